What follows belongs to an exercise in optimizing a design on an open flow for small area, a short achievable clock period and few clock cycles; a production flow would make more cautious choices. At most, simulation tests tie the RTL to the original design; equivalence was not proved. The runs stand in the order in which they began. Some may have run side by side, so a run need not build on the results above it, and the first need not be the original design. The series may have gaps, and a smaller design here may also do less where the tests do not look. For runs 2, 3, 6 to 14, 17 to 20 and 24 to 31, only the layout was checked, not whether the RTL still works. No activity file was given, so power comes from the tool's default toggle rates.

## flow/design.v

```verilog
module rlec_chan_enc (
    input  wire        clk,
    input  wire        rst_n,
    input  wire        in_valid,
    output wire        in_ready,
    input  wire [31:0] in_data,
    input  wire        in_last,
    output reg         out_valid,
    input  wire        out_ready,
    output reg  [31:0] out_data,
    output reg  [1:0]  out_kind,
    output reg         out_last
);
    localparam NS = 15;                     
    localparam [1:0] O_IDLE = 2'd0, O_DC = 2'd1, O_TAB = 2'd2, O_RUN = 2'd3;
    function [31:0] norm;
        input [31:0] v;
        norm = (v == 32'h80000000) ? 32'h0 : v;
    endfunction
    function [31:0] okey;
        input [31:0] v;
        okey = v[31] ? ~v : (v ^ 32'h80000000);
    endfunction
    function [3:0] enc15;
        input [NS-1:0] oh;
        integer e;
        begin
            enc15 = 4'd0;
            for (e = 0; e < NS; e = e + 1)
                if (oh[e]) enc15 = enc15 | e[3:0];
        end
    endfunction
    function [3:0] pop15;
        input [NS-1:0] b;
        integer e;
        begin
            pop15 = 4'd0;
            for (e = 0; e < NS; e = e + 1)
                pop15 = pop15 + {3'd0, b[e]};
        end
    endfunction
    reg [31:0]   val   [0:NS-1];    
    reg [NS-1:0] valid_l;           
    reg [NS-1:0] valid_o;           
    reg [3:0]    cnt   [0:NS-1];    
    reg [3:0]    rank_l[0:NS-1];    
    reg [3:0]    rank_o[0:NS-1];    
    reg [3:0]    nd_l;              
    reg [4:0]    occ;               
    reg [31:0]   dc_l, dc_o;
    reg [3:0]    run_sl [0:NS-1];   
    reg [3:0]    run_ll [0:NS-1];   
    reg [3:0]    run_so [0:NS-1];   
    reg [3:0]    run_lo [0:NS-1];   
    reg [3:0]    ridx;              
    reg [3:0]    rlen;              
    reg [NS-1:0] prevh;             
    reg          ir;
    reg          bfirst;            
    reg          vR, fR, lR;
    reg  [31:0]  xR;
    wire         in_fire = in_valid & ir;
    assign in_ready = ir;
    reg          l_has;             
    reg          l_done;            
    reg  [1:0]   ophase;
    wire         o_idle = (ophase == O_IDLE);
    reg          cv, cac, clast, cfa, afa;
    reg [NS-1:0] ch, clt;
    reg          dv, dac, dlast;
    reg [NS-1:0] dh, dinc, dahead;
    wire l_ready = l_done | (dv & dlast);
    wire hand    = l_has & l_ready & o_idle;
    wire cA      = vR & (~fR | ~l_has | hand);
    wire acA     = vR & ~fR;                  
    reg [NS-1:0] eq, lt, freev, ns;
    reg          hit;
    integer j;
    always @(*) begin
        for (j = 0; j < NS; j = j + 1) begin
            eq[j] = valid_l[j] & (val[j] == xR);
            lt[j] = okey(val[j]) < okey(xR);
            freev[j] = ~valid_l[j] & ~valid_o[j];
        end
        hit = |eq;
        ns = freev & ~(freev - 1'b1);         
    end
    wire [NS-1:0] hsel  = hit ? eq : ns;
    wire          alloc = acA & ~hit;
    reg [3:0]    cp;
    reg [NS-1:0] inc_c, ahead_c;
    always @(*) begin
        cp = 4'd0;
        for (j = 0; j < NS; j = j + 1)
            if (ch[j]) cp = cp | cnt[j];
        for (j = 0; j < NS; j = j + 1) begin
            inc_c[j]   = valid_l[j] & ~ch[j] &
                         (((cnt[j] == cp) & ~clt[j]) | ((cnt[j] == cp - 4'd1) & clt[j]));
            ahead_c[j] = valid_l[j] & ~ch[j] &
                         ((cnt[j] > cp) | ((cnt[j] == cp) & clt[j]));
        end
    end
    wire       same  = |(ch & prevh);
    wire [3:0] cslot = enc15(ch);
    wire [3:0] pc = pop15(dahead);
    reg  [3:0] rank_n [0:NS-1];
    always @(*) begin
        for (j = 0; j < NS; j = j + 1) begin
            rank_n[j] = rank_l[j];
            if (dv & dac) begin
                if (dh[j])        rank_n[j] = pc;
                else if (dinc[j]) rank_n[j] = rank_l[j] + 4'd1;
            end
        end
    end
    reg [3:0]    nd_o, k, rrem;
    reg          len1_o;
    wire         can_load = ~out_valid | out_ready;
    reg [NS-1:0] sel;
    reg [31:0]   tabv;
    reg [3:0]    code;
    always @(*) begin
        tabv = 32'd0;
        code = 4'd0;
        for (j = 0; j < NS; j = j + 1) begin
            sel[j] = valid_o[j] & (rank_o[j] == k);
            if (sel[j]) tabv = tabv | val[j];
            if (run_so[0] == j[3:0]) code = rank_o[j];
        end
    end
    wire emit = (ophase == O_TAB) & can_load;
    wire       vR_n     = in_fire | (vR & ~cA);
    wire       fR_n     = in_fire ? bfirst : fR;
    wire       bfirst_n = in_fire ? in_last : bfirst;
    wire       l_has_n  = (l_has & ~hand) | (cA & fR);
    wire       l_done_n = (l_done | (dv & dlast)) & ~hand;
    wire       l_rdy_n  = l_done_n | (cv & clast);
    wire       o_idle_n = o_idle & ~hand;
    wire       hand_n   = l_has_n & l_rdy_n & o_idle_n;
    wire       commit_n = ~fR_n | ~l_has_n | hand_n;
    wire [4:0] occ_b    = occ + {4'd0, acA} + {4'd0, vR_n & ~fR_n};
    wire       ir_n     = (~vR_n | commit_n) & (bfirst_n | (occ_b <= 5'd14));
    integer q;
    always @(posedge clk) begin
        if (!rst_n) begin
            ir <= 1'b0; bfirst <= 1'b1; vR <= 1'b0;
            l_has <= 1'b0; l_done <= 1'b0;
            cv <= 1'b0; dv <= 1'b0;
            valid_l <= {NS{1'b0}}; valid_o <= {NS{1'b0}};
            nd_l <= 4'd0; occ <= 5'd0;
            ophase <= O_IDLE;
            out_valid <= 1'b0; out_data <= 32'd0; out_kind <= 2'd0; out_last <= 1'b0;
        end else begin
            ir <= ir_n;
            bfirst <= bfirst_n;
            vR <= vR_n;
            if (in_fire) begin
                xR <= norm(in_data);
                fR <= bfirst;
                lR <= in_last;
            end
            if (cA & fR) dc_l <= xR;
            if (alloc) begin
                for (j = 0; j < NS; j = j + 1)
                    if (ns[j]) begin
                        val[j] <= xR;
                        cnt[j] <= 4'd1;
                    end
            end
            if (acA & hit) begin
                for (j = 0; j < NS; j = j + 1)
                    if (eq[j]) cnt[j] <= cnt[j] + 4'd1;
            end
            cv <= cA;
            cac <= acA;
            clast <= lR;
            if (cA) afa <= fR;    
            cfa <= afa;
            if (cA) begin
                ch <= hsel;
                clt <= lt;
            end
            dv <= cv;
            dac <= cac;
            dlast <= clast;
            dh <= ch;
            dinc <= inc_c;
            dahead <= ahead_c;
            if (cv & cac) begin
                prevh <= ch;
                if (cfa | ~same) begin
                    rlen <= 4'd1;
                    for (j = 0; j < NS; j = j + 1)
                        if ((cfa ? 4'd0 : ridx + 4'd1) == j[3:0]) begin
                            run_sl[j] <= cslot;
                            run_ll[j] <= 4'd1;
                        end
                    ridx <= cfa ? 4'd0 : ridx + 4'd1;
                end else begin
                    rlen <= rlen + 4'd1;
                    for (j = 0; j < NS; j = j + 1)
                        if (ridx == j[3:0]) run_ll[j] <= rlen + 4'd1;
                end
            end
            for (j = 0; j < NS; j = j + 1) rank_l[j] <= rank_n[j];
            l_has  <= l_has_n;
            l_done <= l_done_n;
            if (hand) begin
                valid_l <= {NS{1'b0}};
                nd_l <= 4'd0;
            end else if (alloc) begin
                valid_l <= valid_l | ns;
                nd_l <= nd_l + 4'd1;
            end
            occ <= occ + {4'd0, alloc} - {4'd0, emit};
            if (out_valid & out_ready) out_valid <= 1'b0;
            if (hand) begin
                for (j = 0; j < NS; j = j + 1) begin
                    rank_o[j] <= rank_n[j];
                    run_so[j] <= run_sl[j];
                    run_lo[j] <= run_ll[j];
                end
                valid_o <= valid_l;
                nd_o <= nd_l;
                rrem <= ridx;
                len1_o <= (nd_l == 4'd0);
                dc_o <= dc_l;
                k <= 4'd0;
                if (can_load) begin
                    out_valid <= 1'b1;
                    out_data  <= dc_l;
                    out_kind  <= 2'd0;
                    out_last  <= (nd_l == 4'd0);
                    ophase    <= (nd_l == 4'd0) ? O_IDLE : O_TAB;
                end else begin
                    ophase    <= O_DC;
                end
            end else if (can_load) begin
                case (ophase)
                    O_DC: begin
                        out_valid <= 1'b1;
                        out_data  <= dc_o;
                        out_kind  <= 2'd0;
                        out_last  <= len1_o;
                        ophase    <= len1_o ? O_IDLE : O_TAB;
                    end
                    O_TAB: begin
                        out_valid <= 1'b1;
                        out_data  <= tabv;
                        out_kind  <= 2'd1;
                        out_last  <= 1'b0;
                        valid_o   <= valid_o & ~sel;
                        k         <= k + 4'd1;
                        if (k + 4'd1 == nd_o) ophase <= O_RUN;
                    end
                    O_RUN: begin
                        out_valid <= 1'b1;
                        out_data  <= {12'd0, code, 12'd0, run_lo[0]};
                        out_kind  <= 2'd2;
                        out_last  <= (rrem == 4'd0);
                        for (q = 0; q < NS - 1; q = q + 1) begin
                            run_so[q] <= run_so[q+1];
                            run_lo[q] <= run_lo[q+1];
                        end
                        rrem <= rrem - 4'd1;
                        if (rrem == 4'd0) ophase <= O_IDLE;
                    end
                    default: ;
                endcase
            end
        end
    end
endmodule
```

## flow/run.sh

```bash
#!/bin/bash
# synth_recipe.tcl (not shown) runs the flow's synth.tcl, then flattens the netlist and writes it again
# the make line also repeats each setting of config.mk as NAME=value (left out here)
make -C /OpenROAD-flow-scripts/flow DESIGN_CONFIG=/design/flow/config.mk WORK_HOME=/design/flow/orfs CLKGATE_MAP_FILE= SYNTH_SCRIPT=/design/flow/synth_recipe.tcl finish
```

## flow/config.mk

```make
export PLATFORM = sky130hd
export DESIGN_NAME = rlec_chan_enc
export DESIGN_NICKNAME = rlec_chan_enc
export VERILOG_FILES = /design/flow/design.v
export SDC_FILE = /design/flow/constraint.sdc
export NUM_CORES = 4
export LEC_CHECK = 0
export CAP_MARGIN = 20
export CORE_MARGIN = 2
export CORE_UTILIZATION = 40
export SLEW_MARGIN = 20
```

## flow/constraint.sdc

```tcl
create_clock -name core_clock -period 10.0 [get_ports {clk}]
set_input_delay 2.0000 -clock core_clock [delete_from_list [all_inputs] [get_ports {clk}]]
set_output_delay 2.0000 -clock core_clock [all_outputs]
set_load 0.01 [all_outputs]
```

==> impl_metrics.py, run 1 <==
metrics = {
    "place": {
        "hpwl_um": 210000,
        "place_congestion": 1.03,
        "port_buffers": 73,
    },
    "clock_network": {
        "cts.sinks": 1199,
        "cts_hold_buffers": 0,
        "cts_max_level": 4,
        "clock_path_buffers": 3,
        "clk_latency_ps": 820,
        "root_buffer": "clkbuf_16",
        "cts_tree": "done",
        "cts-resized-gates": 0,
        "postCtsSetupRepairBufs": 0,
        "cts_made_buffers": 141,
        "clk_pin_slew_worst_paths_ps": 60,
    },
    "critical_path": {
        "setup.worst_path.end_class": "flop",
        "worstPathCellList": "buf_4, xor2_1, nor4_1, nand4_1, nor2_1, nor4_1, nand4_1, nor4_1, and3_2",
        "worstSetupStartpointType": "flop",
        "cp.arrival_ps": 6290,
        "slowest_delay_ps": 1050,
        "cp_slowest_cell": "nor4_1",
        "critPathMaxFanout": 32,
        "required_ps": 10400,
        "criticalPathCategory": "reg2reg",
        "path_common_cell": "nor4_1",
    },
    "detailed_routing": {
        "detail_route.wl_per_cell_um": 33.5,
        "wl_um": 292000,
        "via_count": 54415,
        "drc": 0,
        "postRouteAntennaNets": 0,
        "drt_pre_antenna_iters": 7,
        "drt_iter0_markers": 7161,
        "vias_per_cell": 6.24,
    },
    "synth": {
        "synth_edf_count": 1115,
        "avgSynthCellArea_um2": 11.4,
        "synth-seq-cells": 1199,
        "synthCells": 6218,
        "yosysUniqueCellTypes": 74,
        "synth_nets": 6842,
        "synth-main-ff-cell": "edfxtp_1",
        "ys_seq_area_share_pct": 49.5,
        "synth_area_um2": 71100,
        "ys_warn_count": 10,
        "ys_async_sr_fraction_pct": 0,
    },
    "sta": {
        "slew_headroom_pct": 22.6,
        "report.final.slew_viol_count": 0,
        "finalCriticalPeriod_ps": 5880,
        "max_freq_mhz": 170,
        "skew_ps": 47.2,
        "hold_viol_final": 0,
        "tightest_slew_ps": 1160,
        "min_period_over_period_pct": 58.8,
        "rsz0062_at_grt": "no",
        "finalSetupTns_ps": 0,
        "report.final.setup_viol": 0,
    },
    "floorplanning": {
        "start_util_pct": 40.3,
        "die_y_um": 426,
        "pin_count": 74,
        "rows": 154,
        "fp.dieW_um": 426,
        "core_area_um2": 176000,
        "die_area_um2": 181000,
    },
    "power": {
        "p_per_area_nw_per_um2": 156,
        "ir_drop_mv": 0.126,
        "p_leak_nw": 29.9,
    },
    "final_layout": {
        "multi_input_area_um2": 34200,
        "most-common-layout-cells": "edfxtp_1 (1115), xor2_1 (960), ha_1 (575), nand2_1 (552), o21ai_0 (296)",
        "drive_gt1_share_pct": 7.60,
        "layout.nets": 6876,
        "final_common_cell": "edfxtp_1",
        "n_fill_cell": 16129,
        "utilization_pct": 45.2,
        "seq_area_um2": 35200,
        "syn_to_final_growth_pct": 12.1,
    },
    "job": {
        "maxCapViolCount": 0,
    },
    "status": {
        "outcome": "timing/DRC/antenna clean",
    },
    "global_route": {
        "grt_use_total_pct": 31.6,
        "grt_pass1_wl_um": 404000,
        "grt_antenna_before_repair": 13,
        "grt_start_max_net_pins": 183,
        "grt_pass1_vias": 51296,
        "gr-total-overflow": 0,
    },
    "worst_hold_path": {
        "hp-class": "reg2reg",
    },
}
==> layer usage <==
layer	up-vias	part of all wire (%)	global-route usage (%)
met1	26944	39	40.8
met5	-	0.010	0
met3	820	9.6	7.20
met2	3299	43	46.7
met4	4	8.5	22.2
li1	23348	-	-
==> path summary, 6_finish.rpt <==
path            startpoint            end  slack [ps]  cells past startpoint
max                 xR[26]     val[2][21]        4120                      9
min          run_ll[14][3]  run_lo[14][3]         420                      0
max reg2reg         xR[26]     val[2][21]        4120                      9
min reg2reg  run_ll[14][3]  run_lo[14][3]         420                      0
==> registers in the layout (all words and copies together), names as in the netlist, 60 cells and up <==
register	count
val	480
cnt	60
rank_l	60
rank_o	60
run_ll	60
run_lo	60
run_sl	60
run_so	60
==> synth_stat cells (84+ instances only) <==
cell type	n	area share, %
nor4_1	155	1.4
nand4_1	154	1.4
nor2_1	171	0.90
o21ai_0	296	2.1
xnor2_1	122	1.5
nand2_1	553	2.9
inv_1	123	0.65
a22oi_1	164	1.7
xor2_1	961	12
a21oi_1	270	1.9
nand3_1	142	1.0
nor3_1	88	0.62
ha_1	575	10
dfxtp_1	84	2.4
clkbuf_1	204	1.1
edfxtp_1	1115	47
a21o_1	139	1.5
==> metrics by stage <==
step	hold WS (ps)	cells	cell area (µm²)	setup WS [ps]	total power [W]
final	420	8714	79700	4120	0.0124
after floorplan	400	6218	71100	1840	0.00650
after global routing	427	8708	79700	3880	0.0128
after detailed placement	406	8447	74800	4290	0.00707
after CTS	422	8706	79600	4230	0.0125
after global placement	402	8446	74800	4340	0.00705
==> report_power, final <==
group	switching (W)	leakage, nW	total, W	internal, W
combinational	0.000852	16.9	0.00132	0.000464
sequential	0.0000984	10.7	0.00567	0.00557
clock	0.00232	2.33	0.00543	0.00311
total	0.00327	29.9	0.0124	0.00915
==> layout make-up <==
class / instances / area share, %
timing repair buffer: 246 / 2.62
tap: 2340 / 3.68
inverter: 125 / 0.589
multi-input combinational: 4539 / 42.9
clock buffer: 171 / 4.67
clock inverter: 88 / 1.39
antenna: 6 / 0.0188
sequential: 1199 / 44.1
==> critical path: cells and delay by family (launching register included) <==
kind	cells	cell delay (ps)
buffers and inverters	1	580
AND/OR/NAND/NOR	7	3760
XOR/XNOR	1	230
flip-flops	1	800
==> cells by family (layout without fill, tap and decap cells) <==
| logic type | Yosys count | count (layout) | synth area share (%) |
|---|---|---|---|
| other | 0 | 6 | 0 |
| AOI/OAI and AO/OA | 1297 | 1297 | 12.1 |
| muxes | 25 | 25 | 0.479 |
| buffers and inverters | 480 | 630 | 3.10 |
| xor gates and xnor gates | 1083 | 1083 | 13.3 |
| adders and majority gates | 587 | 587 | 10.5 |
| DFF | 1199 | 1199 | 49.5 |
| and+or+nand+nor | 1547 | 1547 | 11.1 |
Testbench counts, summed over its fixed seeds: cycles 10,409.
==> run 2: changes to the inputs <==
--- a/flow/design.v
+++ b/flow/design.v
@@ -17,9 +17,33 @@
         input [31:0] v;
         norm = (v == 32'h80000000) ? 32'h0 : v;
     endfunction
-    function [31:0] okey;
-        input [31:0] v;
-        okey = v[31] ? ~v : (v ^ 32'h80000000);
+    function [1:0] cmp31;
+        input [30:0] a, b;
+        reg [31:0] l, e;
+        integer w, i;
+        begin
+            l = {1'b0, ~a & b};
+            e = {1'b1, ~(a ^ b)};
+            for (w = 1; w < 32; w = w * 2)
+                for (i = 0; i < 32; i = i + 2 * w) begin
+                    l[i] = l[i + w] | (e[i + w] & l[i]);
+                    e[i] = e[i + w] & e[i];
+                end
+            cmp31 = {l[0], e[0]};
+        end
+    endfunction
+    function [1:0] kcmp;
+        input [31:0] a, b;
+        reg [1:0] m;
+        begin
+            m = cmp31(a[30:0], b[30:0]);
+            case ({a[31], b[31]})
+                2'b00: kcmp = {m[1], m[0]};
+                2'b01: kcmp = 2'b00;
+                2'b10: kcmp = 2'b10;
+                default: kcmp = {~m[1] & ~m[0], m[0]};
+            endcase
+        end
     endfunction
     function [3:0] enc15;
         input [NS-1:0] oh;
@@ -78,8 +102,8 @@
     integer j;
     always @(*) begin
         for (j = 0; j < NS; j = j + 1) begin
-            eq[j] = valid_l[j] & (val[j] == xR);
-            lt[j] = okey(val[j]) < okey(xR);
+            {lt[j], eq[j]} = kcmp(val[j], xR);
+            eq[j] = eq[j] & valid_l[j];
             freev[j] = ~valid_l[j] & ~valid_o[j];
         end
         hit = |eq;
@@ -160,7 +184,7 @@
                 lR <= in_last;
             end
             if (cA & fR) dc_l <= xR;
-            if (alloc) begin
+            if (acA) begin
                 for (j = 0; j < NS; j = j + 1)
                     if (ns[j]) begin
                         val[j] <= xR;
@@ -176,10 +200,8 @@
             clast <= lR;
             if (cA) afa <= fR;    
             cfa <= afa;
-            if (cA) begin
-                ch <= hsel;
-                clt <= lt;
-            end
+            ch <= hsel;
+            clt <= lt;
             dv <= cv;
             dac <= cac;
             dlast <= clast;
--- a/flow/config.mk
+++ b/flow/config.mk
@@ -5,7 +5,9 @@
 export SDC_FILE = /design/flow/constraint.sdc
 export NUM_CORES = 4
 export LEC_CHECK = 0
+export ABC_CLOCK_PERIOD_IN_PS = 4000
 export CAP_MARGIN = 20
 export CORE_MARGIN = 2
 export CORE_UTILIZATION = 40
+export SETUP_SLACK_MARGIN = 5
 export SLEW_MARGIN = 20
==> run 2 against run 1 <==
  * Still clean on timing, DRC and antenna
  * Design area decreased by 11%
  * Sequential share of layout area increased by 5.4 points
  * Die area decreased by 11%
  * Routed wire length decreased by 23%
  * Power decreased by 9.3%
  * Register-to-register slack improved by 910 ps
  * Critical path type unchanged
==> impl_metrics.py, run 2 <==
metrics = {
    "status": {
        "outcome": "timing/DRC/antenna clean",
    },
    "detailed_routing": {
        "via_count": 47371,
        "detail_route.wl_per_cell_um": 28.6,
        "vias_per_cell": 6.06,
        "drc": 0,
        "postRouteAntennaNets": 0,
        "drt_pre_antenna_iters": 9,
        "wl_um": 223000,
        "drt_iter0_markers": 6699,
    },
    "synth": {
        "synth-main-ff-cell": "edfxtp_1",
        "synthTopCellsByArea": "edfxtp_1 (53%), ha_1 (11%), nand2_1 (3.4%), inv_1 (3.3%), dfxtp_1 (2.7%)",
        "synth_fa_ha_area_share_pct": 11.8,
        "synth_area_um2": 63000,
        "ys_seq_area_share_pct": 55.8,
        "avgSynthCellArea_um2": 11.4,
        "ys_warn_count": 10,
        "ys_async_sr_fraction_pct": 0,
        "synth_comb_area_leader": "compound AO/OA/AOI/OAI gates",
        "synth_nets": 6169,
        "synth.largest_area_cell": "edfxtp_1",
        "synth-simple-area-share_pct": 11.8,
        "synthCells": 5545,
        "synth_xor_area_share_pct": 2.10,
        "synth_most_common_cell": "edfxtp_1",
        "synth-compound-area-share_pct": 13.3,
        "synth_edf_count": 1115,
        "muxShareOfSynthArea_pct": 0.389,
        "synth-seq-cells": 1199,
        "yosysUniqueCellTypes": 77,
        "synth_top_area_share_pct": 53.1,
        "synthTopCellsByCount": "edfxtp_1 (1115), ha_1 (575), nand2_1 (572)",
    },
    "critical_path": {
        "r2r-start": "xR[1]",
        "crit_start": "xR[1]",
        "setup.worst_path.end_class": "flop",
        "worstSetupStartpointType": "flop",
        "cp.arrival_ps": 5620,
        "endpoint": "occ[4]",
        "critPathMaxFanout": 31,
        "rr_endpoint": "occ[4]",
        "required_ps": 10640,
        "r2r_setup_slack_ps": 5030,
        "reg2reg_depth": 20,
        "criticalPathCategory": "reg2reg",
    },
    "clock_network": {
        "cts_tree": "done",
        "cts.sinks": 1199,
        "cts_max_level": 3,
        "clock_path_buffers": 3,
        "clk_pin_slew_worst_paths_ps": 60,
        "clk_latency_ps": 800,
        "root_buffer": "clkbuf_16",
        "cts_made_buffers": 121,
    },
    "power": {
        "p_per_area_nw_per_um2": 159,
        "ir_drop_mv": 0.139,
        "intPower_w": 0.00862,
        "p_switching_w": 0.00264,
        "p_leak_nw": 27.3,
        "seqPwrFrac_pct": 50.1,
        "p_sw_share_pct": 23.4,
        "pwr-share-clk_pct": 43.5,
        "combPwrFrac_pct": 6.4,
    },
    "global_route": {
        "grt_pass1_wl_um": 319000,
        "grt_pass1_vias": 45017,
        "grt_use_total_pct": 27.1,
        "grt_start_max_net_pins": 159,
        "grt_antenna_before_repair": 11,
        "gr-total-overflow": 0,
    },
    "place": {
        "hpwl_um": 154000,
        "place_congestion": 1.00,
        "port_buffers": 73,
        "place_area_um2": 66600,
    },
    "final_layout": {
        "final_common_cell": "edfxtp_1",
        "top_register": "val",
        "drive_gt1_share_pct": 7.23,
        "layout.nets": 6274,
        "n_fill_cell": 14305,
        "largest_reg_flops": 480,
        "syn_to_final_growth_pct": 12.6,
        "fin_area_um2": 70900,
        "utilization_pct": 45.4,
        "most-common-layout-cells": "edfxtp_1 (1115), ha_1 (575), nand2_1 (571), inv_1 (555), a21oi_1 (287)",
    },
    "floorplanning": {
        "fp.dieW_um": 401,
        "die_area_um2": 161000,
        "rows": 145,
        "start_util_pct": 40.3,
        "die_y_um": 401,
        "pin_count": 74,
        "core_area_um2": 156000,
    },
    "sta": {
        "hold_viol_final": 0,
        "rsz0062_at_grt": "no",
        "report.final.slew_viol_count": 0,
        "skew_ps": 38.7,
        "finalSetupTns_ps": 0,
        "max_freq_mhz": 201,
        "finalCriticalPeriod_ps": 4970,
        "tightest_slew_ps": 1180,
        "report.final.setup_viol": 0,
        "slew_headroom_pct": 21.3,
        "min_period_over_period_pct": 49.7,
    },
    "worst_hold_path": {
        "hp-class": "reg2reg",
    },
    "job": {
        "maxCapViolCount": 0,
    },
}
==> run 2: cell count changes in the layout (fill, tap and decap cells not counted), moves of 20 or more <==
cell and change:
and3_1 +20, nor4_1 -97, xnor2_2 -27, nor2_1 +79, xnor2_1 -52, a22oi_1 -35, nand4_1 +20, a21o_1 -46
buf_4 -40, o21ai_0 -27, and2_2 +21, inv_1 +433, nor3b_1 -25, xor2_1 -850
==> run 2: kinds of logic (layout without fill, tap and decap cells) <==
family                   Yosys count  in the layout
AND/OR/NAND/NOR                 1552           1552
AO/OA/AOI/OAI                   1254           1254
flip-flops                      1199           1199
buffers and inverters            782            990
adder cells (fa/ha/maj)          587            587
XOR/XNOR                         151            151
multiplexers                      20             20
other                              0              2
==> run 2: timing repair <==
item                                    4_1_cts  5_1_grt
pin swaps                                     2        1
hold buffers                                  0        0
setup buffers                                 5        1
gates cloned                                  0        0
resized for setup                             7        4
endpoints found under the setup margin        2        1
==> run 2: how the worst min path moves through the flow <==
stage                             start       endpoint  slack (ps)  cells after the start
after floorplan                     afa            cfa         400                      0
after global placement    run_ll[14][3]  run_lo[14][3]         400                      0
after detailed placement             lR          clast         400                      0
after CTS                 run_sl[14][1]  run_so[14][1]         420                      0
after global routing      run_ll[14][3]  run_lo[14][3]         420                      0
final                     run_sl[14][1]  run_so[14][1]         400                      0
==> run 2: routing by layer <==
| metal | wire [µm] | track usage (%) | vias to the layer above |
|---|---|---|---|
| li1 | - | - | 20964 |
| met1 | 92200 | 37.4 | 23293 |
| met2 | 96400 | 40.6 | 2554 |
| met3 | 21900 | 5.59 | 546 |
| met4 | 12900 | 13.4 | 14 |
| met5 | 105 | 0 | - |
==> run 2: area by class of cell <==
| cell class | instances | area (µm²) | area share, % |
|---|---|---|---|
| Sequential cell | 1199 | 35200 | 49.6 |
| Clock inverter | 71 | 887 | 1.25 |
| Inverter | 559 | 2100 | 2.96 |
| Clock buffer | 155 | 3330 | 4.69 |
| Multi-Input combinational cell | 3564 | 25100 | 35.4 |
| Antenna cell | 2 | 5.00 | 0.00706 |
| Tap cell | 2058 | 2570 | 3.63 |
| Timing Repair Buffer | 205 | 1770 | 2.50 |
==> run 2: critical path: stages, from the launching register on <==
cell and delay, ps:
edfxtp_1 360, buf_4 260, ha_1 380, nand4_1 160, nor4b_2 640, nand4b_1 490, o2111ai_1 350, nor4_4 80
buf_4 280, and2_1 280, inv_2 130, ha_1 240, inv_1 50, ha_1 150, inv_1 60, fa_1 420
inv_1 70, a21o_1 100, a21oi_1 70, xnor2_1 160, nor2_1 50
==> run 2: metrics by stage <==
stage                     hold WS [ps]  worst slack (ps)  total power, W  instances
final                              405              5030          0.0113       7813
after detailed placement           405              4700         0.00646       7578
after global routing               420              5010          0.0116       7812
after floorplan                    400              5030         0.00613       5545
after CTS                          417              5030          0.0113       7809
after global placement             401              4340         0.00644       7577
==> run 2: power groups by stage <==
| stage | clock, W | sequential [W] | combinational, W |
|---|---|---|---|
| 2_1_floorplan | 0 | 0.00573 | 0.000393 |
| 3_3_place_gp | 0 | 0.00574 | 0.000698 |
| 3_5_place_dp | 0 | 0.00575 | 0.000709 |
| 4_1_cts | 0.00494 | 0.00564 | 0.000715 |
| 5_1_grt | 0.00513 | 0.00565 | 0.000790 |
| 6_report | 0.00490 | 0.00564 | 0.000724 |
==> run 3: changes to the inputs <==
==> flow/design.v (replaced) <==
module rlec_chan_enc (
    input  wire        clk,
    input  wire        rst_n,
    input  wire        in_valid,
    output wire        in_ready,
    input  wire [31:0] in_data,
    input  wire        in_last,
    output reg         out_valid,
    input  wire        out_ready,
    output reg  [31:0] out_data,
    output reg  [1:0]  out_kind,
    output reg         out_last
);
    localparam NS = 15;                     
    localparam [1:0] O_IDLE = 2'd0, O_DC = 2'd1, O_TAB = 2'd2, O_RUN = 2'd3;
    function [31:0] norm;
        input [31:0] v;
        norm = (v == 32'h80000000) ? 32'h0 : v;
    endfunction
    function [1:0] cmp31;
        input [30:0] a, b;
        reg [31:0] l, e;
        integer w, i;
        begin
            l = {1'b0, ~a & b};
            e = {1'b1, ~(a ^ b)};
            for (w = 1; w < 32; w = w * 2)
                for (i = 0; i < 32; i = i + 2 * w) begin
                    l[i] = l[i + w] | (e[i + w] & l[i]);
                    e[i] = e[i + w] & e[i];
                end
            cmp31 = {l[0], e[0]};
        end
    endfunction
    function [1:0] kcmp;
        input [31:0] a, b;
        reg [1:0] m;
        begin
            m = cmp31(a[30:0], b[30:0]);
            case ({a[31], b[31]})
                2'b00: kcmp = {m[1], m[0]};
                2'b01: kcmp = 2'b00;
                2'b10: kcmp = 2'b10;
                default: kcmp = {~m[1] & ~m[0], m[0]};
            endcase
        end
    endfunction
    function [3:0] enc15;
        input [NS-1:0] oh;
        integer e;
        begin
            enc15 = 4'd0;
            for (e = 0; e < NS; e = e + 1)
                if (oh[e]) enc15 = enc15 | e[3:0];
        end
    endfunction
    function [1:0] fa;
        input a, b, c;
        fa = {(a & b) | (a & c) | (b & c), a ^ b ^ c};
    endfunction
    function [3:0] pop15;
        input [14:0] b;
        reg [1:0] x0, x1, x2, x3, x4, y0, y1, y2, y3, z0, z1, z2, t0;
        begin
            x0 = fa(b[0],  b[1],  b[2]);       
            x1 = fa(b[3],  b[4],  b[5]);
            x2 = fa(b[6],  b[7],  b[8]);
            x3 = fa(b[9],  b[10], b[11]);
            x4 = fa(b[12], b[13], b[14]);
            y0 = fa(x0[0], x1[0], x2[0]);      
            y1 = fa(x3[0], x4[0], 1'b0);
            y2 = fa(x0[1], x1[1], x2[1]);      
            y3 = fa(x3[1], x4[1], 1'b0);
            z0 = fa(y0[0], y1[0], 1'b0);       
            z1 = fa(y0[1], y1[1], y2[0]);      
            z2 = fa(y3[0], z0[1], 1'b0);       
            t0 = fa(z1[0], z2[0], 1'b0);
            pop15 = {1'b0, z0[0]} + {t0, 1'b0} +
                    {({1'b0, z1[1]} + {1'b0, z2[1]}) + ({1'b0, y2[1]} + {1'b0, y3[1]}), 2'b00};
        end
    endfunction
    reg [31:0]   val   [0:NS-1];    
    reg [NS-1:0] valid_l;           
    reg [NS-1:0] valid_o;           
    reg [3:0]    cnt   [0:NS-1];    
    reg [3:0]    rank_l[0:NS-1];    
    reg [3:0]    rank_o[0:NS-1];    
    reg [3:0]    nd_l;              
    reg [4:0]    occ;               
    reg [31:0]   dc_l, dc_o;
    reg [3:0]    run_sl [0:NS-1];   
    reg [3:0]    run_so [0:NS-1];   
    reg [14:1]   rst_l;             
    reg [3:0]    lpos;              
    reg [3:0]    ridx;              
    reg [NS-1:0] prevh;             
    reg          ir;
    reg          bfirst;            
    reg          vR, fR, lR;
    reg  [31:0]  xR;
    wire         in_fire = in_valid & ir;
    assign in_ready = ir;
    reg          l_has;             
    reg          l_done;            
    reg  [1:0]   ophase;
    wire         o_idle = (ophase == O_IDLE);
    reg          cv, cac, clast, cfa, afa, calloc;
    reg [NS-1:0] ch, clt;
    reg          dv, dac, dlast;
    reg [NS-1:0] dh, dinc, dahead;
    wire l_ready = l_done | (dv & dlast);
    wire hand    = l_has & l_ready & o_idle;
    wire cA      = vR & (~fR | ~l_has | hand);
    wire acA     = vR & ~fR;                  
    reg [NS-1:0] eq, lt, freev, ns;
    reg          hit;
    integer j;
    always @(*) begin
        for (j = 0; j < NS; j = j + 1) begin
            {lt[j], eq[j]} = kcmp(val[j], xR);
            eq[j] = eq[j] & valid_l[j];
            freev[j] = ~valid_l[j] & ~valid_o[j];
        end
        hit = |eq;
        ns = freev & ~(freev - 1'b1);         
    end
    wire [NS-1:0] hsel  = hit ? eq : ns;
    wire          alloc = acA & ~hit;
    reg [3:0]    cp;
    reg [NS-1:0] inc_c, ahead_c;
    always @(*) begin
        cp = 4'd0;
        for (j = 0; j < NS; j = j + 1)
            if (ch[j]) cp = cp | cnt[j];
        for (j = 0; j < NS; j = j + 1) begin
            inc_c[j]   = valid_l[j] & ~ch[j] &
                         (((cnt[j] == cp) & ~clt[j]) | ((cnt[j] == cp - 4'd1) & clt[j]));
            ahead_c[j] = valid_l[j] & ~ch[j] &
                         ((cnt[j] > cp) | ((cnt[j] == cp) & clt[j]));
        end
    end
    wire       same  = |(ch & prevh);
    wire       rnew  = cfa | ~same;           
    wire [3:0] cslot = enc15(ch);
    wire [3:0] ridx_n = cfa ? 4'd0 : ridx + {3'd0, ~same};
    wire [3:0] lpos_n = cfa ? 4'd0 : lpos + 4'd1;
    wire [3:0] pc = pop15(dahead);
    reg  [3:0] rank_n [0:NS-1];
    always @(*) begin
        for (j = 0; j < NS; j = j + 1) begin
            rank_n[j] = rank_l[j];
            if (dv & dac) begin
                if (dh[j])        rank_n[j] = pc;
                else if (dinc[j]) rank_n[j] = rank_l[j] + 4'd1;
            end
        end
    end
    reg [3:0]    nd_o, k, nac_o, rpos;
    reg [14:1]   rm;                           
    reg          len1_o;
    wire         can_load = ~out_valid | out_ready;
    reg [NS-1:0] sel;
    reg [31:0]   tabv;
    reg [3:0]    code;
    reg [3:0]    nxt;
    always @(*) begin
        tabv = 32'd0;
        code = 4'd0;
        for (j = 0; j < NS; j = j + 1) begin
            sel[j] = valid_o[j] & (rank_o[j] == k);
            if (sel[j]) tabv = tabv | val[j];
            if (run_so[0] == j[3:0]) code = rank_o[j];
        end
        nxt = nac_o;
        for (j = 14; j >= 1; j = j - 1)
            if (rm[j]) nxt = j[3:0];
    end
    wire [14:1] rm_low = rm & ~(rm - 1'b1);
    wire [3:0]  rlen   = nxt - rpos;
    wire        rlast  = ~|rm;
    wire        o_load = ~hand & can_load & ~o_idle;
    wire       vR_n     = in_fire | (vR & ~cA);
    wire       fR_n     = in_fire ? bfirst : fR;
    wire       bfirst_n = in_fire ? in_last : bfirst;
    wire       l_has_n  = (l_has & ~hand) | (cA & fR);
    wire       l_done_n = (l_done | (dv & dlast)) & ~hand;
    wire       l_rdy_n  = l_done_n | (cv & clast);
    wire       o_idle_n = o_idle & ~hand;
    wire       hand_n   = l_has_n & l_rdy_n & o_idle_n;
    wire       commit_n = ~fR_n | ~l_has_n | hand_n;
    wire [4:0] occ_b    = occ + {4'd0, cv & calloc} + {4'd0, acA} + {4'd0, vR_n & ~fR_n};
    wire       ir_n     = (~vR_n | commit_n) & (bfirst_n | (occ_b <= 5'd14));
    wire [4:0] ofree    = (ophase == O_TAB && o_load) ? 5'd1 : 5'd0;
    always @(posedge clk) begin
        if (!rst_n) begin
            ir <= 1'b0; bfirst <= 1'b1; vR <= 1'b0;
            l_has <= 1'b0; l_done <= 1'b0;
            cv <= 1'b0; dv <= 1'b0;
            valid_l <= {NS{1'b0}}; valid_o <= {NS{1'b0}};
            nd_l <= 4'd0; occ <= 5'd0;
            ophase <= O_IDLE;
            out_valid <= 1'b0;
        end else begin
            ir <= ir_n;
            bfirst <= bfirst_n;
            vR <= vR_n;
            l_has  <= l_has_n;
            l_done <= l_done_n;
            cv <= cA;
            dv <= cv;
            if (hand) begin
                valid_l <= {NS{1'b0}};
                nd_l <= 4'd0;
            end else begin
                if (alloc) valid_l <= valid_l | ns;
                if (cv & calloc) nd_l <= nd_l + 4'd1;
            end
            occ <= occ + {4'd0, cv & calloc} - ofree;
            if (out_valid & out_ready) out_valid <= 1'b0;
            if (hand) begin
                valid_o <= valid_l;
                if (can_load) begin
                    out_valid <= 1'b1;
                    ophase    <= (nd_l == 4'd0) ? O_IDLE : O_TAB;
                end else begin
                    ophase    <= O_DC;
                end
            end else if (o_load) begin
                out_valid <= 1'b1;
                case (ophase)
                    O_DC:  ophase <= len1_o ? O_IDLE : O_TAB;
                    O_TAB: begin
                        valid_o <= valid_o & ~sel;
                        if (k + 4'd1 == nd_o) ophase <= O_RUN;
                    end
                    default: if (rlast) ophase <= O_IDLE;
                endcase
            end
        end
    end
    integer q;
    always @(posedge clk) begin
        if (in_fire) begin
            xR <= norm(in_data);
            fR <= bfirst;
            lR <= in_last;
        end
        if (cA & fR) dc_l <= xR;
        for (j = 0; j < NS; j = j + 1) begin
            if (acA & ns[j]) begin
                val[j] <= xR;
                cnt[j] <= 4'd1;
            end
            if (acA & eq[j]) cnt[j] <= cnt[j] + 4'd1;
        end
        if (cA) afa <= fR;             
        cac    <= acA;
        calloc <= alloc;
        clast  <= lR;
        cfa    <= afa;
        ch     <= hsel;
        clt    <= lt;
        dac    <= cac;
        dlast  <= clast;
        dh     <= ch;
        dinc   <= inc_c;
        dahead <= ahead_c;
        if (cv & cac) begin
            prevh <= ch;
            ridx  <= ridx_n;
            lpos  <= lpos_n;
            if (rnew) run_sl[ridx_n] <= cslot;
            if (cfa) rst_l <= 14'd0;
            else if (~same) rst_l[lpos_n] <= 1'b1;
        end
        for (j = 0; j < NS; j = j + 1) rank_l[j] <= rank_n[j];
        if (hand) begin
            for (j = 0; j < NS; j = j + 1) begin
                rank_o[j] <= rank_n[j];
                run_so[j] <= run_sl[j];
            end
            nd_o   <= nd_l;
            nac_o  <= lpos + 4'd1;
            rm     <= rst_l;
            rpos   <= 4'd0;
            len1_o <= (nd_l == 4'd0);
            dc_o   <= dc_l;
            k      <= 4'd0;
            if (can_load) begin
                out_data <= dc_l;
                out_kind <= 2'd0;
                out_last <= (nd_l == 4'd0);
            end
        end else if (o_load) begin
            case (ophase)
                O_DC: begin
                    out_data <= dc_o;
                    out_kind <= 2'd0;
                    out_last <= len1_o;
                end
                O_TAB: begin
                    out_data <= tabv;
                    out_kind <= 2'd1;
                    out_last <= 1'b0;
                    k        <= k + 4'd1;
                end
                default: begin
                    out_data <= {12'd0, code, 12'd0, rlen};
                    out_kind <= 2'd2;
                    out_last <= rlast;
                    for (q = 0; q < NS - 1; q = q + 1) run_so[q] <= run_so[q+1];
                    rm   <= rm & ~rm_low;
                    rpos <= nxt;
                end
            endcase
        end
    end
endmodule
==> run 3 against run 2 <==
  * Via count is 7.5% lower
  * Largest power group unchanged
  * Synthesized area is 6.7% lower
  * Routed wire length is 13% lower
  * Global-route usage is 1.8 points lower
  * Still clean on timing, DRC and antenna
  * Count of clock-buffer cells in the layout is 8 lower
  * Design area is 7.1% lower
==> impl_metrics.py, run 3 <==
metrics = {
    "critical_path": {
        "worstSetupStartpointType": "flop",
        "r2r-start": "lpos[0]",
        "cp.arrival_ps": 4910,
        "rr_endpoint": "rst_l[9]",
        "setup.worst_path.end_class": "flop",
        "r2r_setup_slack_ps": 5680,
        "critPathMaxFanout": 7,
        "required_ps": 10590,
        "criticalPathCategory": "reg2reg",
        "crit_start": "lpos[0]",
        "reg2reg_depth": 14,
    },
    "synth": {
        "synth-main-ff-cell": "edfxtp_1",
        "synth_nets": 5892,
        "ys_async_sr_fraction_pct": 0,
        "synth_top_area_share_pct": 46.6,
        "synth_edf_count": 913,
        "synth.largest_area_cell": "edfxtp_1",
        "synth-seq-cells": 1112,
        "synth_area_um2": 58800,
        "synthCells": 5255,
        "ys_seq_area_share_pct": 53.4,
        "yosysUniqueCellTypes": 86,
        "synthTopCellsByArea": "edfxtp_1 (47%), ha_1 (13%), dfxtp_1 (6.8%), inv_1 (3.8%), nand2_1 (2.6%)",
        "avgSynthCellArea_um2": 11.2,
        "synthTopCellsByCount": "edfxtp_1 (913), inv_1 (592), ha_1 (589)",
        "synth_most_common_cell": "edfxtp_1",
        "ys_warn_count": 7,
    },
    "place": {
        "dp_slack_ps": 5590,
        "place_congestion": 0.963,
        "hpwl_um": 134000,
        "port_buffers": 73,
    },
    "sta": {
        "rsz0062_at_grt": "no",
        "setup_slack_ps": 5680,
        "finalSetupTns_ps": 0,
        "slew_headroom_pct": 18.7,
        "max_freq_mhz": 231,
        "report.final.setup_viol": 0,
        "finalCriticalPeriod_ps": 4320,
        "report.final.slew_viol_count": 0,
        "tightest_slew_ps": 1210,
        "hold_viol_final": 0,
        "min_period_over_period_pct": 43.2,
        "holdWs_ps": 344,
        "skew_ps": 34.2,
    },
    "clock_network": {
        "cts-resized-gates": 0,
        "cts_made_buffers": 117,
        "cts_tree": "done",
        "clk_latency_ps": 770,
        "postCtsSetupRepairBufs": 0,
        "cts_max_level": 3,
        "clk_pin_slew_worst_paths_ps": 60,
        "cts.sinks": 1112,
        "root_buffer": "clkbuf_16",
        "cts_hold_buffers": 0,
        "clock_path_buffers": 3,
    },
    "final_layout": {
        "largest_reg_flops": 480,
        "top_register": "val",
        "seq_area_um2": 31400,
        "layout.nets": 6004,
        "syn_to_final_growth_pct": 12.1,
        "drive_gt1_share_pct": 7.15,
        "final_common_cell": "edfxtp_1",
        "n_fill_cell": 13539,
        "multi_input_area_um2": 24400,
        "most-common-layout-cells": "edfxtp_1 (913), ha_1 (589), inv_1 (579), nand2_1 (413), nor2_1 (271)",
    },
    "power": {
        "pwr-share-clk_pct": 44.8,
        "intPower_w": 0.00768,
        "p_switching_w": 0.00229,
        "p_leak_nw": 25.6,
        "combPwrFrac_pct": 4.7,
        "p_sw_share_pct": 22.9,
        "ir_drop_mv": 0.130,
        "seqPwrFrac_pct": 50.5,
        "p_per_area_nw_per_um2": 151,
    },
    "status": {
        "outcome": "timing/DRC/antenna clean",
    },
    "detailed_routing": {
        "via_count": 43827,
        "wl_um": 195000,
        "postRouteAntennaNets": 0,
        "vias_per_cell": 5.93,
        "detail_route.wl_per_cell_um": 26.3,
        "drt_pre_antenna_iters": 7,
        "drc": 0,
        "drt_iter0_markers": 5609,
    },
    "global_route": {
        "grt_pass1_vias": 41342,
        "gr-total-overflow": 0,
        "grt_pass1_wl_um": 283000,
        "grt_use_total_pct": 25.3,
        "grt_start_max_net_pins": 119,
        "grt_antenna_before_repair": 7,
    },
    "job": {
        "maxCapViolCount": 0,
    },
    "worst_hold_path": {
        "min_to": "clast",
        "hp-class": "reg2reg",
        "holdPathStages": 0,
        "hold_start": "lR",
    },
    "floorplanning": {
        "core_area_um2": 146000,
        "die_y_um": 387,
        "fp.dieW_um": 387,
        "die_area_um2": 150000,
        "pin_count": 74,
        "start_util_pct": 40.3,
        "rows": 140,
    },
}
==> run 3: changes by cell type in the layout (fill, tap and decap cells not counted), sizes merged, moves of 32 or more <==
cell / delta
edfxtp: -202
nand2: -157
dfxtp: +115
a21oi: -99
a22oi: +59
a22o: -54
xnor2: +42
nand3: +38
o21ai: -38
o22ai: +35
a221oi: -32
inv: +32
==> run 3: layout make-up <==
cell class	instances	area share, %
inverters	592	3.38
clock inverters	74	1.00
multi-input cells	3366	37.0
clock buffers	147	4.96
well taps	1917	3.64
diodes	1	0.00380
flip-flops and latches	1112	47.7
repair buffers	178	2.31
==> run 3: worst max path at each step <==
stage                               to  slack, ps  cells after the start
after floorplan                dc_o[0]       5180                      7
after global placement    run_so[7][2]       5630                      6
after detailed placement  run_so[6][2]       5590                      6
after CTS                    rst_l[14]       5660                     14
after global routing          rst_l[9]       5240                     14
final                         rst_l[9]       5680                     14
==> run 3: stage by stage <==
stage          cells  util, %  total power [W]  cell area, µm²
5_1_grt         7386     45.2           0.0102           65900
3_5_place_dp    7164     42.5          0.00559           61900
4_1_cts         7385     45.2           0.0100           65900
2_1_floorplan   5255        -          0.00542           58800
6_report        7387     45.2          0.00997           65900
3_3_place_gp    7164     42.5          0.00558           61900
==> run 3: worst max-delay path: stages (launching register included) <==
cell      delay (ps)
edfxtp_1         480
ha_1             260
xor2_1           190
nor2b_1          440
xor2_2           190
or3_1            410
inv_1             70
ha_1             260
or4b_1           550
or4_1            420
a21oi_1          190
inv_1             70
nor4_1           360
nand2_1          150
o22ai_1          140
==> run 3: metal layers <==
metal  wire, µm  global-route usage (%)  up-vias
li1           -                       -    19778
met1      81300                    34.8    21428
met2      85500                    38.5     2164
met3      16900                    4.51      451
met4      10900                    12.4        6
met5         34                       0        -
==> run 3: cell families (layout without fill, tap and decap cells) <==
group / after synthesis / after routing / synth area share, %
mux: 34 / 34 / 0.734
simple gates: 1455 / 1455 / 12.3
compound gates: 1092 / 1092 / 12.6
other cells: 0 / 1 / 0
xor+xnor: 185 / 185 / 2.78
flops: 1112 / 1112 / 53.4
buf+inv: 777 / 991 / 5.28
fa+ha+maj: 600 / 600 / 12.9
==> run 3: power by group through the flow <==
stage | sequential (W) | combinational, W | clock [W]
3_5_place_dp | 0.00513 | 0.000455 | 0
5_1_grt | 0.00503 | 0.000513 | 0.00469
6_report | 0.00503 | 0.000469 | 0.00447
2_1_floorplan | 0.00515 | 0.000268 | 0
3_3_place_gp | 0.00513 | 0.000447 | 0
4_1_cts | 0.00503 | 0.000459 | 0.00452
==> run 4: changes to the inputs <==
--- a/flow/design.v
+++ b/flow/design.v
@@ -59,14 +59,14 @@
         fa = {(a & b) | (a & c) | (b & c), a ^ b ^ c};
     endfunction
     function [3:0] pop15;
-        input [14:0] b;
+        input [4:0] s, c;
         reg [1:0] x0, x1, x2, x3, x4, y0, y1, y2, y3, z0, z1, z2, t0;
         begin
-            x0 = fa(b[0],  b[1],  b[2]);       
-            x1 = fa(b[3],  b[4],  b[5]);
-            x2 = fa(b[6],  b[7],  b[8]);
-            x3 = fa(b[9],  b[10], b[11]);
-            x4 = fa(b[12], b[13], b[14]);
+            x0 = {c[0], s[0]};
+            x1 = {c[1], s[1]};
+            x2 = {c[2], s[2]};
+            x3 = {c[3], s[3]};
+            x4 = {c[4], s[4]};
             y0 = fa(x0[0], x1[0], x2[0]);      
             y1 = fa(x3[0], x4[0], 1'b0);
             y2 = fa(x0[1], x1[1], x2[1]);      
@@ -92,6 +92,7 @@
     reg [3:0]    run_so [0:NS-1];   
     reg [14:1]   rst_l;             
     reg [3:0]    lpos;              
+    reg [14:0]   lposh;             
     reg [3:0]    ridx;              
     reg [NS-1:0] prevh;             
     reg          ir;
@@ -107,7 +108,8 @@
     reg          cv, cac, clast, cfa, afa, calloc;
     reg [NS-1:0] ch, clt;
     reg          dv, dac, dlast;
-    reg [NS-1:0] dh, dinc, dahead;
+    reg [NS-1:0] dh, dinc;
+    reg [4:0]    dps, dpc;          
     wire l_ready = l_done | (dv & dlast);
     wire hand    = l_has & l_ready & o_idle;
     wire cA      = vR & (~fR | ~l_has | hand);
@@ -144,7 +146,13 @@
     wire [3:0] cslot = enc15(ch);
     wire [3:0] ridx_n = cfa ? 4'd0 : ridx + {3'd0, ~same};
     wire [3:0] lpos_n = cfa ? 4'd0 : lpos + 4'd1;
-    wire [3:0] pc = pop15(dahead);
+    wire [14:0] lposh_n = cfa ? 15'd1 : {lposh[13:0], 1'b0};
+    wire [3:0] pc = pop15(dps, dpc);
+    reg  [4:0] ps_c, pcy_c;
+    always @(*) begin
+        for (j = 0; j < 5; j = j + 1)
+            {pcy_c[j], ps_c[j]} = fa(ahead_c[3*j], ahead_c[3*j+1], ahead_c[3*j+2]);
+    end
     reg  [3:0] rank_n [0:NS-1];
     always @(*) begin
         for (j = 0; j < NS; j = j + 1) begin
@@ -264,14 +272,15 @@
         dlast  <= clast;
         dh     <= ch;
         dinc   <= inc_c;
-        dahead <= ahead_c;
+        dps    <= ps_c;
+        dpc    <= pcy_c;
         if (cv & cac) begin
             prevh <= ch;
             ridx  <= ridx_n;
             lpos  <= lpos_n;
+            lposh <= lposh_n;
             if (rnew) run_sl[ridx_n] <= cslot;
-            if (cfa) rst_l <= 14'd0;
-            else if (~same) rst_l[lpos_n] <= 1'b1;
+            rst_l <= cfa ? 14'd0 : rst_l | (lposh_n[14:1] & {14{~same}});
         end
         for (j = 0; j < NS; j = j + 1) rank_l[j] <= rank_n[j];
         if (hand) begin
==> flow/flow/run.sh (new file) <==
#!/bin/bash
# The standard layout, with ORFS's timing repair aimed at 6.0 ns of setup
# slack instead of 0 (the clock period and constraints are unchanged).
set -euo pipefail
bash standard.sh synth > synth.log 2>&1
SETUP_SLACK_MARGIN=6.0 bash standard.sh > layout.log 2>&1
==> flow/standard.sh (new file) <==
#!/bin/bash
# synth_recipe.tcl (not shown) runs the flow's synth.tcl, then flattens the netlist and writes it again
# the make line also repeats each setting of config.mk as NAME=value (left out here)
make -C /OpenROAD-flow-scripts/flow DESIGN_CONFIG=/design/flow/config.mk WORK_HOME=/design/flow/orfs CLKGATE_MAP_FILE= SYNTH_SCRIPT=/design/flow/synth_recipe.tcl "${@:-finish}"
--- a/flow/config.mk
+++ b/flow/config.mk
@@ -5,9 +5,7 @@
 export SDC_FILE = /design/flow/constraint.sdc
 export NUM_CORES = 4
 export LEC_CHECK = 0
-export ABC_CLOCK_PERIOD_IN_PS = 4000
 export CAP_MARGIN = 20
 export CORE_MARGIN = 2
 export CORE_UTILIZATION = 40
-export SETUP_SLACK_MARGIN = 5
 export SLEW_MARGIN = 20
removed: flow/run.sh
==> run 4 against run 3 <==
  * Via count is 1.5% lower
  * Still clean
  * Setup slack better by 330 ps
  * First-iteration DRC count fell by 11%
  * Worst hold slack lost 2.4 ps
  * Highest routed layer unchanged
==> impl_metrics.py, run 4 <==
metrics = {
    "status": {
        "outcome": "timing/DRC/antenna clean",
    },
    "floorplanning": {
        "start_util_pct": 40.3,
        "fp.dieW_um": 388,
        "die_y_um": 388,
        "rows": 140,
        "core_area_um2": 146000,
        "pin_count": 74,
        "die_area_um2": 150000,
    },
    "critical_path": {
        "endpoint": "clt[11]",
        "cp_slowest_cell": "a2111oi_1",
        "crit_start": "xR[19]",
        "path_buf_inv": 1,
        "cp.arrival_ps": 4590,
        "rr_endpoint": "clt[11]",
        "cp.depth": 9,
        "reg2reg_depth": 9,
        "slowest_delay_ps": 960,
        "critPathMaxFanout": 31,
        "required_ps": 10600,
        "path_delay_family": "compound AO/OA/AOI/OAI gates",
        "criticalPathCategory": "reg2reg",
        "r2r-start": "xR[19]",
        "r2r_setup_slack_ps": 6000,
        "worstSetupStartpointType": "flop",
        "setup.worst_path.end_class": "flop",
        "worstPathCellList": "buf_4, ha_1, a2111oi_0, o21ai_1, a311oi_1, nor2_1, a2111oi_1, mux2i_1, a21oi_1",
    },
    "synth": {
        "ys_warn_count": 7,
        "synth_edf_count": 927,
        "synthTopCellsByCount": "edfxtp_1 (927), ha_1 (581), inv_1 (569)",
        "synth-main-ff-cell": "edfxtp_1",
        "synthTopCellsByArea": "edfxtp_1 (47%), ha_1 (12%), dfxtp_1 (6.6%), inv_1 (3.6%), nand2_1 (2.8%)",
        "synth_top_area_share_pct": 47.3,
        "yosysUniqueCellTypes": 99,
        "ys_seq_area_share_pct": 53.9,
        "synth_area_um2": 58800,
        "synth-seq-cells": 1121,
        "synth_most_common_cell": "edfxtp_1",
        "synth_nets": 5827,
        "synth.largest_area_cell": "edfxtp_1",
        "synthCells": 5198,
        "ys_async_sr_fraction_pct": 0,
        "avgSynthCellArea_um2": 11.3,
    },
    "sta": {
        "hold_viol_final": 0,
        "min_period_over_period_pct": 40.0,
        "tightest_slew_ps": 1250,
        "finalCriticalPeriod_ps": 4000,
        "holdWs_ps": 342,
        "report.final.slew_viol_count": 0,
        "report.final.setup_viol": 0,
        "skew_ps": 37.8,
        "max_freq_mhz": 250,
        "finalSetupTns_ps": 0,
        "slew_headroom_pct": 15.8,
        "rsz0062_at_grt": "no",
        "setup_slack_ps": 6000,
    },
    "final_layout": {
        "final_common_cell": "edfxtp_1",
        "largest_reg_flops": 480,
        "drive_gt1_share_pct": 7.31,
        "layout.nets": 5929,
        "syn_to_final_growth_pct": 12.1,
        "top_register": "val",
        "finalNonFillerCells": 7325,
        "most-common-layout-cells": "edfxtp_1 (927), ha_1 (581), inv_1 (558), nand2_1 (430), nor2_1 (278)",
    },
    "place": {
        "dp.cells": 7095,
        "dp_slack_ps": 5590,
        "place_congestion": 0.964,
        "port_buffers": 73,
        "hpwl_um": 135000,
    },
    "power": {
        "p_leak_nw": 25.5,
        "p_switching_w": 0.00229,
        "pwr-share-clk_pct": 45.3,
        "intPower_w": 0.00790,
        "combPwrFrac_pct": 4.8,
        "p_per_area_nw_per_um2": 155,
        "p_sw_share_pct": 22.5,
        "seqPwrFrac_pct": 49.8,
        "ir_drop_mv": 0.144,
    },
    "job": {
        "maxCapViolCount": 0,
    },
    "detailed_routing": {
        "postRouteAntennaNets": 0,
        "detail_route.wl_per_cell_um": 26.7,
        "via_count": 43188,
        "drt_pre_antenna_iters": 6,
        "vias_per_cell": 5.90,
        "drt_iter0_markers": 4991,
        "wl_um": 195000,
        "drc": 0,
    },
    "clock_network": {
        "clk_latency_ps": 770,
        "clk_pin_slew_worst_paths_ps": 60,
        "cts_tree": "done",
        "clock_path_buffers": 3,
        "cts_max_level": 3,
        "cts_made_buffers": 120,
        "root_buffer": "clkbuf_16",
        "cts_hold_buffers": 0,
        "cts.sinks": 1121,
    },
    "worst_hold_path": {
        "hp-class": "reg2reg",
    },
    "global_route": {
        "grt_pass1_wl_um": 281000,
        "grt_pass1_vias": 41336,
        "grt_use_total_pct": 25.4,
        "gr-total-overflow": 0,
        "grt_antenna_before_repair": 5,
        "grt_start_max_net_pins": 117,
    },
}
[run 4: worst register-to-register path, cell delays in order, from the launching register on]
cell and delay [ps]:
edfxtp_1 330, buf_4 390, ha_1 360, a2111oi_0 610, o21ai_1 150, a311oi_1 290
nor2_1 130, a2111oi_1 960, mux2i_1 180, a21oi_1 430
[run 4: kinds of logic after synthesis]
kind of cell | count (synthesis) | share of synthesized area, %
adders and majority gates | 592 | 12.7
buffers and inverters | 766 | 5.42
muxes | 34 | 0.717
xor gates and xnor gates | 178 | 2.66
AOI/OAI and AO/OA | 1112 | 12.9
and+or+nand+nor | 1395 | 11.6
DFF | 1121 | 53.9
[run 4: final cells by class]
type | instances | area (µm²)
inverters | 571 | 2150
clock inverters | 63 | 644
clock buffers | 164 | 3420
repair buffers | 175 | 1510
fillers | 13292 | 80000
diodes | 3 | 7.51
well taps | 1917 | 2400
flip-flops and latches | 1121 | 31700
multi-input cells | 3311 | 24100
[run 4: layer usage]
layer | track usage (%) | routed length, µm
met5 | 0 | 28
met4 | 11.7 | 10500
met3 | 4.72 | 17100
met2 | 40.2 | 88100
met1 | 33.8 | 79700
[run 4: worst min-delay path by stage]
stage          start    end  cells past startpoint  slack [ps]
2_1_floorplan    cac    dac                      0         320
4_1_cts           lR  clast                      0         340
3_5_place_dp     cac    dac                      0         330
6_report          lR  clast                      0         340
5_1_grt          afa    cfa                      0         370
3_3_place_gp     afa    cfa                      0         330
[run 4: timing repair]
item,4_1_cts,5_1_grt
endpoints found under the hold margin,0,0
setup buffers,0,0
resized for setup,0,1
setup endpoints to repair,0,1
[run 4: power by group through the flow]
stage	logic [W]	clock network, W	registers (W)
after floorplan	0.000277	0	0.00520
after global placement	0.000471	0	0.00518
after detailed placement	0.000482	0	0.00518
after CTS	0.000486	0.00468	0.00508
after global routing	0.000537	0.00485	0.00508
final	0.000491	0.00462	0.00508
[run 4: stage by stage]
step	instance area, µm²	power [W]	utilization, %
after floorplan	58800	0.00548	-
after global placement	61800	0.00565	42.4
after detailed placement	61800	0.00566	42.4
after CTS	65900	0.0102	45.2
after global routing	65900	0.0105	45.2
final	65900	0.0102	45.2
Testbench counts for the RTL of run 4, summed over its fixed seeds: cycles 10,409.
==> run 5: changes to the inputs <==
==> flow/flow/run.sh (replaced) <==
#!/bin/bash
# The standard layout, with ORFS's timing repair aimed at 6.5 ns of setup
# slack instead of 0 (the clock period and constraints are unchanged).
set -euo pipefail
bash standard.sh synth > synth.log 2>&1
SETUP_SLACK_MARGIN=6.5 bash standard.sh > layout.log 2>&1
==> run 5 against run 4 <==
  * Still clean
  * Via count increased by 1.2%
  * Combinational power hardly changed
  * Sequential power is essentially flat
  * Register-to-register slack better by 480 ps
  * Die area unchanged
  * Global-route usage grew 0.50 points
  * Setup slack improved by 440 ps
  * Cell count is 0.42% higher
  * First-iteration DRC count shrank 4.5%
  * Clock power rose by 6.3%
  * Critical endpoint is now out_data[16]
  * Largest power group unchanged
  * Highest routed layer unchanged
==> impl_metrics.py, run 5 <==
metrics = {
    "synth": {
        "ys_async_sr_fraction_pct": 0,
        "synth_nets": 5827,
        "synth_area_um2": 58800,
        "synthTopCellsByArea": "edfxtp_1 (47%), ha_1 (12%), dfxtp_1 (6.6%), inv_1 (3.6%), nand2_1 (2.8%)",
        "ys_seq_area_share_pct": 53.9,
        "synth-seq-cells": 1121,
        "synthTopCellsByCount": "edfxtp_1 (927), ha_1 (581), inv_1 (569)",
        "yosysUniqueCellTypes": 99,
        "ys_warn_count": 7,
        "avgSynthCellArea_um2": 11.3,
        "synth_edf_count": 927,
        "synthCells": 5198,
        "synth_top_area_share_pct": 47.3,
        "synth_most_common_cell": "edfxtp_1",
        "synth-main-ff-cell": "edfxtp_1",
        "synth.largest_area_cell": "edfxtp_1",
    },
    "critical_path": {
        "cp.arrival_ps": 1560,
        "slowest_delay_ps": 560,
        "rr_endpoint": "out_data[19]",
        "r2r-start": "k[1]",
        "critPathMaxFanout": 1,
        "r2r_setup_slack_ps": 6480,
        "cp_slowest_cell": "edfxtp_1",
        "worstSetupStartpointType": "flop",
        "path_delay_family": "flip-flops",
        "required_ps": 8000,
        "setup.worst_path.end_class": "primary output",
        "worstPathCellList": "buf_2",
        "path_buf_inv": 1,
        "reg2reg_depth": 9,
        "criticalPathCategory": "reg2out",
    },
    "sta": {
        "finalCriticalPeriod_ps": 3560,
        "min_period_over_period_pct": 35.6,
        "report.final.setup_viol": 0,
        "max_freq_mhz": 281,
        "rsz0062_at_grt": "yes",
        "skew_ps": 46.1,
        "hold_viol_final": 0,
        "finalSetupTns_ps": 0,
        "setup_slack_ps": 6440,
        "report.final.slew_viol_count": 0,
        "slew_headroom_pct": 18.8,
        "tightest_slew_ps": 1210,
    },
    "worst_hold_path": {
        "hp-class": "reg2reg",
        "hold_start": "afa",
        "min_to": "cfa",
        "holdPathStages": 0,
    },
    "status": {
        "outcome": "timing/DRC/antenna clean",
    },
    "floorplanning": {
        "rows": 140,
        "die_y_um": 388,
        "core_area_um2": 146000,
        "fp.dieW_um": 388,
        "start_util_pct": 40.3,
        "pin_count": 74,
        "die_area_um2": 150000,
    },
    "final_layout": {
        "final_common_cell": "edfxtp_1",
        "most-common-layout-cells": "edfxtp_1 (927), ha_1 (579), inv_1 (557), nand2_1 (430), nor2_1 (268)",
        "drive_gt1_share_pct": 9.38,
        "top_register": "val",
        "layout.nets": 5960,
        "syn_to_final_growth_pct": 13.6,
        "utilization_pct": 45.8,
        "largest_reg_flops": 480,
    },
    "detailed_routing": {
        "postRouteAntennaNets": 0,
        "drt_pre_antenna_iters": 6,
        "via_count": 43725,
        "detail_route.wl_per_cell_um": 27.1,
        "vias_per_cell": 5.94,
        "wl_um": 200000,
        "drt_iter0_markers": 4764,
        "drc": 0,
    },
    "power": {
        "p_leak_nw": 25.8,
        "p_per_area_nw_per_um2": 157,
        "ir_drop_mv": 0.156,
    },
    "clock_network": {
        "cts_tree": "done",
        "cts_max_level": 3,
        "clock_path_buffers": 3,
        "root_buffer": "clkbuf_16",
        "cts.sinks": 1121,
        "clk_pin_slew_worst_paths_ps": 60,
        "cts_made_buffers": 119,
        "clk_latency_ps": 790,
    },
    "global_route": {
        "grt_antenna_before_repair": 9,
        "grt_start_max_net_pins": 71,
        "gr-total-overflow": 0,
        "grt_pass1_wl_um": 287000,
        "grt_pass1_vias": 42158,
        "grt_use_total_pct": 25.9,
    },
    "place": {
        "port_buffers": 73,
        "dp_slack_ps": 5630,
        "hpwl_um": 136000,
        "place_congestion": 0.981,
    },
    "job": {
        "maxCapViolCount": 0,
    },
}
run 5: cell counts after synthesis:
Identical to the previous run, type by type.
run 5: where the power goes:
part           switching [W]  internal [W]
registers          0.0000299       0.00505
clock network        0.00201       0.00290
logic               0.000311      0.000181
total                0.00235       0.00814
run 5: cell type report:
cell class / count / area, µm²
well taps: 1917 / 2400
fillers: 13376 / 79100
clock inverters: 77 / 986
diodes: 4 / 10.0
repair buffers: 203 / 1740
repair inverters: 1 / 8.76
inverters: 571 / 2160
flip-flops and latches: 1121 / 31700
multi-input cells: 3314 / 24400
clock buffers: 148 / 3390
run 5: layer usage:
layer / routed length, µm / GRT usage [%] / vias to the layer above
met2: 89900 / 40.8 / 2158
li1: - / - / 19609
met1: 79600 / 33.7 / 21457
met3: 18300 / 5.56 / 497
met4: 11800 / 13.2 / 4
met5: 27 / 0 / -
run 5: through the flow:
stage / cell area, µm² / hold WS, ps / total power [W] / instances
finish: 66800 / 340 / 0.0105 / 7356
global route: 66800 / 346 / 0.0108 / 7352
CTS: 66400 / 342 / 0.0105 / 7329
detailed placement: 61900 / 328 / 0.00566 / 7096
global placement: 61900 / 328 / 0.00564 / 7096
floorplan: 58900 / 323 / 0.00548 / 5198
run 5: worst max path at each step:
| stage | startpoint | end | slack, ps | depth (start not counted) |
|---|---|---|---|---|
| floorplan | valid_l[0] | val[14][0] | 6510 | 7 |
| global placement | out_ready | run_so[1][0] | 5670 | 4 |
| detailed placement | out_ready | run_so[1][0] | 5630 | 4 |
| CTS | ophase[0] | ophase[0] | 6430 | 9 |
| global route | xR[19] | clt[11] | 6380 | 9 |
| finish | out_data[16] | out_data[16] | 6440 | 1 |
run 5: timing repair:
item,in CTS,in global routing
gates cloned,2,2
endpoints found under the setup margin,274,218
pin swaps,5,10
hold buffers,0,0
setup buffers,6,20
resized for setup,129,32
run 5: cell families (layout without fill, tap and decap cells):
| group | Yosys count | after routing | share of synthesized area, % |
|---|---|---|---|
| buffers and inverters | 766 | 1000 | 5.42 |
| other | 0 | 4 | 0 |
| DFF | 1121 | 1121 | 53.9 |
| and+or+nand+nor | 1395 | 1398 | 11.6 |
| muxes | 34 | 34 | 0.717 |
| xor gates and xnor gates | 178 | 178 | 2.66 |
| adders and majority gates | 592 | 592 | 12.7 |
| AOI/OAI and AO/OA | 1112 | 1112 | 12.9 |
==> run 6: changes to the inputs <==
--- a/flow/design.v
+++ b/flow/design.v
@@ -19,17 +19,17 @@
     endfunction
     function [1:0] cmp31;
         input [30:0] a, b;
-        reg [31:0] l, e;
+        reg [31:0] d, v;
         integer w, i;
         begin
-            l = {1'b0, ~a & b};
-            e = {1'b1, ~(a ^ b)};
+            d = {1'b0, a ^ b};
+            v = {1'b0, b};
             for (w = 1; w < 32; w = w * 2)
                 for (i = 0; i < 32; i = i + 2 * w) begin
-                    l[i] = l[i + w] | (e[i + w] & l[i]);
-                    e[i] = e[i + w] & e[i];
+                    v[i] = d[i + w] ? v[i + w] : v[i];
+                    d[i] = d[i + w] | d[i];
                 end
-            cmp31 = {l[0], e[0]};
+            cmp31 = {d[0] & v[0], ~d[0]};
         end
     endfunction
     function [1:0] kcmp;
==> flow/flow/run.sh (replaced) <==
#!/bin/bash
# The standard layout, with ORFS's timing repair aimed at 7.0 ns of setup
# slack instead of 0 (the clock period and constraints are unchanged).
set -euo pipefail
bash standard.sh synth > synth.log 2>&1
SETUP_SLACK_MARGIN=7.0 bash standard.sh > layout.log 2>&1
==> run 6 against run 5 <==
  * Maximum frequency rose by 5.1%
  * Design area rose by 3.5%
  * Critical path depth did not move
  * Setup slack improved by 170 ps
  * Largest cell class unchanged
==> impl_metrics.py, run 6 <==
metrics = {
    "synth": {
        "synth_most_common_cell": "edfxtp_1",
        "ys_warn_count": 7,
        "synth_area_um2": 57200,
        "synthCells": 4983,
        "synthTopCellsByArea": "edfxtp_1 (49%), dfxtp_1 (6.8%), xnor2_1 (5.2%), xor2_1 (3.2%), maj3_1 (3.2%)",
        "ys_async_sr_fraction_pct": 0,
        "ys_seq_area_share_pct": 55.4,
        "synth_nets": 5147,
        "avgSynthCellArea_um2": 11.5,
        "synth-main-ff-cell": "edfxtp_1",
        "synth_top_area_share_pct": 48.6,
        "synth-seq-cells": 1121,
        "synth_edf_count": 927,
        "yosysUniqueCellTypes": 91,
        "synthTopCellsByCount": "edfxtp_1 (927), nand2_1 (377), xnor2_1 (339)",
        "synth.largest_area_cell": "edfxtp_1",
    },
    "clock_network": {
        "clk_pin_slew_worst_paths_ps": 60,
        "cts_max_level": 3,
        "root_buffer": "clkbuf_16",
        "cts_made_buffers": 118,
        "cts_tree": "done",
        "cts_hold_buffers": 0,
        "clock_path_buffers": 3,
        "clk_latency_ps": 790,
        "cts.sinks": 1121,
    },
    "final_layout": {
        "most-common-layout-cells": "edfxtp_1 (927), nand2_1 (364), xnor2_1 (331), buf_4 (248), nor2_1 (223)",
        "top_register": "val",
        "final_common_cell": "edfxtp_1",
        "largest_reg_flops": 480,
        "antennaDiodeCount": 0,
        "layout.nets": 5420,
        "utilization_pct": 48.8,
        "drive_gt1_share_pct": 18.2,
        "syn_to_final_growth_pct": 20.8,
    },
    "detailed_routing": {
        "drt_iter0_markers": 5793,
        "via_count": 44271,
        "postRouteAntennaNets": 0,
        "drt_pre_antenna_iters": 8,
        "vias_per_cell": 6.11,
        "detail_route.wl_per_cell_um": 28.3,
        "wl_um": 205000,
        "drc": 0,
    },
    "critical_path": {
        "worstPathCellList": "buf_2",
        "worstSetupStartpointType": "flop",
        "cp.arrival_ps": 1380,
        "path_buf_inv": 1,
        "path_delay_family": "flip-flops",
        "rr_endpoint": "ch[4]",
        "endpoint": "out_data[0]",
        "critPathMaxFanout": 1,
        "required_ps": 8000,
        "criticalPathCategory": "reg2out",
        "cp.depth": 1,
        "cp_slowest_cell": "edfxtp_1",
        "slowest_delay_ps": 440,
        "reg2reg_depth": 9,
        "r2r-start": "xR[11]",
        "setup.worst_path.end_class": "primary output",
        "crit_start": "out_data[0]",
        "r2r_setup_slack_ps": 6850,
    },
    "floorplanning": {
        "core_area_um2": 142000,
        "fp.dieW_um": 382,
        "pin_count": 74,
        "die_y_um": 382,
        "rows": 138,
        "start_util_pct": 40.4,
        "die_area_um2": 146000,
    },
    "power": {
        "p_leak_nw": 23.0,
        "ir_drop_mv": 0.188,
        "p_per_area_nw_per_um2": 147,
    },
    "sta": {
        "finalCriticalPeriod_ps": 3380,
        "skew_ps": 49.9,
        "report.final.slew_viol_count": 0,
        "slew_headroom_pct": 28.3,
        "report.final.setup_viol": 0,
        "rsz0062_at_grt": "yes",
        "setup_slack_ps": 6620,
        "min_period_over_period_pct": 33.8,
        "finalSetupTns_ps": 0,
        "max_freq_mhz": 296,
        "hold_viol_final": 0,
        "tightest_slew_ps": 1080,
    },
    "place": {
        "port_buffers": 73,
        "dp_slack_ps": 5470,
        "hpwl_um": 129000,
        "place_congestion": 0.997,
    },
    "job": {
        "maxCapViolCount": 0,
    },
    "global_route": {
        "grt_start_max_net_pins": 71,
        "gr-total-overflow": 0,
        "grt_antenna_before_repair": 2,
        "grt_pass1_vias": 41379,
        "grt_use_total_pct": 26.8,
        "grt_pass1_wl_um": 289000,
    },
    "worst_hold_path": {
        "hp-class": "reg2reg",
    },
    "status": {
        "outcome": "timing/DRC/antenna clean",
    },
}
==> run 6: cell types whose count changed after synthesis, sizes merged, moves of 54 or more <==
cell / before / now
ha: 581 / 116
inv: 570 / 162
xnor2: 70 / 339
maj3: 0 / 184
nor2b: 45 / 160
xor2: 108 / 211
a21oi: 247 / 150
nand2b: 48 / 110
nand2: 434 / 377
clkbuf: 109 / 163
==> run 6: worst min-delay path by stage <==
stage / from / end / slack (ps) / cells after the start
6_report: cac / dac / 350 / 0
5_1_grt: clast / dlast / 360 / 0
4_1_cts: cac / dac / 360 / 0
3_5_place_dp: clast / dlast / 340 / 0
3_3_place_gp: afa / cfa / 330 / 0
2_1_floorplan: afa / cfa / 320 / 0
==> run 6: cell type report <==
cell class	instances	area, µm²
well taps	1890	2360
flip-flops and latches	1121	31800
clock buffers	139	3130
multi-input cells	3417	25800
fillers	12446	72600
clock inverters	83	798
inverters	169	786
repair inverters	1	7.51
repair buffers	428	4480
==> run 6: cells by family after synthesis <==
| kind of cell | share of synthesized area [%] |
|---|---|
| DFF | 55.4 |
| AOI/OAI and AO/OA | 12.3 |
| muxes | 0.982 |
| adders and majority gates | 6.14 |
| buffers and inverters | 3.28 |
| xor gates and xnor gates | 8.42 |
| and+or+nand+nor | 13.5 |
==> run 6: stage by stage <==
| step | cell area, µm² | std cells | power [W] | hold slack, ps |
|---|---|---|---|---|
| floorplan | 57400 | 4983 | 0.00546 | 323 |
| global placement | 60200 | 6772 | 0.00561 | 327 |
| detailed placement | 60200 | 6773 | 0.00562 | 338 |
| CTS | 66900 | 7121 | 0.0102 | 357 |
| global route | 69200 | 7248 | 0.0104 | 364 |
| finish | 69200 | 7248 | 0.0102 | 355 |
==> run 6: power by group <==
part / switching (W) / internal [W] / leakage, nW
Combinational: 0.000336 / 0.000234 / 11.3
Sequential: 0.0000292 / 0.00505 / 9.81
Clock: 0.00195 / 0.00257 / 1.91
Total: 0.00232 / 0.00785 / 23.0
==> run 6: repair_timing <==
item / CTS / global route
pin swaps: 63 / 106
setup buffers: 111 / 114
gates resized for setup: 535 / 239
endpoints found under the setup margin: 874 / 523
cloned: 15 / 13
==> run 6: metal layers <==
metal | vias up | GRT usage (%) | part of all wire, % | wire length [µm]
met5 | - | 0 | 0.0063 | 13
met4 | 2 | 13.5 | 5.9 | 12000
met3 | 519 | 5.11 | 9.7 | 19800
met2 | 2470 | 41.7 | 45 | 92200
met1 | 22058 | 35.7 | 39 | 80800
li1 | 19222 | - | - | -
==> run 7: changes to the inputs <==
--- a/flow/design.v
+++ b/flow/design.v
@@ -94,7 +94,7 @@
     reg [3:0]    lpos;              
     reg [14:0]   lposh;             
     reg [3:0]    ridx;              
-    reg [NS-1:0] prevh;             
+    reg [3:0]    prevs;             
     reg          ir;
     reg          bfirst;            
     reg          vR, fR, lR;
@@ -141,9 +141,9 @@
                          ((cnt[j] > cp) | ((cnt[j] == cp) & clt[j]));
         end
     end
-    wire       same  = |(ch & prevh);
-    wire       rnew  = cfa | ~same;           
     wire [3:0] cslot = enc15(ch);
+    wire       same  = (cslot == prevs);
+    wire       rnew  = cfa | ~same;           
     wire [3:0] ridx_n = cfa ? 4'd0 : ridx + {3'd0, ~same};
     wire [3:0] lpos_n = cfa ? 4'd0 : lpos + 4'd1;
     wire [14:0] lposh_n = cfa ? 15'd1 : {lposh[13:0], 1'b0};
@@ -275,7 +275,7 @@
         dps    <= ps_c;
         dpc    <= pcy_c;
         if (cv & cac) begin
-            prevh <= ch;
+            prevs <= cslot;
             ridx  <= ridx_n;
             lpos  <= lpos_n;
             lposh <= lposh_n;
==> run 7 against run 6 <==
  * Still clean on timing, DRC and antenna
  * Clock skew about the same
  * Combinational power down 7.4%
  * Die area decreased by 0.19%
  * Non-clock buffer count rose by 8
  * Design area is 1.5% higher
  * Critical path depth stayed put
  * Worst hold slack worse by 8.4 ps
  * Setup slack got worse by 96 ps
  * Register-to-register slack worse by 130 ps
  * Via count grew 0.29%
  * Power rose by 0.82%
  * Cell count grew 0.48%
  * Critical path type unchanged
  * Largest cell class unchanged
  * Highest routed layer unchanged
==> impl_metrics.py, run 7 <==
metrics = {
    "place": {
        "dp_slack_ps": 5630,
        "place_congestion": 0.936,
        "hpwl_um": 127000,
        "port_buffers": 73,
    },
    "sta": {
        "max_freq_mhz": 287,
        "report.final.slew_viol_count": 0,
        "skew_ps": 50.1,
        "rsz0062_at_grt": "yes",
        "setup_slack_ps": 6520,
        "tightest_slew_ps": 1070,
        "slew_headroom_pct": 28.3,
        "min_period_over_period_pct": 34.8,
        "finalSetupTns_ps": 0,
        "hold_viol_final": 0,
        "finalCriticalPeriod_ps": 3480,
        "report.final.setup_viol": 0,
    },
    "detailed_routing": {
        "wl_um": 205000,
        "detail_route.wl_per_cell_um": 28.1,
        "drt_pre_antenna_iters": 8,
        "via_count": 44400,
        "postRouteAntennaNets": 0,
        "vias_per_cell": 6.10,
        "drt_iter0_markers": 5540,
        "drc": 0,
    },
    "power": {
        "p_switching_w": 0.00232,
        "intPower_w": 0.00794,
        "p_leak_nw": 23.9,
        "seqPwrFrac_pct": 48.9,
        "p_sw_share_pct": 22.6,
        "pwr-share-clk_pct": 45.9,
        "combPwrFrac_pct": 5.2,
        "p_per_area_nw_per_um2": 146,
        "ir_drop_mv": 0.172,
    },
    "critical_path": {
        "cp.arrival_ps": 1480,
        "cp_slowest_cell": "edfxtp_1",
        "path_delay_family": "flip-flops",
        "critPathMaxFanout": 1,
        "path_buf_inv": 1,
        "worstPathCellList": "buf_6",
        "worstSetupStartpointType": "flop",
        "required_ps": 8000,
        "criticalPathCategory": "reg2out",
        "slowest_delay_ps": 520,
        "setup.worst_path.end_class": "primary output",
    },
    "synth": {
        "yosysUniqueCellTypes": 91,
        "avgSynthCellArea_um2": 11.4,
        "synth_nets": 5157,
        "synth_top_area_share_pct": 48.2,
        "synth_edf_count": 916,
        "ys_warn_count": 7,
        "ys_async_sr_fraction_pct": 0,
        "synthTopCellsByCount": "edfxtp_1 (916), nand2_1 (410), xnor2_1 (293)",
        "ys_seq_area_share_pct": 55.0,
        "synth.largest_area_cell": "edfxtp_1",
        "synth-main-ff-cell": "edfxtp_1",
        "synth-seq-cells": 1110,
        "synth_most_common_cell": "edfxtp_1",
        "synthTopCellsByArea": "edfxtp_1 (48%), dfxtp_1 (6.8%), xnor2_1 (4.5%), xor2_1 (4.1%), maj3_1 (3.0%)",
        "synthCells": 4993,
        "synth_area_um2": 57100,
    },
    "floorplanning": {
        "core_area_um2": 142000,
        "pin_count": 74,
        "die_y_um": 382,
        "rows": 138,
        "start_util_pct": 40.3,
        "die_area_um2": 146000,
        "fp.dieW_um": 382,
    },
    "worst_hold_path": {
        "hp-class": "reg2reg",
    },
    "final_layout": {
        "syn_to_final_growth_pct": 22.9,
        "most-common-layout-cells": "edfxtp_1 (916), nand2_1 (386), xnor2_1 (282), xor2_1 (250), buf_4 (223)",
        "largest_reg_flops": 480,
        "final_common_cell": "edfxtp_1",
        "layout.nets": 5449,
        "drive_gt1_share_pct": 20.2,
        "top_register": "val",
    },
    "global_route": {
        "grt_antenna_before_repair": 7,
        "grt_use_total_pct": 26.5,
        "gr-total-overflow": 0,
        "grt_pass1_vias": 41495,
        "grt_start_max_net_pins": 77,
        "grt_pass1_wl_um": 286000,
    },
    "clock_network": {
        "root_buffer": "clkbuf_16",
        "clk_pin_slew_worst_paths_ps": 60,
        "cts.sinks": 1110,
        "cts_max_level": 3,
        "clk_latency_ps": 790,
        "cts_hold_buffers": 0,
        "cts_tree": "done",
        "cts_made_buffers": 121,
        "clock_path_buffers": 3,
    },
    "job": {
        "maxCapViolCount": 0,
    },
    "status": {
        "outcome": "timing/DRC/antenna clean",
    },
}
[run 7: worst paths after layout]
check | startpoint | to | slack [ps] | cells past startpoint
worst max-delay path | out_data[18] | out_data[18] | 6520 | 1
worst min-delay path | afa | cfa | 350 | 0
worst max register to register | cnt[11][0] | dps[0] | 6720 | 13
worst min register to register | afa | cfa | 350 | 0
[run 7: power by group through the flow]
stage          combinational, W  clock (W)  sequential [W]
3_5_place_dp           0.000389          0         0.00511
5_1_grt                0.000554    0.00492         0.00502
2_1_floorplan          0.000252          0         0.00512
4_1_cts                0.000464    0.00475         0.00502
6_report               0.000528    0.00471         0.00502
3_3_place_gp           0.000383          0         0.00511
[run 7: cell families (layout without fill, tap and decap cells)]
| family | count (synthesis) | count (layout) | synth area share [%] |
|---|---|---|---|
| AND/OR/NAND/NOR | 1497 | 1502 | 13.5 |
| flip-flops | 1110 | 1110 | 55.0 |
| AO/OA/AOI/OAI | 1023 | 1023 | 12.4 |
| XOR/XNOR | 560 | 560 | 8.59 |
| buffers and inverters | 450 | 842 | 3.39 |
| adder cells (fa/ha/maj) | 301 | 301 | 5.98 |
| multiplexers | 52 | 52 | 1.15 |
| other | 0 | 3 | 0 |
[run 7: cell type report]
type,instances,area [µm²]
diodes,3,7.51
clock buffers,154,3250
clock inverters,74,915
fillers,12364,71400
inverters,175,787
multi-input cells,3438,26700
flip-flops and latches,1110,31400
well taps,1890,2360
repair buffers,436,4770
repair inverters,3,23.8
[run 7: per-layer routing]
metal,share of wire [%],up-vias,track usage [%],wire length [µm]
met5,0.018,-,0,37
met4,6.4,6,14.1,13100
met3,9.5,641,4.95,19500
met2,44,2552,40.4,90600
met1,40,21934,35.7,81300
li1,-,19267,-,-
[run 7: through the flow]
step | hold slack (ps) | power (W) | area, µm² | util (%) | std cells
2_1_floorplan | 323 | 0.00537 | 57400 | - | 4993
3_3_place_gp | 330 | 0.00550 | 59900 | 42.3 | 6771
3_5_place_dp | 339 | 0.00550 | 60000 | 42.4 | 6775
4_1_cts | 352 | 0.0102 | 67400 | 47.6 | 7145
5_1_grt | 354 | 0.0105 | 70200 | 49.6 | 7281
6_report | 346 | 0.0103 | 70200 | 49.6 | 7283
[run 7: repair_timing]
item                                    CTS  global route
setup buffers                           122           120
resized for setup                       560           340
cloned                                   20            15
pin swaps                                77           153
endpoints found under the setup margin  915           545
==> run 8: changes to the inputs <==
--- a/flow/config.mk
+++ b/flow/config.mk
@@ -7,5 +7,5 @@
 export LEC_CHECK = 0
 export CAP_MARGIN = 20
 export CORE_MARGIN = 2
-export CORE_UTILIZATION = 40
+export CORE_UTILIZATION = 60
 export SLEW_MARGIN = 20
==> run 8 against run 7 <==
  * Critical path type unchanged
  * Maximum frequency grew 3.1%
  * Core utilization grew 23 points
  * Cell count shrank 8.8%
  * Highest routed layer is now met4
  * Flip-flop and latch count is the same
  * Clock power shrank 1%
  * Critical endpoint is now out_data[31]
  * Register-to-register slack gained 20 ps
  * Non-clock buffer count shrank 10
  * Synthesized cell count is the same
  * Routed wire length shrank 4.0%
  * First-iteration DRC count grew 21%
  * Count of clock-buffer cells in the layout grew 3
  * Via count grew 0.39%
==> impl_metrics.py, run 8 <==
metrics = {
    "detailed_routing": {
        "wl_um": 196000,
        "vias_per_cell": 6.71,
        "drt_pre_antenna_iters": 7,
        "via_count": 44571,
        "detail_route.wl_per_cell_um": 29.6,
        "drc": 0,
        "drt_iter0_markers": 6705,
        "postRouteAntennaNets": 0,
    },
    "synth": {
        "synthTopCellsByCount": "edfxtp_1 (916), nand2_1 (410), xnor2_1 (293)",
        "synth_most_common_cell": "edfxtp_1",
        "muxShareOfSynthArea_pct": 1.15,
        "synth.largest_area_cell": "edfxtp_1",
        "yosysUniqueCellTypes": 91,
        "synth_top_area_share_pct": 48.2,
        "synth_fa_ha_area_share_pct": 5.98,
        "synth-compound-area-share_pct": 12.4,
        "synthCells": 4993,
        "ys_seq_area_share_pct": 55.0,
        "synth_edf_count": 916,
        "avgSynthCellArea_um2": 11.4,
        "synthTopCellsByArea": "edfxtp_1 (48%), dfxtp_1 (6.8%), xnor2_1 (4.5%), xor2_1 (4.1%), maj3_1 (3.0%)",
        "synth_nets": 5157,
        "synth_comb_area_leader": "simple AND/OR/NAND/NOR gates",
        "synth_area_um2": 57100,
        "synth_xor_area_share_pct": 8.59,
        "ys_async_sr_fraction_pct": 0,
        "synth-seq-cells": 1110,
        "synth-simple-area-share_pct": 13.5,
        "ys_warn_count": 7,
        "synth-main-ff-cell": "edfxtp_1",
    },
    "sta": {
        "report.final.slew_viol_count": 0,
        "max_freq_mhz": 296,
        "finalSetupTns_ps": 0,
        "setup_slack_ps": 6630,
        "slew_headroom_pct": 18.1,
        "report.final.setup_viol": 0,
        "finalCriticalPeriod_ps": 3370,
        "hold_viol_final": 0,
        "rsz0062_at_grt": "yes",
        "skew_ps": 38.2,
        "tightest_slew_ps": 1210,
        "min_period_over_period_pct": 33.7,
    },
    "power": {
        "p_sw_share_pct": 21.8,
        "pwr-share-clk_pct": 45.6,
        "p_leak_nw": 23.6,
        "seqPwrFrac_pct": 49.3,
        "total_power_w": 0.0102,
        "intPower_w": 0.00795,
        "p_per_area_nw_per_um2": 147,
        "ir_drop_mv": 0.160,
        "p_switching_w": 0.00222,
        "combPwrFrac_pct": 5.0,
    },
    "global_route": {
        "grt_antenna_before_repair": 1,
        "grt_start_max_net_pins": 87,
        "grt_pass1_wl_um": 277000,
        "grt_pass1_vias": 41672,
        "gr-total-overflow": 0,
        "grt_use_total_pct": 38.5,
    },
    "critical_path": {
        "r2r_setup_slack_ps": 6740,
        "required_ps": 8000,
        "slowest_delay_ps": 480,
        "reg2reg_depth": 12,
        "rr_endpoint": "dps[0]",
        "worstPathCellList": "buf_2",
        "path_buf_inv": 1,
        "cp_slowest_cell": "edfxtp_1",
        "cp.arrival_ps": 1370,
        "criticalPathCategory": "reg2out",
        "setup.worst_path.end_class": "primary output",
        "crit_start": "out_data[31]",
        "critPathMaxFanout": 1,
        "cp.depth": 1,
        "r2r-start": "cnt[5][1]",
        "worstSetupStartpointType": "flop",
        "path_delay_family": "flip-flops",
    },
    "clock_network": {
        "cts_hold_buffers": 0,
        "clock_path_buffers": 3,
        "cts.sinks": 1110,
        "cts_max_level": 3,
        "clk_latency_ps": 730,
        "root_buffer": "clkbuf_16",
        "clk_pin_slew_worst_paths_ps": 60,
        "cts_made_buffers": 117,
        "cts_tree": "done",
    },
    "floorplanning": {
        "pin_count": 74,
        "start_util_pct": 60.3,
        "fp.dieW_um": 313,
        "core_area_um2": 94700,
        "die_area_um2": 97700,
        "die_y_um": 313,
        "rows": 113,
    },
    "final_layout": {
        "final_common_cell": "edfxtp_1",
        "most-common-layout-cells": "edfxtp_1 (916), nand2_1 (387), xnor2_1 (286), xor2_1 (262), buf_4 (218)",
        "largest_reg_flops": 480,
        "n_fill_cell": 6567,
        "top_register": "val",
        "seq_area_um2": 31400,
        "syn_to_final_growth_pct": 20.8,
        "layout.nets": 5437,
        "multi_input_area_um2": 26700,
        "drive_gt1_share_pct": 20.2,
    },
    "place": {
        "place_congestion": 0.976,
        "dp_slack_ps": 5530,
        "port_buffers": 73,
        "hpwl_um": 121000,
    },
    "worst_hold_path": {
        "holdPathStages": 0,
        "hp-class": "reg2reg",
        "hold_start": "afa",
        "min_to": "cfa",
    },
    "job": {
        "maxCapViolCount": 0,
    },
    "status": {
        "outcome": "timing/DRC/antenna clean",
    },
}
==> run 8: cell counts after synthesis <==
Identical to the previous run, type by type.
==> run 8: worst reg2reg max path, stage by stage (launching register included) <==
cell      delay, ps
edfxtp_1        430
a222oi_1        560
nand3_1         220
nor2_4          240
buf_12          170
buf_12          130
ha_4            130
a21o_1          120
a21o_1          130
a21oi_2          50
or3_4           400
fa_2            560
inv_1            30
==> run 8: metrics by stage <==
stage	cell area, µm²	util [%]	hold slack (ps)	std cells
floorplan	57400	-	323	4993
global placement	59200	62.5	326	6152
detailed placement	59200	62.5	329	6152
CTS	66800	70.5	344	6532
global route	69000	72.9	351	6642
finish	69000	72.9	345	6643
==> run 8: timing repair <==
| item | CTS | global route |
|---|---|---|
| pin swaps | 114 | 153 |
| cloned | 24 | 8 |
| setup buffers | 133 | 102 |
| resized for setup | 599 | 289 |
| setup endpoints to repair | 938 | 545 |
==> run 8: worst max-delay path by stage <==
stage and end:
6_report out_data[31], 5_1_grt out_data[31], 4_1_cts out_data[31], 3_5_place_dp ir, 3_3_place_gp ir, 2_1_floorplan occ[4]
==> run 8: power groups by stage <==
stage,combinational [W],sequential (W),clock [W]
global placement,0.000372,0.00511,0
CTS,0.000458,0.00502,0.00467
global route,0.000536,0.00502,0.00485
finish,0.000513,0.00502,0.00464
floorplan,0.000252,0.00512,0
detailed placement,0.000377,0.00511,0
==> run 8: layout make-up <==
class	instances	area share [%]
Antenna cell	1	0.00363
Clock buffer	157	4.87
Clock inverter	66	1.11
Inverter	175	1.10
Multi-Input combinational cell	3438	38.6
Sequential cell	1110	45.5
Tap cell	1265	2.29
Timing Repair Buffer	426	6.41
Timing Repair inverter	5	0.0526
==> run 8: cells by family after synthesis <==
kind of cell               Yosys count
AOI/OAI and AO/OA                 1023
xor gates and xnor gates           560
adders and majority gates          301
buffers and inverters              450
DFF                               1110
muxes                               52
and+or+nand+nor                   1497
==> run 8: routing by layer <==
metal / wire length (µm) / GRT usage [%] / share of wire (%)
met5: 0 / 0 / 0
met4: 12400 / 21.8 / 6.3
met3: 22000 / 8.47 / 11
met2: 88200 / 58.9 / 45
met1: 73800 / 51.0 / 38
==> run 9: changes to the inputs <==
--- a/flow/design.v
+++ b/flow/design.v
@@ -84,12 +84,12 @@
     reg [NS-1:0] valid_o;           
     reg [3:0]    cnt   [0:NS-1];    
     reg [3:0]    rank_l[0:NS-1];    
-    reg [3:0]    rank_o[0:NS-1];    
     reg [3:0]    nd_l;              
     reg [4:0]    occ;               
     reg [31:0]   dc_l, dc_o;
     reg [3:0]    run_sl [0:NS-1];   
     reg [3:0]    run_so [0:NS-1];   
+    reg [NS-1:0] rconv;             
     reg [14:1]   rst_l;             
     reg [3:0]    lpos;              
     reg [14:0]   lposh;             
@@ -169,15 +169,14 @@
     wire         can_load = ~out_valid | out_ready;
     reg [NS-1:0] sel;
     reg [31:0]   tabv;
-    reg [3:0]    code;
+    wire [3:0]   code = run_so[0];
+    wire [3:0]   tslot = enc15(sel);
     reg [3:0]    nxt;
     always @(*) begin
         tabv = 32'd0;
-        code = 4'd0;
         for (j = 0; j < NS; j = j + 1) begin
-            sel[j] = valid_o[j] & (rank_o[j] == k);
+            sel[j] = valid_o[j] & (rank_l[j] == k);
             if (sel[j]) tabv = tabv | val[j];
-            if (run_so[0] == j[3:0]) code = rank_o[j];
         end
         nxt = nac_o;
         for (j = 14; j >= 1; j = j - 1)
@@ -285,7 +284,6 @@
         for (j = 0; j < NS; j = j + 1) rank_l[j] <= rank_n[j];
         if (hand) begin
             for (j = 0; j < NS; j = j + 1) begin
-                rank_o[j] <= rank_n[j];
                 run_so[j] <= run_sl[j];
             end
             nd_o   <= nd_l;
@@ -295,6 +293,7 @@
             len1_o <= (nd_l == 4'd0);
             dc_o   <= dc_l;
             k      <= 4'd0;
+            rconv  <= {NS{1'b0}};
             if (can_load) begin
                 out_data <= dc_l;
                 out_kind <= 2'd0;
@@ -312,6 +311,11 @@
                     out_kind <= 2'd1;
                     out_last <= 1'b0;
                     k        <= k + 4'd1;
+                    for (j = 0; j < NS; j = j + 1)
+                        if (~rconv[j] & (run_so[j] == tslot)) begin
+                            run_so[j] <= k;
+                            rconv[j]  <= 1'b1;
+                        end
                 end
                 default: begin
                     out_data <= {12'd0, code, 12'd0, rlen};
--- a/flow/config.mk
+++ b/flow/config.mk
@@ -8,4 +8,5 @@
 export CAP_MARGIN = 20
 export CORE_MARGIN = 2
 export CORE_UTILIZATION = 60
+export CTS_BUF_LIST = sky130_fd_sc_hd__clkbuf_8
 export SLEW_MARGIN = 20
==> run 9 against run 8 <==
  * Largest cell class unchanged
  * Critical path depth unchanged
  * Sequential share of layout area decreased by 0.49 points
  * Clock power decreased by about 20%
==> impl_metrics.py, run 9 <==
metrics = {
    "synth": {
        "synth_top_area_share_pct": 48.6,
        "yosysUniqueCellTypes": 98,
        "ys_async_sr_fraction_pct": 0,
        "synth-main-ff-cell": "edfxtp_1",
        "synth_fa_ha_area_share_pct": 6.78,
        "synth.largest_area_cell": "edfxtp_1",
        "synth_xor_area_share_pct": 10.3,
        "muxShareOfSynthArea_pct": 0.979,
        "synth_most_common_cell": "edfxtp_1",
        "synth-seq-cells": 1065,
        "avgSynthCellArea_um2": 11.5,
        "synth-compound-area-share_pct": 11.0,
        "ys_warn_count": 6,
        "synth_edf_count": 916,
        "synthTopCellsByCount": "edfxtp_1 (916), xnor2_1 (407), nor2_1 (291)",
        "synthCells": 4918,
        "synth_nets": 5081,
        "synthTopCellsByArea": "edfxtp_1 (49%), xnor2_1 (6.3%), dfxtp_1 (5.3%), xor2_1 (4.0%), maj3_1 (3.6%)",
        "synth_area_um2": 56600,
        "synth-simple-area-share_pct": 13.2,
        "synth_comb_area_leader": "simple AND/OR/NAND/NOR gates",
        "ys_seq_area_share_pct": 53.9,
    },
    "final_layout": {
        "drive_gt1_share_pct": 21.0,
        "final_common_cell": "edfxtp_1",
        "layout.nets": 5425,
        "fin_area_um2": 67900,
        "largest_reg_flops": 480,
        "top_register": "val",
        "most-common-layout-cells": "edfxtp_1 (916), xnor2_1 (394), buf_4 (258), nor2_1 (250), xor2_1 (241)",
        "syn_to_final_growth_pct": 19.9,
    },
    "power": {
        "p_leak_nw": 23.7,
        "ir_drop_mv": 0.140,
        "p_per_area_nw_per_um2": 135,
    },
    "floorplanning": {
        "die_y_um": 311,
        "die_area_um2": 96800,
        "core_area_um2": 93500,
        "pin_count": 74,
        "start_util_pct": 60.5,
        "fp.dieW_um": 311,
        "rows": 112,
    },
    "sta": {
        "finalCriticalPeriod_ps": 3590,
        "setup_slack_ps": 6410,
        "tightest_slew_ps": 1060,
        "report.final.setup_viol": 0,
        "skew_ps": 46.4,
        "report.final.slew_viol_count": 0,
        "rsz0062_at_grt": "yes",
        "holdWs_ps": 342,
        "hold_viol_final": 0,
        "max_freq_mhz": 278,
        "slew_headroom_pct": 28.9,
        "min_period_over_period_pct": 35.9,
        "finalSetupTns_ps": 0,
    },
    "global_route": {
        "grt_start_max_net_pins": 86,
        "grt_use_total_pct": 40.1,
        "grt_pass1_wl_um": 284000,
        "grt_pass1_vias": 41608,
        "grt_antenna_before_repair": 14,
        "gr-total-overflow": 0,
    },
    "detailed_routing": {
        "wl_um": 205000,
        "vias_per_cell": 6.68,
        "drt_iter0_markers": 6780,
        "detail_route.wl_per_cell_um": 30.8,
        "drc": 0,
        "drt_pre_antenna_iters": 7,
        "via_count": 44528,
        "postRouteAntennaNets": 0,
    },
    "critical_path": {
        "path_delay_family": "flip-flops",
        "setup.worst_path.end_class": "primary output",
        "worstPathCellList": "buf_2",
        "cp_slowest_cell": "edfxtp_1",
        "worstSetupStartpointType": "flop",
        "slowest_delay_ps": 500,
        "path_buf_inv": 1,
        "r2r_setup_slack_ps": 6780,
        "criticalPathCategory": "reg2out",
        "critPathMaxFanout": 1,
        "cp.arrival_ps": 1590,
        "required_ps": 8000,
    },
    "clock_network": {
        "cts_tree": "done",
        "cts_made_buffers": 177,
        "cts.sinks": 1065,
        "clk_latency_ps": 920,
        "cts_max_level": 4,
        "root_buffer": "clkbuf_8",
        "cts_hold_buffers": 0,
        "clock_path_buffers": 3,
        "clk_pin_slew_worst_paths_ps": 60,
    },
    "place": {
        "hpwl_um": 124000,
        "place_congestion": 1.01,
        "dp_slack_ps": 5150,
        "port_buffers": 73,
        "place_area_um2": 58500,
    },
    "status": {
        "outcome": "timing/DRC/antenna clean",
    },
    "worst_hold_path": {
        "hp-class": "reg2reg",
    },
    "job": {
        "maxCapViolCount": 0,
    },
}
[run 9: kinds of logic after synthesis]
family,Yosys count
compound gates,891
xor+xnor,668
simple gates,1413
flops,1065
fa+ha+maj,342
mux,53
buf+inv,486
[run 9: where the power goes]
group          switching, W  internal [W]
clock network       0.00185       0.00185
registers         0.0000298       0.00482
logic              0.000346      0.000246
[run 9: layout make-up]
class / count / area, µm²
Clock buffer: 189 / 2600
Sequential cell: 1065 / 30600
Tap cell: 1254 / 1570
Multi-Input combinational cell: 3371 / 26700
Fill cell: 6537 / 25600
Timing Repair Buffer: 461 / 4940
Inverter: 184 / 793
Clock inverter: 137 / 697
Antenna cell: 7 / 17.5
Timing Repair inverter: 2 / 11.3
[run 9: path summary, 6_finish.rpt]
path	startpoint	to	depth (start not counted)
worst max register to register	cnt[5][0]	dps[0]	13
worst min-delay path	lR	clast	0
worst max-delay path	out_data[0]	out_data[0]	1
worst min register to register	lR	clast	0
[run 9: timing repair]
action | CTS | global route
setup buffers | 133 | 137
setup endpoints to repair | 729 | 553
gates resized for setup | 560 | 311
cloned | 13 | 18
pin swaps | 83 | 150
[run 9: stage by stage]
| stage | instances | util [%] | power (W) |
|---|---|---|---|
| 2_1_floorplan | 4918 | - | 0.00525 |
| 3_3_place_gp | 6035 | 62.6 | 0.00539 |
| 3_5_place_dp | 6036 | 62.6 | 0.00539 |
| 4_1_cts | 6508 | 69.4 | 0.00908 |
| 5_1_grt | 6665 | 72.6 | 0.00938 |
| 6_report | 6670 | 72.6 | 0.00914 |
[run 9: routing by layer]
metal / track usage [%] / share of wire, %
met5: 0 / 0.042
met4: 23.7 / 7.6
met3: 9.86 / 12
met2: 60.8 / 43
met1: 52.5 / 36
==> run 10: changes to the inputs <==
--- a/flow/config.mk
+++ b/flow/config.mk
@@ -8,5 +8,6 @@
 export CAP_MARGIN = 20
 export CORE_MARGIN = 2
 export CORE_UTILIZATION = 60
-export CTS_BUF_LIST = sky130_fd_sc_hd__clkbuf_8
+export CTS_BUF_LIST = sky130_fd_sc_hd__clkbuf_4 sky130_fd_sc_hd__clkbuf_8
+export CTS_CLUSTER_SIZE = 30
 export SLEW_MARGIN = 20
==> run 10 against run 9 <==
  * Synthesized cell count stayed put
  * Sequential power about the same
  * Core utilization grew 0.26 points
  * Combinational power up 2%
  * Power grew 3.3%
  * Largest power group unchanged
  * Cell count rose by 0.16%
  * Sequential share of layout area is 0.16 points lower
  * Clock power up 7.8%
  * Count of clock-buffer cells in the layout rose by 77
  * Largest cell class unchanged
==> impl_metrics.py, run 10 <==
metrics = {
    "place": {
        "place_area_um2": 58500,
        "port_buffers": 73,
        "dp.cells": 6036,
        "hpwl_um": 124000,
        "place_congestion": 1.01,
    },
    "sta": {
        "slew_headroom_pct": 29.0,
        "report.final.setup_viol": 0,
        "finalCriticalPeriod_ps": 3590,
        "skew_ps": 46.0,
        "report.final.slew_viol_count": 0,
        "max_freq_mhz": 279,
        "finalSetupTns_ps": 0,
        "tightest_slew_ps": 1070,
        "holdWs_ps": 342,
        "hold_viol_final": 0,
        "min_period_over_period_pct": 35.9,
        "rsz0062_at_grt": "yes",
    },
    "clock_network": {
        "clk_latency_ps": 920,
        "clk_pin_slew_worst_paths_ps": 60,
        "cts.sinks": 1065,
        "cts_tree": "done",
        "clock_path_buffers": 3,
        "cts_made_buffers": 177,
        "cts_max_level": 4,
        "root_buffer": "clkbuf_8",
    },
    "critical_path": {
        "cp_slowest_cell": "edfxtp_1",
        "critPathMaxFanout": 1,
        "setup.worst_path.end_class": "primary output",
        "worstSetupStartpointType": "flop",
        "slowest_delay_ps": 500,
        "criticalPathCategory": "reg2out",
        "path_buf_inv": 1,
        "cp.arrival_ps": 1590,
        "required_ps": 8000,
        "path_delay_family": "flip-flops",
        "worstPathCellList": "buf_2",
    },
    "synth": {
        "synth_fa_ha_area_share_pct": 6.78,
        "ys_warn_count": 6,
        "synthTopCellsByArea": "edfxtp_1 (49%), xnor2_1 (6.3%), dfxtp_1 (5.3%), xor2_1 (4.0%), maj3_1 (3.6%)",
        "synth_most_common_cell": "edfxtp_1",
        "muxShareOfSynthArea_pct": 0.979,
        "synth_xor_area_share_pct": 10.3,
        "synth_edf_count": 916,
        "synthCells": 4918,
        "ys_seq_area_share_pct": 53.9,
        "synth-seq-cells": 1065,
        "synthTopCellsByCount": "edfxtp_1 (916), xnor2_1 (407), nor2_1 (291)",
        "synth_nets": 5081,
        "ys_async_sr_fraction_pct": 0,
        "synth.largest_area_cell": "edfxtp_1",
        "synth-main-ff-cell": "edfxtp_1",
        "synth-compound-area-share_pct": 11.0,
        "yosysUniqueCellTypes": 98,
        "synth_comb_area_leader": "simple AND/OR/NAND/NOR gates",
        "avgSynthCellArea_um2": 11.5,
        "synth-simple-area-share_pct": 13.2,
        "synth_top_area_share_pct": 48.6,
        "synth_area_um2": 56600,
    },
    "detailed_routing": {
        "drt_pre_antenna_iters": 13,
        "via_count": 44928,
        "drt_iter0_markers": 6872,
        "postRouteAntennaNets": 0,
        "detail_route.wl_per_cell_um": 30.9,
        "vias_per_cell": 6.72,
        "wl_um": 207000,
        "drc": 0,
    },
    "floorplanning": {
        "rows": 112,
        "fp.dieW_um": 311,
        "die_y_um": 311,
        "pin_count": 74,
        "core_area_um2": 93500,
        "start_util_pct": 60.5,
        "die_area_um2": 96800,
    },
    "power": {
        "p_per_area_nw_per_um2": 139,
        "total_power_w": 0.00945,
        "p_leak_nw": 23.7,
        "ir_drop_mv": 0.141,
    },
    "global_route": {
        "gr-total-overflow": 0,
        "use_met2_pct": 59.8,
        "grt_pass1_wl_um": 284000,
        "grt_use_total_pct": 39.9,
        "grt_pass1_vias": 41587,
        "grt_antenna_before_repair": 11,
        "busiest_layer": "met2",
        "met3_usage_pct": 9.73,
        "grtUsageMet1_pct": 52.4,
        "grt_start_max_net_pins": 86,
    },
    "final_layout": {
        "n_fill_cell": 6555,
        "top_register": "val",
        "final_common_cell": "edfxtp_1",
        "most-common-layout-cells": "edfxtp_1 (916), xnor2_1 (395), buf_4 (267), nor2_1 (251), xor2_1 (245)",
        "largest_reg_flops": 480,
        "multi_input_area_um2": 26500,
        "drive_gt1_share_pct": 22.4,
        "layout.nets": 5434,
        "fin_area_um2": 68100,
        "seq_area_um2": 30600,
        "finalNonFillerCells": 6681,
        "syn_to_final_growth_pct": 20.3,
    },
    "job": {
        "maxCapViolCount": 0,
    },
    "worst_hold_path": {
        "hp-class": "reg2reg",
    },
    "status": {
        "outcome": "timing/DRC/antenna clean",
    },
}
==> run 10: cell counts after synthesis <==
Identical to the previous run, type by type.
==> run 10: cell type report <==
type	count	area share [%]
diodes	9	0.0331
clock buffers	266	4.67
clock inverters	60	0.599
inverters	184	1.17
multi-input cells	3371	38.9
flip-flops and latches	1065	44.9
well taps	1254	2.30
repair buffers	471	7.49
repair inverters	1	0.00919
==> run 10: kinds of logic after synthesis <==
group | count (synthesis)
fa+ha+maj | 342
mux | 53
xor+xnor | 668
compound gates | 891
flops | 1065
buf+inv | 486
simple gates | 1413
==> run 10: path summary, 6_finish.rpt <==
path / start / endpoint / slack [ps] / cells after the start
setup / recovery: out_data[0] / out_data[0] / 6410 / 1
hold / removal: lR / clast / 340 / 0
setup reg to reg: cnt[14][0] / dps[2] / 6800 / 14
hold reg to reg: lR / clast / 340 / 0
==> run 10: where the power goes <==
part,total (W),internal [W],switching [W]
logic,0.000605,0.000254,0.000351
clock network,0.00399,0.00214,0.00185
registers,0.00485,0.00482,0.0000298
==> run 10: metrics by stage <==
step           setup slack, ps  utilization, %
2_1_floorplan             6620               -
3_3_place_gp              5230            62.6
3_5_place_dp              5150            62.6
4_1_cts                   6370            69.6
5_1_grt                   6400            72.8
6_report                  6410            72.9
==> run 10: what timing repair did <==
item                       4_1_cts  5_1_grt
gates cloned                    12       23
setup endpoints to repair      730      548
setup buffers                  124      151
hold buffers                     0        0
pin swaps                       82      135
gates resized for setup        561      277
==> run 10: per-layer routing <==
layer / wire length (µm) / part of all wire [%]
met1: 76100 / 37
met2: 89500 / 43
met4: 16100 / 7.8
met3: 25000 / 12
met5: 81 / 0.039
==> run 11: changes to the inputs <==
--- a/flow/design.v
+++ b/flow/design.v
@@ -186,6 +186,17 @@
     wire [3:0]  rlen   = nxt - rpos;
     wire        rlast  = ~|rm;
     wire        o_load = ~hand & can_load & ~o_idle;
+    wire        oload = (hand | o_load) & can_load;
+    reg  [34:0] onext;
+    always @(*) begin
+        if (hand)
+            onext = {2'd0, nd_l == 4'd0, dc_l};
+        else case (ophase)
+            O_DC:    onext = {2'd0, len1_o, dc_o};
+            O_TAB:   onext = {2'd1, 1'b0, tabv};
+            default: onext = {2'd2, rlast, 12'd0, code, 12'd0, rlen};
+        endcase
+    end
     wire       vR_n     = in_fire | (vR & ~cA);
     wire       fR_n     = in_fire ? bfirst : fR;
     wire       bfirst_n = in_fire ? in_last : bfirst;
@@ -207,7 +218,10 @@
             nd_l <= 4'd0; occ <= 5'd0;
             ophase <= O_IDLE;
             out_valid <= 1'b0;
+            {out_kind, out_last, out_data} <= 35'd0;
         end else begin
+            {out_kind, out_last, out_data} <= {out_kind, out_last, out_data} ^
+                ({35{oload}} & (onext ^ {out_kind, out_last, out_data}));
             ir <= ir_n;
             bfirst <= bfirst_n;
             vR <= vR_n;
@@ -294,22 +308,9 @@
             dc_o   <= dc_l;
             k      <= 4'd0;
             rconv  <= {NS{1'b0}};
-            if (can_load) begin
-                out_data <= dc_l;
-                out_kind <= 2'd0;
-                out_last <= (nd_l == 4'd0);
-            end
         end else if (o_load) begin
             case (ophase)
-                O_DC: begin
-                    out_data <= dc_o;
-                    out_kind <= 2'd0;
-                    out_last <= len1_o;
-                end
                 O_TAB: begin
-                    out_data <= tabv;
-                    out_kind <= 2'd1;
-                    out_last <= 1'b0;
                     k        <= k + 4'd1;
                     for (j = 0; j < NS; j = j + 1)
                         if (~rconv[j] & (run_so[j] == tslot)) begin
@@ -317,14 +318,12 @@
                             rconv[j]  <= 1'b1;
                         end
                 end
-                default: begin
-                    out_data <= {12'd0, code, 12'd0, rlen};
-                    out_kind <= 2'd2;
-                    out_last <= rlast;
+                O_RUN: begin
                     for (q = 0; q < NS - 1; q = q + 1) run_so[q] <= run_so[q+1];
                     rm   <= rm & ~rm_low;
                     rpos <= nxt;
                 end
+                default: ;
             endcase
         end
     end
--- a/flow/config.mk
+++ b/flow/config.mk
@@ -8,6 +8,4 @@
 export CAP_MARGIN = 20
 export CORE_MARGIN = 2
 export CORE_UTILIZATION = 60
-export CTS_BUF_LIST = sky130_fd_sc_hd__clkbuf_4 sky130_fd_sc_hd__clkbuf_8
-export CTS_CLUSTER_SIZE = 30
 export SLEW_MARGIN = 20
==> run 11 against run 10 <==
  * Maximum frequency up 6.5%
  * Worst hold slack gained 4.6 ps
  * Clock skew is 23 ps lower
  * Clock power increased by 6.3%
  * Via count about the same
  * Critical endpoint is now dps[4]
==> impl_metrics.py, run 11 <==
metrics = {
    "floorplanning": {
        "core_area_um2": 93300,
        "fp.dieW_um": 311,
        "rows": 112,
        "die_area_um2": 96500,
        "start_util_pct": 60.5,
        "pin_count": 74,
        "die_y_um": 311,
    },
    "critical_path": {
        "path_delay_family": "adder cells",
        "path_buf_inv": 5,
        "criticalPathCategory": "reg2reg",
        "worstSetupStartpointType": "flop",
        "required_ps": 10620,
        "critPathMaxFanout": 5,
        "worstPathCellList": "a222oi_1, nand3_1, nor2_4, clkinvlp_4, buf_12, buf_8, buf_6, ha_4, nand2b_4, a41oi_2, o21ai_1, nand4b_1, fa_1, inv_1",
        "setup.worst_path.end_class": "flop",
        "slowest_delay_ps": 560,
        "cp.arrival_ps": 3990,
        "cp_slowest_cell": "fa_1",
    },
    "clock_network": {
        "clk_latency_ps": 730,
        "clock_path_buffers": 3,
        "root_buffer": "clkbuf_16",
        "cts_made_buffers": 112,
        "clk_pin_slew_worst_paths_ps": 60,
        "cts_tree": "done",
        "cts.sinks": 1065,
        "cts_max_level": 3,
    },
    "final_layout": {
        "final_common_cell": "edfxtp_1",
        "n_fill_cell": 6394,
        "layout.nets": 5450,
        "seq_area_um2": 30200,
        "utilization_pct": 74.3,
        "most-common-layout-cells": "edfxtp_1 (881), xnor2_1 (354), buf_4 (306), xor2_1 (264), nand2_1 (255)",
        "drive_gt1_share_pct": 23.7,
        "syn_to_final_growth_pct": 22.8,
        "multi_input_area_um2": 27200,
        "largest_reg_flops": 480,
        "top_register": "val",
    },
    "synth": {
        "yosysUniqueCellTypes": 97,
        "synth-seq-cells": 1065,
        "synth_nets": 5112,
        "synthCells": 4948,
        "synthTopCellsByArea": "edfxtp_1 (47%), dfxtp_1 (6.5%), xnor2_1 (5.8%), xor2_1 (4.5%), maj3_1 (3.8%)",
        "synth_area_um2": 56400,
        "synth_most_common_cell": "edfxtp_1",
        "ys_seq_area_share_pct": 53.4,
        "synth-main-ff-cell": "edfxtp_1",
        "avgSynthCellArea_um2": 11.4,
        "synth_top_area_share_pct": 46.9,
        "ys_warn_count": 6,
        "synth.largest_area_cell": "edfxtp_1",
        "ys_async_sr_fraction_pct": 0,
        "synth_edf_count": 881,
        "synthTopCellsByCount": "edfxtp_1 (881), xnor2_1 (371), nand2_1 (300)",
    },
    "power": {
        "p_per_area_nw_per_um2": 141,
        "p_sw_share_pct": 23.2,
        "ir_drop_mv": 0.150,
        "combPwrFrac_pct": 7.2,
        "intPower_w": 0.00751,
        "pwr-share-clk_pct": 43.4,
        "p_switching_w": 0.00227,
        "p_leak_nw": 24.2,
        "seqPwrFrac_pct": 49.5,
    },
    "sta": {
        "report.final.slew_viol_count": 0,
        "finalCriticalPeriod_ps": 3370,
        "skew_ps": 23.2,
        "slew_headroom_pct": 21.8,
        "finalSetupTns_ps": 0,
        "max_freq_mhz": 297,
        "report.final.setup_viol": 0,
        "hold_viol_final": 0,
        "setup_slack_ps": 6630,
        "min_period_over_period_pct": 33.7,
        "tightest_slew_ps": 1170,
        "rsz0062_at_grt": "yes",
    },
    "place": {
        "place_congestion": 1.02,
        "dp_slack_ps": 5390,
        "port_buffers": 73,
        "hpwl_um": 123000,
    },
    "global_route": {
        "grt_start_max_net_pins": 142,
        "grt_use_total_pct": 39.8,
        "gr-total-overflow": 0,
        "grt_pass1_vias": 41680,
        "grt_antenna_before_repair": 8,
        "grt_pass1_wl_um": 284000,
    },
    "detailed_routing": {
        "postRouteAntennaNets": 0,
        "drt_pre_antenna_iters": 8,
        "via_count": 44935,
        "wl_um": 203000,
        "drc": 0,
        "vias_per_cell": 6.76,
        "detail_route.wl_per_cell_um": 30.6,
        "drt_iter0_markers": 6599,
    },
    "worst_hold_path": {
        "hp-class": "reg2reg",
    },
    "status": {
        "outcome": "timing/DRC/antenna clean",
    },
    "job": {
        "maxCapViolCount": 0,
    },
}
## run 11: worst paths after layout
check	cells after the start	endpoint	startpoint	slack, ps
worst min-delay path	0	dac	cac	350
worst min register to register	0	dac	cac	350
worst max register to register	14	dps[4]	cnt[2][0]	6630
worst max-delay path	14	dps[4]	cnt[2][0]	6630
## run 11: logic make-up after synthesis
| kind of cell | count (synthesis) | synth area share, % |
|---|---|---|
| multiplexers | 52 | 0.964 |
| XOR/XNOR | 663 | 10.3 |
| flip-flops | 1065 | 53.4 |
| adder cells (fa/ha/maj) | 350 | 6.93 |
| AO/OA/AOI/OAI | 990 | 12.0 |
| AND/OR/NAND/NOR | 1336 | 12.4 |
| buffers and inverters | 492 | 4.00 |
## run 11: layout make-up
cell class	instances	share of cell area, %
Clock buffer	164	4.72
Clock inverter	50	0.637
Timing Repair inverter	2	0.0271
Tap cell	1254	2.26
Antenna cell	4	0.0144
Inverter	186	1.23
Sequential cell	1065	43.6
Multi-Input combinational cell	3396	39.2
Timing Repair Buffer	523	8.31
## run 11: repair_timing
action,CTS,global route
setup endpoints to repair,828,692
hold buffers,0,0
pin swaps,133,205
setup buffers,168,145
gates cloned,24,16
endpoints found under the hold margin,0,0
gates resized for setup,726,337
## run 11: layer usage
layer	global-route usage, %	wire (µm)	vias to the layer above	part of all wire [%]
li1	-	-	19052	-
met1	53.7	76600	22027	38
met2	59.9	89000	3151	44
met3	8.40	23600	705	12
met4	22.5	13900	0	6.9
met5	0	0	-	0
## run 11: stage by stage
step | cell area, µm² | total power, W | hold slack, ps | std cells
after floorplan | 56900 | 0.00526 | 323 | 4948
after global placement | 58500 | 0.00541 | 328 | 6072
after detailed placement | 58500 | 0.00542 | 334 | 6072
after CTS | 66500 | 0.00970 | 348 | 6478
after global routing | 69300 | 0.00999 | 367 | 6640
final | 69300 | 0.00978 | 347 | 6644
## run 11: power by group through the flow
stage	sequential [W]	combinational, W	clock (W)
finish	0.00484	0.000699	0.00424
detailed placement	0.00493	0.000495	0
global route	0.00484	0.000729	0.00443
CTS	0.00483	0.000614	0.00425
floorplan	0.00493	0.000335	0
global placement	0.00493	0.000488	0
==> run 12: changes to the inputs <==
==> flow/flow/run.sh (replaced) <==
#!/bin/bash
# The standard layout, with ORFS's timing repair aimed at 7.3 ns of setup
# slack instead of 0 (the clock period and constraints are unchanged).
set -euo pipefail
bash standard.sh synth > synth.log 2>&1
SETUP_SLACK_MARGIN=7.3 bash standard.sh > layout.log 2>&1
==> run 12 against run 11 <==
  * Still clean
  * Sequential power about the same
  * Critical path depth decreased by 1
  * Design area increased by 7.9%
  * Register-to-register slack gained 80 ps
  * Core utilization is 5.9 points higher
  * Setup slack improved by 77 ps
  * Synthesized area did not move
  * Routed wire length rose by 9.1%
  * Critical endpoint is now valid_l[2]
==> impl_metrics.py, run 12 <==
metrics = {
    "floorplanning": {
        "start_util_pct": 60.5,
        "fp.dieW_um": 311,
        "pin_count": 74,
        "rows": 112,
        "core_area_um2": 93300,
        "die_y_um": 311,
        "die_area_um2": 96500,
    },
    "sta": {
        "rsz0062_at_grt": "yes",
        "max_freq_mhz": 304,
        "report.final.slew_viol_count": 0,
        "finalCriticalPeriod_ps": 3290,
        "finalSetupTns_ps": 0,
        "tightest_slew_ps": 1040,
        "hold_viol_final": 0,
        "report.final.setup_viol": 0,
        "holdWs_ps": 353,
        "slew_headroom_pct": 30.5,
        "min_period_over_period_pct": 32.9,
        "skew_ps": 30.9,
    },
    "synth": {
        "synthCells": 4948,
        "synth_most_common_cell": "edfxtp_1",
        "yosysUniqueCellTypes": 97,
        "ys_warn_count": 6,
        "avgSynthCellArea_um2": 11.4,
        "synthTopCellsByCount": "edfxtp_1 (881), xnor2_1 (371), nand2_1 (300)",
        "synth_nets": 5112,
        "ys_async_sr_fraction_pct": 0,
        "synth-main-ff-cell": "edfxtp_1",
        "synth.largest_area_cell": "edfxtp_1",
        "synth-seq-cells": 1065,
        "synth_edf_count": 881,
        "synth_area_um2": 56400,
        "ys_seq_area_share_pct": 53.4,
        "synthTopCellsByArea": "edfxtp_1 (47%), dfxtp_1 (6.5%), xnor2_1 (5.8%), xor2_1 (4.5%), maj3_1 (3.8%)",
        "synth_top_area_share_pct": 46.9,
    },
    "global_route": {
        "gr-total-overflow": 0,
        "grt_pass1_vias": 43858,
        "grt_pass1_wl_um": 301000,
        "grt_antenna_before_repair": 7,
        "grt_use_total_pct": 42.5,
        "grt_start_max_net_pins": 140,
    },
    "final_layout": {
        "largest_reg_flops": 480,
        "layout.nets": 5655,
        "syn_to_final_growth_pct": 32.5,
        "final_common_cell": "edfxtp_1",
        "finalNonFillerCells": 6849,
        "top_register": "val",
        "drive_gt1_share_pct": 32.1,
        "most-common-layout-cells": "edfxtp_1 (881), buf_4 (362), xnor2_1 (302), xor2_1 (246), nand2_1 (219)",
    },
    "critical_path": {
        "worstSetupStartpointType": "flop",
        "reg2reg_depth": 13,
        "cp.arrival_ps": 3880,
        "r2r_setup_slack_ps": 6710,
        "setup.worst_path.end_class": "flop",
        "rr_endpoint": "valid_l[2]",
        "critPathMaxFanout": 8,
        "criticalPathCategory": "reg2reg",
        "required_ps": 10580,
        "r2r-start": "xR[8]",
    },
    "detailed_routing": {
        "wl_um": 222000,
        "postRouteAntennaNets": 0,
        "vias_per_cell": 6.86,
        "via_count": 46997,
        "drt_iter0_markers": 7606,
        "drc": 0,
        "detail_route.wl_per_cell_um": 32.4,
        "drt_pre_antenna_iters": 9,
    },
    "clock_network": {
        "cts_made_buffers": 111,
        "clk_latency_ps": 730,
        "clk_pin_slew_worst_paths_ps": 60,
        "cts_max_level": 3,
        "root_buffer": "clkbuf_16",
        "cts_tree": "done",
        "cts.sinks": 1065,
        "clock_path_buffers": 3,
    },
    "place": {
        "port_buffers": 73,
        "place_congestion": 0.975,
        "dp.cells": 6059,
        "hpwl_um": 122000,
    },
    "worst_hold_path": {
        "hold_start": "lR",
        "holdPathStages": 0,
        "hp-class": "reg2reg",
        "min_to": "clast",
    },
    "status": {
        "outcome": "timing/DRC/antenna clean",
    },
    "power": {
        "p_leak_nw": 26.6,
        "p_per_area_nw_per_um2": 135,
        "ir_drop_mv": 0.166,
    },
    "job": {
        "maxCapViolCount": 0,
    },
}
run 12: cell counts after synthesis:
Identical to the previous run, type by type.
run 12: what timing repair did:
action / in CTS / in global routing
cloned: 54 / 18
setup buffers: 358 / 143
hold buffers: 0 / 0
pin swaps: 237 / 301
resized for setup: 1045 / 493
setup endpoints to repair: 913 / 806
run 12: worst max-delay path by stage:
stage | from | endpoint | slack (ps) | cells after the start
floorplan | out_ready | occ[4] | 6580 | 10
global placement | out_ready | run_so[3][0] | 5290 | 7
detailed placement | out_ready | run_so[3][1] | 5240 | 7
CTS | flop | out_kind[1] | 6740 | 1
global route | xR[8] | valid_l[2] | 6690 | 13
finish | xR[8] | valid_l[2] | 6710 | 13
run 12: cells by family after synthesis:
family | after synthesis | synth area share (%)
AO/OA/AOI/OAI | 990 | 12.0
AND/OR/NAND/NOR | 1336 | 12.4
XOR/XNOR | 663 | 10.3
buffers and inverters | 492 | 4.00
multiplexers | 52 | 0.964
adder cells (fa/ha/maj) | 350 | 6.93
flip-flops | 1065 | 53.4
run 12: cell type report:
cell class	count	area [µm²]
clock buffers	155	3140
well taps	1254	1570
flip-flops and latches	1065	30300
repair inverters	3	22.5
clock inverters	55	758
repair buffers	729	8860
multi-input cells	3395	29200
inverters	186	980
diodes	7	17.5
fillers	5453	18500
run 12: worst max-delay path, stage by stage, from the launching register on:
cell and delay [ps]:
edfxtp_1 480, buf_6 170, buf_6 120, buf_16 150, xnor2_2 160, nand4_1 390
nor4_4 340, buf_4 180, nand4_1 130, or3_4 500, o31ai_4 90, or4_4 220
buf_12 150, o31ai_2 70
run 12: per-stage QoR:
stage               setup WS (ps)  area, µm²  util, %  total power [W]
CTS                          6740      71000     76.1           0.0100
global placement             5290      59000     63.2          0.00542
detailed placement           5240      59000     63.2          0.00543
finish                       6710      74800     80.1           0.0101
global route                 6690      74800     80.1           0.0103
floorplan                    6580      57800        -          0.00528
run 12: routing by layer:
| layer | vias to the layer above | global-route usage (%) | routed length [µm] |
|---|---|---|---|
| li1 | 19493 | - | - |
| met1 | 22866 | 54.3 | 77400 |
| met2 | 3633 | 63.7 | 96400 |
| met3 | 995 | 12.7 | 29600 |
| met4 | 10 | 26.1 | 18100 |
| met5 | - | 0 | 158 |
run 12: power breakdown:
group          switching [W]  total, W  internal [W]
Sequential         0.0000331   0.00484       0.00480
Combinational       0.000447  0.000818      0.000370
Clock                0.00186   0.00447       0.00261
Total                0.00234    0.0101       0.00779
==> run 13: changes to the inputs <==
--- a/flow/design.v
+++ b/flow/design.v
@@ -107,6 +107,7 @@
     wire         o_idle = (ophase == O_IDLE);
     reg          cv, cac, clast, cfa, afa, calloc;
     reg [NS-1:0] ch, clt;
+    reg [3:0]    cp;                
     reg          dv, dac, dlast;
     reg [NS-1:0] dh, dinc;
     reg [4:0]    dps, dpc;          
@@ -127,13 +128,16 @@
         ns = freev & ~(freev - 1'b1);         
     end
     wire [NS-1:0] hsel  = hit ? eq : ns;
+    reg  [3:0]    cnt_a;
+    always @(*) begin
+        cnt_a = 4'd0;
+        for (j = 0; j < NS; j = j + 1)
+            if (eq[j]) cnt_a = cnt_a | (cnt[j] + 4'd1);
+        if (~hit) cnt_a = 4'd1;
+    end
     wire          alloc = acA & ~hit;
-    reg [3:0]    cp;
     reg [NS-1:0] inc_c, ahead_c;
     always @(*) begin
-        cp = 4'd0;
-        for (j = 0; j < NS; j = j + 1)
-            if (ch[j]) cp = cp | cnt[j];
         for (j = 0; j < NS; j = j + 1) begin
             inc_c[j]   = valid_l[j] & ~ch[j] &
                          (((cnt[j] == cp) & ~clt[j]) | ((cnt[j] == cp - 4'd1) & clt[j]));
@@ -280,6 +284,7 @@
         clast  <= lR;
         cfa    <= afa;
         ch     <= hsel;
+        cp     <= cnt_a;
         clt    <= lt;
         dac    <= cac;
         dlast  <= clast;
==> flow/flow/run.sh (replaced) <==
#!/bin/bash
# The standard layout, with ORFS's timing repair aimed at 7.0 ns of setup
# slack instead of 0 (the clock period and constraints are unchanged).
set -euo pipefail
bash standard.sh synth > synth.log 2>&1
SETUP_SLACK_MARGIN=7.0 bash standard.sh > layout.log 2>&1
==> run 13 against run 12 <==
  * Non-clock buffer count shrank 188
  * Clock power fell by 0.9%
  * Die area is 0.14% higher
  * Worst hold slack worse by 7.2 ps
  * Still clean
  * Highest routed layer unchanged
  * Critical endpoint is now cp[0]
  * Design area shrank 7.3%
  * Synthesized area increased by 0.14%
  * Flip-flop and latch count up 4
  * Core utilization down 5.9 points
  * Setup slack worse by 49 ps
  * Largest cell class unchanged
  * Synthesized cell count is essentially flat
  * Largest power group unchanged
==> impl_metrics.py, run 13 <==
metrics = {
    "sta": {
        "max_freq_mhz": 299,
        "tightest_slew_ps": 1140,
        "skew_ps": 44.5,
        "report.final.setup_viol": 0,
        "hold_viol_final": 0,
        "rsz0062_at_grt": "yes",
        "finalCriticalPeriod_ps": 3340,
        "min_period_over_period_pct": 33.4,
        "finalSetupTns_ps": 0,
        "report.final.slew_viol_count": 0,
        "slew_headroom_pct": 24.2,
    },
    "synth": {
        "synth.largest_area_cell": "edfxtp_1",
        "synth_edf_count": 881,
        "ys_warn_count": 6,
        "synth_area_um2": 56500,
        "ys_seq_area_share_pct": 53.5,
        "synth-main-ff-cell": "edfxtp_1",
        "synth_nets": 5109,
        "synthCells": 4945,
        "synthTopCellsByArea": "edfxtp_1 (47%), dfxtp_1 (6.7%), xnor2_1 (6.2%), xor2_1 (4.2%), maj3_1 (3.6%)",
        "synth_top_area_share_pct": 46.8,
        "avgSynthCellArea_um2": 11.4,
        "synth_most_common_cell": "edfxtp_1",
        "synth-seq-cells": 1069,
        "ys_async_sr_fraction_pct": 0,
        "synthTopCellsByCount": "edfxtp_1 (881), xnor2_1 (400), nand2_1 (301)",
        "yosysUniqueCellTypes": 95,
    },
    "global_route": {
        "grt_start_max_net_pins": 97,
        "grt_pass1_wl_um": 282000,
        "grt_use_total_pct": 39.9,
        "grt_pass1_vias": 41538,
        "grt_antenna_before_repair": 12,
        "gr-total-overflow": 0,
    },
    "detailed_routing": {
        "drt_iter0_markers": 6747,
        "drt_pre_antenna_iters": 9,
        "via_count": 44942,
        "detail_route.wl_per_cell_um": 31.2,
        "postRouteAntennaNets": 0,
        "vias_per_cell": 6.77,
        "drc": 0,
        "wl_um": 207000,
    },
    "floorplanning": {
        "pin_count": 74,
        "start_util_pct": 60.6,
        "core_area_um2": 93300,
        "fp.dieW_um": 311,
        "die_area_um2": 96700,
        "rows": 112,
        "die_y_um": 311,
    },
    "final_layout": {
        "final_common_cell": "edfxtp_1",
        "seq_area_um2": 30300,
        "largest_reg_flops": 480,
        "syn_to_final_growth_pct": 22.6,
        "fin_area_um2": 69300,
        "most-common-layout-cells": "edfxtp_1 (881), xnor2_1 (383), buf_4 (317), nand2_1 (263), xor2_1 (254)",
        "drive_gt1_share_pct": 22.4,
        "layout.nets": 5453,
        "top_register": "val",
        "multi_input_area_um2": 26800,
        "n_fill_cell": 6426,
    },
    "critical_path": {
        "cp.arrival_ps": 3950,
        "required_ps": 10610,
        "critPathMaxFanout": 11,
        "criticalPathCategory": "reg2reg",
        "setup.worst_path.end_class": "flop",
        "worstSetupStartpointType": "flop",
    },
    "clock_network": {
        "root_buffer": "clkbuf_16",
        "clock_path_buffers": 3,
        "cts_max_level": 3,
        "cts_tree": "done",
        "clk_pin_slew_worst_paths_ps": 70,
        "cts_made_buffers": 111,
        "cts_hold_buffers": 0,
        "cts.sinks": 1069,
        "clk_latency_ps": 750,
    },
    "place": {
        "place_area_um2": 58600,
        "hpwl_um": 124000,
        "port_buffers": 73,
        "place_congestion": 1.00,
    },
    "job": {
        "maxCapViolCount": 0,
    },
    "status": {
        "outcome": "timing/DRC/antenna clean",
    },
    "power": {
        "p_per_area_nw_per_um2": 142,
        "p_leak_nw": 23.8,
        "ir_drop_mv": 0.174,
    },
    "worst_hold_path": {
        "hp-class": "reg2reg",
    },
}
## run 13: cell count changes after synthesis, sizes merged, moves of 11 or more
cell	delta
nor4	+11
nor3	+21
xnor2	+29
a22oi	-13
or3	-14
xor2	-22
nor3b	+14
nor2	-15
inv	-28
## run 13: repair_timing
item,CTS,global route
setup buffers,140,172
gates cloned,16,31
resized for setup,643,348
endpoints found under the setup margin,646,512
pin swaps,65,127
## run 13: stage by stage
stage          power (W)  setup slack (ps)  std cells  utilization, %  hold slack [ps]
6_report         0.00986              6660       6641            74.3              346
5_1_grt           0.0101              6590       6639            74.3              353
4_1_cts          0.00975              6740       6436            70.5              343
3_5_place_dp     0.00534              5350       6071            62.8              327
3_3_place_gp     0.00534              5380       6070            62.7              325
2_1_floorplan    0.00522              6590       4945               -              323
## run 13: worst paths after layout
kind | startpoint | end | slack (ps) | cells after the start
hold reg to reg | afa | cfa | 350 | 0
hold / removal | afa | cfa | 350 | 0
setup reg to reg | xR[4] | cp[0] | 6660 | 12
setup / recovery | xR[4] | cp[0] | 6660 | 12
## run 13: final cells by class
type / instances / area share (%)
Clock buffer: 143 / 4.43
Clock inverter: 66 / 1.13
Multi-Input combinational cell: 3409 / 38.6
Inverter: 156 / 1.05
Tap cell: 1254 / 2.26
Timing Repair inverter: 1 / 0.00722
Sequential cell: 1069 / 43.7
Antenna cell: 2 / 0.00722
Timing Repair Buffer: 541 / 8.73
## run 13: routing by layer
layer	part of all wire [%]	track usage (%)	up-vias
met5	0.057	0	-
met4	8.7	26.6	12
met3	12	9.74	886
met2	44	60.0	3213
met1	35	51.4	21736
li1	-	-	19095
## run 13: power breakdown
group | total (W) | switching, W | internal [W] | leakage [nW]
sequential | 0.00485 | 0.0000274 | 0.00482 | 9.57
clock | 0.00443 | 0.00185 | 0.00258 | 1.89
combinational | 0.000578 | 0.000334 | 0.000244 | 12.3
## run 13: worst max-delay path: stages, from the launching register on
cell       delay, ps
edfxtp_1         450
buf_4            190
clkbuf_16        180
xnor2_1          190
nand4_1          140
buf_4            190
nor4_4           670
and4_4           380
nand2b_4         150
nor4bb_1         180
nand4_1          230
buf_6            170
nand4_1           90
## run 13: cells by family after synthesis
logic type                 Yosys count  share of synthesized area (%)
AOI/OAI and AO/OA                 1000                           12.0
xor gates and xnor gates           670                           10.4
adders and majority gates          347                           6.89
buffers and inverters              469                           3.90
DFF                               1069                           53.5
muxes                               45                          0.841
and+or+nand+nor                   1345                           12.6
==> run 14: changes to the inputs <==
==> flow/flow/run.sh (replaced) <==
#!/bin/bash
# The standard layout, with ORFS's timing repair aimed at 6.8 ns of setup
# slack instead of 0 (the clock period and constraints are unchanged).
set -euo pipefail
bash standard.sh synth > synth.log 2>&1
SETUP_SLACK_MARGIN=6.8 bash standard.sh > layout.log 2>&1
==> run 14 against run 13 <==
  * First-iteration DRC count shrank 7.3%
  * Routed wire length shrank 7.7%
  * Critical path depth fell by 4
  * Core utilization decreased by 4.4 points
  * Sequential share of layout area increased by 2.7 points
  * Combinational power down 17%
  * Register-to-register slack gained 20 ps
  * Worst hold slack worse by 1.1 ps
  * Via count fell by 5.2%
  * Synthesized cell count stayed put
  * Non-clock buffer count decreased by 237
  * Setup slack better by 18 ps
  * Critical path type unchanged
  * Critical endpoint is now clt[1]
==> impl_metrics.py, run 14 <==
metrics = {
    "clock_network": {
        "cts_made_buffers": 111,
        "clk_latency_ps": 720,
        "root_buffer": "clkbuf_16",
        "cts_hold_buffers": 0,
        "cts.sinks": 1069,
        "clk_pin_slew_worst_paths_ps": 60,
        "clock_path_buffers": 3,
        "cts_max_level": 3,
        "cts_tree": "done",
    },
    "critical_path": {
        "setup.worst_path.end_class": "flop",
        "critPathMaxFanout": 33,
        "worstPathCellList": "clkbuf_8, xnor2_1, o211ai_1, nor2_1, and4b_2, o32ai_1, a21oi_2, mux2_2",
        "cp_slowest_cell": "nor2_1",
        "path_buf_inv": 1,
        "cp.arrival_ps": 3900,
        "criticalPathCategory": "reg2reg",
        "required_ps": 10570,
        "path_delay_family": "simple AND/OR/NAND/NOR gates",
        "slowest_delay_ps": 720,
        "worstSetupStartpointType": "flop",
        "cp.depth": 8,
        "reg2reg_depth": 8,
    },
    "final_layout": {
        "fin_area_um2": 65200,
        "most-common-layout-cells": "edfxtp_1 (881), xnor2_1 (395), nand2_1 (288), xor2_1 (269), o21ai_0 (237)",
        "seq_area_um2": 30300,
        "drive_gt1_share_pct": 15.1,
        "layout.nets": 5218,
        "n_fill_cell": 6864,
        "top_register": "val",
        "final_common_cell": "edfxtp_1",
        "syn_to_final_growth_pct": 15.4,
        "largest_reg_flops": 480,
        "multi_input_area_um2": 25600,
    },
    "synth": {
        "synth-main-ff-cell": "edfxtp_1",
        "synthCells": 4945,
        "synth-seq-cells": 1069,
        "yosysUniqueCellTypes": 95,
        "synthTopCellsByCount": "edfxtp_1 (881), xnor2_1 (400), nand2_1 (301)",
        "ys_async_sr_fraction_pct": 0,
        "avgSynthCellArea_um2": 11.4,
        "ys_warn_count": 6,
        "synth_area_um2": 56500,
        "ys_seq_area_share_pct": 53.5,
        "synthTopCellsByArea": "edfxtp_1 (47%), dfxtp_1 (6.7%), xnor2_1 (6.2%), xor2_1 (4.2%), maj3_1 (3.6%)",
        "synth.largest_area_cell": "edfxtp_1",
        "synth_top_area_share_pct": 46.8,
        "synth_most_common_cell": "edfxtp_1",
        "synth_nets": 5109,
        "synth_edf_count": 881,
    },
    "sta": {
        "min_period_over_period_pct": 33.2,
        "hold_viol_final": 0,
        "tightest_slew_ps": 1180,
        "finalCriticalPeriod_ps": 3320,
        "finalSetupTns_ps": 0,
        "report.final.slew_viol_count": 0,
        "setup_slack_ps": 6680,
        "slew_headroom_pct": 21.2,
        "max_freq_mhz": 301,
        "rsz0062_at_grt": "yes",
        "report.final.setup_viol": 0,
        "skew_ps": 34.8,
    },
    "place": {
        "place_area_um2": 58500,
        "place_congestion": 0.978,
        "port_buffers": 73,
        "hpwl_um": 124000,
        "dp_slack_ps": 5370,
    },
    "global_route": {
        "grt_pass1_vias": 40094,
        "grt_pass1_wl_um": 274000,
        "gr-total-overflow": 0,
        "grt_start_max_net_pins": 106,
        "grt_use_total_pct": 38.4,
        "grt_antenna_before_repair": 3,
    },
    "detailed_routing": {
        "drt_iter0_markers": 6257,
        "via_count": 42610,
        "vias_per_cell": 6.65,
        "postRouteAntennaNets": 0,
        "wl_um": 191000,
        "drc": 0,
        "detail_route.wl_per_cell_um": 29.9,
        "drt_pre_antenna_iters": 8,
    },
    "floorplanning": {
        "fp.dieW_um": 311,
        "die_area_um2": 96700,
        "pin_count": 74,
        "die_y_um": 311,
        "start_util_pct": 60.6,
        "rows": 112,
        "core_area_um2": 93300,
    },
    "power": {
        "ir_drop_mv": 0.180,
        "p_leak_nw": 21.8,
        "p_per_area_nw_per_um2": 149,
    },
    "worst_hold_path": {
        "hp-class": "reg2reg",
        "holdPathStages": 0,
    },
    "job": {
        "maxCapViolCount": 0,
    },
    "status": {
        "outcome": "timing/DRC/antenna clean",
    },
}
-- run 14: metal layers --
metal | vias up | global-route usage [%] | routed length, µm
li1 | 18640 | - | -
met5 | - | 0 | 16
met2 | 2703 | 59.3 | 85600
met3 | 629 | 8.02 | 20700
met4 | 2 | 23.4 | 13800
met1 | 20636 | 50.1 | 71400
-- run 14: cell type report --
| type | instances | area share (%) |
|---|---|---|
| antenna | 3 | 0.0115 |
| clock buffer | 159 | 4.86 |
| clock inverter | 52 | 1.04 |
| inverter | 156 | 1.11 |
| multi-input combinational | 3411 | 39.3 |
| sequential | 1069 | 46.5 |
| tap | 1254 | 2.41 |
| timing repair buffer | 304 | 4.84 |
| timing repair inverter | 1 | 0.00768 |
-- run 14: final timing paths --
check        endpoint  startpoint  slack, ps
max            clt[1]      xR[15]       6680
min             clast          lR        340
max reg2reg    clt[1]      xR[15]       6680
min reg2reg     clast          lR        340
-- run 14: stage by stage --
stage | instances | power, W | util [%] | hold WS (ps)
final | 6409 | 0.00969 | 69.9 | 344
after global routing | 6406 | 0.00992 | 69.9 | 353
after CTS | 6336 | 0.00968 | 68.5 | 345
after detailed placement | 6069 | 0.00534 | 62.6 | 331
after global placement | 6068 | 0.00533 | 62.6 | 324
after floorplan | 4945 | 0.00522 | - | 323
-- run 14: what timing repair did --
| action | CTS | global route |
|---|---|---|
| setup endpoints to repair | 636 | 446 |
| pin swaps | 23 | 41 |
| resized for setup | 427 | 180 |
| cloned | 10 | 5 |
| setup buffers | 46 | 65 |
-- run 14: cells by family after synthesis --
kind of cell,Yosys count,synth area share (%)
and+or+nand+nor,1345,12.6
DFF,1069,53.5
AOI/OAI and AO/OA,1000,12.0
xor gates and xnor gates,670,10.4
buffers and inverters,469,3.90
adders and majority gates,347,6.89
muxes,45,0.841
-- run 14: power by group --
group | total [W] | internal, W | switching [W]
clock network | 0.00437 | 0.00257 | 0.00180
logic | 0.000477 | 0.000184 | 0.000293
registers | 0.00484 | 0.00482 | 0.0000236
==> run 15: changes to the inputs <==
--- a/flow/design.v
+++ b/flow/design.v
@@ -106,7 +106,10 @@
     reg  [1:0]   ophase;
     wire         o_idle = (ophase == O_IDLE);
     reg          cv, cac, clast, cfa, afa, calloc;
-    reg [NS-1:0] ch, clt;
+    reg [NS-1:0] ceq, cns, clt;
+    reg          chit;
+    wire [NS-1:0] ch   = chit ? ceq : cns;
+    wire [NS-1:0] dupm = chit ? cns : {NS{1'b0}};
     reg [3:0]    cp;                
     reg          dv, dac, dlast;
     reg [NS-1:0] dh, dinc;
@@ -121,13 +124,12 @@
     always @(*) begin
         for (j = 0; j < NS; j = j + 1) begin
             {lt[j], eq[j]} = kcmp(val[j], xR);
-            eq[j] = eq[j] & valid_l[j];
+            eq[j] = eq[j] & valid_l[j] & ~dupm[j];
             freev[j] = ~valid_l[j] & ~valid_o[j];
         end
         hit = |eq;
         ns = freev & ~(freev - 1'b1);         
     end
-    wire [NS-1:0] hsel  = hit ? eq : ns;
     reg  [3:0]    cnt_a;
     always @(*) begin
         cnt_a = 4'd0;
@@ -139,9 +141,9 @@
     reg [NS-1:0] inc_c, ahead_c;
     always @(*) begin
         for (j = 0; j < NS; j = j + 1) begin
-            inc_c[j]   = valid_l[j] & ~ch[j] &
+            inc_c[j]   = valid_l[j] & ~cns[j] & ~ceq[j] &
                          (((cnt[j] == cp) & ~clt[j]) | ((cnt[j] == cp - 4'd1) & clt[j]));
-            ahead_c[j] = valid_l[j] & ~ch[j] &
+            ahead_c[j] = valid_l[j] & ~cns[j] & ~ceq[j] &
                          ((cnt[j] > cp) | ((cnt[j] == cp) & clt[j]));
         end
     end
@@ -223,9 +225,11 @@
             ophase <= O_IDLE;
             out_valid <= 1'b0;
             {out_kind, out_last, out_data} <= 35'd0;
+            xR <= 32'd0;
         end else begin
             {out_kind, out_last, out_data} <= {out_kind, out_last, out_data} ^
                 ({35{oload}} & (onext ^ {out_kind, out_last, out_data}));
+            xR <= xR ^ ({32{in_fire}} & (norm(in_data) ^ xR));
             ir <= ir_n;
             bfirst <= bfirst_n;
             vR <= vR_n;
@@ -237,7 +241,7 @@
                 valid_l <= {NS{1'b0}};
                 nd_l <= 4'd0;
             end else begin
-                if (alloc) valid_l <= valid_l | ns;
+                valid_l <= (valid_l | (acA ? ns : {NS{1'b0}})) & ~dupm;
                 if (cv & calloc) nd_l <= nd_l + 4'd1;
             end
             occ <= occ + {4'd0, cv & calloc} - ofree;
@@ -266,7 +270,6 @@
     integer q;
     always @(posedge clk) begin
         if (in_fire) begin
-            xR <= norm(in_data);
             fR <= bfirst;
             lR <= in_last;
         end
@@ -283,7 +286,9 @@
         calloc <= alloc;
         clast  <= lR;
         cfa    <= afa;
-        ch     <= hsel;
+        ceq    <= eq;
+        cns    <= ns;
+        chit   <= acA & hit;
         cp     <= cnt_a;
         clt    <= lt;
         dac    <= cac;
==> flow/flow/run.sh (replaced) <==
#!/bin/bash
# The standard layout, with ORFS's timing repair aimed at 7.0 ns of setup
# slack instead of 0 (the clock period and constraints are unchanged).
set -euo pipefail
bash standard.sh synth > synth.log 2>&1
SETUP_SLACK_MARGIN=7.0 bash standard.sh > layout.log 2>&1
==> run 15 against run 14 <==
  * Maximum frequency grew 1.7%
  * Sequential power increased by 1%
  * Combinational power rose by 22%
  * Register-to-register slack improved by 50 ps
  * Still clean
  * Synthesized area rose by 1.2%
  * Die area increased by 1.1%
  * Cell count up 3.9%
  * Largest cell class unchanged
  * Core utilization rose by 3.2 points
==> impl_metrics.py, run 15 <==
metrics = {
    "sta": {
        "skew_ps": 43.6,
        "finalSetupTns_ps": 0,
        "min_period_over_period_pct": 32.7,
        "slew_headroom_pct": 31.5,
        "report.final.slew_viol_count": 0,
        "rsz0062_at_grt": "yes",
        "max_freq_mhz": 306,
        "holdWs_ps": 348,
        "report.final.setup_viol": 0,
        "finalCriticalPeriod_ps": 3270,
        "tightest_slew_ps": 1010,
        "hold_viol_final": 0,
    },
    "synth": {
        "synthTopCellsByArea": "edfxtp_1 (45%), dfxtp_1 (8.3%), xor2_1 (6.5%), xnor2_1 (4.3%), maj3_1 (3.6%)",
        "synth.largest_area_cell": "edfxtp_1",
        "synth-main-ff-cell": "edfxtp_1",
        "synth-seq-cells": 1085,
        "synth_nets": 5200,
        "synth_edf_count": 849,
        "synthTopCellsByCount": "edfxtp_1 (849), xor2_1 (426), nand2_1 (350)",
        "ys_seq_area_share_pct": 52.9,
        "synthCells": 5036,
        "avgSynthCellArea_um2": 11.4,
        "ys_async_sr_fraction_pct": 0,
        "synth_top_area_share_pct": 44.6,
        "synth_area_um2": 57200,
        "synth_most_common_cell": "edfxtp_1",
        "yosysUniqueCellTypes": 105,
        "ys_warn_count": 6,
    },
    "critical_path": {
        "worstSetupStartpointType": "flop",
        "required_ps": 10420,
        "setup.worst_path.end_class": "flop",
        "worstPathCellList": "buf_6, mux2_4, nor3_4, nand3_4, xnor2_2, nand4_1, ha_4, ha_4, nor2b_4, nand4b_1, buf_6, nor2_4",
        "rr_endpoint": "run_sl[14][1]",
        "r2r-start": "chit",
        "slowest_delay_ps": 420,
        "crit_start": "chit",
        "critPathMaxFanout": 7,
        "r2r_setup_slack_ps": 6730,
        "criticalPathCategory": "reg2reg",
        "cp.arrival_ps": 3690,
        "reg2reg_depth": 12,
        "cp_slowest_cell": "dfxtp_4",
    },
    "global_route": {
        "grt_pass1_vias": 42719,
        "grt_pass1_wl_um": 290000,
        "gr-total-overflow": 0,
        "grt_start_max_net_pins": 95,
        "grt_use_total_pct": 40.6,
        "grt_antenna_before_repair": 6,
    },
    "clock_network": {
        "clk_latency_ps": 740,
        "root_buffer": "clkbuf_16",
        "clock_path_buffers": 3,
        "cts_hold_buffers": 0,
        "cts_max_level": 3,
        "clk_pin_slew_worst_paths_ps": 60,
        "cts_tree": "done",
        "cts.sinks": 1085,
        "cts_made_buffers": 115,
    },
    "place": {
        "port_buffers": 73,
        "place_congestion": 0.967,
        "hpwl_um": 125000,
    },
    "floorplanning": {
        "pin_count": 74,
        "die_area_um2": 97800,
        "core_area_um2": 94700,
        "rows": 113,
        "die_y_um": 313,
        "fp.dieW_um": 313,
        "start_util_pct": 60.4,
    },
    "detailed_routing": {
        "vias_per_cell": 6.76,
        "postRouteAntennaNets": 0,
        "drc": 0,
        "wl_um": 208000,
        "drt_pre_antenna_iters": 7,
        "detail_route.wl_per_cell_um": 31.3,
        "via_count": 44994,
        "drt_iter0_markers": 6750,
    },
    "final_layout": {
        "n_fill_cell": 6486,
        "drive_gt1_share_pct": 21.1,
        "largest_reg_flops": 480,
        "final_common_cell": "edfxtp_1",
        "layout.nets": 5456,
        "top_register": "val",
        "most-common-layout-cells": "edfxtp_1 (849), xor2_1 (397), nand2_1 (319), xnor2_1 (270), buf_4 (226)",
        "syn_to_final_growth_pct": 21.1,
    },
    "worst_hold_path": {
        "min_to": "dac",
        "hold_start": "cac",
        "holdPathStages": 0,
        "hp-class": "reg2reg",
    },
    "power": {
        "p_leak_nw": 24.5,
        "ir_drop_mv": 0.154,
        "p_per_area_nw_per_um2": 146,
    },
    "job": {
        "maxCapViolCount": 0,
    },
    "status": {
        "outcome": "timing/DRC/antenna clean",
    },
}
==> run 15: kinds of logic after synthesis <==
logic type / after synthesis / synth area share (%)
buffers and inverters: 478 / 4.06
flip-flops: 1085 / 52.9
adder cells (fa/ha/maj): 362 / 7.11
AO/OA/AOI/OAI: 1008 / 11.8
XOR/XNOR: 706 / 10.8
multiplexers: 61 / 1.14
AND/OR/NAND/NOR: 1336 / 12.2
==> run 15: area by class of cell <==
type                       instances  area (µm²)  area share [%]
antenna                            3        7.51          0.0108
clock buffer                     165        3480            5.03
clock inverter                    52         593           0.857
inverter                         174         728            1.05
multi-input combinational       3479       27300            39.4
sequential                      1085       30400            43.9
tap                             1265        1580            2.29
timing repair buffer             434        5100            7.37
timing repair inverter             3        25.0          0.0362
==> run 15: worst max-delay path by stage <==
stage	end	slack, ps	depth (start not counted)
after floorplan	ir	6460	9
after global placement	run_sl[10][2]	5240	10
after detailed placement	run_sl[10][3]	5080	10
after CTS	out_data[3]	6720	1
after global routing	run_sl[14][1]	6660	12
final	run_sl[14][1]	6730	12
==> run 15: routing by layer <==
| metal | track usage (%) | up-vias | part of all wire [%] | wire, µm |
|---|---|---|---|---|
| met3 | 9.56 | 813 | 12 | 24100 |
| met1 | 52.3 | 21887 | 37 | 76000 |
| met5 | 0 | - | 0.039 | 81 |
| met4 | 27.5 | 12 | 8.2 | 17200 |
| li1 | - | 19184 | - | - |
| met2 | 61.1 | 3098 | 44 | 90900 |
==> run 15: what timing repair did <==
action                     4_1_cts  5_1_grt
setup buffers                  118      105
cloned                          23       18
resized for setup              640      206
setup endpoints to repair      734      402
pin swaps                       64       87
==> run 15: per-stage QoR <==
stage                     power (W)  util (%)  cell area, µm²  worst slack (ps)  cells
final                        0.0101      73.1           69200              6730   6660
after global routing         0.0103      73.1           69200              6660   6657
after detailed placement    0.00543      62.7           59400              5080   6176
after global placement      0.00542      62.7           59400              5240   6176
after CTS                    0.0100      70.7           66900              6720   6534
after floorplan             0.00528         -           57900              6460   5036
==> run 15: report_power, final <==
group          leakage [nW]  internal, W  switching [W]
Combinational          12.6     0.000231       0.000352
Sequential             9.90      0.00486      0.0000364
Clock                  2.01      0.00271        0.00190
==> run 15: critical path: cells and delay by family (launching register included) <==
| family | cells | cell delay, ps |
|---|---|---|
| XOR/XNOR | 1 | 160 |
| buffers and inverters | 2 | 320 |
| adder cells (fa/ha/maj) | 2 | 500 |
| AND/OR/NAND/NOR | 6 | 1220 |
| multiplexers | 1 | 320 |
| flip-flops | 1 | 420 |
Testbench counts for the RTL of run 15, summed over its fixed seeds: cycles 10,409.
==> run 16: changes to the inputs <==
==> flow/flow/run.sh (replaced) <==
#!/bin/bash
# The standard layout, with ORFS's timing repair aimed at 6.8 ns of setup
# slack instead of 0 (the clock period and constraints are unchanged).
set -euo pipefail
bash standard.sh synth > synth.log 2>&1
SETUP_SLACK_MARGIN=6.8 bash standard.sh > layout.log 2>&1
==> run 16 against run 15 <==
  * Flip-flop and latch count unchanged
  * Global-route usage fell by 2.2 points
  * Synthesized cell count unchanged
  * Critical path type unchanged
  * Worst hold slack worse by 10 ps
  * Design area down 5.6%
==> impl_metrics.py, run 16 <==
metrics = {
    "synth": {
        "synth_area_um2": 57200,
        "synthTopCellsByCount": "edfxtp_1 (849), xor2_1 (426), nand2_1 (350)",
        "synthTopCellsByArea": "edfxtp_1 (45%), dfxtp_1 (8.3%), xor2_1 (6.5%), xnor2_1 (4.3%), maj3_1 (3.6%)",
        "synth_most_common_cell": "edfxtp_1",
        "avgSynthCellArea_um2": 11.4,
        "ys_async_sr_fraction_pct": 0,
        "ys_seq_area_share_pct": 52.9,
        "synth-seq-cells": 1085,
        "synth_top_area_share_pct": 44.6,
        "synth_nets": 5200,
        "synth.largest_area_cell": "edfxtp_1",
        "yosysUniqueCellTypes": 105,
        "synth-main-ff-cell": "edfxtp_1",
        "synth_edf_count": 849,
        "ys_warn_count": 6,
        "synthCells": 5036,
    },
    "final_layout": {
        "fin_area_um2": 65400,
        "drive_gt1_share_pct": 15.6,
        "syn_to_final_growth_pct": 14.3,
        "most-common-layout-cells": "edfxtp_1 (849), xor2_1 (424), nand2_1 (340), xnor2_1 (275), o21ai_0 (228)",
        "top_register": "val",
        "layout.nets": 5283,
        "utilization_pct": 69.0,
        "final_common_cell": "edfxtp_1",
        "largest_reg_flops": 480,
        "n_fill_cell": 7076,
    },
    "critical_path": {
        "worstSetupStartpointType": "flop",
        "cp_slowest_cell": "nor4_4",
        "worstPathCellList": "clkbuf_8, xor2_1, nor4_4, and4_2, and4_1, o2111a_2, nand2_1, nand2b_1",
        "path_buf_inv": 1,
        "required_ps": 10400,
        "slowest_delay_ps": 470,
        "cp.depth": 8,
        "criticalPathCategory": "reg2reg",
        "path_delay_family": "simple AND/OR/NAND/NOR gates",
        "cp.arrival_ps": 3690,
        "setup.worst_path.end_class": "flop",
        "r2r_setup_slack_ps": 6710,
        "reg2reg_depth": 8,
        "critPathMaxFanout": 39,
        "endpoint": "cnt[10][2]",
        "rr_endpoint": "cnt[10][2]",
    },
    "global_route": {
        "grt_use_total_pct": 38.4,
        "gr-total-overflow": 0,
        "grt_start_max_net_pins": 135,
        "grt_pass1_vias": 41361,
        "grt_antenna_before_repair": 9,
        "grt_pass1_wl_um": 277000,
    },
    "place": {
        "place_congestion": 0.964,
        "place_area_um2": 59300,
        "hpwl_um": 126000,
        "port_buffers": 73,
    },
    "power": {
        "ir_drop_mv": 0.175,
        "p_per_area_nw_per_um2": 149,
        "p_leak_nw": 22.7,
        "total_power_w": 0.00973,
    },
    "sta": {
        "finalSetupTns_ps": 0,
        "skew_ps": 21.8,
        "report.final.slew_viol_count": 0,
        "min_period_over_period_pct": 32.9,
        "report.final.setup_viol": 0,
        "finalCriticalPeriod_ps": 3290,
        "hold_viol_final": 0,
        "tightest_slew_ps": 1060,
        "rsz0062_at_grt": "yes",
        "max_freq_mhz": 304,
        "slew_headroom_pct": 29.2,
        "holdWs_ps": 338,
    },
    "clock_network": {
        "clk_latency_ps": 720,
        "cts_made_buffers": 115,
        "root_buffer": "clkbuf_16",
        "clock_path_buffers": 3,
        "cts_tree": "done",
        "clk_pin_slew_worst_paths_ps": 60,
        "cts_max_level": 3,
        "cts.sinks": 1085,
        "cts_hold_buffers": 0,
    },
    "floorplanning": {
        "die_y_um": 313,
        "core_area_um2": 94700,
        "pin_count": 74,
        "start_util_pct": 60.4,
        "die_area_um2": 97800,
        "rows": 113,
        "fp.dieW_um": 313,
    },
    "detailed_routing": {
        "drc": 0,
        "drt_iter0_markers": 5900,
        "detail_route.wl_per_cell_um": 29.7,
        "wl_um": 193000,
        "vias_per_cell": 6.65,
        "via_count": 43131,
        "drt_pre_antenna_iters": 9,
        "postRouteAntennaNets": 0,
    },
    "worst_hold_path": {
        "hp-class": "reg2reg",
    },
    "job": {
        "maxCapViolCount": 0,
    },
    "status": {
        "outcome": "timing/DRC/antenna clean",
    },
}
[run 16: cell counts after synthesis]
No cell type changed its count.
[run 16: routing by layer]
layer | global-route usage [%] | vias up | share of wire (%)
met2 | 58.9 | 2542 | 45
met3 | 8.00 | 578 | 10
met5 | 0 | - | 0.026
met1 | 49.9 | 21174 | 38
met4 | 24.7 | 8 | 7.2
li1 | - | 18829 | -
[run 16: cell families (layout without fill, tap and decap cells)]
kind of cell	after synthesis	after routing	synth area share, %
AOI/OAI and AO/OA	1008	1008	11.8
buffers and inverters	478	660	4.06
other	0	3	0
muxes	61	61	1.14
adders and majority gates	362	362	7.11
DFF	1085	1085	52.9
xor gates and xnor gates	706	706	10.8
and+or+nand+nor	1336	1339	12.2
[run 16: cell type report]
cell class              count  area, µm²  area share (%)
inverters                 174        716            1.10
clock inverters            68        602           0.921
clock buffers             151       3210            4.91
multi-input cells        3476      26100            40.0
flip-flops and latches   1085      30300            46.4
well taps                1265       1580            2.42
diodes                      3       7.51          0.0115
repair buffers            267       2760            4.23
[run 16: worst min-delay path by stage]
stage               depth (start not counted)  slack (ps)  start    end
finish                                      0         340     lR  clast
global route                                0         350     lR  clast
CTS                                         0         340     lR  clast
detailed placement                          0         330    afa    cfa
global placement                            0         330    afa    cfa
floorplan                                   0         320    afa    cfa
[run 16: what timing repair did]
item / 4_1_cts / 5_1_grt
gates cloned: 4 / 3
resized for setup: 400 / 150
pin swaps: 23 / 23
setup buffers: 43 / 34
endpoints found under the setup margin: 571 / 354
[run 16: worst reg2reg max path, delay by kind of cell (launching register included)]
family,cells,cell delay (ps)
AO/OA/AOI/OAI,1,460
XOR/XNOR,1,180
buffers and inverters,1,320
flip-flops,1,320
AND/OR/NAND/NOR,5,1700
[run 16: through the flow]
step                instances  worst slack (ps)
floorplan                5036              6460
global placement         6183              5250
detailed placement       6183              5170
CTS                      6449              6760
global route             6486              6660
finish                   6489              6710
[run 16: power breakdown]
group / leakage (nW) / internal, W / switching [W]
Clock: 1.89 / 0.00249 / 0.00185
Combinational: 11.0 / 0.000180 / 0.000317
Sequential: 9.88 / 0.00486 / 0.0000325
Total: 22.7 / 0.00753 / 0.00220
==> run 17: changes to the inputs <==
--- a/flow/design.v
+++ b/flow/design.v
@@ -128,13 +128,15 @@
             freev[j] = ~valid_l[j] & ~valid_o[j];
         end
         hit = |eq;
-        ns = freev & ~(freev - 1'b1);         
+        for (j = 0; j < NS; j = j + 1)         
+            ns[j] = freev[j] & ~|(freev & ((15'd1 << j) - 15'd1));
     end
+    wire [NS-1:0] cwr = (cv & cac) ? ch : {NS{1'b0}};
     reg  [3:0]    cnt_a;
     always @(*) begin
         cnt_a = 4'd0;
         for (j = 0; j < NS; j = j + 1)
-            if (eq[j]) cnt_a = cnt_a | (cnt[j] + 4'd1);
+            if (eq[j]) cnt_a = cnt_a | (cwr[j] ? cp + 4'd1 : cnt[j] + 4'd1);
         if (~hit) cnt_a = 4'd1;
     end
     wire          alloc = acA & ~hit;
@@ -188,7 +190,10 @@
         for (j = 14; j >= 1; j = j - 1)
             if (rm[j]) nxt = j[3:0];
     end
-    wire [14:1] rm_low = rm & ~(rm - 1'b1);
+    reg  [14:1] rm_low;                        
+    always @(*)
+        for (j = 1; j <= 14; j = j + 1)
+            rm_low[j] = rm[j] & ~|(rm & ((14'd1 << (j - 1)) - 14'd1));
     wire [3:0]  rlen   = nxt - rpos;
     wire        rlast  = ~|rm;
     wire        o_load = ~hand & can_load & ~o_idle;
@@ -275,11 +280,8 @@
         end
         if (cA & fR) dc_l <= xR;
         for (j = 0; j < NS; j = j + 1) begin
-            if (acA & ns[j]) begin
-                val[j] <= xR;
-                cnt[j] <= 4'd1;
-            end
-            if (acA & eq[j]) cnt[j] <= cnt[j] + 4'd1;
+            if (acA & ns[j]) val[j] <= xR;
+            if (cwr[j]) cnt[j] <= cp;
         end
         if (cA) afa <= fR;             
         cac    <= acA;
==> run 17 against run 16 <==
  * Count of clock-buffer cells in the layout increased by 3
  * Register-to-register slack worse by 50 ps
  * Critical path type unchanged
  * Largest power group unchanged
  * Maximum frequency is 1.5% lower
  * Critical endpoint is now clt[3]
  * Power is 0.95% lower
  * Global-route usage fell by 0.16 points
  * Sequential share of layout area down 0.46 points
  * Still clean
  * Die area rose by 0.62%
  * Clock power down 3%
  * Critical path depth is 1 higher
==> impl_metrics.py, run 17 <==
metrics = {
    "place": {
        "place_congestion": 0.960,
        "port_buffers": 73,
        "hpwl_um": 124000,
        "place_area_um2": 59600,
        "dp_slack_ps": 4810,
    },
    "sta": {
        "finalCriticalPeriod_ps": 3340,
        "min_period_over_period_pct": 33.4,
        "report.final.slew_viol_count": 0,
        "skew_ps": 20.2,
        "rsz0062_at_grt": "yes",
        "finalSetupTns_ps": 0,
        "max_freq_mhz": 299,
        "setup_slack_ps": 6660,
        "hold_viol_final": 0,
        "report.final.setup_viol": 0,
        "slew_headroom_pct": 31.3,
        "tightest_slew_ps": 1030,
    },
    "synth": {
        "yosysUniqueCellTypes": 108,
        "synthTopCellsByCount": "edfxtp_1 (849), nand2_1 (362), xnor2_1 (354)",
        "synth_top_area_share_pct": 44.3,
        "synth-main-ff-cell": "edfxtp_1",
        "synthTopCellsByArea": "edfxtp_1 (44%), dfxtp_1 (8.2%), xnor2_1 (5.4%), xor2_1 (5.2%), maj3_1 (3.9%)",
        "synth_most_common_cell": "edfxtp_1",
        "synthCells": 5048,
        "synth_area_um2": 57500,
        "synth_edf_count": 849,
        "ys_warn_count": 6,
        "ys_seq_area_share_pct": 52.5,
        "synth_nets": 5213,
        "ys_async_sr_fraction_pct": 0,
        "synth-seq-cells": 1085,
        "avgSynthCellArea_um2": 11.4,
        "synth.largest_area_cell": "edfxtp_1",
    },
    "clock_network": {
        "clk_pin_slew_worst_paths_ps": 60,
        "clk_latency_ps": 720,
        "cts_made_buffers": 113,
        "clock_path_buffers": 3,
        "root_buffer": "clkbuf_16",
        "cts_tree": "done",
        "cts_max_level": 3,
        "cts.sinks": 1085,
    },
    "floorplanning": {
        "start_util_pct": 60.6,
        "fp.dieW_um": 314,
        "core_area_um2": 95000,
        "rows": 113,
        "die_y_um": 314,
        "die_area_um2": 98400,
        "pin_count": 74,
    },
    "worst_hold_path": {
        "holdPathStages": 0,
        "min_to": "cfa",
        "hold_start": "afa",
        "hp-class": "reg2reg",
    },
    "critical_path": {
        "reg2reg_depth": 9,
        "required_ps": 10610,
        "rr_endpoint": "clt[3]",
        "r2r_setup_slack_ps": 6660,
        "criticalPathCategory": "reg2reg",
        "setup.worst_path.end_class": "flop",
        "worstSetupStartpointType": "flop",
        "cp.arrival_ps": 3940,
        "critPathMaxFanout": 37,
    },
    "final_layout": {
        "drive_gt1_share_pct": 15.9,
        "layout.nets": 5330,
        "final_common_cell": "edfxtp_1",
        "fin_area_um2": 66000,
        "n_fill_cell": 7018,
        "most-common-layout-cells": "edfxtp_1 (849), nand2_1 (354), xnor2_1 (346), xor2_1 (340), o21ai_0 (240)",
        "largest_reg_flops": 480,
        "syn_to_final_growth_pct": 14.7,
        "top_register": "val",
    },
    "global_route": {
        "grt_use_total_pct": 38.3,
        "grt_pass1_wl_um": 277000,
        "grt_pass1_vias": 41051,
        "grt_start_max_net_pins": 89,
        "gr-total-overflow": 0,
        "grt_antenna_before_repair": 3,
    },
    "status": {
        "outcome": "timing/DRC/antenna clean",
    },
    "detailed_routing": {
        "wl_um": 194000,
        "postRouteAntennaNets": 0,
        "via_count": 43784,
        "detail_route.wl_per_cell_um": 29.7,
        "drc": 0,
        "drt_pre_antenna_iters": 7,
        "drt_iter0_markers": 6657,
        "vias_per_cell": 6.70,
    },
    "power": {
        "p_leak_nw": 22.4,
        "ir_drop_mv": 0.171,
        "total_power_w": 0.00964,
        "p_per_area_nw_per_um2": 146,
    },
    "job": {
        "maxCapViolCount": 0,
    },
}
[run 17: power by group]
group          internal (W)  switching (W)
clock               0.00241        0.00182
combinational      0.000192       0.000317
sequential          0.00486      0.0000337
[run 17: metrics by stage]
step                util (%)  hold WS [ps]  cells
floorplan                  -           323   5048
global placement        62.7           329   6184
detailed placement      62.7           335   6184
CTS                     68.2           349   6466
global route            69.4           353   6529
finish                  69.5           347   6533
[run 17: area by class of cell]
cell class                 count  area (µm²)  area share (%)
inverter                     155         666            1.01
tap                         1265        1580            2.40
sequential                  1085       30300            46.0
antenna                        4        10.0          0.0152
timing repair buffer         299        3040            4.61
timing repair inverter         2        20.0          0.0303
multi-input combinational   3509       26600            40.4
clock buffer                 154        3200            4.84
clock inverter                60         483           0.732
[run 17: worst max-delay path by stage]
stage | slack, ps | cells after the start | end | start
floorplan | 5570 | 3 | val[1][0] | fR
global placement | 5000 | 10 | run_sl[6][0] | chit
CTS | 6670 | 6 | dc_l[28] | ophase[1]
finish | 6660 | 9 | clt[3] | flop
global route | 6710 | 10 | flop | rm[8]
detailed placement | 4810 | 9 | run_sl[6][2] | chit
[run 17: logic make-up (layout without fill, tap and decap cells)]
group	count (synthesis)	after routing	synth area share [%]
AOI/OAI and AO/OA	1023	1023	11.9
xor gates and xnor gates	698	698	10.6
adders and majority gates	387	387	7.51
buffers and inverters	459	670	3.82
DFF	1085	1085	52.5
muxes	86	86	1.58
other	0	4	0
and+or+nand+nor	1310	1315	12.1
[run 17: metal layers]
metal | track usage [%] | routed length (µm)
met1 | 53.3 | 76100
met2 | 57.5 | 84600
met3 | 6.37 | 20900
met4 | 20.5 | 12400
met5 | 0 | 0
[run 17: repair_timing]
action / CTS / global route
setup endpoints to repair: 502 / 327
pin swaps: 29 / 33
setup buffers: 61 / 54
hold buffers: 0 / 0
gates resized for setup: 391 / 158
cloned: 7 / 9
[run 17: critical path: stages, from the launching register on]
cell and delay [ps]:
dfxtp_1 370, buf_12 250, inv_2 210, maj3_2 340
maj3_1 350, maj3_1 430, mux2i_2 380, o21ai_1 240
o2bb2ai_1 270, mux2i_2 340
==> run 18: changes to the inputs <==
--- a/flow/design.v
+++ b/flow/design.v
@@ -12,7 +12,7 @@
     output reg         out_last
 );
     localparam NS = 15;                     
-    localparam [1:0] O_IDLE = 2'd0, O_DC = 2'd1, O_TAB = 2'd2, O_RUN = 2'd3;
+    localparam [1:0] O_IDLE = 2'd0, O_TAB = 2'd2, O_RUN = 2'd3;
     function [31:0] norm;
         input [31:0] v;
         norm = (v == 32'h80000000) ? 32'h0 : v;
@@ -86,7 +86,7 @@
     reg [3:0]    rank_l[0:NS-1];    
     reg [3:0]    nd_l;              
     reg [4:0]    occ;               
-    reg [31:0]   dc_l, dc_o;
+    reg [31:0]   dc_l;
     reg [3:0]    run_sl [0:NS-1];   
     reg [3:0]    run_so [0:NS-1];   
     reg [NS-1:0] rconv;             
@@ -115,7 +115,8 @@
     reg [NS-1:0] dh, dinc;
     reg [4:0]    dps, dpc;          
     wire l_ready = l_done | (dv & dlast);
-    wire hand    = l_has & l_ready & o_idle;
+    wire can_load = ~out_valid | out_ready;
+    wire hand    = l_has & l_ready & o_idle & can_load;
     wire cA      = vR & (~fR | ~l_has | hand);
     wire acA     = vR & ~fR;                  
     reg [NS-1:0] eq, lt, freev, ns;
@@ -173,8 +174,6 @@
     end
     reg [3:0]    nd_o, k, nac_o, rpos;
     reg [14:1]   rm;                           
-    reg          len1_o;
-    wire         can_load = ~out_valid | out_ready;
     reg [NS-1:0] sel;
     reg [31:0]   tabv;
     wire [3:0]   code = run_so[0];
@@ -197,13 +196,12 @@
     wire [3:0]  rlen   = nxt - rpos;
     wire        rlast  = ~|rm;
     wire        o_load = ~hand & can_load & ~o_idle;
-    wire        oload = (hand | o_load) & can_load;
+    wire        oload = hand | o_load;
     reg  [34:0] onext;
     always @(*) begin
         if (hand)
             onext = {2'd0, nd_l == 4'd0, dc_l};
         else case (ophase)
-            O_DC:    onext = {2'd0, len1_o, dc_o};
             O_TAB:   onext = {2'd1, 1'b0, tabv};
             default: onext = {2'd2, rlast, 12'd0, code, 12'd0, rlen};
         endcase
@@ -215,7 +213,7 @@
     wire       l_done_n = (l_done | (dv & dlast)) & ~hand;
     wire       l_rdy_n  = l_done_n | (cv & clast);
     wire       o_idle_n = o_idle & ~hand;
-    wire       hand_n   = l_has_n & l_rdy_n & o_idle_n;
+    wire       hand_n   = l_has_n & l_rdy_n & o_idle_n & can_load;
     wire       commit_n = ~fR_n | ~l_has_n | hand_n;
     wire [4:0] occ_b    = occ + {4'd0, cv & calloc} + {4'd0, acA} + {4'd0, vR_n & ~fR_n};
     wire       ir_n     = (~vR_n | commit_n) & (bfirst_n | (occ_b <= 5'd14));
@@ -253,16 +251,11 @@
             if (out_valid & out_ready) out_valid <= 1'b0;
             if (hand) begin
                 valid_o <= valid_l;
-                if (can_load) begin
-                    out_valid <= 1'b1;
-                    ophase    <= (nd_l == 4'd0) ? O_IDLE : O_TAB;
-                end else begin
-                    ophase    <= O_DC;
-                end
+                out_valid <= 1'b1;
+                ophase    <= (nd_l == 4'd0) ? O_IDLE : O_TAB;
             end else if (o_load) begin
                 out_valid <= 1'b1;
                 case (ophase)
-                    O_DC:  ophase <= len1_o ? O_IDLE : O_TAB;
                     O_TAB: begin
                         valid_o <= valid_o & ~sel;
                         if (k + 4'd1 == nd_o) ophase <= O_RUN;
@@ -316,8 +309,6 @@
             nac_o  <= lpos + 4'd1;
             rm     <= rst_l;
             rpos   <= 4'd0;
-            len1_o <= (nd_l == 4'd0);
-            dc_o   <= dc_l;
             k      <= 4'd0;
             rconv  <= {NS{1'b0}};
         end else if (o_load) begin
==> run 18 against run 17 <==
  * Count of clock-buffer cells in the layout shrank 9
  * Flip-flop and latch count down 33
  * Design area decreased by 0.10%
  * Still clean on timing, DRC and antenna
  * Clock power grew 2%
  * Global-route usage rose by 2.4 points
==> impl_metrics.py, run 18 <==
metrics = {
    "status": {
        "outcome": "timing/DRC/antenna clean",
    },
    "clock_network": {
        "clock_path_buffers": 3,
        "cts.sinks": 1052,
        "cts_made_buffers": 111,
        "cts_tree": "done",
        "clk_latency_ps": 720,
        "cts_hold_buffers": 0,
        "clk_pin_slew_worst_paths_ps": 60,
        "root_buffer": "clkbuf_16",
        "cts_max_level": 3,
    },
    "detailed_routing": {
        "drc": 0,
        "vias_per_cell": 6.78,
        "postRouteAntennaNets": 0,
        "wl_um": 199000,
        "via_count": 44109,
        "detail_route.wl_per_cell_um": 30.6,
        "drt_pre_antenna_iters": 7,
        "drt_iter0_markers": 6590,
    },
    "final_layout": {
        "most-common-layout-cells": "edfxtp_1 (816), xor2_1 (440), nand2_1 (404), xnor2_1 (251), maj3_1 (249)",
        "final_common_cell": "edfxtp_1",
        "utilization_pct": 71.9,
        "top_register": "val",
        "layout.nets": 5388,
        "syn_to_final_growth_pct": 18.7,
        "largest_reg_flops": 480,
        "drive_gt1_share_pct": 17.4,
    },
    "sta": {
        "finalSetupTns_ps": 0,
        "max_freq_mhz": 285,
        "finalCriticalPeriod_ps": 3510,
        "min_period_over_period_pct": 35.1,
        "rsz0062_at_grt": "yes",
        "tightest_slew_ps": 1060,
        "hold_viol_final": 0,
        "skew_ps": 25.5,
        "report.final.setup_viol": 0,
        "slew_headroom_pct": 28.5,
        "report.final.slew_viol_count": 0,
    },
    "power": {
        "pwr-share-clk_pct": 44.3,
        "seqPwrFrac_pct": 48.7,
        "p_sw_share_pct": 23.2,
        "p_leak_nw": 23.5,
        "p_switching_w": 0.00225,
        "combPwrFrac_pct": 6.9,
        "intPower_w": 0.00748,
        "p_per_area_nw_per_um2": 148,
        "ir_drop_mv": 0.191,
    },
    "critical_path": {
        "r2r_setup_slack_ps": 6490,
        "slowest_delay_ps": 560,
        "rr_endpoint": "run_sl[4][3]",
        "path_delay_family": "simple AND/OR/NAND/NOR gates",
        "cp.arrival_ps": 3920,
        "criticalPathCategory": "reg2reg",
        "worstSetupStartpointType": "flop",
        "r2r-start": "chit",
        "critPathMaxFanout": 8,
        "required_ps": 10410,
        "worstPathCellList": "buf_6, buf_16, mux2_4, nor2_4, nand4_1, buf_6, xor2_1, or4_4, ha_4, ha_4, xnor2_4, nor2_4, o21ai_4, nor2_4",
        "path_buf_inv": 3,
        "setup.worst_path.end_class": "flop",
        "reg2reg_depth": 14,
        "path_common_cell": "nor2_4",
        "cp_slowest_cell": "or4_4",
    },
    "floorplanning": {
        "start_util_pct": 60.6,
        "core_area_um2": 91700,
        "pin_count": 74,
        "fp.dieW_um": 308,
        "die_y_um": 308,
        "rows": 111,
        "die_area_um2": 95000,
    },
    "worst_hold_path": {
        "min_to": "clast",
        "hp-class": "reg2reg",
        "hold_start": "lR",
        "holdPathStages": 0,
    },
    "synth": {
        "avgSynthCellArea_um2": 11.1,
        "synth_area_um2": 55600,
        "synth.largest_area_cell": "edfxtp_1",
        "synth_edf_count": 816,
        "synthTopCellsByCount": "edfxtp_1 (816), xor2_1 (444), nand2_1 (412)",
        "synth-main-ff-cell": "edfxtp_1",
        "synth-seq-cells": 1052,
        "yosysUniqueCellTypes": 86,
        "synthCells": 5022,
        "synth_most_common_cell": "edfxtp_1",
        "synthTopCellsByArea": "edfxtp_1 (44%), dfxtp_1 (8.5%), xor2_1 (7.0%), maj3_1 (4.6%), xnor2_1 (4.1%)",
        "ys_warn_count": 6,
        "ys_seq_area_share_pct": 52.6,
        "ys_async_sr_fraction_pct": 0,
        "synth_top_area_share_pct": 44.1,
        "synth_nets": 5183,
    },
    "global_route": {
        "gr-total-overflow": 0,
        "grt_antenna_before_repair": 6,
        "grt_use_total_pct": 40.6,
        "grt_start_max_net_pins": 71,
        "grt_pass1_wl_um": 280000,
        "grt_pass1_vias": 41257,
    },
    "job": {
        "maxCapViolCount": 0,
    },
    "place": {
        "port_buffers": 73,
        "place_congestion": 0.951,
        "hpwl_um": 123000,
    },
}
## run 18: cell type report
type,count,area (µm²)
Multi-Input combinational cell,3496,26300
Clock inverter,62,656
Tap cell,1186,1480
Antenna cell,1,2.50
Fill cell,6504,25700
Inverter,172,724
Sequential cell,1052,29400
Timing Repair inverter,4,37.5
Timing Repair Buffer,390,4180
Clock buffer,145,3100
## run 18: power by group through the flow
stage	registers, W	logic, W	clock network (W)
finish	0.00475	0.000675	0.00431
floorplan	0.00484	0.000340	0
global placement	0.00485	0.000522	0
CTS	0.00474	0.000609	0.00431
detailed placement	0.00485	0.000528	0
global route	0.00474	0.000702	0.00449
## run 18: logic make-up after synthesis
family                   after synthesis  synth area share, %
AO/OA/AOI/OAI                       1016                 11.9
XOR/XNOR                             701                 11.1
AND/OR/NAND/NOR                     1301                 11.7
adder cells (fa/ha/maj)              380                 7.55
buffers and inverters                479                 3.36
flip-flops                          1052                 52.6
multiplexers                          93                 1.75
## run 18: per-stage QoR
step | cell area, µm² | hold slack, ps | setup slack, ps | std cells | total power (W)
finish | 65900 | 346 | 6490 | 6508 | 0.00973
global placement | 58000 | 324 | 4210 | 6083 | 0.00537
CTS | 64500 | 348 | 6570 | 6414 | 0.00967
floorplan | 56300 | 323 | 5530 | 5022 | 0.00518
global route | 65900 | 354 | 6430 | 6507 | 0.00994
detailed placement | 58000 | 334 | 4170 | 6083 | 0.00538
## run 18: how the worst max path moves through the flow
stage | startpoint | depth (start not counted) | end
2_1_floorplan | valid_l[3] | 8 | val[13][0]
3_3_place_gp | out_ready | 10 | ophase[0]
3_5_place_dp | out_ready | 10 | ophase[0]
4_1_cts | chit | 14 | run_sl[6][3]
5_1_grt | chit | 14 | run_sl[4][2]
6_report | chit | 14 | run_sl[4][3]
## run 18: worst reg2reg max path: stages (launching register included)
cell	delay, ps
dfxtp_4	390
buf_6	120
buf_16	130
mux2_4	350
nor2_4	90
nand4_1	180
buf_6	200
xor2_1	140
or4_4	560
ha_4	200
ha_4	170
xnor2_4	140
nor2_4	190
o21ai_4	150
nor2_4	200
## run 18: routing by layer
metal / GRT usage [%] / vias up / part of all wire [%]
met5: 0 / - / 0.037
met3: 9.60 / 659 / 12
met1: 54.1 / 21408 / 37
met4: 23.6 / 8 / 7.1
met2: 60.9 / 3077 / 43
li1: - / 18957 / -
## run 18: timing repair
| action | 4_1_cts | 5_1_grt |
|---|---|---|
| pin swaps | 46 | 51 |
| setup buffers | 104 | 80 |
| setup endpoints to repair | 639 | 383 |
| cloned | 20 | 13 |
| resized for setup | 542 | 113 |
==> run 19: changes to the inputs <==
==> flow/flow/run.sh (replaced) <==
#!/bin/bash
# The standard layout, with ORFS's timing repair aimed at 6.6 ns of setup
# slack instead of 0 (the clock period and constraints are unchanged).
set -euo pipefail
bash standard.sh synth > synth.log 2>&1
SETUP_SLACK_MARGIN=6.6 bash standard.sh > layout.log 2>&1
==> run 19 against run 18 <==
  * Count of clock-buffer cells in the layout up 11
  * Die area unchanged
  * Still clean on timing, DRC and antenna
  * Clock power down 2%
  * First-iteration DRC count down 4.9%
  * Routed wire length down 2.6%
  * Power down 1.3%
  * Sequential power about the same
  * Combinational power down 6.5%
  * Flip-flop and latch count unchanged
  * Worst hold slack better by 6.8 ps
  * Via count down 2.0%
  * Highest routed layer unchanged
  * Critical path depth down 1
==> impl_metrics.py, run 19 <==
metrics = {
    "floorplanning": {
        "start_util_pct": 60.6,
        "fp.dieW_um": 308,
        "die_area_um2": 95000,
        "die_y_um": 308,
        "pin_count": 74,
        "core_area_um2": 91700,
        "rows": 111,
    },
    "sta": {
        "report.final.slew_viol_count": 0,
        "max_freq_mhz": 282,
        "finalSetupTns_ps": 0,
        "setup_slack_ps": 6450,
        "finalCriticalPeriod_ps": 3550,
        "tightest_slew_ps": 1100,
        "min_period_over_period_pct": 35.5,
        "rsz0062_at_grt": "yes",
        "slew_headroom_pct": 25.7,
        "skew_ps": 27.7,
        "hold_viol_final": 0,
        "report.final.setup_viol": 0,
    },
    "critical_path": {
        "worstPathCellList": "buf_12, buf_4, xor2_1, nor4_1, nand2_1, nor2_1, nand2_1, inv_1, nor4_1, nand4b_1, nor4_1, buf_4, or4_1",
        "reg2reg_depth": 13,
        "setup.worst_path.end_class": "flop",
        "required_ps": 10590,
        "path_buf_inv": 4,
        "critPathMaxFanout": 4,
        "path_common_cell": "nor4_1",
        "cp.arrival_ps": 4140,
        "rr_endpoint": "cp[0]",
        "worstSetupStartpointType": "flop",
        "path_delay_family": "simple AND/OR/NAND/NOR gates",
        "cp_slowest_cell": "nor4_1",
        "criticalPathCategory": "reg2reg",
        "cp.depth": 13,
        "r2r_setup_slack_ps": 6450,
        "slowest_delay_ps": 530,
    },
    "clock_network": {
        "root_buffer": "clkbuf_16",
        "clock_path_buffers": 3,
        "clk_latency_ps": 730,
        "cts_hold_buffers": 0,
        "cts_made_buffers": 111,
        "cts_max_level": 3,
        "cts.sinks": 1052,
        "clk_pin_slew_worst_paths_ps": 60,
        "cts_tree": "done",
    },
    "power": {
        "seqPwrFrac_pct": 49.4,
        "ir_drop_mv": 0.162,
        "p_per_area_nw_per_um2": 150,
        "p_leak_nw": 22.7,
        "p_switching_w": 0.00224,
        "p_sw_share_pct": 23.3,
        "intPower_w": 0.00737,
        "pwr-share-clk_pct": 44.1,
        "total_power_w": 0.00961,
        "combPwrFrac_pct": 6.6,
    },
    "synth": {
        "synth_top_area_share_pct": 44.1,
        "synth_nets": 5183,
        "synth-main-ff-cell": "edfxtp_1",
        "avgSynthCellArea_um2": 11.1,
        "synth.largest_area_cell": "edfxtp_1",
        "synthCells": 5022,
        "ys_async_sr_fraction_pct": 0,
        "yosysUniqueCellTypes": 86,
        "synth_edf_count": 816,
        "synthTopCellsByArea": "edfxtp_1 (44%), dfxtp_1 (8.5%), xor2_1 (7.0%), maj3_1 (4.6%), xnor2_1 (4.1%)",
        "synth-seq-cells": 1052,
        "synth_area_um2": 55600,
        "ys_seq_area_share_pct": 52.6,
        "synth_most_common_cell": "edfxtp_1",
        "synthTopCellsByCount": "edfxtp_1 (816), xor2_1 (444), nand2_1 (412)",
        "ys_warn_count": 6,
    },
    "global_route": {
        "grt_pass1_vias": 41282,
        "grt_antenna_before_repair": 5,
        "grt_pass1_wl_um": 279000,
        "gr-total-overflow": 0,
        "grt_use_total_pct": 40.5,
        "grt_start_max_net_pins": 80,
    },
    "worst_hold_path": {
        "holdPathStages": 0,
        "min_to": "clast",
        "hold_start": "lR",
        "hp-class": "reg2reg",
    },
    "final_layout": {
        "layout.nets": 5301,
        "n_fill_cell": 6723,
        "largest_reg_flops": 480,
        "top_register": "val",
        "syn_to_final_growth_pct": 15.7,
        "most-common-layout-cells": "edfxtp_1 (816), xor2_1 (441), nand2_1 (403), maj3_1 (255), xnor2_1 (254)",
        "multi_input_area_um2": 25900,
        "final_common_cell": "edfxtp_1",
        "seq_area_um2": 29300,
        "drive_gt1_share_pct": 13.7,
    },
    "place": {
        "place_congestion": 0.948,
        "port_buffers": 73,
        "hpwl_um": 124000,
        "dp_slack_ps": 4110,
    },
    "detailed_routing": {
        "vias_per_cell": 6.73,
        "wl_um": 194000,
        "drc": 0,
        "detail_route.wl_per_cell_um": 30.2,
        "postRouteAntennaNets": 0,
        "drt_pre_antenna_iters": 10,
        "drt_iter0_markers": 6268,
        "via_count": 43240,
    },
    "status": {
        "outcome": "timing/DRC/antenna clean",
    },
    "job": {
        "maxCapViolCount": 0,
    },
}
[run 19: timing repair]
| action | in CTS | in global routing |
|---|---|---|
| endpoints found under the setup margin | 621 | 265 |
| setup buffers | 89 | 13 |
| gates cloned | 18 | 2 |
| pin swaps | 36 | 16 |
| resized for setup | 321 | 74 |
[run 19: worst max path at each step]
stage / start / endpoint
global placement: out_ready / ophase[0]
finish: flop / cp[0]
CTS: out_ready / ophase[0]
floorplan: valid_l[3] / val[13][0]
detailed placement: out_ready / ophase[0]
global route: chit / run_sl[4][3]
[run 19: layer usage]
layer / GRT usage, % / part of all wire (%) / vias up
met1: 53.5 / 38 / 21112
li1: - / - / 18761
met5: 0 / 0.0067 / -
met3: 10.2 / 12 / 586
met4: 23.4 / 6.9 / 2
met2: 60.7 / 43 / 2779
[run 19: power groups by stage]
stage          combinational (W)  sequential [W]  clock (W)
6_report                0.000631         0.00475    0.00424
5_1_grt                 0.000660         0.00475    0.00440
4_1_cts                 0.000597         0.00475    0.00424
3_5_place_dp            0.000540         0.00484          0
3_3_place_gp            0.000535         0.00484          0
2_1_floorplan           0.000338         0.00484          0
[run 19: final cells by class]
type / instances / area share, %
sequential: 1052 / 45.6
multi-input combinational: 3495 / 40.3
clock buffer: 156 / 4.88
timing repair buffer: 302 / 4.78
tap: 1186 / 2.31
inverter: 172 / 1.10
clock inverter: 55 / 0.895
timing repair inverter: 6 / 0.0642
antenna: 2 / 0.00779
[run 19: cell families after synthesis]
kind of cell / share of synthesized area, %
compound gates: 11.9
simple gates: 11.7
mux: 1.75
buf+inv: 3.36
flops: 52.6
xor+xnor: 11.1
fa+ha+maj: 7.55
[run 19: metrics by stage]
step / area (µm²) / cells / util (%) / hold slack (ps)
floorplan: 56000 / 5022 / - / 323
global placement: 58000 / 6091 / 63.3 / 327
detailed placement: 58000 / 6091 / 63.3 / 337
CTS: 63900 / 6409 / 69.7 / 353
global route: 64300 / 6424 / 70.1 / 363
finish: 64300 / 6426 / 70.1 / 353
==> run 20: changes to the inputs <==
--- a/flow/design.v
+++ b/flow/design.v
@@ -152,7 +152,6 @@
     end
     wire [3:0] cslot = enc15(ch);
     wire       same  = (cslot == prevs);
-    wire       rnew  = cfa | ~same;           
     wire [3:0] ridx_n = cfa ? 4'd0 : ridx + {3'd0, ~same};
     wire [3:0] lpos_n = cfa ? 4'd0 : lpos + 4'd1;
     wire [14:0] lposh_n = cfa ? 15'd1 : {lposh[13:0], 1'b0};
@@ -297,7 +296,7 @@
             ridx  <= ridx_n;
             lpos  <= lpos_n;
             lposh <= lposh_n;
-            if (rnew) run_sl[ridx_n] <= cslot;
+            run_sl[cfa ? 4'd0 : ridx + 4'd1] <= cslot;
             rst_l <= cfa ? 14'd0 : rst_l | (lposh_n[14:1] & {14{~same}});
         end
         for (j = 0; j < NS; j = j + 1) rank_l[j] <= rank_n[j];
==> flow/flow/run.sh (replaced) <==
#!/bin/bash
# The standard layout, with ORFS's timing repair aimed at 6.8 ns of setup
# slack instead of 0 (the clock period and constraints are unchanged).
set -euo pipefail
bash standard.sh synth > synth.log 2>&1
SETUP_SLACK_MARGIN=6.8 bash standard.sh > layout.log 2>&1
==> run 20 against run 19 <==
  * Non-clock buffer count is 24 higher
  * Critical path depth is 5 lower
  * Die area is 0.55% higher
  * Clock power hardly changed
  * Combinational power is 9.0% higher
  * Highest routed layer unchanged
==> impl_metrics.py, run 20 <==
metrics = {
    "status": {
        "outcome": "timing/DRC/antenna clean",
    },
    "place": {
        "place_area_um2": 58000,
        "hpwl_um": 125000,
        "port_buffers": 73,
        "place_congestion": 0.972,
        "dp_slack_ps": 3990,
    },
    "global_route": {
        "grt_use_total_pct": 40.9,
        "gr-total-overflow": 0,
        "grt_antenna_before_repair": 6,
        "grt_start_max_net_pins": 61,
        "grt_pass1_vias": 41585,
        "grt_pass1_wl_um": 283000,
    },
    "sta": {
        "skew_ps": 32.7,
        "setup_slack_ps": 6670,
        "report.final.setup_viol": 0,
        "min_period_over_period_pct": 33.3,
        "rsz0062_at_grt": "yes",
        "finalCriticalPeriod_ps": 3330,
        "slew_headroom_pct": 28.5,
        "max_freq_mhz": 300,
        "hold_viol_final": 0,
        "tightest_slew_ps": 1070,
        "finalSetupTns_ps": 0,
        "report.final.slew_viol_count": 0,
    },
    "power": {
        "ir_drop_mv": 0.161,
        "p_leak_nw": 23.5,
        "p_per_area_nw_per_um2": 148,
    },
    "detailed_routing": {
        "wl_um": 202000,
        "detail_route.wl_per_cell_um": 31.0,
        "vias_per_cell": 6.74,
        "postRouteAntennaNets": 0,
        "drt_iter0_markers": 6497,
        "drt_pre_antenna_iters": 6,
        "via_count": 44029,
        "drc": 0,
    },
    "clock_network": {
        "root_buffer": "clkbuf_16",
        "cts.sinks": 1052,
        "clk_pin_slew_worst_paths_ps": 60,
        "cts_made_buffers": 111,
        "cts_tree": "done",
        "clock_path_buffers": 3,
        "clk_latency_ps": 720,
        "cts_max_level": 3,
    },
    "floorplanning": {
        "start_util_pct": 60.8,
        "die_y_um": 309,
        "pin_count": 74,
        "fp.dieW_um": 309,
        "core_area_um2": 91900,
        "rows": 111,
        "die_area_um2": 95600,
    },
    "synth": {
        "synthCells": 5036,
        "synth-simple-area-share_pct": 12.1,
        "synth-main-ff-cell": "edfxtp_1",
        "synth_fa_ha_area_share_pct": 7.11,
        "synth_comb_area_leader": "compound AO/OA/AOI/OAI gates",
        "ys_async_sr_fraction_pct": 0,
        "synth-compound-area-share_pct": 12.3,
        "avgSynthCellArea_um2": 11.1,
        "ys_warn_count": 6,
        "synth_top_area_share_pct": 43.9,
        "synth_nets": 5198,
        "synthTopCellsByArea": "edfxtp_1 (44%), dfxtp_1 (8.5%), xor2_1 (7.6%), maj3_1 (3.9%), xnor2_1 (3.4%)",
        "muxShareOfSynthArea_pct": 1.43,
        "synth_edf_count": 816,
        "yosysUniqueCellTypes": 98,
        "synth_xor_area_share_pct": 11.0,
        "synth_area_um2": 55900,
        "ys_seq_area_share_pct": 52.3,
        "synth.largest_area_cell": "edfxtp_1",
        "synthTopCellsByCount": "edfxtp_1 (816), xor2_1 (482), nand2_1 (390)",
        "synth-seq-cells": 1052,
        "synth_most_common_cell": "edfxtp_1",
    },
    "critical_path": {
        "setup.worst_path.end_class": "flop",
        "criticalPathCategory": "reg2reg",
        "critPathMaxFanout": 41,
        "required_ps": 10590,
        "worstSetupStartpointType": "flop",
        "cp.arrival_ps": 3920,
    },
    "final_layout": {
        "fin_area_um2": 65300,
        "most-common-layout-cells": "edfxtp_1 (816), xor2_1 (479), nand2_1 (380), a21oi_1 (277)",
        "largest_reg_flops": 480,
        "layout.nets": 5347,
        "top_register": "val",
        "drive_gt1_share_pct": 15.7,
        "final_common_cell": "edfxtp_1",
        "syn_to_final_growth_pct": 16.9,
    },
    "job": {
        "maxCapViolCount": 0,
    },
    "worst_hold_path": {
        "hp-class": "reg2reg",
        "hold_start": "clast",
    },
}
-- run 20: routing by layer --
layer	share of wire [%]	vias to the layer above	routed length (µm)	GRT usage (%)
met5	0.0054	-	11	0
li1	-	18888	-	-
met4	7.7	2	15600	26.2
met1	37	21488	73900	52.8
met2	44	2936	88900	62.2
met3	12	715	23800	9.62
-- run 20: cells by family after synthesis --
logic type / count (synthesis)
adders and majority gates: 356
buffers and inverters: 487
DFF: 1052
xor gates and xnor gates: 700
muxes: 76
AOI/OAI and AO/OA: 1052
and+or+nand+nor: 1313
-- run 20: timing repair --
item                       CTS  global route
setup buffers               74            38
resized for setup          517           119
gates cloned                16            15
pin swaps                   24            20
setup endpoints to repair  520           261
hold buffers                 0             0
-- run 20: final cells by class --
type	count	area, µm²
timing repair buffer	326	3760
fill	6777	26600
clock buffer	149	3160
antenna	7	17.5
clock inverter	62	523
tap	1243	1560
inverter	188	803
sequential	1052	29400
multi-input combinational	3503	26100
timing repair inverter	3	26.3
-- run 20: path summary, 6_finish.rpt --
check                               to  cells after the start  slack (ps)
worst max-delay path            clt[6]                      8        6670
worst min-delay path             dlast                      0         360
worst max register to register  clt[6]                      8        6670
worst min register to register   dlast                      0         360
-- run 20: per-stage QoR --
stage / power [W] / hold slack [ps] / utilization [%] / cells
2_1_floorplan: 0.00519 / 323 / - / 5036
3_3_place_gp: 0.00540 / 335 / 63.1 / 6171
3_5_place_dp: 0.00540 / 344 / 63.1 / 6172
4_1_cts: 0.00960 / 354 / 69.8 / 6473
5_1_grt: 0.00985 / 366 / 71.0 / 6526
6_report: 0.00964 / 356 / 71.0 / 6533
-- run 20: worst max-delay path, cell delays in order (launching register included) --
cell      delay, ps
dfxtp_1         320
buf_6           330
xor2_1          120
nor3_1          380
nand2_1         530
a221oi_1        720
a31oi_4         190
nor3b_1         280
a211o_1         290
-- run 20: report_power, final --
part,switching [W],internal (W),total (W),leakage (nW)
combinational,0.000438,0.000251,0.000688,11.9
clock,0.00179,0.00242,0.00421,1.82
sequential,0.0000337,0.00471,0.00474,9.82
==> run 21: changes to the inputs <==
--- a/flow/design.v
+++ b/flow/design.v
@@ -105,12 +105,14 @@
     reg          l_done;            
     reg  [1:0]   ophase;
     wire         o_idle = (ophase == O_IDLE);
-    reg          cv, cac, clast, cfa, afa, calloc;
+    reg          cv, cac, clast, cfa, afa;
     reg [NS-1:0] ceq, cns, clt;
     reg          chit;
     wire [NS-1:0] ch   = chit ? ceq : cns;
     wire [NS-1:0] dupm = chit ? cns : {NS{1'b0}};
-    reg [3:0]    cp;                
+    wire          calloc = cac & ~chit;                  
+    wire [3:0]    cp     = {cpart[3:1], cpart[0] | ~chit};   
+    reg [3:0]    cpart;             
     reg          dv, dac, dlast;
     reg [NS-1:0] dh, dinc;
     reg [4:0]    dps, dpc;          
@@ -138,7 +140,6 @@
         cnt_a = 4'd0;
         for (j = 0; j < NS; j = j + 1)
             if (eq[j]) cnt_a = cnt_a | (cwr[j] ? cp + 4'd1 : cnt[j] + 4'd1);
-        if (~hit) cnt_a = 4'd1;
     end
     wire          alloc = acA & ~hit;
     reg [NS-1:0] inc_c, ahead_c;
@@ -277,13 +278,12 @@
         end
         if (cA) afa <= fR;             
         cac    <= acA;
-        calloc <= alloc;
         clast  <= lR;
         cfa    <= afa;
         ceq    <= eq;
         cns    <= ns;
         chit   <= acA & hit;
-        cp     <= cnt_a;
+        cpart  <= cnt_a;
         clt    <= lt;
         dac    <= cac;
         dlast  <= clast;
--- a/flow/config.mk
+++ b/flow/config.mk
@@ -8,4 +8,5 @@
 export CAP_MARGIN = 20
 export CORE_MARGIN = 2
 export CORE_UTILIZATION = 60
+export PLACE_DENSITY = 0.75
 export SLEW_MARGIN = 20
==> run 21 against run 20 <==
  * Combinational power shrank 22%
  * Die area rose by 0.44%
  * Sequential power about the same
  * Still clean on timing, DRC and antenna
  * Non-clock buffer count decreased by 37
  * Design area is 0.30% lower
  * Worst hold slack worse by 3.9 ps
  * Register-to-register slack better by 50 ps
  * Cell count grew 0.14%
  * Sequential share of layout area about the same
==> impl_metrics.py, run 21 <==
metrics = {
    "critical_path": {
        "criticalPathCategory": "reg2reg",
        "worstSetupStartpointType": "flop",
        "reg2reg_depth": 9,
        "required_ps": 10650,
        "cp.depth": 9,
        "path_buf_inv": 1,
        "path_delay_family": "simple AND/OR/NAND/NOR gates",
        "path_common_cell": "nand4_1",
        "worstPathCellList": "buf_6, xnor2_1, nand4_1, nor2_2, nand4_1, or4b_1, a211oi_1, a221oi_1, nand4_1",
        "critPathMaxFanout": 40,
        "cp_slowest_cell": "or4b_1",
        "setup.worst_path.end_class": "flop",
        "cp.arrival_ps": 3930,
        "slowest_delay_ps": 760,
    },
    "floorplanning": {
        "fp.dieW_um": 310,
        "rows": 112,
        "start_util_pct": 60.3,
        "core_area_um2": 93000,
        "pin_count": 74,
        "die_area_um2": 96000,
        "die_y_um": 310,
    },
    "worst_hold_path": {
        "holdPathStages": 0,
        "hp-class": "reg2reg",
    },
    "clock_network": {
        "cts_hold_buffers": 0,
        "clk_latency_ps": 710,
        "clock_path_buffers": 3,
        "clk_pin_slew_worst_paths_ps": 70,
        "cts_max_level": 3,
        "root_buffer": "clkbuf_16",
        "cts.sinks": 1051,
        "cts_tree": "done",
        "cts_made_buffers": 110,
    },
    "global_route": {
        "grt_antenna_before_repair": 10,
        "grt_pass1_wl_um": 281000,
        "grt_start_max_net_pins": 95,
        "grt_use_total_pct": 40.3,
        "grt_pass1_vias": 41720,
        "gr-total-overflow": 0,
    },
    "place": {
        "hpwl_um": 122000,
        "place_congestion": 1.05,
        "place_area_um2": 58300,
        "port_buffers": 73,
    },
    "power": {
        "p_leak_nw": 23.4,
        "p_per_area_nw_per_um2": 148,
        "ir_drop_mv": 0.174,
    },
    "synth": {
        "synth-main-ff-cell": "edfxtp_1",
        "ys_warn_count": 6,
        "synthTopCellsByArea": "edfxtp_1 (44%), dfxtp_1 (8.4%), xor2_1 (6.1%), xnor2_1 (4.8%), maj3_1 (3.8%)",
        "synth.largest_area_cell": "edfxtp_1",
        "synth_top_area_share_pct": 43.7,
        "synth_most_common_cell": "edfxtp_1",
        "synthCells": 5082,
        "synthTopCellsByCount": "edfxtp_1 (816), xor2_1 (390), nand2_1 (353)",
        "ys_seq_area_share_pct": 52.1,
        "ys_async_sr_fraction_pct": 0,
        "synth_nets": 5244,
        "synth_edf_count": 816,
        "synth_area_um2": 56100,
        "synth-seq-cells": 1051,
        "avgSynthCellArea_um2": 11.0,
        "yosysUniqueCellTypes": 93,
    },
    "final_layout": {
        "syn_to_final_growth_pct": 16.0,
        "fin_area_um2": 65100,
        "top_register": "val",
        "most-common-layout-cells": "edfxtp_1 (816), xor2_1 (385), nand2_1 (336), xnor2_1 (305), a21oi_1 (292)",
        "drive_gt1_share_pct": 15.0,
        "largest_reg_flops": 480,
        "layout.nets": 5347,
        "final_common_cell": "edfxtp_1",
        "n_fill_cell": 6620,
    },
    "detailed_routing": {
        "detail_route.wl_per_cell_um": 30.0,
        "drt_pre_antenna_iters": 7,
        "drt_iter0_markers": 6950,
        "postRouteAntennaNets": 0,
        "vias_per_cell": 6.79,
        "via_count": 44399,
        "drc": 0,
        "wl_um": 196000,
    },
    "sta": {
        "report.final.slew_viol_count": 0,
        "slew_headroom_pct": 30.8,
        "min_period_over_period_pct": 32.8,
        "tightest_slew_ps": 1040,
        "max_freq_mhz": 305,
        "hold_viol_final": 0,
        "report.final.setup_viol": 0,
        "skew_ps": 31.4,
        "finalSetupTns_ps": 0,
        "finalCriticalPeriod_ps": 3280,
        "rsz0062_at_grt": "yes",
    },
    "status": {
        "outcome": "timing/DRC/antenna clean",
    },
    "job": {
        "maxCapViolCount": 0,
    },
}
[run 21: cell types whose count changed after synthesis, sizes merged, moves of 17 or more]
cell    previous run  this run
a21oi            281       317
a22oi            164       181
nand2            391       353
nand2b            61        82
nand4             85       105
nor2             216       274
nor2b             78       101
o21ai            218       166
o22ai             54        36
xnor2            218       307
xor2             482       390
[run 21: repair_timing]
action	in CTS	in global routing
pin swaps	23	22
setup buffers	59	33
cloned	20	1
endpoints found under the setup margin	587	446
gates resized for setup	463	120
[run 21: per-stage QoR]
step | worst slack, ps | hold slack (ps) | instances | total power, W | utilization [%]
6_report | 6720 | 352 | 6542 | 0.00961 | 70.0
5_1_grt | 6750 | 373 | 6534 | 0.00979 | 69.9
4_1_cts | 6740 | 355 | 6499 | 0.00957 | 69.2
3_5_place_dp | 4000 | 340 | 6214 | 0.00527 | 62.7
3_3_place_gp | 4030 | 327 | 6214 | 0.00526 | 62.7
2_1_floorplan | 5540 | 323 | 5082 | 0.00511 | -
[run 21: logic make-up after synthesis]
group | synth area share, %
compound gates | 12.2
xor+xnor | 10.9
fa+ha+maj | 7.07
buf+inv | 3.69
flops | 52.1
mux | 1.61
simple gates | 12.5
[run 21: worst paths after layout]
| kind | startpoint | to | slack [ps] |
|---|---|---|---|
| worst min register to register | lR | clast | 350 |
| worst min-delay path | lR | clast | 350 |
| worst max-delay path | flop | cpart[3] | 6720 |
| worst max register to register | flop | cpart[3] | 6720 |
[run 21: cell type report]
class | count | area [µm²] | share of cell area [%]
diodes | 9 | 22.5 | 0.0346
repair inverters | 2 | 17.5 | 0.0269
clock inverters | 51 | 642 | 0.986
flip-flops and latches | 1051 | 29300 | 45.1
repair buffers | 289 | 3300 | 5.07
inverters | 178 | 739 | 1.14
well taps | 1254 | 1570 | 2.41
multi-input cells | 3553 | 26300 | 40.4
clock buffers | 155 | 3170 | 4.87
[run 21: where the power goes]
part | switching [W] | internal [W] | leakage (nW)
Clock | 0.00177 | 0.00259 | 1.85
Combinational | 0.000343 | 0.000194 | 11.6
Sequential | 0.0000233 | 0.00469 | 9.88
Total | 0.00214 | 0.00747 | 23.4
[run 21: metal layers]
metal / GRT usage, % / share of wire, %
met1: 52.5 / 36
met4: 27.6 / 8.2
met2: 58.3 / 42
met3: 11.7 / 13
met5: 0 / 0.012
Testbench counts for the RTL of run 21, summed over its fixed seeds: cycles 10,409.
==> run 22: changes to the inputs <==
--- a/flow/config.mk
+++ b/flow/config.mk
@@ -8,5 +8,6 @@
 export CAP_MARGIN = 20
 export CORE_MARGIN = 2
 export CORE_UTILIZATION = 60
-export PLACE_DENSITY = 0.75
+export CTS_CLUSTER_DIAMETER = 100
+export CTS_CLUSTER_SIZE = 25
 export SLEW_MARGIN = 20
==> run 22 against run 21 <==
  * Still clean
  * Non-clock buffer count rose by 35
  * Global-route usage grew 0.18 points
  * Core utilization is 1.9 points lower
  * First-iteration DRC count fell by 7.4%
  * Clock skew is 7.9 ps higher
  * Largest power group unchanged
==> impl_metrics.py, run 22 <==
metrics = {
    "place": {
        "port_buffers": 73,
        "hpwl_um": 127000,
        "dp.cells": 6219,
        "place_congestion": 0.979,
    },
    "global_route": {
        "grt_antenna_before_repair": 6,
        "grt_use_total_pct": 40.5,
        "grt_start_max_net_pins": 65,
        "grt_pass1_wl_um": 281000,
        "gr-total-overflow": 0,
        "grt_pass1_vias": 40795,
    },
    "final_layout": {
        "most-common-layout-cells": "edfxtp_1 (816), xor2_1 (389), nand2_1 (335), xnor2_1 (303), a21oi_1 (292)",
        "final_common_cell": "edfxtp_1",
        "top_register": "val",
        "finalNonFillerCells": 6453,
        "drive_gt1_share_pct": 14.1,
        "layout.nets": 5321,
        "largest_reg_flops": 480,
        "syn_to_final_growth_pct": 12.8,
    },
    "power": {
        "p_per_area_nw_per_um2": 122,
        "pwr-share-clk_pct": 31.6,
        "p_switching_w": 0.00184,
        "p_sw_share_pct": 23.8,
        "seqPwrFrac_pct": 61.1,
        "ir_drop_mv": 0.164,
        "p_leak_nw": 22.6,
        "combPwrFrac_pct": 7.3,
        "intPower_w": 0.00587,
    },
    "detailed_routing": {
        "drc": 0,
        "detail_route.wl_per_cell_um": 31.3,
        "vias_per_cell": 6.82,
        "drt_pre_antenna_iters": 6,
        "postRouteAntennaNets": 0,
        "via_count": 43994,
        "drt_iter0_markers": 6439,
        "wl_um": 202000,
    },
    "critical_path": {
        "critPathMaxFanout": 36,
        "cp.arrival_ps": 3970,
        "criticalPathCategory": "reg2reg",
        "setup.worst_path.end_class": "flop",
        "required_ps": 10640,
        "worstSetupStartpointType": "flop",
    },
    "synth": {
        "avgSynthCellArea_um2": 11.0,
        "synth-seq-cells": 1051,
        "ys_async_sr_fraction_pct": 0,
        "synth_top_area_share_pct": 43.7,
        "ys_warn_count": 6,
        "synth_most_common_cell": "edfxtp_1",
        "synth_nets": 5244,
        "synth_area_um2": 56100,
        "yosysUniqueCellTypes": 93,
        "synth-main-ff-cell": "edfxtp_1",
        "synth_edf_count": 816,
        "synthTopCellsByCount": "edfxtp_1 (816), xor2_1 (390), nand2_1 (353)",
        "ys_seq_area_share_pct": 52.1,
        "synthTopCellsByArea": "edfxtp_1 (44%), dfxtp_1 (8.4%), xor2_1 (6.1%), xnor2_1 (4.8%), maj3_1 (3.8%)",
        "synthCells": 5082,
        "synth.largest_area_cell": "edfxtp_1",
    },
    "clock_network": {
        "cts.sinks": 1051,
        "cts_made_buffers": 49,
        "clk_pin_slew_worst_paths_ps": 90,
        "cts_tree": "done",
        "clock_path_buffers": 3,
        "cts_max_level": 2,
        "clk_latency_ps": 720,
        "cts_hold_buffers": 0,
        "root_buffer": "clkbuf_16",
    },
    "floorplanning": {
        "rows": 112,
        "core_area_um2": 93000,
        "start_util_pct": 60.3,
        "fp.dieW_um": 310,
        "pin_count": 74,
        "die_y_um": 310,
        "die_area_um2": 96000,
    },
    "worst_hold_path": {
        "hp-class": "reg2reg",
    },
    "job": {
        "maxCapViolCount": 0,
    },
    "sta": {
        "finalCriticalPeriod_ps": 3330,
        "rsz0062_at_grt": "yes",
        "skew_ps": 39.3,
        "report.final.slew_viol_count": 0,
        "report.final.setup_viol": 0,
        "hold_viol_final": 0,
        "max_freq_mhz": 300,
        "slew_headroom_pct": 21.6,
        "holdWs_ps": 369,
        "finalSetupTns_ps": 0,
        "tightest_slew_ps": 1170,
        "min_period_over_period_pct": 33.3,
    },
    "status": {
        "outcome": "timing/DRC/antenna clean",
    },
}
## run 22: worst max-delay path, stage by stage (launching register included)
cell and delay, ps:
dfxtp_1 340, buf_4 450, xor2_1 130, nor4_1 960, and4_1 410, nand4_1 320, inv_1 250, a22oi_1 110
o2111a_1 210, nand4_1 90
## run 22: layout make-up
| type | instances | area [µm²] |
|---|---|---|
| diodes | 2 | 5.00 |
| clock buffers | 83 | 1400 |
| clock inverters | 6 | 65.1 |
| fillers | 7049 | 29700 |
| inverters | 178 | 769 |
| multi-input cells | 3552 | 26400 |
| flip-flops and latches | 1051 | 29300 |
| well taps | 1254 | 1570 |
| repair buffers | 324 | 3700 |
| repair inverters | 3 | 31.3 |
## run 22: logic make-up after synthesis
group	after synthesis	synth area share (%)
compound gates	1034	12.2
xor+xnor	697	10.9
fa+ha+maj	355	7.07
buf+inv	482	3.69
flops	1051	52.1
mux	86	1.61
simple gates	1377	12.5
## run 22: path summary, 6_finish.rpt
check | start | end | slack [ps] | cells after the start
setup reg to reg | flop | cpart[3] | 6670 | 9
setup / recovery | flop | cpart[3] | 6670 | 9
hold / removal | cac | dac | 370 | 0
hold reg to reg | cac | dac | 370 | 0
## run 22: stage by stage
| stage | total power (W) | util (%) | setup slack, ps | area [µm²] |
|---|---|---|---|---|
| after CTS | 0.00765 | 66.3 | 6710 | 61700 |
| after detailed placement | 0.00528 | 62.7 | 4560 | 58300 |
| after global placement | 0.00527 | 62.7 | 4580 | 58300 |
| final | 0.00771 | 68.0 | 6670 | 63300 |
| after global routing | 0.00786 | 68.0 | 6720 | 63300 |
| after floorplan | 0.00511 | - | 5540 | 56700 |
## run 22: routing by layer
layer / vias to the layer above / GRT usage [%] / wire length (µm)
li1: 18828 / - / -
met1: 21658 / 54.2 / 75700
met2: 2929 / 60.0 / 87200
met3: 577 / 8.52 / 23500
met4: 2 / 26.2 / 15700
met5: - / 0.152 / 16
## run 22: power groups by stage
stage                     Sequential, W  Clock, W  Combinational, W
final                           0.00471   0.00243          0.000561
after global routing            0.00471   0.00257          0.000580
after CTS                       0.00471   0.00243          0.000510
after detailed placement        0.00481         0          0.000467
after global placement          0.00481         0          0.000463
after floorplan                 0.00481         0          0.000292
## run 22: repair_timing
action	CTS	global route
pin swaps	21	27
endpoints found under the setup margin	570	368
cloned	14	17
setup buffers	59	53
gates resized for setup	433	174
==> run 23: changes to the inputs <==
--- a/flow/config.mk
+++ b/flow/config.mk
@@ -8,6 +8,4 @@
 export CAP_MARGIN = 20
 export CORE_MARGIN = 2
 export CORE_UTILIZATION = 60
-export CTS_CLUSTER_DIAMETER = 100
-export CTS_CLUSTER_SIZE = 25
 export SLEW_MARGIN = 20
==> run 23 against run 22 <==
  * Routed wire length decreased by 0.37%
  * Core utilization increased by 2.1 points
  * Critical endpoint is now out_data[31]
  * Setup slack improved by 43 ps
  * Maximum frequency increased by 1.3%
  * Critical path depth decreased by 8
  * Clock skew decreased by 0.63 ps
  * Power increased by 25%
  * Cell count increased by 1.5%
==> impl_metrics.py, run 23 <==
metrics = {
    "synth": {
        "ys_seq_area_share_pct": 52.1,
        "synth-main-ff-cell": "edfxtp_1",
        "synth_area_um2": 56100,
        "synthCells": 5082,
        "synth_nets": 5244,
        "yosysUniqueCellTypes": 93,
        "synthTopCellsByCount": "edfxtp_1 (816), xor2_1 (390), nand2_1 (353)",
        "synth_most_common_cell": "edfxtp_1",
        "synth_top_area_share_pct": 43.7,
        "ys_warn_count": 6,
        "ys_async_sr_fraction_pct": 0,
        "synth-seq-cells": 1051,
        "avgSynthCellArea_um2": 11.0,
        "synth.largest_area_cell": "edfxtp_1",
        "synth_edf_count": 816,
        "synthTopCellsByArea": "edfxtp_1 (44%), dfxtp_1 (8.4%), xor2_1 (6.1%), xnor2_1 (4.8%), maj3_1 (3.8%)",
    },
    "sta": {
        "tightest_slew_ps": 1160,
        "max_freq_mhz": 304,
        "report.final.setup_viol": 0,
        "finalSetupTns_ps": 0,
        "rsz0062_at_grt": "yes",
        "setup_slack_ps": 6710,
        "hold_viol_final": 0,
        "slew_headroom_pct": 22.4,
        "min_period_over_period_pct": 32.9,
        "finalCriticalPeriod_ps": 3290,
        "skew_ps": 38.7,
        "report.final.slew_viol_count": 0,
    },
    "clock_network": {
        "cts_max_level": 3,
        "cts_made_buffers": 112,
        "cts.sinks": 1051,
        "clock_path_buffers": 3,
        "root_buffer": "clkbuf_16",
        "clk_pin_slew_worst_paths_ps": 70,
        "cts_tree": "done",
        "clk_latency_ps": 740,
    },
    "critical_path": {
        "r2r_setup_slack_ps": 6760,
        "slowest_delay_ps": 420,
        "critPathMaxFanout": 2,
        "setup.worst_path.end_class": "primary output",
        "path_buf_inv": 1,
        "worstSetupStartpointType": "flop",
        "cp.arrival_ps": 1290,
        "cp_slowest_cell": "dfxtp_4",
        "path_delay_family": "flip-flops",
        "required_ps": 8000,
        "worstPathCellList": "buf_6",
        "criticalPathCategory": "reg2out",
    },
    "detailed_routing": {
        "drc": 0,
        "drt_pre_antenna_iters": 7,
        "postRouteAntennaNets": 0,
        "via_count": 44208,
        "detail_route.wl_per_cell_um": 30.7,
        "drt_iter0_markers": 6401,
        "vias_per_cell": 6.75,
        "wl_um": 201000,
    },
    "global_route": {
        "grt_pass1_wl_um": 284000,
        "grt_start_max_net_pins": 65,
        "gr-total-overflow": 0,
        "grt_antenna_before_repair": 1,
        "grt_use_total_pct": 41.0,
        "grt_pass1_vias": 41689,
    },
    "power": {
        "p_leak_nw": 23.5,
        "ir_drop_mv": 0.161,
        "p_per_area_nw_per_um2": 148,
    },
    "final_layout": {
        "syn_to_final_growth_pct": 16.3,
        "largest_reg_flops": 480,
        "layout.nets": 5359,
        "most-common-layout-cells": "edfxtp_1 (816), xor2_1 (389), nand2_1 (332), xnor2_1 (303), a21oi_1 (294)",
        "drive_gt1_share_pct": 15.5,
        "final_common_cell": "edfxtp_1",
        "top_register": "val",
    },
    "floorplanning": {
        "pin_count": 74,
        "rows": 112,
        "core_area_um2": 93000,
        "start_util_pct": 60.3,
        "fp.dieW_um": 310,
        "die_area_um2": 96000,
        "die_y_um": 310,
    },
    "status": {
        "outcome": "timing/DRC/antenna clean",
    },
    "place": {
        "place_congestion": 0.979,
        "port_buffers": 73,
        "hpwl_um": 127000,
        "dp_slack_ps": 4560,
    },
    "job": {
        "maxCapViolCount": 0,
    },
    "worst_hold_path": {
        "hp-class": "reg2reg",
    },
}
[run 23: final cells by class]
cell class	instances	area, µm²
Antenna cell	3	7.51
Clock buffer	153	3130
Clock inverter	60	688
Fill cell	6856	27800
Inverter	178	756
Multi-Input combinational cell	3552	26400
Sequential cell	1051	29300
Tap cell	1254	1570
Timing Repair Buffer	301	3400
Timing Repair inverter	1	8.76
[run 23: logic make-up after synthesis]
kind of cell | Yosys count | share of synthesized area (%)
AND/OR/NAND/NOR | 1377 | 12.5
multiplexers | 86 | 1.61
XOR/XNOR | 697 | 10.9
AO/OA/AOI/OAI | 1034 | 12.2
flip-flops | 1051 | 52.1
adder cells (fa/ha/maj) | 355 | 7.07
buffers and inverters | 482 | 3.69
[run 23: where the power goes]
part           internal (W)  switching (W)
clock network       0.00253        0.00184
registers           0.00469      0.0000250
logic              0.000201       0.000351
total               0.00743        0.00221
[run 23: layer usage]
layer / share of wire (%) / GRT usage (%)
met1: 38 / 54.4
met2: 43 / 60.4
met3: 12 / 9.63
met4: 7.7 / 26.6
met5: 0.0074 / 0
[run 23: final timing paths]
path         start            to  cells past startpoint
max reg2reg   flop      cpart[3]                     10
min reg2reg    afa           cfa                      0
max           flop  out_data[31]                      1
min            afa           cfa                      0
[run 23: repair_timing]
action                     in CTS  in global routing
cloned                         13                  8
pin swaps                      20                 26
setup buffers                  55                 42
resized for setup             446                141
setup endpoints to repair     567                364
hold buffers                    0                  0
[run 23: metrics by stage]
stage | util [%] | std cells | hold slack, ps | area (µm²) | power (W)
final | 70.1 | 6553 | 353 | 65300 | 0.00964
after CTS | 68.9 | 6500 | 356 | 64100 | 0.00960
after global placement | 62.7 | 6218 | 328 | 58300 | 0.00527
after floorplan | - | 5082 | 323 | 56700 | 0.00511
after global routing | 70.1 | 6550 | 359 | 65200 | 0.00983
after detailed placement | 62.7 | 6219 | 336 | 58300 | 0.00528
[run 23: worst reg2reg max path, cell delays in order, from the launching register on]
cell and delay, ps:
dfxtp_2 420, buf_12 250, xor2_1 110, nor4_1 750, nand2_2 370, nor4_2 570
buf_4 260, a22o_1 130, a221oi_1 50, o2111a_1 210, nand4_1 90
==> run 24: changes to the inputs <==
--- a/flow/design.v
+++ b/flow/design.v
@@ -90,9 +90,8 @@
     reg [3:0]    run_sl [0:NS-1];   
     reg [3:0]    run_so [0:NS-1];   
     reg [NS-1:0] rconv;             
-    reg [14:1]   rst_l;             
+    reg [13:0]   sh;                
     reg [3:0]    lpos;              
-    reg [14:0]   lposh;             
     reg [3:0]    ridx;              
     reg [3:0]    prevs;             
     reg          ir;
@@ -141,7 +140,6 @@
         for (j = 0; j < NS; j = j + 1)
             if (eq[j]) cnt_a = cnt_a | (cwr[j] ? cp + 4'd1 : cnt[j] + 4'd1);
     end
-    wire          alloc = acA & ~hit;
     reg [NS-1:0] inc_c, ahead_c;
     always @(*) begin
         for (j = 0; j < NS; j = j + 1) begin
@@ -155,7 +153,6 @@
     wire       same  = (cslot == prevs);
     wire [3:0] ridx_n = cfa ? 4'd0 : ridx + {3'd0, ~same};
     wire [3:0] lpos_n = cfa ? 4'd0 : lpos + 4'd1;
-    wire [14:0] lposh_n = cfa ? 15'd1 : {lposh[13:0], 1'b0};
     wire [3:0] pc = pop15(dps, dpc);
     reg  [4:0] ps_c, pcy_c;
     always @(*) begin
@@ -172,8 +169,9 @@
             end
         end
     end
-    reg [3:0]    nd_o, k, nac_o, rpos;
-    reg [14:1]   rm;                           
+    reg [3:0]    nd_o, k;
+    reg [3:0]    cur;                          
+    reg [13:0]   rm;                           
     reg [NS-1:0] sel;
     reg [31:0]   tabv;
     wire [3:0]   code = run_so[0];
@@ -185,16 +183,16 @@
             sel[j] = valid_o[j] & (rank_l[j] == k);
             if (sel[j]) tabv = tabv | val[j];
         end
-        nxt = nac_o;
-        for (j = 14; j >= 1; j = j - 1)
+        nxt = 4'd0;
+        for (j = 0; j < 14; j = j + 1)
             if (rm[j]) nxt = j[3:0];
     end
-    reg  [14:1] rm_low;                        
+    reg  [13:0] rm_hi;                         
     always @(*)
-        for (j = 1; j <= 14; j = j + 1)
-            rm_low[j] = rm[j] & ~|(rm & ((14'd1 << (j - 1)) - 14'd1));
-    wire [3:0]  rlen   = nxt - rpos;
+        for (j = 0; j < 14; j = j + 1)
+            rm_hi[j] = rm[j] & ~|(rm >> (j + 1));
     wire        rlast  = ~|rm;
+    wire [3:0]  rlen   = rlast ? cur + 4'd1 : cur - nxt;
     wire        o_load = ~hand & can_load & ~o_idle;
     wire        oload = hand | o_load;
     reg  [34:0] onext;
@@ -220,7 +218,7 @@
     wire [4:0] ofree    = (ophase == O_TAB && o_load) ? 5'd1 : 5'd0;
     always @(posedge clk) begin
         if (!rst_n) begin
-            ir <= 1'b0; bfirst <= 1'b1; vR <= 1'b0;
+            ir <= 1'b1; bfirst <= 1'b1; vR <= 1'b0;
             l_has <= 1'b0; l_done <= 1'b0;
             cv <= 1'b0; dv <= 1'b0;
             valid_l <= {NS{1'b0}}; valid_o <= {NS{1'b0}};
@@ -295,9 +293,8 @@
             prevs <= cslot;
             ridx  <= ridx_n;
             lpos  <= lpos_n;
-            lposh <= lposh_n;
             run_sl[cfa ? 4'd0 : ridx + 4'd1] <= cslot;
-            rst_l <= cfa ? 14'd0 : rst_l | (lposh_n[14:1] & {14{~same}});
+            sh    <= cfa ? 14'd0 : {sh[12:0], ~same};
         end
         for (j = 0; j < NS; j = j + 1) rank_l[j] <= rank_n[j];
         if (hand) begin
@@ -305,9 +302,8 @@
                 run_so[j] <= run_sl[j];
             end
             nd_o   <= nd_l;
-            nac_o  <= lpos + 4'd1;
-            rm     <= rst_l;
-            rpos   <= 4'd0;
+            rm     <= sh;
+            cur    <= lpos;
             k      <= 4'd0;
             rconv  <= {NS{1'b0}};
         end else if (o_load) begin
@@ -322,8 +318,8 @@
                 end
                 O_RUN: begin
                     for (q = 0; q < NS - 1; q = q + 1) run_so[q] <= run_so[q+1];
-                    rm   <= rm & ~rm_low;
-                    rpos <= nxt;
+                    rm   <= rm & ~rm_hi;
+                    cur  <= nxt;
                 end
                 default: ;
             endcase
==> run 24 against run 23 <==
  * Still clean on timing, DRC and antenna
  * Sequential share of layout area fell by 0.97 points
  * Combinational power increased by 55%
  * Worst hold slack lost 5.3 ps
  * Via count down 0.35%
  * Global-route usage grew 0.84 points
  * Clock skew is 5.0 ps lower
  * Core utilization grew 1.7 points
  * First-iteration DRC count up 8.9%
  * Design area increased by 0.62%
  * Critical path depth grew 9
  * Maximum frequency fell by 2.5%
  * Largest power group unchanged
==> impl_metrics.py, run 24 <==
metrics = {
    "synth": {
        "synthTopCellsByArea": "edfxtp_1 (44%), dfxtp_1 (8.4%), xor2_1 (7.3%), maj3_1 (4.6%), xnor2_1 (4.0%)",
        "yosysUniqueCellTypes": 83,
        "avgSynthCellArea_um2": 11.0,
        "ys_warn_count": 6,
        "synth_most_common_cell": "edfxtp_1",
        "synth_top_area_share_pct": 43.7,
        "synthTopCellsByCount": "edfxtp_1 (802), xor2_1 (457), nand2_1 (398)",
        "ys_seq_area_share_pct": 52.1,
        "synth.largest_area_cell": "edfxtp_1",
        "ys_async_sr_fraction_pct": 0,
        "synthCells": 5005,
        "synth_area_um2": 55100,
        "synth_nets": 5167,
        "synth-main-ff-cell": "edfxtp_1",
        "synth-seq-cells": 1033,
        "synth_edf_count": 802,
    },
    "critical_path": {
        "worstSetupStartpointType": "flop",
        "required_ps": 10640,
        "setup.worst_path.end_class": "flop",
        "worstPathCellList": "buf_12, buf_4, xnor2_1, nand4_1, or4_1, nor2_1, nand3_1, o22ai_1, a2111oi_0, nand3_1",
        "path_common_cell": "nand3_1",
        "path_delay_family": "simple AND/OR/NAND/NOR gates",
        "critPathMaxFanout": 13,
        "criticalPathCategory": "reg2reg",
        "cp_slowest_cell": "or4_1",
        "path_buf_inv": 2,
        "slowest_delay_ps": 730,
        "cp.arrival_ps": 4010,
    },
    "clock_network": {
        "cts_tree": "done",
        "cts.sinks": 1033,
        "clk_pin_slew_worst_paths_ps": 60,
        "clock_path_buffers": 3,
        "clk_latency_ps": 730,
        "root_buffer": "clkbuf_16",
        "cts_made_buffers": 108,
        "cts_max_level": 3,
    },
    "final_layout": {
        "syn_to_final_growth_pct": 19.1,
        "n_fill_cell": 6468,
        "layout.nets": 5374,
        "finalNonFillerCells": 6497,
        "final_common_cell": "edfxtp_1",
        "most-common-layout-cells": "edfxtp_1 (802), xor2_1 (430), nand2_1 (395), maj3_1 (254), xnor2_1 (248)",
        "largest_reg_flops": 480,
        "top_register": "val",
        "drive_gt1_share_pct": 16.9,
        "multi_input_area_um2": 26200,
        "seq_area_um2": 28900,
    },
    "global_route": {
        "grt_pass1_vias": 41097,
        "grt_antenna_before_repair": 9,
        "grt_start_max_net_pins": 70,
        "grt_use_total_pct": 41.8,
        "gr-total-overflow": 0,
        "grt_pass1_wl_um": 286000,
    },
    "power": {
        "ir_drop_mv": 0.166,
        "p_per_area_nw_per_um2": 150,
        "total_power_w": 0.00982,
        "p_leak_nw": 23.5,
    },
    "sta": {
        "report.final.setup_viol": 0,
        "finalCriticalPeriod_ps": 3370,
        "skew_ps": 33.7,
        "rsz0062_at_grt": "yes",
        "min_period_over_period_pct": 33.7,
        "hold_viol_final": 0,
        "slew_headroom_pct": 22.4,
        "max_freq_mhz": 297,
        "report.final.slew_viol_count": 0,
        "tightest_slew_ps": 1160,
        "finalSetupTns_ps": 0,
        "setup_slack_ps": 6630,
        "holdWs_ps": 348,
    },
    "detailed_routing": {
        "drt_iter0_markers": 6973,
        "drt_pre_antenna_iters": 8,
        "wl_um": 205000,
        "postRouteAntennaNets": 0,
        "drc": 0,
        "via_count": 44055,
        "detail_route.wl_per_cell_um": 31.6,
        "vias_per_cell": 6.78,
    },
    "floorplanning": {
        "start_util_pct": 60.3,
        "fp.dieW_um": 307,
        "pin_count": 74,
        "core_area_um2": 91400,
        "rows": 111,
        "die_area_um2": 94300,
        "die_y_um": 307,
    },
    "status": {
        "outcome": "timing/DRC/antenna clean",
    },
    "place": {
        "dp.cells": 6071,
        "hpwl_um": 123000,
        "dp_slack_ps": 4480,
        "port_buffers": 73,
        "place_congestion": 0.986,
    },
    "worst_hold_path": {
        "hp-class": "reg2reg",
    },
    "job": {
        "maxCapViolCount": 0,
    },
}
==> run 24: final timing paths <==
| check | from | endpoint | slack [ps] | cells past startpoint |
|---|---|---|---|---|
| worst min-delay path | lR | clast | 350 | 0 |
| worst max register to register | flop | cpart[3] | 6630 | 10 |
| worst max-delay path | flop | cpart[3] | 6630 | 10 |
| worst min register to register | lR | clast | 350 | 0 |
==> run 24: logic make-up after synthesis <==
kind of cell,count (synthesis),synth area share (%)
and+or+nand+nor,1350,12.4
muxes,75,1.43
xor gates and xnor gates,707,11.2
adders and majority gates,383,7.68
AOI/OAI and AO/OA,966,11.6
buffers and inverters,491,3.57
DFF,1033,52.1
==> run 24: timing repair <==
| action | CTS | global route |
|---|---|---|
| hold buffers | 0 | 0 |
| gates cloned | 21 | 11 |
| pin swaps | 31 | 62 |
| gates resized for setup | 603 | 145 |
| setup buffers | 110 | 75 |
| endpoints found under the setup margin | 611 | 383 |
==> run 24: area by class of cell <==
type	instances	area share, %
repair inverters	1	0.0172
clock inverters	67	1.23
inverters	183	1.19
flip-flops and latches	1033	44.0
well taps	1186	2.26
multi-input cells	3484	40.0
repair buffers	401	6.85
clock buffers	139	4.48
diodes	3	0.0114
==> run 24: metal layers <==
layer / part of all wire, % / GRT usage (%) / vias to the layer above
met5: 0.025 / 0 / -
met4: 7.7 / 27.0 / 8
met3: 12 / 10.5 / 690
met2: 43 / 62.6 / 2976
met1: 37 / 54.3 / 21479
li1: - / - / 18902
==> run 24: worst register-to-register path, delay by kind of cell, from the launching register on <==
| family | cells | cell delay, ps |
|---|---|---|
| buf+inv | 2 | 350 |
| simple gates | 5 | 1870 |
| flops | 1 | 410 |
| compound gates | 2 | 540 |
| xor+xnor | 1 | 130 |
==> run 24: per-stage QoR <==
stage                     area (µm²)  utilization [%]
final                          65700             71.8
after global routing           65600             71.8
after CTS                      64200             70.2
after detailed placement       57300             62.7
after global placement         57200             62.6
after floorplan                55400                -
==> run 24: where the power goes <==
group | internal (W) | switching [W] | total [W]
Clock | 0.00248 | 0.00180 | 0.00428
Sequential | 0.00465 | 0.0000395 | 0.00469
Combinational | 0.000329 | 0.000525 | 0.000855
==> run 25: changes to the inputs <==
--- a/flow/design.v
+++ b/flow/design.v
@@ -84,7 +84,6 @@
     reg [NS-1:0] valid_o;           
     reg [3:0]    cnt   [0:NS-1];    
     reg [3:0]    rank_l[0:NS-1];    
-    reg [3:0]    nd_l;              
     reg [4:0]    occ;               
     reg [31:0]   dc_l;
     reg [3:0]    run_sl [0:NS-1];   
@@ -117,6 +116,7 @@
     reg [4:0]    dps, dpc;          
     wire l_ready = l_done | (dv & dlast);
     wire can_load = ~out_valid | out_ready;
+    wire l_none   = ~|valid_l;       
     wire hand    = l_has & l_ready & o_idle & can_load;
     wire cA      = vR & (~fR | ~l_has | hand);
     wire acA     = vR & ~fR;                  
@@ -169,7 +169,7 @@
             end
         end
     end
-    reg [3:0]    nd_o, k;
+    reg [3:0]    k;
     reg [3:0]    cur;                          
     reg [13:0]   rm;                           
     reg [NS-1:0] sel;
@@ -198,7 +198,7 @@
     reg  [34:0] onext;
     always @(*) begin
         if (hand)
-            onext = {2'd0, nd_l == 4'd0, dc_l};
+            onext = {2'd0, l_none, dc_l};
         else case (ophase)
             O_TAB:   onext = {2'd1, 1'b0, tabv};
             default: onext = {2'd2, rlast, 12'd0, code, 12'd0, rlen};
@@ -222,7 +222,7 @@
             l_has <= 1'b0; l_done <= 1'b0;
             cv <= 1'b0; dv <= 1'b0;
             valid_l <= {NS{1'b0}}; valid_o <= {NS{1'b0}};
-            nd_l <= 4'd0; occ <= 5'd0;
+            occ <= 5'd0;
             ophase <= O_IDLE;
             out_valid <= 1'b0;
             {out_kind, out_last, out_data} <= 35'd0;
@@ -240,23 +240,21 @@
             dv <= cv;
             if (hand) begin
                 valid_l <= {NS{1'b0}};
-                nd_l <= 4'd0;
             end else begin
                 valid_l <= (valid_l | (acA ? ns : {NS{1'b0}})) & ~dupm;
-                if (cv & calloc) nd_l <= nd_l + 4'd1;
             end
             occ <= occ + {4'd0, cv & calloc} - ofree;
             if (out_valid & out_ready) out_valid <= 1'b0;
             if (hand) begin
                 valid_o <= valid_l;
                 out_valid <= 1'b1;
-                ophase    <= (nd_l == 4'd0) ? O_IDLE : O_TAB;
+                ophase    <= l_none ? O_IDLE : O_TAB;
             end else if (o_load) begin
                 out_valid <= 1'b1;
                 case (ophase)
                     O_TAB: begin
                         valid_o <= valid_o & ~sel;
-                        if (k + 4'd1 == nd_o) ophase <= O_RUN;
+                        if (~|(valid_o & ~sel)) ophase <= O_RUN;    
                     end
                     default: if (rlast) ophase <= O_IDLE;
                 endcase
@@ -301,7 +299,6 @@
             for (j = 0; j < NS; j = j + 1) begin
                 run_so[j] <= run_sl[j];
             end
-            nd_o   <= nd_l;
             rm     <= sh;
             cur    <= lpos;
             k      <= 4'd0;
==> run 25 against run 24 <==
  * Worst hold slack better by 1.7 ps
  * Sequential share of layout area is 0.16 points higher
  * Routed wire length is 4.5% lower
  * Flip-flop and latch count is 8 lower
  * Cell count is 2.2% lower
  * Power is 5.4% lower
  * Register-to-register slack better by 40 ps
  * Largest cell class unchanged
  * Count of clock-buffer cells in the layout is 23 higher
  * Global-route usage is 1.4 points lower
  * Highest routed layer unchanged
  * Synthesized cell count is 2.3% lower
==> impl_metrics.py, run 25 <==
metrics = {
    "synth": {
        "synth_most_common_cell": "edfxtp_1",
        "muxShareOfSynthArea_pct": 1.52,
        "synth-simple-area-share_pct": 12.1,
        "synth-compound-area-share_pct": 12.1,
        "synth_edf_count": 798,
        "synthCells": 4892,
        "avgSynthCellArea_um2": 11.2,
        "synth_nets": 5052,
        "synthTopCellsByArea": "edfxtp_1 (44%), dfxtp_1 (8.3%), xor2_1 (7.2%), maj3_1 (4.7%), xnor2_1 (3.8%)",
        "synthTopCellsByCount": "edfxtp_1 (798), xor2_1 (453), nand2_1 (352)",
        "ys_seq_area_share_pct": 51.9,
        "yosysUniqueCellTypes": 81,
        "ys_warn_count": 6,
        "synth_fa_ha_area_share_pct": 7.61,
        "synth_comb_area_leader": "compound AO/OA/AOI/OAI gates",
        "synth-main-ff-cell": "edfxtp_1",
        "synth_top_area_share_pct": 43.7,
        "synth.largest_area_cell": "edfxtp_1",
        "synth_xor_area_share_pct": 11.3,
        "synth_area_um2": 54900,
        "ys_async_sr_fraction_pct": 0,
        "synth-seq-cells": 1025,
    },
    "power": {
        "p_leak_nw": 22.2,
        "intPower_w": 0.00717,
        "ir_drop_mv": 0.153,
        "seqPwrFrac_pct": 49.9,
        "p_switching_w": 0.00213,
        "combPwrFrac_pct": 6.1,
        "p_per_area_nw_per_um2": 143,
        "pwr-share-clk_pct": 44.0,
        "p_sw_share_pct": 22.9,
    },
    "critical_path": {
        "worstSetupStartpointType": "flop",
        "criticalPathCategory": "reg2reg",
        "setup.worst_path.end_class": "flop",
        "cp.arrival_ps": 3960,
        "critPathMaxFanout": 8,
        "required_ps": 10630,
    },
    "floorplanning": {
        "pin_count": 74,
        "core_area_um2": 90300,
        "start_util_pct": 60.8,
        "die_area_um2": 93900,
        "die_y_um": 306,
        "rows": 110,
        "fp.dieW_um": 306,
    },
    "detailed_routing": {
        "drt_iter0_markers": 6710,
        "detail_route.wl_per_cell_um": 30.8,
        "via_count": 43160,
        "wl_um": 196000,
        "drt_pre_antenna_iters": 10,
        "vias_per_cell": 6.79,
        "drc": 0,
        "postRouteAntennaNets": 0,
    },
    "clock_network": {
        "clock_path_buffers": 3,
        "cts_tree": "done",
        "clk_latency_ps": 710,
        "root_buffer": "clkbuf_16",
        "cts_made_buffers": 110,
        "cts_max_level": 3,
        "cts.sinks": 1025,
        "clk_pin_slew_worst_paths_ps": 60,
    },
    "global_route": {
        "grt_pass1_vias": 40630,
        "met3_usage_pct": 8.72,
        "busiest_layer": "met2",
        "grt_pass1_wl_um": 278000,
        "grt_start_max_net_pins": 117,
        "use_met2_pct": 60.3,
        "gr-total-overflow": 0,
        "grt_antenna_before_repair": 8,
        "grtUsageMet1_pct": 54.7,
        "grt_use_total_pct": 40.4,
    },
    "final_layout": {
        "seq_area_um2": 28600,
        "final_common_cell": "edfxtp_1",
        "multi_input_area_um2": 26400,
        "n_fill_cell": 6285,
        "drive_gt1_share_pct": 17.0,
        "top_register": "val",
        "largest_reg_flops": 480,
        "layout.nets": 5244,
        "most-common-layout-cells": "edfxtp_1 (798), xor2_1 (430), nand2_1 (345), maj3_1 (255), xnor2_1 (225)",
        "syn_to_final_growth_pct": 18.2,
        "finalNonFillerCells": 6357,
    },
    "place": {
        "dp.cells": 5953,
        "place_congestion": 0.934,
        "port_buffers": 73,
        "hpwl_um": 120000,
    },
    "sta": {
        "max_freq_mhz": 300,
        "report.final.setup_viol": 0,
        "report.final.slew_viol_count": 0,
        "tightest_slew_ps": 1080,
        "rsz0062_at_grt": "yes",
        "slew_headroom_pct": 27.5,
        "finalCriticalPeriod_ps": 3330,
        "min_period_over_period_pct": 33.3,
        "skew_ps": 24.1,
        "hold_viol_final": 0,
        "finalSetupTns_ps": 0,
    },
    "worst_hold_path": {
        "hp-class": "reg2reg",
    },
    "job": {
        "maxCapViolCount": 0,
    },
    "status": {
        "outcome": "timing/DRC/antenna clean",
    },
}
run 25: power by group through the flow:
stage	clock [W]	combinational (W)	sequential [W]
3_5_place_dp	0	0.000461	0.00473
3_3_place_gp	0	0.000455	0.00473
5_1_grt	0.00426	0.000597	0.00464
6_report	0.00409	0.000569	0.00464
4_1_cts	0.00409	0.000530	0.00464
2_1_floorplan	0	0.000299	0.00473
run 25: path summary, 6_finish.rpt:
| check | startpoint | end | slack, ps | depth (start not counted) |
|---|---|---|---|---|
| setup reg to reg | k[0] | rconv[8] | 6670 | 15 |
| hold / removal | lR | clast | 350 | 0 |
| hold reg to reg | lR | clast | 350 | 0 |
| setup / recovery | k[0] | rconv[8] | 6670 | 15 |
run 25: cells by family after synthesis:
group,Yosys count
AOI/OAI and AO/OA,978
buffers and inverters,454
DFF,1025
muxes,79
adders and majority gates,378
xor gates and xnor gates,698
and+or+nand+nor,1280
run 25: area by class of cell:
cell class | count | share of cell area, %
Antenna cell | 1 | 0.00386
Clock buffer | 162 | 4.91
Clock inverter | 46 | 0.615
Inverter | 150 | 0.959
Multi-Input combinational cell | 3418 | 40.7
Sequential cell | 1025 | 44.2
Tap cell | 1176 | 2.27
Timing Repair Buffer | 379 | 6.34
run 25: worst max-delay path, stage by stage (launching register included):
cell and delay [ps]:
dfxtp_4 360, buf_6 130, buf_16 140, xor2_4 180, nor4_4 80, and2_4 180
buf_12 130, or4_1 450, or4_4 500, buf_12 200, xnor2_4 140, nand4_1 230
buf_4 220, buf_6 100, buf_6 100, o21ai_2 110
run 25: through the flow:
step	hold slack, ps	area, µm²	setup WS [ps]	util [%]	power [W]
finish	350	64900	6670	71.8	0.00930
global route	358	64800	6600	71.8	0.00950
CTS	350	63300	6690	70.1	0.00926
detailed placement	330	57000	5220	63.2	0.00519
global placement	326	57000	5230	63.1	0.00518
floorplan	323	55400	5960	-	0.00503
run 25: timing repair:
item / CTS / global route
setup buffers: 111 / 60
gates cloned: 17 / 7
pin swaps: 55 / 34
setup endpoints to repair: 570 / 309
hold buffers: 0 / 0
resized for setup: 497 / 157
run 25: per-layer routing:
metal  vias to the layer above  wire [µm]
li1                      18503          -
met1                     21216      74200
met2                      2850      85200
met3                       583      23100
met4                         8      13300
met5                         -         46
==> run 26: changes to the inputs <==
==> flow/flow/run.sh (replaced) <==
#!/bin/bash
# The standard layout, with ORFS's timing repair aimed at 6.9 ns of setup
# slack instead of 0 (the clock period and constraints are unchanged).
set -euo pipefail
bash standard.sh synth > synth.log 2>&1
SETUP_SLACK_MARGIN=6.9 bash standard.sh > layout.log 2>&1
==> run 26 against run 25 <==
  * Still clean on timing, DRC and antenna
  * Count of clock-buffer cells in the layout down 12
  * Synthesized cell count unchanged
  * Register-to-register slack better by 50 ps
  * Non-clock buffer count up 83
  * Cell count up 1.4%
  * Via count up 3.3%
  * Core utilization up 1.8 points
  * Critical endpoint is now run_so[3][0]
==> impl_metrics.py, run 26 <==
metrics = {
    "status": {
        "outcome": "timing/DRC/antenna clean",
    },
    "sta": {
        "rsz0062_at_grt": "yes",
        "min_period_over_period_pct": 32.8,
        "tightest_slew_ps": 1330,
        "report.final.slew_viol_count": 0,
        "slew_headroom_pct": 10.7,
        "skew_ps": 35.7,
        "finalSetupTns_ps": 0,
        "report.final.setup_viol": 0,
        "hold_viol_final": 0,
        "max_freq_mhz": 304,
        "finalCriticalPeriod_ps": 3280,
    },
    "synth": {
        "synth_most_common_cell": "edfxtp_1",
        "synth-seq-cells": 1025,
        "ys_async_sr_fraction_pct": 0,
        "synth_area_um2": 54900,
        "synth.largest_area_cell": "edfxtp_1",
        "synthTopCellsByArea": "edfxtp_1 (44%), dfxtp_1 (8.3%), xor2_1 (7.2%), maj3_1 (4.7%), xnor2_1 (3.8%)",
        "synthCells": 4892,
        "ys_warn_count": 6,
        "synth_edf_count": 798,
        "synth_top_area_share_pct": 43.7,
        "yosysUniqueCellTypes": 81,
        "synth_nets": 5052,
        "ys_seq_area_share_pct": 51.9,
        "synth-main-ff-cell": "edfxtp_1",
        "synthTopCellsByCount": "edfxtp_1 (798), xor2_1 (453), nand2_1 (352)",
        "avgSynthCellArea_um2": 11.2,
    },
    "final_layout": {
        "finalNonFillerCells": 6448,
        "layout.nets": 5331,
        "most-common-layout-cells": "edfxtp_1 (798), xor2_1 (427), nand2_1 (326), buf_4 (255), maj3_1 (244)",
        "largest_reg_flops": 480,
        "syn_to_final_growth_pct": 21.1,
        "n_fill_cell": 6299,
        "drive_gt1_share_pct": 20.3,
        "final_common_cell": "edfxtp_1",
        "top_register": "val",
    },
    "place": {
        "hpwl_um": 124000,
        "port_buffers": 73,
        "dp.cells": 5948,
        "place_congestion": 0.956,
    },
    "power": {
        "ir_drop_mv": 0.151,
        "p_per_area_nw_per_um2": 140,
        "p_leak_nw": 22.9,
    },
    "detailed_routing": {
        "via_count": 44597,
        "vias_per_cell": 6.92,
        "postRouteAntennaNets": 0,
        "detail_route.wl_per_cell_um": 32.5,
        "drt_pre_antenna_iters": 9,
        "drt_iter0_markers": 6807,
        "wl_um": 209000,
        "drc": 0,
    },
    "critical_path": {
        "worstPathCellList": "buf_12, xor2_4, nor4_4, and2_4, buf_12, or4_4, or4_4, buf_4, buf_12, xnor2_2, nand4_1, a21oi_4",
        "r2r_setup_slack_ps": 6720,
        "required_ps": 10400,
        "slowest_delay_ps": 530,
        "reg2reg_depth": 12,
        "criticalPathCategory": "reg2reg",
        "cp_slowest_cell": "or4_4",
        "path_common_cell": "buf_12",
        "rr_endpoint": "run_so[3][0]",
        "r2r-start": "k[1]",
        "cp.arrival_ps": 3690,
        "setup.worst_path.end_class": "flop",
        "critPathMaxFanout": 8,
        "worstSetupStartpointType": "flop",
    },
    "global_route": {
        "grt_start_max_net_pins": 83,
        "grt_pass1_vias": 42016,
        "grt_antenna_before_repair": 14,
        "grt_use_total_pct": 42.8,
        "gr-total-overflow": 0,
        "grt_pass1_wl_um": 291000,
    },
    "floorplanning": {
        "start_util_pct": 60.8,
        "pin_count": 74,
        "fp.dieW_um": 306,
        "die_area_um2": 93900,
        "core_area_um2": 90300,
        "die_y_um": 306,
        "rows": 110,
    },
    "clock_network": {
        "cts_tree": "done",
        "clock_path_buffers": 3,
        "cts_max_level": 3,
        "root_buffer": "clkbuf_16",
        "clk_latency_ps": 730,
        "cts.sinks": 1025,
        "cts_made_buffers": 108,
        "cts_hold_buffers": 0,
        "clk_pin_slew_worst_paths_ps": 60,
    },
    "worst_hold_path": {
        "hp-class": "reg2reg",
        "holdPathStages": 0,
        "hold_start": "lR",
        "min_to": "clast",
    },
    "job": {
        "maxCapViolCount": 0,
    },
}
==> run 26: logic make-up after synthesis <==
kind of cell               count (synthesis)  share of synthesized area [%]
muxes                                     79                           1.52
and+or+nand+nor                         1280                           12.1
DFF                                     1025                           51.9
buffers and inverters                    454                           3.40
xor gates and xnor gates                 698                           11.3
AOI/OAI and AO/OA                        978                           12.1
adders and majority gates                378                           7.61
==> run 26: layout make-up <==
cell class	instances	area, µm²	area share, %
timing repair inverter	1	7.51	0.0113
clock buffer	150	3100	4.66
clock inverter	54	453	0.681
sequential	1025	28700	43.1
timing repair buffer	462	5230	7.87
antenna	7	17.5	0.0264
inverter	150	651	0.979
multi-input combinational	3423	26900	40.4
tap	1176	1470	2.21
==> run 26: how the worst max path moves through the flow <==
stage	from	to	slack (ps)
2_1_floorplan	valid_l[1]	val[13][0]	5960
3_3_place_gp	out_ready	run_so[14][1]	5040
3_5_place_dp	out_ready	run_so[14][0]	5000
4_1_cts	k[0]	run_so[6][1]	6710
5_1_grt	k[1]	run_so[10][2]	6650
6_report	k[1]	run_so[3][0]	6720
==> run 26: worst max-delay path: cells and delay by family (launching register included) <==
family                    cells  cell delay, ps
DFF                           1             370
xor gates and xnor gates      2             320
buffers and inverters         4             580
AOI/OAI and AO/OA             1             270
and+or+nand+nor               5            1420
==> run 26: routing by layer <==
metal	vias to the layer above	wire (µm)	global-route usage, %
met2	3308	92200	65.6
met1	21714	73800	54.1
met3	860	25600	10.4
met4	15	17700	28.9
met5	-	153	0
li1	18700	-	-
==> run 26: per-stage QoR <==
stage | setup WS [ps] | util, % | total power (W) | hold WS, ps | instance area, µm²
floorplan | 5960 | - | 0.00503 | 323 | 55400
global placement | 5040 | 63.1 | 0.00519 | 326 | 57000
detailed placement | 5000 | 63.1 | 0.00519 | 333 | 57000
CTS | 6710 | 71.3 | 0.00926 | 346 | 64300
global route | 6650 | 73.6 | 0.00951 | 353 | 66500
finish | 6720 | 73.6 | 0.00932 | 346 | 66500
==> run 26: repair_timing <==
item,4_1_cts,5_1_grt
pin swaps,75,82
gates cloned,28,15
setup endpoints to repair,626,412
resized for setup,630,225
setup buffers,148,97
==> run 26: where the power goes <==
part           total [W]  internal [W]  switching, W
registers        0.00464       0.00460     0.0000368
logic           0.000601      0.000231      0.000370
clock network    0.00407       0.00232       0.00176
==> run 27: changes to the inputs <==
==> flow/flow/run.sh (replaced) <==
#!/bin/bash
# The standard layout, with ORFS's timing repair aimed at 6.7 ns of setup
# slack instead of 0 (the clock period and constraints are unchanged).
set -euo pipefail
bash standard.sh synth > synth.log 2>&1
SETUP_SLACK_MARGIN=6.7 bash standard.sh > layout.log 2>&1
==> run 27 against run 26 <==
  * Still clean on timing, DRC and antenna
  * Count of clock-buffer cells in the layout increased by 3
  * Routed wire length is 7.5% lower
  * Flip-flop and latch count did not move
  * Sequential power barely moved
  * Non-clock buffer count fell by 111
==> impl_metrics.py, run 27 <==
metrics = {
    "sta": {
        "finalSetupTns_ps": 0,
        "hold_viol_final": 0,
        "skew_ps": 26.9,
        "finalCriticalPeriod_ps": 3400,
        "tightest_slew_ps": 1110,
        "report.final.setup_viol": 0,
        "rsz0062_at_grt": "yes",
        "slew_headroom_pct": 25.3,
        "report.final.slew_viol_count": 0,
        "max_freq_mhz": 294,
        "min_period_over_period_pct": 34.0,
    },
    "synth": {
        "yosysUniqueCellTypes": 81,
        "synthTopCellsByCount": "edfxtp_1 (798), xor2_1 (453), nand2_1 (352)",
        "synth_most_common_cell": "edfxtp_1",
        "ys_warn_count": 6,
        "synth_area_um2": 54900,
        "avgSynthCellArea_um2": 11.2,
        "synth.largest_area_cell": "edfxtp_1",
        "synth_top_area_share_pct": 43.7,
        "synth-seq-cells": 1025,
        "synth-main-ff-cell": "edfxtp_1",
        "ys_seq_area_share_pct": 51.9,
        "synth_nets": 5052,
        "synthTopCellsByArea": "edfxtp_1 (44%), dfxtp_1 (8.3%), xor2_1 (7.2%), maj3_1 (4.7%), xnor2_1 (3.8%)",
        "synthCells": 4892,
        "synth_edf_count": 798,
        "ys_async_sr_fraction_pct": 0,
    },
    "global_route": {
        "grt_pass1_wl_um": 272000,
        "grt_use_total_pct": 39.6,
        "grt_start_max_net_pins": 61,
        "gr-total-overflow": 0,
        "grt_antenna_before_repair": 5,
        "grt_pass1_vias": 40127,
    },
    "power": {
        "p_switching_w": 0.00214,
        "pwr-share-clk_pct": 44.6,
        "p_leak_nw": 21.8,
        "p_sw_share_pct": 22.9,
        "p_per_area_nw_per_um2": 146,
        "combPwrFrac_pct": 5.8,
        "seqPwrFrac_pct": 49.6,
        "ir_drop_mv": 0.173,
        "intPower_w": 0.00723,
        "total_power_w": 0.00937,
    },
    "final_layout": {
        "seq_area_um2": 28600,
        "layout.nets": 5214,
        "largest_reg_flops": 480,
        "syn_to_final_growth_pct": 17.0,
        "drive_gt1_share_pct": 15.9,
        "top_register": "val",
        "n_fill_cell": 6496,
        "final_common_cell": "edfxtp_1",
        "most-common-layout-cells": "edfxtp_1 (798), xor2_1 (420), nand2_1 (344), maj3_1 (255), xnor2_1 (232)",
        "multi_input_area_um2": 26100,
    },
    "job": {
        "maxCapViolCount": 0,
    },
    "floorplanning": {
        "die_y_um": 306,
        "start_util_pct": 60.8,
        "fp.dieW_um": 306,
        "pin_count": 74,
        "core_area_um2": 90300,
        "die_area_um2": 93900,
        "rows": 110,
    },
    "detailed_routing": {
        "postRouteAntennaNets": 0,
        "drc": 0,
        "drt_iter0_markers": 6966,
        "drt_pre_antenna_iters": 8,
        "vias_per_cell": 6.77,
        "wl_um": 194000,
        "via_count": 42898,
        "detail_route.wl_per_cell_um": 30.6,
    },
    "clock_network": {
        "cts.sinks": 1025,
        "cts_tree": "done",
        "cts_made_buffers": 110,
        "clock_path_buffers": 3,
        "root_buffer": "clkbuf_16",
        "clk_latency_ps": 710,
        "clk_pin_slew_worst_paths_ps": 60,
        "cts_max_level": 3,
    },
    "critical_path": {
        "required_ps": 10630,
        "worstSetupStartpointType": "flop",
        "criticalPathCategory": "reg2reg",
        "setup.worst_path.end_class": "flop",
        "critPathMaxFanout": 11,
        "cp.arrival_ps": 4030,
    },
    "status": {
        "outcome": "timing/DRC/antenna clean",
    },
    "place": {
        "place_congestion": 0.961,
        "hpwl_um": 120000,
        "port_buffers": 73,
    },
    "worst_hold_path": {
        "hp-class": "reg2reg",
    },
}
run 27: cell types whose count changed in the layout (fill, tap and decap cells not counted), moves of 18 or more:
cell	delta
o21ai_0	+86
buf_6	-53
buf_4	-67
dfxtp_1	+19
nand2_1	+18
o21ai_1	-69
buf_2	+29
run 27: per-layer routing:
metal | up-vias | GRT usage (%) | routed length (µm)
met5 | - | 0.310 | 61
met1 | 21030 | 53.8 | 74000
met4 | 6 | 22.0 | 12100
met3 | 572 | 9.15 | 22700
li1 | 18426 | - | -
met2 | 2864 | 58.7 | 85000
run 27: path summary, 6_finish.rpt:
path              from        to  slack [ps]  cells after the start
setup / recovery  flop  cpart[2]        6600                     11
hold / removal      lR     clast         340                      0
setup reg to reg  flop  cpart[2]        6600                     11
hold reg to reg     lR     clast         340                      0
run 27: cell families after synthesis:
logic type	after synthesis	share of synthesized area, %
and+or+nand+nor	1280	12.1
adders and majority gates	378	7.61
buffers and inverters	454	3.40
DFF	1025	51.9
muxes	79	1.52
AOI/OAI and AO/OA	978	12.1
xor gates and xnor gates	698	11.3
run 27: power groups by stage:
stage | clock, W | sequential [W] | combinational [W]
after global placement | 0 | 0.00473 | 0.000453
after floorplan | 0 | 0.00473 | 0.000297
final | 0.00418 | 0.00464 | 0.000545
after global routing | 0.00435 | 0.00464 | 0.000571
after detailed placement | 0 | 0.00473 | 0.000457
after CTS | 0.00419 | 0.00464 | 0.000505
run 27: critical path, stage by stage (launching register included):
cell and delay, ps:
dfxtp_1 400, buf_12 130, buf_4 220, buf_4 230, xor2_1 80, nor4_1 640, and3_1 410, and4_1 610
a222oi_1 210, o2111ai_1 160, a2111oi_2 90, nand4_1 110
run 27: repair_timing:
item,4_1_cts,5_1_grt
setup buffers,75,63
gates cloned,10,15
gates resized for setup,414,161
pin swaps,24,38
setup endpoints to repair,488,335
hold buffers,0,0
run 27: stage by stage:
step | std cells | hold WS (ps) | instance area (µm²) | setup WS, ps | utilization (%)
2_1_floorplan | 4892 | 323 | 55200 | 5960 | -
3_3_place_gp | 5955 | 328 | 57000 | 4560 | 63.1
3_5_place_dp | 5955 | 335 | 57000 | 4490 | 63.1
4_1_cts | 6249 | 343 | 62500 | 6670 | 69.2
5_1_grt | 6327 | 346 | 64200 | 6590 | 71.1
6_report | 6332 | 345 | 64200 | 6600 | 71.1
run 27: area by class of cell:
class / count / area share [%]
Sequential cell: 1025 / 44.6
Clock buffer: 153 / 4.83
Multi-Input combinational cell: 3416 / 40.6
Clock inverter: 56 / 0.848
Tap cell: 1176 / 2.29
Timing Repair Buffer: 351 / 5.86
Antenna cell: 5 / 0.0195
Inverter: 150 / 0.990
==> run 28: changes to the inputs <==
--- a/flow/design.v
+++ b/flow/design.v
@@ -17,32 +17,27 @@
         input [31:0] v;
         norm = (v == 32'h80000000) ? 32'h0 : v;
     endfunction
-    function [1:0] cmp31;
-        input [30:0] a, b;
+    function [31:0] okey;
+        input [31:0] v;
+        okey = {~v[31], v[30:0] ^ {31{v[31]}}};
+    endfunction
+    function [31:0] ikey;
+        input [31:0] k;
+        ikey = {~k[31], k[30:0] ^ {31{~k[31]}}};
+    endfunction
+    function [1:0] cmp32;
+        input [31:0] a, b;
         reg [31:0] d, v;
         integer w, i;
         begin
-            d = {1'b0, a ^ b};
-            v = {1'b0, b};
+            d = a ^ b;
+            v = b;
             for (w = 1; w < 32; w = w * 2)
                 for (i = 0; i < 32; i = i + 2 * w) begin
                     v[i] = d[i + w] ? v[i + w] : v[i];
                     d[i] = d[i + w] | d[i];
                 end
-            cmp31 = {d[0] & v[0], ~d[0]};
-        end
-    endfunction
-    function [1:0] kcmp;
-        input [31:0] a, b;
-        reg [1:0] m;
-        begin
-            m = cmp31(a[30:0], b[30:0]);
-            case ({a[31], b[31]})
-                2'b00: kcmp = {m[1], m[0]};
-                2'b01: kcmp = 2'b00;
-                2'b10: kcmp = 2'b10;
-                default: kcmp = {~m[1] & ~m[0], m[0]};
-            endcase
+            cmp32 = {d[0] & v[0], ~d[0]};
         end
     endfunction
     function [3:0] enc15;
@@ -125,7 +120,7 @@
     integer j;
     always @(*) begin
         for (j = 0; j < NS; j = j + 1) begin
-            {lt[j], eq[j]} = kcmp(val[j], xR);
+            {lt[j], eq[j]} = cmp32(val[j], xR);
             eq[j] = eq[j] & valid_l[j] & ~dupm[j];
             freev[j] = ~valid_l[j] & ~valid_o[j];
         end
@@ -198,9 +193,9 @@
     reg  [34:0] onext;
     always @(*) begin
         if (hand)
-            onext = {2'd0, l_none, dc_l};
+            onext = {2'd0, l_none, ikey(dc_l)};
         else case (ophase)
-            O_TAB:   onext = {2'd1, 1'b0, tabv};
+            O_TAB:   onext = {2'd1, 1'b0, ikey(tabv)};
             default: onext = {2'd2, rlast, 12'd0, code, 12'd0, rlen};
         endcase
     end
@@ -230,7 +225,7 @@
         end else begin
             {out_kind, out_last, out_data} <= {out_kind, out_last, out_data} ^
                 ({35{oload}} & (onext ^ {out_kind, out_last, out_data}));
-            xR <= xR ^ ({32{in_fire}} & (norm(in_data) ^ xR));
+            xR <= xR ^ ({32{in_fire}} & (okey(norm(in_data)) ^ xR));
             ir <= ir_n;
             bfirst <= bfirst_n;
             vR <= vR_n;
==> flow/flow/run.sh (replaced) <==
#!/bin/bash
# The standard layout, with ORFS's timing repair aimed at 6.8 ns of setup
# slack instead of 0 (the clock period and constraints are unchanged).
set -euo pipefail
bash standard.sh synth > synth.log 2>&1
SETUP_SLACK_MARGIN=6.8 bash standard.sh > layout.log 2>&1
==> run 28 against run 27 <==
  * Clock power about the same
  * Non-clock buffer count decreased by 24
  * Largest power group unchanged
  * Count of clock-buffer cells in the layout decreased by 7
  * Critical path depth decreased by 4
  * Flip-flop and latch count unchanged
  * Via count increased by 0.35%
  * Worst hold slack improved by 8.7 ps
==> impl_metrics.py, run 28 <==
metrics = {
    "synth": {
        "muxShareOfSynthArea_pct": 1.55,
        "synth-simple-area-share_pct": 11.5,
        "ys_async_sr_fraction_pct": 0,
        "synth.largest_area_cell": "edfxtp_1",
        "synth_top_area_share_pct": 43.3,
        "ys_seq_area_share_pct": 51.5,
        "avgSynthCellArea_um2": 11.2,
        "synthTopCellsByCount": "edfxtp_1 (798), xnor2_1 (406), xor2_1 (390)",
        "synth_fa_ha_area_share_pct": 7.88,
        "synth_nets": 5103,
        "synthTopCellsByArea": "edfxtp_1 (43%), dfxtp_1 (8.2%), xnor2_1 (6.4%), xor2_1 (6.2%), maj3_1 (4.9%)",
        "synth_comb_area_leader": "XOR/XNOR gates",
        "synth-main-ff-cell": "edfxtp_1",
        "synth-seq-cells": 1025,
        "synth-compound-area-share_pct": 11.3,
        "synth_edf_count": 798,
        "synth_xor_area_share_pct": 12.6,
        "synth_area_um2": 55300,
        "synthCells": 4943,
        "synth_most_common_cell": "edfxtp_1",
        "yosysUniqueCellTypes": 87,
        "ys_warn_count": 6,
    },
    "critical_path": {
        "cp_slowest_cell": "a21boi_0",
        "path_delay_family": "simple AND/OR/NAND/NOR gates",
        "setup.worst_path.end_class": "flop",
        "endpoint": "clt[4]",
        "rr_endpoint": "clt[4]",
        "cp.arrival_ps": 3860,
        "r2r_setup_slack_ps": 6630,
        "critPathMaxFanout": 28,
        "slowest_delay_ps": 790,
        "path_buf_inv": 1,
        "required_ps": 10490,
        "worstSetupStartpointType": "flop",
        "worstPathCellList": "buf_6, xor2_1, nor4_1, nand2_1, nand4bb_1, a21boi_0, a22oi_1",
        "criticalPathCategory": "reg2reg",
        "reg2reg_depth": 7,
        "cp.depth": 7,
    },
    "final_layout": {
        "top_register": "val",
        "syn_to_final_growth_pct": 15.9,
        "largest_reg_flops": 480,
        "final_common_cell": "edfxtp_1",
        "most-common-layout-cells": "edfxtp_1 (798), xnor2_1 (403), xor2_1 (383), maj3_1 (269), nand2_1 (260)",
        "layout.nets": 5236,
        "drive_gt1_share_pct": 15.3,
        "n_fill_cell": 6727,
    },
    "floorplanning": {
        "die_area_um2": 94700,
        "core_area_um2": 91500,
        "start_util_pct": 60.5,
        "fp.dieW_um": 308,
        "pin_count": 74,
        "rows": 111,
        "die_y_um": 308,
    },
    "worst_hold_path": {
        "holdPathStages": 0,
        "hp-class": "reg2reg",
    },
    "power": {
        "intPower_w": 0.00729,
        "p_per_area_nw_per_um2": 149,
        "p_sw_share_pct": 23.6,
        "seqPwrFrac_pct": 49.0,
        "ir_drop_mv": 0.153,
        "total_power_w": 0.00954,
        "p_switching_w": 0.00225,
        "pwr-share-clk_pct": 43.7,
        "p_leak_nw": 22.1,
        "combPwrFrac_pct": 7.4,
    },
    "global_route": {
        "grt_pass1_vias": 40526,
        "grt_use_total_pct": 40.3,
        "grt_antenna_before_repair": 10,
        "gr-total-overflow": 0,
        "grt_start_max_net_pins": 65,
        "grt_pass1_wl_um": 277000,
    },
    "clock_network": {
        "clock_path_buffers": 3,
        "cts_made_buffers": 110,
        "clk_pin_slew_worst_paths_ps": 60,
        "cts_tree": "done",
        "cts_hold_buffers": 0,
        "cts_max_level": 3,
        "root_buffer": "clkbuf_16",
        "clk_latency_ps": 710,
        "cts.sinks": 1025,
    },
    "detailed_routing": {
        "drc": 0,
        "wl_um": 196000,
        "drt_pre_antenna_iters": 8,
        "drt_iter0_markers": 6207,
        "via_count": 43049,
        "detail_route.wl_per_cell_um": 30.7,
        "vias_per_cell": 6.76,
        "postRouteAntennaNets": 0,
    },
    "sta": {
        "tightest_slew_ps": 1190,
        "hold_viol_final": 0,
        "rsz0062_at_grt": "yes",
        "skew_ps": 33.2,
        "min_period_over_period_pct": 33.7,
        "slew_headroom_pct": 20.1,
        "report.final.setup_viol": 0,
        "max_freq_mhz": 297,
        "finalCriticalPeriod_ps": 3370,
        "report.final.slew_viol_count": 0,
        "finalSetupTns_ps": 0,
    },
    "place": {
        "place_congestion": 0.946,
        "port_buffers": 73,
        "hpwl_um": 122000,
    },
    "status": {
        "outcome": "timing/DRC/antenna clean",
    },
    "job": {
        "maxCapViolCount": 0,
    },
}
[run 28: worst min path at each step]
stage | startpoint | to | slack (ps)
CTS | cac | dac | 350
global route | clast | dlast | 360
floorplan | afa | cfa | 320
detailed placement | cac | dac | 340
global placement | lR | clast | 330
finish | clast | dlast | 350
[run 28: routing by layer]
metal,track usage (%),vias to the layer above,routed length (µm)
met5,0.0517,-,38
li1,-,18530,-
met4,22.9,6,12500
met1,54.8,21107,74500
met3,8.61,579,22800
met2,59.9,2827,85600
[run 28: cells by family (layout without fill, tap and decap cells)]
kind of cell             Yosys count  count (layout)
AND/OR/NAND/NOR                 1214            1221
flip-flops                      1025            1025
AO/OA/AOI/OAI                    946             946
XOR/XNOR                         796             796
buffers and inverters            485             705
adder cells (fa/ha/maj)          396             396
multiplexers                      81              81
other                              0               8
[run 28: layout make-up]
class | count | area [µm²] | area share [%]
sequential | 1025 | 28600 | 44.6
multi-input combinational | 3440 | 26100 | 40.8
timing repair buffer | 327 | 3490 | 5.44
clock buffer | 146 | 3100 | 4.84
tap | 1186 | 1480 | 2.31
inverter | 172 | 711 | 1.11
clock inverter | 60 | 547 | 0.853
antenna | 8 | 20.0 | 0.0312
[run 28: worst reg2reg max path, cell delays in order, from the launching register on]
cell and delay [ps]:
dfxtp_1 430, buf_6 330, xor2_1 120, nor4_1 660, nand2_1 320, nand4bb_1 180, a21boi_0 790, a22oi_1 320
[run 28: power by group through the flow]
stage / registers [W] / logic (W) / clock network [W]
floorplan: 0.00477 / 0.000418 / 0
global placement: 0.00476 / 0.000614 / 0
detailed placement: 0.00476 / 0.000621 / 0
CTS: 0.00467 / 0.000661 / 0.00418
global route: 0.00467 / 0.000736 / 0.00434
finish: 0.00467 / 0.000702 / 0.00416
[run 28: through the flow]
stage / area, µm² / utilization (%) / std cells / setup slack, ps / hold WS [ps]
3_3_place_gp: 57400 / 62.7 / 6005 / 4800 / 335
6_report: 64100 / 70.1 / 6364 / 6630 / 353
2_1_floorplan: 55600 / - / 4943 / 5630 / 323
3_5_place_dp: 57400 / 62.7 / 6005 / 4780 / 339
4_1_cts: 62900 / 68.8 / 6301 / 6680 / 353
5_1_grt: 64100 / 70.0 / 6357 / 6610 / 363
[run 28: repair_timing]
item	4_1_cts	5_1_grt
pin swaps	19	52
gates resized for setup	437	167
setup buffers	75	50
gates cloned	15	5
setup endpoints to repair	568	364
==> run 29: changes to the inputs <==
==> flow/flow/run.sh (replaced) <==
#!/bin/bash
# The standard layout, with ORFS's timing repair aimed at 6.9 ns of setup
# slack instead of 0 (the clock period and constraints are unchanged).
set -euo pipefail
bash standard.sh synth > synth.log 2>&1
SETUP_SLACK_MARGIN=6.9 bash standard.sh > layout.log 2>&1
==> run 29 against run 28 <==
  * Critical path depth rose by 5
  * Synthesized cell count stayed put
  * Global-route usage grew 1.2 points
  * Count of clock-buffer cells in the layout grew 4
  * Sequential share of layout area fell by 1.2 points
  * Largest cell class unchanged
  * Design area is 2.7% higher
  * Die area did not move
==> impl_metrics.py, run 29 <==
metrics = {
    "final_layout": {
        "final_common_cell": "edfxtp_1",
        "drive_gt1_share_pct": 18.8,
        "layout.nets": 5325,
        "syn_to_final_growth_pct": 19.0,
        "top_register": "val",
        "most-common-layout-cells": "edfxtp_1 (798), xnor2_1 (400), xor2_1 (376), maj3_1 (266), nand2_1 (244)",
        "largest_reg_flops": 480,
    },
    "floorplanning": {
        "die_y_um": 308,
        "pin_count": 74,
        "start_util_pct": 60.5,
        "rows": 111,
        "core_area_um2": 91500,
        "fp.dieW_um": 308,
        "die_area_um2": 94700,
    },
    "synth": {
        "ys_seq_area_share_pct": 51.5,
        "synth.largest_area_cell": "edfxtp_1",
        "synth_comb_area_leader": "XOR/XNOR gates",
        "yosysUniqueCellTypes": 87,
        "synth_edf_count": 798,
        "synth-main-ff-cell": "edfxtp_1",
        "synthTopCellsByCount": "edfxtp_1 (798), xnor2_1 (406), xor2_1 (390)",
        "avgSynthCellArea_um2": 11.2,
        "synth-simple-area-share_pct": 11.5,
        "muxShareOfSynthArea_pct": 1.55,
        "synth_area_um2": 55300,
        "synthCells": 4943,
        "synth_fa_ha_area_share_pct": 7.88,
        "synth-compound-area-share_pct": 11.3,
        "ys_async_sr_fraction_pct": 0,
        "synthTopCellsByArea": "edfxtp_1 (43%), dfxtp_1 (8.2%), xnor2_1 (6.4%), xor2_1 (6.2%), maj3_1 (4.9%)",
        "synth_top_area_share_pct": 43.3,
        "synth-seq-cells": 1025,
        "synth_xor_area_share_pct": 12.6,
        "synth_most_common_cell": "edfxtp_1",
        "ys_warn_count": 6,
        "synth_nets": 5103,
    },
    "clock_network": {
        "clk_pin_slew_worst_paths_ps": 70,
        "clk_latency_ps": 720,
        "clock_path_buffers": 3,
        "cts_max_level": 3,
        "cts.sinks": 1025,
        "root_buffer": "clkbuf_16",
        "cts_tree": "done",
        "cts_made_buffers": 109,
    },
    "place": {
        "hpwl_um": 124000,
        "port_buffers": 73,
        "place_congestion": 0.949,
    },
    "critical_path": {
        "worstSetupStartpointType": "flop",
        "setup.worst_path.end_class": "flop",
        "cp.arrival_ps": 3890,
        "path_buf_inv": 4,
        "path_common_cell": "buf_12",
        "critPathMaxFanout": 9,
        "required_ps": 10420,
        "worstPathCellList": "buf_12, xor2_1, nor4_1, buf_4, a222oi_1, nand4bb_1, buf_6, buf_12, xnor2_4, nand3_2, or4_4, nand2_4",
        "cp_slowest_cell": "a222oi_1",
        "criticalPathCategory": "reg2reg",
        "slowest_delay_ps": 940,
        "path_delay_family": "compound AO/OA/AOI/OAI gates",
    },
    "power": {
        "intPower_w": 0.00732,
        "p_leak_nw": 22.9,
        "p_switching_w": 0.00227,
        "seqPwrFrac_pct": 48.8,
        "total_power_w": 0.00959,
        "ir_drop_mv": 0.143,
        "p_sw_share_pct": 23.7,
        "combPwrFrac_pct": 7.9,
        "pwr-share-clk_pct": 43.3,
        "p_per_area_nw_per_um2": 146,
    },
    "detailed_routing": {
        "drt_iter0_markers": 6609,
        "detail_route.wl_per_cell_um": 31.6,
        "drc": 0,
        "drt_pre_antenna_iters": 7,
        "vias_per_cell": 6.79,
        "wl_um": 204000,
        "postRouteAntennaNets": 0,
        "via_count": 43784,
    },
    "sta": {
        "finalSetupTns_ps": 0,
        "report.final.slew_viol_count": 0,
        "rsz0062_at_grt": "yes",
        "finalCriticalPeriod_ps": 3480,
        "holdWs_ps": 351,
        "slew_headroom_pct": 9.43,
        "report.final.setup_viol": 0,
        "tightest_slew_ps": 1350,
        "skew_ps": 35.7,
        "hold_viol_final": 0,
        "max_freq_mhz": 288,
        "min_period_over_period_pct": 34.8,
    },
    "global_route": {
        "grt_start_max_net_pins": 75,
        "grt_antenna_before_repair": 4,
        "grt_pass1_wl_um": 284000,
        "grt_pass1_vias": 40541,
        "grt_use_total_pct": 41.5,
        "gr-total-overflow": 0,
    },
    "worst_hold_path": {
        "hp-class": "reg2reg",
    },
    "status": {
        "outcome": "timing/DRC/antenna clean",
    },
    "job": {
        "maxCapViolCount": 0,
    },
}
==> run 29: final cells by class <==
cell class / instances / area (µm²)
Fill cell: 6431 / 25700
Timing Repair inverter: 1 / 5.00
Clock buffer: 150 / 3100
Sequential cell: 1025 / 28600
Clock inverter: 54 / 532
Inverter: 172 / 733
Multi-Input combinational cell: 3445 / 26800
Antenna cell: 2 / 5.00
Timing Repair Buffer: 411 / 4560
Tap cell: 1186 / 1480
==> run 29: final timing paths <==
path / from / endpoint / slack (ps) / cells past startpoint
setup reg to reg: k[0] / run_so[14][3] / 6520 / 12
hold reg to reg: lR / clast / 350 / 0
hold / removal: lR / clast / 350 / 0
setup / recovery: k[0] / run_so[14][3] / 6520 / 12
==> run 29: layer usage <==
| metal | routed length [µm] | up-vias | GRT usage (%) |
|---|---|---|---|
| met4 | 15400 | 6 | 26.1 |
| met3 | 23400 | 659 | 9.84 |
| li1 | - | 18706 | - |
| met5 | 36 | - | 0 |
| met1 | 75900 | 21514 | 54.6 |
| met2 | 88800 | 2899 | 61.9 |
==> run 29: cells by family (layout without fill, tap and decap cells) <==
kind of cell               count (synthesis)  in the layout
and+or+nand+nor                         1214           1225
DFF                                     1025           1025
AOI/OAI and AO/OA                        946            947
xor gates and xnor gates                 796            796
buffers and inverters                    485            788
adders and majority gates                396            396
muxes                                     81             81
other                                      0              2
==> run 29: what timing repair did <==
item | CTS | global route
cloned | 28 | 10
pin swaps | 64 | 70
endpoints found under the setup margin | 659 | 363
setup buffers | 134 | 71
gates resized for setup | 563 | 221
hold buffers | 0 | 0
==> run 29: power by group through the flow <==
| stage | Combinational [W] | Sequential (W) | Clock (W) |
|---|---|---|---|
| 6_report | 0.000756 | 0.00468 | 0.00415 |
| 5_1_grt | 0.000789 | 0.00468 | 0.00432 |
| 4_1_cts | 0.000703 | 0.00468 | 0.00416 |
| 3_5_place_dp | 0.000627 | 0.00476 | 0 |
| 3_3_place_gp | 0.000620 | 0.00476 | 0 |
| 2_1_floorplan | 0.000423 | 0.00477 | 0 |
==> run 29: metrics by stage <==
stage / instance area (µm²) / setup WS [ps] / utilization, % / instances
after floorplan: 56000 / 5630 / - / 4943
after global placement: 57600 / 5120 / 62.9 / 5997
after detailed placement: 57600 / 5070 / 62.9 / 5997
after CTS: 64500 / 6720 / 70.4 / 6363
after global routing: 65800 / 6510 / 71.9 / 6444
final: 65800 / 6520 / 71.9 / 6446
==> run 30: changes to the inputs <==
==> flow/design.v: back to that of run 25 <==
==> flow/flow/run.sh (replaced) <==
#!/bin/bash
# The standard layout, with ORFS's timing repair aimed at 6.8 ns of setup
# slack instead of 0 (the clock period and constraints are unchanged).
set -euo pipefail
bash standard.sh synth > synth.log 2>&1
SETUP_SLACK_MARGIN=6.8 bash standard.sh > layout.log 2>&1
--- a/flow/config.mk
+++ b/flow/config.mk
@@ -7,5 +7,5 @@
 export LEC_CHECK = 0
 export CAP_MARGIN = 20
 export CORE_MARGIN = 2
-export CORE_UTILIZATION = 60
+export CORE_UTILIZATION = 50
 export SLEW_MARGIN = 20
==> run 30 against run 29 <==
  * Still clean on timing, DRC and antenna
  * Critical path depth decreased by 1
  * Worst hold slack better by 6.5 ps
  * Non-clock buffer count shrank 33
  * Combinational power shrank 22%
  * Design area down 0.90%
  * Synthesized cell count shrank 1.0%
  * Cell count increased by 2.5%
  * Critical path type unchanged
==> impl_metrics.py, run 30 <==
metrics = {
    "synth": {
        "ys_async_sr_fraction_pct": 0,
        "synth_most_common_cell": "edfxtp_1",
        "synthTopCellsByArea": "edfxtp_1 (44%), dfxtp_1 (8.3%), xor2_1 (7.2%), maj3_1 (4.7%), xnor2_1 (3.8%)",
        "synth.largest_area_cell": "edfxtp_1",
        "synth_top_area_share_pct": 43.7,
        "avgSynthCellArea_um2": 11.2,
        "synthTopCellsByCount": "edfxtp_1 (798), xor2_1 (453), nand2_1 (352)",
        "synth_area_um2": 54900,
        "synth_edf_count": 798,
        "ys_warn_count": 6,
        "synthCells": 4892,
        "ys_seq_area_share_pct": 51.9,
        "synth-seq-cells": 1025,
        "synth-main-ff-cell": "edfxtp_1",
        "yosysUniqueCellTypes": 81,
        "synth_nets": 5052,
    },
    "detailed_routing": {
        "drt_iter0_markers": 5729,
        "detail_route.wl_per_cell_um": 30.6,
        "postRouteAntennaNets": 0,
        "drt_pre_antenna_iters": 7,
        "via_count": 42784,
        "wl_um": 202000,
        "drc": 0,
        "vias_per_cell": 6.48,
    },
    "power": {
        "p_leak_nw": 22.2,
        "ir_drop_mv": 0.138,
        "p_per_area_nw_per_um2": 147,
    },
    "global_route": {
        "grt_antenna_before_repair": 5,
        "grt_start_max_net_pins": 81,
        "grt_pass1_vias": 40315,
        "grt_use_total_pct": 34.7,
        "gr-total-overflow": 0,
        "grt_pass1_wl_um": 284000,
    },
    "sta": {
        "skew_ps": 48.4,
        "report.final.slew_viol_count": 0,
        "slew_headroom_pct": 5.91,
        "finalCriticalPeriod_ps": 3330,
        "min_period_over_period_pct": 33.3,
        "tightest_slew_ps": 1400,
        "max_freq_mhz": 300,
        "rsz0062_at_grt": "yes",
        "report.final.setup_viol": 0,
        "finalSetupTns_ps": 0,
        "hold_viol_final": 0,
    },
    "floorplanning": {
        "start_util_pct": 50.4,
        "fp.dieW_um": 335,
        "core_area_um2": 109000,
        "rows": 121,
        "die_area_um2": 112000,
        "pin_count": 74,
        "die_y_um": 335,
    },
    "place": {
        "dp.cells": 6201,
        "place_congestion": 0.912,
        "place_area_um2": 57400,
        "port_buffers": 73,
        "hpwl_um": 124000,
    },
    "final_layout": {
        "most-common-layout-cells": "edfxtp_1 (798), xor2_1 (430), nand2_1 (344), maj3_1 (255), xnor2_1 (229)",
        "top_register": "val",
        "finalNonFillerCells": 6606,
        "drive_gt1_share_pct": 17.6,
        "fin_area_um2": 65300,
        "layout.nets": 5249,
        "n_fill_cell": 8914,
        "largest_reg_flops": 480,
        "utilization_pct": 59.9,
        "syn_to_final_growth_pct": 18.9,
        "final_common_cell": "edfxtp_1",
    },
    "clock_network": {
        "clk_latency_ps": 740,
        "clock_path_buffers": 3,
        "cts_made_buffers": 113,
        "clk_pin_slew_worst_paths_ps": 60,
        "cts_tree": "done",
        "root_buffer": "clkbuf_16",
        "cts.sinks": 1025,
        "cts_max_level": 3,
    },
    "status": {
        "outcome": "timing/DRC/antenna clean",
    },
    "critical_path": {
        "cp.arrival_ps": 3910,
        "worstSetupStartpointType": "flop",
        "reg2reg_depth": 11,
        "setup.worst_path.end_class": "flop",
        "required_ps": 10580,
        "critPathMaxFanout": 9,
        "criticalPathCategory": "reg2reg",
    },
    "worst_hold_path": {
        "hp-class": "reg2reg",
        "holdPathStages": 0,
    },
    "job": {
        "maxCapViolCount": 0,
    },
}
[run 30: cell count changes after synthesis, moves of 15 or more]
cell,change
a21boi_0,+37
nand2b_1,+45
nand3_1,-21
nand2_1,+88
xnor2_1,-171
nor4_1,+20
xor2_1,+63
a21oi_1,-43
clkbuf_1,+18
nor3_1,-60
a22o_1,+20
buf_2,-22
inv_1,-15
[run 30: layout make-up]
class	instances	area, µm²	area share, %
Antenna cell	2	5.00	0.00767
Clock buffer	139	3080	4.72
Clock inverter	77	773	1.19
Inverter	150	638	0.978
Multi-Input combinational cell	3421	26200	40.2
Sequential cell	1025	28600	43.9
Tap cell	1414	1770	2.71
Timing Repair Buffer	378	4120	6.31
[run 30: path summary, 6_finish.rpt]
check             startpoint  slack (ps)  endpoint
setup / recovery        flop        6670    clt[8]
hold / removal         clast         360     dlast
setup reg to reg        flop        6670    clt[8]
hold reg to reg        clast         360     dlast
[run 30: logic make-up (layout without fill, tap and decap cells)]
group                    Yosys count  in the layout  share of synthesized area [%]
XOR/XNOR                         698            698                           11.3
AND/OR/NAND/NOR                 1280           1288                           12.1
other                              0              2                              0
multiplexers                      79             79                           1.52
buffers and inverters            454            744                           3.40
AO/OA/AOI/OAI                    978            978                           12.1
adder cells (fa/ha/maj)          378            378                           7.61
flip-flops                      1025           1025                           51.9
[run 30: per-stage QoR]
| step | power, W | hold WS (ps) | worst slack, ps |
|---|---|---|---|
| after floorplan | 0.00503 | 323 | 5960 |
| after global placement | 0.00519 | 326 | 4950 |
| after detailed placement | 0.00520 | 337 | 4870 |
| after CTS | 0.00956 | 355 | 6690 |
| after global routing | 0.00980 | 368 | 6710 |
| final | 0.00958 | 357 | 6670 |
[run 30: power breakdown]
part	switching [W]	internal, W	leakage (nW)	total [W]
sequential	0.0000367	0.00461	8.99	0.00464
combinational	0.000363	0.000223	11.4	0.000586
clock	0.00185	0.00251	1.87	0.00435
[run 30: critical path, stage by stage (launching register included)]
cell and delay, ps:
dfxtp_2 450, buf_12 160, buf_4 210, xor2_1 230, nor4_2 120, and2_1 180
a2111oi_0 880, o211ai_1 190, o211ai_1 180, buf_4 200, o21bai_1 80, a22o_1 270
[run 30: per-layer routing]
metal	share of wire, %	routed length [µm]	vias to the layer above	track usage, %
met5	0.0074	15	-	0
met3	10	20300	546	6.90
li1	-	-	18512	-
met2	44	88500	2569	52.6
met1	40	80600	21155	47.1
met4	6.3	12600	2	18.6
[run 30: repair_timing]
action	in CTS	in global routing
pin swaps	50	34
gates resized for setup	520	128
setup endpoints to repair	536	305
setup buffers	109	51
cloned	17	10
hold buffers	0	0
==> run 31: changes to the inputs <==
--- a/flow/config.mk
+++ b/flow/config.mk
@@ -7,5 +7,5 @@
 export LEC_CHECK = 0
 export CAP_MARGIN = 20
 export CORE_MARGIN = 2
-export CORE_UTILIZATION = 50
+export CORE_UTILIZATION = 70
 export SLEW_MARGIN = 20
==> run 31 against run 30 <==
  * Still clean
  * Maximum frequency down 0.51%
  * Synthesized cell count unchanged
  * Combinational power down 3%
  * Design area down 0.67%
  * Global-route usage up 13 points
  * Critical path depth down 4
==> impl_metrics.py, run 31 <==
metrics = {
    "critical_path": {
        "criticalPathCategory": "reg2reg",
        "r2r-start": "valid_o[4]",
        "r2r_setup_slack_ps": 6650,
        "worstSetupStartpointType": "flop",
        "rr_endpoint": "val[12][3]",
        "setup.worst_path.end_class": "flop",
        "required_ps": 10320,
        "cp.arrival_ps": 3670,
        "reg2reg_depth": 7,
        "critPathMaxFanout": 17,
    },
    "final_layout": {
        "seq_area_um2": 28600,
        "drive_gt1_share_pct": 16.9,
        "largest_reg_flops": 480,
        "most-common-layout-cells": "edfxtp_1 (798), xor2_1 (418), nand2_1 (344), maj3_1 (254), xnor2_1 (228)",
        "final_common_cell": "edfxtp_1",
        "n_fill_cell": 4214,
        "multi_input_area_um2": 26400,
        "layout.nets": 5240,
        "fin_area_um2": 64800,
        "syn_to_final_growth_pct": 18.1,
        "top_register": "val",
    },
    "worst_hold_path": {
        "hold_start": "lR",
        "holdPathStages": 0,
        "hp-class": "reg2reg",
        "min_to": "clast",
    },
    "floorplanning": {
        "die_area_um2": 80600,
        "core_area_um2": 77600,
        "start_util_pct": 70.7,
        "rows": 102,
        "fp.dieW_um": 284,
        "pin_count": 74,
        "die_y_um": 284,
    },
    "synth": {
        "synthTopCellsByArea": "edfxtp_1 (44%), dfxtp_1 (8.3%), xor2_1 (7.2%), maj3_1 (4.7%), xnor2_1 (3.8%)",
        "synth_top_area_share_pct": 43.7,
        "yosysUniqueCellTypes": 81,
        "ys_async_sr_fraction_pct": 0,
        "synth_edf_count": 798,
        "synth_most_common_cell": "edfxtp_1",
        "synthTopCellsByCount": "edfxtp_1 (798), xor2_1 (453), nand2_1 (352)",
        "avgSynthCellArea_um2": 11.2,
        "synth_nets": 5052,
        "synth-seq-cells": 1025,
        "ys_warn_count": 6,
        "synth_area_um2": 54900,
        "synthCells": 4892,
        "ys_seq_area_share_pct": 51.9,
        "synth-main-ff-cell": "edfxtp_1",
        "synth.largest_area_cell": "edfxtp_1",
    },
    "detailed_routing": {
        "vias_per_cell": 7.30,
        "via_count": 45445,
        "wl_um": 202000,
        "postRouteAntennaNets": 0,
        "drt_iter0_markers": 8509,
        "detail_route.wl_per_cell_um": 32.5,
        "drc": 0,
        "drt_pre_antenna_iters": 10,
    },
    "sta": {
        "finalCriticalPeriod_ps": 3350,
        "report.final.setup_viol": 0,
        "slew_headroom_pct": 19.1,
        "rsz0062_at_grt": "yes",
        "skew_ps": 20.9,
        "max_freq_mhz": 299,
        "min_period_over_period_pct": 33.5,
        "hold_viol_final": 0,
        "report.final.slew_viol_count": 0,
        "tightest_slew_ps": 1210,
        "finalSetupTns_ps": 0,
    },
    "clock_network": {
        "cts.sinks": 1025,
        "cts_made_buffers": 106,
        "cts_hold_buffers": 0,
        "cts_tree": "done",
        "root_buffer": "clkbuf_16",
        "clk_pin_slew_worst_paths_ps": 70,
        "clk_latency_ps": 700,
        "clock_path_buffers": 3,
        "cts_max_level": 3,
    },
    "place": {
        "hpwl_um": 117000,
        "place_congestion": 0.981,
        "place_area_um2": 56800,
        "port_buffers": 73,
    },
    "job": {
        "maxCapViolCount": 0,
    },
    "global_route": {
        "grt_antenna_before_repair": 16,
        "grt_pass1_vias": 42705,
        "grt_start_max_net_pins": 62,
        "grt_use_total_pct": 47.7,
        "gr-total-overflow": 0,
        "grt_pass1_wl_um": 282000,
    },
    "power": {
        "p_leak_nw": 22.2,
        "ir_drop_mv": 0.169,
        "p_per_area_nw_per_um2": 146,
    },
    "status": {
        "outcome": "timing/DRC/antenna clean",
    },
}
## run 31: cell counts after synthesis
No cell type changed its count.
## run 31: final cells by class
cell class / count / area share, %
Antenna cell: 14 / 0.0541
Tap cell: 1040 / 2.01
Timing Repair Buffer: 373 / 6.28
Clock buffer: 152 / 4.66
Timing Repair inverter: 2 / 0.0212
Multi-Input combinational cell: 3422 / 40.8
Clock inverter: 50 / 1.05
Sequential cell: 1025 / 44.2
Inverter: 150 / 0.971
## run 31: cell families (layout without fill, tap and decap cells)
group | Yosys count | after routing | share of synthesized area, %
simple gates | 1280 | 1289 | 12.1
flops | 1025 | 1025 | 51.9
compound gates | 978 | 978 | 12.1
xor+xnor | 698 | 698 | 11.3
buf+inv | 454 | 727 | 3.40
fa+ha+maj | 378 | 378 | 7.61
mux | 79 | 79 | 1.52
other cells | 0 | 14 | 0
## run 31: how the worst max path moves through the flow
stage,start,end,slack [ps],cells after the start
after CTS,flop,chit,6760,10
after global routing,k[1],run_so[3][1],6630,11
after floorplan,valid_l[1],val[13][0],5960,7
final,valid_o[4],val[12][3],6650,7
after global placement,out_ready,run_so[14][2],4700,7
after detailed placement,out_ready,run_so[14][1],4650,7
## run 31: critical path: stages (launching register included)
cell       delay, ps
dfxtp_1          750
o22ai_1          240
nor4_2           180
buf_4            170
o2111ai_2        220
nor3_1           330
nor3b_4          540
and2_4           550
## run 31: repair_timing
item	4_1_cts	5_1_grt
setup endpoints to repair	625	292
setup buffers	103	71
endpoints found under the hold margin	0	0
cloned	25	6
resized for setup	503	139
pin swaps	49	43
## run 31: metal layers
metal | track usage (%) | routed length (µm) | up-vias
met5 | 1.19 | 195 | -
met3 | 16.6 | 31100 | 1146
met2 | 70.0 | 86000 | 4141
met4 | 33.7 | 19100 | 14
met1 | 58.9 | 66000 | 21621
li1 | - | - | 18523
## run 31: per-stage QoR
stage	hold slack (ps)	power, W	instances	setup WS (ps)	utilization [%]
3_5_place_dp	331	0.00518	5807	4650	73.2
2_1_floorplan	323	0.00503	4892	5960	-
5_1_grt	340	0.00961	6215	6630	83.5
3_3_place_gp	327	0.00517	5807	4700	73.1
4_1_cts	345	0.00935	6137	6760	81.6
6_report	344	0.00946	6228	6650	83.5
## run 31: where the power goes
group          leakage [nW]  switching, W  internal, W
clock                  1.80       0.00176      0.00249
sequential             8.99     0.0000362      0.00461
combinational          11.4      0.000361     0.000209
total                  22.2       0.00215      0.00731

[re-timing with driven ports]
In the flow no input, the clock included, has a driving cell. The finished layouts below were timed again as built, in two steps.
Step 1: set_driving_cell puts a clkbuf_16 on clk and a buf_2 on each other input, an assumption about the parent block.
Step 2 times the ports against the registers' clock, not the clock port: input delays grow and output delays shrink by t, the midpoint of the rising clock arrivals with the driver on.
a / b / c = ideal / step 1 / step 2; a / b = the first two.
run	t, ns	slack for setup (ns)	hold WS [ns]	pins driven straight from the clock port
run 1	0.891	4.118 / 4.118 / 4.118	0.420 / 0.420 / 0.420	1
run 2	0.865	5.027 / 5.027 / 4.652	0.405 / 0.405 / 0.405	1
run 3	0.839	5.676 / 5.676 / 5.611	0.344 / 0.344 / 0.344	1
run 4	0.830	6.004 / 5.947 / 5.565	0.342 / 0.342 / 0.342	1
run 5	0.849	6.445 / 6.365 / 5.864	0.340 / 0.340 / 0.340	1
run 6	0.837	6.616 / 6.543 / 6.231	0.355 / 0.355 / 0.355	1
run 7	0.843	6.520 / 6.440 / 6.279	0.346 / 0.346 / 0.346	1
run 8	0.786	6.625 / 6.553 / 6.244	0.345 / 0.345 / 0.345	1
run 9	0.974	6.406 / 6.328 / 5.987	0.342 / 0.342 / 0.342	1
run 10	0.968	6.412 / 6.334 / 6.036	0.342 / 0.342 / 0.342	1
run 11	0.788	6.630 / 6.630 / 6.093	0.347 / 0.347 / 0.347	1
run 12	0.794	6.706 / 6.690 / 6.298	0.353 / 0.353 / 0.353	1
run 13	0.801	6.657 / 6.657 / 6.195	0.346 / 0.346 / 0.346	1
run 14	0.781	6.675 / 6.675 / 5.952	0.344 / 0.344 / 0.344	1
run 15	0.793	6.730 / 6.678 / 6.217	0.348 / 0.348 / 0.348	1
run 16	0.786	6.711 / 6.703 / 6.055	0.338 / 0.338 / 0.338	1
run 17	0.788	6.660 / 6.660 / 6.094	0.347 / 0.347 / 0.347	1
run 18	0.786	6.489 / 6.489 / 6.070	0.346 / 0.346 / 0.346	1
run 19	0.798	6.451 / 6.451 / 5.867	0.353 / 0.353 / 0.353	1
run 20	0.776	6.670 / 6.670 / 6.088	0.356 / 0.356 / 0.356	1
run 21	0.773	6.723 / 6.670 / 6.022	0.352 / 0.352 / 0.352	1
run 22	0.774	6.670 / 6.635 / 6.048	0.369 / 0.369 / 0.369	1
run 23	0.798	6.713 / 6.636 / 6.073	0.353 / 0.353 / 0.353	1
run 24	0.786	6.629 / 6.629 / 6.026	0.348 / 0.348 / 0.348	1
run 25	0.772	6.667 / 6.667 / 6.080	0.350 / 0.350 / 0.350	1
run 26	0.787	6.715 / 6.659 / 6.209	0.346 / 0.346 / 0.346	1
run 27	0.774	6.597 / 6.597 / 5.942	0.345 / 0.345 / 0.345	1
run 28	0.767	6.634 / 6.634 / 6.114	0.353 / 0.353 / 0.353	1
run 29	0.768	6.523 / 6.523 / 6.197	0.351 / 0.351 / 0.351	1
run 30	0.797	6.669 / 6.647 / 6.076	0.357 / 0.357 / 0.357	1
run 31	0.752	6.652 / 6.652 / 6.029	0.344 / 0.344 / 0.344	1
After both steps every run listed still meets setup and hold. The setup slack of run 14, which loses most, moves by 0.000 ns with the drivers and by -0.723 ns with both steps.
